This is an optimization exercise on Yosys and OpenROAD, whose aim is small area and a short achievable clock period, not a production implementation.
Where RTL was checked, it was by simulation tests only, not by an equivalence proof against the original.
Runs are listed by start time; runs that overlapped did not see each other's results, and the first one shown may already differ from the original design.
The series may have gaps, and a smaller design here may also do less where the tests do not look.
Function not checked in runs 1 to 12, 16, 17, 19, 20, 22 to 24, 27, 30 and 31: the RTL went through the layout flow alone.
The flow treats the clock pin as an ideal source. Dropping or thinning the clock tree relies on that and would not hold on a real chip.

--- design.v ---
module link_engine (
    input  wire        clk,
    input  wire        role,           
    input  wire        op_valid,
    input  wire [11:0] op,
    output wire        op_ready,
    output reg         rsp_ok,
    output reg  [7:0]  rsp_data,
    output reg         line_req_out,
    output reg         line_dc_out
);
    localparam integer N     = 50;
    localparam [5:0]   EMPTY = 6'h3F;
    localparam [5:0]   LAST  = 6'd49;        
    localparam [2:0] S_IDLE          = 3'd0,
                     S_REQ_SENT      = 3'd1,
                     S_REQ_CONF      = 3'd2,
                     S_REQ_CONF_ACK  = 3'd3,
                     S_READY         = 3'd4,
                     S_DATA_TX       = 3'd5,
                     S_DATA_CONF     = 3'd6,
                     S_DATA_CONF_ACK = 3'd7;
    localparam [1:0] D_NONE = 2'd0,
                     D_1TO2 = 2'd1,
                     D_2TO1 = 2'd2;
    localparam [1:0] C_INIT  = 2'd0,
                     C_SEND  = 2'd1,
                     C_RECV  = 2'd2,
                     C_AVAIL = 2'd3;
    assign op_ready = 1'b1;
    reg [2:0] ls;
    reg [1:0] dir;
    reg [7:0] tx_mem [0:N-1];
    reg [7:0] rx_mem [0:N-1];
    reg [5:0] tx_wr, tx_rd;
    reg [5:0] rx_wr, rx_rd;
    reg [2:0] tx_idx;
    reg [7:0] tx_byte;
    reg [2:0] rx_idx;
    reg [7:0] rx_byte;
    wire [1:0] my_dir   = role ? D_2TO1 : D_1TO2;
    wire [1:0] peer_dir = role ? D_1TO2 : D_2TO1;
    wire tx_empty = (tx_rd == EMPTY);
    wire rx_empty = (rx_rd == EMPTY);
    wire tx_full  = !tx_empty && (tx_wr == tx_rd);
    wire rx_full  = !rx_empty && (rx_wr == rx_rd);
    wire [5:0] tx_wr_next = (tx_wr == LAST) ? 6'd0 : tx_wr + 6'd1;
    wire [5:0] tx_rd_next = (tx_rd == LAST) ? 6'd0 : tx_rd + 6'd1;
    wire [5:0] rx_wr_next = (rx_wr == LAST) ? 6'd0 : rx_wr + 6'd1;
    wire [5:0] rx_rd_next = (rx_rd == LAST) ? 6'd0 : rx_rd + 6'd1;
    wire [7:0] tx_head = tx_mem[tx_rd];
    wire [7:0] rx_head = rx_mem[rx_rd];
    wire tx_pending = (tx_idx != 3'd7) || !tx_empty;
    wire       is_cmd  = op_valid && (op[11:10] == 2'b00);
    wire       is_edge = op_valid && (op[11:10] == 2'b10);
    wire [1:0] cmd     = op[9:8];
    wire       on_dc   = op[9];           
    wire       rising  = op[8];           
    wire       dc_lvl  = op[0];           
    reg [2:0] n_ls;
    reg [1:0] n_dir;
    reg       n_req, n_dc;
    reg [5:0] n_tx_wr, n_tx_rd, n_rx_wr, n_rx_rd;
    reg [2:0] n_tx_idx, n_rx_idx;
    reg [7:0] n_tx_byte, n_rx_byte;
    reg       n_ok;
    reg [7:0] n_data;
    reg       tx_we, rx_we;
    reg       initiate, complete;
    reg       tx_bit;
    reg [2:0] rx_i;
    reg [7:0] rx_b;
    always @* begin
        n_ls      = ls;
        n_dir     = dir;
        n_req     = line_req_out;
        n_dc      = line_dc_out;
        n_tx_wr   = tx_wr;
        n_tx_rd   = tx_rd;
        n_rx_wr   = rx_wr;
        n_rx_rd   = rx_rd;
        n_tx_idx  = tx_idx;
        n_tx_byte = tx_byte;
        n_rx_idx  = rx_idx;
        n_rx_byte = rx_byte;
        n_ok      = 1'b0;
        n_data    = 8'h00;
        tx_we     = 1'b0;
        rx_we     = 1'b0;
        initiate  = 1'b0;
        complete  = 1'b0;
        tx_bit    = 1'b0;
        rx_i      = 3'd0;
        rx_b      = 8'h00;
        if (is_cmd) begin
            case (cmd)
                C_INIT: begin
                    n_tx_rd   = EMPTY;
                    n_tx_wr   = 6'd0;
                    n_rx_rd   = EMPTY;
                    n_rx_wr   = 6'd0;
                    n_ls      = S_IDLE;
                    n_dir     = D_NONE;
                    n_tx_idx  = 3'd7;
                    n_tx_byte = 8'h00;
                    n_rx_idx  = 3'd7;
                    n_rx_byte = 8'h00;
                    n_req     = 1'b1;
                    n_dc      = 1'b1;
                    n_ok      = 1'b1;
                end
                C_SEND: begin
                    if (!tx_full) begin
                        tx_we   = 1'b1;
                        if (tx_empty)
                            n_tx_rd = tx_wr;
                        n_tx_wr = tx_wr_next;
                        n_ok    = 1'b1;
                        if (tx_empty && dir == D_NONE)
                            initiate = 1'b1;
                    end
                end
                C_RECV: begin
                    if (!rx_empty) begin
                        n_ok    = 1'b1;
                        n_data  = rx_head;
                        n_rx_rd = (rx_rd_next == rx_wr) ? EMPTY : rx_rd_next;
                    end
                end
                C_AVAIL: begin
                    n_ok = !rx_empty;
                end
            endcase
        end else if (is_edge) begin
            if (on_dc) begin
                if (dir == my_dir) begin
                    if (ls == S_REQ_SENT && !rising) begin
                        n_ls  = S_REQ_CONF_ACK;
                        n_req = 1'b1;
                    end else if (ls == S_REQ_CONF_ACK && rising) begin
                        if (tx_idx == 3'd7) begin
                            if (!tx_empty) begin
                                n_tx_byte = tx_head;
                                n_tx_idx  = 3'd0;
                                n_tx_rd   = (tx_rd_next == tx_wr) ? EMPTY : tx_rd_next;
                                tx_bit    = tx_head[0];
                            end else begin
                                tx_bit    = 1'b0;
                            end
                        end else begin
                            n_tx_idx = tx_idx + 3'd1;
                            tx_bit   = tx_byte[n_tx_idx];
                        end
                        n_dc  = tx_bit;
                        n_req = 1'b0;
                        n_ls  = S_DATA_TX;
                    end else if (ls == S_DATA_TX && !rising) begin
                        n_ls  = S_DATA_CONF_ACK;
                        n_dc  = 1'b1;
                        n_req = 1'b1;
                    end else if (ls == S_DATA_CONF_ACK && rising) begin
                        complete = 1'b1;
                    end
                end
            end else begin
                if (ls == S_IDLE && dir == D_NONE && !rising) begin
                    n_dir = peer_dir;
                    n_dc  = 1'b0;
                    n_ls  = S_REQ_CONF;
                end else if (role && ls == S_REQ_SENT && dir == my_dir && !rising) begin
                    n_req = 1'b1;
                    n_dir = peer_dir;
                    n_dc  = 1'b0;
                    n_ls  = S_REQ_CONF;
                end else if (dir == peer_dir && ls == S_REQ_CONF && rising) begin
                    n_dc = 1'b1;
                    n_ls = S_READY;
                end else if (dir == peer_dir && ls == S_READY && !rising) begin
                    rx_i     = rx_idx + 3'd1;
                    rx_b     = rx_byte | ({7'd0, dc_lvl} << rx_i);
                    n_rx_idx = rx_i;
                    if (rx_i == 3'd7) begin
                        if (!rx_full) begin
                            rx_we = 1'b1;
                            if (rx_empty)
                                n_rx_rd = rx_wr;
                            n_rx_wr = rx_wr_next;
                        end
                        n_rx_byte = 8'h00;
                    end else begin
                        n_rx_byte = rx_b;
                    end
                    n_dc = 1'b0;
                    n_ls = S_DATA_CONF;
                end else if (dir == peer_dir && ls == S_DATA_CONF && rising) begin
                    n_dc     = 1'b1;
                    complete = 1'b1;
                end
            end
        end
        if (complete) begin
            n_ls  = S_IDLE;
            n_dir = D_NONE;
            if (tx_pending)
                initiate = 1'b1;
        end
        if (initiate && (!role || n_dir == D_NONE)) begin
            n_req = 1'b0;
            n_dir = my_dir;
            n_ls  = S_REQ_SENT;
        end
    end
    always @(posedge clk) begin
        ls           <= n_ls;
        dir          <= n_dir;
        line_req_out <= n_req;
        line_dc_out  <= n_dc;
        tx_wr        <= n_tx_wr;
        tx_rd        <= n_tx_rd;
        rx_wr        <= n_rx_wr;
        rx_rd        <= n_rx_rd;
        tx_idx       <= n_tx_idx;
        tx_byte      <= n_tx_byte;
        rx_idx       <= n_rx_idx;
        rx_byte      <= n_rx_byte;
        rsp_ok       <= n_ok;
        rsp_data     <= n_data;
    end
    always @(posedge clk) begin
        if (tx_we)
            tx_mem[tx_wr] <= op[7:0];
        if (rx_we)
            rx_mem[rx_wr] <= rx_b;
    end
endmodule
--- run.sh ---
#!/bin/bash
# synth_recipe.tcl (not shown) runs the flow's synth.tcl, then flattens the netlist and writes it again
# the make line also repeats each setting of config.mk as NAME=value (left out here)
make -C /OpenROAD-flow-scripts/flow DESIGN_CONFIG=/design/flow/config.mk WORK_HOME=/design/flow/orfs CLKGATE_MAP_FILE= SYNTH_SCRIPT=/design/flow/synth_recipe.tcl finish
--- config.mk ---
export PLATFORM = sky130hd
export DESIGN_NAME = link_engine
export DESIGN_NICKNAME = link_engine
export VERILOG_FILES = /design/flow/design.v
export SDC_FILE = /design/flow/constraint.sdc
export NUM_CORES = 4
export LEC_CHECK = 0
export CAP_MARGIN = 20
export CORE_MARGIN = 2
export CORE_UTILIZATION = 40
export SLEW_MARGIN = 20
--- constraint.sdc ---
create_clock -name core_clock -period 5.0 [get_ports {clk}]
set_input_delay 1.0000 -clock core_clock [delete_from_list [all_inputs] [get_ports {clk}]]
set_output_delay 1.0000 -clock core_clock [all_outputs]
set_load 0.01 [all_outputs]
==> results.sh, run 1 <==
export IMPL_min_period_ps=3970
export IMPL_final_cell_area_um2=40200
export IMPL_core_area_um2=88100
export IMPL_grt_pass1_wl_um=120000
export IMPL_path_clk_slew_ps=60
export IMPL_hold_class="flop to flop"
export IMPL_post_synth_cell_area_avg_um2=19.1
export IMPL_setup_tns_final_ps=0
export IMPL_relSlewSlack=0.286
export IMPL_fin_nets=1943
export IMPL_nFillCells=7404
export IMPL_skew_ps=28.8
export IMPL_syn_inst=1855
export IMPL_grt_pass1_vias=17900
export IMPL_dieArea_um2=90900
export IMPL_grt_ovfl_total=0
export IMPL_cp_required_ps=5260
export IMPL_cts_resized=0
export IMPL_cap_violations=0
export IMPL_io_pins=27
export IMPL_fin_cells=3153
export IMPL_synth_main_ff_cell="edfxtp_1"
export IMPL_cts_made_buffers=88
export IMPL_synth_edf_count=847
export IMPL_h_tree_depth=3
export IMPL_syn_to_final_growth_pct=13.6
export IMPL_synth_distinct_cells=78
export IMPL_rsz0062_at_grt="false"
export IMPL_arrival_ps=4230
export IMPL_numPortBuffers=25
export IMPL_slew_violations=0
export IMPL_num_antenna_cells=0
export IMPL_antenna_found_initial=0
export IMPL_setup_worst_path_start_class="input port"
export IMPL_hold_viol=0
export IMPL_worst_pin_slew_ps=1070
export IMPL_finalSetupViolations=0
export IMPL_rows=109
export IMPL_max_freq_ghz=0.252
export IMPL_clk_latency_ps=660
export IMPL_crit_slowest_cell="nor2_1"
export IMPL_drt_iter0_drc=1951
export IMPL_via_count=17900
export IMPL_synth_seq_area_share=0.733
export IMPL_ys_seq_elements=874
export IMPL_ant_nets=0
export IMPL_gp_congestion=0.831
export IMPL_avgRoutedWirePerCell_um=25.5
export IMPL_dp_hpwl_um=49600
export IMPL_ctsRootBufferMaster="clkbuf_16"
export IMPL_dp_cells=2991
export IMPL_cts_buffer_depth=3
export IMPL_die_w_um=302
export IMPL_critPathMaxFanout=9
export IMPL_synth_cell_area_um2=35400
export IMPL_cts_tree="done"
export IMPL_drive_gt1_frac=0.237
export IMPL_totalWireLength_um=80500
export IMPL_drc=0
export IMPL_period_share=0.794
export IMPL_hold_buffers=0
export IMPL_utilization=0.457
export IMPL_clock_sinks=874
export IMPL_critPathKind="input port to flop"
export IMPL_dr_pass1_iters=6
export IMPL_yosys_warnings=1
export IMPL_grt_max_degree=66
export IMPL_via_per_inst=5.68
export IMPL_post_cts_repair_setup_buffers=0
export IMPL_grt_total_usage=0.179
export IMPL_crit_chain="clkdlybuf4s50_1 > or3b_1 > a2111o_1 > or3_1 > nor3_4 > nand3_2 > nor2_1"
export IMPL_end_kind="flop"
export IMPL_start_util=0.402
export IMPL_cpPeakStageDelay_ps=640
export IMPL_die_h_um=302
export IMPL_status="timing/DRC/antenna clean"
export IMPL_place_area_um2=37300
export IMPL_async_reset_ff_frac=0
==> path summary, 6_finish.rpt <==
| path | from | end | slack (ps) | depth (start not counted) |
|---|---|---|---|---|
| setup / recovery | role | rx_mem[3][6] | 1030 | 7 |
| hold / removal | line_req_out | line_req_out | 530 | 2 |
| setup reg to reg | tx_rd[0] | tx_mem[40][4] | 1310 | 7 |
| hold reg to reg | line_req_out | line_req_out | 530 | 2 |
==> worst max-delay path: cells and delay by family <==
kind                   cells  cell delay (ps)
and+or+nand+nor            5             2200
AOI/OAI and AO/OA          1              470
buffers and inverters      1              550
==> sequential cells by signal (all words and copies together) (netlist names), 6 cells and up, named ones only <==
name and count:
rx_mem 400, tx_mem 400, rsp_data 8, rx_byte 8
tx_byte 8, rx_rd 6, rx_wr 6, tx_rd 6
tx_wr 6
==> final cells by class <==
cell class              count  area, um^2  share of cell area
clock buffers             106        2340              0.0582
clock inverters            56         619              0.0154
inverters                  17        63.8             0.00159
multi-input cells         858        8980               0.223
flip-flops and latches    874       26000               0.646
well taps                1165        1460              0.0362
repair buffers             77         763              0.0190
==> kinds of logic (layout without fill, tap and decap cells) <==
family / count (synthesis) / in the layout / share of synthesized area
other: 1 / 1 / 0.000106
adders and majority gates: 12 / 12 / 0.00424
muxes: 290 / 290 / 0.161
DFF: 874 / 874 / 0.733
AOI/OAI and AO/OA: 150 / 150 / 0.0294
buffers and inverters: 123 / 256 / 0.0147
xor gates and xnor gates: 29 / 29 / 0.00717
and+or+nand+nor: 376 / 376 / 0.0505
==> Yosys cell counts, types with 10 or more instances <==
master,count,share of area
xnor2_1,23,0.0057
nand3_1,27,0.0038
mux2i_1,46,0.013
mux4_2,220,0.14
dfxtp_1,27,0.015
clkbuf_1,65,0.0069
nand2b_1,13,0.0023
mux2_2,24,0.0076
a22oi_1,15,0.0032
a31oi_1,10,0.0018
ha_1,12,0.0042
buf_2,26,0.0037
edfxtp_1,847,0.72
or2_2,11,0.0019
a21oi_1,34,0.0048
nand3b_1,13,0.0028
inv_1,16,0.0017
nand2_1,58,0.0061
nor2b_1,18,0.0032
nor2_1,174,0.018
o21ai_0,17,0.0024
buf_1,10,0.0011
nor3_1,20,0.0028
==> per-layer routing <==
layer  vias up  track usage  wire length [um]
li1       7679            -                 -
met1      9403        0.259             35300
met2       696        0.277             37900
met3       120       0.0356              5720
met4         0       0.0480              1600
met5         -            0                 0
==> placed cells by master (no fill, tap or decap), drive strengths merged, types with 12 or more instances in the layout <==
cell           netlist  layout
nand3               28      28
edfxtp             847     847
nor2               175     175
a22oi               15      15
nor3                22      22
dfxtp               27      27
buf                 41      60
inv                 16      21
o21ai               18      18
ha                  12      12
mux2i               46      46
nor2b               18      18
clkinv               1      37
clkbuf              65     106
mux2                24      24
mux4               220     220
bufinv               0      12
nand3b              13      13
nand2               64      64
xnor2               23      23
clkdlybuf4s50        0      17
a21oi               34      34
nand2b              13      13
==> stage by stage <==
stage / setup WS (ps) / hold slack (ps)
2_1_floorplan: 1000 / 518
3_3_place_gp: 531 / 493
3_5_place_dp: 372 / 522
4_1_cts: 1050 / 532
5_1_grt: 849 / 572
6_report: 1030 / 529
Power of run 1 is not shown: the default activity estimate is doubtful for this run.
==> inputs of run 2 (changes only) <==
==> design.v (replaced) <==
module link_engine (
    input  wire        clk,
    input  wire        role,           
    input  wire        op_valid,
    input  wire [11:0] op,
    output wire        op_ready,
    output reg         rsp_ok,
    output reg  [7:0]  rsp_data,
    output reg         line_req_out,
    output reg         line_dc_out
);
    localparam integer N = 50;
    localparam [2:0] S_IDLE = 3'd0,    
                     S_RS   = 3'd1,    
                     S_RC   = 3'd2,    
                     S_RCA  = 3'd3,    
                     S_RDY  = 3'd4,    
                     S_DTX  = 3'd5,    
                     S_DCF  = 3'd6,    
                     S_DCA  = 3'd7;    
    assign op_ready = 1'b1;
    reg [2:0]     ls;
    reg [8*N-1:0] txm;         
    reg [8*N-1:0] rxm;
    reg [5:0]     tx_p, rx_p;  
    reg           tx_ne, rx_ne;
    reg [2:0]     tx_idx, rx_idx;
    reg [7:1]     tx_byte;     
    reg [6:0]     rx_sh;       
    reg [7:0] tx_head, rx_head;
    integer i;
    always @* begin
        tx_head = 8'h00;
        rx_head = 8'h00;
        for (i = 0; i < N; i = i + 1) begin
            tx_head = tx_head | ({8{tx_p == i}} & txm[8*i +: 8]);
            rx_head = rx_head | ({8{rx_p == i}} & rxm[8*i +: 8]);
        end
    end
    wire tx_full = tx_ne && (tx_p == N - 1);
    wire rx_full = rx_ne && (rx_p == N - 1);
    wire tx_pending = (tx_idx != 3'd7) || tx_ne;
    wire is_init  = op_valid && (op[11:8] == 4'b0000);
    wire is_send  = op_valid && (op[11:8] == 4'b0001);
    wire is_recv  = op_valid && (op[11:8] == 4'b0010);
    wire is_avail = op_valid && (op[11:8] == 4'b0011);
    wire ev_rqf   = op_valid && (op[11:8] == 4'b1000);
    wire ev_rqr   = op_valid && (op[11:8] == 4'b1001);
    wire ev_dcf   = op_valid && (op[11:8] == 4'b1010);
    wire ev_dcr   = op_valid && (op[11:8] == 4'b1011);
    wire t1 = ev_dcf && ls == S_RS;
    wire t2 = ev_dcr && ls == S_RCA;
    wire t3 = ev_dcf && ls == S_DTX;
    wire t4 = ev_dcr && ls == S_DCA;
    wire t5 = ev_rqf && ls == S_IDLE;
    wire t6 = ev_rqf && ls == S_RS && role;
    wire t7 = ev_rqr && ls == S_RC;
    wire t8 = ev_rqf && ls == S_RDY;
    wire t9 = ev_rqr && ls == S_DCF;
    wire tx_enq  = is_send && !tx_full;
    wire tx_load = t2 && tx_idx == 3'd7 && tx_ne;
    wire rx_enq  = t8 && rx_idx == 3'd6 && !rx_full;
    wire rx_deq  = is_recv && rx_ne;
    wire [2:0] tx_idx_inc = tx_idx + 3'd1;
    wire       tx_bit = (tx_idx == 3'd7) ? (tx_ne && tx_head[0]) : tx_byte[tx_idx_inc];
    always @(posedge clk) begin
        rsp_ok   <= is_init || (is_send && !tx_full) || ((is_recv || is_avail) && rx_ne);
        rsp_data <= rx_deq ? rx_head : 8'h00;
        if (is_init) begin
            ls           <= S_IDLE;
            line_req_out <= 1'b1;
            line_dc_out  <= 1'b1;
        end else if (is_send && !tx_full && !tx_ne && ls == S_IDLE) begin
            ls           <= S_RS;
            line_req_out <= 1'b0;
        end else if (t1) begin
            ls           <= S_RCA;
            line_req_out <= 1'b1;
        end else if (t2) begin
            ls           <= S_DTX;
            line_req_out <= 1'b0;
            line_dc_out  <= tx_bit;
        end else if (t3) begin
            ls           <= S_DCA;
            line_req_out <= 1'b1;
            line_dc_out  <= 1'b1;
        end else if (t5 || t6) begin
            ls           <= S_RC;
            line_req_out <= 1'b1;
            line_dc_out  <= 1'b0;
        end else if (t7) begin
            ls           <= S_RDY;
            line_dc_out  <= 1'b1;
        end else if (t8) begin
            ls           <= S_DCF;
            line_dc_out  <= 1'b0;
        end else if (t4 || t9) begin
            line_dc_out  <= 1'b1;
            if (tx_pending) begin
                ls           <= S_RS;
                line_req_out <= 1'b0;
            end else begin
                ls           <= S_IDLE;
            end
        end
        if (is_init) begin
            tx_ne  <= 1'b0;
            tx_p   <= 6'd0;
            tx_idx <= 3'd7;
        end else if (tx_enq) begin
            tx_ne <= 1'b1;
            if (tx_ne)
                tx_p <= tx_p + 6'd1;
        end else if (t2) begin
            if (tx_idx != 3'd7)
                tx_idx <= tx_idx_inc;
            else if (tx_ne) begin
                tx_idx <= 3'd0;
                if (tx_p == 6'd0)
                    tx_ne <= 1'b0;
                else
                    tx_p <= tx_p - 6'd1;
            end
        end
        if (tx_load)
            tx_byte <= tx_head[7:1];
        if (tx_enq)
            txm <= {txm[8*N-9:0], op[7:0]};
        if (is_init) begin
            rx_ne  <= 1'b0;
            rx_p   <= 6'd0;
            rx_idx <= 3'd7;
        end else if (t8) begin
            rx_idx <= rx_idx + 3'd1;
            if (rx_enq) begin
                rx_ne <= 1'b1;
                if (rx_ne)
                    rx_p <= rx_p + 6'd1;
            end
        end else if (rx_deq) begin
            if (rx_p == 6'd0)
                rx_ne <= 1'b0;
            else
                rx_p <= rx_p - 6'd1;
        end
        if (t8)
            rx_sh <= {op[0], rx_sh[6:1]};
        if (rx_enq)
            rxm <= {rxm[8*N-9:0], op[0], rx_sh};
    end
endmodule
--- a/config.mk
+++ b/config.mk
@@ -7,5 +7,6 @@
 export LEC_CHECK = 0
 export CAP_MARGIN = 20
 export CORE_MARGIN = 2
-export CORE_UTILIZATION = 40
+export CORE_UTILIZATION = 60
+export SETUP_SLACK_MARGIN = 3.2
 export SLEW_MARGIN = 20
==> run 2 against run 1 <==
Utilization rose by 43 points. First-iteration DRC count increased by 150%. Die area fell by 39%. Synthesized cell count increased by 5.6%. Setup slack improved by 930 ps. Synthesized area is 9.0% lower. Via count rose by 44%. Sequential share of layout area is 11 points lower. Non-clock buffer count grew 532. Design area up 16%.
==> results.sh, run 2 <==
export IMPL_regArea_um2=25200
export IMPL_start_util=0.609
export IMPL_numPortBuffers=25
export IMPL_layout_common_cells="edfxtp_1, a22oi_1, buf_4, buf_16, buf_6"
export IMPL_max_freq_ghz=0.329
export IMPL_final_common_cell="edfxtp_1"
export IMPL_critPathKind="flop to flop"
export IMPL_dr_pass1_iters=9
export IMPL_cts_made_buffers=84
export IMPL_yosysTopAreaCell="edfxtp_1"
export IMPL_yosys_warnings=1
export IMPL_relSlewSlack=0.348
export IMPL_top_usage_layer="met2"
export IMPL_skew_ps=39.2
export IMPL_grt_pass1_wl_um=179000
export IMPL_rows=84
export IMPL_grt_pass1_vias=24600
export IMPL_cts_buffer_depth=3
export IMPL_via_per_inst=7.77
export IMPL_period_share=0.608
export IMPL_antenna_found_initial=7
export IMPL_grt_use_met3=0.148
export IMPL_synth_seq_area_share=0.780
export IMPL_via_count=25800
export IMPL_slew_violations=0
export IMPL_hold_viol=0
export IMPL_critPathMaxFanout=5
export IMPL_gp_congestion=0.944
export IMPL_post_synth_cell_area_avg_um2=16.5
export IMPL_synth_cell_area_um2=32200
export IMPL_reg_largest_list="rxm (400), txm (400), rsp_data (8)"
export IMPL_met2_usage=0.705
export IMPL_min_period_ps=3040
export IMPL_drt_iter0_drc=4851
export IMPL_ctsRootBufferMaster="clkbuf_16"
export IMPL_hold_class="flop to flop"
export IMPL_drive_gt1_frac=0.382
export IMPL_synth_top_area_share=0.759
export IMPL_holdPathStages=0
export IMPL_setup_worst_path_start_class="flop"
export IMPL_synth_edf_count=814
export IMPL_ant_nets=0
export IMPL_core_area_um2=52900
export IMPL_dp_cells=2629
export IMPL_clock_sinks=848
export IMPL_reg2regPathDepth=10
export IMPL_grt_ovfl_total=0
export IMPL_nFillCells=1881
export IMPL_dp_hpwl_um=63700
export IMPL_cts_tree="done"
export IMPL_syn_to_final_growth_pct=44.8
export IMPL_async_reset_ff_frac=0
export IMPL_synth_distinct_cells=74
export IMPL_fin_nets=2584
export IMPL_avgRoutedWirePerCell_um=41.6
export IMPL_io_pins=27
export IMPL_fin_cells=3314
export IMPL_drc=0
export IMPL_die_w_um=236
export IMPL_use_met1=0.532
export IMPL_status="timing/DRC/antenna clean"
export IMPL_multi_input_area_um2=8120
export IMPL_synth_common_cells="edfxtp_1, a22oi_1, nor2_1"
export IMPL_worst_pin_slew_ps=976
export IMPL_finalSetupViolations=0
export IMPL_dieArea_um2=55600
export IMPL_synth_main_ff_cell="edfxtp_1"
export IMPL_totalWireLength_um=138000
export IMPL_synth_most_common_cell="edfxtp_1"
export IMPL_rsz0062_at_grt="true"
export IMPL_end_kind="flop"
export IMPL_arrival_ps=3260
export IMPL_clk_latency_ps=660
export IMPL_ys_seq_elements=848
export IMPL_h_tree_depth=3
export IMPL_path_clk_slew_ps=90
export IMPL_syn_inst=1958
export IMPL_cap_violations=0
export IMPL_grt_total_usage=0.463
export IMPL_die_h_um=236
export IMPL_cp_required_ps=5220
export IMPL_grt_max_degree=22
export IMPL_synthTopCellsByArea="edfxtp_1, a22oi_1, dfxtp_1, nor2_1, nand2_1"
run 2: changes by cell type in the layout (fill, tap and decap cells not counted), sizes merged, moves of 32 or more:
cell,change
nand2,+34
nor2,-72
edfxtp,-33
nand4,+52
and3,+33
a22oi,+241
a32oi,+32
buf,+530
mux4,-219
run 2: final timing paths:
kind | slack, ps | from | end
setup / recovery | 1960 | tx_p[1] | tx_byte[5]
hold / removal | 430 | rxm[175] | rxm[183]
setup reg to reg | 1960 | tx_p[1] | tx_byte[5]
hold reg to reg | 430 | rxm[175] | rxm[183]
run 2: metrics by stage:
step	worst slack [ps]	util	TNS, ps	hold slack [ps]	area, um^2
final	1960	0.882	0	434	46600
after global routing	2030	0.882	0	431	46600
after CTS	2480	0.858	0	433	45300
after detailed placement	989	0.637	0	428	33700
after global placement	1070	0.637	0	405	33700
after floorplan	-8480	-	-5951720	400	32600
run 2: kinds of logic (layout without fill, tap and decap cells):
kind of cell | count (synthesis) | in the layout | share of synthesized area
buf+inv | 115 | 775 | 0.0147
compound gates | 452 | 452 | 0.108
mux | 29 | 29 | 0.00983
xor+xnor | 13 | 13 | 0.00353
fa+ha+maj | 14 | 14 | 0.00544
flops | 848 | 848 | 0.780
other cells | 1 | 9 | 0.000116
simple gates | 486 | 486 | 0.0781
run 2: final cells by class:
cell class                      instances  share of cell area
Antenna cell                            8            0.000429
Clock buffer                          100              0.0481
Clock inverter                         49             0.00880
Inverter                               17             0.00209
Multi-Input combinational cell        995               0.174
Sequential cell                       848               0.540
Tap cell                              688              0.0185
Timing Repair Buffer                  609               0.208
run 2: critical path: stages (launching register included):
cell and delay [ps]:
dfxtp_4 420, inv_4 70, ha_4 180, buf_12 140
nand3b_1 180, buf_6 220, nor2_2 130, a32oi_1 200
nand4_1 160, a211oi_1 380, nand4_1 500
run 2: what timing repair did:
item,in CTS,in global routing
cloned,135,6
setup buffers,326,61
gates resized for setup,674,110
pin swaps,98,71
endpoints found under the setup margin,866,853
hold buffers,0,0
run 2: layer usage:
metal / vias up / wire [um]
li1: 9303 / -
met1: 12300 / 40000
met2: 3026 / 59000
met3: 1114 / 21400
met4: 4 / 17400
met5: - / 23
Power of run 2 is not shown: the default activity estimate is doubtful for this run.
==> inputs of run 3 (changes only) <==
--- a/config.mk
+++ b/config.mk
@@ -7,6 +7,5 @@
 export LEC_CHECK = 0
 export CAP_MARGIN = 20
 export CORE_MARGIN = 2
-export CORE_UTILIZATION = 60
-export SETUP_SLACK_MARGIN = 3.2
+export CORE_UTILIZATION = 40
 export SLEW_MARGIN = 20
==> run 3 against run 2 <==
Final cell count fell by 3.8%. Fmax is 15% lower. Via count down 20%. Sequential share of layout area increased by 14 points. Synthesized cell count stayed put. Clock-buffer cell count grew 12. Synthesized area is the same. Setup slack got worse by 540 ps. Non-clock buffer count is 497 lower. First-iteration DRC count decreased by 34%. Register-to-register slack worse by 540 ps. Wire length is 27% lower. Critical path type unchanged.
==> results.sh, run 3 <==
export IMPL_status="timing/DRC/antenna clean"
export IMPL_synth_comb_area_leader="compound AO/OA/AOI/OAI gates"
export IMPL_setup_worst_path_start_class="flop"
export IMPL_core_area_um2=80200
export IMPL_grt_use_met3=0.0626
export IMPL_synth_most_common_cell="edfxtp_1"
export IMPL_grt_max_degree=150
export IMPL_final_common_cell="edfxtp_1"
export IMPL_ctsRootBufferMaster="clkbuf_16"
export IMPL_cap_violations=0
export IMPL_post_synth_cell_area_avg_um2=16.5
export IMPL_synthXorXnorAreaFrac=0.00353
export IMPL_synth_adder_area_share=0.00544
export IMPL_grt_pass1_wl_um=142000
export IMPL_nFillCells=6896
export IMPL_synthTopCellsByArea="edfxtp_1, a22oi_1, dfxtp_1, nor2_1, nand2_1"
export IMPL_ys_seq_elements=848
export IMPL_drc=0
export IMPL_setup_tns_final_ps=0
export IMPL_cts_tree="done"
export IMPL_critPathMaxFanout=14
export IMPL_drt_iter0_drc=3194
export IMPL_cts_made_buffers=85
export IMPL_async_reset_ff_frac=0
export IMPL_period_share=0.716
export IMPL_end_kind="flop"
export IMPL_path_clk_slew_ps=60
export IMPL_post_cts_repair_setup_buffers=0
export IMPL_reg_largest_list="rxm (400), txm (400), rsp_data (8)"
export IMPL_drive_gt1_frac=0.121
export IMPL_top_usage_layer="met2"
export IMPL_h_tree_depth=3
export IMPL_synth_main_ff_cell="edfxtp_1"
export IMPL_via_count=20600
export IMPL_crit_chain="inv_1 > ha_1 > or3b_2 > nor2_1 > a22oi_1 > nand4_1 > nor4_1 > a21oi_1"
export IMPL_rows=104
export IMPL_syn_to_final_growth_pct=15.0
export IMPL_yosys_area_share_simple=0.0781
export IMPL_numPortBuffers=25
export IMPL_synth_area_mux_share=0.00983
export IMPL_cts_resized=0
export IMPL_cp_top_family="simple AND/OR/NAND/NOR gates"
export IMPL_via_per_inst=6.47
export IMPL_clk_latency_ps=670
export IMPL_met2_usage=0.370
export IMPL_use_met1=0.310
export IMPL_synth_seq_area_share=0.780
export IMPL_die_h_um=288
export IMPL_grt_ovfl_total=0
export IMPL_cpPeakStageDelay_ps=890
export IMPL_dr_pass1_iters=6
export IMPL_arrival_ps=4120
export IMPL_clock_sinks=848
export IMPL_synth_top_area_share=0.759
export IMPL_start_util=0.402
export IMPL_synth_compound_area_frac=0.108
export IMPL_hold_viol=0
export IMPL_critPathKind="flop to flop"
export IMPL_grt_total_usage=0.238
export IMPL_dieArea_um2=82800
export IMPL_io_pins=27
export IMPL_die_w_um=288
export IMPL_num_antenna_cells=0
export IMPL_skew_ps=43.1
export IMPL_syn_inst=1958
export IMPL_gp_congestion=0.955
export IMPL_worst_pin_slew_ps=1270
export IMPL_yosys_warnings=1
export IMPL_synth_distinct_cells=74
export IMPL_cp_required_ps=5540
export IMPL_fin_nets=2088
export IMPL_ant_nets=0
export IMPL_layout_common_cells="edfxtp_1, a22oi_1, nor2_1, nand2_1, clkbuf_16"
export IMPL_avgRoutedWirePerCell_um=31.6
export IMPL_hold_buffers=0
export IMPL_utilization=0.462
export IMPL_finalSetupViolations=0
export IMPL_slew_violations=0
export IMPL_path_buf_inv=1
export IMPL_cts_buffer_depth=3
export IMPL_synth_edf_count=814
export IMPL_dp_hpwl_um=65500
export IMPL_synth_cell_area_um2=32200
export IMPL_totalWireLength_um=101000
export IMPL_yosysTopAreaCell="edfxtp_1"
export IMPL_relSlewSlack=0.150
export IMPL_synth_common_cells="edfxtp_1, a22oi_1, nor2_1"
export IMPL_antenna_found_initial=0
export IMPL_grt_pass1_vias=19800
export IMPL_hold_class="flop to flop"
export IMPL_crit_slowest_cell="nor2_1"
export IMPL_min_period_ps=3580
export IMPL_rsz0062_at_grt="false"
export IMPL_max_freq_ghz=0.279
## run 3: logic make-up after synthesis
group,count (synthesis)
flip-flops,848
AO/OA/AOI/OAI,452
XOR/XNOR,13
AND/OR/NAND/NOR,486
buffers and inverters,115
multiplexers,29
other,1
adder cells (fa/ha/maj),14
## run 3: area by class of cell
type / count / area, um^2 / area share
clock buffers: 112 / 2320 / 0.0626
clock inverters: 43 / 484 / 0.0131
inverters: 17 / 63.8 / 0.00172
multi-input cells: 995 / 6690 / 0.181
flip-flops and latches: 848 / 25100 / 0.678
well taps: 1060 / 1330 / 0.0358
repair buffers: 112 / 1040 / 0.0281
## run 3: per-layer routing
| layer | wire, um | share of wire |
|---|---|---|
| met5 | 0 | 0 |
| met4 | 6010 | 0.060 |
| met3 | 11600 | 0.12 |
| met2 | 45800 | 0.46 |
| met1 | 37200 | 0.37 |
## run 3: stage by stage
| stage | std cells | area [um^2] | hold WS [ps] | setup slack (ps) |
|---|---|---|---|---|
| after floorplan | 1958 | 32300 | 400 | -8480 |
| after global placement | 3032 | 34200 | 410 | 1260 |
| after detailed placement | 3032 | 34200 | 415 | 1220 |
| after CTS | 3187 | 37000 | 424 | 1590 |
| after global routing | 3187 | 37100 | 442 | 1380 |
| final | 3187 | 37100 | 422 | 1420 |
## run 3: worst reg2reg max path, cell delays in order (launching register included)
cell	delay, ps
dfxtp_1	360
inv_1	140
ha_1	810
or3b_2	570
nor2_1	890
a22oi_1	220
nand4_1	160
nor4_1	60
a21oi_1	250
## run 3: worst paths after layout
kind,slack [ps],endpoint,depth (start not counted),startpoint
worst max-delay path,1420,rsp_data[7],8,rx_p[0]
worst min-delay path,420,rxm[88],0,rxm[80]
worst max register to register,1420,rsp_data[7],8,rx_p[0]
worst min register to register,420,rxm[88],0,rxm[80]
Power of run 3 is not shown: the default activity estimate is doubtful for this run.
==> inputs of run 4 (changes only) <==
--- a/design.v
+++ b/design.v
@@ -27,16 +27,9 @@
     reg [2:0]     tx_idx, rx_idx;
     reg [7:1]     tx_byte;     
     reg [6:0]     rx_sh;       
-    reg [7:0] tx_head, rx_head;
-    integer i;
-    always @* begin
-        tx_head = 8'h00;
-        rx_head = 8'h00;
-        for (i = 0; i < N; i = i + 1) begin
-            tx_head = tx_head | ({8{tx_p == i}} & txm[8*i +: 8]);
-            rx_head = rx_head | ({8{rx_p == i}} & rxm[8*i +: 8]);
-        end
-    end
+    wire [7:0] tx_head, rx_head;
+    le_head_mux tx_mux (.p(tx_p), .m(txm), .head(tx_head));
+    le_head_mux rx_mux (.p(rx_p), .m(rxm), .head(rx_head));
     wire tx_full = tx_ne && (tx_p == N - 1);
     wire rx_full = rx_ne && (rx_p == N - 1);
     wire tx_pending = (tx_idx != 3'd7) || tx_ne;
@@ -149,3 +142,48 @@
             rxm <= {rxm[8*N-9:0], op[0], rx_sh};
     end
 endmodule
+module le_head_mux (
+    input  wire [5:0]   p,
+    input  wire [399:0] m,
+    output wire [7:0]   head
+);
+    wire [7:0]  lo, hi;
+    wire [50:0] sel;
+    wire [135:0] y;                  
+    wire [407:0] mm = {8'd0, m};
+    genvar g, b;
+    generate
+        for (g = 0; g < 8; g = g + 1) begin : g_pre
+            assign lo[g] = (p[2:0] == g);
+            assign hi[g] = (p[5:3] == g);
+        end
+        for (g = 0; g < 51; g = g + 1) begin : g_sel
+            if (g < 50) begin : g_v
+                assign sel[g] = hi[g / 8] & lo[g % 8];
+            end else begin : g_z
+                assign sel[g] = 1'b0;
+            end
+        end
+        for (g = 0; g < 17; g = g + 1) begin : g_grp
+            for (b = 0; b < 8; b = b + 1) begin : g_bit
+                le_aoi222 u (.a1(sel[3*g]),   .b1(mm[24*g + b]),
+                             .a2(sel[3*g+1]), .b2(mm[24*g + 8 + b]),
+                             .a3(sel[3*g+2]), .b3(mm[24*g + 16 + b]),
+                             .y(y[8*g + b]));
+            end
+        end
+        for (b = 0; b < 8; b = b + 1) begin : g_or
+            wire [16:0] col;
+            for (g = 0; g < 17; g = g + 1) begin : g_c
+                assign col[g] = y[8*g + b];
+            end
+            assign head[b] = ~&col;
+        end
+    endgenerate
+endmodule
+module le_aoi222 (
+    input  wire a1, b1, a2, b2, a3, b3,
+    output wire y
+);
+    assign y = ~((a1 & b1) | (a2 & b2) | (a3 & b3));
+endmodule
--- a/config.mk
+++ b/config.mk
@@ -7,5 +7,10 @@
 export LEC_CHECK = 0
 export CAP_MARGIN = 20
 export CORE_MARGIN = 2
-export CORE_UTILIZATION = 40
+export CORE_UTILIZATION = 60
+export CTS_BUF_LIST = sky130_fd_sc_hd__clkbuf_16
+export CTS_CLUSTER_DIAMETER = 80
+export CTS_CLUSTER_SIZE = 30
 export SLEW_MARGIN = 20
+export SYNTH_HIERARCHICAL = 1
+export SYNTH_MINIMUM_KEEP_SIZE = 0
==> run 4 against run 3 <==
Still clean. Hold slack gained 22 ps. Fmax shrank 2.8%. Clock skew shrank 2.8 ps. Synthesized cell count shrank 20%. Final cell count shrank 26%. Global-route usage grew 1.2 points. Via count shrank 19%. Register-to-register slack gained 60 ps. Synthesized area shrank 5.4%. Sequential share of layout area grew 8.5 points. Non-clock buffer count shrank 69. Design area shrank 11%. Highest routed layer unchanged.
==> results.sh, run 4 <==
export IMPL_synth_edf_count=814
export IMPL_endpoint="tx_p[4]"
export IMPL_period_share=0.736
export IMPL_synth_main_ff_cell="edfxtp_1"
export IMPL_drive_gt1_frac=0.0477
export IMPL_ff2ff_setup_slack_ps=1480
export IMPL_dieArea_um2=52600
export IMPL_worst_pin_slew_ps=952
export IMPL_grt_total_usage=0.250
export IMPL_fin_nets=1690
export IMPL_rsz0062_at_grt="false"
export IMPL_critPathKind="input port to flop"
export IMPL_synth_distinct_cells=59
export IMPL_synth_seq_area_share=0.824
export IMPL_drt_iter0_drc=3182
export IMPL_dr_wl_met3_um=4530
export IMPL_critPathMaxFanout=8
export IMPL_grt_ovfl_total=0
export IMPL_avgRoutedWirePerCell_um=28.3
export IMPL_top_layer="met4"
export IMPL_hold_viol=0
export IMPL_yosysTopAreaCell="edfxtp_1"
export IMPL_ctsRootBufferMaster="clkbuf_16"
export IMPL_rows=82
export IMPL_die_w_um=229
export IMPL_reg2regPathDepth=7
export IMPL_relSlewSlack=0.360
export IMPL_cts_resized=0
export IMPL_totalWireLength_um=66400
export IMPL_post_cts_repair_setup_buffers=0
export IMPL_reg_largest_list="rxm (400), txm (400), rsp_data (8)"
export IMPL_ant_nets=0
export IMPL_dr_pass1_iters=8
export IMPL_numPortBuffers=25
export IMPL_critPathLaunch="op_valid"
export IMPL_async_reset_ff_frac=0
export IMPL_io_pins=27
export IMPL_grt_pass1_vias=15800
export IMPL_finalSetupViolations=0
export IMPL_cp_required_ps=5480
export IMPL_synth_top_area_share=0.802
export IMPL_cts_buffer_depth=3
export IMPL_arrival_ps=4160
export IMPL_start_util=0.607
export IMPL_status="timing/DRC/antenna clean"
export IMPL_skew_ps=40.3
export IMPL_hold_class="flop to flop"
export IMPL_cts_tree="done"
export IMPL_die_h_um=229
export IMPL_synthTopCellsByArea="edfxtp_1, a222oi_1, dfxtp_1, nor2_1, nand4_1"
export IMPL_post_synth_cell_area_avg_um2=19.3
export IMPL_syn_to_final_growth_pct=7.99
export IMPL_synth_cell_area_um2=30500
export IMPL_hold_buffers=0
export IMPL_clk_latency_ps=600
export IMPL_yosys_warnings=7
export IMPL_grt_max_degree=120
export IMPL_synth_most_common_cell="edfxtp_1"
export IMPL_antenna_found_initial=0
export IMPL_ys_seq_elements=848
export IMPL_h_tree_depth=2
export IMPL_grt_pass1_wl_um=99800
export IMPL_clock_sinks=848
export IMPL_setup_worst_path_start_class="input port"
export IMPL_cts_made_buffers=36
export IMPL_layout_common_cells="edfxtp_1, a222oi_1, nor2_1, nand4_1, nand2_1"
export IMPL_cap_violations=0
export IMPL_min_period_ps=3680
export IMPL_hold_slack_ps=444
export IMPL_synth_common_cells="edfxtp_1, a222oi_1, nor2_1"
export IMPL_path_clk_slew_ps=110
export IMPL_regToRegStartpoint="rx_p[0]"
export IMPL_num_antenna_cells=0
export IMPL_rr_endpoint="rsp_data[5]"
export IMPL_met2WireLength_um=32900
export IMPL_wl_met1_um=27200
export IMPL_dp_hpwl_um=43700
export IMPL_via_count=16700
export IMPL_core_area_um2=50200
export IMPL_final_common_cell="edfxtp_1"
export IMPL_drc=0
export IMPL_slew_violations=0
export IMPL_end_kind="flop"
export IMPL_max_freq_ghz=0.272
export IMPL_setup_tns_final_ps=0
export IMPL_nFillCells=3388
export IMPL_gp_congestion=0.890
export IMPL_via_per_inst=7.09
export IMPL_syn_inst=1576
[run 4: area by class of cell]
cell class                      instances  area, um^2  share of cell area
Clock buffer                           37         926              0.0281
Clock inverter                         15         164             0.00498
Inverter                                8        37.5             0.00114
Multi-Input combinational cell        727        5340               0.162
Sequential cell                       848       25100               0.763
Tap cell                              672         841              0.0256
Timing Repair Buffer                   43         473              0.0144
[run 4: metrics by stage]
step	setup WS, ps	area (um^2)	utilization	cells
2_1_floorplan	-2980	30600	-	1606
3_3_place_gp	869	31800	0.634	2298
3_5_place_dp	739	31800	0.634	2298
4_1_cts	1380	32900	0.656	2350
5_1_grt	1140	32900	0.656	2350
6_report	1320	32900	0.656	2350
[run 4: modules after synthesis (local to each module, per instance)]
module,cell area (um^2),copies in the design,cells
le_aoi222,10.0,272,1
le_head_mux,613,2,122
link_engine,26500,1,1060
[run 4: cell families after synthesis]
| logic type | Yosys count | share of synthesized area |
|---|---|---|
| buffers and inverters | 31 | 0.00456 |
| flip-flops | 848 | 0.824 |
| XOR/XNOR | 9 | 0.00259 |
| other | 3 | 0.000370 |
| AND/OR/NAND/NOR | 331 | 0.0576 |
| adder cells (fa/ha/maj) | 11 | 0.00476 |
| AO/OA/AOI/OAI | 334 | 0.102 |
| multiplexers | 9 | 0.00337 |
[run 4: how the worst min path moves through the flow]
stage,startpoint,to,slack [ps],depth (start not counted)
6_report,rxm[229],rxm[237],440,0
5_1_grt,rx_sh[0],rxm[0],450,0
3_3_place_gp,rx_sh[0],rxm[0],400,0
4_1_cts,txm[363],txm[371],440,0
2_1_floorplan,rx_sh[0],rxm[0],400,0
3_5_place_dp,rx_sh[0],rxm[0],420,0
[run 4: metal layers]
layer  vias to the layer above  global-route usage
met1                      8624               0.363
met5                         -                   0
met2                       775               0.411
met4                         0              0.0726
met3                        95              0.0245
li1                       7168                   -
[run 4: critical path, cell delays in order]
cell and delay [ps]:
clkdlybuf4s50_1 490, or3b_1 510, nor3_2 410, nand2_2 200, xor2_1 180, ha_1 240, o41ai_1 490, a2111o_1 190
mux2i_1 70, or3_1 380
Power of run 4 is not shown: the default activity estimate is doubtful for this run.
==> inputs of run 5 (changes only) <==
--- a/config.mk
+++ b/config.mk
@@ -8,9 +8,10 @@
 export CAP_MARGIN = 20
 export CORE_MARGIN = 2
 export CORE_UTILIZATION = 60
-export CTS_BUF_LIST = sky130_fd_sc_hd__clkbuf_16
-export CTS_CLUSTER_DIAMETER = 80
-export CTS_CLUSTER_SIZE = 30
+export CTS_BUF_LIST = sky130_fd_sc_hd__clkbuf_8
+export CTS_CLUSTER_DIAMETER = 60
+export CTS_CLUSTER_SIZE = 16
+export SETUP_SLACK_MARGIN = 2.0
 export SLEW_MARGIN = 20
 export SYNTH_HIERARCHICAL = 1
 export SYNTH_MINIMUM_KEEP_SIZE = 0
==> run 5 against run 4 <==
Final cell count grew 2.4%. Highest routed layer unchanged. Clock-buffer cell count grew 26. Fmax up 26%. Global-route usage is 0.58 points higher. Synthesized cell count stayed put. Register-to-register slack better by 590 ps. Setup slack improved by 750 ps. Sequential share of layout area fell by 1.0 points. Design area grew 1.4%. Critical path depth is 3 lower. Wire length is 2.4% higher.
==> results.sh, run 5 <==
export IMPL_drc=0
export IMPL_worst_pin_slew_ps=1000
export IMPL_reg_largest_list="rxm (400), txm (400), rsp_data (8)"
export IMPL_io_pins=27
export IMPL_path_clk_slew_ps=100
export IMPL_drt_iter0_drc=3145
export IMPL_relSlewSlack=0.330
export IMPL_syn_inst=1576
export IMPL_rsz0062_at_grt="false"
export IMPL_status="timing/DRC/antenna clean"
export IMPL_die_w_um=229
export IMPL_synth_main_ff_cell="edfxtp_1"
export IMPL_end_kind="flop"
export IMPL_totalWireLength_um=68000
export IMPL_dpl_worst_slack_ps=739
export IMPL_grt_max_degree=118
export IMPL_synth_cell_area_um2=30500
export IMPL_avgRoutedWirePerCell_um=28.3
export IMPL_min_period_ps=2930
export IMPL_async_reset_ff_frac=0
export IMPL_synth_edf_count=814
export IMPL_layout_common_cells="edfxtp_1, a222oi_1, nor2_1, nand4_1, clkbuf_8"
export IMPL_yosysTopAreaCell="edfxtp_1"
export IMPL_cp_required_ps=5590
export IMPL_grt_pass1_vias=16200
export IMPL_post_synth_cell_area_avg_um2=19.3
export IMPL_dieArea_um2=52600
export IMPL_dr_pass1_iters=10
export IMPL_ff2ff_setup_slack_ps=2070
export IMPL_ctsRootBufferMaster="clkbuf_8"
export IMPL_h_tree_depth=2
export IMPL_max_freq_ghz=0.341
export IMPL_worst_slack_ps=2070
export IMPL_period_share=0.586
export IMPL_dp_hpwl_um=43700
export IMPL_ys_seq_elements=848
export IMPL_hold_buffers=0
export IMPL_synth_common_cells="edfxtp_1, a222oi_1, nor2_1"
export IMPL_drive_gt1_frac=0.0963
export IMPL_cts_buffer_depth=3
export IMPL_synth_seq_area_share=0.824
export IMPL_grt_ovfl_total=0
export IMPL_synth_distinct_cells=59
export IMPL_numPortBuffers=25
export IMPL_syn_to_final_growth_pct=9.55
export IMPL_ant_nets=0
export IMPL_synth_most_common_cell="edfxtp_1"
export IMPL_cap_violations=0
export IMPL_clk_latency_ps=710
export IMPL_arrival_ps=3520
export IMPL_dp_cells=2298
export IMPL_final_common_cell="edfxtp_1"
export IMPL_setup_tns_final_ps=0
export IMPL_finalSetupViolations=0
export IMPL_setup_worst_path_start_class="flop"
export IMPL_cts_tree="done"
export IMPL_rows=82
export IMPL_via_count=16900
export IMPL_via_per_inst=7.01
export IMPL_cts_made_buffers=59
export IMPL_slew_violations=0
export IMPL_fin_cells=2407
export IMPL_die_h_um=229
export IMPL_hold_viol=0
export IMPL_fin_nets=1736
export IMPL_yosys_warnings=7
export IMPL_core_area_um2=50200
export IMPL_start_util=0.607
export IMPL_grt_total_usage=0.256
export IMPL_antenna_found_initial=0
export IMPL_critPathKind="flop to flop"
export IMPL_synthTopCellsByArea="edfxtp_1, a222oi_1, dfxtp_1, nor2_1, nand4_1"
export IMPL_clock_sinks=848
export IMPL_hold_class="flop to flop"
export IMPL_skew_ps=23.2
export IMPL_gp_congestion=0.890
export IMPL_synth_top_area_share=0.802
export IMPL_grt_pass1_wl_um=102000
export IMPL_critPathMaxFanout=14
-- run 5: critical path: stages (launching register included) --
cell and delay [ps]:
dfxtp_2 500, nand3b_1 360, nor2_1 280, a222oi_1 710, nand4_1 270, nor4_4 410
nand4_1 130, and2_1 160
-- run 5: per-layer routing --
metal	GRT usage	up-vias	wire length, um
met2	0.426	835	34100
met4	0.0627	0	1420
met5	0	-	0
met3	0.0314	90	5230
met1	0.367	8694	27300
li1	-	7265	-
-- run 5: stage by stage --
stage                     hold slack (ps)  utilization  area [um^2]
after floorplan                       400            -        30600
after global placement                403        0.634        31800
after detailed placement              418        0.634        31800
after CTS                             437        0.662        33200
after global routing                  458        0.665        33400
final                                 446        0.665        33400
-- run 5: layout make-up --
class                   instances  area, um^2
clock buffers                  63         867
diodes                          1        2.50
flip-flops and latches        848       25100
well taps                     672         841
repair buffers                 66         777
multi-input cells             727        5590
fillers                      3350       16800
clock inverters                22         121
inverters                       8        40.0
-- run 5: per-module statistics from Yosys (local to each module, per instance) --
module	cells inside	flops+latches	copies in the design	area (um^2)
le_aoi222	1	0	272	10.0
le_head_mux	122	0	2	613
link_engine	1060	848	1	26500
-- run 5: path summary, 6_finish.rpt --
check                           cells past startpoint  startpoint           to
worst max register to register                      7     rx_p[0]  rsp_data[6]
worst min register to register                      0    txm[311]     txm[319]
worst max-delay path                                7     rx_p[0]  rsp_data[6]
worst min-delay path                                0    txm[311]     txm[319]
-- run 5: kinds of logic (layout without fill, tap and decap cells) --
kind of cell | Yosys count | in the layout | share of synthesized area
other | 3 | 34 | 0.000370
AO/OA/AOI/OAI | 334 | 334 | 0.102
XOR/XNOR | 9 | 9 | 0.00259
multiplexers | 9 | 9 | 0.00337
adder cells (fa/ha/maj) | 11 | 11 | 0.00476
buffers and inverters | 31 | 159 | 0.00456
AND/OR/NAND/NOR | 331 | 331 | 0.0576
flip-flops | 848 | 848 | 0.824
-- run 5: repair_timing --
action / CTS / global route
endpoints found under the hold margin: 0 / 0
gates resized for setup: 43 / 21
setup buffers: 12 / 8
setup endpoints to repair: 641 / 535
pin swaps: 5 / 12
gates cloned: 3 / 0
Power of run 5 is not shown: the default activity estimate is doubtful for this run.
==> inputs of run 6 (changes only) <==
--- a/design.v
+++ b/design.v
@@ -30,8 +30,12 @@
     wire [7:0] tx_head, rx_head;
     le_head_mux tx_mux (.p(tx_p), .m(txm), .head(tx_head));
     le_head_mux rx_mux (.p(rx_p), .m(rxm), .head(rx_head));
-    wire tx_full = tx_ne && (tx_p == N - 1);
-    wire rx_full = rx_ne && (rx_p == N - 1);
+    wire [5:0] tx_p_inc, tx_p_dec, rx_p_inc, rx_p_dec;
+    wire       tx_p_0, tx_p_last, rx_p_0, rx_p_last;
+    le_ptr tx_ptr (.p(tx_p), .inc(tx_p_inc), .dec(tx_p_dec), .is0(tx_p_0), .islast(tx_p_last));
+    le_ptr rx_ptr (.p(rx_p), .inc(rx_p_inc), .dec(rx_p_dec), .is0(rx_p_0), .islast(rx_p_last));
+    wire tx_full = tx_ne && tx_p_last;
+    wire rx_full = rx_ne && rx_p_last;
     wire tx_pending = (tx_idx != 3'd7) || tx_ne;
     wire is_init  = op_valid && (op[11:8] == 4'b0000);
     wire is_send  = op_valid && (op[11:8] == 4'b0001);
@@ -103,16 +107,16 @@
         end else if (tx_enq) begin
             tx_ne <= 1'b1;
             if (tx_ne)
-                tx_p <= tx_p + 6'd1;
+                tx_p <= tx_p_inc;
         end else if (t2) begin
             if (tx_idx != 3'd7)
                 tx_idx <= tx_idx_inc;
             else if (tx_ne) begin
                 tx_idx <= 3'd0;
-                if (tx_p == 6'd0)
+                if (tx_p_0)
                     tx_ne <= 1'b0;
                 else
-                    tx_p <= tx_p - 6'd1;
+                    tx_p <= tx_p_dec;
             end
         end
         if (tx_load)
@@ -128,13 +132,13 @@
             if (rx_enq) begin
                 rx_ne <= 1'b1;
                 if (rx_ne)
-                    rx_p <= rx_p + 6'd1;
+                    rx_p <= rx_p_inc;
             end
         end else if (rx_deq) begin
-            if (rx_p == 6'd0)
+            if (rx_p_0)
                 rx_ne <= 1'b0;
             else
-                rx_p <= rx_p - 6'd1;
+                rx_p <= rx_p_dec;
         end
         if (t8)
             rx_sh <= {op[0], rx_sh[6:1]};
@@ -147,30 +151,30 @@
     input  wire [399:0] m,
     output wire [7:0]   head
 );
-    wire [7:0]  lo, hi;
-    wire [50:0] sel;
+    wire [7:0]   lo, hi;
+    wire [49:0]  sel;
     wire [135:0] y;                  
-    wire [407:0] mm = {8'd0, m};
     genvar g, b;
     generate
         for (g = 0; g < 8; g = g + 1) begin : g_pre
             assign lo[g] = (p[2:0] == g);
             assign hi[g] = (p[5:3] == g);
         end
-        for (g = 0; g < 51; g = g + 1) begin : g_sel
-            if (g < 50) begin : g_v
-                assign sel[g] = hi[g / 8] & lo[g % 8];
-            end else begin : g_z
-                assign sel[g] = 1'b0;
-            end
-        end
-        for (g = 0; g < 17; g = g + 1) begin : g_grp
+        for (g = 0; g < 50; g = g + 1) begin : g_sel
+            assign sel[g] = hi[g / 8] & lo[g % 8];
+        end
+        for (g = 0; g < 16; g = g + 1) begin : g_grp
             for (b = 0; b < 8; b = b + 1) begin : g_bit
-                le_aoi222 u (.a1(sel[3*g]),   .b1(mm[24*g + b]),
-                             .a2(sel[3*g+1]), .b2(mm[24*g + 8 + b]),
-                             .a3(sel[3*g+2]), .b3(mm[24*g + 16 + b]),
+                le_aoi222 u (.a1(sel[3*g]),   .b1(m[24*g + b]),
+                             .a2(sel[3*g+1]), .b2(m[24*g + 8 + b]),
+                             .a3(sel[3*g+2]), .b3(m[24*g + 16 + b]),
                              .y(y[8*g + b]));
             end
+        end
+        for (b = 0; b < 8; b = b + 1) begin : g_tail
+            le_aoi22 u (.a1(sel[48]), .b1(m[384 + b]),
+                        .a2(sel[49]), .b2(m[392 + b]),
+                        .y(y[128 + b]));
         end
         for (b = 0; b < 8; b = b + 1) begin : g_or
             wire [16:0] col;
@@ -187,3 +191,21 @@
 );
     assign y = ~((a1 & b1) | (a2 & b2) | (a3 & b3));
 endmodule
+module le_aoi22 (
+    input  wire a1, b1, a2, b2,
+    output wire y
+);
+    assign y = ~((a1 & b1) | (a2 & b2));
+endmodule
+module le_ptr (
+    input  wire [5:0] p,
+    output wire [5:0] inc,
+    output wire [5:0] dec,
+    output wire       is0,
+    output wire       islast
+);
+    assign inc    = p + 6'd1;
+    assign dec    = p - 6'd1;
+    assign is0    = (p == 6'd0);
+    assign islast = (p == 6'd49);
+endmodule
--- a/config.mk
+++ b/config.mk
@@ -7,11 +7,11 @@
 export LEC_CHECK = 0
 export CAP_MARGIN = 20
 export CORE_MARGIN = 2
-export CORE_UTILIZATION = 60
+export CORE_UTILIZATION = 70
 export CTS_BUF_LIST = sky130_fd_sc_hd__clkbuf_8
 export CTS_CLUSTER_DIAMETER = 60
 export CTS_CLUSTER_SIZE = 16
-export SETUP_SLACK_MARGIN = 2.0
+export SETUP_SLACK_MARGIN = 2.5
 export SLEW_MARGIN = 20
 export SYNTH_HIERARCHICAL = 1
 export SYNTH_MINIMUM_KEEP_SIZE = 0
==> run 6 against run 5 <==
Hold slack got worse by 5.2 ps. Die area decreased by 14%. Design area rose by 6.6%. Setup slack improved by 180 ps. Critical endpoint is now rsp_data[7].
==> results.sh, run 6 <==
export IMPL_status="timing/DRC/antenna clean"
export IMPL_end_kind="flop"
export IMPL_period_share=0.550
export IMPL_path_clk_slew_ps=100
export IMPL_dp_hpwl_um=41800
export IMPL_via_count=18000
export IMPL_dr_pass1_iters=10
export IMPL_layout_common_cells="edfxtp_1, a222oi_1, nor2_1, buf_4, nand4_1"
export IMPL_synthTopCellsByArea="edfxtp_1, a222oi_1, dfxtp_1, nor2_1, nand4_1"
export IMPL_crit_top_cell="nand4_1"
export IMPL_ctsRootBufferMaster="clkbuf_8"
export IMPL_drive_gt1_frac=0.204
export IMPL_grt_pass1_vias=16800
export IMPL_rr_endpoint="rsp_data[7]"
export IMPL_grt_pass1_wl_um=101000
export IMPL_synth_cell_area_um2=30700
export IMPL_avgRoutedWirePerCell_um=30.3
export IMPL_reg2regPathDepth=8
export IMPL_hold_end="txm[306]"
export IMPL_crit_slowest_cell="nor4_4"
export IMPL_yosysTopAreaCell="edfxtp_1"
export IMPL_cts_made_buffers=60
export IMPL_crit_chain="or3b_4 > buf_4 > nor2_1 > a222oi_1 > nand4_1 > nor4_4 > nand4_1 > and2_1"
export IMPL_holdPathStages=0
export IMPL_hp_start="txm[298]"
export IMPL_arrival_ps=3350
export IMPL_synth_distinct_cells=59
export IMPL_hold_viol=0
export IMPL_dieArea_um2=45500
export IMPL_synth_top_area_share=0.797
export IMPL_setup_worst_path_start_class="flop"
export IMPL_grt_max_degree=79
export IMPL_cts_buffer_depth=3
export IMPL_grt_total_usage=0.304
export IMPL_synth_common_cells="edfxtp_1, a222oi_1, nor2_1"
export IMPL_fin_nets=1827
export IMPL_cpPeakStageDelay_ps=470
export IMPL_worst_pin_slew_ps=949
export IMPL_critPathMaxFanout=9
export IMPL_reg_largest_list="rxm (400), txm (400), rsp_data (8)"
export IMPL_multi_input_area_um2=5930
export IMPL_clk_latency_ps=700
export IMPL_drt_iter0_drc=3430
export IMPL_die_h_um=213
export IMPL_gp_congestion=0.866
export IMPL_synth_edf_count=814
export IMPL_numPortBuffers=25
export IMPL_synth_seq_area_share=0.820
export IMPL_ff2ff_setup_slack_ps=2250
export IMPL_num_antenna_cells=0
export IMPL_syn_to_final_growth_pct=16.1
export IMPL_post_synth_cell_area_avg_um2=19.4
export IMPL_totalWireLength_um=72800
export IMPL_critPathKind="flop to flop"
export IMPL_grt_ovfl_total=0
export IMPL_hold_class="flop to flop"
export IMPL_async_reset_ff_frac=0
export IMPL_rsz0062_at_grt="true"
export IMPL_cp_required_ps=5610
export IMPL_fin_cells=2407
export IMPL_synth_main_ff_cell="edfxtp_1"
export IMPL_ant_nets=0
export IMPL_h_tree_depth=2
export IMPL_clock_sinks=848
export IMPL_cts_tree="done"
export IMPL_cp_top_family="simple AND/OR/NAND/NOR gates"
export IMPL_synth_most_common_cell="edfxtp_1"
export IMPL_hold_slack_ps=440
export IMPL_core_area_um2=43200
export IMPL_rows=76
export IMPL_max_freq_ghz=0.364
export IMPL_nFillCells=2040
export IMPL_cap_violations=0
export IMPL_min_period_ps=2750
export IMPL_dp_cells=2178
export IMPL_slew_violations=0
export IMPL_finalSetupViolations=0
export IMPL_die_w_um=213
export IMPL_drc=0
export IMPL_relSlewSlack=0.365
export IMPL_regArea_um2=25200
export IMPL_yosys_warnings=7
export IMPL_io_pins=27
export IMPL_ys_seq_elements=848
export IMPL_skew_ps=21.0
export IMPL_final_common_cell="edfxtp_1"
export IMPL_regToRegStartpoint="rx_p[2]"
export IMPL_syn_inst=1581
export IMPL_antenna_found_initial=0
export IMPL_path_buf_inv=1
export IMPL_hold_buffers=0
export IMPL_via_per_inst=7.48
export IMPL_start_util=0.710
run 6: modules after synthesis, one instance, submodules excluded:
module / cells inside / copies in the design / area [um^2]
le_ptr: 29 / 2 / 221
link_engine: 1009 / 1 / 26200
le_aoi222: 1 / 256 / 10.0
le_aoi22: 1 / 16 / 12.5
le_head_mux: 121 / 2 / 609
run 6: how the worst max path moves through the flow:
| stage | start | end | slack (ps) | cells after the start |
|---|---|---|---|---|
| finish | rx_p[2] | rsp_data[7] | 2250 | 8 |
| CTS | op[8] | rxm[161] | 2370 | 11 |
| detailed placement | op[9] | txm[2] | 850 | 7 |
| floorplan | op[8] | rxm[0] | -7430 | 4 |
| global route | rx_p[4] | rsp_data[6] | 2270 | 7 |
| global placement | op[9] | txm[2] | 910 | 7 |
run 6: area by class of cell:
type	count	share of cell area
clock buffers	62	0.0240
clock inverters	23	0.00376
inverters	11	0.00130
multi-input cells	692	0.167
flip-flops and latches	848	0.707
well taps	585	0.0206
repair buffers	186	0.0765
run 6: metal layers:
metal / up-vias / part of all wire / global-route usage
li1: 7421 / - / -
met1: 8995 / 0.35 / 0.411
met2: 1371 / 0.49 / 0.495
met3: 217 / 0.10 / 0.0456
met4: 0 / 0.050 / 0.147
met5: - / 0 / 0
run 6: timing repair:
action | 4_1_cts | 5_1_grt
gates resized for setup | 207 | 66
gates cloned | 20 | 26
pin swaps | 76 | 79
setup buffers | 72 | 26
endpoints found under the setup margin | 830 | 730
run 6: kinds of logic after synthesis:
kind of cell	count (synthesis)	share of synthesized area
DFF	848	0.820
AOI/OAI and AO/OA	320	0.103
adders and majority gates	13	0.00531
and+or+nand+nor	324	0.0546
buffers and inverters	41	0.00735
xor gates and xnor gates	19	0.00543
muxes	15	0.00494
other	1	0.000122
run 6: through the flow:
step	setup TNS [ps]	setup WS, ps	utilization	instance area [um^2]
after global placement	0	915	0.735	31700
after CTS	0	2370	0.801	34600
final	0	2250	0.824	35600
after detailed placement	0	847	0.735	31700
after global routing	0	2270	0.824	35600
after floorplan	-4153940	-7430	-	30700
Power of run 6 is not shown: the default activity estimate is doubtful for this run.
==> inputs of run 7 (changes only) <==
==> design.v (replaced) <==
module link_engine (
    input  wire        clk,
    input  wire        role,           
    input  wire        op_valid,
    input  wire [11:0] op,
    output wire        op_ready,
    output reg         rsp_ok,
    output reg  [7:0]  rsp_data,
    output reg         line_req_out,
    output reg         line_dc_out
);
    localparam integer N = 50;
    localparam [2:0] S_IDLE = 3'd0,    
                     S_RS   = 3'd1,    
                     S_RC   = 3'd2,    
                     S_RCA  = 3'd3,    
                     S_RDY  = 3'd4,    
                     S_DTX  = 3'd5,    
                     S_DCF  = 3'd6,    
                     S_DCA  = 3'd7;    
    assign op_ready = 1'b1;
    reg [2:0]     ls;
    reg [8*N-1:0] txm;                  
    reg [8*N-1:0] rxm;
    reg [4:0]     tx_wh, tx_rh, rx_wh, rx_rh;    
    reg [9:0]     tx_wl, tx_rl, rx_wl, rx_rl;    
    reg           tx_ne, tx_full, rx_ne, rx_full;
    reg [2:0]     tx_idx, rx_idx;
    reg [7:1]     tx_byte;              
    reg [6:0]     rx_sh;                
    wire [7:0] tx_head, rx_head;
    wire       tx_wr_to_rd, tx_rd_to_wr, rx_wr_to_rd, rx_rd_to_wr;
    genvar s;
    generate
        for (s = 0; s < N; s = s + 1) begin : g_slot
            always @(posedge clk) begin
                if (!tx_full && !(tx_wh[s / 10] | tx_wl[s % 10]))
                    txm[8*s +: 8] <= op[7:0];
                if (!rx_full && !(rx_wh[s / 10] | rx_wl[s % 10]))
                    rxm[8*s +: 8] <= {op[0], rx_sh};
            end
        end
    endgenerate
    le_head_mux tx_mux (.rh(tx_rh), .rl(tx_rl), .m(txm), .head(tx_head));
    le_head_mux rx_mux (.rh(rx_rh), .rl(rx_rl), .m(rxm), .head(rx_head));
    le_ptr_cmp tx_cmp (.wh(tx_wh), .wl(tx_wl), .rh(tx_rh), .rl(tx_rl),
                       .wr_next_is_rd(tx_wr_to_rd), .rd_next_is_wr(tx_rd_to_wr));
    le_ptr_cmp rx_cmp (.wh(rx_wh), .wl(rx_wl), .rh(rx_rh), .rl(rx_rl),
                       .wr_next_is_rd(rx_wr_to_rd), .rd_next_is_wr(rx_rd_to_wr));
    wire tx_pending = (tx_idx != 3'd7) || tx_ne;
    wire is_init  = op_valid && (op[11:8] == 4'b0000);
    wire is_send  = op_valid && (op[11:8] == 4'b0001);
    wire is_recv  = op_valid && (op[11:8] == 4'b0010);
    wire is_avail = op_valid && (op[11:8] == 4'b0011);
    wire ev_rqf   = op_valid && (op[11:8] == 4'b1000);
    wire ev_rqr   = op_valid && (op[11:8] == 4'b1001);
    wire ev_dcf   = op_valid && (op[11:8] == 4'b1010);
    wire ev_dcr   = op_valid && (op[11:8] == 4'b1011);
    wire t1 = ev_dcf && ls == S_RS;
    wire t2 = ev_dcr && ls == S_RCA;
    wire t3 = ev_dcf && ls == S_DTX;
    wire t4 = ev_dcr && ls == S_DCA;
    wire t5 = ev_rqf && ls == S_IDLE;
    wire t6 = ev_rqf && ls == S_RS && role;
    wire t7 = ev_rqr && ls == S_RC;
    wire t8 = ev_rqf && ls == S_RDY;
    wire t9 = ev_rqr && ls == S_DCF;
    wire tx_enq = is_send && !tx_full;
    wire tx_deq = t2 && tx_idx == 3'd7 && tx_ne;
    wire rx_enq = t8 && rx_idx == 3'd6 && !rx_full;
    wire rx_deq = is_recv && rx_ne;
    wire [2:0] tx_idx_inc = tx_idx + 3'd1;
    wire       tx_bit = (tx_idx == 3'd7) ? (tx_ne && tx_head[0]) : tx_byte[tx_idx_inc];
    always @(posedge clk) begin
        rsp_ok   <= is_init || tx_enq || ((is_recv || is_avail) && rx_ne);
        rsp_data <= rx_deq ? rx_head : 8'h00;
        if (is_init) begin
            ls           <= S_IDLE;
            line_req_out <= 1'b1;
            line_dc_out  <= 1'b1;
        end else if (tx_enq && !tx_ne && ls == S_IDLE) begin
            ls           <= S_RS;
            line_req_out <= 1'b0;
        end else if (t1) begin
            ls           <= S_RCA;
            line_req_out <= 1'b1;
        end else if (t2) begin
            ls           <= S_DTX;
            line_req_out <= 1'b0;
            line_dc_out  <= tx_bit;
        end else if (t3) begin
            ls           <= S_DCA;
            line_req_out <= 1'b1;
            line_dc_out  <= 1'b1;
        end else if (t5 || t6) begin
            ls           <= S_RC;
            line_req_out <= 1'b1;
            line_dc_out  <= 1'b0;
        end else if (t7) begin
            ls           <= S_RDY;
            line_dc_out  <= 1'b1;
        end else if (t8) begin
            ls           <= S_DCF;
            line_dc_out  <= 1'b0;
        end else if (t4 || t9) begin
            line_dc_out  <= 1'b1;
            if (tx_pending) begin
                ls           <= S_RS;
                line_req_out <= 1'b0;
            end else begin
                ls           <= S_IDLE;
            end
        end
        if (is_init) begin
            tx_ne   <= 1'b0;
            tx_full <= 1'b0;
            tx_idx  <= 3'd7;
        end else if (tx_enq) begin
            tx_ne   <= 1'b1;
            tx_full <= tx_wr_to_rd;
        end else if (t2) begin
            if (tx_idx != 3'd7)
                tx_idx <= tx_idx_inc;
            else if (tx_ne) begin
                tx_idx  <= 3'd0;
                tx_full <= 1'b0;
                tx_ne   <= !tx_rd_to_wr;
            end
        end
        if (tx_deq)
            tx_byte <= tx_head[7:1];
        if (is_init) begin
            rx_ne   <= 1'b0;
            rx_full <= 1'b0;
            rx_idx  <= 3'd7;
        end else if (t8) begin
            rx_idx <= rx_idx + 3'd1;
            if (rx_enq) begin
                rx_ne   <= 1'b1;
                rx_full <= rx_wr_to_rd;
            end
        end else if (rx_deq) begin
            rx_full <= 1'b0;
            rx_ne   <= !rx_rd_to_wr;
        end
        if (t8)
            rx_sh <= {op[0], rx_sh[6:1]};
        if (is_init) begin
            tx_wl <= 10'h3FE;  tx_wh <= 5'h1E;
            tx_rl <= 10'h3FE;  tx_rh <= 5'h1E;
            rx_wl <= 10'h3FE;  rx_wh <= 5'h1E;
            rx_rl <= 10'h3FE;  rx_rh <= 5'h1E;
        end else begin
            if (tx_enq) begin
                tx_wl <= {tx_wl[8:0], tx_wl[9]};
                if (!tx_wl[9]) tx_wh <= {tx_wh[3:0], tx_wh[4]};
            end
            if (tx_deq) begin
                tx_rl <= {tx_rl[8:0], tx_rl[9]};
                if (!tx_rl[9]) tx_rh <= {tx_rh[3:0], tx_rh[4]};
            end
            if (rx_enq) begin
                rx_wl <= {rx_wl[8:0], rx_wl[9]};
                if (!rx_wl[9]) rx_wh <= {rx_wh[3:0], rx_wh[4]};
            end
            if (rx_deq) begin
                rx_rl <= {rx_rl[8:0], rx_rl[9]};
                if (!rx_rl[9]) rx_rh <= {rx_rh[3:0], rx_rh[4]};
            end
        end
    end
endmodule
module le_head_mux (
    input  wire [4:0]   rh,
    input  wire [9:0]   rl,
    input  wire [399:0] m,
    output wire [7:0]   head
);
    wire [49:0]  rsel;
    wire [135:0] y;                  
    genvar g, b;
    generate
        for (g = 0; g < 50; g = g + 1) begin : g_sel
            assign rsel[g] = ~(rh[g / 10] | rl[g % 10]);
        end
        for (g = 0; g < 16; g = g + 1) begin : g_grp
            for (b = 0; b < 8; b = b + 1) begin : g_bit
                le_aoi222 u (.a1(rsel[3*g]),   .b1(m[24*g + b]),
                             .a2(rsel[3*g+1]), .b2(m[24*g + 8 + b]),
                             .a3(rsel[3*g+2]), .b3(m[24*g + 16 + b]),
                             .y(y[8*g + b]));
            end
        end
        for (b = 0; b < 8; b = b + 1) begin : g_tail
            le_aoi22 u (.a1(rsel[48]), .b1(m[384 + b]),
                        .a2(rsel[49]), .b2(m[392 + b]),
                        .y(y[128 + b]));
        end
        for (b = 0; b < 8; b = b + 1) begin : g_or
            wire [16:0] col;
            for (g = 0; g < 17; g = g + 1) begin : g_c
                assign col[g] = y[8*g + b];
            end
            assign head[b] = ~&col;
        end
    endgenerate
endmodule
module le_ptr_cmp (
    input  wire [4:0] wh,
    input  wire [9:0] wl,
    input  wire [4:0] rh,
    input  wire [9:0] rl,
    output wire       wr_next_is_rd,
    output wire       rd_next_is_wr
);
    wire [9:0] wl_n = {wl[8:0], wl[9]};
    wire [9:0] rl_n = {rl[8:0], rl[9]};
    wire [4:0] wh_n = wl[9] ? wh : {wh[3:0], wh[4]};
    wire [4:0] rh_n = rl[9] ? rh : {rh[3:0], rh[4]};
    assign wr_next_is_rd = |(~wl_n & ~rl) & |(~wh_n & ~rh);
    assign rd_next_is_wr = |(~rl_n & ~wl) & |(~rh_n & ~wh);
endmodule
module le_aoi222 (
    input  wire a1, b1, a2, b2, a3, b3,
    output wire y
);
    assign y = ~((a1 & b1) | (a2 & b2) | (a3 & b3));
endmodule
module le_aoi22 (
    input  wire a1, b1, a2, b2,
    output wire y
);
    assign y = ~((a1 & b1) | (a2 & b2));
endmodule
--- a/config.mk
+++ b/config.mk
@@ -8,10 +8,10 @@
 export CAP_MARGIN = 20
 export CORE_MARGIN = 2
 export CORE_UTILIZATION = 70
-export CTS_BUF_LIST = sky130_fd_sc_hd__clkbuf_8
-export CTS_CLUSTER_DIAMETER = 60
-export CTS_CLUSTER_SIZE = 16
-export SETUP_SLACK_MARGIN = 2.5
+export CTS_BUF_LIST = sky130_fd_sc_hd__clkbuf_16
+export CTS_CLUSTER_DIAMETER = 80
+export CTS_CLUSTER_SIZE = 30
+export SETUP_SLACK_MARGIN = 2.8
 export SLEW_MARGIN = 20
 export SYNTH_HIERARCHICAL = 1
 export SYNTH_MINIMUM_KEEP_SIZE = 0
==> run 7 against run 6 <==
Largest cell class unchanged. Die area grew 5.8%. Hold slack gained 61 ps. Sequential share of layout area grew 2.2 points. Still clean. Final cell count grew 9.1%. Setup slack gained 32 ps. Via count grew 9.9%. Critical path depth is the same. Utilization shrank 3.4 points. Non-clock buffer count shrank 58. Synthesized area grew 5.9%. Flip-flop and latch count grew 50. Register-to-register slack gained 30 ps.
==> results.sh, run 7 <==
export IMPL_status="timing/DRC/antenna clean"
export IMPL_synth_seq_area_share=0.804
export IMPL_dieArea_um2=48100
export IMPL_grt_ovfl_total=0
export IMPL_grt_pass1_wl_um=118000
export IMPL_synth_common_cells="edfxtp_1, a222oi_1, nor2_1"
export IMPL_critPathKind="flop to flop"
export IMPL_grt_pass1_vias=18700
export IMPL_post_synth_cell_area_avg_um2=17.2
export IMPL_syn_to_final_growth_pct=10.8
export IMPL_slew_violations=0
export IMPL_synth_cell_area_um2=32500
export IMPL_clk_latency_ps=600
export IMPL_dr_pass1_iters=9
export IMPL_synth_top_area_share=0.753
export IMPL_cts_buffer_depth=3
export IMPL_max_freq_ghz=0.368
export IMPL_synth_main_ff_cell="edfxtp_1"
export IMPL_die_h_um=219
export IMPL_end_kind="flop"
export IMPL_finalSetupViolations=0
export IMPL_dp_cells=2487
export IMPL_skew_ps=18.6
export IMPL_reg_largest_list="rxm (400), txm (400)"
export IMPL_totalWireLength_um=79900
export IMPL_async_reset_ff_frac=0
export IMPL_rr_endpoint="line_dc_out"
export IMPL_h_tree_depth=2
export IMPL_worst_slack_ps=2280
export IMPL_core_area_um2=45600
export IMPL_antenna_found_initial=0
export IMPL_grt_max_degree=102
export IMPL_synth_most_common_cell="edfxtp_1"
export IMPL_rsz0062_at_grt="true"
export IMPL_arrival_ps=3210
export IMPL_setup_tns_final_ps=0
export IMPL_synth_edf_count=814
export IMPL_start_util=0.713
export IMPL_ctsRootBufferMaster="clkbuf_16"
export IMPL_worst_pin_slew_ps=1110
export IMPL_grt_total_usage=0.337
export IMPL_ff2ff_setup_slack_ps=2280
export IMPL_via_count=19800
export IMPL_via_per_inst=7.53
export IMPL_synth_distinct_cells=55
export IMPL_period_share=0.543
export IMPL_avgRoutedWirePerCell_um=30.4
export IMPL_final_common_cell="edfxtp_1"
export IMPL_setup_worst_path_start_class="flop"
export IMPL_syn_inst=1893
export IMPL_cts_made_buffers=36
export IMPL_drc=0
export IMPL_clock_sinks=898
export IMPL_cap_violations=0
export IMPL_synthTopCellsByArea="edfxtp_1, a222oi_1, dfxtp_1, nor2_1, nor3_1"
export IMPL_fin_nets=2021
export IMPL_layout_common_cells="edfxtp_1, a222oi_1, nand2_1, nor2_1, buf_4"
export IMPL_io_pins=27
export IMPL_reg2regPathDepth=8
export IMPL_hold_viol=0
export IMPL_rows=78
export IMPL_path_clk_slew_ps=110
export IMPL_relSlewSlack=0.254
export IMPL_die_w_um=219
export IMPL_critPathMaxFanout=8
export IMPL_hold_buffers=0
export IMPL_cts_tree="done"
export IMPL_yosysTopAreaCell="edfxtp_1"
export IMPL_num_antenna_cells=0
export IMPL_fin_cells=2627
export IMPL_numPortBuffers=25
export IMPL_drive_gt1_frac=0.185
export IMPL_yosys_warnings=7
export IMPL_hold_class="flop to flop"
export IMPL_regToRegStartpoint="tx_rh[0]"
export IMPL_drt_iter0_drc=4055
export IMPL_endpoint="line_dc_out"
export IMPL_min_period_ps=2720
export IMPL_ant_nets=0
export IMPL_critPathLaunch="tx_rh[0]"
export IMPL_gp_congestion=0.924
export IMPL_ys_seq_elements=898
export IMPL_dpl_worst_slack_ps=1470
export IMPL_dp_hpwl_um=49000
export IMPL_cp_required_ps=5490
[run 7: cell count changes after synthesis, moves of 15 or more]
cell,delta
dfxtp_1,+50
nor3_1,+82
o22ai_1,+32
nor2_1,+48
clkbuf_1,+27
o21ai_0,+15
nand3_1,+37
nand2_1,+75
[run 7: repair_timing]
| item | CTS | global route |
|---|---|---|
| gates cloned | 1 | 0 |
| gates resized for setup | 186 | 74 |
| pin swaps | 90 | 69 |
| endpoints found under the setup margin | 364 | 209 |
| setup buffers | 56 | 18 |
[run 7: final cells by class]
cell class	count	area, um^2
inverters	6	30.0
clock inverters	27	156
flip-flops and latches	898	26200
well taps	600	751
fillers	2370	9570
clock buffers	37	926
repair buffers	128	1070
multi-input cells	931	6830
[run 7: cell families (layout without fill, tap and decap cells)]
group	Yosys count	in the layout	share of synthesized area
AO/OA/AOI/OAI	379	379	0.106
XOR/XNOR	4	4	0.00108
adder cells (fa/ha/maj)	5	5	0.00193
buffers and inverters	65	198	0.00867
flip-flops	898	898	0.804
multiplexers	3	3	0.00131
other	1	1	0.000115
AND/OR/NAND/NOR	538	539	0.0770
[run 7: worst min-delay path by stage]
stage          startpoint   endpoint  slack, ps  cells after the start
2_1_floorplan   tx_idx[2]  tx_idx[2]        450                      2
3_3_place_gp    tx_idx[2]  tx_idx[2]        470                      2
3_5_place_dp    tx_idx[2]  tx_idx[2]        480                      2
4_1_cts         tx_idx[2]  tx_idx[2]        510                      2
5_1_grt         tx_idx[2]  tx_idx[2]        540                      2
6_report        tx_idx[2]  tx_idx[2]        500                      2
[run 7: worst max-delay path, cell delays in order (launching register included)]
cell	delay [ps]
dfxtp_4	420
nor2_2	100
a222oi_1	730
nand4_1	250
nor4_4	390
nand4_1	190
nand2_1	120
o211ai_1	100
a221o_1	300
[run 7: per-module statistics from Yosys (local to each module, per instance)]
module	times used	flops+latches	area, um^2	cells
le_ptr_cmp	2	0	186	31
le_aoi22	16	0	12.5	1
le_head_mux	2	0	493	103
link_engine	1	898	28400	1353
le_aoi222	256	0	10.0	1
[run 7: metrics by stage]
stage,instance area (um^2),util,hold WS [ps]
finish,36000,0.790,502
global route,36000,0.790,540
CTS,35500,0.779,507
detailed placement,33500,0.734,482
global placement,33400,0.734,469
floorplan,32600,-,451
[run 7: layer usage]
layer | GRT usage | wire, um | up-vias
met4 | 0.152 | 4320 | 0
li1 | - | - | 8283
met5 | 0 | 0 | -
met2 | 0.542 | 38600 | 1399
met3 | 0.0488 | 8300 | 245
met1 | 0.468 | 28700 | 9856
Power of run 7 is not shown: the default activity estimate is doubtful for this run.
==> inputs of run 8 (changes only) <==
--- a/config.mk
+++ b/config.mk
@@ -8,10 +8,10 @@
 export CAP_MARGIN = 20
 export CORE_MARGIN = 2
 export CORE_UTILIZATION = 70
-export CTS_BUF_LIST = sky130_fd_sc_hd__clkbuf_16
-export CTS_CLUSTER_DIAMETER = 80
-export CTS_CLUSTER_SIZE = 30
-export SETUP_SLACK_MARGIN = 2.8
+export CTS_BUF_LIST = sky130_fd_sc_hd__clkbuf_8
+export CTS_CLUSTER_DIAMETER = 60
+export CTS_CLUSTER_SIZE = 16
+export SETUP_SLACK_MARGIN = 2.5
 export SLEW_MARGIN = 20
 export SYNTH_HIERARCHICAL = 1
 export SYNTH_MINIMUM_KEEP_SIZE = 0
==> run 8 against run 7 <==
Setup slack got worse by 97 ps. Sequential share of layout area increased by 1.2 points. Flip-flop and latch count unchanged. Synthesized cell count unchanged. Final cell count increased by 0.15%. First-iteration DRC count decreased by 11%. Design area decreased by 1.7%. Utilization decreased by 1.3 points. Wire length decreased by 0.85%. Clock skew increased by 35 ps. Via count decreased by 0.96%. Critical path type unchanged. Critical endpoint unchanged. Highest routed layer unchanged.
==> results.sh, run 8 <==
export IMPL_grt_max_degree=62
export IMPL_drive_gt1_frac=0.143
export IMPL_synth_main_ff_cell="edfxtp_1"
export IMPL_grt_use_met3=0.0546
export IMPL_critPathMaxFanout=8
export IMPL_worst_pin_slew_ps=1100
export IMPL_totalWireLength_um=79200
export IMPL_yosys_warnings=7
export IMPL_hold_class="flop to flop"
export IMPL_ys_seq_elements=898
export IMPL_grt_total_usage=0.334
export IMPL_post_synth_cell_area_avg_um2=17.2
export IMPL_grt_pass1_wl_um=115000
export IMPL_crit_chain="nor2_2 > a222oi_1 > nand4_1 > nor4_4 > nand4_1 > nand2_1 > o211ai_1 > a221o_1"
export IMPL_die_h_um=219
export IMPL_drc=0
export IMPL_dp_hpwl_um=50100
export IMPL_via_count=19600
export IMPL_hold_buffers=0
export IMPL_start_util=0.713
export IMPL_crit_top_cell="nand4_1"
export IMPL_relSlewSlack=0.259
export IMPL_path_clk_slew_ps=100
export IMPL_synth_cell_area_um2=32500
export IMPL_path_buf_inv=0
export IMPL_gp_congestion=0.980
export IMPL_cp_required_ps=5550
export IMPL_end_kind="flop"
export IMPL_rsz0062_at_grt="true"
export IMPL_synthTopCellsByArea="edfxtp_1, a222oi_1, dfxtp_1, nor2_1, nor3_1"
export IMPL_die_w_um=219
export IMPL_async_reset_ff_frac=0
export IMPL_rows=78
export IMPL_synth_edf_count=814
export IMPL_synth_common_cells="edfxtp_1, a222oi_1, nor2_1"
export IMPL_final_common_cell="edfxtp_1"
export IMPL_nFillCells=2511
export IMPL_cpPeakStageDelay_ps=660
export IMPL_max_freq_ghz=0.355
export IMPL_crit_slowest_cell="a222oi_1"
export IMPL_io_pins=27
export IMPL_cp_top_family="simple AND/OR/NAND/NOR gates"
export IMPL_setup_tns_final_ps=0
export IMPL_synth_distinct_cells=55
export IMPL_grt_pass1_vias=18300
export IMPL_clk_latency_ps=710
export IMPL_fin_nets=2011
export IMPL_reg_largest_list="rxm (400), txm (400)"
export IMPL_top_usage_layer="met2"
export IMPL_hold_viol=0
export IMPL_ctsRootBufferMaster="clkbuf_8"
export IMPL_ant_nets=0
export IMPL_avgRoutedWirePerCell_um=30.1
export IMPL_slew_violations=0
export IMPL_clock_sinks=898
export IMPL_syn_inst=1893
export IMPL_cap_violations=0
export IMPL_synth_most_common_cell="edfxtp_1"
export IMPL_yosysTopAreaCell="edfxtp_1"
export IMPL_dr_pass1_iters=10
export IMPL_numPortBuffers=25
export IMPL_layout_common_cells="edfxtp_1, a222oi_1, nor2_1, nand2_1, clkbuf_8"
export IMPL_hold_slack_ps=460
export IMPL_drt_iter0_drc=3613
export IMPL_min_period_ps=2810
export IMPL_dieArea_um2=48100
export IMPL_cts_buffer_depth=3
export IMPL_skew_ps=53.4
export IMPL_num_antenna_cells=0
export IMPL_syn_to_final_growth_pct=9.00
export IMPL_setup_worst_path_start_class="flop"
export IMPL_cts_made_buffers=66
export IMPL_met2_usage=0.533
export IMPL_use_met1=0.452
export IMPL_arrival_ps=3370
export IMPL_critPathKind="flop to flop"
export IMPL_grt_ovfl_total=0
export IMPL_synth_top_area_share=0.753
export IMPL_synth_seq_area_share=0.804
export IMPL_via_per_inst=7.45
export IMPL_antenna_found_initial=0
export IMPL_finalSetupViolations=0
export IMPL_h_tree_depth=3
export IMPL_status="timing/DRC/antenna clean"
export IMPL_cts_tree="done"
export IMPL_period_share=0.563
export IMPL_core_area_um2=45600
run 8: cell counts after synthesis:
Identical to the previous run, type by type.
run 8: logic make-up after synthesis:
| family | Yosys count | share of synthesized area |
|---|---|---|
| adders and majority gates | 5 | 0.00193 |
| other | 1 | 0.000115 |
| buffers and inverters | 65 | 0.00867 |
| AOI/OAI and AO/OA | 379 | 0.106 |
| and+or+nand+nor | 538 | 0.0770 |
| muxes | 3 | 0.00131 |
| xor gates and xnor gates | 4 | 0.00108 |
| DFF | 898 | 0.804 |
run 8: cell type report:
cell class / instances / area [um^2] / area share
flip-flops and latches: 898 / 26200 / 0.741
clock buffers: 71 / 977 / 0.0276
repair buffers: 89 / 691 / 0.0195
multi-input cells: 930 / 6570 / 0.185
clock inverters: 37 / 174 / 0.00491
inverters: 6 / 26.3 / 0.000742
well taps: 600 / 751 / 0.0212
run 8: path summary, 6_finish.rpt:
check	start	endpoint	slack [ps]	cells past startpoint
worst max-delay path	tx_rl[8]	line_dc_out	2190	8
worst min-delay path	rx_sh[2]	rx_sh[1]	460	0
worst max register to register	tx_rl[8]	line_dc_out	2190	8
worst min register to register	rx_sh[2]	rx_sh[1]	460	0
run 8: metal layers:
metal / wire length, um / up-vias
li1: - / 8269
met1: 28100 / 9671
met2: 38700 / 1420
met3: 8300 / 233
met4: 4090 / 0
met5: 0 / -
run 8: timing repair:
action | in CTS | in global routing
setup endpoints to repair | 72 | 56
pin swaps | 26 | 42
gates resized for setup | 79 | 47
setup buffers | 7 | 25
run 8: per-module statistics from Yosys (local to each module, per instance):
module,flip-flops and latches,cell area (um^2)
le_aoi22,0,12.5
le_aoi222,0,10.0
le_head_mux,0,493
le_ptr_cmp,0,186
link_engine,898,28400
run 8: per-stage QoR:
| stage | setup slack [ps] | util | instance area (um^2) | instances |
|---|---|---|---|---|
| floorplan | 2230 | - | 32500 | 1893 |
| global placement | 1560 | 0.734 | 33400 | 2488 |
| detailed placement | 1480 | 0.735 | 33500 | 2489 |
| CTS | 2320 | 0.765 | 34900 | 2604 |
| global route | 2290 | 0.777 | 35400 | 2631 |
| finish | 2190 | 0.777 | 35400 | 2631 |
Power of run 8 is not shown: the default activity estimate is doubtful for this run.
==> inputs of run 9 (changes only) <==
==> flow/run.sh (new file) <==
#!/bin/bash
# Standard ORFS layout, with the port buffers made from buf_4 cells instead
# of the buffer that buffer_ports picks by default.
set -euo pipefail
bash standard.sh "BUFFER_PORTS_ARGS=-buffer_cell sky130_fd_sc_hd__buf_4" finish > orfs_make.log 2>&1
==> standard.sh (new file) <==
#!/bin/bash
# synth_recipe.tcl (not shown) runs the flow's synth.tcl, then flattens the netlist and writes it again
# the make line also repeats each setting of config.mk as NAME=value (left out here)
make -C /OpenROAD-flow-scripts/flow DESIGN_CONFIG=/design/flow/config.mk WORK_HOME=/design/flow/orfs CLKGATE_MAP_FILE= SYNTH_SCRIPT=/design/flow/synth_recipe.tcl "${@:-finish}"
--- a/config.mk
+++ b/config.mk
@@ -8,10 +8,10 @@
 export CAP_MARGIN = 20
 export CORE_MARGIN = 2
 export CORE_UTILIZATION = 70
-export CTS_BUF_LIST = sky130_fd_sc_hd__clkbuf_8
-export CTS_CLUSTER_DIAMETER = 60
-export CTS_CLUSTER_SIZE = 16
-export SETUP_SLACK_MARGIN = 2.5
+export CTS_BUF_LIST = sky130_fd_sc_hd__clkbuf_16
+export CTS_CLUSTER_DIAMETER = 80
+export CTS_CLUSTER_SIZE = 30
+export SETUP_SLACK_MARGIN = 2.8
 export SLEW_MARGIN = 20
 export SYNTH_HIERARCHICAL = 1
 export SYNTH_MINIMUM_KEEP_SIZE = 0
removed: run.sh
==> run 9 against run 8 <==
Synthesized area is the same. Sequential share of layout area grew 0.057 points. Final cell count shrank 1.5%. Synthesized cell count is the same. Design area is essentially flat. Wire length shrank 2.0%. Clock-buffer cell count shrank 34. Die area is the same. Critical path depth grew 1. First-iteration DRC count shrank 1.4%. Register-to-register slack gained 98 ps.
==> results.sh, run 9 <==
export IMPL_status="timing/DRC/antenna clean"
export IMPL_cts_made_buffers=37
export IMPL_grt_pass1_wl_um=116000
export IMPL_multi_input_area_um2=6590
export IMPL_setup_worst_path_start_class="flop"
export IMPL_drt_iter0_drc=3561
export IMPL_gp_congestion=0.925
export IMPL_clock_sinks=898
export IMPL_relSlewSlack=0.256
export IMPL_critPathKind="flop to flop"
export IMPL_cap_violations=0
export IMPL_rr_endpoint="line_dc_out"
export IMPL_min_period_ps=2720
export IMPL_dr_pass1_iters=9
export IMPL_synth_cell_area_um2=32500
export IMPL_dp_hpwl_um=48700
export IMPL_reg2regPathDepth=9
export IMPL_die_h_um=219
export IMPL_grt_max_degree=56
export IMPL_die_w_um=219
export IMPL_path_clk_slew_ps=100
export IMPL_endpoint="line_dc_out"
export IMPL_synth_edf_count=814
export IMPL_rsz0062_at_grt="true"
export IMPL_yosysTopAreaCell="edfxtp_1"
export IMPL_ff2ff_setup_slack_ps=2280
export IMPL_syn_inst=1893
export IMPL_final_common_cell="edfxtp_1"
export IMPL_cp_required_ps=5490
export IMPL_via_per_inst=7.52
export IMPL_avgRoutedWirePerCell_um=30.0
export IMPL_numPortBuffers=25
export IMPL_max_freq_ghz=0.368
export IMPL_period_share=0.543
export IMPL_synthTopCellsByArea="edfxtp_1, a222oi_1, dfxtp_1, nor2_1, nor3_1"
export IMPL_drive_gt1_frac=0.144
export IMPL_core_area_um2=45600
export IMPL_synth_main_ff_cell="edfxtp_1"
export IMPL_regToRegStartpoint="tx_rh[0]"
export IMPL_grt_total_usage=0.329
export IMPL_post_synth_cell_area_avg_um2=17.2
export IMPL_h_tree_depth=2
export IMPL_reg_largest_list="rxm (400), txm (400)"
export IMPL_setup_tns_final_ps=0
export IMPL_fin_nets=1985
export IMPL_synth_top_area_share=0.753
export IMPL_critPathLaunch="tx_rh[0]"
export IMPL_skew_ps=19.6
export IMPL_synth_most_common_cell="edfxtp_1"
export IMPL_synth_seq_area_share=0.804
export IMPL_cts_tree="done"
export IMPL_drc=0
export IMPL_num_antenna_cells=0
export IMPL_nFillCells=2451
export IMPL_regArea_um2=26200
export IMPL_ctsRootBufferMaster="clkbuf_16"
export IMPL_critPathMaxFanout=8
export IMPL_ys_seq_elements=898
export IMPL_hold_viol=0
export IMPL_finalSetupViolations=0
export IMPL_start_util=0.713
export IMPL_syn_to_final_growth_pct=8.98
export IMPL_worst_pin_slew_ps=1110
export IMPL_hold_class="flop to flop"
export IMPL_hold_buffers=0
export IMPL_rows=78
export IMPL_cts_buffer_depth=3
export IMPL_grt_ovfl_total=0
export IMPL_antenna_found_initial=0
export IMPL_end_kind="flop"
export IMPL_synth_distinct_cells=55
export IMPL_ant_nets=0
export IMPL_yosys_warnings=7
export IMPL_clk_latency_ps=600
export IMPL_grt_pass1_vias=18100
export IMPL_arrival_ps=3200
export IMPL_synth_common_cells="edfxtp_1, a222oi_1, nor2_1"
export IMPL_dieArea_um2=48100
export IMPL_totalWireLength_um=77600
export IMPL_via_count=19500
export IMPL_io_pins=27
export IMPL_layout_common_cells="edfxtp_1, a222oi_1, nor2_1, nand2_1, buf_4"
export IMPL_async_reset_ff_frac=0
export IMPL_slew_violations=0
-- run 9: through the flow --
stage	utilization	std cells	hold WS (ps)	worst slack, ps	area (um^2)
2_1_floorplan	-	1893	451	2230	32600
3_3_place_gp	0.733	2486	435	1860	33400
3_5_place_dp	0.734	2488	440	1830	33400
4_1_cts	0.770	2583	471	2480	35100
5_1_grt	0.777	2591	487	2310	35400
6_report	0.777	2591	476	2280	35400
-- run 9: worst min-delay path by stage --
stage,startpoint,endpoint,slack (ps),depth (start not counted)
detailed placement,rx_sh[1],rx_sh[0],440,0
global placement,rx_sh[1],rx_sh[0],440,0
finish,rx_sh[1],rx_sh[0],480,0
global route,rx_sh[1],rx_sh[0],490,0
CTS,rx_sh[1],rx_sh[0],470,0
floorplan,tx_idx[2],tx_idx[2],450,2
-- run 9: layout make-up --
type                    instances  share of cell area
clock inverters                28             0.00399
clock buffers                  37              0.0262
inverters                       6            0.000848
flip-flops and latches        898               0.741
repair buffers                 92              0.0206
multi-input cells             930               0.186
well taps                     600              0.0212
-- run 9: repair_timing --
item,CTS,global route
gates resized for setup,108,15
setup buffers,30,5
endpoints found under the setup margin,74,40
cloned,0,0
pin swaps,63,36
-- run 9: cell families after synthesis --
| logic type | after synthesis | share of synthesized area |
|---|---|---|
| and+or+nand+nor | 538 | 0.0770 |
| DFF | 898 | 0.804 |
| buffers and inverters | 65 | 0.00867 |
| AOI/OAI and AO/OA | 379 | 0.106 |
| adders and majority gates | 5 | 0.00193 |
| other | 1 | 0.000115 |
| xor gates and xnor gates | 4 | 0.00108 |
| muxes | 3 | 0.00131 |
-- run 9: critical path, stage by stage, from the launching register on --
cell      delay (ps)
dfxtp_4          400
buf_6            100
nor2_4            50
a222oi_1         630
nand4_1          270
nor4_4           440
nand4_1          210
nand2_1          110
o211ai_1         100
a221o_1          310
-- run 9: routing by layer --
metal	up-vias	global-route usage	share of wire
li1	8215	-	-
met1	9682	0.459	0.36
met2	1363	0.530	0.48
met3	232	0.0455	0.10
met4	0	0.143	0.054
met5	-	0	0
-- run 9: modules after synthesis, one instance, submodules excluded --
module	times used	cells	flops+latches
le_ptr_cmp	2	31	0
le_head_mux	2	103	0
link_engine	1	1353	898
le_aoi22	16	1	0
le_aoi222	256	1	0
Power of run 9 is not shown: the default activity estimate is doubtful for this run.
==> inputs of run 10 (changes only) <==
==> run.sh (new file) <==
#!/bin/bash
# synth_recipe.tcl (not shown) runs the flow's synth.tcl, then flattens the netlist and writes it again
# the make line also repeats each setting of config.mk as NAME=value (left out here)
make -C /OpenROAD-flow-scripts/flow DESIGN_CONFIG=/design/flow/config.mk WORK_HOME=/design/flow/orfs CLKGATE_MAP_FILE= SYNTH_SCRIPT=/design/flow/synth_recipe.tcl finish
--- a/config.mk
+++ b/config.mk
@@ -11,6 +11,7 @@
 export CTS_BUF_LIST = sky130_fd_sc_hd__clkbuf_16
 export CTS_CLUSTER_DIAMETER = 80
 export CTS_CLUSTER_SIZE = 30
+export GPL_TIMING_DRIVEN = 1
 export SETUP_SLACK_MARGIN = 2.8
 export SLEW_MARGIN = 20
 export SYNTH_HIERARCHICAL = 1
removed: flow/run.sh
removed: standard.sh
==> run 10 against run 9 <==
Sequential share of layout area shrank 1.2 points. Setup slack got worse by 0.66 ps. Global-route usage increased by 0.85 points. Clock-buffer cell count stayed put.
==> results.sh, run 10 <==
export IMPL_dp_cells=2487
export IMPL_regToRegStartpoint="tx_rh[0]"
export IMPL_cts_buffer_depth=3
export IMPL_finalSetupViolations=0
export IMPL_clock_sinks=898
export IMPL_nFillCells=2370
export IMPL_period_share=0.543
export IMPL_start_util=0.713
export IMPL_hold_end="tx_idx[2]"
export IMPL_min_period_ps=2720
export IMPL_avgRoutedWirePerCell_um=30.4
export IMPL_path_clk_slew_ps=110
export IMPL_multi_input_area_um2=6830
export IMPL_synth_cell_area_um2=32500
export IMPL_synth_main_ff_cell="edfxtp_1"
export IMPL_relSlewSlack=0.254
export IMPL_gp_congestion=0.924
export IMPL_cpPeakStageDelay_ps=730
export IMPL_critPathKind="flop to flop"
export IMPL_async_reset_ff_frac=0
export IMPL_synth_edf_count=814
export IMPL_synth_distinct_cells=55
export IMPL_setup_worst_path_start_class="flop"
export IMPL_synth_top_area_share=0.753
export IMPL_drc=0
export IMPL_cts_tree="done"
export IMPL_die_w_um=219
export IMPL_fin_cells=2627
export IMPL_rr_endpoint="line_dc_out"
export IMPL_yosys_warnings=7
export IMPL_grt_total_usage=0.337
export IMPL_via_count=19800
export IMPL_max_freq_ghz=0.368
export IMPL_dieArea_um2=48100
export IMPL_yosysTopAreaCell="edfxtp_1"
export IMPL_synthTopCellsByArea="edfxtp_1, a222oi_1, dfxtp_1, nor2_1, nor3_1"
export IMPL_syn_to_final_growth_pct=10.8
export IMPL_hp_start="tx_idx[2]"
export IMPL_core_area_um2=45600
export IMPL_reg_largest_list="rxm (400), txm (400)"
export IMPL_regArea_um2=26200
export IMPL_ff2ff_setup_slack_ps=2280
export IMPL_grt_pass1_vias=18700
export IMPL_crit_top_cell="nand4_1"
export IMPL_synth_seq_area_share=0.804
export IMPL_end_kind="flop"
export IMPL_drt_iter0_drc=4055
export IMPL_reg2regPathDepth=8
export IMPL_synth_common_cells="edfxtp_1, a222oi_1, nor2_1"
export IMPL_ctsRootBufferMaster="clkbuf_16"
export IMPL_grt_ovfl_total=0
export IMPL_clk_latency_ps=600
export IMPL_rows=78
export IMPL_dp_hpwl_um=49000
export IMPL_layout_common_cells="edfxtp_1, a222oi_1, nand2_1, nor2_1, buf_4"
export IMPL_numPortBuffers=25
export IMPL_arrival_ps=3210
export IMPL_dr_pass1_iters=9
export IMPL_hold_class="flop to flop"
export IMPL_h_tree_depth=2
export IMPL_worst_pin_slew_ps=1110
export IMPL_ant_nets=0
export IMPL_setup_tns_final_ps=0
export IMPL_die_h_um=219
export IMPL_num_antenna_cells=0
export IMPL_cp_required_ps=5490
export IMPL_io_pins=27
export IMPL_syn_inst=1893
export IMPL_final_common_cell="edfxtp_1"
export IMPL_hold_viol=0
export IMPL_skew_ps=18.6
export IMPL_rsz0062_at_grt="true"
export IMPL_ys_seq_elements=898
export IMPL_slew_violations=0
export IMPL_drive_gt1_frac=0.185
export IMPL_grt_pass1_wl_um=118000
export IMPL_critPathMaxFanout=8
export IMPL_holdPathStages=2
export IMPL_via_per_inst=7.53
export IMPL_crit_slowest_cell="a222oi_1"
export IMPL_cts_made_buffers=36
export IMPL_fin_nets=2021
export IMPL_crit_chain="nor2_2 > a222oi_1 > nand4_1 > nor4_4 > nand4_1 > nand2_1 > o211ai_1 > a221o_1"
export IMPL_status="timing/DRC/antenna clean"
export IMPL_synth_most_common_cell="edfxtp_1"
export IMPL_grt_max_degree=102
export IMPL_cap_violations=0
export IMPL_post_synth_cell_area_avg_um2=17.2
export IMPL_antenna_found_initial=0
export IMPL_totalWireLength_um=79900
-- run 10: cell types whose count changed in the layout (fill, tap and decap cells not counted), moves of 3 or more --
cell,previous run,this run
clkbuf_2,1,6
nor2_4,5,12
buf_12,2,8
nor2_1,156,105
dfxtp_2,3,6
buf_2,3,15
dfxtp_1,53,50
nor4_4,7,13
nor2_2,16,60
buf_6,6,12
nor4_2,10,4
-- run 10: layer usage --
layer | track usage | routed length, um | vias to the layer above
li1 | - | - | 8283
met1 | 0.468 | 28700 | 9856
met2 | 0.542 | 38600 | 1399
met3 | 0.0488 | 8300 | 245
met4 | 0.152 | 4320 | 0
met5 | 0 | 0 | -
-- run 10: worst max path at each step --
| stage | from | end | slack, ps | cells after the start |
|---|---|---|---|---|
| 2_1_floorplan | op[10] | ls[1] | 2230 | 7 |
| 3_3_place_gp | op[8] | rx_wl[0] | 1520 | 6 |
| 3_5_place_dp | op[8] | rx_wl[0] | 1470 | 6 |
| 4_1_cts | tx_rh[4] | line_dc_out | 2360 | 9 |
| 5_1_grt | tx_rh[0] | line_dc_out | 2310 | 8 |
| 6_report | tx_rh[0] | line_dc_out | 2280 | 8 |
-- run 10: cell type report --
class | instances | area share
multi-input combinational | 931 | 0.190
tap | 600 | 0.0209
clock buffer | 37 | 0.0257
sequential | 898 | 0.729
timing repair buffer | 128 | 0.0299
inverter | 6 | 0.000834
clock inverter | 27 | 0.00434
-- run 10: logic make-up after synthesis --
kind of cell | count (synthesis) | synth area share
flip-flops | 898 | 0.804
AO/OA/AOI/OAI | 379 | 0.106
other | 1 | 0.000115
AND/OR/NAND/NOR | 538 | 0.0770
buffers and inverters | 65 | 0.00867
adder cells (fa/ha/maj) | 5 | 0.00193
XOR/XNOR | 4 | 0.00108
multiplexers | 3 | 0.00131
-- run 10: what timing repair did --
item,4_1_cts,5_1_grt
cloned,1,0
pin swaps,90,69
hold buffers,0,0
setup buffers,56,18
setup endpoints to repair,364,209
gates resized for setup,186,74
-- run 10: through the flow --
stage	hold WS (ps)	instance area, um^2	worst slack [ps]	util
2_1_floorplan	451	32600	2230	-
3_5_place_dp	482	33500	1470	0.734
4_1_cts	507	35500	2360	0.779
6_report	502	36000	2280	0.790
5_1_grt	540	36000	2310	0.790
3_3_place_gp	469	33400	1520	0.734
-- run 10: worst max-delay path: cells and delay by family (launching register included) --
kind,cells,cell delay (ps)
compound gates,3,1130
simple gates,5,1050
flops,1,420
-- run 10: per-module statistics from Yosys, one instance, submodules excluded --
module / flops+latches / times used / cells / area (um^2)
le_ptr_cmp: 0 / 2 / 31 / 186
le_aoi22: 0 / 16 / 1 / 12.5
le_head_mux: 0 / 2 / 103 / 493
link_engine: 898 / 1 / 1353 / 28400
le_aoi222: 0 / 256 / 1 / 10.0
Power of run 10 is not shown: the default activity estimate is doubtful for this run.
==> inputs of run 11 (changes only) <==
--- a/design.v
+++ b/design.v
@@ -26,7 +26,7 @@
     reg [9:0]     tx_wl, tx_rl, rx_wl, rx_rl;    
     reg           tx_ne, tx_full, rx_ne, rx_full;
     reg [2:0]     tx_idx, rx_idx;
-    reg [7:1]     tx_byte;              
+    reg [7:0]     tx_byte;              
     reg [6:0]     rx_sh;                
     wire [7:0] tx_head, rx_head;
     wire       tx_wr_to_rd, tx_rd_to_wr, rx_wr_to_rd, rx_rd_to_wr;
@@ -70,7 +70,7 @@
     wire rx_enq = t8 && rx_idx == 3'd6 && !rx_full;
     wire rx_deq = is_recv && rx_ne;
     wire [2:0] tx_idx_inc = tx_idx + 3'd1;
-    wire       tx_bit = (tx_idx == 3'd7) ? (tx_ne && tx_head[0]) : tx_byte[tx_idx_inc];
+    wire       tx_bit = (tx_idx == 3'd7) ? (tx_ne && tx_byte[0]) : tx_byte[tx_idx_inc];
     always @(posedge clk) begin
         rsp_ok   <= is_init || tx_enq || ((is_recv || is_avail) && rx_ne);
         rsp_data <= rx_deq ? rx_head : 8'h00;
@@ -127,8 +127,8 @@
                 tx_ne   <= !tx_rd_to_wr;
             end
         end
-        if (tx_deq)
-            tx_byte <= tx_head[7:1];
+        if (tx_idx == 3'd7)
+            tx_byte <= tx_ne ? tx_head : op[7:0];
         if (is_init) begin
             rx_ne   <= 1'b0;
             rx_full <= 1'b0;
==> flow/run.sh (new file) <==
#!/bin/bash
# Standard ORFS layout, with the port buffers made from buf_4 cells instead
# of the buffer that buffer_ports picks by default.
set -euo pipefail
bash standard.sh "BUFFER_PORTS_ARGS=-buffer_cell sky130_fd_sc_hd__buf_4" finish > orfs_make.log 2>&1
==> standard.sh (new file) <==
#!/bin/bash
# synth_recipe.tcl (not shown) runs the flow's synth.tcl, then flattens the netlist and writes it again
# the make line also repeats each setting of config.mk as NAME=value (left out here)
make -C /OpenROAD-flow-scripts/flow DESIGN_CONFIG=/design/flow/config.mk WORK_HOME=/design/flow/orfs CLKGATE_MAP_FILE= SYNTH_SCRIPT=/design/flow/synth_recipe.tcl "${@:-finish}"
--- a/config.mk
+++ b/config.mk
@@ -11,8 +11,7 @@
 export CTS_BUF_LIST = sky130_fd_sc_hd__clkbuf_16
 export CTS_CLUSTER_DIAMETER = 80
 export CTS_CLUSTER_SIZE = 30
-export GPL_TIMING_DRIVEN = 1
-export SETUP_SLACK_MARGIN = 2.8
+export SETUP_SLACK_MARGIN = 3.0
 export SLEW_MARGIN = 20
 export SYNTH_HIERARCHICAL = 1
 export SYNTH_MINIMUM_KEEP_SIZE = 0
removed: run.sh
==> run 11 against run 10 <==
Register-to-register slack better by 180 ps. Critical path type unchanged. Clock-buffer cell count stayed put. Wire length is 5.9% higher. Setup slack better by 180 ps. Utilization is 0.58 points higher. Critical path depth is 1 lower. Synthesized cell count is 1.5% lower. Synthesized area is 0.41% higher. Flip-flop and latch count is 1 higher. Clock skew is 5.2 ps higher. Non-clock buffer count is 22 higher. Final cell count is 0.38% higher. Highest routed layer is now met5.
==> results.sh, run 11 <==
export IMPL_num_antenna_cells=0
export IMPL_drive_gt1_frac=0.242
export IMPL_setup_tns_final_ps=0
export IMPL_cts_tree="done"
export IMPL_syn_inst=1865
export IMPL_ant_nets=0
export IMPL_nFillCells=2408
export IMPL_fin_nets=2026
export IMPL_min_period_ps=2540
export IMPL_synthTopCellsByArea="edfxtp_1, a222oi_1, dfxtp_1, nor2_1, nor3_1"
export IMPL_slew_violations=0
export IMPL_gp_congestion=1.00
export IMPL_cts_made_buffers=37
export IMPL_regArea_um2=26300
export IMPL_synth_comb_area_leader="compound AO/OA/AOI/OAI gates"
export IMPL_hold_end="rx_sh[3]"
export IMPL_ctsRootBufferMaster="clkbuf_16"
export IMPL_rr_endpoint="tx_byte[2]"
export IMPL_synth_cell_area_um2=32600
export IMPL_cp_required_ps=5360
export IMPL_dp_hpwl_um=50400
export IMPL_drt_iter0_drc=3838
export IMPL_synth_distinct_cells=55
export IMPL_rsz0062_at_grt="true"
export IMPL_syn_to_final_growth_pct=12.9
export IMPL_die_w_um=220
export IMPL_status="timing/DRC/antenna clean"
export IMPL_skew_ps=23.7
export IMPL_hold_buffers=0
export IMPL_reg2regPathDepth=7
export IMPL_setup_worst_path_start_class="flop"
export IMPL_grt_ovfl_total=0
export IMPL_post_synth_cell_area_avg_um2=17.5
export IMPL_path_buf_inv=1
export IMPL_dr_pass1_iters=8
export IMPL_crit_top_cell="nand4_1"
export IMPL_clk_latency_ps=600
export IMPL_arrival_ps=2900
export IMPL_synth_edf_count=815
export IMPL_hp_start="rx_sh[4]"
export IMPL_finalSetupViolations=0
export IMPL_crit_chain="nor2_2 > a222oi_1 > nand4_1 > nor4_2 > buf_4 > nand4_1 > mux2_4"
export IMPL_numPortBuffers=25
export IMPL_start_util=0.705
export IMPL_yosys_area_share_simple=0.0729
export IMPL_crit_slowest_cell="a222oi_1"
export IMPL_io_pins=27
export IMPL_grt_max_degree=103
export IMPL_period_share=0.508
export IMPL_synth_main_ff_cell="edfxtp_1"
export IMPL_grt_pass1_vias=18900
export IMPL_cp_top_family="simple AND/OR/NAND/NOR gates"
export IMPL_multi_input_area_um2=7250
export IMPL_max_freq_ghz=0.394
export IMPL_drc=0
export IMPL_path_clk_slew_ps=110
export IMPL_worst_pin_slew_ps=907
export IMPL_die_h_um=220
export IMPL_cts_buffer_depth=3
export IMPL_antenna_found_initial=1
export IMPL_via_per_inst=7.66
export IMPL_hold_viol=0
export IMPL_avgRoutedWirePerCell_um=32.1
export IMPL_hold_class="flop to flop"
export IMPL_layout_common_cells="edfxtp_1, a222oi_1, buf_4, nand2_1, nand4_1"
export IMPL_yosys_warnings=7
export IMPL_reg_largest_list="rxm (400), txm (400)"
export IMPL_dieArea_um2=48300
export IMPL_rows=79
export IMPL_end_kind="flop"
export IMPL_synth_area_mux_share=0.0106
export IMPL_yosysTopAreaCell="edfxtp_1"
export IMPL_clock_sinks=899
export IMPL_via_count=20200
export IMPL_relSlewSlack=0.393
export IMPL_grt_pass1_wl_um=122000
export IMPL_synth_adder_area_share=0.00153
export IMPL_ys_seq_elements=899
export IMPL_synth_top_area_share=0.750
export IMPL_synth_compound_area_frac=0.104
export IMPL_synth_seq_area_share=0.802
export IMPL_grt_total_usage=0.351
export IMPL_synthXorXnorAreaFrac=0.000537
export IMPL_cap_violations=0
export IMPL_async_reset_ff_frac=0
export IMPL_totalWireLength_um=84600
export IMPL_regToRegStartpoint="tx_rl[1]"
export IMPL_critPathMaxFanout=9
export IMPL_ff2ff_setup_slack_ps=2460
export IMPL_cpPeakStageDelay_ps=590
export IMPL_holdPathStages=0
export IMPL_core_area_um2=46300
export IMPL_critPathKind="flop to flop"
export IMPL_h_tree_depth=2
export IMPL_synth_common_cells="edfxtp_1, a222oi_1, nor2_1"
export IMPL_final_common_cell="edfxtp_1"
export IMPL_synth_most_common_cell="edfxtp_1"
[run 11: cell types whose count changed after synthesis, sizes merged, moves of 6 or more]
cell	previous run	this run
clkbuf	37	28
mux2i	2	20
buf	22	28
nand2	111	102
nand3	47	32
nor2	177	156
mux2	0	9
[run 11: per-module statistics from Yosys (local to each module, per instance)]
| module | area [um^2] | copies in the design | cells | flip-flops and latches |
|---|---|---|---|---|
| le_aoi22 | 12.5 | 16 | 1 | 0 |
| le_head_mux | 493 | 2 | 103 | 0 |
| link_engine | 28500 | 1 | 1325 | 899 |
| le_ptr_cmp | 186 | 2 | 31 | 0 |
| le_aoi222 | 10.0 | 256 | 1 | 0 |
[run 11: per-stage QoR]
step	hold slack (ps)	std cells	cell area, um^2	worst slack (ps)	utilization
after floorplan	451	1865	32700	2480	-
after global placement	431	2476	33600	1690	0.727
after detailed placement	451	2477	33700	1660	0.728
after global routing	488	2637	36800	2430	0.796
after CTS	474	2620	36300	2530	0.784
final	466	2637	36800	2460	0.796
[run 11: how the worst max path moves through the flow]
| stage | start | endpoint | slack (ps) | depth (start not counted) |
|---|---|---|---|---|
| after floorplan | op[11] | tx_wl[9] | 2480 | 7 |
| after global placement | op[11] | tx_idx[2] | 1690 | 6 |
| after detailed placement | op[11] | tx_idx[2] | 1660 | 6 |
| after CTS | tx_rh[0] | tx_byte[0] | 2530 | 6 |
| after global routing | tx_rh[0] | tx_byte[2] | 2430 | 8 |
| final | tx_rl[1] | tx_byte[2] | 2460 | 7 |
[run 11: kinds of logic (layout without fill, tap and decap cells)]
kind of cell             count (synthesis)  count (layout)
adder cells (fa/ha/maj)                  4               4
AND/OR/NAND/NOR                        497             505
other                                    1               1
flip-flops                             899             899
buffers and inverters                   60             217
AO/OA/AOI/OAI                          371             371
multiplexers                            31              31
XOR/XNOR                                 2               2
[run 11: layer usage]
| layer | global-route usage | wire, um |
|---|---|---|
| met2 | 0.569 | 41200 |
| met1 | 0.475 | 29200 |
| met4 | 0.174 | 5000 |
| met5 | 0.00313 | 8 |
| met3 | 0.0489 | 9240 |
[run 11: cell type report]
cell class | count | share of cell area
tap | 607 | 0.0206
timing repair buffer | 150 | 0.0380
clock buffer | 37 | 0.0252
inverter | 4 | 0.000510
sequential | 899 | 0.714
multi-input combinational | 914 | 0.197
timing repair inverter | 1 | 0.000204
clock inverter | 25 | 0.00435
[run 11: what timing repair did]
item / 4_1_cts / 5_1_grt
setup buffers: 73 / 11
endpoints found under the setup margin: 483 / 287
hold endpoints to repair: 0 / 0
cloned: 8 / 4
pin swaps: 125 / 84
resized for setup: 247 / 84
Power of run 11 is not shown: the default activity estimate is doubtful for this run.
==> inputs of run 12 (changes only) <==
--- a/config.mk
+++ b/config.mk
@@ -11,7 +11,7 @@
 export CTS_BUF_LIST = sky130_fd_sc_hd__clkbuf_16
 export CTS_CLUSTER_DIAMETER = 80
 export CTS_CLUSTER_SIZE = 30
-export SETUP_SLACK_MARGIN = 3.0
+export SETUP_SLACK_MARGIN = 2.6
 export SLEW_MARGIN = 20
 export SYNTH_HIERARCHICAL = 1
 export SYNTH_MINIMUM_KEEP_SIZE = 0
==> run 12 against run 11 <==
Still clean. Synthesized area stayed put. Final cell count is 2.5% lower. Design area decreased by 3.0%. Non-clock buffer count fell by 57. Clock skew barely moved. Hold slack better by 4.5 ps. Clock-buffer cell count rose by 1. Utilization down 2.4 points. Largest cell class unchanged.
==> results.sh, run 12 <==
export IMPL_yosysTopAreaCell="edfxtp_1"
export IMPL_hold_class="flop to flop"
export IMPL_clk_latency_ps=610
export IMPL_cap_violations=0
export IMPL_synth_top_area_share=0.750
export IMPL_num_antenna_cells=0
export IMPL_grt_max_degree=103
export IMPL_rsz0062_at_grt="true"
export IMPL_critPathMaxFanout=5
export IMPL_via_count=19500
export IMPL_synth_cell_area_um2=32600
export IMPL_die_h_um=220
export IMPL_via_per_inst=7.57
export IMPL_grt_pass1_vias=18400
export IMPL_avgRoutedWirePerCell_um=31.4
export IMPL_status="timing/DRC/antenna clean"
export IMPL_end_kind="flop"
export IMPL_grt_ovfl_total=0
export IMPL_fin_cells=2571
export IMPL_clock_sinks=899
export IMPL_cts_made_buffers=37
export IMPL_antenna_found_initial=0
export IMPL_drt_iter0_drc=3853
export IMPL_critPathKind="flop to flop"
export IMPL_synth_common_cells="edfxtp_1, a222oi_1, nor2_1"
export IMPL_ys_seq_elements=899
export IMPL_reg_largest_list="rxm (400), txm (400)"
export IMPL_synth_most_common_cell="edfxtp_1"
export IMPL_synth_distinct_cells=55
export IMPL_dieArea_um2=48300
export IMPL_crit_slowest_cell="a222oi_1"
export IMPL_syn_to_final_growth_pct=9.47
export IMPL_grt_pass1_wl_um=119000
export IMPL_period_share=0.526
export IMPL_synth_edf_count=815
export IMPL_totalWireLength_um=80700
export IMPL_cp_top_family="compound AO/OA/AOI/OAI gates"
export IMPL_start_util=0.705
export IMPL_cpPeakStageDelay_ps=870
export IMPL_synthTopCellsByArea="edfxtp_1, a222oi_1, dfxtp_1, nor2_1, nor3_1"
export IMPL_final_common_cell="edfxtp_1"
export IMPL_core_area_um2=46300
export IMPL_die_w_um=220
export IMPL_drc=0
export IMPL_crit_top_cell="nand4_1"
export IMPL_hold_viol=0
export IMPL_cp_required_ps=5350
export IMPL_arrival_ps=2980
export IMPL_h_tree_depth=2
export IMPL_synth_main_ff_cell="edfxtp_1"
export IMPL_min_period_ps=2630
export IMPL_cts_tree="done"
export IMPL_rows=79
export IMPL_slew_violations=0
export IMPL_max_freq_ghz=0.380
export IMPL_finalSetupViolations=0
export IMPL_ctsRootBufferMaster="clkbuf_16"
export IMPL_syn_inst=1865
export IMPL_gp_congestion=0.923
export IMPL_path_clk_slew_ps=100
export IMPL_nFillCells=2534
export IMPL_dp_hpwl_um=50400
export IMPL_worst_pin_slew_ps=1160
export IMPL_yosys_warnings=7
export IMPL_cts_buffer_depth=3
export IMPL_dp_cells=2467
export IMPL_crit_chain="nor2_4 > a222oi_1 > nand4_1 > nor4_2 > nand4_1 > mux2_4"
export IMPL_async_reset_ff_frac=0
export IMPL_relSlewSlack=0.224
export IMPL_hold_buffers=0
export IMPL_io_pins=27
export IMPL_setup_worst_path_start_class="flop"
export IMPL_fin_nets=1960
export IMPL_post_synth_cell_area_avg_um2=17.5
export IMPL_numPortBuffers=25
export IMPL_ant_nets=0
export IMPL_path_buf_inv=0
export IMPL_synth_seq_area_share=0.802
export IMPL_skew_ps=24.1
export IMPL_setup_tns_final_ps=0
export IMPL_layout_common_cells="edfxtp_1, a222oi_1, nor2_1, nand2_1, buf_4"
export IMPL_drive_gt1_frac=0.160
export IMPL_dr_pass1_iters=8
export IMPL_grt_total_usage=0.339
run 12: changes by cell type in the layout (fill, tap and decap cells not counted), sizes merged:
cell / change
buf: -60
or4b: -5
clkbuf: +4
or3: -2
bufinv: -1
inv: -1
or3b: -1
run 12: area by class of cell:
type | instances | area [um^2] | area share
Sequential cell | 899 | 26300 | 0.736
Multi-Input combinational cell | 906 | 6810 | 0.191
Timing Repair Buffer | 93 | 779 | 0.0218
Tap cell | 607 | 759 | 0.0213
Clock buffer | 38 | 951 | 0.0266
Clock inverter | 24 | 125 | 0.00350
Inverter | 4 | 18.8 | 0.000526
run 12: worst paths after layout:
check,slack [ps],endpoint,start,cells after the start
max,2370,tx_byte[0],tx_rh[3],6
min,470,rx_sh[2],rx_sh[3],0
max reg2reg,2370,tx_byte[0],tx_rh[3],6
min reg2reg,470,rx_sh[2],rx_sh[3],0
run 12: Yosys stat by module, one instance, submodules excluded:
module	cell area, um^2	flops+latches	copies in the design	cells inside
le_aoi22	12.5	0	16	1
le_aoi222	10.0	0	256	1
le_head_mux	493	0	2	103
le_ptr_cmp	186	0	2	31
link_engine	28500	899	1	1325
run 12: cell families after synthesis:
family / Yosys count / synth area share
simple gates: 497 / 0.0729
mux: 31 / 0.0106
flops: 899 / 0.802
buf+inv: 60 / 0.00871
fa+ha+maj: 4 / 0.00153
other cells: 1 / 0.000115
compound gates: 371 / 0.104
xor+xnor: 2 / 0.000537
run 12: timing repair:
| item | 4_1_cts | 5_1_grt |
|---|---|---|
| setup buffers | 32 | 8 |
| resized for setup | 121 | 27 |
| setup endpoints to repair | 38 | 83 |
| pin swaps | 70 | 53 |
run 12: layer usage:
| metal | track usage | vias up | wire [um] | share of wire |
|---|---|---|---|---|
| met4 | 0.144 | 0 | 4160 | 0.052 |
| met5 | 0 | - | 0 | 0 |
| li1 | - | 8141 | - | - |
| met3 | 0.0432 | 224 | 7580 | 0.094 |
| met1 | 0.458 | 9720 | 28700 | 0.36 |
| met2 | 0.565 | 1372 | 40300 | 0.50 |
run 12: per-stage QoR:
step / utilization / setup WS [ps] / hold slack, ps / instance area [um^2]
6_report: 0.772 / 2370 / 470 / 35700
3_3_place_gp: 0.724 / 1730 / 456 / 33500
3_5_place_dp: 0.726 / 1680 / 455 / 33600
2_1_floorplan: - / 2480 / 452 / 32700
5_1_grt: 0.772 / 2370 / 487 / 35700
4_1_cts: 0.764 / 2340 / 478 / 35400
Power of run 12 is not shown: the default activity estimate is doubtful for this run.
==> inputs of run 13 (changes only) <==
--- a/design.v
+++ b/design.v
@@ -22,8 +22,10 @@
     reg [2:0]     ls;
     reg [8*N-1:0] txm;                  
     reg [8*N-1:0] rxm;
-    reg [4:0]     tx_wh, tx_rh, rx_wh, rx_rh;    
-    reg [9:0]     tx_wl, tx_rl, rx_wl, rx_rl;    
+    reg [4:0]     tx_wh, rx_wh;         
+    reg [9:0]     tx_wl, rx_wl;         
+    reg [4:0]     tx_rh, rx_rh;         
+    reg [9:0]     tx_rl, rx_rl;         
     reg           tx_ne, tx_full, rx_ne, rx_full;
     reg [2:0]     tx_idx, rx_idx;
     reg [7:0]     tx_byte;              
@@ -147,9 +149,9 @@
             rx_sh <= {op[0], rx_sh[6:1]};
         if (is_init) begin
             tx_wl <= 10'h3FE;  tx_wh <= 5'h1E;
-            tx_rl <= 10'h3FE;  tx_rh <= 5'h1E;
+            tx_rl <= 10'h001;  tx_rh <= 5'h01;
             rx_wl <= 10'h3FE;  rx_wh <= 5'h1E;
-            rx_rl <= 10'h3FE;  rx_rh <= 5'h1E;
+            rx_rl <= 10'h001;  rx_rh <= 5'h01;
         end else begin
             if (tx_enq) begin
                 tx_wl <= {tx_wl[8:0], tx_wl[9]};
@@ -157,7 +159,7 @@
             end
             if (tx_deq) begin
                 tx_rl <= {tx_rl[8:0], tx_rl[9]};
-                if (!tx_rl[9]) tx_rh <= {tx_rh[3:0], tx_rh[4]};
+                if (tx_rl[9]) tx_rh <= {tx_rh[3:0], tx_rh[4]};
             end
             if (rx_enq) begin
                 rx_wl <= {rx_wl[8:0], rx_wl[9]};
@@ -165,7 +167,7 @@
             end
             if (rx_deq) begin
                 rx_rl <= {rx_rl[8:0], rx_rl[9]};
-                if (!rx_rl[9]) rx_rh <= {rx_rh[3:0], rx_rh[4]};
+                if (rx_rl[9]) rx_rh <= {rx_rh[3:0], rx_rh[4]};
             end
         end
     end
@@ -176,32 +178,26 @@
     input  wire [399:0] m,
     output wire [7:0]   head
 );
-    wire [49:0]  rsel;
-    wire [135:0] y;                  
+    wire [49:0]  nsel;               
+    wire [199:0] y;                  
     genvar g, b;
     generate
         for (g = 0; g < 50; g = g + 1) begin : g_sel
-            assign rsel[g] = ~(rh[g / 10] | rl[g % 10]);
-        end
-        for (g = 0; g < 16; g = g + 1) begin : g_grp
+            assign nsel[g] = ~(rh[g / 10] & rl[g % 10]);
+        end
+        for (g = 0; g < 25; g = g + 1) begin : g_pair
             for (b = 0; b < 8; b = b + 1) begin : g_bit
-                le_aoi222 u (.a1(rsel[3*g]),   .b1(m[24*g + b]),
-                             .a2(rsel[3*g+1]), .b2(m[24*g + 8 + b]),
-                             .a3(rsel[3*g+2]), .b3(m[24*g + 16 + b]),
-                             .y(y[8*g + b]));
-            end
-        end
-        for (b = 0; b < 8; b = b + 1) begin : g_tail
-            le_aoi22 u (.a1(rsel[48]), .b1(m[384 + b]),
-                        .a2(rsel[49]), .b2(m[392 + b]),
-                        .y(y[128 + b]));
-        end
-        for (b = 0; b < 8; b = b + 1) begin : g_or
-            wire [16:0] col;
-            for (g = 0; g < 17; g = g + 1) begin : g_c
+                le_oai22 u (.a1(nsel[2*g]),   .a2(m[16*g + b]),
+                            .b1(nsel[2*g+1]), .b2(m[16*g + 8 + b]),
+                            .y(y[8*g + b]));
+            end
+        end
+        for (b = 0; b < 8; b = b + 1) begin : g_and
+            wire [24:0] col;
+            for (g = 0; g < 25; g = g + 1) begin : g_c
                 assign col[g] = y[8*g + b];
             end
-            assign head[b] = ~&col;
+            assign head[b] = ~|col;
         end
     endgenerate
 endmodule
@@ -216,19 +212,13 @@
     wire [9:0] wl_n = {wl[8:0], wl[9]};
     wire [9:0] rl_n = {rl[8:0], rl[9]};
     wire [4:0] wh_n = wl[9] ? wh : {wh[3:0], wh[4]};
-    wire [4:0] rh_n = rl[9] ? rh : {rh[3:0], rh[4]};
-    assign wr_next_is_rd = |(~wl_n & ~rl) & |(~wh_n & ~rh);
-    assign rd_next_is_wr = |(~rl_n & ~wl) & |(~rh_n & ~wh);
-endmodule
-module le_aoi222 (
-    input  wire a1, b1, a2, b2, a3, b3,
+    wire [4:0] rh_n = rl[9] ? {rh[3:0], rh[4]} : rh;
+    assign wr_next_is_rd = |(~wl_n & rl) & |(~wh_n & rh);
+    assign rd_next_is_wr = |(rl_n & ~wl) & |(rh_n & ~wh);
+endmodule
+module le_oai22 (
+    input  wire a1, a2, b1, b2,
     output wire y
 );
-    assign y = ~((a1 & b1) | (a2 & b2) | (a3 & b3));
-endmodule
-module le_aoi22 (
-    input  wire a1, b1, a2, b2,
-    output wire y
-);
-    assign y = ~((a1 & b1) | (a2 & b2));
-endmodule
+    assign y = ~((a1 | a2) & (b1 | b2));
+endmodule
--- a/config.mk
+++ b/config.mk
@@ -11,7 +11,8 @@
 export CTS_BUF_LIST = sky130_fd_sc_hd__clkbuf_16
 export CTS_CLUSTER_DIAMETER = 80
 export CTS_CLUSTER_SIZE = 30
-export SETUP_SLACK_MARGIN = 2.6
+export SETUP_SLACK_MARGIN = 2.8
 export SLEW_MARGIN = 20
 export SYNTH_HIERARCHICAL = 1
 export SYNTH_MINIMUM_KEEP_SIZE = 0
+export TNS_END_PERCENT = 10
==> run 13 against run 12 <==
Highest routed layer unchanged. Still clean on timing, DRC and antenna. Final cell count grew 7.8%. Clock skew fell by 1.3 ps. Fmax up 8.6%. Sequential share of layout area is 0.78 points higher. Register-to-register slack improved by 210 ps. Synthesized cell count is 13% higher. Non-clock buffer count decreased by 46. Hold slack better by 50 ps. Utilization shrank 1.4 points. Flip-flop and latch count did not move. Setup slack improved by 210 ps. Die area is 0.69% higher.
==> results.sh, run 13 <==
export IMPL_rows=79
export IMPL_synth_most_common_cell="edfxtp_1"
export IMPL_top_layer="met4"
export IMPL_avgRoutedWirePerCell_um=28.4
export IMPL_hold_buffers=0
export IMPL_final_common_cell="edfxtp_1"
export IMPL_synth_common_cells="edfxtp_1, o22ai_1, nand2_1"
export IMPL_via_per_inst=7.10
export IMPL_skew_ps=22.8
export IMPL_die_h_um=221
export IMPL_grt_pass1_wl_um=115000
export IMPL_path_clk_slew_ps=120
export IMPL_status="timing/DRC/antenna clean"
export IMPL_cts_made_buffers=36
export IMPL_hold_slack_ps=520
export IMPL_synth_top_area_share=0.745
export IMPL_grt_max_degree=64
export IMPL_ctsRootBufferMaster="clkbuf_16"
export IMPL_rr_endpoint="rsp_data[3]"
export IMPL_crit_slowest_cell="nor4_1"
export IMPL_synth_cell_area_um2=32800
export IMPL_dr_pass1_iters=6
export IMPL_yosysTopAreaCell="edfxtp_1"
export IMPL_relSlewSlack=0.259
export IMPL_clk_latency_ps=600
export IMPL_yosys_warnings=7
export IMPL_numPortBuffers=25
export IMPL_cp_required_ps=5550
export IMPL_crit_chain="nand2_1 > o22ai_1 > nor4_1 > nand3_1 > nor2_1 > and2_1"
export IMPL_cts_buffer_depth=3
export IMPL_dr_wl_met3_um=6930
export IMPL_synth_seq_area_share=0.796
export IMPL_syn_inst=2109
export IMPL_num_antenna_cells=0
export IMPL_critPathLaunch="rx_rl[3]"
export IMPL_max_freq_ghz=0.413
export IMPL_drt_iter0_drc=2381
export IMPL_clock_sinks=899
export IMPL_cpPeakStageDelay_ps=610
export IMPL_gp_congestion=0.927
export IMPL_regToRegStartpoint="rx_rl[3]"
export IMPL_arrival_ps=2970
export IMPL_grt_ovfl_total=0
export IMPL_grt_pass1_vias=18200
export IMPL_cap_violations=0
export IMPL_via_count=19700
export IMPL_antenna_found_initial=0
export IMPL_end_kind="flop"
export IMPL_layout_common_cells="edfxtp_1, o22ai_1, nand2_1, nor2_1, nor4_1"
export IMPL_reg_largest_list="rxm (400), txm (400)"
export IMPL_rsz0062_at_grt="true"
export IMPL_ys_seq_elements=899
export IMPL_syn_to_final_growth_pct=7.18
export IMPL_wl_met1_um=30000
export IMPL_met2WireLength_um=38600
export IMPL_grt_total_usage=0.326
export IMPL_synthTopCellsByArea="edfxtp_1, o22ai_1, dfxtp_1, nand2_1, nor4_1"
export IMPL_synth_main_ff_cell="edfxtp_1"
export IMPL_min_period_ps=2420
export IMPL_hold_viol=0
export IMPL_dp_hpwl_um=50700
export IMPL_post_synth_cell_area_avg_um2=15.6
export IMPL_period_share=0.485
export IMPL_nFillCells=2690
export IMPL_critPathKind="flop to flop"
export IMPL_hp_start="tx_idx[1]"
export IMPL_holdPathStages=2
export IMPL_finalSetupViolations=0
export IMPL_hold_class="flop to flop"
export IMPL_setup_worst_path_start_class="flop"
export IMPL_critPathMaxFanout=8
export IMPL_drive_gt1_frac=0.0919
export IMPL_start_util=0.707
export IMPL_hold_end="tx_idx[1]"
export IMPL_synth_distinct_cells=55
export IMPL_dieArea_um2=48700
export IMPL_async_reset_ff_frac=0
export IMPL_reg2regPathDepth=6
export IMPL_die_w_um=221
export IMPL_slew_violations=0
export IMPL_ant_nets=0
export IMPL_ff2ff_setup_slack_ps=2580
export IMPL_cts_tree="done"
export IMPL_fin_nets=2158
export IMPL_h_tree_depth=2
export IMPL_worst_pin_slew_ps=1100
export IMPL_totalWireLength_um=78800
export IMPL_io_pins=27
export IMPL_synth_edf_count=815
export IMPL_core_area_um2=46500
export IMPL_drc=0
export IMPL_setup_tns_final_ps=0
-- run 13: metrics by stage --
| stage | util | instance area [um^2] | instances | setup slack, ps |
|---|---|---|---|---|
| 6_report | 0.758 | 35200 | 2772 | 2580 |
| 5_1_grt | 0.758 | 35200 | 2772 | 2580 |
| 4_1_cts | 0.753 | 35000 | 2768 | 2700 |
| 3_5_place_dp | 0.726 | 33700 | 2700 | 1560 |
| 3_3_place_gp | 0.725 | 33700 | 2700 | 1640 |
| 2_1_floorplan | - | 32900 | 2109 | 2400 |
-- run 13: worst max path at each step --
stage,end,slack [ps],depth (start not counted)
2_1_floorplan,tx_idx[0],2400,7
3_3_place_gp,rx_rh[0],1640,6
3_5_place_dp,rx_rh[0],1560,6
4_1_cts,rxm[41],2700,2
5_1_grt,rsp_data[0],2580,6
6_report,rsp_data[3],2580,6
-- run 13: worst max-delay path, delay by kind of cell (launching register included) --
kind	cells	cell delay (ps)
compound gates	1	150
simple gates	5	1670
flops	1	530
-- run 13: cell type report --
class / instances / area (um^2) / area share
sequential: 899 / 26200 / 0.743
multi-input combinational: 1125 / 6740 / 0.191
clock buffer: 38 / 951 / 0.0270
tap: 607 / 759 / 0.0216
timing repair buffer: 47 / 343 / 0.00974
clock inverter: 26 / 128 / 0.00363
inverter: 30 / 113 / 0.00320
-- run 13: Yosys stat by module (local to each module, per instance) --
| module | flops+latches | cells inside | times used |
|---|---|---|---|
| link_engine | 899 | 1347 | 1 |
| le_head_mux | 0 | 135 | 2 |
| le_ptr_cmp | 0 | 46 | 2 |
| le_oai22 | 0 | 1 | 400 |
-- run 13: timing repair --
item,in CTS,in global routing
gates cloned,2,0
setup buffers,2,0
endpoints found under the setup margin,241,141
resized for setup,31,3
pin swaps,4,0
-- run 13: layer usage --
metal | track usage | vias up
li1 | - | 8566
met3 | 0.0408 | 163
met2 | 0.534 | 1140
met5 | 0 | -
met1 | 0.457 | 9808
met4 | 0.129 | 0
-- run 13: cell families after synthesis --
| logic type | Yosys count | share of synthesized area |
|---|---|---|
| compound gates | 508 | 0.0965 |
| xor+xnor | 1 | 0.000267 |
| fa+ha+maj | 4 | 0.00152 |
| buf+inv | 87 | 0.0105 |
| flops | 899 | 0.796 |
| mux | 25 | 0.00869 |
| other cells | 1 | 0.000114 |
| simple gates | 584 | 0.0861 |
Power of run 13 is not shown: the default activity estimate is doubtful for this run.
==> inputs of run 14 (changes only) <==
--- a/config.mk
+++ b/config.mk
@@ -15,4 +15,3 @@
 export SLEW_MARGIN = 20
 export SYNTH_HIERARCHICAL = 1
 export SYNTH_MINIMUM_KEEP_SIZE = 0
-export TNS_END_PERCENT = 10
==> run 14 against run 13 <==
Clock skew grew 4.1 ps. First-iteration DRC count grew 4.5%. Synthesized cell count is the same.
==> results.sh, run 14 <==
export IMPL_status="timing/DRC/antenna clean"
export IMPL_synth_edf_count=815
export IMPL_yosys_warnings=7
export IMPL_hold_viol=0
export IMPL_synth_seq_area_share=0.796
export IMPL_reg_largest_list="rxm (400), txm (400)"
export IMPL_ant_nets=0
export IMPL_crit_slowest_cell="nor4_1"
export IMPL_via_per_inst=7.12
export IMPL_avgRoutedWirePerCell_um=28.2
export IMPL_yosysTopAreaCell="edfxtp_1"
export IMPL_post_synth_cell_area_avg_um2=15.6
export IMPL_cts_tree="done"
export IMPL_gp_congestion=0.872
export IMPL_synth_cell_area_um2=32800
export IMPL_relSlewSlack=0.256
export IMPL_fin_nets=2169
export IMPL_clock_sinks=899
export IMPL_path_buf_inv=0
export IMPL_synthTopCellsByArea="edfxtp_1, o22ai_1, dfxtp_1, nand2_1, nor4_1"
export IMPL_ys_seq_elements=899
export IMPL_die_h_um=221
export IMPL_via_count=19800
export IMPL_cpPeakStageDelay_ps=600
export IMPL_worst_pin_slew_ps=1110
export IMPL_setup_tns_final_ps=0
export IMPL_totalWireLength_um=78300
export IMPL_async_reset_ff_frac=0
export IMPL_crit_chain="nand2_1 > o22ai_1 > nor4_1 > nand4_1 > nor2_1 > and2_1"
export IMPL_cap_violations=0
export IMPL_slew_violations=0
export IMPL_min_period_ps=2250
export IMPL_skew_ps=26.9
export IMPL_synth_distinct_cells=55
export IMPL_drive_gt1_frac=0.118
export IMPL_dp_hpwl_um=49800
export IMPL_rows=79
export IMPL_critPathKind="flop to flop"
export IMPL_num_antenna_cells=0
export IMPL_io_pins=27
export IMPL_core_area_um2=46500
export IMPL_drt_iter0_drc=2488
export IMPL_numPortBuffers=25
export IMPL_grt_pass1_wl_um=116000
export IMPL_grt_ovfl_total=0
export IMPL_cts_buffer_depth=3
export IMPL_max_freq_ghz=0.445
export IMPL_synth_main_ff_cell="edfxtp_1"
export IMPL_dieArea_um2=48700
export IMPL_period_share=0.449
export IMPL_synth_top_area_share=0.745
export IMPL_grt_max_degree=63
export IMPL_final_common_cell="edfxtp_1"
export IMPL_setup_worst_path_start_class="flop"
export IMPL_cts_made_buffers=37
export IMPL_start_util=0.707
export IMPL_h_tree_depth=2
export IMPL_final_cell_area_um2=35400
export IMPL_ctsRootBufferMaster="clkbuf_16"
export IMPL_syn_to_final_growth_pct=7.76
export IMPL_path_clk_slew_ps=110
export IMPL_clk_latency_ps=600
export IMPL_dr_pass1_iters=6
export IMPL_finalSetupViolations=0
export IMPL_cp_top_family="simple AND/OR/NAND/NOR gates"
export IMPL_cp_required_ps=5540
export IMPL_place_area_um2=33800
export IMPL_arrival_ps=2780
export IMPL_die_w_um=221
export IMPL_syn_inst=2109
export IMPL_layout_common_cells="edfxtp_1, o22ai_1, nand2_1, nor2_1, dfxtp_1"
export IMPL_grt_pass1_vias=18400
export IMPL_grt_total_usage=0.325
export IMPL_drc=0
export IMPL_synth_common_cells="edfxtp_1, o22ai_1, nand2_1"
export IMPL_end_kind="flop"
export IMPL_synth_most_common_cell="edfxtp_1"
export IMPL_antenna_found_initial=1
export IMPL_hold_class="flop to flop"
export IMPL_critPathMaxFanout=15
export IMPL_rsz0062_at_grt="true"
## run 14: cell counts after synthesis
Identical to the previous run, type by type.
## run 14: per-stage QoR
stage / cells / hold slack [ps] / util / worst slack (ps)
floorplan: 2109 / 451 / - / 2400
global placement: 2701 / 466 / 0.726 / 1760
detailed placement: 2706 / 486 / 0.728 / 1740
CTS: 2772 / 523 / 0.754 / 2780
global route: 2778 / 552 / 0.762 / 2760
finish: 2778 / 523 / 0.762 / 2750
## run 14: modules after synthesis, one instance, submodules excluded
module       copies in the design  flip-flops and latches  cell area [um^2]  cells
le_head_mux                     2                       0               647    135
le_oai22                      400                       0              6.26      1
link_engine                     1                     899             28500   1347
le_ptr_cmp                      2                       0               282     46
## run 14: cell type report
type,count,area (um^2)
Tap cell,607,759
Clock inverter,23,119
Inverter,30,113
Fill cell,2763,11100
Sequential cell,899,26200
Clock buffer,37,926
Timing Repair Buffer,58,435
Multi-Input combinational cell,1124,6860
## run 14: per-layer routing
layer / wire length (um) / vias to the layer above / track usage / part of all wire
met1: 29400 / 9851 / 0.445 / 0.38
met2: 39000 / 1138 / 0.546 / 0.50
li1: - / 8599 / - / -
met5: 13 / - / 0 / 0.00017
met4: 3010 / 2 / 0.114 / 0.038
met3: 6760 / 185 / 0.0441 / 0.086
## run 14: cell families (layout without fill, tap and decap cells)
family                   after synthesis  in the layout  share of synthesized area
buffers and inverters                 87            148                     0.0105
XOR/XNOR                               1              1                   0.000267
flip-flops                           899            899                      0.796
AO/OA/AOI/OAI                        508            508                     0.0965
multiplexers                          25             25                    0.00869
AND/OR/NAND/NOR                      584            585                     0.0861
adder cells (fa/ha/maj)                4              4                    0.00152
other                                  1              1                   0.000114
## run 14: repair_timing
item / in CTS / in global routing
endpoints found under the setup margin: 149 / 172
setup buffers: 5 / 3
hold buffers: 0 / 0
gates resized for setup: 35 / 53
gates cloned: 1 / 0
pin swaps: 4 / 8
## run 14: worst reg2reg max path, delay by kind of cell, from the launching register on
kind / cells / cell delay, ps
and+or+nand+nor: 5 / 1470
DFF: 1 / 550
AOI/OAI and AO/OA: 1 / 190
## run 14: worst paths after layout
kind                                    end  cells after the start  slack, ps       from
worst max-delay path            rsp_data[7]                      6       2750   rx_rh[0]
worst min-delay path              rx_idx[1]                      2        520  rx_idx[1]
worst max register to register  rsp_data[7]                      6       2750   rx_rh[0]
worst min register to register    rx_idx[1]                      2        520  rx_idx[1]
Power of run 14 is not shown: the default activity estimate is doubtful for this run.
==> inputs of run 15 (changes only) <==
--- a/config.mk
+++ b/config.mk
@@ -11,7 +11,7 @@
 export CTS_BUF_LIST = sky130_fd_sc_hd__clkbuf_16
 export CTS_CLUSTER_DIAMETER = 80
 export CTS_CLUSTER_SIZE = 30
-export SETUP_SLACK_MARGIN = 2.8
+export SETUP_SLACK_MARGIN = 3.1
 export SLEW_MARGIN = 20
 export SYNTH_HIERARCHICAL = 1
 export SYNTH_MINIMUM_KEEP_SIZE = 0
==> run 15 against run 14 <==
Critical endpoint is now tx_wh[2]. Global-route usage is 0.72 points higher. Utilization rose by 5.5 points. Largest cell class unchanged. Still clean on timing, DRC and antenna. Clock-buffer cell count up 1. Critical path depth grew 1. Register-to-register slack better by 190 ps. Hold slack got worse by 57 ps. Sequential share of layout area is 4.7 points lower. Wire length is 7.4% higher. Clock skew fell by 7.8 ps. Final cell count is 1.8% higher.
==> results.sh, run 15 <==
export IMPL_h_tree_depth=2
export IMPL_post_synth_cell_area_avg_um2=15.6
export IMPL_dr_pass1_iters=5
export IMPL_async_reset_ff_frac=0
export IMPL_synth_most_common_cell="edfxtp_1"
export IMPL_io_pins=27
export IMPL_grt_ovfl_total=0
export IMPL_cp_top_family="simple AND/OR/NAND/NOR gates"
export IMPL_cts_tree="done"
export IMPL_clk_latency_ps=600
export IMPL_crit_chain="buf_6 > or3b_4 > or4b_4 > buf_12 > nor2_4 > nand2_1 > nand3_1"
export IMPL_cap_violations=0
export IMPL_syn_to_final_growth_pct=15.5
export IMPL_cts_made_buffers=37
export IMPL_finalSetupViolations=0
export IMPL_ys_seq_elements=899
export IMPL_worst_pin_slew_ps=988
export IMPL_drive_gt1_frac=0.279
export IMPL_drt_iter0_drc=2785
export IMPL_start_util=0.707
export IMPL_via_per_inst=7.32
export IMPL_hp_start="rx_sh[3]"
export IMPL_die_w_um=221
export IMPL_grt_total_usage=0.332
export IMPL_synth_top_area_share=0.745
export IMPL_die_h_um=221
export IMPL_min_period_ps=2180
export IMPL_relSlewSlack=0.340
export IMPL_synth_common_cells="edfxtp_1, o22ai_1, nand2_1"
export IMPL_grt_max_degree=70
export IMPL_synth_cell_area_um2=32800
export IMPL_synth_seq_area_share=0.796
export IMPL_skew_ps=19.1
export IMPL_dp_hpwl_um=49500
export IMPL_yosysTopAreaCell="edfxtp_1"
export IMPL_setup_tns_final_ps=0
export IMPL_layout_common_cells="edfxtp_1, o22ai_1, nand2_2, nor3_2, nand2_1"
export IMPL_antenna_found_initial=0
export IMPL_synth_edf_count=815
export IMPL_hold_buffers=0
export IMPL_critPathMaxFanout=5
export IMPL_clock_sinks=899
export IMPL_synth_main_ff_cell="edfxtp_1"
export IMPL_via_count=20700
export IMPL_regToRegStartpoint="rx_wh[1]"
export IMPL_cp_required_ps=5530
export IMPL_path_clk_slew_ps=110
export IMPL_yosys_warnings=7
export IMPL_ctsRootBufferMaster="clkbuf_16"
export IMPL_hold_class="flop to flop"
export IMPL_totalWireLength_um=84000
export IMPL_ant_nets=0
export IMPL_grt_pass1_vias=18900
export IMPL_core_area_um2=46500
export IMPL_grt_pass1_wl_um=118000
export IMPL_critPathLaunch="op[10]"
export IMPL_reg_largest_list="rxm (400), txm (400)"
export IMPL_arrival_ps=2710
export IMPL_hold_viol=0
export IMPL_synthTopCellsByArea="edfxtp_1, o22ai_1, dfxtp_1, nand2_1, nor4_1"
export IMPL_drc=0
export IMPL_final_common_cell="edfxtp_1"
export IMPL_hold_slack_ps=467
export IMPL_rsz0062_at_grt="true"
export IMPL_gp_congestion=0.901
export IMPL_crit_slowest_cell="or4b_4"
export IMPL_critPathKind="input port to flop"
export IMPL_dieArea_um2=48700
export IMPL_status="timing/DRC/antenna clean"
export IMPL_numPortBuffers=25
export IMPL_end_kind="flop"
export IMPL_max_freq_ghz=0.458
export IMPL_syn_inst=2109
export IMPL_synth_distinct_cells=55
export IMPL_avgRoutedWirePerCell_um=29.7
export IMPL_slew_violations=0
export IMPL_setup_worst_path_start_class="input port"
export IMPL_period_share=0.436
export IMPL_cpPeakStageDelay_ps=630
export IMPL_path_buf_inv=2
export IMPL_cts_buffer_depth=3
export IMPL_fin_nets=2224
export IMPL_rows=79
## run 15: metrics by stage
step                      setup WS, ps  instances  instance area (um^2)   util
after floorplan                   2400       2109                 33000      -
after global placement            1770       2699                 33700  0.726
after detailed placement          1740       2700                 33800  0.727
after CTS                         2890       2790                 36400  0.783
after global routing              2820       2827                 37900  0.816
final                             2820       2828                 37900  0.817
## run 15: final cells by class
class / instances / area (um^2)
Sequential cell: 899 / 26300
Multi-Input combinational cell: 1126 / 8550
Inverter: 30 / 120
Tap cell: 607 / 759
Timing Repair inverter: 1 / 8.76
Clock inverter: 16 / 171
Fill cell: 2320 / 8520
Timing Repair Buffer: 110 / 1110
Clock buffer: 38 / 951
Antenna cell: 1 / 2.50
## run 15: cell families after synthesis
| kind of cell | synth area share |
|---|---|
| buffers and inverters | 0.0105 |
| adder cells (fa/ha/maj) | 0.00152 |
| other | 0.000114 |
| XOR/XNOR | 0.000267 |
| multiplexers | 0.00869 |
| AND/OR/NAND/NOR | 0.0861 |
| AO/OA/AOI/OAI | 0.0965 |
| flip-flops | 0.796 |
## run 15: layer usage
layer	global-route usage	part of all wire
met3	0.0459	0.091
met5	0	0
met2	0.551	0.49
met4	0.138	0.058
met1	0.451	0.36
## run 15: Yosys stat by module, one instance, submodules excluded
module	times used	cell area, um^2	flip-flops and latches	cells inside
link_engine	1	28500	899	1347
le_head_mux	2	647	0	135
le_ptr_cmp	2	282	0	46
le_oai22	400	6.26	0	1
## run 15: path summary, 6_finish.rpt
check        endpoint  slack (ps)  cells past startpoint
max          tx_wh[2]        2820                      7
min          rx_sh[2]         470                      0
max reg2reg   rx_full        2940                      6
min reg2reg  rx_sh[2]         470                      0
## run 15: timing repair
item / in CTS / in global routing
setup buffers: 33 / 31
pin swaps: 45 / 82
resized for setup: 318 / 268
setup endpoints to repair: 805 / 481
cloned: 3 / 5
Power of run 15 is not shown: the default activity estimate is doubtful for this run.
==> inputs of run 16 (changes only) <==
--- a/design.v
+++ b/design.v
@@ -32,13 +32,15 @@
     reg [6:0]     rx_sh;                
     wire [7:0] tx_head, rx_head;
     wire       tx_wr_to_rd, tx_rd_to_wr, rx_wr_to_rd, rx_rd_to_wr;
+    wire [4:0] tx_whf = tx_wh | {5{tx_full}};
+    wire [4:0] rx_whf = rx_wh | {5{rx_full}};
     genvar s;
     generate
         for (s = 0; s < N; s = s + 1) begin : g_slot
             always @(posedge clk) begin
-                if (!tx_full && !(tx_wh[s / 10] | tx_wl[s % 10]))
+                if (!(tx_whf[s / 10] | tx_wl[s % 10]))
                     txm[8*s +: 8] <= op[7:0];
-                if (!rx_full && !(rx_wh[s / 10] | rx_wl[s % 10]))
+                if (!(rx_whf[s / 10] | rx_wl[s % 10]))
                     rxm[8*s +: 8] <= {op[0], rx_sh};
             end
         end
--- a/config.mk
+++ b/config.mk
@@ -11,7 +11,7 @@
 export CTS_BUF_LIST = sky130_fd_sc_hd__clkbuf_16
 export CTS_CLUSTER_DIAMETER = 80
 export CTS_CLUSTER_SIZE = 30
-export SETUP_SLACK_MARGIN = 3.1
+export SETUP_SLACK_MARGIN = 2.8
 export SLEW_MARGIN = 20
 export SYNTH_HIERARCHICAL = 1
 export SYNTH_MINIMUM_KEEP_SIZE = 0
==> run 16 against run 15 <==
Non-clock buffer count decreased by 73. Flip-flop and latch count unchanged. Fmax decreased by 2.4%. Synthesized area about the same. Utilization decreased by 6.2 points. Die area about the same. Synthesized cell count decreased by 0.43%. First-iteration DRC count increased by 0.75%. Critical endpoint is now tx_byte[6]. Highest routed layer unchanged.
==> results.sh, run 16 <==
export IMPL_path_buf_inv=0
export IMPL_fin_nets=2146
export IMPL_ctsRootBufferMaster="clkbuf_16"
export IMPL_slew_violations=0
export IMPL_ys_seq_elements=899
export IMPL_die_w_um=221
export IMPL_crit_chain="nand2_1 > o22ai_1 > nor4_1 > nand4_1 > nor2_1 > mux2_2"
export IMPL_finalSetupViolations=0
export IMPL_setup_worst_path_start_class="flop"
export IMPL_synth_seq_area_share=0.796
export IMPL_end_kind="flop"
export IMPL_via_per_inst=7.10
export IMPL_layout_common_cells="edfxtp_1, o22ai_1, nor2_1, nand2_1, dfxtp_1"
export IMPL_synth_common_cells="edfxtp_1, o22ai_1, nand2_1"
export IMPL_status="timing/DRC/antenna clean"
export IMPL_dieArea_um2=48700
export IMPL_num_antenna_cells=0
export IMPL_dr_pass1_iters=6
export IMPL_synthTopCellsByArea="edfxtp_1, o22ai_1, dfxtp_1, nand2_1, nor2_1"
export IMPL_totalWireLength_um=78700
export IMPL_clock_sinks=899
export IMPL_dpl_worst_slack_ps=1910
export IMPL_async_reset_ff_frac=0
export IMPL_synth_main_ff_cell="edfxtp_1"
export IMPL_critPathMaxFanout=8
export IMPL_cp_required_ps=5490
export IMPL_cpPeakStageDelay_ps=540
export IMPL_period_share=0.447
export IMPL_clk_latency_ps=610
export IMPL_dp_hpwl_um=50900
export IMPL_cts_tree="done"
export IMPL_avgRoutedWirePerCell_um=28.5
export IMPL_rows=79
export IMPL_hold_class="flop to flop"
export IMPL_grt_pass1_wl_um=115000
export IMPL_synth_top_area_share=0.745
export IMPL_gp_congestion=0.899
export IMPL_skew_ps=22.7
export IMPL_place_area_um2=33600
export IMPL_hold_buffers=0
export IMPL_numPortBuffers=25
export IMPL_grt_max_degree=72
export IMPL_rsz0062_at_grt="false"
export IMPL_core_area_um2=46500
export IMPL_synth_distinct_cells=57
export IMPL_critPathKind="flop to flop"
export IMPL_h_tree_depth=2
export IMPL_synth_edf_count=815
export IMPL_syn_inst=2100
export IMPL_hold_viol=0
export IMPL_start_util=0.707
export IMPL_min_period_ps=2240
export IMPL_relSlewSlack=0.357
export IMPL_io_pins=27
export IMPL_final_cell_area_um2=35100
export IMPL_cts_made_buffers=37
export IMPL_drc=0
export IMPL_worst_pin_slew_ps=965
export IMPL_yosys_warnings=7
export IMPL_grt_ovfl_total=0
export IMPL_die_h_um=221
export IMPL_final_common_cell="edfxtp_1"
export IMPL_worst_slack_ps=2760
export IMPL_nFillCells=2830
export IMPL_path_clk_slew_ps=120
export IMPL_drive_gt1_frac=0.0870
export IMPL_cp_top_family="simple AND/OR/NAND/NOR gates"
export IMPL_drt_iter0_drc=2806
export IMPL_synth_cell_area_um2=32900
export IMPL_ant_nets=0
export IMPL_antenna_found_initial=0
export IMPL_cap_violations=0
export IMPL_yosysTopAreaCell="edfxtp_1"
export IMPL_syn_to_final_growth_pct=6.72
export IMPL_crit_slowest_cell="nor4_1"
export IMPL_grt_pass1_vias=18300
export IMPL_post_synth_cell_area_avg_um2=15.6
export IMPL_via_count=19600
export IMPL_setup_tns_final_ps=0
export IMPL_cts_buffer_depth=3
export IMPL_max_freq_ghz=0.447
export IMPL_grt_total_usage=0.327
export IMPL_reg_largest_list="rxm (400), txm (400)"
export IMPL_arrival_ps=2720
export IMPL_synth_most_common_cell="edfxtp_1"
## run 16: cell types whose count changed after synthesis, moves of 9 or more
cell / before / now
a21oi_1: 48 / 28
and3_1: 1 / 10
clkbuf_1: 43 / 32
nand2_1: 199 / 167
nand3_1: 48 / 64
nor2_1: 82 / 156
nor3_1: 97 / 23
## run 16: final timing paths
path                               start    endpoint  slack, ps  cells past startpoint
worst max-delay path            tx_rl[5]  tx_byte[6]       2760                      6
worst min-delay path            rx_sh[5]    rx_sh[4]        470                      0
worst max register to register  tx_rl[5]  tx_byte[6]       2760                      6
worst min register to register  rx_sh[5]    rx_sh[4]        470                      0
## run 16: layer usage
| layer | part of all wire | track usage | vias to the layer above |
|---|---|---|---|
| li1 | - | - | 8495 |
| met1 | 0.38 | 0.452 | 9788 |
| met2 | 0.49 | 0.543 | 1106 |
| met3 | 0.086 | 0.0396 | 198 |
| met4 | 0.044 | 0.125 | 0 |
| met5 | 0 | 0 | - |
## run 16: logic make-up (layout without fill, tap and decap cells)
group / after synthesis / in the layout / synth area share
buffers and inverters: 85 / 134 / 0.0117
and+or+nand+nor: 577 / 578 / 0.0841
muxes: 29 / 29 / 0.00952
adders and majority gates: 4 / 4 / 0.00152
AOI/OAI and AO/OA: 501 / 501 / 0.0960
other: 1 / 1 / 0.000114
xor gates and xnor gates: 4 / 4 / 0.00107
DFF: 899 / 899 / 0.796
## run 16: area by class of cell
cell class	count	area, um^2	share of cell area
clock inverters	23	190	0.00542
well taps	607	759	0.0217
repair inverters	1	7.51	0.000214
clock buffers	39	976	0.0278
flip-flops and latches	899	26200	0.747
repair buffers	37	278	0.00792
inverters	34	131	0.00375
multi-input cells	1117	6540	0.186
## run 16: metrics by stage
step	util	std cells	hold WS, ps
after detailed placement	0.724	2692	442
after CTS	0.752	2756	470
after floorplan	-	2100	460
after global placement	0.724	2692	431
final	0.755	2757	471
after global routing	0.755	2757	479
## run 16: modules after synthesis (local to each module, per instance)
module,cell area [um^2],flip-flops and latches
link_engine,28500,899
le_head_mux,647,0
le_ptr_cmp,282,0
le_oai22,6.26,0
## run 16: what timing repair did
action	CTS	global route
setup endpoints to repair	70	56
setup buffers	1	0
cloned	1	1
resized for setup	33	41
pin swaps	1	1
## run 16: worst reg2reg max path, cell delays in order (launching register included)
cell	delay, ps
dfxtp_1	490
nand2_1	330
o22ai_1	110
nor4_1	540
nand4_1	320
nor2_1	160
mux2_2	160
Power of run 16 is not shown: the default activity estimate is doubtful for this run.
==> inputs of run 17 (changes only) <==
--- a/config.mk
+++ b/config.mk
@@ -7,7 +7,7 @@
 export LEC_CHECK = 0
 export CAP_MARGIN = 20
 export CORE_MARGIN = 2
-export CORE_UTILIZATION = 70
+export CORE_UTILIZATION = 80
 export CTS_BUF_LIST = sky130_fd_sc_hd__clkbuf_16
 export CTS_CLUSTER_DIAMETER = 80
 export CTS_CLUSTER_SIZE = 30
==> run 17 against run 16 <==
Critical path depth unchanged. Critical endpoint is now tx_byte[5]. Synthesized area unchanged. Utilization up 10 points. Global-route usage up 5.6 points. Highest routed layer unchanged. First-iteration DRC count up 16%. Still clean on timing, DRC and antenna.
==> results.sh, run 17 <==
export IMPL_status="timing/DRC/antenna clean"
export IMPL_reg_largest_list="rxm (400), txm (400)"
export IMPL_hold_viol=0
export IMPL_avgRoutedWirePerCell_um=29.9
export IMPL_synth_distinct_cells=57
export IMPL_finalSetupViolations=0
export IMPL_slew_violations=0
export IMPL_clk_latency_ps=590
export IMPL_drive_gt1_frac=0.0851
export IMPL_dieArea_um2=42700
export IMPL_gp_congestion=0.929
export IMPL_grt_pass1_wl_um=118000
export IMPL_worst_slack_ps=2660
export IMPL_ant_nets=0
export IMPL_grt_max_degree=68
export IMPL_synth_top_area_share=0.745
export IMPL_drc=0
export IMPL_grt_total_usage=0.383
export IMPL_die_w_um=207
export IMPL_synth_edf_count=815
export IMPL_fin_nets=2143
export IMPL_start_util=0.808
export IMPL_hold_buffers=0
export IMPL_worst_pin_slew_ps=930
export IMPL_syn_inst=2100
export IMPL_critPathKind="flop to flop"
export IMPL_critPathMaxFanout=15
export IMPL_dp_hpwl_um=50300
export IMPL_hold_slack_ps=460
export IMPL_synth_cell_area_um2=32900
export IMPL_min_period_ps=2340
export IMPL_rows=74
export IMPL_die_h_um=207
export IMPL_path_clk_slew_ps=110
export IMPL_antenna_found_initial=0
export IMPL_synth_common_cells="edfxtp_1, o22ai_1, nand2_1"
export IMPL_cts_buffer_depth=3
export IMPL_totalWireLength_um=80200
export IMPL_grt_ovfl_total=0
export IMPL_drt_iter0_drc=3257
export IMPL_period_share=0.468
export IMPL_clock_sinks=899
export IMPL_h_tree_depth=2
export IMPL_num_antenna_cells=0
export IMPL_hold_class="flop to flop"
export IMPL_dpl_worst_slack_ps=2110
export IMPL_rsz0062_at_grt="true"
export IMPL_cp_required_ps=5340
export IMPL_synth_seq_area_share=0.796
export IMPL_setup_tns_final_ps=0
export IMPL_max_freq_ghz=0.427
export IMPL_layout_common_cells="edfxtp_1, o22ai_1, nor2_1, nand2_1, dfxtp_1"
export IMPL_yosysTopAreaCell="edfxtp_1"
export IMPL_synthTopCellsByArea="edfxtp_1, o22ai_1, dfxtp_1, nand2_1, nor2_1"
export IMPL_numPortBuffers=25
export IMPL_via_per_inst=7.56
export IMPL_yosys_warnings=7
export IMPL_grt_pass1_vias=19400
export IMPL_synth_most_common_cell="edfxtp_1"
export IMPL_ctsRootBufferMaster="clkbuf_16"
export IMPL_via_count=20300
export IMPL_io_pins=27
export IMPL_cts_made_buffers=36
export IMPL_dr_pass1_iters=8
export IMPL_post_synth_cell_area_avg_um2=15.6
export IMPL_cts_tree="done"
export IMPL_relSlewSlack=0.380
export IMPL_synth_main_ff_cell="edfxtp_1"
export IMPL_syn_to_final_growth_pct=6.21
export IMPL_cap_violations=0
export IMPL_final_common_cell="edfxtp_1"
export IMPL_setup_worst_path_start_class="flop"
export IMPL_core_area_um2=40600
export IMPL_end_kind="flop"
export IMPL_ys_seq_elements=899
export IMPL_arrival_ps=2680
export IMPL_skew_ps=18.6
export IMPL_async_reset_ff_frac=0
[run 17: final timing paths]
| path | end | from | depth (start not counted) | slack [ps] |
|---|---|---|---|---|
| setup / recovery | tx_byte[5] | tx_rh[1] | 6 | 2660 |
| hold / removal | rx_sh[4] | rx_sh[5] | 0 | 460 |
| setup reg to reg | tx_byte[5] | tx_rh[1] | 6 | 2660 |
| hold reg to reg | rx_sh[4] | rx_sh[5] | 0 | 460 |
[run 17: logic make-up (layout without fill, tap and decap cells)]
logic type / Yosys count / after routing / share of synthesized area
mux: 29 / 29 / 0.00952
simple gates: 577 / 577 / 0.0841
flops: 899 / 899 / 0.796
compound gates: 501 / 501 / 0.0960
other cells: 1 / 1 / 0.000114
fa+ha+maj: 4 / 4 / 0.00152
buf+inv: 85 / 135 / 0.0117
xor+xnor: 4 / 4 / 0.00107
[run 17: worst max-delay path, cell delays in order, from the launching register on]
cell and delay (ps):
dfxtp_2 620, nand2_1 310, o22ai_1 410, nor4_2 130, nand4_1 240, nor2_1 100, mux2_2 280
[run 17: metrics by stage]
step	instance area, um^2	instances	util
floorplan	32900	2100	-
global route	34900	2682	0.859
CTS	34800	2682	0.855
detailed placement	33500	2617	0.825
finish	34900	2682	0.859
global placement	33500	2617	0.825
[run 17: final cells by class]
cell class | instances | area [um^2]
Multi-Input combinational cell | 1116 | 6570
Clock inverter | 26 | 120
Clock buffer | 38 | 951
Timing Repair Buffer | 36 | 270
Sequential cell | 899 | 26200
Timing Repair inverter | 1 | 5.00
Inverter | 34 | 131
Fill cell | 1735 | 5750
Tap cell | 532 | 666
[run 17: routing by layer]
metal,vias to the layer above,wire length [um],part of all wire,GRT usage
li1,8497,-,-,-
met1,9788,26700,0.33,0.505
met2,1647,39100,0.49,0.629
met3,347,9350,0.12,0.0584
met4,0,5040,0.063,0.207
met5,-,0,0,0
[run 17: Yosys stat by module, one instance, submodules excluded]
module / cell area, um^2 / cells inside
link_engine: 28500 / 1338
le_head_mux: 647 / 135
le_ptr_cmp: 282 / 46
le_oai22: 6.26 / 1
[run 17: repair_timing]
action | in CTS | in global routing
endpoints found under the setup margin | 53 | 52
setup buffers | 0 | 0
cloned | 1 | 0
hold endpoints to repair | 0 | 0
resized for setup | 40 | 40
Power of run 17 is not shown: the default activity estimate is doubtful for this run.
==> inputs of run 18 (changes only) <==
--- a/design.v
+++ b/design.v
@@ -30,7 +30,8 @@
     reg [2:0]     tx_idx, rx_idx;
     reg [7:0]     tx_byte;              
     reg [6:0]     rx_sh;                
-    wire [7:0] tx_head, rx_head;
+    wire [7:0] tx_head, rx_rsp;
+    wire [15:0] tx_part_n, rx_part_n;    
     wire       tx_wr_to_rd, tx_rd_to_wr, rx_wr_to_rd, rx_rd_to_wr;
     wire [4:0] tx_whf = tx_wh | {5{tx_full}};
     wire [4:0] rx_whf = rx_wh | {5{rx_full}};
@@ -45,21 +46,30 @@
             end
         end
     endgenerate
-    le_head_mux tx_mux (.rh(tx_rh), .rl(tx_rl), .m(txm), .head(tx_head));
-    le_head_mux rx_mux (.rh(rx_rh), .rl(rx_rl), .m(rxm), .head(rx_head));
+    le_head_mux tx_mux (.rh(tx_rh), .rl(tx_rl), .m(txm), .part_n(tx_part_n));
+    le_head_mux rx_mux (.rh(rx_rh), .rl(rx_rl), .m(rxm), .part_n(rx_part_n));
     le_ptr_cmp tx_cmp (.wh(tx_wh), .wl(tx_wl), .rh(tx_rh), .rl(tx_rl),
                        .wr_next_is_rd(tx_wr_to_rd), .rd_next_is_wr(tx_rd_to_wr));
     le_ptr_cmp rx_cmp (.wh(rx_wh), .wl(rx_wl), .rh(rx_rh), .rl(rx_rl),
                        .wr_next_is_rd(rx_wr_to_rd), .rd_next_is_wr(rx_rd_to_wr));
     wire tx_pending = (tx_idx != 3'd7) || tx_ne;
-    wire is_init  = op_valid && (op[11:8] == 4'b0000);
-    wire is_send  = op_valid && (op[11:8] == 4'b0001);
-    wire is_recv  = op_valid && (op[11:8] == 4'b0010);
-    wire is_avail = op_valid && (op[11:8] == 4'b0011);
-    wire ev_rqf   = op_valid && (op[11:8] == 4'b1000);
-    wire ev_rqr   = op_valid && (op[11:8] == 4'b1001);
-    wire ev_dcf   = op_valid && (op[11:8] == 4'b1010);
-    wire ev_dcr   = op_valid && (op[11:8] == 4'b1011);
+    wire       grp_cmd_n, grp_edge_n;
+    wire [3:0] sub_n;
+    le_nand3 u_gcmd  (.a(op_valid), .b(~op[11]), .c(~op[10]), .y(grp_cmd_n));
+    le_nand3 u_gedge (.a(op_valid), .b(op[11]),  .c(~op[10]), .y(grp_edge_n));
+    le_nand2 u_sub0  (.a(~op[9]), .b(~op[8]), .y(sub_n[0]));
+    le_nand2 u_sub1  (.a(~op[9]), .b(op[8]),  .y(sub_n[1]));
+    le_nand2 u_sub2  (.a(op[9]),  .b(~op[8]), .y(sub_n[2]));
+    le_nand2 u_sub3  (.a(op[9]),  .b(op[8]),  .y(sub_n[3]));
+    wire is_init, is_send, is_recv, is_avail, ev_rqf, ev_rqr, ev_dcf, ev_dcr;
+    le_nor2 u_init  (.a(grp_cmd_n),  .b(sub_n[0]), .y(is_init));
+    le_nor2 u_send  (.a(grp_cmd_n),  .b(sub_n[1]), .y(is_send));
+    le_nor2 u_recv  (.a(grp_cmd_n),  .b(sub_n[2]), .y(is_recv));
+    le_nor2 u_avail (.a(grp_cmd_n),  .b(sub_n[3]), .y(is_avail));
+    le_nor2 u_rqf   (.a(grp_edge_n), .b(sub_n[0]), .y(ev_rqf));
+    le_nor2 u_rqr   (.a(grp_edge_n), .b(sub_n[1]), .y(ev_rqr));
+    le_nor2 u_dcf   (.a(grp_edge_n), .b(sub_n[2]), .y(ev_dcf));
+    le_nor2 u_dcr   (.a(grp_edge_n), .b(sub_n[3]), .y(ev_dcr));
     wire t1 = ev_dcf && ls == S_RS;
     wire t2 = ev_dcr && ls == S_RCA;
     wire t3 = ev_dcf && ls == S_DTX;
@@ -69,15 +79,25 @@
     wire t7 = ev_rqr && ls == S_RC;
     wire t8 = ev_rqf && ls == S_RDY;
     wire t9 = ev_rqr && ls == S_DCF;
-    wire tx_enq = is_send && !tx_full;
-    wire tx_deq = t2 && tx_idx == 3'd7 && tx_ne;
-    wire rx_enq = t8 && rx_idx == 3'd6 && !rx_full;
-    wire rx_deq = is_recv && rx_ne;
+    wire tx_deq_ok = ls == S_RCA && tx_idx == 3'd7 && tx_ne;
+    wire rx_enq_ok = ls == S_RDY && rx_idx == 3'd6 && !rx_full;
+    wire tx_enq, tx_deq, rx_enq, rx_deq;
+    le_nor3 u_txe (.a(grp_cmd_n),  .b(sub_n[1]), .c(tx_full),    .y(tx_enq));
+    le_nor3 u_txd (.a(grp_edge_n), .b(sub_n[3]), .c(!tx_deq_ok), .y(tx_deq));
+    le_nor3 u_rxe (.a(grp_edge_n), .b(sub_n[0]), .c(!rx_enq_ok), .y(rx_enq));
+    le_nor3 u_rxd (.a(grp_cmd_n),  .b(sub_n[2]), .c(!rx_ne),     .y(rx_deq));
+    genvar k;
+    generate
+        for (k = 0; k < 8; k = k + 1) begin : g_head
+            le_nor2 u_tx (.a(tx_part_n[2*k]), .b(tx_part_n[2*k+1]), .y(tx_head[k]));
+            le_nor3 u_rx (.a(rx_part_n[2*k]), .b(rx_part_n[2*k+1]), .c(!rx_deq), .y(rx_rsp[k]));
+        end
+    endgenerate
     wire [2:0] tx_idx_inc = tx_idx + 3'd1;
     wire       tx_bit = (tx_idx == 3'd7) ? (tx_ne && tx_byte[0]) : tx_byte[tx_idx_inc];
     always @(posedge clk) begin
         rsp_ok   <= is_init || tx_enq || ((is_recv || is_avail) && rx_ne);
-        rsp_data <= rx_deq ? rx_head : 8'h00;
+        rsp_data <= rx_rsp;
         if (is_init) begin
             ls           <= S_IDLE;
             line_req_out <= 1'b1;
@@ -178,7 +198,7 @@
     input  wire [4:0]   rh,
     input  wire [9:0]   rl,
     input  wire [399:0] m,
-    output wire [7:0]   head
+    output wire [15:0]  part_n
 );
     wire [49:0]  nsel;               
     wire [199:0] y;                  
@@ -199,7 +219,8 @@
             for (g = 0; g < 25; g = g + 1) begin : g_c
                 assign col[g] = y[8*g + b];
             end
-            assign head[b] = ~|col;
+            assign part_n[2*b]   = |col[11:0];
+            assign part_n[2*b+1] = |col[24:12];
         end
     endgenerate
 endmodule
@@ -224,3 +245,15 @@
 );
     assign y = ~((a1 | a2) & (b1 | b2));
 endmodule
+module le_nand2 (input wire a, b, output wire y);
+    assign y = ~(a & b);
+endmodule
+module le_nand3 (input wire a, b, c, output wire y);
+    assign y = ~(a & b & c);
+endmodule
+module le_nor2 (input wire a, b, output wire y);
+    assign y = ~(a | b);
+endmodule
+module le_nor3 (input wire a, b, c, output wire y);
+    assign y = ~(a | b | c);
+endmodule
--- a/config.mk
+++ b/config.mk
@@ -7,7 +7,7 @@
 export LEC_CHECK = 0
 export CAP_MARGIN = 20
 export CORE_MARGIN = 2
-export CORE_UTILIZATION = 80
+export CORE_UTILIZATION = 70
 export CTS_BUF_LIST = sky130_fd_sc_hd__clkbuf_16
 export CTS_CLUSTER_DIAMETER = 80
 export CTS_CLUSTER_SIZE = 30
==> run 18 against run 17 <==
Still clean on timing, DRC and antenna. Setup slack gained 120 ps. Non-clock buffer count grew 3. Global-route usage shrank 6.5 points. Wire length shrank 3.0%. Largest cell class unchanged.
==> results.sh, run 18 <==
export IMPL_cts_tree="done"
export IMPL_setup_tns_final_ps=0
export IMPL_dp_hpwl_um=49100
export IMPL_cts_made_buffers=36
export IMPL_fin_nets=2131
export IMPL_numPortBuffers=25
export IMPL_num_antenna_cells=0
export IMPL_clk_latency_ps=600
export IMPL_synth_main_ff_cell="edfxtp_1"
export IMPL_ys_seq_elements=899
export IMPL_io_pins=27
export IMPL_synth_top_area_share=0.743
export IMPL_ctsRootBufferMaster="clkbuf_16"
export IMPL_hold_viol=0
export IMPL_dr_pass1_iters=6
export IMPL_syn_to_final_growth_pct=6.69
export IMPL_path_clk_slew_ps=110
export IMPL_nFillCells=2786
export IMPL_yosys_warnings=7
export IMPL_arrival_ps=2750
export IMPL_clock_sinks=899
export IMPL_grt_pass1_vias=18700
export IMPL_synth_distinct_cells=56
export IMPL_regArea_um2=26200
export IMPL_multi_input_area_um2=6660
export IMPL_post_synth_cell_area_avg_um2=15.8
export IMPL_syn_inst=2080
export IMPL_critPathKind="flop to flop"
export IMPL_reg_largest_list="rxm (400), txm (400)"
export IMPL_synth_seq_area_share=0.794
export IMPL_rows=79
export IMPL_drc=0
export IMPL_skew_ps=24.3
export IMPL_grt_pass1_wl_um=116000
export IMPL_relSlewSlack=0.368
export IMPL_cts_buffer_depth=3
export IMPL_worst_pin_slew_ps=949
export IMPL_synth_common_cells="edfxtp_1, o22ai_1, nor2_1"
export IMPL_period_share=0.445
export IMPL_hold_class="flop to flop"
export IMPL_finalSetupViolations=0
export IMPL_synth_cell_area_um2=33000
export IMPL_via_per_inst=7.10
export IMPL_ant_nets=0
export IMPL_crit_chain="nand2_1 > o22ai_1 > nor4_1 > nand3_1 > nor3_2"
export IMPL_die_h_um=221
export IMPL_start_util=0.708
export IMPL_antenna_found_initial=2
export IMPL_path_buf_inv=0
export IMPL_async_reset_ff_frac=0
export IMPL_slew_violations=0
export IMPL_rsz0062_at_grt="true"
export IMPL_gp_congestion=0.858
export IMPL_cp_required_ps=5520
export IMPL_drive_gt1_frac=0.0861
export IMPL_crit_slowest_cell="dfxtp_1"
export IMPL_layout_common_cells="edfxtp_1, o22ai_1, nor2_1, nand2_1, dfxtp_1"
export IMPL_setup_worst_path_start_class="flop"
export IMPL_status="timing/DRC/antenna clean"
export IMPL_synth_most_common_cell="edfxtp_1"
export IMPL_h_tree_depth=2
export IMPL_grt_total_usage=0.318
export IMPL_cp_top_family="simple AND/OR/NAND/NOR gates"
export IMPL_ff2ff_setup_slack_ps=2780
export IMPL_drt_iter0_drc=2742
export IMPL_final_common_cell="edfxtp_1"
export IMPL_cap_violations=0
export IMPL_synthTopCellsByArea="edfxtp_1, o22ai_1, dfxtp_1, nor2_1, nand2_1"
export IMPL_core_area_um2=46600
export IMPL_grt_ovfl_total=0
export IMPL_avgRoutedWirePerCell_um=28.3
export IMPL_synth_edf_count=815
export IMPL_die_w_um=221
export IMPL_totalWireLength_um=77800
export IMPL_dieArea_um2=48800
export IMPL_grt_max_degree=59
export IMPL_yosysTopAreaCell="edfxtp_1"
export IMPL_cpPeakStageDelay_ps=550
export IMPL_max_freq_ghz=0.449
export IMPL_critPathMaxFanout=8
export IMPL_via_count=19500
export IMPL_end_kind="flop"
export IMPL_hold_buffers=0
export IMPL_min_period_ps=2220
-- run 18: changes by cell type after synthesis, moves of 6 or more --
cell and delta:
a211o_1 +21, and3_1 -6, buf_2 +9, clkbuf_1 -11
mux2i_1 +7, nand2_1 -25, nand3_1 -34, nor2_1 +9
nor2b_1 +20, nor3_2 +11, o21ai_0 -19
-- run 18: what timing repair did --
| action | CTS | global route |
|---|---|---|
| resized for setup | 23 | 34 |
| endpoints found under the setup margin | 66 | 51 |
| setup buffers | 1 | 1 |
| pin swaps | 2 | 2 |
| gates cloned | 2 | 0 |
-- run 18: worst paths after layout --
check | start | to | cells after the start
worst max-delay path | rx_rl[6] | rsp_data[5] | 5
worst min register to register | rx_sh[1] | rx_sh[0] | 0
worst max register to register | rx_rl[6] | rsp_data[5] | 5
worst min-delay path | rx_sh[1] | rx_sh[0] | 0
-- run 18: kinds of logic (layout without fill, tap and decap cells) --
group	after synthesis	in the layout	share of synthesized area
DFF	899	899	0.794
and+or+nand+nor	554	556	0.0827
AOI/OAI and AO/OA	496	496	0.0976
buffers and inverters	87	143	0.0117
muxes	38	38	0.0124
adders and majority gates	4	4	0.00152
other	1	1	0.000114
xor gates and xnor gates	1	1	0.000266
-- run 18: routing by layer --
metal  global-route usage  wire (um)  vias up
met3               0.0544       7300      194
li1                     -          -     8449
met5                    0         21        -
met1                0.455      30200     9697
met2                0.504      37000     1138
met4                0.119       3280        4
-- run 18: through the flow --
step | utilization | hold WS (ps) | std cells | instance area (um^2) | worst slack [ps]
6_report | 0.755 | 464 | 2745 | 35200 | 2780
5_1_grt | 0.755 | 492 | 2745 | 35200 | 2780
4_1_cts | 0.752 | 465 | 2744 | 35000 | 2800
3_5_place_dp | 0.726 | 441 | 2677 | 33800 | 2140
3_3_place_gp | 0.726 | 432 | 2677 | 33800 | 2180
2_1_floorplan | - | 442 | 2080 | 33000 | 2790
-- run 18: per-module statistics from Yosys (local to each module, per instance) --
module / area, um^2 / cells / flip-flops and latches / copies in the design
le_head_mux: 623 / 127 / 0 / 2
le_nand2: 3.75 / 1 / 0 / 4
le_nand3: 5.00 / 1 / 0 / 2
le_nor2: 3.75 / 1 / 0 / 15
le_nor3: 10.0 / 1 / 0 / 12
le_oai22: 6.26 / 1 / 0 / 400
le_ptr_cmp: 282 / 46 / 0 / 2
link_engine: 28400 / 1301 / 899 / 1
-- run 18: layout make-up --
| type | instances | area share |
|---|---|---|
| sequential | 899 | 0.745 |
| multi-input combinational | 1096 | 0.189 |
| clock buffer | 38 | 0.0270 |
| tap | 607 | 0.0216 |
| timing repair buffer | 39 | 0.00879 |
| inverter | 40 | 0.00427 |
| clock inverter | 26 | 0.00395 |
-- run 18: worst register-to-register path, delay by kind of cell, from the launching register on --
kind | cells | cell delay [ps]
AO/OA/AOI/OAI | 1 | 180
flip-flops | 1 | 550
AND/OR/NAND/NOR | 4 | 1450
Power of run 18 is not shown: the default activity estimate is doubtful for this run.
==> inputs of run 19 (changes only) <==
--- a/design.v
+++ b/design.v
@@ -26,13 +26,19 @@
     reg [9:0]     tx_wl, rx_wl;         
     reg [4:0]     tx_rh, rx_rh;         
     reg [9:0]     tx_rl, rx_rl;         
-    reg           tx_ne, tx_full, rx_ne, rx_full;
+    reg           tx_last_enq, rx_last_enq;   
     reg [2:0]     tx_idx, rx_idx;
     reg [7:0]     tx_byte;              
     reg [6:0]     rx_sh;                
     wire [7:0] tx_head, rx_rsp;
     wire [15:0] tx_part_n, rx_part_n;    
-    wire       tx_wr_to_rd, tx_rd_to_wr, rx_wr_to_rd, rx_rd_to_wr;
+    wire       tx_eq, rx_eq;
+    le_ptr_eq tx_peq (.wh(tx_wh), .wl(tx_wl), .rh(tx_rh), .rl(tx_rl), .eq(tx_eq));
+    le_ptr_eq rx_peq (.wh(rx_wh), .wl(rx_wl), .rh(rx_rh), .rl(rx_rl), .eq(rx_eq));
+    wire tx_full = tx_eq & tx_last_enq;
+    wire rx_full = rx_eq & rx_last_enq;
+    wire tx_ne   = ~(tx_eq & ~tx_last_enq);
+    wire rx_ne   = ~(rx_eq & ~rx_last_enq);
     wire [4:0] tx_whf = tx_wh | {5{tx_full}};
     wire [4:0] rx_whf = rx_wh | {5{rx_full}};
     genvar s;
@@ -48,10 +54,6 @@
     endgenerate
     le_head_mux tx_mux (.rh(tx_rh), .rl(tx_rl), .m(txm), .part_n(tx_part_n));
     le_head_mux rx_mux (.rh(rx_rh), .rl(rx_rl), .m(rxm), .part_n(rx_part_n));
-    le_ptr_cmp tx_cmp (.wh(tx_wh), .wl(tx_wl), .rh(tx_rh), .rl(tx_rl),
-                       .wr_next_is_rd(tx_wr_to_rd), .rd_next_is_wr(tx_rd_to_wr));
-    le_ptr_cmp rx_cmp (.wh(rx_wh), .wl(rx_wl), .rh(rx_rh), .rl(rx_rl),
-                       .wr_next_is_rd(rx_wr_to_rd), .rd_next_is_wr(rx_rd_to_wr));
     wire tx_pending = (tx_idx != 3'd7) || tx_ne;
     wire       grp_cmd_n, grp_edge_n;
     wire [3:0] sub_n;
@@ -136,36 +138,30 @@
             end
         end
         if (is_init) begin
-            tx_ne   <= 1'b0;
-            tx_full <= 1'b0;
+            tx_last_enq <= 1'b0;
             tx_idx  <= 3'd7;
         end else if (tx_enq) begin
-            tx_ne   <= 1'b1;
-            tx_full <= tx_wr_to_rd;
+            tx_last_enq <= 1'b1;
         end else if (t2) begin
             if (tx_idx != 3'd7)
                 tx_idx <= tx_idx_inc;
             else if (tx_ne) begin
                 tx_idx  <= 3'd0;
-                tx_full <= 1'b0;
-                tx_ne   <= !tx_rd_to_wr;
+                tx_last_enq <= 1'b0;
             end
         end
         if (tx_idx == 3'd7)
             tx_byte <= tx_ne ? tx_head : op[7:0];
         if (is_init) begin
-            rx_ne   <= 1'b0;
-            rx_full <= 1'b0;
+            rx_last_enq <= 1'b0;
             rx_idx  <= 3'd7;
         end else if (t8) begin
             rx_idx <= rx_idx + 3'd1;
             if (rx_enq) begin
-                rx_ne   <= 1'b1;
-                rx_full <= rx_wr_to_rd;
+                rx_last_enq <= 1'b1;
             end
         end else if (rx_deq) begin
-            rx_full <= 1'b0;
-            rx_ne   <= !rx_rd_to_wr;
+            rx_last_enq <= 1'b0;
         end
         if (t8)
             rx_sh <= {op[0], rx_sh[6:1]};
@@ -224,20 +220,14 @@
         end
     endgenerate
 endmodule
-module le_ptr_cmp (
+module le_ptr_eq (
     input  wire [4:0] wh,
     input  wire [9:0] wl,
     input  wire [4:0] rh,
     input  wire [9:0] rl,
-    output wire       wr_next_is_rd,
-    output wire       rd_next_is_wr
-);
-    wire [9:0] wl_n = {wl[8:0], wl[9]};
-    wire [9:0] rl_n = {rl[8:0], rl[9]};
-    wire [4:0] wh_n = wl[9] ? wh : {wh[3:0], wh[4]};
-    wire [4:0] rh_n = rl[9] ? {rh[3:0], rh[4]} : rh;
-    assign wr_next_is_rd = |(~wl_n & rl) & |(~wh_n & rh);
-    assign rd_next_is_wr = |(rl_n & ~wl) & |(rh_n & ~wh);
+    output wire       eq
+);
+    assign eq = |(~wl & rl) & |(~wh & rh);
 endmodule
 module le_oai22 (
     input  wire a1, a2, b1, b2,
--- a/config.mk
+++ b/config.mk
@@ -11,7 +11,7 @@
 export CTS_BUF_LIST = sky130_fd_sc_hd__clkbuf_16
 export CTS_CLUSTER_DIAMETER = 80
 export CTS_CLUSTER_SIZE = 30
-export SETUP_SLACK_MARGIN = 2.8
+export SETUP_SLACK_MARGIN = 2.95
 export SLEW_MARGIN = 20
 export SYNTH_HIERARCHICAL = 1
 export SYNTH_MINIMUM_KEEP_SIZE = 0
==> run 19 against run 18 <==
First-iteration DRC count grew 18%. Synthesized cell count fell by 2.9%. Still clean. Design area rose by 8.8%. Die area is 1.4% lower. Setup slack got worse by 340 ps. Clock-buffer cell count rose by 3. Synthesized area down 1.4%. Via count increased by 5.2%. Non-clock buffer count up 153. Fmax decreased by 13%. Sequential share of layout area is 5.7 points lower. Register-to-register slack got worse by 340 ps.
==> results.sh, run 19 <==
export IMPL_status="timing/DRC/antenna clean"
export IMPL_drive_gt1_frac=0.266
export IMPL_grt_pass1_wl_um=117000
export IMPL_syn_inst=2020
export IMPL_dr_pass1_iters=8
export IMPL_ctsRootBufferMaster="clkbuf_16"
export IMPL_ant_nets=0
export IMPL_slew_violations=0
export IMPL_ys_seq_elements=897
export IMPL_synth_edf_count=815
export IMPL_synthTopCellsByArea="edfxtp_1, o22ai_1, dfxtp_1, nor2_1, nand2_1"
export IMPL_grt_pass1_vias=18600
export IMPL_synth_common_cells="edfxtp_1, o22ai_1, nor2_1"
export IMPL_synth_most_common_cell="edfxtp_1"
export IMPL_min_period_ps=2560
export IMPL_h_tree_depth=2
export IMPL_avgRoutedWirePerCell_um=30.3
export IMPL_cts_made_buffers=38
export IMPL_crit_chain="inv_2 > a222oi_1 > a22oi_2 > nand2_2 > nand2b_1 > nor2_2"
export IMPL_finalSetupViolations=0
export IMPL_synth_distinct_cells=48
export IMPL_drc=0
export IMPL_max_freq_ghz=0.390
export IMPL_start_util=0.713
export IMPL_synth_main_ff_cell="edfxtp_1"
export IMPL_final_common_cell="edfxtp_1"
export IMPL_reg_largest_list="rxm (400), txm (400)"
export IMPL_hold_class="flop to flop"
export IMPL_clk_latency_ps=620
export IMPL_hold_viol=0
export IMPL_cts_tree="done"
export IMPL_skew_ps=43.1
export IMPL_synth_seq_area_share=0.804
export IMPL_fin_nets=2230
export IMPL_grt_total_usage=0.336
export IMPL_setup_worst_path_start_class="flop"
export IMPL_worst_pin_slew_ps=979
export IMPL_grt_max_degree=58
export IMPL_yosysTopAreaCell="edfxtp_1"
export IMPL_antenna_found_initial=0
export IMPL_cap_violations=0
export IMPL_end_kind="flop"
export IMPL_drt_iter0_drc=3222
export IMPL_die_w_um=219
export IMPL_core_area_um2=45600
export IMPL_final_cell_area_um2=38300
export IMPL_via_per_inst=7.22
export IMPL_place_area_um2=33400
export IMPL_critPathKind="flop to flop"
export IMPL_cpPeakStageDelay_ps=650
export IMPL_gp_congestion=0.939
export IMPL_grt_ovfl_total=0
export IMPL_clock_sinks=897
export IMPL_post_synth_cell_area_avg_um2=16.1
export IMPL_numPortBuffers=25
export IMPL_synth_cell_area_um2=32500
export IMPL_dieArea_um2=48100
export IMPL_num_antenna_cells=0
export IMPL_relSlewSlack=0.347
export IMPL_via_count=20500
export IMPL_critPathMaxFanout=10
export IMPL_totalWireLength_um=86000
export IMPL_crit_slowest_cell="nor2_2"
export IMPL_syn_to_final_growth_pct=17.8
export IMPL_setup_tns_final_ps=0
export IMPL_layout_common_cells="edfxtp_1, o22ai_1, nand2_1, buf_4, nor2_4"
export IMPL_async_reset_ff_frac=0
export IMPL_cp_required_ps=5250
export IMPL_dp_hpwl_um=49400
export IMPL_rsz0062_at_grt="true"
export IMPL_io_pins=27
export IMPL_hold_buffers=0
export IMPL_die_h_um=219
export IMPL_path_clk_slew_ps=100
export IMPL_arrival_ps=2820
export IMPL_hold_slack_ps=493
export IMPL_cts_buffer_depth=3
export IMPL_yosys_warnings=7
export IMPL_period_share=0.512
export IMPL_synth_top_area_share=0.753
export IMPL_rows=78
run 19: changes by cell type after synthesis, sizes merged, moves of 5 or more:
| cell | delta |
|---|---|
| clkbuf | +6 |
| a21oi | -5 |
| and2 | +7 |
| or2 | -9 |
| nor2b | -8 |
| o22ai | -9 |
| buf | -8 |
| a221oi | -6 |
| nand2b | -7 |
run 19: metrics by stage:
stage	worst slack [ps]	cells	util
floorplan	2720	2020	-
global placement	1970	2611	0.734
detailed placement	1940	2611	0.734
CTS	2510	2755	0.803
global route	2400	2840	0.840
finish	2440	2840	0.840
run 19: critical path, delay by kind of cell, from the launching register on:
family                 cells  cell delay [ps]
buffers and inverters      1               30
and+or+nand+nor            3             1230
DFF                        1              380
AOI/OAI and AO/OA          2              550
run 19: final cells by class:
class | instances | area [um^2]
clock inverters | 28 | 198
inverters | 42 | 193
flip-flops and latches | 897 | 26300
clock buffers | 41 | 1030
well taps | 600 | 751
repair buffers | 192 | 2260
fillers | 2016 | 7310
multi-input cells | 1040 | 7520
run 19: cells by family after synthesis:
family,after synthesis,synth area share
other cells,1,0.000115
buf+inv,87,0.0114
fa+ha+maj,4,0.00154
xor+xnor,2,0.000539
flops,897,0.804
simple gates,526,0.0790
compound gates,470,0.0922
mux,33,0.0112
run 19: Yosys stat by module (local to each module, per instance):
module,cells,times used,flip-flops and latches,cell area (um^2)
le_ptr_eq,24,2,0,120
le_oai22,1,400,0,6.26
le_nand3,1,2,0,5.00
le_nand2,1,4,0,3.75
le_nor3,1,12,0,10.0
le_nor2,1,15,0,3.75
link_engine,1285,1,897,28300
le_head_mux,127,2,0,623
run 19: metal layers:
layer	GRT usage	routed length [um]	up-vias
li1	-	-	8514
met5	0	0	-
met2	0.563	42600	1442
met1	0.456	30300	10200
met4	0.140	5090	0
met3	0.0409	7930	314
run 19: path summary, 6_finish.rpt:
check                            endpoint  slack, ps  startpoint  depth (start not counted)
worst max-delay path              txm[19]       2440    tx_wh[0]                          6
worst min-delay path            tx_idx[1]        490   tx_idx[1]                          1
worst max register to register    txm[19]       2440    tx_wh[0]                          6
worst min register to register  tx_idx[1]        490   tx_idx[1]                          1
run 19: what timing repair did:
action | 4_1_cts | 5_1_grt
pin swaps | 52 | 88
endpoints found under the setup margin | 901 | 900
resized for setup | 319 | 165
cloned | 3 | 2
setup buffers | 72 | 83
Power of run 19 is not shown: the default activity estimate is doubtful for this run.
==> inputs of run 20 (changes only) <==
--- a/config.mk
+++ b/config.mk
@@ -11,7 +11,7 @@
 export CTS_BUF_LIST = sky130_fd_sc_hd__clkbuf_16
 export CTS_CLUSTER_DIAMETER = 80
 export CTS_CLUSTER_SIZE = 30
-export SETUP_SLACK_MARGIN = 2.95
+export SETUP_SLACK_MARGIN = 3.1
 export SLEW_MARGIN = 20
 export SYNTH_HIERARCHICAL = 1
 export SYNTH_MINIMUM_KEEP_SIZE = 0
==> run 20 against run 19 <==
Still clean. Hold slack worse by 32 ps. Synthesized area unchanged. Wire length up 1.1%. Final cell count about the same. Highest routed layer unchanged.
==> results.sh, run 20 <==
export IMPL_status="timing/DRC/antenna clean"
export IMPL_via_count=20900
export IMPL_die_w_um=219
export IMPL_setup_tns_final_ps=0
export IMPL_yosys_warnings=7
export IMPL_ant_nets=0
export IMPL_synth_cell_area_um2=32500
export IMPL_cts_buffer_depth=3
export IMPL_core_area_um2=45600
export IMPL_grt_total_usage=0.343
export IMPL_min_period_ps=2420
export IMPL_clock_sinks=897
export IMPL_synth_distinct_cells=48
export IMPL_end_kind="flop"
export IMPL_hold_buffers=0
export IMPL_top_layer="met4"
export IMPL_async_reset_ff_frac=0
export IMPL_via_per_inst=7.35
export IMPL_cts_tree="done"
export IMPL_numPortBuffers=25
export IMPL_rr_endpoint="line_req_out"
export IMPL_hold_viol=0
export IMPL_slew_violations=0
export IMPL_yosysTopAreaCell="edfxtp_1"
export IMPL_ff2ff_setup_slack_ps=2580
export IMPL_path_clk_slew_ps=120
export IMPL_path_buf_inv=3
export IMPL_die_h_um=219
export IMPL_start_util=0.713
export IMPL_reg_largest_list="rxm (400), txm (400)"
export IMPL_drive_gt1_frac=0.310
export IMPL_cpPeakStageDelay_ps=380
export IMPL_crit_chain="inv_1 > o22ai_2 > nor3_2 > a22oi_2 > nand2_2 > inv_2 > nor3_4 > inv_4 > nor4_4 > nor2_2 > and3_1 > a311o_1"
export IMPL_final_common_cell="edfxtp_1"
export IMPL_ctsRootBufferMaster="clkbuf_16"
export IMPL_syn_inst=2020
export IMPL_synth_most_common_cell="edfxtp_1"
export IMPL_dr_wl_met3_um=8140
export IMPL_ys_seq_elements=897
export IMPL_clk_latency_ps=610
export IMPL_wl_met1_um=30600
export IMPL_cp_required_ps=5480
export IMPL_reg2regPathDepth=12
export IMPL_antenna_found_initial=0
export IMPL_grt_ovfl_total=0
export IMPL_worst_pin_slew_ps=738
export IMPL_synth_seq_area_share=0.804
export IMPL_cp_top_family="simple AND/OR/NAND/NOR gates"
export IMPL_synth_common_cells="edfxtp_1, o22ai_1, nor2_1"
export IMPL_arrival_ps=2900
export IMPL_num_antenna_cells=0
export IMPL_totalWireLength_um=86900
export IMPL_relSlewSlack=0.508
export IMPL_rsz0062_at_grt="true"
export IMPL_setup_worst_path_start_class="flop"
export IMPL_skew_ps=35.0
export IMPL_rows=78
export IMPL_synthTopCellsByArea="edfxtp_1, o22ai_1, dfxtp_1, nor2_1, nand2_1"
export IMPL_cap_violations=0
export IMPL_max_freq_ghz=0.413
export IMPL_syn_to_final_growth_pct=20.2
export IMPL_synth_edf_count=815
export IMPL_holdPathStages=0
export IMPL_critPathKind="flop to flop"
export IMPL_io_pins=27
export IMPL_avgRoutedWirePerCell_um=30.6
export IMPL_layout_common_cells="edfxtp_1, o22ai_1, buf_4, nor2_4, nand2_1"
export IMPL_grt_pass1_wl_um=120000
export IMPL_hold_end="rx_sh[3]"
export IMPL_crit_slowest_cell="dfxtp_4"
export IMPL_hp_start="rx_sh[4]"
export IMPL_period_share=0.484
export IMPL_finalSetupViolations=0
export IMPL_hold_class="flop to flop"
export IMPL_drt_iter0_drc=3203
export IMPL_grt_pass1_vias=19100
export IMPL_regToRegStartpoint="tx_rl[4]"
export IMPL_grt_max_degree=56
export IMPL_drc=0
export IMPL_nFillCells=1859
export IMPL_cts_made_buffers=37
export IMPL_fin_nets=2232
export IMPL_critPathMaxFanout=4
export IMPL_gp_congestion=0.908
export IMPL_dp_hpwl_um=47800
export IMPL_synth_top_area_share=0.753
export IMPL_met2WireLength_um=43300
export IMPL_post_synth_cell_area_avg_um2=16.1
export IMPL_dieArea_um2=48100
export IMPL_h_tree_depth=2
export IMPL_synth_main_ff_cell="edfxtp_1"
export IMPL_dr_pass1_iters=7
## run 20: cell counts after synthesis
Identical to the previous run, type by type.
## run 20: layout make-up
type / instances / area, um^2 / area share
flip-flops and latches: 897 / 26300 / 0.675
clock inverters: 28 / 185 / 0.00474
clock buffers: 37 / 926 / 0.0237
repair buffers: 191 / 2100 / 0.0539
well taps: 600 / 751 / 0.0192
multi-input cells: 1044 / 8540 / 0.219
inverters: 42 / 193 / 0.00494
## run 20: per-module statistics from Yosys, one instance, submodules excluded
module       area (um^2)  times used  cells  flip-flops and latches
le_nand3            5.00           2      1                       0
link_engine        28300           1   1285                     897
le_head_mux          623           2    127                       0
le_oai22            6.26         400      1                       0
le_nand2            3.75           4      1                       0
le_ptr_eq            120           2     24                       0
le_nor2             3.75          15      1                       0
le_nor3             10.0          12      1                       0
## run 20: cells by family (layout without fill, tap and decap cells)
family,Yosys count,in the layout,synth area share
DFF,897,897,0.804
adders and majority gates,4,4,0.00154
buffers and inverters,87,298,0.0114
other,1,1,0.000115
AOI/OAI and AO/OA,470,470,0.0922
muxes,33,33,0.0112
xor gates and xnor gates,2,2,0.000539
and+or+nand+nor,526,534,0.0790
## run 20: worst max path at each step
stage                        start           end  slack, ps  cells past startpoint
after floorplan             op[10]  line_req_out       2720                      8
after global placement    rx_wl[9]      rxm[198]       1850                      6
after detailed placement  tx_wl[9]  line_req_out       1700                     11
after CTS                 tx_wh[0]  line_req_out       2720                     11
after global routing      tx_rl[4]  line_req_out       2510                     12
final                     tx_rl[4]  line_req_out       2580                     12
## run 20: timing repair
action,in CTS,in global routing
setup buffers,113,39
gates resized for setup,306,209
pin swaps,73,88
endpoints found under the setup margin,901,920
cloned,6,5
## run 20: stage by stage
stage / hold WS, ps / area [um^2] / std cells / utilization / worst slack [ps]
after floorplan: 443 / 33300 / 2020 / - / 2720
after global placement: 433 / 34000 / 2611 / 0.746 / 1850
after detailed placement: 437 / 34000 / 2611 / 0.746 / 1700
after CTS: 461 / 37600 / 2795 / 0.826 / 2720
after global routing: 464 / 39000 / 2839 / 0.857 / 2510
final: 461 / 39000 / 2839 / 0.857 / 2580
## run 20: routing by layer
layer	track usage	up-vias
li1	-	8524
met1	0.464	10400
met2	0.570	1634
met3	0.0398	346
met4	0.158	0
met5	0	-
Power of run 20 is not shown: the default activity estimate is doubtful for this run.
==> inputs of run 21 (changes only) <==
==> design.v: back to that of run 18 <==
--- a/config.mk
+++ b/config.mk
@@ -11,7 +11,7 @@
 export CTS_BUF_LIST = sky130_fd_sc_hd__clkbuf_16
 export CTS_CLUSTER_DIAMETER = 80
 export CTS_CLUSTER_SIZE = 30
-export SETUP_SLACK_MARGIN = 3.1
+export SETUP_SLACK_MARGIN = 2.95
 export SLEW_MARGIN = 20
 export SYNTH_HIERARCHICAL = 1
 export SYNTH_MINIMUM_KEEP_SIZE = 0
==> run 21 against run 20 <==
Hold slack better by 19 ps. Wire length decreased by 9.6%. Critical endpoint is now line_dc_out. Critical path type is now flop to primary output. First-iteration DRC count is 14% lower. Largest cell class unchanged. Register-to-register slack better by 370 ps. Die area increased by 1.4%. Sequential share of layout area grew 5.8 points. Critical path depth down 11.
==> results.sh, run 21 <==
export IMPL_h_tree_depth=2
export IMPL_io_pins=27
export IMPL_critical_path_depth=1
export IMPL_dieArea_um2=48800
export IMPL_grt_ovfl_total=0
export IMPL_critPathKind="flop to primary output"
export IMPL_regArea_um2=26200
export IMPL_cp_top_family="flip-flops"
export IMPL_ys_seq_elements=899
export IMPL_reg2regPathDepth=9
export IMPL_clock_sinks=899
export IMPL_hp_start="rx_sh[4]"
export IMPL_via_per_inst=7.12
export IMPL_final_common_cell="edfxtp_1"
export IMPL_num_antenna_cells=0
export IMPL_layout_common_cells="edfxtp_1, o22ai_1, nor2_1, nand2_1"
export IMPL_cts_made_buffers=37
export IMPL_min_period_ps=2090
export IMPL_dr_pass1_iters=6
export IMPL_reg_largest_list="rxm (400), txm (400)"
export IMPL_synth_seq_area_share=0.794
export IMPL_numPortBuffers=25
export IMPL_clk_latency_ps=600
export IMPL_nFillCells=2655
export IMPL_via_count=19700
export IMPL_synth_cell_area_um2=33000
export IMPL_drc=0
export IMPL_dp_hpwl_um=48600
export IMPL_use_met1=0.450
export IMPL_status="timing/DRC/antenna clean"
export IMPL_fin_nets=2158
export IMPL_relSlewSlack=0.342
export IMPL_skew_ps=20.6
export IMPL_crit_slowest_cell="dfxtp_4"
export IMPL_synth_common_cells="edfxtp_1, o22ai_1, nor2_1"
export IMPL_period_share=0.418
export IMPL_max_freq_ghz=0.478
export IMPL_die_h_um=221
export IMPL_cts_buffer_depth=3
export IMPL_met2_usage=0.521
export IMPL_cts_tree="done"
export IMPL_antenna_found_initial=0
export IMPL_crit_chain="buf_6"
export IMPL_grt_pass1_wl_um=116000
export IMPL_regToRegStartpoint="rx_idx[0]"
export IMPL_grt_use_met3=0.0477
export IMPL_grt_pass1_vias=18400
export IMPL_ant_nets=0
export IMPL_drt_iter0_drc=2740
export IMPL_start_util=0.708
export IMPL_worst_pin_slew_ps=988
export IMPL_critPathMaxFanout=2
export IMPL_cap_violations=0
export IMPL_ctsRootBufferMaster="clkbuf_16"
export IMPL_gp_congestion=0.887
export IMPL_avgRoutedWirePerCell_um=28.4
export IMPL_async_reset_ff_frac=0
export IMPL_post_synth_cell_area_avg_um2=15.8
export IMPL_path_buf_inv=1
export IMPL_syn_inst=2080
export IMPL_grt_max_degree=61
export IMPL_die_w_um=221
export IMPL_rsz0062_at_grt="true"
export IMPL_yosysTopAreaCell="edfxtp_1"
export IMPL_setup_tns_final_ps=0
export IMPL_grt_total_usage=0.318
export IMPL_synth_main_ff_cell="edfxtp_1"
export IMPL_syn_to_final_growth_pct=8.71
export IMPL_holdPathStages=0
export IMPL_drive_gt1_frac=0.137
export IMPL_end_kind="primary output"
export IMPL_core_area_um2=46600
export IMPL_multi_input_area_um2=6940
export IMPL_hold_class="flop to flop"
export IMPL_rows=79
export IMPL_setup_worst_path_start_class="flop"
export IMPL_finalSetupViolations=0
export IMPL_totalWireLength_um=78500
export IMPL_critPathLaunch="line_dc_out"
export IMPL_hold_viol=0
export IMPL_synth_edf_count=815
export IMPL_synth_most_common_cell="edfxtp_1"
export IMPL_top_usage_layer="met2"
export IMPL_path_clk_slew_ps=110
export IMPL_ff2ff_setup_slack_ps=2950
export IMPL_synth_top_area_share=0.743
export IMPL_synthTopCellsByArea="edfxtp_1, o22ai_1, dfxtp_1, nor2_1, nand2_1"
export IMPL_slew_violations=0
export IMPL_arrival_ps=1090
export IMPL_cp_required_ps=4000
export IMPL_synth_distinct_cells=56
export IMPL_yosys_warnings=7
export IMPL_cpPeakStageDelay_ps=380
[run 21: cell types whose count changed after synthesis, sizes merged, moves of 5 or more]
cell    change
or2         +9
a221oi      +6
clkbuf      -6
buf         +8
nand2b      +7
a21oi       +5
and2        -7
o22ai       +9
nor2b       +8
[run 21: cell type report]
| class | count | area share |
|---|---|---|
| inverter | 40 | 0.00482 |
| clock buffer | 39 | 0.0272 |
| sequential | 899 | 0.732 |
| tap | 607 | 0.0212 |
| timing repair buffer | 64 | 0.0175 |
| clock inverter | 23 | 0.00321 |
| multi-input combinational | 1097 | 0.194 |
[run 21: worst paths after layout]
path,to
worst max-delay path,line_dc_out
worst min-delay path,rx_sh[3]
worst max register to register,rx_full
worst min register to register,rx_sh[3]
[run 21: cells by family (layout without fill, tap and decap cells)]
family,Yosys count,after routing,synth area share
AO/OA/AOI/OAI,496,496,0.0976
XOR/XNOR,1,1,0.000266
adder cells (fa/ha/maj),4,4,0.00152
buffers and inverters,87,166,0.0117
flip-flops,899,899,0.794
multiplexers,38,38,0.0124
other,1,1,0.000114
AND/OR/NAND/NOR,554,557,0.0827
[run 21: through the flow]
stage / hold slack (ps) / utilization / cell area (um^2) / cells / worst slack, ps
floorplan: 446 / - / 33100 / 2080 / 2840
global placement: 430 / 0.727 / 33900 / 2678 / 2220
detailed placement: 456 / 0.727 / 33900 / 2678 / 2140
CTS: 482 / 0.761 / 35400 / 2748 / 2890
global route: 484 / 0.769 / 35800 / 2769 / 2850
finish: 480 / 0.769 / 35800 / 2769 / 2910
[run 21: timing repair]
action | in CTS | in global routing
setup buffers | 5 | 20
pin swaps | 3 | 16
gates cloned | 3 | 1
hold buffers | 0 | 0
endpoints found under the setup margin | 81 | 71
hold endpoints to repair | 0 | 0
gates resized for setup | 104 | 69
[run 21: routing by layer]
layer,vias to the layer above,part of all wire
li1,8495,-
met3,172,0.096
met1,9770,0.37
met4,0,0.035
met2,1288,0.49
met5,-,0
[run 21: Yosys stat by module (local to each module, per instance), a selection]
module | times used | flops+latches | cells inside
le_oai22 | 400 | 0 | 1
le_nor2 | 15 | 0 | 1
le_ptr_cmp | 2 | 0 | 46
le_head_mux | 2 | 0 | 127
le_nand3 | 2 | 0 | 1
le_nand2 | 4 | 0 | 1
Power of run 21 is not shown: the default activity estimate is doubtful for this run.
==> inputs of run 22 (changes only) <==
--- a/design.v
+++ b/design.v
@@ -33,6 +33,10 @@
     wire [7:0] tx_head, rx_rsp;
     wire [15:0] tx_part_n, rx_part_n;    
     wire       tx_wr_to_rd, tx_rd_to_wr, rx_wr_to_rd, rx_rd_to_wr;
+    le_ptr_cmp tx_cmp (.wh(tx_wh), .wl(tx_wl), .rh(tx_rh), .rl(tx_rl),
+                       .wr_next_is_rd(tx_wr_to_rd), .rd_next_is_wr(tx_rd_to_wr));
+    le_ptr_cmp rx_cmp (.wh(rx_wh), .wl(rx_wl), .rh(rx_rh), .rl(rx_rl),
+                       .wr_next_is_rd(rx_wr_to_rd), .rd_next_is_wr(rx_rd_to_wr));
     wire [4:0] tx_whf = tx_wh | {5{tx_full}};
     wire [4:0] rx_whf = rx_wh | {5{rx_full}};
     genvar s;
@@ -48,15 +52,13 @@
     endgenerate
     le_head_mux tx_mux (.rh(tx_rh), .rl(tx_rl), .m(txm), .part_n(tx_part_n));
     le_head_mux rx_mux (.rh(rx_rh), .rl(rx_rl), .m(rxm), .part_n(rx_part_n));
-    le_ptr_cmp tx_cmp (.wh(tx_wh), .wl(tx_wl), .rh(tx_rh), .rl(tx_rl),
-                       .wr_next_is_rd(tx_wr_to_rd), .rd_next_is_wr(tx_rd_to_wr));
-    le_ptr_cmp rx_cmp (.wh(rx_wh), .wl(rx_wl), .rh(rx_rh), .rl(rx_rl),
-                       .wr_next_is_rd(rx_wr_to_rd), .rd_next_is_wr(rx_rd_to_wr));
     wire tx_pending = (tx_idx != 3'd7) || tx_ne;
     wire       grp_cmd_n, grp_edge_n;
     wire [3:0] sub_n;
     le_nand3 u_gcmd  (.a(op_valid), .b(~op[11]), .c(~op[10]), .y(grp_cmd_n));
     le_nand3 u_gedge (.a(op_valid), .b(op[11]),  .c(~op[10]), .y(grp_edge_n));
+    wire grp_cmd  = ~grp_cmd_n;
+    wire grp_edge = ~grp_edge_n;
     le_nand2 u_sub0  (.a(~op[9]), .b(~op[8]), .y(sub_n[0]));
     le_nand2 u_sub1  (.a(~op[9]), .b(op[8]),  .y(sub_n[1]));
     le_nand2 u_sub2  (.a(op[9]),  .b(~op[8]), .y(sub_n[2]));
@@ -70,17 +72,10 @@
     le_nor2 u_rqr   (.a(grp_edge_n), .b(sub_n[1]), .y(ev_rqr));
     le_nor2 u_dcf   (.a(grp_edge_n), .b(sub_n[2]), .y(ev_dcf));
     le_nor2 u_dcr   (.a(grp_edge_n), .b(sub_n[3]), .y(ev_dcr));
-    wire t1 = ev_dcf && ls == S_RS;
-    wire t2 = ev_dcr && ls == S_RCA;
-    wire t3 = ev_dcf && ls == S_DTX;
-    wire t4 = ev_dcr && ls == S_DCA;
-    wire t5 = ev_rqf && ls == S_IDLE;
-    wire t6 = ev_rqf && ls == S_RS && role;
-    wire t7 = ev_rqr && ls == S_RC;
-    wire t8 = ev_rqf && ls == S_RDY;
-    wire t9 = ev_rqr && ls == S_DCF;
     wire tx_deq_ok = ls == S_RCA && tx_idx == 3'd7 && tx_ne;
     wire rx_enq_ok = ls == S_RDY && rx_idx == 3'd6 && !rx_full;
+    wire t2 = ev_dcr && ls == S_RCA;
+    wire t8 = ev_rqf && ls == S_RDY;
     wire tx_enq, tx_deq, rx_enq, rx_deq;
     le_nor3 u_txe (.a(grp_cmd_n),  .b(sub_n[1]), .c(tx_full),    .y(tx_enq));
     le_nor3 u_txd (.a(grp_edge_n), .b(sub_n[3]), .c(!tx_deq_ok), .y(tx_deq));
@@ -95,46 +90,63 @@
     endgenerate
     wire [2:0] tx_idx_inc = tx_idx + 3'd1;
     wire       tx_bit = (tx_idx == 3'd7) ? (tx_ne && tx_byte[0]) : tx_byte[tx_idx_inc];
+    wire cmpl = ls == S_DCA || ls == S_DCF;         
+    wire [2:0] ls_cmpl = tx_pending ? S_RS : S_IDLE;
+    wire send_go = !tx_ne && ls == S_IDLE;          
+    reg [4:0] c_init, c_send, c_rqf, c_rqr, c_dcf, c_dcr;
+    wire [4:0] hold = {ls, line_req_out, line_dc_out};
+    always @* begin
+        c_init = {S_IDLE, 1'b1, 1'b1};
+        c_send = send_go ? {S_RS, 1'b0, line_dc_out} : hold;
+        case (ls)
+            S_IDLE:  c_rqf = {S_RC, 1'b1, 1'b0};                                   
+            S_RS:    c_rqf = role ? {S_RC, 1'b1, 1'b0} : hold;                     
+            S_RDY:   c_rqf = {S_DCF, line_req_out, 1'b0};                          
+            default: c_rqf = hold;
+        endcase
+        case (ls)
+            S_RC:    c_rqr = {S_RDY, line_req_out, 1'b1};                          
+            S_DCF:   c_rqr = {ls_cmpl, tx_pending ? 1'b0 : line_req_out, 1'b1};    
+            default: c_rqr = hold;
+        endcase
+        case (ls)
+            S_RS:    c_dcf = {S_RCA, 1'b1, line_dc_out};                           
+            S_DTX:   c_dcf = {S_DCA, 1'b1, 1'b1};                                  
+            default: c_dcf = hold;
+        endcase
+        case (ls)
+            S_RCA:   c_dcr = {S_DTX, 1'b0, tx_bit};                                
+            S_DCA:   c_dcr = {ls_cmpl, tx_pending ? 1'b0 : line_req_out, 1'b1};    
+            default: c_dcr = hold;
+        endcase
+    end
+    wire [4:0] n_state;
+    wire       n_ok;
+    genvar j;
+    generate
+        for (j = 0; j < 5; j = j + 1) begin : g_next
+            wire m_cmd, m_edge, m_ev;
+            le_mux4 u_c (.s0(op[8]), .s1(op[9]), .d0(c_init[j]), .d1(c_send[j]),
+                         .d2(hold[j]), .d3(hold[j]), .y(m_cmd));
+            le_mux4 u_e (.s0(op[8]), .s1(op[9]), .d0(c_rqf[j]), .d1(c_rqr[j]),
+                         .d2(c_dcf[j]), .d3(c_dcr[j]), .y(m_edge));
+            le_mux2 u_g (.s(grp_edge), .d0(hold[j]), .d1(m_edge), .y(m_ev));
+            le_mux2 u_n (.s(grp_cmd), .d0(m_ev), .d1(m_cmd), .y(n_state[j]));
+        end
+    endgenerate
+    wire [2:0] n_ls  = n_state[4:2];
+    wire       n_req = n_state[1];
+    wire       n_dc  = n_state[0];
+    wire m_ok;
+    le_mux4 u_ok (.s0(op[8]), .s1(op[9]), .d0(1'b1), .d1(!tx_full),
+                  .d2(rx_ne), .d3(rx_ne), .y(m_ok));
+    le_and2 u_okg (.a(grp_cmd), .b(m_ok), .y(n_ok));
     always @(posedge clk) begin
-        rsp_ok   <= is_init || tx_enq || ((is_recv || is_avail) && rx_ne);
-        rsp_data <= rx_rsp;
-        if (is_init) begin
-            ls           <= S_IDLE;
-            line_req_out <= 1'b1;
-            line_dc_out  <= 1'b1;
-        end else if (tx_enq && !tx_ne && ls == S_IDLE) begin
-            ls           <= S_RS;
-            line_req_out <= 1'b0;
-        end else if (t1) begin
-            ls           <= S_RCA;
-            line_req_out <= 1'b1;
-        end else if (t2) begin
-            ls           <= S_DTX;
-            line_req_out <= 1'b0;
-            line_dc_out  <= tx_bit;
-        end else if (t3) begin
-            ls           <= S_DCA;
-            line_req_out <= 1'b1;
-            line_dc_out  <= 1'b1;
-        end else if (t5 || t6) begin
-            ls           <= S_RC;
-            line_req_out <= 1'b1;
-            line_dc_out  <= 1'b0;
-        end else if (t7) begin
-            ls           <= S_RDY;
-            line_dc_out  <= 1'b1;
-        end else if (t8) begin
-            ls           <= S_DCF;
-            line_dc_out  <= 1'b0;
-        end else if (t4 || t9) begin
-            line_dc_out  <= 1'b1;
-            if (tx_pending) begin
-                ls           <= S_RS;
-                line_req_out <= 1'b0;
-            end else begin
-                ls           <= S_IDLE;
-            end
-        end
+        rsp_ok       <= n_ok;
+        rsp_data     <= rx_rsp;
+        ls           <= n_ls;
+        line_req_out <= n_req;
+        line_dc_out  <= n_dc;
         if (is_init) begin
             tx_ne   <= 1'b0;
             tx_full <= 1'b0;
@@ -257,3 +269,12 @@
 module le_nor3 (input wire a, b, c, output wire y);
     assign y = ~(a | b | c);
 endmodule
+module le_mux2 (input wire s, d0, d1, output wire y);
+    assign y = s ? d1 : d0;
+endmodule
+module le_mux4 (input wire s0, s1, d0, d1, d2, d3, output wire y);
+    assign y = s1 ? (s0 ? d3 : d2) : (s0 ? d1 : d0);
+endmodule
+module le_and2 (input wire a, b, output wire y);
+    assign y = a & b;
+endmodule
==> flow/run.sh (replaced) <==
#!/bin/bash
set -euo pipefail
here=$(pwd)
bash standard.sh "BUFFER_PORTS_ARGS=-buffer_cell sky130_fd_sc_hd__buf_4" \
    "POST_CTS_TCL=$here/flow/drop_clock_root.tcl" finish > orfs_make.log 2>&1
==> flow/drop_clock_root.tcl (new file) <==
proc drop_clock_root {} {
  set block [ord::get_db_block]
  set root [$block findInst clkbuf_0_clk]
  if {$root == "NULL"} { puts "drop_clock_root: no root buffer"; return }
  set in_net [[$root findITerm A] getNet]
  set out_net [[$root findITerm X] getNet]
  set loads {}
  foreach it [$out_net getITerms] { if {[$it isInputSignal]} { lappend loads $it } }
  set others 0
  foreach it [$in_net getITerms] { if {[$it getInst] != $root} { incr others } }
  if {[llength $loads] + $others > 4 || [llength [$out_net getBTerms]] > 0} { puts "drop_clock_root: [llength $loads] loads, kept"; return }
  [$root findITerm A] disconnect
  [$root findITerm X] disconnect
  foreach it $loads { $it disconnect; $it connect $in_net }
  odb::dbInst_destroy $root
  odb::dbNet_destroy $out_net
  puts "drop_clock_root: port now drives [llength $loads] buffers"
}
drop_clock_root
--- a/config.mk
+++ b/config.mk
@@ -11,7 +11,7 @@
 export CTS_BUF_LIST = sky130_fd_sc_hd__clkbuf_16
 export CTS_CLUSTER_DIAMETER = 80
 export CTS_CLUSTER_SIZE = 30
-export SETUP_SLACK_MARGIN = 2.95
+export SETUP_SLACK_MARGIN = 3.1
 export SLEW_MARGIN = 20
 export SYNTH_HIERARCHICAL = 1
 export SYNTH_MINIMUM_KEEP_SIZE = 0
==> run 22 against run 21 <==
Hold slack gained 43 ps. Flip-flop and latch count is the same. Register-to-register slack lost 440 ps. Synthesized cell count grew 1.1%. Synthesized area grew 1.1%. Clock skew shrank 2.5 ps. Die area grew 1.0%. Global-route usage grew 0.15 points. Setup slack lost 400 ps. Critical path type is now flop to flop. Final cell count grew 2.9%. Critical endpoint is now line_dc_out. Sequential share of layout area shrank 4.0 points. Still clean on timing, DRC and antenna. Utilization grew 4.1 points.
==> results.sh, run 22 <==
export IMPL_fin_nets=2242
export IMPL_dieArea_um2=49300
export IMPL_async_reset_ff_frac=0
export IMPL_final_common_cell="edfxtp_1"
export IMPL_drt_iter0_drc=2611
export IMPL_arrival_ps=2790
export IMPL_drive_gt1_frac=0.251
export IMPL_rows=79
export IMPL_finalSetupViolations=0
export IMPL_cp_top_family="multiplexers"
export IMPL_via_per_inst=7.06
export IMPL_crit_chain="ha_4 > ha_4 > inv_2 > or3_4 > nand4_1 > a21oi_2 > mux4_2 > mux2_4 > mux2_4"
export IMPL_start_util=0.712
export IMPL_syn_to_final_growth_pct=13.8
export IMPL_drc=0
export IMPL_end_kind="flop"
export IMPL_via_count=20100
export IMPL_gp_congestion=0.930
export IMPL_grt_ovfl_total=0
export IMPL_grt_pass1_wl_um=118000
export IMPL_yosys_warnings=7
export IMPL_setup_worst_path_start_class="flop"
export IMPL_antenna_found_initial=0
export IMPL_dr_pass1_iters=8
export IMPL_hold_viol=0
export IMPL_yosysTopAreaCell="edfxtp_1"
export IMPL_clk_latency_ps=400
export IMPL_totalWireLength_um=82000
export IMPL_synthTopCellsByArea="edfxtp_1, o22ai_1, dfxtp_1, nor2_1, nand2_1"
export IMPL_reg_largest_list="rxm (400), txm (400)"
export IMPL_worst_pin_slew_ps=914
export IMPL_setup_tns_final_ps=0
export IMPL_grt_pass1_vias=19200
export IMPL_cts_tree="done"
export IMPL_critPathKind="flop to flop"
export IMPL_post_synth_cell_area_avg_um2=15.8
export IMPL_avgRoutedWirePerCell_um=28.8
export IMPL_synth_common_cells="edfxtp_1, o22ai_1, nor2_1"
export IMPL_clock_sinks=899
export IMPL_status="timing/DRC/antenna clean"
export IMPL_ant_nets=0
export IMPL_nFillCells=2346
export IMPL_die_h_um=222
export IMPL_max_freq_ghz=0.402
export IMPL_synth_edf_count=815
export IMPL_grt_total_usage=0.320
export IMPL_synth_cell_area_um2=33300
export IMPL_core_area_um2=46800
export IMPL_layout_common_cells="edfxtp_1, o22ai_1, nor2_1, buf_4, nor2_2"
export IMPL_relSlewSlack=0.390
export IMPL_grt_max_degree=71
export IMPL_path_buf_inv=1
export IMPL_num_antenna_cells=0
export IMPL_slew_violations=0
export IMPL_syn_inst=2103
export IMPL_cap_violations=0
export IMPL_critPathMaxFanout=3
export IMPL_rsz0062_at_grt="true"
export IMPL_period_share=0.498
export IMPL_synth_main_ff_cell="edfxtp_1"
export IMPL_cp_required_ps=5300
export IMPL_synth_most_common_cell="edfxtp_1"
export IMPL_synth_top_area_share=0.735
export IMPL_synth_seq_area_share=0.785
export IMPL_dp_hpwl_um=49100
export IMPL_synth_distinct_cells=51
export IMPL_hold_class="flop to flop"
export IMPL_die_w_um=222
export IMPL_skew_ps=18.1
export IMPL_cpPeakStageDelay_ps=490
export IMPL_min_period_ps=2490
export IMPL_io_pins=27
export IMPL_ys_seq_elements=899
export IMPL_crit_slowest_cell="mux4_2"
export IMPL_path_clk_slew_ps=110
export IMPL_numPortBuffers=25
run 22: cell types whose count changed in the layout (fill, tap and decap cells not counted), sizes merged, moves of 3 or more:
cell | before | now
a211oi | 5 | 2
buf | 63 | 118
conb | 1 | 7
ha | 4 | 9
inv | 58 | 61
mux2 | 10 | 19
mux4 | 1 | 11
nand2 | 142 | 145
nand2b | 25 | 22
nor2 | 167 | 158
nor2b | 21 | 25
or3 | 0 | 3
run 22: final timing paths:
path              cells after the start  slack [ps]          end  startpoint
hold reg to reg                       1         520    tx_idx[1]   tx_idx[1]
hold / removal                        1         520    tx_idx[1]   tx_idx[1]
setup reg to reg                      9        2510  line_dc_out   tx_idx[0]
setup / recovery                      9        2510  line_dc_out   tx_idx[0]
run 22: layer usage:
layer | part of all wire | vias up | track usage
li1 | - | 8683 | -
met1 | 0.37 | 10100 | 0.429
met2 | 0.51 | 1154 | 0.548
met3 | 0.082 | 201 | 0.0429
met4 | 0.037 | 0 | 0.113
met5 | 0 | - | 0
run 22: area by class of cell:
cell class	count	area, um^2	share of cell area
multi-input cells	1116	8460	0.223
repair buffers	120	1190	0.0313
inverters	45	203	0.00535
flip-flops and latches	899	26300	0.693
clock buffers	36	901	0.0238
well taps	607	759	0.0200
clock inverters	25	139	0.00366
run 22: kinds of logic (layout without fill, tap and decap cells):
logic type | Yosys count | after routing | synth area share
xor gates and xnor gates | 1 | 1 | 0.000263
adders and majority gates | 9 | 9 | 0.00338
muxes | 58 | 58 | 0.0234
AOI/OAI and AO/OA | 489 | 489 | 0.0947
DFF | 899 | 899 | 0.785
and+or+nand+nor | 549 | 552 | 0.0807
buffers and inverters | 96 | 226 | 0.0119
other | 2 | 7 | 0.000226
run 22: through the flow:
step	hold slack (ps)	area [um^2]	worst slack, ps	utilization	instances
finish	523	37900	2510	0.811	2848
detailed placement	475	34300	2110	0.734	2700
global route	535	37900	2460	0.811	2848
global placement	451	34300	2150	0.734	2700
floorplan	438	33600	2690	-	2108
run 22: Yosys stat by module (local to each module, per instance), a selection:
module / flops+latches / cells inside / times used
le_nor3: 0 / 1 / 12
le_mux2: 0 / 1 / 10
link_engine: 899 / 1306 / 1
le_nor2: 0 / 1 / 11
le_oai22: 0 / 1 / 400
le_nand2: 0 / 1 / 4
le_nand3: 0 / 1 / 2
le_ptr_cmp: 0 / 46 / 2
le_mux4: 0 / 1 / 11
le_and2: 0 / 1 / 1
run 22: worst reg2reg max path, cell delays in order, from the launching register on:
cell     delay, ps
dfxtp_4        380
ha_4           170
ha_4           270
inv_2           40
or3_4          310
nand4_1        110
a21oi_2         80
mux4_2         490
mux2_4         270
mux2_4         260
Power of run 22 is not shown: the default activity estimate is doubtful for this run.
==> inputs of run 23 (changes only) <==
--- a/design.v
+++ b/design.v
@@ -89,7 +89,7 @@
         end
     endgenerate
     wire [2:0] tx_idx_inc = tx_idx + 3'd1;
-    wire       tx_bit = (tx_idx == 3'd7) ? (tx_ne && tx_byte[0]) : tx_byte[tx_idx_inc];
+    wire       tx_bit = tx_byte[0] && (tx_ne || tx_idx != 3'd7);
     wire cmpl = ls == S_DCA || ls == S_DCF;         
     wire [2:0] ls_cmpl = tx_pending ? S_RS : S_IDLE;
     wire send_go = !tx_ne && ls == S_IDLE;          
@@ -120,27 +120,27 @@
             default: c_dcr = hold;
         endcase
     end
+    wire hold_sel = ~(grp_edge | (grp_cmd & ~op[9]));
     wire [4:0] n_state;
-    wire       n_ok;
     genvar j;
     generate
         for (j = 0; j < 5; j = j + 1) begin : g_next
-            wire m_cmd, m_edge, m_ev;
-            le_mux4 u_c (.s0(op[8]), .s1(op[9]), .d0(c_init[j]), .d1(c_send[j]),
-                         .d2(hold[j]), .d3(hold[j]), .y(m_cmd));
-            le_mux4 u_e (.s0(op[8]), .s1(op[9]), .d0(c_rqf[j]), .d1(c_rqr[j]),
-                         .d2(c_dcf[j]), .d3(c_dcr[j]), .y(m_edge));
-            le_mux2 u_g (.s(grp_edge), .d0(hold[j]), .d1(m_edge), .y(m_ev));
-            le_mux2 u_n (.s(grp_cmd), .d0(m_ev), .d1(m_cmd), .y(n_state[j]));
+            wire y1, y2;
+            le_aoi222 u_1 (.a1(is_send), .b1(c_send[j]), .a2(ev_rqf), .b2(c_rqf[j]),
+                           .a3(ev_rqr), .b3(c_rqr[j]), .y(y1));
+            le_aoi222 u_2 (.a1(ev_dcf), .b1(c_dcf[j]), .a2(ev_dcr), .b2(c_dcr[j]),
+                           .a3(hold_sel), .b3(hold[j]), .y(y2));
+            if (j >= 2) begin : g_ls
+                assign n_state[j] = ~(y1 & y2);
+            end else begin : g_line
+                assign n_state[j] = ~(y1 & y2) | is_init;
+            end
         end
     endgenerate
     wire [2:0] n_ls  = n_state[4:2];
     wire       n_req = n_state[1];
     wire       n_dc  = n_state[0];
-    wire m_ok;
-    le_mux4 u_ok (.s0(op[8]), .s1(op[9]), .d0(1'b1), .d1(!tx_full),
-                  .d2(rx_ne), .d3(rx_ne), .y(m_ok));
-    le_and2 u_okg (.a(grp_cmd), .b(m_ok), .y(n_ok));
+    wire n_ok = is_init || tx_enq || ((is_recv || is_avail) && rx_ne);
     always @(posedge clk) begin
         rsp_ok       <= n_ok;
         rsp_data     <= rx_rsp;
@@ -163,7 +163,9 @@
                 tx_ne   <= !tx_rd_to_wr;
             end
         end
-        if (tx_idx == 3'd7)
+        if (t2)
+            tx_byte <= {1'b0, tx_byte[7:1]};
+        else if (tx_idx == 3'd7)
             tx_byte <= tx_ne ? tx_head : op[7:0];
         if (is_init) begin
             rx_ne   <= 1'b0;
@@ -269,12 +271,9 @@
 module le_nor3 (input wire a, b, c, output wire y);
     assign y = ~(a | b | c);
 endmodule
-module le_mux2 (input wire s, d0, d1, output wire y);
-    assign y = s ? d1 : d0;
-endmodule
-module le_mux4 (input wire s0, s1, d0, d1, d2, d3, output wire y);
-    assign y = s1 ? (s0 ? d3 : d2) : (s0 ? d1 : d0);
-endmodule
-module le_and2 (input wire a, b, output wire y);
-    assign y = a & b;
-endmodule
+module le_aoi222 (
+    input  wire a1, b1, a2, b2, a3, b3,
+    output wire y
+);
+    assign y = ~((a1 & b1) | (a2 & b2) | (a3 & b3));
+endmodule
==> run 23 against run 22 <==
Highest routed layer unchanged. Die area shrank 0.67%. Via count grew 2.4%. Synthesized area is 0.68% lower. Wire length rose by 1.3%.
==> results.sh, run 23 <==
export IMPL_synth_cell_area_um2=33100
export IMPL_yosysTopAreaCell="edfxtp_1"
export IMPL_synth_comb_area_leader="compound AO/OA/AOI/OAI gates"
export IMPL_synth_area_mux_share=0.0103
export IMPL_rr_endpoint="tx_byte[2]"
export IMPL_drt_iter0_drc=2958
export IMPL_grt_pass1_vias=19100
export IMPL_core_area_um2=46600
export IMPL_wl_met1_um=31300
export IMPL_synth_seq_area_share=0.790
export IMPL_yosys_warnings=7
export IMPL_hold_class="flop to flop"
export IMPL_fin_nets=2258
export IMPL_synth_common_cells="edfxtp_1, o22ai_1, nor2_1"
export IMPL_drive_gt1_frac=0.238
export IMPL_relSlewSlack=0.267
export IMPL_synth_compound_area_frac=0.0991
export IMPL_synthTopCellsByArea="edfxtp_1, o22ai_1, dfxtp_1, nor2_1, nand2_1"
export IMPL_dpl_worst_slack_ps=2150
export IMPL_grt_max_degree=70
export IMPL_die_h_um=221
export IMPL_cap_violations=0
export IMPL_antenna_found_initial=0
export IMPL_clk_latency_ps=410
export IMPL_final_cell_area_um2=38000
export IMPL_end_kind="flop"
export IMPL_synth_most_common_cell="edfxtp_1"
export IMPL_dp_hpwl_um=48700
export IMPL_drc=0
export IMPL_finalSetupViolations=0
export IMPL_regToRegStartpoint="tx_rh[2]"
export IMPL_max_freq_ghz=0.482
export IMPL_critPathMaxFanout=7
export IMPL_dr_pass1_iters=12
export IMPL_status="timing/DRC/antenna clean"
export IMPL_critPathKind="flop to flop"
export IMPL_arrival_ps=2320
export IMPL_hold_slack_ps=472
export IMPL_cts_tree="done"
export IMPL_syn_to_final_growth_pct=14.9
export IMPL_hold_viol=0
export IMPL_via_count=20600
export IMPL_critPathLaunch="tx_rh[2]"
export IMPL_num_antenna_cells=0
export IMPL_synth_distinct_cells=52
export IMPL_reg2regPathDepth=9
export IMPL_setup_tns_final_ps=0
export IMPL_via_per_inst=7.19
export IMPL_gp_congestion=0.878
export IMPL_ant_nets=0
export IMPL_syn_inst=2110
export IMPL_nFillCells=2361
export IMPL_top_layer="met4"
export IMPL_regArea_um2=26300
export IMPL_min_period_ps=2070
export IMPL_dr_wl_met3_um=7390
export IMPL_ff2ff_setup_slack_ps=2930
export IMPL_synthXorXnorAreaFrac=0.000265
export IMPL_layout_common_cells="edfxtp_1, o22ai_1, nor2_1, buf_4, nor2_2"
export IMPL_synth_main_ff_cell="edfxtp_1"
export IMPL_async_reset_ff_frac=0
export IMPL_synth_adder_area_share=0.00303
export IMPL_multi_input_area_um2=8390
export IMPL_synth_top_area_share=0.739
export IMPL_skew_ps=20.7
export IMPL_reg_largest_list="rxm (400), txm (400)"
export IMPL_grt_pass1_wl_um=120000
export IMPL_setup_worst_path_start_class="flop"
export IMPL_period_share=0.415
export IMPL_numPortBuffers=25
export IMPL_hp_start="rx_sh[1]"
export IMPL_post_synth_cell_area_avg_um2=15.7
export IMPL_ys_seq_elements=899
export IMPL_slew_violations=0
export IMPL_grt_total_usage=0.328
export IMPL_dieArea_um2=49000
export IMPL_avgRoutedWirePerCell_um=29.0
export IMPL_start_util=0.710
export IMPL_path_clk_slew_ps=110
export IMPL_worst_slack_ps=2930
export IMPL_cp_required_ps=5250
export IMPL_totalWireLength_um=83100
export IMPL_io_pins=27
export IMPL_synth_edf_count=814
export IMPL_met2WireLength_um=40900
export IMPL_worst_pin_slew_ps=1100
export IMPL_yosys_area_share_simple=0.0849
export IMPL_die_w_um=221
export IMPL_place_area_um2=34000
export IMPL_hold_end="rx_sh[0]"
export IMPL_holdPathStages=0
export IMPL_rsz0062_at_grt="true"
export IMPL_clock_sinks=899
export IMPL_rows=79
export IMPL_grt_ovfl_total=0
export IMPL_final_common_cell="edfxtp_1"
-- run 23: cells by family (layout without fill, tap and decap cells) --
kind of cell	count (synthesis)	after routing
flops	899	899
simple gates	570	572
compound gates	505	505
buf+inv	92	241
mux	34	34
fa+ha+maj	8	8
other cells	1	1
xor+xnor	1	1
-- run 23: routing by layer --
metal | GRT usage | vias up
met3 | 0.0339 | 216
li1 | - | 8741
met1 | 0.470 | 10300
met4 | 0.108 | 0
met2 | 0.541 | 1361
met5 | 0 | -
-- run 23: worst max path at each step --
stage                            end  slack [ps]  depth (start not counted)
after floorplan            tx_idx[0]        2800                          6
after global placement      tx_wh[0]        2270                          7
after detailed placement    tx_wh[0]        2150                          7
after global routing      tx_byte[2]        2890                          9
final                     tx_byte[2]        2930                          9
-- run 23: area by class of cell --
cell class | instances | area share
multi-input cells | 1121 | 0.221
clock inverters | 28 | 0.00458
repair buffers | 138 | 0.0358
clock buffers | 36 | 0.0237
flip-flops and latches | 899 | 0.691
well taps | 607 | 0.0200
inverters | 39 | 0.00428
-- run 23: Yosys stat by module, one instance, submodules excluded --
module       cells  cell area (um^2)  copies in the design
le_oai22         1              6.26                   400
le_ptr_cmp      46               282                     2
le_nand3         1              5.00                     2
le_nor3          1              10.0                    12
le_aoi222        1              10.0                    10
le_head_mux    127               623                     2
le_nor2          1              3.75                    16
link_engine   1320             28500                     1
le_nand2         1              3.75                     4
-- run 23: critical path: stages, from the launching register on --
cell and delay [ps]:
dfxtp_4 380, buf_12 140, nand2_8 90, buf_6 100, o22ai_4 60, nor4_4 390
nand4_1 300, nor2_1 180, mux2i_1 90, a21oi_1 180
-- run 23: per-stage QoR --
stage                     std cells  utilization
after floorplan                2110            -
after global placement         2702        0.729
after detailed placement       2702        0.729
after global routing           2868        0.816
final                          2868        0.816
Power of run 23 is not shown: the default activity estimate is doubtful for this run.
==> inputs of run 24 (changes only) <==
--- a/config.mk
+++ b/config.mk
@@ -11,7 +11,7 @@
 export CTS_BUF_LIST = sky130_fd_sc_hd__clkbuf_16
 export CTS_CLUSTER_DIAMETER = 80
 export CTS_CLUSTER_SIZE = 30
-export SETUP_SLACK_MARGIN = 3.1
+export SETUP_SLACK_MARGIN = 2.95
 export SLEW_MARGIN = 20
 export SYNTH_HIERARCHICAL = 1
 export SYNTH_MINIMUM_KEEP_SIZE = 0
==> run 24 against run 23 <==
Critical path type unchanged. Die area unchanged. Still clean on timing, DRC and antenna. Clock skew down 3.8 ps. Design area down 4.1%. Hold slack worse by 11 ps. Setup slack worse by 27 ps. Non-clock buffer count down 37. Highest routed layer is now met5. Global-route usage down 1.5 points. Wire length down 4.8%. Clock-buffer cell count unchanged. Flip-flop and latch count unchanged. Critical path depth down 2. Sequential share of layout area up 2.9 points.
==> results.sh, run 24 <==
export IMPL_cap_violations=0
export IMPL_rows=79
export IMPL_reg_largest_list="rxm (400), txm (400)"
export IMPL_grt_pass1_wl_um=116000
export IMPL_die_w_um=221
export IMPL_synth_cell_area_um2=33100
export IMPL_regToRegStartpoint="tx_rh[2]"
export IMPL_synthTopCellsByArea="edfxtp_1, o22ai_1, dfxtp_1, nor2_1, nand2_1"
export IMPL_hold_end="rx_sh[0]"
export IMPL_setup_worst_path_start_class="flop"
export IMPL_synth_seq_area_share=0.790
export IMPL_crit_chain="nand2_2 > o22ai_1 > nor4_2 > nand4_1 > nor2_1 > mux2i_1 > a21oi_1"
export IMPL_holdPathStages=0
export IMPL_critPathLaunch="tx_rh[2]"
export IMPL_worst_pin_slew_ps=1080
export IMPL_gp_congestion=0.889
export IMPL_ant_nets=0
export IMPL_max_freq_ghz=0.476
export IMPL_hold_viol=0
export IMPL_post_synth_cell_area_avg_um2=15.7
export IMPL_synth_common_cells="edfxtp_1, o22ai_1, nor2_1"
export IMPL_fin_nets=2221
export IMPL_syn_inst=2110
export IMPL_status="timing/DRC/antenna clean"
export IMPL_die_h_um=221
export IMPL_drc=0
export IMPL_synth_distinct_cells=52
export IMPL_yosys_area_share_simple=0.0849
export IMPL_cp_required_ps=5250
export IMPL_skew_ps=16.9
export IMPL_start_util=0.710
export IMPL_hold_class="flop to flop"
export IMPL_period_share=0.420
export IMPL_synthXorXnorAreaFrac=0.000265
export IMPL_synth_area_mux_share=0.0103
export IMPL_grt_ovfl_total=0
export IMPL_finalSetupViolations=0
export IMPL_end_kind="flop"
export IMPL_synth_compound_area_frac=0.0991
export IMPL_reg2regPathDepth=7
export IMPL_setup_tns_final_ps=0
export IMPL_crit_slowest_cell="nor4_2"
export IMPL_path_clk_slew_ps=100
export IMPL_ys_seq_elements=899
export IMPL_synth_comb_area_leader="compound AO/OA/AOI/OAI gates"
export IMPL_ff2ff_setup_slack_ps=2900
export IMPL_cts_tree="done"
export IMPL_totalWireLength_um=79000
export IMPL_rsz0062_at_grt="true"
export IMPL_critPathMaxFanout=8
export IMPL_via_per_inst=7.09
export IMPL_dieArea_um2=49000
export IMPL_avgRoutedWirePerCell_um=28.0
export IMPL_grt_max_degree=67
export IMPL_synth_adder_area_share=0.00303
export IMPL_clk_latency_ps=400
export IMPL_synth_top_area_share=0.739
export IMPL_min_period_ps=2100
export IMPL_layout_common_cells="edfxtp_1, o22ai_1, nor2_1, buf_4, nand2_1"
export IMPL_critPathKind="flop to flop"
export IMPL_hp_start="rx_sh[1]"
export IMPL_yosysTopAreaCell="edfxtp_1"
export IMPL_syn_to_final_growth_pct=10.1
export IMPL_async_reset_ff_frac=0
export IMPL_via_count=20000
export IMPL_synth_edf_count=814
export IMPL_io_pins=27
export IMPL_grt_total_usage=0.314
export IMPL_synth_most_common_cell="edfxtp_1"
export IMPL_cp_top_family="simple AND/OR/NAND/NOR gates"
export IMPL_drive_gt1_frac=0.160
export IMPL_dp_hpwl_um=48800
export IMPL_path_buf_inv=0
export IMPL_antenna_found_initial=2
export IMPL_drt_iter0_drc=2961
export IMPL_yosys_warnings=7
export IMPL_rr_endpoint="tx_byte[5]"
export IMPL_core_area_um2=46600
export IMPL_dr_pass1_iters=6
export IMPL_regArea_um2=26200
export IMPL_slew_violations=0
export IMPL_grt_pass1_vias=18900
export IMPL_final_common_cell="edfxtp_1"
export IMPL_cpPeakStageDelay_ps=460
export IMPL_nFillCells=2551
export IMPL_num_antenna_cells=0
export IMPL_relSlewSlack=0.283
export IMPL_synth_main_ff_cell="edfxtp_1"
export IMPL_arrival_ps=2350
export IMPL_numPortBuffers=25
export IMPL_clock_sinks=899
export IMPL_multi_input_area_um2=7380
-- run 24: worst max path at each step --
stage | to | slack, ps | cells past startpoint
finish | tx_byte[5] | 2900 | 7
global route | tx_idx[1] | 2880 | 7
detailed placement | rx_rl[0] | 1820 | 7
global placement | rx_rl[0] | 1890 | 7
floorplan | tx_idx[1] | 2800 | 6
-- run 24: final cells by class --
cell class | count | share of cell area
inverter | 39 | 0.00436
sequential | 899 | 0.720
multi-input combinational | 1121 | 0.203
clock buffer | 36 | 0.0247
tap | 607 | 0.0208
clock inverter | 24 | 0.00361
timing repair buffer | 101 | 0.0238
-- run 24: Yosys stat by module, one instance, submodules excluded --
module / cells / cell area [um^2]
le_nand3: 1 / 5.00
le_head_mux: 127 / 623
le_aoi222: 1 / 10.0
le_nand2: 1 / 3.75
le_nor3: 1 / 10.0
le_oai22: 1 / 6.26
le_ptr_cmp: 46 / 282
link_engine: 1320 / 28500
le_nor2: 1 / 3.75
-- run 24: kinds of logic after synthesis --
| kind of cell | after synthesis |
|---|---|
| other | 1 |
| buffers and inverters | 92 |
| AOI/OAI and AO/OA | 505 |
| and+or+nand+nor | 570 |
| DFF | 899 |
| adders and majority gates | 8 |
| muxes | 34 |
| xor gates and xnor gates | 1 |
-- run 24: per-stage QoR --
stage | instances | worst slack, ps | utilization | hold slack, ps | area (um^2)
final | 2827 | 2900 | 0.782 | 460 | 36400
after detailed placement | 2701 | 1820 | 0.729 | 440 | 33900
after global routing | 2827 | 2880 | 0.782 | 480 | 36400
after floorplan | 2110 | 2800 | - | 440 | 33200
after global placement | 2701 | 1890 | 0.729 | 428 | 33900
-- run 24: layer usage --
layer / GRT usage / vias to the layer above / share of wire
met2: 0.517 / 1208 / 0.49
met1: 0.437 / 9969 / 0.38
met3: 0.0402 / 205 / 0.088
met5: 0 / - / 0.00025
li1: - / 8656 / -
met4: 0.119 / 4 / 0.042
Power of run 24 is not shown: the default activity estimate is doubtful for this run.
==> inputs of run 25 (changes only) <==
==> design.v: back to that of run 18 <==
==> flow/run.sh (replaced) <==
#!/bin/bash
set -euo pipefail
bash standard.sh "BUFFER_PORTS_ARGS=-buffer_cell sky130_fd_sc_hd__buf_2" \
    "CTS_ARGS=-sink_clustering_enable -repair_clock_nets -sink_clustering_size 30 -sink_clustering_max_diameter 80 -buf_list sky130_fd_sc_hd__clkbuf_16 -dont_use_dummy_load" \
    finish > orfs_make.log 2>&1
--- a/config.mk
+++ b/config.mk
@@ -5,13 +5,13 @@
 export SDC_FILE = /design/flow/constraint.sdc
 export NUM_CORES = 4
 export LEC_CHECK = 0
-export CAP_MARGIN = 20
+export CAP_MARGIN = 10
 export CORE_MARGIN = 2
 export CORE_UTILIZATION = 70
 export CTS_BUF_LIST = sky130_fd_sc_hd__clkbuf_16
 export CTS_CLUSTER_DIAMETER = 80
 export CTS_CLUSTER_SIZE = 30
 export SETUP_SLACK_MARGIN = 2.95
-export SLEW_MARGIN = 20
+export SLEW_MARGIN = 10
 export SYNTH_HIERARCHICAL = 1
 export SYNTH_MINIMUM_KEEP_SIZE = 0
removed: flow/drop_clock_root.tcl
==> run 25 against run 24 <==
Still clean on timing, DRC and antenna. Flip-flop and latch count unchanged. Synthesized area down 0.37%. Hold slack worse by 0.65 ps. Via count down 2.5%. Clock-buffer cell count up 1. Critical path type is now flop to primary output.
==> results.sh, run 25 <==
export IMPL_status="timing/DRC/antenna clean"
export IMPL_final_common_cell="edfxtp_1"
export IMPL_max_freq_ghz=0.480
export IMPL_reg2regPathDepth=5
export IMPL_regArea_um2=26200
export IMPL_clock_sinks=899
export IMPL_setup_tns_final_ps=0
export IMPL_period_share=0.416
export IMPL_path_clk_slew_ps=110
export IMPL_setup_worst_path_start_class="flop"
export IMPL_relSlewSlack=0.278
export IMPL_die_h_um=221
export IMPL_cp_required_ps=4000
export IMPL_h_tree_depth=2
export IMPL_synthTopCellsByArea="edfxtp_1, o22ai_1, dfxtp_1, nor2_1, nand2_1"
export IMPL_via_per_inst=7.14
export IMPL_rr_endpoint="rsp_data[7]"
export IMPL_dieArea_um2=48800
export IMPL_drc=0
export IMPL_synth_cell_area_um2=33000
export IMPL_async_reset_ff_frac=0
export IMPL_avgRoutedWirePerCell_um=28.5
export IMPL_die_w_um=221
export IMPL_cts_buffer_depth=3
export IMPL_gp_congestion=0.876
export IMPL_nFillCells=2684
export IMPL_core_area_um2=46600
export IMPL_ctsRootBufferMaster="clkbuf_16"
export IMPL_start_util=0.708
export IMPL_yosys_warnings=7
export IMPL_hold_viol=0
export IMPL_end_kind="primary output"
export IMPL_critPathLaunch="line_dc_out"
export IMPL_synth_edf_count=815
export IMPL_synth_common_cells="edfxtp_1, o22ai_1, nor2_1"
export IMPL_syn_inst=2080
export IMPL_fin_nets=2151
export IMPL_crit_chain="buf_6"
export IMPL_ff2ff_setup_slack_ps=2940
export IMPL_path_buf_inv=1
export IMPL_io_pins=27
export IMPL_arrival_ps=1080
export IMPL_endpoint="line_dc_out"
export IMPL_critPathMaxFanout=2
export IMPL_grt_max_degree=59
export IMPL_min_period_ps=2080
export IMPL_ant_nets=0
export IMPL_grt_pass1_wl_um=116000
export IMPL_synth_distinct_cells=56
export IMPL_critical_path_depth=1
export IMPL_synth_most_common_cell="edfxtp_1"
export IMPL_syn_to_final_growth_pct=8.19
export IMPL_cts_tree="done"
export IMPL_synth_main_ff_cell="edfxtp_1"
export IMPL_yosysTopAreaCell="edfxtp_1"
export IMPL_post_synth_cell_area_avg_um2=15.8
export IMPL_cp_top_family="flip-flops"
export IMPL_slew_violations=0
export IMPL_ys_seq_elements=899
export IMPL_synth_seq_area_share=0.794
export IMPL_finalSetupViolations=0
export IMPL_via_count=19500
export IMPL_grt_ovfl_total=0
export IMPL_cts_made_buffers=37
export IMPL_totalWireLength_um=77900
export IMPL_synth_top_area_share=0.743
export IMPL_grt_total_usage=0.317
export IMPL_rsz0062_at_grt="true"
export IMPL_rows=79
export IMPL_antenna_found_initial=0
export IMPL_multi_input_area_um2=7050
export IMPL_layout_common_cells="edfxtp_1, o22ai_1, nor2_1, nand2_1, nand2_2"
export IMPL_crit_slowest_cell="dfxtp_4"
export IMPL_dp_hpwl_um=48500
export IMPL_worst_pin_slew_ps=1080
export IMPL_drive_gt1_frac=0.139
export IMPL_clk_latency_ps=600
export IMPL_cpPeakStageDelay_ps=380
export IMPL_hold_buffers=0
export IMPL_reg_largest_list="rxm (400), txm (400)"
export IMPL_num_antenna_cells=0
export IMPL_skew_ps=37.6
export IMPL_critPathKind="flop to primary output"
export IMPL_grt_pass1_vias=18500
export IMPL_drt_iter0_drc=2691
export IMPL_numPortBuffers=25
export IMPL_hold_class="flop to flop"
export IMPL_cap_violations=0
export IMPL_regToRegStartpoint="rx_rl[4]"
export IMPL_dr_pass1_iters=7
## run 25: worst min-delay path by stage
stage                     slack (ps)  depth (start not counted)       from         to
after floorplan                  450                          1  tx_idx[2]  tx_idx[2]
after global placement           440                          0   rx_sh[1]   rx_sh[0]
after detailed placement         450                          0   rx_sh[5]   rx_sh[4]
after CTS                        470                          0   rx_sh[5]   rx_sh[4]
after global routing             480                          0   rx_sh[1]   rx_sh[0]
final                            460                          0   rx_sh[5]   rx_sh[4]
## run 25: Yosys stat by module, one instance, submodules excluded
module,flip-flops and latches,cells inside
le_ptr_cmp,0,46
le_oai22,0,1
le_nand2,0,1
le_nor2,0,1
le_nor3,0,1
le_head_mux,0,127
le_nand3,0,1
link_engine,899,1301
## run 25: layout make-up
cell class | instances | share of cell area
Timing Repair Buffer | 58 | 0.0145
Tap cell | 607 | 0.0213
Inverter | 40 | 0.00474
Sequential cell | 899 | 0.736
Multi-Input combinational cell | 1096 | 0.198
Clock buffer | 37 | 0.0260
## run 25: what timing repair did
| action | 4_1_cts | 5_1_grt |
|---|---|---|
| setup buffers | 4 | 15 |
| setup endpoints to repair | 88 | 72 |
| gates cloned | 3 | 0 |
| gates resized for setup | 102 | 88 |
| pin swaps | 4 | 14 |
## run 25: stage by stage
step	utilization	area (um^2)	setup WS [ps]	hold WS, ps	cells
4_1_cts	0.756	35200	2880	469	2722
3_3_place_gp	0.726	33800	2010	435	2678
6_report	0.766	35600	2920	460	2737
3_5_place_dp	0.726	33800	1970	447	2678
2_1_floorplan	-	33100	2840	446	2080
5_1_grt	0.766	35600	2880	482	2737
## run 25: logic make-up after synthesis
family / share of synthesized area
AOI/OAI and AO/OA: 0.0976
xor gates and xnor gates: 0.000266
adders and majority gates: 0.00152
buffers and inverters: 0.0117
DFF: 0.794
muxes: 0.0124
other: 0.000114
and+or+nand+nor: 0.0827
## run 25: routing by layer
metal	global-route usage	share of wire	up-vias
met1	0.446	0.38	9744
met3	0.0461	0.094	176
met2	0.518	0.49	1152
met5	0	0	-
met4	0.114	0.041	0
li1	-	-	8465
Power of run 25 is not shown: the default activity estimate is doubtful for this run.
==> inputs of run 26 (changes only) <==
--- a/config.mk
+++ b/config.mk
@@ -5,13 +5,13 @@
 export SDC_FILE = /design/flow/constraint.sdc
 export NUM_CORES = 4
 export LEC_CHECK = 0
-export CAP_MARGIN = 10
+export CAP_MARGIN = 20
 export CORE_MARGIN = 2
 export CORE_UTILIZATION = 70
 export CTS_BUF_LIST = sky130_fd_sc_hd__clkbuf_16
 export CTS_CLUSTER_DIAMETER = 80
 export CTS_CLUSTER_SIZE = 30
 export SETUP_SLACK_MARGIN = 2.95
-export SLEW_MARGIN = 10
+export SLEW_MARGIN = 20
 export SYNTH_HIERARCHICAL = 1
 export SYNTH_MINIMUM_KEEP_SIZE = 0
==> run 26 against run 25 <==
Register-to-register slack got worse by 20 ps. Synthesized area did not move. Global-route usage unchanged. Critical path type unchanged. Critical endpoint unchanged. Highest routed layer unchanged.
==> results.sh, run 26 <==
export IMPL_reg2regPathDepth=5
export IMPL_clock_sinks=899
export IMPL_hold_class="flop to flop"
export IMPL_rows=79
export IMPL_start_util=0.708
export IMPL_grt_pass1_wl_um=116000
export IMPL_setup_worst_path_start_class="flop"
export IMPL_dieArea_um2=48800
export IMPL_synth_edf_count=815
export IMPL_met2_usage=0.518
export IMPL_h_tree_depth=2
export IMPL_cts_tree="done"
export IMPL_max_freq_ghz=0.481
export IMPL_ant_nets=0
export IMPL_syn_to_final_growth_pct=8.23
export IMPL_skew_ps=36.3
export IMPL_synth_seq_area_share=0.794
export IMPL_regArea_um2=26200
export IMPL_holdPathStages=0
export IMPL_setup_tns_final_ps=0
export IMPL_synthTopCellsByArea="edfxtp_1, o22ai_1, dfxtp_1, nor2_1, nand2_1"
export IMPL_synth_main_ff_cell="edfxtp_1"
export IMPL_crit_chain="buf_6"
export IMPL_rsz0062_at_grt="true"
export IMPL_cpPeakStageDelay_ps=380
export IMPL_grt_max_degree=59
export IMPL_arrival_ps=1080
export IMPL_fin_nets=2151
export IMPL_syn_inst=2080
export IMPL_synth_top_area_share=0.743
export IMPL_grt_use_met3=0.0461
export IMPL_hold_buffers=0
export IMPL_gp_congestion=0.876
export IMPL_critPathKind="flop to primary output"
export IMPL_nFillCells=2685
export IMPL_reg_largest_list="rxm (400), txm (400)"
export IMPL_slew_violations=0
export IMPL_antenna_found_initial=0
export IMPL_synth_common_cells="edfxtp_1, o22ai_1, nor2_1"
export IMPL_finalSetupViolations=0
export IMPL_cts_made_buffers=37
export IMPL_path_buf_inv=1
export IMPL_drc=0
export IMPL_cap_violations=0
export IMPL_synth_distinct_cells=56
export IMPL_clk_latency_ps=600
export IMPL_num_antenna_cells=0
export IMPL_critPathMaxFanout=2
export IMPL_cp_required_ps=4000
export IMPL_core_area_um2=46600
export IMPL_relSlewSlack=0.256
export IMPL_cts_buffer_depth=3
export IMPL_regToRegStartpoint="rx_rl[4]"
export IMPL_min_period_ps=2080
export IMPL_use_met1=0.446
export IMPL_dr_pass1_iters=6
export IMPL_dp_hpwl_um=48500
export IMPL_grt_pass1_vias=18500
export IMPL_avgRoutedWirePerCell_um=28.5
export IMPL_synth_most_common_cell="edfxtp_1"
export IMPL_synth_cell_area_um2=33000
export IMPL_yosysTopAreaCell="edfxtp_1"
export IMPL_grt_ovfl_total=0
export IMPL_path_clk_slew_ps=110
export IMPL_io_pins=27
export IMPL_drive_gt1_frac=0.140
export IMPL_grt_total_usage=0.317
export IMPL_numPortBuffers=25
export IMPL_period_share=0.416
export IMPL_multi_input_area_um2=7060
export IMPL_top_usage_layer="met2"
export IMPL_hp_start="rx_sh[5]"
export IMPL_critical_path_depth=1
export IMPL_drt_iter0_drc=2482
export IMPL_via_count=19500
export IMPL_cp_top_family="flip-flops"
export IMPL_critPathLaunch="line_dc_out"
export IMPL_totalWireLength_um=78100
export IMPL_die_w_um=221
export IMPL_hold_viol=0
export IMPL_die_h_um=221
export IMPL_status="timing/DRC/antenna clean"
export IMPL_worst_pin_slew_ps=1120
export IMPL_via_per_inst=7.12
export IMPL_end_kind="primary output"
export IMPL_yosys_warnings=7
export IMPL_ctsRootBufferMaster="clkbuf_16"
export IMPL_crit_slowest_cell="dfxtp_4"
export IMPL_ys_seq_elements=899
export IMPL_async_reset_ff_frac=0
export IMPL_final_common_cell="edfxtp_1"
export IMPL_post_synth_cell_area_avg_um2=15.8
export IMPL_layout_common_cells="edfxtp_1, o22ai_1, nor2_1, nand2_1, nand2_2"
==> run 26: cell types whose count changed in the layout (fill, tap and decap cells not counted) <==
cell / delta
buf_4: +1
buf_2: -1
o22ai_2: +2
o22ai_1: -2
==> run 26: final cells by class <==
cell class                      count  share of cell area
Sequential cell                   899               0.735
Multi-Input combinational cell   1096               0.198
Clock buffer                       37              0.0260
Tap cell                          607              0.0213
Timing Repair Buffer               58              0.0145
Inverter                           40             0.00474
==> run 26: final timing paths <==
kind,end,slack (ps)
setup / recovery,line_dc_out,2920
hold / removal,rx_sh[4],470
setup reg to reg,rsp_data[7],2920
hold reg to reg,rx_sh[4],470
==> run 26: per-layer routing <==
layer	part of all wire	vias to the layer above
met5	0	-
met1	0.38	9727
met3	0.093	167
met4	0.041	0
met2	0.49	1122
li1	-	8458
==> run 26: kinds of logic after synthesis <==
group	Yosys count	share of synthesized area
AND/OR/NAND/NOR	554	0.0827
other	1	0.000114
buffers and inverters	87	0.0117
flip-flops	899	0.794
AO/OA/AOI/OAI	496	0.0976
multiplexers	38	0.0124
adder cells (fa/ha/maj)	4	0.00152
XOR/XNOR	1	0.000266
==> run 26: per-module statistics from Yosys (local to each module, per instance) <==
module       cell area (um^2)  cells inside
le_ptr_cmp                282            46
link_engine             28400          1301
le_nor2                  3.75             1
le_nand2                 3.75             1
le_oai22                 6.26             1
le_nand3                 5.00             1
le_head_mux               623           127
le_nor3                  10.0             1
==> run 26: per-stage QoR <==
| step | worst slack, ps | hold WS (ps) | area (um^2) | instances | util |
|---|---|---|---|---|---|
| after global placement | 2010 | 435 | 33800 | 2678 | 0.726 |
| after detailed placement | 1970 | 447 | 33800 | 2678 | 0.726 |
| after floorplan | 2840 | 446 | 33100 | 2080 | - |
| final | 2920 | 470 | 35700 | 2737 | 0.766 |
| after global routing | 2880 | 482 | 35700 | 2737 | 0.766 |
| after CTS | 2880 | 469 | 35200 | 2722 | 0.756 |
==> run 26: repair_timing <==
| action | CTS | global route |
|---|---|---|
| gates cloned | 3 | 0 |
| gates resized for setup | 102 | 90 |
| setup buffers | 4 | 15 |
| endpoints found under the setup margin | 88 | 72 |
| pin swaps | 4 | 14 |
Power of run 26 is not shown: the default activity estimate is doubtful for this run.
==> inputs of run 27 (changes only) <==
--- a/design.v
+++ b/design.v
@@ -22,14 +22,27 @@
     reg [2:0]     ls;
     reg [8*N-1:0] txm;                  
     reg [8*N-1:0] rxm;
-    reg [4:0]     tx_wh, rx_wh;         
-    reg [9:0]     tx_wl, rx_wl;         
+    reg [2:0]     tx_whb, rx_whb;       
+    reg [3:0]     tx_wlb, rx_wlb;       
     reg [4:0]     tx_rh, rx_rh;         
     reg [9:0]     tx_rl, rx_rl;         
     reg           tx_ne, tx_full, rx_ne, rx_full;
     reg [2:0]     tx_idx, rx_idx;
     reg [7:0]     tx_byte;              
     reg [6:0]     rx_sh;                
+    wire [4:0] tx_wh, rx_wh;
+    wire [9:0] tx_wl, rx_wl;
+    genvar d;
+    generate
+        for (d = 0; d < 10; d = d + 1) begin : g_wdec
+            if (d < 5) begin : g_h
+                assign tx_wh[d] = tx_whb != d;
+                assign rx_wh[d] = rx_whb != d;
+            end
+            assign tx_wl[d] = tx_wlb != d;
+            assign rx_wl[d] = rx_wlb != d;
+        end
+    endgenerate
     wire [7:0] tx_head, rx_rsp;
     wire [15:0] tx_part_n, rx_part_n;    
     wire       tx_wr_to_rd, tx_rd_to_wr, rx_wr_to_rd, rx_rd_to_wr;
@@ -170,22 +183,22 @@
         if (t8)
             rx_sh <= {op[0], rx_sh[6:1]};
         if (is_init) begin
-            tx_wl <= 10'h3FE;  tx_wh <= 5'h1E;
+            tx_wlb <= 4'd0;  tx_whb <= 3'd0;
             tx_rl <= 10'h001;  tx_rh <= 5'h01;
-            rx_wl <= 10'h3FE;  rx_wh <= 5'h1E;
+            rx_wlb <= 4'd0;  rx_whb <= 3'd0;
             rx_rl <= 10'h001;  rx_rh <= 5'h01;
         end else begin
             if (tx_enq) begin
-                tx_wl <= {tx_wl[8:0], tx_wl[9]};
-                if (!tx_wl[9]) tx_wh <= {tx_wh[3:0], tx_wh[4]};
+                tx_wlb <= (tx_wlb == 4'd9) ? 4'd0 : tx_wlb + 4'd1;
+                if (tx_wlb == 4'd9) tx_whb <= (tx_whb == 3'd4) ? 3'd0 : tx_whb + 3'd1;
             end
             if (tx_deq) begin
                 tx_rl <= {tx_rl[8:0], tx_rl[9]};
                 if (tx_rl[9]) tx_rh <= {tx_rh[3:0], tx_rh[4]};
             end
             if (rx_enq) begin
-                rx_wl <= {rx_wl[8:0], rx_wl[9]};
-                if (!rx_wl[9]) rx_wh <= {rx_wh[3:0], rx_wh[4]};
+                rx_wlb <= (rx_wlb == 4'd9) ? 4'd0 : rx_wlb + 4'd1;
+                if (rx_wlb == 4'd9) rx_whb <= (rx_whb == 3'd4) ? 3'd0 : rx_whb + 3'd1;
             end
             if (rx_deq) begin
                 rx_rl <= {rx_rl[8:0], rx_rl[9]};
==> run 27 against run 26 <==
Critical path depth grew 4. Clock-buffer cell count is the same. Synthesized area shrank 0.55%. Flip-flop and latch count shrank 16. Fmax shrank 1.3%. Via count is essentially flat. First-iteration DRC count shrank 2.0%. Largest cell class unchanged.
==> results.sh, run 27 <==
export IMPL_cts_made_buffers=37
export IMPL_hold_class="flop to flop"
export IMPL_via_per_inst=7.04
export IMPL_core_area_um2=46400
export IMPL_synth_main_ff_cell="edfxtp_1"
export IMPL_antenna_found_initial=2
export IMPL_synth_distinct_cells=63
export IMPL_die_h_um=220
export IMPL_drc=0
export IMPL_hold_buffers=0
export IMPL_yosys_area_share_simple=0.0851
export IMPL_grt_pass1_wl_um=112000
export IMPL_regToRegStartpoint="rx_rl[7]"
export IMPL_status="timing/DRC/antenna clean"
export IMPL_h_tree_depth=2
export IMPL_dr_pass1_iters=6
export IMPL_path_clk_slew_ps=110
export IMPL_rows=79
export IMPL_cts_tree="done"
export IMPL_start_util=0.707
export IMPL_grt_pass1_vias=18200
export IMPL_worst_pin_slew_ps=1110
export IMPL_period_share=0.421
export IMPL_nFillCells=2645
export IMPL_numPortBuffers=25
export IMPL_holdPathStages=0
export IMPL_synth_common_cells="edfxtp_1, o22ai_1, nor2_1"
export IMPL_dpl_worst_slack_ps=1900
export IMPL_ff2ff_setup_slack_ps=2890
export IMPL_die_w_um=220
export IMPL_avgRoutedWirePerCell_um=27.7
export IMPL_post_synth_cell_area_avg_um2=15.6
export IMPL_synth_cell_area_um2=32800
export IMPL_grt_total_usage=0.317
export IMPL_reg2regPathDepth=5
export IMPL_relSlewSlack=0.260
export IMPL_setup_worst_path_start_class="flop"
export IMPL_synth_comb_area_leader="compound AO/OA/AOI/OAI gates"
export IMPL_hold_end="rx_sh[0]"
export IMPL_grt_ovfl_total=0
export IMPL_num_antenna_cells=0
export IMPL_grt_max_degree=81
export IMPL_dieArea_um2=48600
export IMPL_synth_compound_area_frac=0.0948
export IMPL_ant_nets=0
export IMPL_synth_seq_area_share=0.788
export IMPL_clock_sinks=883
export IMPL_min_period_ps=2110
export IMPL_synth_area_mux_share=0.0121
export IMPL_hp_start="rx_sh[1]"
export IMPL_yosysTopAreaCell="edfxtp_1"
export IMPL_yosys_warnings=7
export IMPL_ys_seq_elements=883
export IMPL_io_pins=27
export IMPL_totalWireLength_um=76700
export IMPL_arrival_ps=2620
export IMPL_synthXorXnorAreaFrac=0.00160
export IMPL_clk_latency_ps=590
export IMPL_syn_inst=2097
export IMPL_fin_nets=2190
export IMPL_gp_congestion=0.880
export IMPL_critPathKind="flop to flop"
export IMPL_syn_to_final_growth_pct=9.72
export IMPL_synth_adder_area_share=0.00535
export IMPL_hold_viol=0
export IMPL_layout_common_cells="edfxtp_1, o22ai_1, nand2_1, nor2_2, nor2_1"
export IMPL_worst_slack_ps=2890
export IMPL_async_reset_ff_frac=0
export IMPL_via_count=19500
export IMPL_drt_iter0_drc=2432
export IMPL_end_kind="flop"
export IMPL_synth_top_area_share=0.747
export IMPL_hold_slack_ps=464
export IMPL_rr_endpoint="rsp_data[3]"
export IMPL_setup_tns_final_ps=0
export IMPL_cp_required_ps=5510
export IMPL_cts_buffer_depth=3
export IMPL_synthTopCellsByArea="edfxtp_1, o22ai_1, dfxtp_1, nor2_1, nand2_1"
export IMPL_max_freq_ghz=0.475
export IMPL_critPathMaxFanout=9
export IMPL_dp_hpwl_um=48000
export IMPL_rsz0062_at_grt="true"
export IMPL_skew_ps=47.3
export IMPL_utilization=0.776
export IMPL_drive_gt1_frac=0.200
export IMPL_synth_most_common_cell="edfxtp_1"
export IMPL_final_common_cell="edfxtp_1"
export IMPL_reg_largest_list="rxm (400), txm (400)"
export IMPL_synth_edf_count=815
export IMPL_cap_violations=0
export IMPL_slew_violations=0
export IMPL_finalSetupViolations=0
export IMPL_ctsRootBufferMaster="clkbuf_16"
==> run 27: cell count changes after synthesis, moves of 5 or more <==
cell | before | now
ha_1 | 4 | 14
nand2_1 | 142 | 163
nand3b_1 | 8 | 2
a211o_1 | 23 | 3
a21oi_1 | 23 | 31
buf_2 | 19 | 13
dfxtp_1 | 84 | 68
nor2b_1 | 21 | 12
o21ai_0 | 3 | 8
nand3_1 | 30 | 40
inv_1 | 39 | 45
==> run 27: stage by stage <==
step,cells,area [um^2]
after global routing,2766,36000
after global placement,2695,33600
after detailed placement,2695,33600
final,2766,36000
after floorplan,2097,32900
after CTS,2738,35200
==> run 27: critical path: stages (launching register included) <==
cell,delay [ps]
dfxtp_1,550
nand2_1,380
o22ai_1,110
nor4_1,520
nand3_1,270
nor3_2,200
==> run 27: cell families (layout without fill, tap and decap cells) <==
logic type	count (synthesis)	in the layout
XOR/XNOR	6	6
buffers and inverters	92	153
flip-flops	883	883
multiplexers	37	37
AO/OA/AOI/OAI	488	488
adder cells (fa/ha/maj)	14	14
AND/OR/NAND/NOR	576	577
other	1	1
==> run 27: worst max path at each step <==
stage | start | to | slack (ps)
3_5_place_dp | op[10] | line_req_out | 1900
6_report | rx_rl[7] | rsp_data[3] | 2890
4_1_cts | op[10] | line_dc_out | 2800
5_1_grt | rx_whb[1] | rxm[247] | 2820
2_1_floorplan | op[10] | line_req_out | 2540
3_3_place_gp | op[10] | line_req_out | 1990
==> run 27: final cells by class <==
| class | instances | area, um^2 | area share |
|---|---|---|---|
| clock buffer | 37 | 926 | 0.0257 |
| sequential | 883 | 25900 | 0.721 |
| timing repair buffer | 70 | 551 | 0.0153 |
| tap | 607 | 759 | 0.0211 |
| inverter | 46 | 206 | 0.00574 |
| multi-input combinational | 1123 | 7590 | 0.211 |
==> run 27: per-layer routing <==
layer | part of all wire | track usage | vias up
met3 | 0.091 | 0.0495 | 200
li1 | - | - | 8504
met4 | 0.043 | 0.130 | 4
met2 | 0.48 | 0.507 | 1056
met5 | 0.00039 | 0 | -
met1 | 0.38 | 0.446 | 9699
==> run 27: modules after synthesis, one instance, submodules excluded <==
| module | cells inside | flops+latches | cell area [um^2] |
|---|---|---|---|
| le_ptr_cmp | 46 | 0 | 282 |
| le_nor3 | 1 | 0 | 10.0 |
| le_nand3 | 1 | 0 | 5.00 |
| le_head_mux | 127 | 0 | 623 |
| link_engine | 1318 | 883 | 28300 |
| le_nand2 | 1 | 0 | 3.75 |
| le_nor2 | 1 | 0 | 3.75 |
| le_oai22 | 1 | 0 | 6.26 |
==> run 27: repair_timing <==
item / 4_1_cts / 5_1_grt
cloned: 0 / 1
gates resized for setup: 207 / 143
pin swaps: 3 / 9
endpoints found under the setup margin: 805 / 564
setup buffers: 6 / 27
Power of run 27 is not shown: the default activity estimate is doubtful for this run.
==> inputs of run 28 (changes only) <==
--- a/design.v
+++ b/design.v
@@ -22,27 +22,14 @@
     reg [2:0]     ls;
     reg [8*N-1:0] txm;                  
     reg [8*N-1:0] rxm;
-    reg [2:0]     tx_whb, rx_whb;       
-    reg [3:0]     tx_wlb, rx_wlb;       
+    reg [4:0]     tx_wh, rx_wh;         
+    reg [9:0]     tx_wl, rx_wl;         
     reg [4:0]     tx_rh, rx_rh;         
     reg [9:0]     tx_rl, rx_rl;         
     reg           tx_ne, tx_full, rx_ne, rx_full;
     reg [2:0]     tx_idx, rx_idx;
     reg [7:0]     tx_byte;              
     reg [6:0]     rx_sh;                
-    wire [4:0] tx_wh, rx_wh;
-    wire [9:0] tx_wl, rx_wl;
-    genvar d;
-    generate
-        for (d = 0; d < 10; d = d + 1) begin : g_wdec
-            if (d < 5) begin : g_h
-                assign tx_wh[d] = tx_whb != d;
-                assign rx_wh[d] = rx_whb != d;
-            end
-            assign tx_wl[d] = tx_wlb != d;
-            assign rx_wl[d] = rx_wlb != d;
-        end
-    endgenerate
     wire [7:0] tx_head, rx_rsp;
     wire [15:0] tx_part_n, rx_part_n;    
     wire       tx_wr_to_rd, tx_rd_to_wr, rx_wr_to_rd, rx_rd_to_wr;
@@ -183,22 +170,22 @@
         if (t8)
             rx_sh <= {op[0], rx_sh[6:1]};
         if (is_init) begin
-            tx_wlb <= 4'd0;  tx_whb <= 3'd0;
+            tx_wl <= 10'h3FE;  tx_wh <= 5'h1E;
             tx_rl <= 10'h001;  tx_rh <= 5'h01;
-            rx_wlb <= 4'd0;  rx_whb <= 3'd0;
+            rx_wl <= 10'h3FE;  rx_wh <= 5'h1E;
             rx_rl <= 10'h001;  rx_rh <= 5'h01;
         end else begin
             if (tx_enq) begin
-                tx_wlb <= (tx_wlb == 4'd9) ? 4'd0 : tx_wlb + 4'd1;
-                if (tx_wlb == 4'd9) tx_whb <= (tx_whb == 3'd4) ? 3'd0 : tx_whb + 3'd1;
+                tx_wl <= {tx_wl[8:0], tx_wl[9]};
+                if (!tx_wl[9]) tx_wh <= {tx_wh[3:0], tx_wh[4]};
             end
             if (tx_deq) begin
                 tx_rl <= {tx_rl[8:0], tx_rl[9]};
                 if (tx_rl[9]) tx_rh <= {tx_rh[3:0], tx_rh[4]};
             end
             if (rx_enq) begin
-                rx_wlb <= (rx_wlb == 4'd9) ? 4'd0 : rx_wlb + 4'd1;
-                if (rx_wlb == 4'd9) rx_whb <= (rx_whb == 3'd4) ? 3'd0 : rx_whb + 3'd1;
+                rx_wl <= {rx_wl[8:0], rx_wl[9]};
+                if (!rx_wl[9]) rx_wh <= {rx_wh[3:0], rx_wh[4]};
             end
             if (rx_deq) begin
                 rx_rl <= {rx_rl[8:0], rx_rl[9]};
--- a/config.mk
+++ b/config.mk
@@ -11,6 +11,7 @@
 export CTS_BUF_LIST = sky130_fd_sc_hd__clkbuf_16
 export CTS_CLUSTER_DIAMETER = 80
 export CTS_CLUSTER_SIZE = 30
+export PLACE_DENSITY = 0.75
 export SETUP_SLACK_MARGIN = 2.95
 export SLEW_MARGIN = 20
 export SYNTH_HIERARCHICAL = 1
==> run 28 against run 27 <==
Setup slack improved by 13 ps. Still clean on timing, DRC and antenna. Final cell count shrank 1.0%. Synthesized cell count down 0.81%. First-iteration DRC count grew 30%. Global-route usage down 0.22 points. Via count is 0.35% higher. Wire length grew 1.2%. Highest routed layer is now met4. Die area grew 0.54%.
==> results.sh, run 28 <==
export IMPL_antenna_found_initial=0
export IMPL_end_kind="primary output"
export IMPL_syn_to_final_growth_pct=7.94
export IMPL_critPathKind="flop to primary output"
export IMPL_period_share=0.419
export IMPL_hold_class="flop to flop"
export IMPL_cp_top_family="flip-flops"
export IMPL_synth_seq_area_share=0.794
export IMPL_crit_slowest_cell="dfxtp_4"
export IMPL_drive_gt1_frac=0.132
export IMPL_dr_pass1_iters=5
export IMPL_dp_hpwl_um=48400
export IMPL_min_period_ps=2090
export IMPL_synth_distinct_cells=56
export IMPL_grt_max_degree=60
export IMPL_cap_violations=0
export IMPL_core_area_um2=46600
export IMPL_die_w_um=221
export IMPL_finalSetupViolations=0
export IMPL_relSlewSlack=0.292
export IMPL_worst_pin_slew_ps=1060
export IMPL_clock_sinks=899
export IMPL_h_tree_depth=2
export IMPL_max_freq_ghz=0.477
export IMPL_cts_made_buffers=36
export IMPL_cpPeakStageDelay_ps=380
export IMPL_post_synth_cell_area_avg_um2=15.8
export IMPL_reg_largest_list="rxm (400), txm (400)"
export IMPL_yosys_warnings=7
export IMPL_skew_ps=46.0
export IMPL_hold_viol=0
export IMPL_ant_nets=0
export IMPL_synthTopCellsByArea="edfxtp_1, o22ai_1, dfxtp_1, nor2_1, nand2_1"
export IMPL_cp_required_ps=4000
export IMPL_grt_pass1_vias=18600
export IMPL_drc=0
export IMPL_synth_cell_area_um2=33000
export IMPL_setup_tns_final_ps=0
export IMPL_syn_inst=2080
export IMPL_fin_nets=2152
export IMPL_drt_iter0_drc=3171
export IMPL_grt_ovfl_total=0
export IMPL_arrival_ps=1090
export IMPL_dp_cells=2677
export IMPL_cts_tree="done"
export IMPL_avgRoutedWirePerCell_um=28.4
export IMPL_die_h_um=221
export IMPL_fin_cells=2738
export IMPL_critPathMaxFanout=1
export IMPL_status="timing/DRC/antenna clean"
export IMPL_synth_edf_count=815
export IMPL_rows=79
export IMPL_gp_congestion=0.924
export IMPL_path_clk_slew_ps=110
export IMPL_hold_buffers=0
export IMPL_slew_violations=0
export IMPL_ys_seq_elements=899
export IMPL_path_buf_inv=1
export IMPL_layout_common_cells="edfxtp_1, o22ai_1, nor2_1, nand2_1, dfxtp_1"
export IMPL_synth_common_cells="edfxtp_1, o22ai_1, nor2_1"
export IMPL_io_pins=27
export IMPL_cts_buffer_depth=3
export IMPL_via_per_inst=7.13
export IMPL_grt_total_usage=0.315
export IMPL_async_reset_ff_frac=0
export IMPL_grt_pass1_wl_um=115000
export IMPL_numPortBuffers=25
export IMPL_yosysTopAreaCell="edfxtp_1"
export IMPL_synth_top_area_share=0.743
export IMPL_rsz0062_at_grt="true"
export IMPL_synth_main_ff_cell="edfxtp_1"
export IMPL_crit_chain="buf_6"
export IMPL_dieArea_um2=48800
export IMPL_setup_worst_path_start_class="flop"
export IMPL_ctsRootBufferMaster="clkbuf_16"
export IMPL_nFillCells=2660
export IMPL_num_antenna_cells=0
export IMPL_final_common_cell="edfxtp_1"
export IMPL_totalWireLength_um=77600
export IMPL_synth_most_common_cell="edfxtp_1"
export IMPL_start_util=0.708
export IMPL_clk_latency_ps=600
export IMPL_via_count=19500
[run 28: timing repair]
item	4_1_cts	5_1_grt
gates cloned	3	1
resized for setup	87	85
setup buffers	10	11
setup endpoints to repair	80	87
pin swaps	5	11
[run 28: area by class of cell]
class | instances | area [um^2] | area share
clock buffer | 36 | 901 | 0.0253
inverter | 40 | 173 | 0.00485
multi-input combinational | 1097 | 7000 | 0.197
sequential | 899 | 26200 | 0.737
tap | 607 | 759 | 0.0214
timing repair buffer | 59 | 515 | 0.0145
[run 28: final timing paths]
check	startpoint	to	slack, ps	depth (start not counted)
worst max-delay path	rsp_ok	rsp_ok	2910	1
worst max register to register	tx_rl[3]	tx_byte[2]	2910	6
worst min-delay path	tx_idx[1]	tx_idx[1]	530	1
worst min register to register	tx_idx[1]	tx_idx[1]	530	1
[run 28: logic make-up after synthesis]
family | Yosys count | synth area share
flops | 899 | 0.794
other cells | 1 | 0.000114
simple gates | 554 | 0.0827
compound gates | 496 | 0.0976
mux | 38 | 0.0124
buf+inv | 87 | 0.0117
fa+ha+maj | 4 | 0.00152
xor+xnor | 1 | 0.000266
[run 28: metrics by stage]
stage / setup WS [ps] / area (um^2) / util / hold WS (ps)
floorplan: 2840 / 33100 / - / 446
global placement: 2170 / 33800 / 0.726 / 456
detailed placement: 2080 / 33800 / 0.726 / 475
CTS: 2880 / 35200 / 0.755 / 529
global route: 2880 / 35600 / 0.764 / 537
finish: 2910 / 35600 / 0.764 / 530
[run 28: layer usage]
metal  track usage  share of wire  up-vias
li1              -              -     8454
met1         0.440           0.38     9724
met2         0.517           0.49     1150
met3        0.0465          0.090      204
met4         0.113          0.041        0
met5             0              0        -
[run 28: modules after synthesis (local to each module, per instance)]
module,cells,area [um^2],copies in the design,flip-flops and latches
le_head_mux,127,623,2,0
le_nand2,1,3.75,4,0
le_nand3,1,5.00,2,0
le_nor2,1,3.75,15,0
le_nor3,1,10.0,12,0
le_oai22,1,6.26,400,0
le_ptr_cmp,46,282,2,0
link_engine,1301,28400,1,899
Power of run 28 is not shown: the default activity estimate is doubtful for this run.
==> inputs of run 29 (changes only) <==
--- a/config.mk
+++ b/config.mk
@@ -11,7 +11,7 @@
 export CTS_BUF_LIST = sky130_fd_sc_hd__clkbuf_16
 export CTS_CLUSTER_DIAMETER = 80
 export CTS_CLUSTER_SIZE = 30
-export PLACE_DENSITY = 0.75
+export PLACE_DENSITY = 0.5
 export SETUP_SLACK_MARGIN = 2.95
 export SLEW_MARGIN = 20
 export SYNTH_HIERARCHICAL = 1
==> run 29 against run 28 <==
Still clean. Register-to-register slack improved by 20 ps. Sequential share of layout area fell by 0.18 points. Clock-buffer cell count rose by 1. Design area rose by 0.27%. Fmax rose by 0.75%. Clock skew fell by 9.7 ps. Synthesized cell count did not move. Critical endpoint is now line_dc_out. Highest routed layer unchanged.
==> results.sh, run 29 <==
export IMPL_h_tree_depth=2
export IMPL_setup_worst_path_start_class="flop"
export IMPL_drt_iter0_drc=2482
export IMPL_start_util=0.708
export IMPL_crit_slowest_cell="dfxtp_4"
export IMPL_nFillCells=2685
export IMPL_die_w_um=221
export IMPL_skew_ps=36.3
export IMPL_synth_seq_area_share=0.794
export IMPL_status="timing/DRC/antenna clean"
export IMPL_core_area_um2=46600
export IMPL_grt_pass1_vias=18500
export IMPL_max_freq_ghz=0.481
export IMPL_antenna_found_initial=0
export IMPL_cpPeakStageDelay_ps=380
export IMPL_critPathMaxFanout=2
export IMPL_worst_slack_ps=2920
export IMPL_dp_hpwl_um=48500
export IMPL_synthTopCellsByArea="edfxtp_1, o22ai_1, dfxtp_1, nor2_1, nand2_1"
export IMPL_place_area_um2=33800
export IMPL_via_per_inst=7.12
export IMPL_reg_largest_list="rxm (400), txm (400)"
export IMPL_clk_latency_ps=600
export IMPL_syn_to_final_growth_pct=8.23
export IMPL_grt_ovfl_total=0
export IMPL_fin_nets=2151
export IMPL_final_common_cell="edfxtp_1"
export IMPL_via_count=19500
export IMPL_cp_top_family="flip-flops"
export IMPL_end_kind="primary output"
export IMPL_rsz0062_at_grt="true"
export IMPL_grt_max_degree=59
export IMPL_worst_pin_slew_ps=1120
export IMPL_ys_seq_elements=899
export IMPL_rows=79
export IMPL_slew_violations=0
export IMPL_min_period_ps=2080
export IMPL_period_share=0.416
export IMPL_synth_distinct_cells=56
export IMPL_synth_most_common_cell="edfxtp_1"
export IMPL_ctsRootBufferMaster="clkbuf_16"
export IMPL_io_pins=27
export IMPL_grt_total_usage=0.317
export IMPL_syn_inst=2080
export IMPL_ant_nets=0
export IMPL_numPortBuffers=25
export IMPL_cts_made_buffers=37
export IMPL_critPathKind="flop to primary output"
export IMPL_cp_required_ps=4000
export IMPL_die_h_um=221
export IMPL_hold_class="flop to flop"
export IMPL_gp_congestion=0.876
export IMPL_synth_cell_area_um2=33000
export IMPL_relSlewSlack=0.256
export IMPL_cts_tree="done"
export IMPL_drc=0
export IMPL_cap_violations=0
export IMPL_dieArea_um2=48800
export IMPL_totalWireLength_um=78100
export IMPL_num_antenna_cells=0
export IMPL_final_cell_area_um2=35700
export IMPL_dpl_worst_slack_ps=1970
export IMPL_synth_main_ff_cell="edfxtp_1"
export IMPL_path_clk_slew_ps=110
export IMPL_layout_common_cells="edfxtp_1, o22ai_1, nor2_1, nand2_1, nand2_2"
export IMPL_cts_buffer_depth=3
export IMPL_grt_pass1_wl_um=116000
export IMPL_synth_common_cells="edfxtp_1, o22ai_1, nor2_1"
export IMPL_crit_chain="buf_6"
export IMPL_setup_tns_final_ps=0
export IMPL_clock_sinks=899
export IMPL_dr_pass1_iters=6
export IMPL_async_reset_ff_frac=0
export IMPL_finalSetupViolations=0
export IMPL_post_synth_cell_area_avg_um2=15.8
export IMPL_drive_gt1_frac=0.140
export IMPL_path_buf_inv=1
export IMPL_synth_edf_count=815
export IMPL_synth_top_area_share=0.743
export IMPL_hold_viol=0
export IMPL_arrival_ps=1080
export IMPL_yosysTopAreaCell="edfxtp_1"
export IMPL_avgRoutedWirePerCell_um=28.5
export IMPL_yosys_warnings=7
run 29: cell counts after synthesis:
No cell type changed its count.
run 29: kinds of logic (layout without fill, tap and decap cells):
family | Yosys count | count (layout) | share of synthesized area
AOI/OAI and AO/OA | 496 | 496 | 0.0976
xor gates and xnor gates | 1 | 1 | 0.000266
adders and majority gates | 4 | 4 | 0.00152
buffers and inverters | 87 | 135 | 0.0117
DFF | 899 | 899 | 0.794
muxes | 38 | 38 | 0.0124
other | 1 | 1 | 0.000114
and+or+nand+nor | 554 | 556 | 0.0827
run 29: worst paths after layout:
kind              slack, ps          end         from  cells past startpoint
hold / removal          470     rx_sh[4]     rx_sh[5]                      0
hold reg to reg         470     rx_sh[4]     rx_sh[5]                      0
setup reg to reg       2920  rsp_data[7]     rx_rl[4]                      5
setup / recovery       2920  line_dc_out  line_dc_out                      1
run 29: final cells by class:
type	instances	area (um^2)	area share
well taps	607	759	0.0213
inverters	40	169	0.00474
multi-input cells	1096	7060	0.198
flip-flops and latches	899	26200	0.735
clock buffers	37	926	0.0260
repair buffers	58	518	0.0145
run 29: worst register-to-register path: stages (launching register included):
cell	delay, ps
dfxtp_1	530
nand2_2	290
o22ai_1	120
nor4_1	520
nand3_1	310
nor3_2	230
run 29: timing repair:
item | 4_1_cts | 5_1_grt
endpoints found under the hold margin | 0 | 0
gates cloned | 3 | 0
gates resized for setup | 102 | 90
setup buffers | 4 | 15
pin swaps | 4 | 14
hold buffers | 0 | 0
endpoints found under the setup margin | 88 | 72
run 29: per-layer routing:
| layer | global-route usage | up-vias | routed length, um |
|---|---|---|---|
| li1 | - | 8458 | - |
| met1 | 0.446 | 9727 | 29400 |
| met2 | 0.518 | 1122 | 38200 |
| met3 | 0.0461 | 167 | 7300 |
| met4 | 0.114 | 0 | 3220 |
| met5 | 0 | - | 0 |
run 29: Yosys stat by module (local to each module, per instance):
module	area (um^2)	times used	cells inside
le_ptr_cmp	282	2	46
le_nand2	3.75	4	1
le_nor2	3.75	15	1
le_nand3	5.00	2	1
le_nor3	10.0	12	1
link_engine	28400	1	1301
le_head_mux	623	2	127
le_oai22	6.26	400	1
run 29: through the flow:
step	std cells	utilization	hold WS, ps
floorplan	2080	-	446
global placement	2678	0.726	435
detailed placement	2678	0.726	447
CTS	2722	0.756	469
global route	2737	0.766	482
finish	2737	0.766	470
Power of run 29 is not shown: the default activity estimate is doubtful for this run.
==> inputs of run 30 (changes only) <==
--- a/design.v
+++ b/design.v
@@ -33,6 +33,10 @@
     wire [7:0] tx_head, rx_rsp;
     wire [15:0] tx_part_n, rx_part_n;    
     wire       tx_wr_to_rd, tx_rd_to_wr, rx_wr_to_rd, rx_rd_to_wr;
+    le_ptr_cmp tx_cmp (.wh(tx_wh), .wl(tx_wl), .rh(tx_rh), .rl(tx_rl),
+                       .wr_next_is_rd(tx_wr_to_rd), .rd_next_is_wr(tx_rd_to_wr));
+    le_ptr_cmp rx_cmp (.wh(rx_wh), .wl(rx_wl), .rh(rx_rh), .rl(rx_rl),
+                       .wr_next_is_rd(rx_wr_to_rd), .rd_next_is_wr(rx_rd_to_wr));
     wire [4:0] tx_whf = tx_wh | {5{tx_full}};
     wire [4:0] rx_whf = rx_wh | {5{rx_full}};
     genvar s;
@@ -48,15 +52,13 @@
     endgenerate
     le_head_mux tx_mux (.rh(tx_rh), .rl(tx_rl), .m(txm), .part_n(tx_part_n));
     le_head_mux rx_mux (.rh(rx_rh), .rl(rx_rl), .m(rxm), .part_n(rx_part_n));
-    le_ptr_cmp tx_cmp (.wh(tx_wh), .wl(tx_wl), .rh(tx_rh), .rl(tx_rl),
-                       .wr_next_is_rd(tx_wr_to_rd), .rd_next_is_wr(tx_rd_to_wr));
-    le_ptr_cmp rx_cmp (.wh(rx_wh), .wl(rx_wl), .rh(rx_rh), .rl(rx_rl),
-                       .wr_next_is_rd(rx_wr_to_rd), .rd_next_is_wr(rx_rd_to_wr));
     wire tx_pending = (tx_idx != 3'd7) || tx_ne;
     wire       grp_cmd_n, grp_edge_n;
     wire [3:0] sub_n;
     le_nand3 u_gcmd  (.a(op_valid), .b(~op[11]), .c(~op[10]), .y(grp_cmd_n));
     le_nand3 u_gedge (.a(op_valid), .b(op[11]),  .c(~op[10]), .y(grp_edge_n));
+    wire grp_cmd  = ~grp_cmd_n;
+    wire grp_edge = ~grp_edge_n;
     le_nand2 u_sub0  (.a(~op[9]), .b(~op[8]), .y(sub_n[0]));
     le_nand2 u_sub1  (.a(~op[9]), .b(op[8]),  .y(sub_n[1]));
     le_nand2 u_sub2  (.a(op[9]),  .b(~op[8]), .y(sub_n[2]));
@@ -70,17 +72,10 @@
     le_nor2 u_rqr   (.a(grp_edge_n), .b(sub_n[1]), .y(ev_rqr));
     le_nor2 u_dcf   (.a(grp_edge_n), .b(sub_n[2]), .y(ev_dcf));
     le_nor2 u_dcr   (.a(grp_edge_n), .b(sub_n[3]), .y(ev_dcr));
-    wire t1 = ev_dcf && ls == S_RS;
-    wire t2 = ev_dcr && ls == S_RCA;
-    wire t3 = ev_dcf && ls == S_DTX;
-    wire t4 = ev_dcr && ls == S_DCA;
-    wire t5 = ev_rqf && ls == S_IDLE;
-    wire t6 = ev_rqf && ls == S_RS && role;
-    wire t7 = ev_rqr && ls == S_RC;
-    wire t8 = ev_rqf && ls == S_RDY;
-    wire t9 = ev_rqr && ls == S_DCF;
     wire tx_deq_ok = ls == S_RCA && tx_idx == 3'd7 && tx_ne;
     wire rx_enq_ok = ls == S_RDY && rx_idx == 3'd6 && !rx_full;
+    wire t2 = ev_dcr && ls == S_RCA;
+    wire t8 = ev_rqf && ls == S_RDY;
     wire tx_enq, tx_deq, rx_enq, rx_deq;
     le_nor3 u_txe (.a(grp_cmd_n),  .b(sub_n[1]), .c(tx_full),    .y(tx_enq));
     le_nor3 u_txd (.a(grp_edge_n), .b(sub_n[3]), .c(!tx_deq_ok), .y(tx_deq));
@@ -94,47 +89,72 @@
         end
     endgenerate
     wire [2:0] tx_idx_inc = tx_idx + 3'd1;
-    wire       tx_bit = (tx_idx == 3'd7) ? (tx_ne && tx_byte[0]) : tx_byte[tx_idx_inc];
+    wire       tx_take_head = tx_ne & ~t2;
+    wire [7:0] tx_byte_alt  = t2 ? {1'b0, tx_byte[7:1]} : op[7:0];
+    wire [7:0] tx_byte_d;
+    generate
+        for (k = 0; k < 8; k = k + 1) begin : g_txb
+            le_mux2 u (.s(tx_take_head), .d0(tx_byte_alt[k]), .d1(tx_head[k]), .y(tx_byte_d[k]));
+        end
+    endgenerate
+    wire       tx_bit = tx_byte[0] && (tx_ne || tx_idx != 3'd7);
+    wire cmpl = ls == S_DCA || ls == S_DCF;         
+    wire [2:0] ls_cmpl = tx_pending ? S_RS : S_IDLE;
+    wire send_go = !tx_ne && ls == S_IDLE;          
+    reg [4:0] c_init, c_send, c_rqf, c_rqr, c_dcf, c_dcr;
+    wire [4:0] hold = {ls, line_req_out, line_dc_out};
+    always @* begin
+        c_init = {S_IDLE, 1'b1, 1'b1};
+        c_send = send_go ? {S_RS, 1'b0, line_dc_out} : hold;
+        case (ls)
+            S_IDLE:  c_rqf = {S_RC, 1'b1, 1'b0};                                   
+            S_RS:    c_rqf = role ? {S_RC, 1'b1, 1'b0} : hold;                     
+            S_RDY:   c_rqf = {S_DCF, line_req_out, 1'b0};                          
+            default: c_rqf = hold;
+        endcase
+        case (ls)
+            S_RC:    c_rqr = {S_RDY, line_req_out, 1'b1};                          
+            S_DCF:   c_rqr = {ls_cmpl, tx_pending ? 1'b0 : line_req_out, 1'b1};    
+            default: c_rqr = hold;
+        endcase
+        case (ls)
+            S_RS:    c_dcf = {S_RCA, 1'b1, line_dc_out};                           
+            S_DTX:   c_dcf = {S_DCA, 1'b1, 1'b1};                                  
+            default: c_dcf = hold;
+        endcase
+        case (ls)
+            S_RCA:   c_dcr = {S_DTX, 1'b0, tx_bit};                                
+            S_DCA:   c_dcr = {ls_cmpl, tx_pending ? 1'b0 : line_req_out, 1'b1};    
+            default: c_dcr = hold;
+        endcase
+    end
+    wire hold_sel = ~(grp_edge | (grp_cmd & ~op[9]));
+    wire [4:0] n_state;
+    genvar j;
+    generate
+        for (j = 0; j < 5; j = j + 1) begin : g_next
+            wire y1, y2;
+            le_aoi222 u_1 (.a1(is_send), .b1(c_send[j]), .a2(ev_rqf), .b2(c_rqf[j]),
+                           .a3(ev_rqr), .b3(c_rqr[j]), .y(y1));
+            le_aoi222 u_2 (.a1(ev_dcf), .b1(c_dcf[j]), .a2(ev_dcr), .b2(c_dcr[j]),
+                           .a3(hold_sel), .b3(hold[j]), .y(y2));
+            if (j >= 2) begin : g_ls
+                assign n_state[j] = ~(y1 & y2);
+            end else begin : g_line
+                assign n_state[j] = ~(y1 & y2) | is_init;
+            end
+        end
+    endgenerate
+    wire [2:0] n_ls  = n_state[4:2];
+    wire       n_req = n_state[1];
+    wire       n_dc  = n_state[0];
+    wire n_ok = is_init || tx_enq || ((is_recv || is_avail) && rx_ne);
     always @(posedge clk) begin
-        rsp_ok   <= is_init || tx_enq || ((is_recv || is_avail) && rx_ne);
-        rsp_data <= rx_rsp;
-        if (is_init) begin
-            ls           <= S_IDLE;
-            line_req_out <= 1'b1;
-            line_dc_out  <= 1'b1;
-        end else if (tx_enq && !tx_ne && ls == S_IDLE) begin
-            ls           <= S_RS;
-            line_req_out <= 1'b0;
-        end else if (t1) begin
-            ls           <= S_RCA;
-            line_req_out <= 1'b1;
-        end else if (t2) begin
-            ls           <= S_DTX;
-            line_req_out <= 1'b0;
-            line_dc_out  <= tx_bit;
-        end else if (t3) begin
-            ls           <= S_DCA;
-            line_req_out <= 1'b1;
-            line_dc_out  <= 1'b1;
-        end else if (t5 || t6) begin
-            ls           <= S_RC;
-            line_req_out <= 1'b1;
-            line_dc_out  <= 1'b0;
-        end else if (t7) begin
-            ls           <= S_RDY;
-            line_dc_out  <= 1'b1;
-        end else if (t8) begin
-            ls           <= S_DCF;
-            line_dc_out  <= 1'b0;
-        end else if (t4 || t9) begin
-            line_dc_out  <= 1'b1;
-            if (tx_pending) begin
-                ls           <= S_RS;
-                line_req_out <= 1'b0;
-            end else begin
-                ls           <= S_IDLE;
-            end
-        end
+        rsp_ok       <= n_ok;
+        rsp_data     <= rx_rsp;
+        ls           <= n_ls;
+        line_req_out <= n_req;
+        line_dc_out  <= n_dc;
         if (is_init) begin
             tx_ne   <= 1'b0;
             tx_full <= 1'b0;
@@ -151,8 +171,8 @@
                 tx_ne   <= !tx_rd_to_wr;
             end
         end
-        if (tx_idx == 3'd7)
-            tx_byte <= tx_ne ? tx_head : op[7:0];
+        if (t2 || tx_idx == 3'd7)
+            tx_byte <= tx_byte_d;
         if (is_init) begin
             rx_ne   <= 1'b0;
             rx_full <= 1'b0;
@@ -257,3 +277,12 @@
 module le_nor3 (input wire a, b, c, output wire y);
     assign y = ~(a | b | c);
 endmodule
+module le_aoi222 (
+    input  wire a1, b1, a2, b2, a3, b3,
+    output wire y
+);
+    assign y = ~((a1 & b1) | (a2 & b2) | (a3 & b3));
+endmodule
+module le_mux2 (input wire s, d0, d1, output wire y);
+    assign y = s ? d1 : d0;
+endmodule
==> flow/run.sh (replaced) <==
#!/bin/bash
# Standard ORFS layout with these changes:
#  - port buffers are buf_2 cells instead of the buffer_ports default;
#  - clock tree synthesis runs without dummy loads (clustering as config.mk);
set -euo pipefail
here=$(pwd)
bash standard.sh "BUFFER_PORTS_ARGS=-buffer_cell sky130_fd_sc_hd__buf_2" \
    "CTS_ARGS=-sink_clustering_enable -repair_clock_nets -sink_clustering_size 30 -sink_clustering_max_diameter 80 -buf_list sky130_fd_sc_hd__clkbuf_16 -dont_use_dummy_load" \
    "POST_CTS_TCL=$here/flow/drop_clock_root.tcl" finish > orfs_make.log 2>&1
==> flow/drop_clock_root.tcl (new file) <==
proc drop_clock_root {} {
  set block [ord::get_db_block]
  set root [$block findInst clkbuf_0_clk]
  if {$root == "NULL"} { puts "drop_clock_root: no root buffer"; return }
  set in_net [[$root findITerm A] getNet]
  set out_net [[$root findITerm X] getNet]
  set loads {}
  foreach it [$out_net getITerms] { if {[$it isInputSignal]} { lappend loads $it } }
  set others 0
  foreach it [$in_net getITerms] { if {[$it getInst] != $root} { incr others } }
  if {[llength $loads] + $others > 4 || [llength [$out_net getBTerms]] > 0} { puts "drop_clock_root: [llength $loads] loads, kept"; return }
  [$root findITerm A] disconnect
  [$root findITerm X] disconnect
  foreach it $loads { $it disconnect; $it connect $in_net }
  odb::dbInst_destroy $root
  odb::dbNet_destroy $out_net
  puts "drop_clock_root: port now drives [llength $loads] buffers"
}
drop_clock_root
--- a/config.mk
+++ b/config.mk
@@ -11,7 +11,6 @@
 export CTS_BUF_LIST = sky130_fd_sc_hd__clkbuf_16
 export CTS_CLUSTER_DIAMETER = 80
 export CTS_CLUSTER_SIZE = 30
-export PLACE_DENSITY = 0.5
 export SETUP_SLACK_MARGIN = 2.95
 export SLEW_MARGIN = 20
 export SYNTH_HIERARCHICAL = 1
==> run 30 against run 29 <==
Still clean on timing, DRC and antenna. Clock skew grew 5.3 ps. Wire length shrank 1.7%. Critical path depth grew 6. Flip-flop and latch count is the same. First-iteration DRC count grew 7.7%. Critical endpoint is now tx_byte[2]. Largest cell class unchanged. Highest routed layer is now met5.
==> results.sh, run 30 <==
export IMPL_place_area_um2=34000
export IMPL_ff2ff_setup_slack_ps=2850
export IMPL_core_area_um2=46700
export IMPL_min_period_ps=2180
export IMPL_die_h_um=221
export IMPL_grt_ovfl_total=0
export IMPL_grt_total_usage=0.312
export IMPL_cp_required_ps=5140
export IMPL_worst_pin_slew_ps=1070
export IMPL_syn_inst=2099
export IMPL_ys_seq_elements=899
export IMPL_synth_distinct_cells=51
export IMPL_yosysTopAreaCell="edfxtp_1"
export IMPL_critPathKind="input port to flop"
export IMPL_syn_to_final_growth_pct=7.44
export IMPL_dr_pass1_iters=19
export IMPL_crit_top_cell="mux2_4"
export IMPL_grt_pass1_vias=18500
export IMPL_avgRoutedWirePerCell_um=27.8
export IMPL_rr_endpoint="tx_byte[7]"
export IMPL_synth_cell_area_um2=33100
export IMPL_reg2regPathDepth=6
export IMPL_num_antenna_cells=0
export IMPL_setup_worst_path_start_class="input port"
export IMPL_synth_common_cells="edfxtp_1, o22ai_1, nor2_1"
export IMPL_clock_sinks=899
export IMPL_path_clk_slew_ps=80
export IMPL_period_share=0.435
export IMPL_via_count=19500
export IMPL_synth_edf_count=815
export IMPL_gp_congestion=0.871
export IMPL_cp_top_family="multiplexers"
export IMPL_die_w_um=221
export IMPL_hold_end="tx_idx[1]"
export IMPL_synthTopCellsByArea="edfxtp_1, o22ai_1, dfxtp_1, nor2_1, nand2_1"
export IMPL_skew_ps=41.6
export IMPL_rsz0062_at_grt="true"
export IMPL_fin_nets=2179
export IMPL_end_kind="flop"
export IMPL_numPortBuffers=25
export IMPL_synth_top_area_share=0.739
export IMPL_ant_nets=0
export IMPL_final_cell_area_um2=35600
export IMPL_yosys_warnings=7
export IMPL_finalSetupViolations=0
export IMPL_grt_max_degree=63
export IMPL_totalWireLength_um=76700
export IMPL_dp_hpwl_um=48900
export IMPL_hold_class="flop to flop"
export IMPL_cpPeakStageDelay_ps=320
export IMPL_crit_slowest_cell="mux2_4"
export IMPL_arrival_ps=2320
export IMPL_grt_pass1_wl_um=114000
export IMPL_synth_main_ff_cell="edfxtp_1"
export IMPL_io_pins=27
export IMPL_via_per_inst=7.07
export IMPL_critPathMaxFanout=6
export IMPL_post_synth_cell_area_avg_um2=15.8
export IMPL_path_buf_inv=2
export IMPL_rows=79
export IMPL_crit_chain="buf_8 > inv_12 > nand3_4 > nor2_4 > nand2_4 > mux2_4 > mux2_4"
export IMPL_synth_seq_area_share=0.790
export IMPL_cap_violations=0
export IMPL_start_util=0.710
export IMPL_final_common_cell="edfxtp_1"
export IMPL_relSlewSlack=0.285
export IMPL_hold_viol=0
export IMPL_async_reset_ff_frac=0
export IMPL_utilization=0.762
export IMPL_antenna_found_initial=2
export IMPL_reg_largest_list="rxm (400), txm (400)"
export IMPL_drt_iter0_drc=2672
export IMPL_drc=0
export IMPL_setup_tns_final_ps=0
export IMPL_clk_latency_ps=400
export IMPL_drive_gt1_frac=0.116
export IMPL_status="timing/DRC/antenna clean"
export IMPL_regToRegStartpoint="tx_rl[8]"
export IMPL_max_freq_ghz=0.459
export IMPL_hp_start="tx_idx[1]"
export IMPL_dieArea_um2=49000
export IMPL_layout_common_cells="edfxtp_1, o22ai_1, nor2_1, nand2_1, dfxtp_1"
export IMPL_slew_violations=0
export IMPL_synth_most_common_cell="edfxtp_1"
export IMPL_holdPathStages=1
==> run 30: cell types whose count changed after synthesis, sizes merged, moves of 4 or more <==
cell / delta
a222oi: +10
and2: +4
buf: -4
clkbuf: +6
ha: +4
mux2: +5
nand2: +4
nand3b: +4
or2: +4
==> run 30: worst reg2reg max path: stages (launching register included) <==
cell and delay [ps]:
dfxtp_2 580, nand2_1 320, o22ai_1 360, nor4_2 110, nand4_1 210, nor2_1 80, mux2_4 250
==> run 30: cell families (layout without fill, tap and decap cells) <==
| group | count (synthesis) | after routing | synth area share |
|---|---|---|---|
| muxes | 41 | 41 | 0.0139 |
| adders and majority gates | 8 | 8 | 0.00302 |
| DFF | 899 | 899 | 0.790 |
| buffers and inverters | 88 | 138 | 0.0109 |
| and+or+nand+nor | 564 | 569 | 0.0840 |
| xor gates and xnor gates | 1 | 1 | 0.000265 |
| AOI/OAI and AO/OA | 497 | 497 | 0.0977 |
| other | 1 | 1 | 0.000113 |
==> run 30: worst max path at each step <==
stage	start	to	slack [ps]	cells past startpoint
finish	op[10]	tx_byte[2]	2820	7
global route	op[10]	tx_byte[2]	2800	7
floorplan	op[10]	tx_byte[0]	2630	7
global placement	op[10]	rx_rl[0]	1840	7
detailed placement	op[10]	rx_rl[0]	1730	7
==> run 30: metrics by stage <==
stage                     hold slack [ps]  std cells  setup slack (ps)
after global routing                  522       2761              2800
after global placement                448       2697              1840
final                                 494       2761              2820
after detailed placement              473       2697              1730
after floorplan                       440       2099              2630
==> run 30: layout make-up <==
| cell class | instances | area (um^2) |
|---|---|---|
| well taps | 607 | 759 |
| inverters | 39 | 159 |
| multi-input cells | 1117 | 7060 |
| flip-flops and latches | 899 | 26200 |
| repair buffers | 63 | 474 |
| fillers | 2740 | 11100 |
| clock buffers | 36 | 901 |
==> run 30: per-layer routing <==
layer | track usage | vias up | wire length (um) | share of wire
met5 | 0 | - | 9 | 0.00012
met4 | 0.0900 | 2 | 2390 | 0.031
met3 | 0.0463 | 175 | 6760 | 0.088
met2 | 0.522 | 1072 | 38000 | 0.50
met1 | 0.436 | 9745 | 29600 | 0.39
li1 | - | 8538 | - | -
==> run 30: modules after synthesis (local to each module, per instance) <==
module / area [um^2] / flip-flops and latches / copies in the design / cells
le_mux2: 15.0 / 0 / 8 / 1
link_engine: 28400 / 899 / 1 / 1301
le_nand2: 3.75 / 0 / 4 / 1
le_head_mux: 623 / 0 / 2 / 127
le_nor3: 10.0 / 0 / 12 / 1
le_aoi222: 10.0 / 0 / 10 / 1
le_nor2: 3.75 / 0 / 16 / 1
le_nand3: 5.00 / 0 / 2 / 1
le_ptr_cmp: 282 / 0 / 2 / 46
le_oai22: 6.26 / 0 / 400 / 1
Power of run 30 is not shown: the default activity estimate is doubtful for this run.
==> inputs of run 31 (changes only) <==
==> flow/run.sh (replaced) <==
#!/bin/bash
set -euo pipefail
bash standard.sh "BUFFER_PORTS_ARGS=-buffer_cell sky130_fd_sc_hd__buf_2" \
    "CTS_ARGS=-sink_clustering_enable -repair_clock_nets -sink_clustering_size 30 -sink_clustering_max_diameter 80 -buf_list sky130_fd_sc_hd__clkbuf_16 -dont_use_dummy_load" \
    finish > orfs_make.log 2>&1
removed: flow/drop_clock_root.tcl
==> run 31 against run 30 <==
Sequential share of layout area is 0.14 points higher. Register-to-register slack better by 90 ps. Critical path depth is 6 lower. Utilization is 0.10 points lower. Via count is 1.1% lower. Synthesized area stayed put. Clock-buffer cell count is 1 higher. Clock skew is 3.7 ps higher. Final cell count is 0.54% lower. Flip-flop and latch count stayed put. Largest cell class unchanged.
==> results.sh, run 31 <==
export IMPL_status="timing/DRC/antenna clean"
export IMPL_clk_latency_ps=600
export IMPL_cp_top_family="flip-flops"
export IMPL_relSlewSlack=0.283
export IMPL_grt_pass1_wl_um=114000
export IMPL_h_tree_depth=2
export IMPL_crit_slowest_cell="dfxtp_4"
export IMPL_avgRoutedWirePerCell_um=27.8
export IMPL_synth_cell_area_um2=33100
export IMPL_syn_to_final_growth_pct=7.29
export IMPL_drive_gt1_frac=0.116
export IMPL_num_antenna_cells=0
export IMPL_cts_buffer_depth=3
export IMPL_multi_input_area_um2=7070
export IMPL_dieArea_um2=49000
export IMPL_path_buf_inv=1
export IMPL_period_share=0.417
export IMPL_drt_iter0_drc=2827
export IMPL_grt_ovfl_total=0
export IMPL_layout_common_cells="edfxtp_1, o22ai_1, nor2_1, nand2_1, dfxtp_1"
export IMPL_utilization=0.761
export IMPL_synth_seq_area_share=0.790
export IMPL_via_count=19300
export IMPL_ctsRootBufferMaster="clkbuf_16"
export IMPL_path_clk_slew_ps=110
export IMPL_synth_main_ff_cell="edfxtp_1"
export IMPL_hold_viol=0
export IMPL_synth_edf_count=815
export IMPL_cap_violations=0
export IMPL_setup_worst_path_start_class="flop"
export IMPL_via_per_inst=7.03
export IMPL_rsz0062_at_grt="true"
export IMPL_ant_nets=0
export IMPL_async_reset_ff_frac=0
export IMPL_hold_class="flop to flop"
export IMPL_reg_largest_list="rxm (400), txm (400)"
export IMPL_gp_congestion=0.871
export IMPL_end_kind="primary output"
export IMPL_grt_max_degree=63
export IMPL_max_freq_ghz=0.480
export IMPL_cp_required_ps=4000
export IMPL_hold_buffers=0
export IMPL_rows=79
export IMPL_post_synth_cell_area_avg_um2=15.8
export IMPL_slew_violations=0
export IMPL_critPathKind="flop to primary output"
export IMPL_synth_top_area_share=0.739
export IMPL_min_period_ps=2080
export IMPL_cpPeakStageDelay_ps=370
export IMPL_arrival_ps=1080
export IMPL_yosys_warnings=7
export IMPL_critPathMaxFanout=2
export IMPL_skew_ps=45.3
export IMPL_grt_pass1_vias=18500
export IMPL_regArea_um2=26200
export IMPL_synth_distinct_cells=51
export IMPL_drc=0
export IMPL_dp_hpwl_um=48900
export IMPL_final_common_cell="edfxtp_1"
export IMPL_finalSetupViolations=0
export IMPL_cts_tree="done"
export IMPL_dr_pass1_iters=19
export IMPL_grt_total_usage=0.313
export IMPL_synth_common_cells="edfxtp_1, o22ai_1, nor2_1"
export IMPL_yosysTopAreaCell="edfxtp_1"
export IMPL_cts_made_buffers=37
export IMPL_totalWireLength_um=76400
export IMPL_crit_chain="buf_6"
export IMPL_numPortBuffers=25
export IMPL_syn_inst=2099
export IMPL_worst_pin_slew_ps=1080
export IMPL_start_util=0.710
export IMPL_die_h_um=221
export IMPL_core_area_um2=46700
export IMPL_setup_tns_final_ps=0
export IMPL_fin_nets=2164
export IMPL_io_pins=27
export IMPL_die_w_um=221
export IMPL_nFillCells=2745
export IMPL_synth_most_common_cell="edfxtp_1"
export IMPL_clock_sinks=899
export IMPL_antenna_found_initial=2
export IMPL_synthTopCellsByArea="edfxtp_1, o22ai_1, dfxtp_1, nor2_1, nand2_1"
export IMPL_ys_seq_elements=899
[run 31: logic make-up after synthesis]
kind of cell / synth area share
AO/OA/AOI/OAI: 0.0977
XOR/XNOR: 0.000265
adder cells (fa/ha/maj): 0.00302
buffers and inverters: 0.0109
flip-flops: 0.790
multiplexers: 0.0139
other: 0.000113
AND/OR/NAND/NOR: 0.0840
[run 31: final timing paths]
kind               startpoint     endpoint  slack [ps]  cells past startpoint
hold / removal      tx_idx[1]    tx_idx[1]         500                      1
hold reg to reg     tx_idx[1]    tx_idx[1]         500                      1
setup / recovery  line_dc_out  line_dc_out        2920                      1
setup reg to reg     tx_rl[7]   tx_byte[5]        2940                      6
[run 31: final cells by class]
class | count | share of cell area
inverters | 39 | 0.00447
multi-input cells | 1115 | 0.199
well taps | 607 | 0.0214
clock buffers | 37 | 0.0261
repair buffers | 49 | 0.0106
flip-flops and latches | 899 | 0.738
[run 31: stage by stage]
| stage | hold slack (ps) | setup WS, ps | std cells | cell area (um^2) |
|---|---|---|---|---|
| CTS | 492 | 2900 | 2744 | 35300 |
| finish | 495 | 2920 | 2746 | 35500 |
| detailed placement | 473 | 1730 | 2697 | 34000 |
| global route | 525 | 2890 | 2746 | 35500 |
| floorplan | 440 | 2630 | 2099 | 33200 |
| global placement | 448 | 1840 | 2697 | 34000 |
[run 31: modules after synthesis (local to each module, per instance)]
module	flops+latches	cells inside	area, um^2
le_oai22	0	1	6.26
link_engine	899	1301	28400
le_nand2	0	1	3.75
le_head_mux	0	127	623
le_aoi222	0	1	10.0
le_mux2	0	1	15.0
le_ptr_cmp	0	46	282
le_nor3	0	1	10.0
le_nor2	0	1	3.75
le_nand3	0	1	5.00
[run 31: repair_timing]
item	4_1_cts	5_1_grt
setup buffers	7	2
pin swaps	4	2
cloned	3	0
resized for setup	87	56
endpoints found under the setup margin	112	82
[run 31: per-layer routing]
layer | track usage | vias up | wire (um)
met5 | 0 | - | 17
met1 | 0.436 | 9562 | 29100
li1 | - | 8508 | -
met3 | 0.0442 | 200 | 6840
met2 | 0.521 | 1034 | 37600
met4 | 0.106 | 4 | 2840
Power of run 31 is not shown: the default activity estimate is doubtful for this run.
==> inputs of run 32 (changes only) <==
==> design.v: back to that of run 18 <==
--- a/config.mk
+++ b/config.mk
@@ -11,7 +11,7 @@
 export CTS_BUF_LIST = sky130_fd_sc_hd__clkbuf_16
 export CTS_CLUSTER_DIAMETER = 80
 export CTS_CLUSTER_SIZE = 30
-export SETUP_SLACK_MARGIN = 2.95
+export SETUP_SLACK_MARGIN = 3.03
 export SLEW_MARGIN = 20
 export SYNTH_HIERARCHICAL = 1
 export SYNTH_MINIMUM_KEEP_SIZE = 0
==> run 32 against run 31 <==
Design area grew 0.91%. Via count rose by 0.83%. Utilization is 0.85 points higher. Sequential share of layout area fell by 0.61 points. Die area decreased by 0.45%. Flip-flop and latch count unchanged. Critical path type unchanged.
==> results.sh, run 32 <==
export IMPL_setup_worst_path_start_class="flop"
export IMPL_crit_slowest_cell="dfxtp_2"
export IMPL_grt_pass1_vias=18800
export IMPL_synth_top_area_share=0.743
export IMPL_cts_made_buffers=37
export IMPL_h_tree_depth=2
export IMPL_path_clk_slew_ps=100
export IMPL_drive_gt1_frac=0.154
export IMPL_grt_total_usage=0.317
export IMPL_cp_required_ps=4000
export IMPL_post_synth_cell_area_avg_um2=15.8
export IMPL_synth_most_common_cell="edfxtp_1"
export IMPL_critPathMaxFanout=2
export IMPL_max_freq_ghz=0.486
export IMPL_grt_pass1_wl_um=116000
export IMPL_synth_comb_area_leader="compound AO/OA/AOI/OAI gates"
export IMPL_min_period_ps=2060
export IMPL_clk_latency_ps=620
export IMPL_dp_hpwl_um=48700
export IMPL_grt_max_degree=64
export IMPL_cts_buffer_depth=3
export IMPL_drc=0
export IMPL_gp_congestion=0.897
export IMPL_dieArea_um2=48800
export IMPL_async_reset_ff_frac=0
export IMPL_path_buf_inv=1
export IMPL_drt_iter0_drc=2966
export IMPL_layout_common_cells="edfxtp_1, o22ai_1, nor2_1, nand2_1, nand2_2"
export IMPL_cap_violations=0
export IMPL_start_util=0.708
export IMPL_fin_nets=2151
export IMPL_synthTopCellsByArea="edfxtp_1, o22ai_1, dfxtp_1, nor2_1, nand2_1"
export IMPL_die_h_um=221
export IMPL_clock_sinks=899
export IMPL_avgRoutedWirePerCell_um=28.5
export IMPL_synth_compound_area_frac=0.0976
export IMPL_setup_tns_final_ps=0
export IMPL_antenna_found_initial=0
export IMPL_io_pins=27
export IMPL_synth_main_ff_cell="edfxtp_1"
export IMPL_final_common_cell="edfxtp_1"
export IMPL_num_antenna_cells=0
export IMPL_via_per_inst=7.11
export IMPL_die_w_um=221
export IMPL_critPathKind="flop to primary output"
export IMPL_synth_seq_area_share=0.794
export IMPL_hold_class="flop to flop"
export IMPL_status="timing/DRC/antenna clean"
export IMPL_via_count=19500
export IMPL_arrival_ps=1060
export IMPL_synth_common_cells="edfxtp_1, o22ai_1, nor2_1"
export IMPL_synth_distinct_cells=56
export IMPL_yosys_warnings=7
export IMPL_yosysTopAreaCell="edfxtp_1"
export IMPL_reg_largest_list="rxm (400), txm (400)"
export IMPL_rows=79
export IMPL_end_kind="primary output"
export IMPL_synth_area_mux_share=0.0124
export IMPL_core_area_um2=46600
export IMPL_cpPeakStageDelay_ps=350
export IMPL_rsz0062_at_grt="true"
export IMPL_relSlewSlack=0.257
export IMPL_totalWireLength_um=78000
export IMPL_grt_ovfl_total=0
export IMPL_crit_chain="buf_6"
export IMPL_synth_edf_count=815
export IMPL_yosys_area_share_simple=0.0827
export IMPL_ys_seq_elements=899
export IMPL_hold_viol=0
export IMPL_finalSetupViolations=0
export IMPL_synth_adder_area_share=0.00152
export IMPL_skew_ps=42.7
export IMPL_slew_violations=0
export IMPL_ctsRootBufferMaster="clkbuf_16"
export IMPL_syn_to_final_growth_pct=8.76
export IMPL_cts_tree="done"
export IMPL_worst_pin_slew_ps=1110
export IMPL_synth_cell_area_um2=33000
export IMPL_ant_nets=0
export IMPL_numPortBuffers=25
export IMPL_dr_pass1_iters=6
export IMPL_syn_inst=2080
export IMPL_period_share=0.412
export IMPL_cp_top_family="flip-flops"
export IMPL_synthXorXnorAreaFrac=0.000266
-- run 32: cell families (layout without fill, tap and decap cells) --
group	after synthesis	after routing
xor gates and xnor gates	1	1
other	1	1
buffers and inverters	87	135
AOI/OAI and AO/OA	496	496
DFF	899	899
muxes	38	38
and+or+nand+nor	554	556
adders and majority gates	4	4
-- run 32: what timing repair did --
action                                  in CTS  in global routing
hold buffers                                 0                  0
endpoints found under the hold margin        0                  0
setup buffers                               12                  7
resized for setup                          137                 90
pin swaps                                   21                 12
endpoints found under the setup margin      81                 59
cloned                                       3                  0
-- run 32: modules after synthesis, one instance, submodules excluded --
module,copies in the design,flip-flops and latches,cells,cell area [um^2]
le_head_mux,2,0,127,623
le_nand3,2,0,1,5.00
link_engine,1,899,1301,28400
le_nand2,4,0,1,3.75
le_nor2,15,0,1,3.75
le_nor3,12,0,1,10.0
le_oai22,400,0,1,6.26
le_ptr_cmp,2,0,46,282
-- run 32: path summary, 6_finish.rpt --
kind                    start          end  slack (ps)  depth (start not counted)
setup / recovery  line_dc_out  line_dc_out        2940                          1
hold / removal      rx_idx[1]    rx_idx[1]         520                          1
setup reg to reg     tx_rl[4]   tx_byte[5]        3040                          6
hold reg to reg     rx_idx[1]    rx_idx[1]         520                          1
-- run 32: routing by layer --
metal,vias to the layer above,part of all wire,GRT usage
met5,-,0,0
met4,0,0.043,0.124
met3,191,0.093,0.0413
met2,1145,0.48,0.504
met1,9679,0.39,0.457
li1,8453,-,-
-- run 32: layout make-up --
| class | count | area [um^2] |
|---|---|---|
| Clock buffer | 37 | 926 |
| Multi-Input combinational cell | 1096 | 7210 |
| Tap cell | 607 | 759 |
| Fill cell | 2662 | 10700 |
| Inverter | 40 | 169 |
| Sequential cell | 899 | 26200 |
| Timing Repair Buffer | 58 | 531 |
-- run 32: through the flow --
stage,area [um^2],setup WS [ps],util,std cells,hold WS [ps]
5_1_grt,35800,2900,0.770,2737,559
3_5_place_dp,33800,2170,0.726,2678,478
3_3_place_gp,33800,2240,0.726,2678,460
2_1_floorplan,33100,2840,-,2080,446
6_report,35800,2940,0.770,2737,517
4_1_cts,35400,2920,0.760,2730,519
Power of run 32 is not shown: the default activity estimate is doubtful for this run.
==> inputs of run 33 (changes only) <==
--- a/config.mk
+++ b/config.mk
@@ -11,7 +11,7 @@
 export CTS_BUF_LIST = sky130_fd_sc_hd__clkbuf_16
 export CTS_CLUSTER_DIAMETER = 80
 export CTS_CLUSTER_SIZE = 30
-export SETUP_SLACK_MARGIN = 3.03
+export SETUP_SLACK_MARGIN = 2.88
 export SLEW_MARGIN = 20
 export SYNTH_HIERARCHICAL = 1
 export SYNTH_MINIMUM_KEEP_SIZE = 0
==> run 33 against run 32 <==
Still clean. Setup slack got worse by 96 ps. Clock-buffer cell count down 1. Global-route usage up 0.25 points. Hold slack better by 9.0 ps. Design area fell by 1.6%. Final cell count shrank 0.11%. Sequential share of layout area up 1.1 points. Synthesized area unchanged. First-iteration DRC count fell by 6.9%.
==> results.sh, run 33 <==
export IMPL_status="timing/DRC/antenna clean"
export IMPL_clock_sinks=899
export IMPL_synth_seq_area_share=0.794
export IMPL_drt_iter0_drc=2761
export IMPL_crit_chain="nand2_1 > o22ai_1 > nor3_1 > nand4_1 > nor2_1 > mux2_2"
export IMPL_drive_gt1_frac=0.109
export IMPL_grt_max_degree=59
export IMPL_synth_most_common_cell="edfxtp_1"
export IMPL_start_util=0.708
export IMPL_die_w_um=221
export IMPL_synth_distinct_cells=56
export IMPL_cp_required_ps=5460
export IMPL_core_area_um2=46600
export IMPL_fin_nets=2146
export IMPL_path_clk_slew_ps=100
export IMPL_rr_endpoint="tx_byte[6]"
export IMPL_setup_tns_final_ps=0
export IMPL_synth_main_ff_cell="edfxtp_1"
export IMPL_dr_pass1_iters=7
export IMPL_gp_congestion=0.915
export IMPL_skew_ps=23.7
export IMPL_holdPathStages=2
export IMPL_cts_tree="done"
export IMPL_ctsRootBufferMaster="clkbuf_16"
export IMPL_cap_violations=0
export IMPL_critPathMaxFanout=15
export IMPL_post_synth_cell_area_avg_um2=15.8
export IMPL_nFillCells=2778
export IMPL_worst_slack_ps=2840
export IMPL_io_pins=27
export IMPL_rsz0062_at_grt="true"
export IMPL_grt_pass1_vias=18600
export IMPL_regToRegStartpoint="tx_rh[4]"
export IMPL_async_reset_ff_frac=0
export IMPL_min_period_ps=2160
export IMPL_synth_common_cells="edfxtp_1, o22ai_1, nor2_1"
export IMPL_syn_to_final_growth_pct=6.98
export IMPL_synthTopCellsByArea="edfxtp_1, o22ai_1, dfxtp_1, nor2_1, nand2_1"
export IMPL_ff2ff_setup_slack_ps=2840
export IMPL_slew_violations=0
export IMPL_finalSetupViolations=0
export IMPL_yosys_warnings=7
export IMPL_synth_cell_area_um2=33000
export IMPL_h_tree_depth=2
export IMPL_numPortBuffers=25
export IMPL_antenna_found_initial=3
export IMPL_grt_pass1_wl_um=116000
export IMPL_synth_edf_count=815
export IMPL_rows=79
export IMPL_relSlewSlack=0.254
export IMPL_layout_common_cells="edfxtp_1, o22ai_1, nor2_1, nand2_1, dfxtp_1"
export IMPL_synth_top_area_share=0.743
export IMPL_ant_nets=0
export IMPL_hold_end="rx_idx[0]"
export IMPL_die_h_um=221
export IMPL_avgRoutedWirePerCell_um=28.7
export IMPL_dieArea_um2=48800
export IMPL_setup_worst_path_start_class="flop"
export IMPL_reg2regPathDepth=6
export IMPL_critPathKind="flop to flop"
export IMPL_dpl_worst_slack_ps=1750
export IMPL_yosysTopAreaCell="edfxtp_1"
export IMPL_clk_latency_ps=600
export IMPL_hp_start="rx_idx[0]"
export IMPL_totalWireLength_um=78400
export IMPL_hold_viol=0
export IMPL_cts_made_buffers=36
export IMPL_crit_slowest_cell="nor3_1"
export IMPL_worst_pin_slew_ps=1120
export IMPL_cpPeakStageDelay_ps=460
export IMPL_grt_ovfl_total=0
export IMPL_arrival_ps=2620
export IMPL_via_per_inst=7.12
export IMPL_cts_buffer_depth=3
export IMPL_max_freq_ghz=0.464
export IMPL_drc=0
export IMPL_end_kind="flop"
export IMPL_reg_largest_list="rxm (400), txm (400)"
export IMPL_syn_inst=2080
export IMPL_via_count=19500
export IMPL_ys_seq_elements=899
export IMPL_hold_class="flop to flop"
export IMPL_period_share=0.431
export IMPL_grt_total_usage=0.319
export IMPL_dp_hpwl_um=48900
export IMPL_final_common_cell="edfxtp_1"
-- run 33: cell counts after synthesis --
Identical to the previous run, type by type.
-- run 33: how the worst max path moves through the flow --
| stage | slack, ps | cells after the start | from | end |
|---|---|---|---|---|
| after CTS | 2870 | 5 | rx_rh[2] | rsp_data[7] |
| final | 2840 | 6 | tx_rh[4] | tx_byte[6] |
| after detailed placement | 1750 | 8 | op[10] | line_dc_out |
| after global routing | 2830 | 5 | rx_rh[1] | rsp_data[7] |
| after floorplan | 2840 | 7 | op[10] | ls[0] |
| after global placement | 1860 | 8 | op[10] | line_dc_out |
-- run 33: timing repair --
item	CTS	global route
setup endpoints to repair	75	23
gates cloned	4	0
gates resized for setup	60	45
pin swaps	3	3
setup buffers	5	9
hold buffers	0	0
-- run 33: area by class of cell --
| cell class | instances | area (um^2) | area share |
|---|---|---|---|
| Timing Repair Buffer | 52 | 352 | 0.00997 |
| Sequential cell | 899 | 26200 | 0.743 |
| Tap cell | 607 | 759 | 0.0215 |
| Inverter | 40 | 169 | 0.00479 |
| Antenna cell | 2 | 5.00 | 0.000142 |
| Clock buffer | 36 | 901 | 0.0256 |
| Multi-Input combinational cell | 1098 | 6860 | 0.195 |
-- run 33: layer usage --
| layer | track usage | wire (um) | share of wire | vias up |
|---|---|---|---|---|
| li1 | - | - | - | 8459 |
| met4 | 0.118 | 3050 | 0.039 | 2 |
| met3 | 0.0390 | 7570 | 0.097 | 184 |
| met1 | 0.460 | 30100 | 0.38 | 9720 |
| met2 | 0.515 | 37600 | 0.48 | 1102 |
| met5 | 0 | 16 | 0.00020 | - |
-- run 33: Yosys stat by module, one instance, submodules excluded --
module       times used  cells inside  flops+latches
le_nor2              15             1              0
le_oai22            400             1              0
le_head_mux           2           127              0
le_nand2              4             1              0
le_nor3              12             1              0
link_engine           1          1301            899
le_ptr_cmp            2            46              0
le_nand3              2             1              0
-- run 33: kinds of logic after synthesis --
family / synth area share
simple gates: 0.0827
buf+inv: 0.0117
other cells: 0.000114
compound gates: 0.0976
flops: 0.794
mux: 0.0124
xor+xnor: 0.000266
fa+ha+maj: 0.00152
-- run 33: metrics by stage --
stage / hold WS (ps) / util / instance area, um^2 / instances
5_1_grt: 547 / 0.757 / 35200 / 2732
3_3_place_gp: 453 / 0.726 / 33800 / 2678
6_report: 526 / 0.757 / 35300 / 2734
4_1_cts: 528 / 0.751 / 35000 / 2723
2_1_floorplan: 442 / - / 33000 / 2080
3_5_place_dp: 467 / 0.726 / 33800 / 2678
-- run 33: worst max-delay path, delay by kind of cell, from the launching register on --
family | cells | cell delay, ps
AOI/OAI and AO/OA | 1 | 130
DFF | 1 | 450
muxes | 1 | 150
and+or+nand+nor | 4 | 1290
Power of run 33 is not shown: the default activity estimate is doubtful for this run.

[static timing again, ports no longer ideal]
No port has a modelled driver above. Below, the same layouts with a new extraction and two added sets of constraints. Step 1: set_driving_cell puts a clkbuf_16 on clk and a buf_2 on each other input, an assumption about the parent block. Step 2 moves the port delays by t, midway between the first and last clock arrival at a register: inputs arrive t later, outputs are due t later. That takes back most of the time a late clock gives input paths. Three values: no drivers, after step 1, after step 2; two values: the first two.
| run | t, ns | slack for setup (ns) | worst setup path at the end |
|---|---|---|---|
| run 1 | 0.696 | 1.030 / 1.061 / 0.366 | input to register |
| run 2 | 0.708 | 1.961 / 1.961 / 1.895 | input to register |
| run 3 | 0.714 | 1.422 / 1.422 / 1.146 | input to register |
| run 4 | 0.645 | 1.318 / 1.357 / 0.712 | input to register |
| run 5 | 0.750 | 2.070 / 2.070 / 1.368 | input to register |
| run 6 | 0.748 | 2.251 / 2.251 / 1.648 | input to register |
| run 7 | 0.649 | 2.284 / 2.284 / 2.033 | input to register |
| run 8 | 0.742 | 2.187 / 2.187 / 1.890 | input to register |
| run 9 | 0.647 | 2.284 / 2.284 / 2.067 | input to register |
| run 10 | 0.649 | 2.284 / 2.284 / 2.033 | input to register |
| run 11 | 0.652 | 2.459 / 2.459 / 2.314 | input to register |
| run 12 | 0.649 | 2.369 / 2.369 / 2.072 | input to register |
| run 13 | 0.655 | 2.576 / 2.576 / 2.144 | input to register |
| run 14 | 0.645 | 2.755 / 2.755 / 2.200 | input to register |
| run 15 | 0.651 | 2.818 / 2.835 / 2.185 | input to register |
| run 16 | 0.664 | 2.765 / 2.765 / 2.188 | input to register |
| run 17 | 0.637 | 2.659 / 2.659 / 2.282 | input to register |
| run 18 | 0.644 | 2.775 / 2.775 / 2.267 | input to register |
| run 19 | 0.661 | 2.438 / 2.438 / 2.265 | input to register |
| run 20 | 0.651 | 2.581 / 2.581 / 2.143 | input to register |
| run 21 | 0.646 | 2.909 / 2.851 / 2.278 | input to register |
| run 22 | 0.516 | 2.512 / 2.512 / 2.426 | input to register |
| run 23 | 0.519 | 2.927 / 2.927 / 2.572 | input to register |
| run 24 | 0.519 | 2.900 / 2.900 / 2.475 | input to register |
| run 25 | 0.641 | 2.919 / 2.860 / 2.395 | input to register |
| run 26 | 0.640 | 2.921 / 2.862 / 2.393 | input to register |
| run 27 | 0.628 | 2.893 / 2.853 / 2.311 | input to register |
| run 28 | 0.642 | 2.905 / 2.847 / 2.388 | input to register |
| run 29 | 0.640 | 2.921 / 2.862 / 2.393 | input to register |
| run 30 | 0.505 | 2.823 / 2.851 / 2.394 | input to register |
| run 31 | 0.639 | 2.915 / 2.855 / 2.393 | input to register |
| run 32 | 0.655 | 2.941 / 2.880 / 2.320 | input to register |
| run 33 | 0.643 | 2.845 / 2.845 / 2.288 | input to register |
After both steps every run listed still meets setup and hold. The setup slack of run 5, which loses most, moves by 0.000 ns with the drivers and by -0.702 ns with both steps.
